Context: an optimization exercise on an open-source flow, tuned for small area, a short achievable clock period and few clock cycles per item. The choices shown serve that exercise and are no tape-out recipe. Function was checked by simulation only, so behaviour that the tests miss may differ from the original. The runs stand in the order in which they began. Some may have run side by side, so a run need not build on the results above it, and the first need not be the original design. The series may have gaps, and a smaller design here may also do less where the tests do not look.

==> design/flow/config.mk <==
export PLATFORM = sky130hd
export DESIGN_NAME = pfe_bld
export DESIGN_NICKNAME = pfe_bld
export VERILOG_FILES = /design/flow/design.v
export SDC_FILE = /design/flow/constraint.sdc
export NUM_CORES = 4
export LEC_CHECK = 0
export CAP_MARGIN = 20
export CORE_MARGIN = 2
export CORE_UTILIZATION = 40
export SLEW_MARGIN = 20
==> design/flow/constraint.sdc <==
create_clock -name core_clock -period 16.0 [get_ports {clk}]
set_input_delay 3.2000 -clock core_clock [delete_from_list [all_inputs] [get_ports {clk}]]
set_output_delay 3.2000 -clock core_clock [all_outputs]
set_load 0.01 [all_outputs]
==> design/flow/design.v <==
module pfe_bld_color (
    input  wire [4:0]  op,
    input  wire [7:0]  s,
    input  wire [7:0]  d,
    input  wire [7:0]  sa,
    input  wire [7:0]  da,
    input  wire [23:0] quo,       
    output reg  [23:0] div_num,   
    output reg  [7:0]  div_den,
    output wire [7:0]  res
);
    localparam integer W = 22;
    function signed [W-1:0] div255(input signed [W-1:0] x);
        div255 = (x + (x >>> 8) + 22'sd128) >>> 8;
    endfunction
    function signed [W-1:0] smin(input signed [W-1:0] a, input signed [W-1:0] b);
        smin = (a < b) ? a : b;
    endfunction
    wire [15:0] p_sd    = s * d;
    wire [15:0] p_s_ida = s * (8'd255 - da);
    wire [15:0] p_d_isa = d * (8'd255 - sa);
    wire [15:0] p_sada  = sa * da;
    wire [15:0] p_sda   = s * da;
    wire [15:0] p_dsa   = d * sa;
    wire [15:0] p_sasa  = sa * sa;
    wire signed [8:0]  dif_d = $signed({1'b0, da}) - $signed({1'b0, d});
    wire signed [8:0]  dif_s = $signed({1'b0, sa}) - $signed({1'b0, s});
    wire signed [17:0] p_dif = dif_d * dif_s;
    wire signed [W-1:0] S     = $signed({{(W-8){1'b0}}, s});
    wire signed [W-1:0] D     = $signed({{(W-8){1'b0}}, d});
    wire signed [W-1:0] SD    = $signed({{(W-16){1'b0}}, p_sd});
    wire signed [W-1:0] SIDA  = $signed({{(W-16){1'b0}}, p_s_ida});
    wire signed [W-1:0] DISA  = $signed({{(W-16){1'b0}}, p_d_isa});
    wire signed [W-1:0] SADA  = $signed({{(W-16){1'b0}}, p_sada});
    wire signed [W-1:0] SDA   = $signed({{(W-16){1'b0}}, p_sda});
    wire signed [W-1:0] DSA   = $signed({{(W-16){1'b0}}, p_dsa});
    wire signed [W-1:0] DIF   = {{(W-18){p_dif[17]}}, p_dif};
    wire signed [W-1:0] U     = SIDA + DISA;
    wire signed [W-1:0] QMIN  = (quo > {8'd0, p_sada}) ? SADA : $signed({{(W-16){1'b0}}, quo[15:0]});
    wire signed [W-1:0] ovl_lo = div255(2 * SD + U);
    wire signed [W-1:0] ovl_hi = div255(SADA - 2 * DIF + U);
    always @* begin
        div_num = 24'd0;
        div_den = 8'd1;
        if (op == 5'd7 && d != 8'd0 && s < sa) begin           
            div_num = d * p_sasa;
            div_den = sa - s;
        end else if (op == 5'd8 && d < da && s != 8'd0) begin   
            div_num = (da - d) * p_sasa;
            div_den = s;
        end
    end
    reg signed [W-1:0] r;
    always @* begin
        case (op)
            5'd0:  r = S + div255(DISA);                                         
            5'd1:  r = div255(SD + U);                                           
            5'd2:  r = S + D - div255(SD);                                       
            5'd3:  r = ({1'b0, d, 1'b0} <= {2'b0, da}) ? ovl_lo : ovl_hi;        
            5'd4:  r = ({1'b0, s, 1'b0} <= {2'b0, sa}) ? ovl_lo : ovl_hi;        
            5'd5:  r = (SDA < DSA) ? S + div255(DISA) : D + div255(SIDA);        
            5'd6:  r = (SDA > DSA) ? S + div255(DISA) : D + div255(SIDA);        
            5'd7: begin                                                          
                if (d == 8'd0)      r = div255(SIDA);
                else if (s >= sa)   r = div255(SADA + U);
                else                r = div255(QMIN + U);
            end
            5'd8: begin                                                          
                if (d >= da)        r = div255(SADA + U);
                else if (s == 8'd0) r = div255(DISA);
                else                r = div255(SADA - QMIN + U);
            end
            5'd10: r = S + D - 2 * div255(smin(SDA, DSA));                       
            5'd11: r = S + D - 2 * div255(SD);                                   
            5'd16: r = S + div255(DISA);                                         
            5'd17: r = div255(SDA);                                              
            5'd18: r = div255(SIDA);                                             
            5'd19: r = div255(SDA) + div255(DISA);                               
            5'd20: r = div255(SIDA) + div255(DISA);                              
            default: r = 0;                                                      
        endcase
    end
    assign res = (r < 0) ? 8'd0 : (r > 255) ? 8'd255 : r[7:0];
endmodule
module pfe_bld_div (
    input  wire        clk,
    input  wire        load,      
    input  wire        step,
    input  wire [4:0]  cnt,       
    input  wire [23:0] num,
    input  wire [7:0]  den,
    output reg  [23:0] quo
);
    reg  [7:0] rem;
    wire [8:0] trial = {rem, num[5'd23 - cnt]};
    wire       ge    = trial >= {1'b0, den};
    always @(posedge clk) begin
        if (load) begin
            rem <= 8'd0;
        end else if (step) begin
            rem <= ge ? (trial - {1'b0, den}) : trial[7:0];
            quo <= {quo[22:0], ge};
        end
    end
endmodule
module pfe_bld (
    input  wire        clk,
    input  wire        rst,
    input  wire        in_valid,
    output wire        in_ready,
    input  wire [4:0]  in_op,
    input  wire [31:0] in_src,
    input  wire [31:0] in_dst,
    output reg         out_valid,
    input  wire        out_ready,
    output reg  [31:0] out_pix
);
    reg        s1_valid;
    reg [4:0]  s1_op;
    reg [31:0] s1_src;
    reg [31:0] s1_dst;
    reg [4:0]  div_cnt;
    wire is_div   = (s1_op == 5'd7) || (s1_op == 5'd8);
    wire div_done = (div_cnt == 5'd24);
    wire s1_done  = s1_valid && (!is_div || div_done);
    wire out_load = s1_done && (!out_valid || out_ready);
    wire in_fire  = in_valid && in_ready;
    wire div_step = s1_valid && is_div && !div_done;
    assign in_ready = !s1_valid || out_load;
    always @(posedge clk) begin
        if (rst) begin
            s1_valid <= 1'b0;
        end else if (in_fire) begin
            s1_valid <= 1'b1;
        end else if (out_load) begin
            s1_valid <= 1'b0;
        end
    end
    always @(posedge clk) begin
        if (in_fire) begin
            s1_op   <= in_op;
            s1_src  <= in_src;
            s1_dst  <= in_dst;
            div_cnt <= 5'd0;
        end else if (div_step) begin
            div_cnt <= div_cnt + 5'd1;
        end
    end
    wire [7:0] sa = s1_src[31:24];
    wire [7:0] da = s1_dst[31:24];
    wire [7:0] ch_res [0:2];
    genvar i;
    generate
        for (i = 0; i < 3; i = i + 1) begin : g_ch
            wire [23:0] num;
            wire [7:0]  den;
            wire [23:0] quo;
            pfe_bld_color u_color (
                .op(s1_op), .s(s1_src[8*i +: 8]), .d(s1_dst[8*i +: 8]),
                .sa(sa), .da(da), .quo(quo),
                .div_num(num), .div_den(den), .res(ch_res[i])
            );
            pfe_bld_div u_div (
                .clk(clk), .load(in_fire), .step(div_step), .cnt(div_cnt),
                .num(num), .den(den), .quo(quo)
            );
        end
    endgenerate
    wire [15:0] a_sada  = sa * da;
    wire [15:0] a_s_ida = sa * (8'd255 - da);
    wire [15:0] a_d_isa = da * (8'd255 - sa);
    function [9:0] div255u(input [16:0] x);
        div255u = (x + (x >> 8) + 17'd128) >> 8;
    endfunction
    reg [9:0] a;
    always @*
        case (s1_op)
            5'd0, 5'd1, 5'd2, 5'd3, 5'd4, 5'd5, 5'd6, 5'd7, 5'd8, 5'd10, 5'd11:
                   a = {2'b0, sa} + {2'b0, da} - div255u({1'b0, a_sada});      
            5'd16: a = {2'b0, sa} + div255u({1'b0, a_d_isa});                   
            5'd17: a = div255u({1'b0, a_sada});                                 
            5'd18: a = div255u({1'b0, a_s_ida});                                
            5'd19: a = {2'b0, da};                                              
            5'd20: a = div255u({1'b0, a_s_ida}) + div255u({1'b0, a_d_isa});     
            default: a = 10'd0;
        endcase
    wire [7:0] ra = (a > 10'd255) ? 8'd255 : a[7:0];
    always @(posedge clk) begin
        if (rst) begin
            out_valid <= 1'b0;
        end else if (out_load) begin
            out_valid <= 1'b1;
        end else if (out_ready) begin
            out_valid <= 1'b0;
        end
    end
    always @(posedge clk)
        if (out_load)
            out_pix <= {ra, ch_res[2], ch_res[1], ch_res[0]};
endmodule
==> design/flow/run.sh <==
#!/bin/bash
# synth_recipe.tcl (not shown) runs the flow's synth.tcl, then flattens the netlist and writes it again
# the make line also repeats each setting of config.mk as NAME=value (left out here)
make -C /OpenROAD-flow-scripts/flow DESIGN_CONFIG=/design/flow/config.mk WORK_HOME=/design/flow/orfs CLKGATE_MAP_FILE= SYNTH_SCRIPT=/design/flow/synth_recipe.tcl finish
==> results of run 1 <==
Yosys cell counts (192+ instances only):
| library cell | count |
|---|---|
| xor2_1 | 335 |
| xnor2_1 | 777 |
| inv_1 | 2530 |
| nor3_1 | 222 |
| a21o_1 | 389 |
| nor2_1 | 1645 |
| nand2_1 | 1581 |
| nand2b_1 | 192 |
| o21ai_0 | 511 |
| a21oi_1 | 799 |
| ha_1 | 2543 |
| fa_1 | 1696 |
| clkbuf_1 | 437 |
final timing paths:
path,to,depth (start not counted)
setup / recovery,g_ch[0].u_div.rem[0]$_SDFFE_PP0P_,52
hold / removal,g_ch[0].u_div.quo[19]$_DFFE_PP_,0
setup reg to reg,g_ch[0].u_div.rem[0]$_SDFFE_PP0P_,52
hold reg to reg,g_ch[0].u_div.quo[19]$_DFFE_PP_,0
cell type report:
| type | instances | area, um2 |
|---|---|---|
| diodes | 7 | 17.5 |
| clock buffers | 43 | 926 |
| clock inverters | 20 | 236 |
| fillers | 34021 | 192000 |
| inverters | 2566 | 9640 |
| multi-input cells | 13057 | 118000 |
| flip-flops and latches | 204 | 5820 |
| well taps | 4515 | 5650 |
| repair buffers | 476 | 3860 |
sequential cells by signal, summed over array words and instances, names as in the netlist:
register / cells
s1_src: 32
s1_op: 5
out_valid: 1
g_ch.u_div.rem: 24
g_ch.u_div.quo: 72
s1_valid: 1
out_pix: 32
div_cnt: 5
s1_dst: 32
metal layers:
| metal | GRT usage, % | vias up | wire length [um] |
|---|---|---|---|
| met4 | 14.5 | 14 | 30000 |
| li1 | - | 54361 | - |
| met1 | 37.3 | 58076 | 203000 |
| met2 | 46.5 | 4434 | 222000 |
| met3 | 4.36 | 1060 | 40400 |
| met5 | 0 | - | 93 |
placed cells by master, fill, tap and decap left out, types with 170 or more instances in the layout:
cell      instances
ha_1           2543
inv_1          2522
fa_1           1695
nor2_1         1632
nand2_1        1579
a21oi_1         796
xnor2_1         753
o21ai_0         509
a21o_1          389
buf_4           368
xor2_1          325
nor3_1          221
nand2b_1        192
nor2b_1         185
edfxtp_1        173
and2_1          170
cells by family (layout without fill, tap and decap cells):
logic type / Yosys count / count (layout) / synth area share [%]
adders and majority gates: 4249 / 4249 / 48.9
muxes: 129 / 129 / 1.18
DFF: 204 / 204 / 4.31
xor gates and xnor gates: 1117 / 1118 / 7.30
other: 0 / 7 / 0
and+or+nand+nor: 4635 / 4635 / 15.4
buffers and inverters: 3077 / 3105 / 8.57
AOI/OAI and AO/OA: 2926 / 2926 / 14.4
through the flow:
stage	hold WS, ns	utilization [%]	setup WS [ns]	cell area (um2)
after floorplan	0.424	-	1.44	135000
after global placement	0.432	42.5	1.25	143000
after detailed placement	0.436	42.5	1.04	143000
after CTS	0.444	42.9	0.921	144000
after global routing	0.464	42.9	0.00451	144000
final	0.447	42.9	1.01	144000
worst register-to-register path: cells and delay by family (launching register included):
kind / cells / cell delay, ns
xor+xnor: 2 / 0.49
compound gates: 23 / 5.47
buf+inv: 8 / 1.84
simple gates: 6 / 1.31
flops: 1 / 0.50
fa+ha+maj: 13 / 5.28
what timing repair did:
| item | 4_1_cts | 5_1_grt |
|---|---|---|
| resized for setup | 0 | 2 |
| endpoints found under the setup margin | 0 | 16 |
| setup buffers | 0 | 0 |
==> results.sh, run 1 <==
export IMPL_hold_start="g_ch[0].u_div.quo[18]$_DFFE_PP_"
export IMPL_cp_arrival_ns=15.65
export IMPL_slew_limit_headroom_pct=5.88
export IMPL_tritoncts="built"
export IMPL_io_pins=107
export IMPL_num_nets_final=20652
export IMPL_numCtsBuffers=35
export IMPL_ys_seq_elements=204
export IMPL_timing_worst_setup_path_type="reg2reg"
export IMPL_clock_insertion_delay_worst_skew_ns=0.75
export IMPL_path_delay_family="compound AO/OA/AOI/OAI gates"
export IMPL_crit_path_end_kind="register"
export IMPL_post_layout_nonfiller_instances=20888
export IMPL_maxClockFrequency_mhz=66.7
export IMPL_antenna_found_initial=34
export IMPL_cp_data_required_time_ns=16.66
export IMPL_drt_iter0_drc=9173
export IMPL_synth_top_cell_area_share_pct=25.2
export IMPL_global_route_usage_total_pct=28.8
export IMPL_ant_nets=0
export IMPL_die_area_mm2=0.342
export IMPL_regToRegStartpoint="s1_src[25]$_DFFE_PP_"
export IMPL_finalWorstPathRequiredPeriod_ns=14.99
export IMPL_path_common_cell="fa_1"
export IMPL_post_synth_top_area_cell="fa_1"
export IMPL_io_buffer_count=106
export IMPL_run_status="finished clean"
export IMPL_cp_start_kind="register"
export IMPL_floorplan_initialDensity_pct=40.1
export IMPL_crit_start="s1_src[25]$_DFFE_PP_"
export IMPL_ys_warnings_count=3
export IMPL_avgSynthCellArea_um2=8.25
export IMPL_vias_after_detailed_routing=117945
export IMPL_synth_yosys_seq_area_share_pct=4.31
export IMPL_finalSetupTns_ns=0
export IMPL_skew_ns=0.0816
export IMPL_net_count_synth=20649
export IMPL_tightest_slew_ns=1.40
export IMPL_clkSlewWorstSetupHoldPaths_ns=0.09
export IMPL_area_delta_synth_final_pct=6.87
export IMPL_gr_total_overflow=0
export IMPL_final_setup_violation_count=0
export IMPL_synthArstFlopShare_pct=0
export IMPL_totalWireLength_mm=495
export IMPL_finalMaxSlewViolations=0
export IMPL_hold_violation_total_from_the_final_report=0
export IMPL_route_detailed_vias_per_inst=5.65
export IMPL_placed_cells_incl_taps=20816
export IMPL_drive_above_1_share_pct=4.33
export IMPL_syn_instance_count=16337
export IMPL_global_route_wire_length_before_repair_mm=736
export IMPL_core_area_mm2=0.336
export IMPL_cp_num_buf_inv=8
export IMPL_setup_repair_after_global_routing_missed_its_margin="false"
export IMPL_dominantRegCellSynth="edfxtp_1"
export IMPL_clk_root_buffer_cell="clkbuf_16"
export IMPL_path_max_fanout=30
export IMPL_cts_htree_levels=2
export IMPL_yosysUniqueCellTypes=118
export IMPL_maximum_number_of_pins_on_one_net_before_global_route_repair=67
export IMPL_avgRoutedWirePerCell_um=23.7
export IMPL_maxCapViolations=0
export IMPL_timing_critical_path_slowest_stage_cell="nor2b_1"
export IMPL_cells_taking_the_most_area_after_synthesis="fa_1, ha_1, inv_1, xnor2_1, nor2_1"
export IMPL_clock_sinks=204
export IMPL_die_width_um=585
export IMPL_synth_enable_flop_cells=173
export IMPL_placement_rows=213
export IMPL_min_period_over_period_pct=93.7
export IMPL_cts_hold_buf=0
export IMPL_die_h_um=585
export IMPL_drt_drc_violations_left=0
export IMPL_place_detailed_hpwl_mm=403
export IMPL_first_pass_iteration_count_of_the_detailed_router=8
export IMPL_hp_class="reg2reg"
export IMPL_post_synth_instance_area_mm2=0.135
export IMPL_setup_reg_to_reg_worst_slack_ns=1.01
export IMPL_critical_path_max_stage_delay_ns=0.75
export IMPL_gpl_final_weighted_congestion=1.02
export IMPL_clock_tree_buffer_depth=3
export IMPL_first_global_vias=116779
Testbench counts, summed over its fixed seeds: cycles 62,288, items 16,384.
Power of run 1 is left out: the tool's default activity adds up to more than one toggle a clock period on the data nets, which glitch-free logic cannot reach.
==> run 2, diff against run 1 <==
==> design/flow/design.v (replaced) <==
module pfe_bld_sa (
    input  wire [7:0]  s,
    input  wire [10:0] a1,
    input  wire [10:0] a1g,
    input  wire [7:0]  sa,
    input  wire [9:0]  b2,
    input  wire [7:0]  gd,
    input  wire [7:0]  vr,
    input  wire        vneg,
    output wire [15:0] x,
    output wire [18:0] y
);
wire xt_1 = (s[0] & a1[6]) ^ (s[1] & a1[5]); wire xt_2 = (s[0] & a1[6]) & (s[1] & a1[5]);
wire xt_3 = (s[0] & a1[7]) ^ (s[1] & a1[6]) ^ (s[2] & a1[5]); wire xt_4 = ((s[0] & a1[7]) & (s[1] & a1[6])) | ((s[0] & a1[7]) & (s[2] & a1[5])) | ((s[1] & a1[6]) & (s[2] & a1[5]));
wire xt_5 = (s[3] & a1[4]) ^ (s[4] & a1[3]); wire xt_6 = (s[3] & a1[4]) & (s[4] & a1[3]);
wire xt_7 = (s[0] & a1[8]) ^ (s[1] & a1[7]) ^ (s[2] & a1[6]); wire xt_8 = ((s[0] & a1[8]) & (s[1] & a1[7])) | ((s[0] & a1[8]) & (s[2] & a1[6])) | ((s[1] & a1[7]) & (s[2] & a1[6]));
wire xt_9 = (s[3] & a1[5]) ^ (s[4] & a1[4]) ^ (s[5] & a1[3]); wire xt_10 = ((s[3] & a1[5]) & (s[4] & a1[4])) | ((s[3] & a1[5]) & (s[5] & a1[3])) | ((s[4] & a1[4]) & (s[5] & a1[3]));
wire xt_11 = (s[0] & a1[9]) ^ (s[1] & a1[8]) ^ (s[2] & a1[7]); wire xt_12 = ((s[0] & a1[9]) & (s[1] & a1[8])) | ((s[0] & a1[9]) & (s[2] & a1[7])) | ((s[1] & a1[8]) & (s[2] & a1[7]));
wire xt_13 = (s[3] & a1[6]) ^ (s[4] & a1[5]) ^ (s[5] & a1[4]); wire xt_14 = ((s[3] & a1[6]) & (s[4] & a1[5])) | ((s[3] & a1[6]) & (s[5] & a1[4])) | ((s[4] & a1[5]) & (s[5] & a1[4]));
wire xt_15 = ~(s[0] & a1[10]) ^ (s[1] & a1[9]) ^ (s[2] & a1[8]); wire xt_16 = (~(s[0] & a1[10]) & (s[1] & a1[9])) | (~(s[0] & a1[10]) & (s[2] & a1[8])) | ((s[1] & a1[9]) & (s[2] & a1[8]));
wire xt_17 = (s[3] & a1[7]) ^ (s[4] & a1[6]) ^ (s[5] & a1[5]); wire xt_18 = ((s[3] & a1[7]) & (s[4] & a1[6])) | ((s[3] & a1[7]) & (s[5] & a1[5])) | ((s[4] & a1[6]) & (s[5] & a1[5]));
wire xt_19 = (s[6] & a1[4]) ^ (s[7] & a1[3]); wire xt_20 = (s[6] & a1[4]) & (s[7] & a1[3]);
wire xt_21 = ~(s[1] & a1[10]) ^ (s[2] & a1[9]) ^ (s[3] & a1[8]); wire xt_22 = (~(s[1] & a1[10]) & (s[2] & a1[9])) | (~(s[1] & a1[10]) & (s[3] & a1[8])) | ((s[2] & a1[9]) & (s[3] & a1[8]));
wire xt_23 = (s[4] & a1[7]) ^ (s[5] & a1[6]) ^ (s[6] & a1[5]); wire xt_24 = ((s[4] & a1[7]) & (s[5] & a1[6])) | ((s[4] & a1[7]) & (s[6] & a1[5])) | ((s[5] & a1[6]) & (s[6] & a1[5]));
wire xt_25 = ~(s[2] & a1[10]) ^ (s[3] & a1[9]) ^ (s[4] & a1[8]); wire xt_26 = (~(s[2] & a1[10]) & (s[3] & a1[9])) | (~(s[2] & a1[10]) & (s[4] & a1[8])) | ((s[3] & a1[9]) & (s[4] & a1[8]));
wire xt_27 = (s[0] & a1[4]) ^ (s[1] & a1[3]); wire xt_28 = (s[0] & a1[4]) & (s[1] & a1[3]);
wire xt_29 = (s[0] & a1[5]) ^ (s[1] & a1[4]) ^ (s[2] & a1[3]); wire xt_30 = ((s[0] & a1[5]) & (s[1] & a1[4])) | ((s[0] & a1[5]) & (s[2] & a1[3])) | ((s[1] & a1[4]) & (s[2] & a1[3]));
wire xt_31 = (s[3] & a1[2]) ^ (s[4] & a1[1]); wire xt_32 = (s[3] & a1[2]) & (s[4] & a1[1]);
wire xt_33 = xt_1 ^ (s[2] & a1[4]) ^ (s[3] & a1[3]); wire xt_34 = (xt_1 & (s[2] & a1[4])) | (xt_1 & (s[3] & a1[3])) | ((s[2] & a1[4]) & (s[3] & a1[3]));
wire xt_35 = (s[4] & a1[2]) ^ (s[5] & a1[1]) ^ (s[6] & a1[0]); wire xt_36 = ((s[4] & a1[2]) & (s[5] & a1[1])) | ((s[4] & a1[2]) & (s[6] & a1[0])) | ((s[5] & a1[1]) & (s[6] & a1[0]));
wire xt_37 = xt_2 ^ xt_3 ^ xt_5; wire xt_38 = (xt_2 & xt_3) | (xt_2 & xt_5) | (xt_3 & xt_5);
wire xt_39 = (s[5] & a1[2]) ^ (s[6] & a1[1]) ^ (s[7] & a1[0]); wire xt_40 = ((s[5] & a1[2]) & (s[6] & a1[1])) | ((s[5] & a1[2]) & (s[7] & a1[0])) | ((s[6] & a1[1]) & (s[7] & a1[0]));
wire xt_41 = xt_4 ^ xt_6 ^ xt_7; wire xt_42 = (xt_4 & xt_6) | (xt_4 & xt_7) | (xt_6 & xt_7);
wire xt_43 = xt_9 ^ (s[6] & a1[2]) ^ (s[7] & a1[1]); wire xt_44 = (xt_9 & (s[6] & a1[2])) | (xt_9 & (s[7] & a1[1])) | ((s[6] & a1[2]) & (s[7] & a1[1]));
wire xt_45 = xt_8 ^ xt_10 ^ xt_11; wire xt_46 = (xt_8 & xt_10) | (xt_8 & xt_11) | (xt_10 & xt_11);
wire xt_47 = xt_13 ^ (s[6] & a1[3]) ^ (s[7] & a1[2]); wire xt_48 = (xt_13 & (s[6] & a1[3])) | (xt_13 & (s[7] & a1[2])) | ((s[6] & a1[3]) & (s[7] & a1[2]));
wire xt_49 = xt_12 ^ xt_14 ^ xt_15; wire xt_50 = (xt_12 & xt_14) | (xt_12 & xt_15) | (xt_14 & xt_15);
wire xt_51 = xt_17 ^ xt_19 ^ 1'b1; wire xt_52 = (xt_17 & xt_19) | (xt_17 & 1'b1) | (xt_19 & 1'b1);
wire xt_53 = xt_16 ^ xt_18 ^ xt_20; wire xt_54 = (xt_16 & xt_18) | (xt_16 & xt_20) | (xt_18 & xt_20);
wire xt_55 = xt_21 ^ xt_23 ^ (s[7] & a1[4]); wire xt_56 = (xt_21 & xt_23) | (xt_21 & (s[7] & a1[4])) | (xt_23 & (s[7] & a1[4]));
wire xt_57 = xt_22 ^ xt_24 ^ xt_25; wire xt_58 = (xt_22 & xt_24) | (xt_22 & xt_25) | (xt_24 & xt_25);
wire xt_59 = (s[5] & a1[7]) ^ (s[6] & a1[6]) ^ (s[7] & a1[5]); wire xt_60 = ((s[5] & a1[7]) & (s[6] & a1[6])) | ((s[5] & a1[7]) & (s[7] & a1[5])) | ((s[6] & a1[6]) & (s[7] & a1[5]));
wire xt_61 = xt_26 ^ ~(s[3] & a1[10]) ^ (s[4] & a1[9]); wire xt_62 = (xt_26 & ~(s[3] & a1[10])) | (xt_26 & (s[4] & a1[9])) | (~(s[3] & a1[10]) & (s[4] & a1[9]));
wire xt_63 = (s[5] & a1[8]) ^ (s[6] & a1[7]) ^ (s[7] & a1[6]); wire xt_64 = ((s[5] & a1[8]) & (s[6] & a1[7])) | ((s[5] & a1[8]) & (s[7] & a1[6])) | ((s[6] & a1[7]) & (s[7] & a1[6]));
wire xt_65 = ~(s[4] & a1[10]) ^ (s[5] & a1[9]) ^ (s[6] & a1[8]); wire xt_66 = (~(s[4] & a1[10]) & (s[5] & a1[9])) | (~(s[4] & a1[10]) & (s[6] & a1[8])) | ((s[5] & a1[9]) & (s[6] & a1[8]));
wire xt_67 = (s[0] & a1[3]) ^ (s[1] & a1[2]); wire xt_68 = (s[0] & a1[3]) & (s[1] & a1[2]);
wire xt_69 = xt_27 ^ (s[2] & a1[2]) ^ (s[3] & a1[1]); wire xt_70 = (xt_27 & (s[2] & a1[2])) | (xt_27 & (s[3] & a1[1])) | ((s[2] & a1[2]) & (s[3] & a1[1]));
wire xt_71 = xt_28 ^ xt_29 ^ xt_31; wire xt_72 = (xt_28 & xt_29) | (xt_28 & xt_31) | (xt_29 & xt_31);
wire xt_73 = xt_30 ^ xt_32 ^ xt_33; wire xt_74 = (xt_30 & xt_32) | (xt_30 & xt_33) | (xt_32 & xt_33);
wire xt_75 = xt_34 ^ xt_36 ^ xt_37; wire xt_76 = (xt_34 & xt_36) | (xt_34 & xt_37) | (xt_36 & xt_37);
wire xt_77 = xt_38 ^ xt_40 ^ xt_41; wire xt_78 = (xt_38 & xt_40) | (xt_38 & xt_41) | (xt_40 & xt_41);
wire xt_79 = xt_42 ^ xt_44 ^ xt_45; wire xt_80 = (xt_42 & xt_44) | (xt_42 & xt_45) | (xt_44 & xt_45);
wire xt_81 = xt_46 ^ xt_48 ^ xt_49; wire xt_82 = (xt_46 & xt_48) | (xt_46 & xt_49) | (xt_48 & xt_49);
wire xt_83 = xt_50 ^ xt_52 ^ xt_53; wire xt_84 = (xt_50 & xt_52) | (xt_50 & xt_53) | (xt_52 & xt_53);
wire xt_85 = xt_54 ^ xt_56 ^ xt_57; wire xt_86 = (xt_54 & xt_56) | (xt_54 & xt_57) | (xt_56 & xt_57);
wire xt_87 = xt_58 ^ xt_60 ^ xt_61; wire xt_88 = (xt_58 & xt_60) | (xt_58 & xt_61) | (xt_60 & xt_61);
wire xt_89 = xt_62 ^ xt_64 ^ xt_65; wire xt_90 = (xt_62 & xt_64) | (xt_62 & xt_65) | (xt_64 & xt_65);
wire xt_91 = xt_66 ^ ~(s[5] & a1[10]) ^ (s[6] & a1[9]); wire xt_92 = (xt_66 & ~(s[5] & a1[10])) | (xt_66 & (s[6] & a1[9])) | (~(s[5] & a1[10]) & (s[6] & a1[9]));
wire xt_93 = (s[0] & a1[2]) ^ (s[1] & a1[1]); wire xt_94 = (s[0] & a1[2]) & (s[1] & a1[1]);
wire xt_95 = xt_67 ^ (s[2] & a1[1]) ^ (s[3] & a1[0]); wire xt_96 = (xt_67 & (s[2] & a1[1])) | (xt_67 & (s[3] & a1[0])) | ((s[2] & a1[1]) & (s[3] & a1[0]));
wire xt_97 = xt_68 ^ xt_69 ^ (s[4] & a1[0]); wire xt_98 = (xt_68 & xt_69) | (xt_68 & (s[4] & a1[0])) | (xt_69 & (s[4] & a1[0]));
wire xt_99 = xt_70 ^ xt_71 ^ (s[5] & a1[0]); wire xt_100 = (xt_70 & xt_71) | (xt_70 & (s[5] & a1[0])) | (xt_71 & (s[5] & a1[0]));
wire xt_101 = xt_72 ^ xt_73 ^ xt_35; wire xt_102 = (xt_72 & xt_73) | (xt_72 & xt_35) | (xt_73 & xt_35);
wire xt_103 = xt_74 ^ xt_75 ^ xt_39; wire xt_104 = (xt_74 & xt_75) | (xt_74 & xt_39) | (xt_75 & xt_39);
wire xt_105 = xt_76 ^ xt_77 ^ xt_43; wire xt_106 = (xt_76 & xt_77) | (xt_76 & xt_43) | (xt_77 & xt_43);
wire xt_107 = xt_78 ^ xt_79 ^ xt_47; wire xt_108 = (xt_78 & xt_79) | (xt_78 & xt_47) | (xt_79 & xt_47);
wire xt_109 = xt_80 ^ xt_81 ^ xt_51; wire xt_110 = (xt_80 & xt_81) | (xt_80 & xt_51) | (xt_81 & xt_51);
wire xt_111 = xt_82 ^ xt_83 ^ xt_55; wire xt_112 = (xt_82 & xt_83) | (xt_82 & xt_55) | (xt_83 & xt_55);
wire xt_113 = xt_84 ^ xt_85 ^ xt_59; wire xt_114 = (xt_84 & xt_85) | (xt_84 & xt_59) | (xt_85 & xt_59);
wire xt_115 = xt_86 ^ xt_87 ^ xt_63; wire xt_116 = (xt_86 & xt_87) | (xt_86 & xt_63) | (xt_87 & xt_63);
wire xt_117 = xt_88 ^ xt_89 ^ (s[7] & a1[7]); wire xt_118 = (xt_88 & xt_89) | (xt_88 & (s[7] & a1[7])) | (xt_89 & (s[7] & a1[7]));
wire xt_119 = xt_90 ^ xt_91 ^ (s[7] & a1[8]); wire xt_120 = (xt_90 & xt_91) | (xt_90 & (s[7] & a1[8])) | (xt_91 & (s[7] & a1[8]));
wire [15:0] xt_a = {xt_118, xt_116, xt_114, xt_112, xt_110, xt_108, xt_106, xt_104, xt_102, xt_100, xt_98, xt_96, xt_94, xt_93, (s[0] & a1[1]), (s[0] & a1[0])};
wire [15:0] xt_b = {xt_119, xt_117, xt_115, xt_113, xt_111, xt_109, xt_107, xt_105, xt_103, xt_101, xt_99, xt_97, xt_95, (s[2] & a1[0]), (s[1] & a1[0]), 1'b0};
wire yt_1 = (s[0] & a1g[5]) ^ (s[1] & a1g[4]); wire yt_2 = (s[0] & a1g[5]) & (s[1] & a1g[4]);
wire yt_3 = (s[0] & a1g[6]) ^ (s[1] & a1g[5]) ^ (s[2] & a1g[4]); wire yt_4 = ((s[0] & a1g[6]) & (s[1] & a1g[5])) | ((s[0] & a1g[6]) & (s[2] & a1g[4])) | ((s[1] & a1g[5]) & (s[2] & a1g[4]));
wire yt_5 = (s[3] & a1g[3]) ^ (s[4] & a1g[2]) ^ (s[5] & a1g[1]); wire yt_6 = ((s[3] & a1g[3]) & (s[4] & a1g[2])) | ((s[3] & a1g[3]) & (s[5] & a1g[1])) | ((s[4] & a1g[2]) & (s[5] & a1g[1]));
wire yt_7 = (s[0] & a1g[7]) ^ (s[1] & a1g[6]) ^ (s[2] & a1g[5]); wire yt_8 = ((s[0] & a1g[7]) & (s[1] & a1g[6])) | ((s[0] & a1g[7]) & (s[2] & a1g[5])) | ((s[1] & a1g[6]) & (s[2] & a1g[5]));
wire yt_9 = (s[3] & a1g[4]) ^ (s[4] & a1g[3]) ^ (s[5] & a1g[2]); wire yt_10 = ((s[3] & a1g[4]) & (s[4] & a1g[3])) | ((s[3] & a1g[4]) & (s[5] & a1g[2])) | ((s[4] & a1g[3]) & (s[5] & a1g[2]));
wire yt_11 = (s[6] & a1g[1]) ^ (s[7] & a1g[0]) ^ (sa[0] & b2[7]); wire yt_12 = ((s[6] & a1g[1]) & (s[7] & a1g[0])) | ((s[6] & a1g[1]) & (sa[0] & b2[7])) | ((s[7] & a1g[0]) & (sa[0] & b2[7]));
wire yt_13 = (sa[1] & b2[6]) ^ (sa[2] & b2[5]); wire yt_14 = (sa[1] & b2[6]) & (sa[2] & b2[5]);
wire yt_15 = (s[0] & a1g[8]) ^ (s[1] & a1g[7]) ^ (s[2] & a1g[6]); wire yt_16 = ((s[0] & a1g[8]) & (s[1] & a1g[7])) | ((s[0] & a1g[8]) & (s[2] & a1g[6])) | ((s[1] & a1g[7]) & (s[2] & a1g[6]));
wire yt_17 = (s[3] & a1g[5]) ^ (s[4] & a1g[4]) ^ (s[5] & a1g[3]); wire yt_18 = ((s[3] & a1g[5]) & (s[4] & a1g[4])) | ((s[3] & a1g[5]) & (s[5] & a1g[3])) | ((s[4] & a1g[4]) & (s[5] & a1g[3]));
wire yt_19 = (s[6] & a1g[2]) ^ (s[7] & a1g[1]) ^ (sa[0] & b2[8]); wire yt_20 = ((s[6] & a1g[2]) & (s[7] & a1g[1])) | ((s[6] & a1g[2]) & (sa[0] & b2[8])) | ((s[7] & a1g[1]) & (sa[0] & b2[8]));
wire yt_21 = (sa[1] & b2[7]) ^ (sa[2] & b2[6]) ^ (sa[3] & b2[5]); wire yt_22 = ((sa[1] & b2[7]) & (sa[2] & b2[6])) | ((sa[1] & b2[7]) & (sa[3] & b2[5])) | ((sa[2] & b2[6]) & (sa[3] & b2[5]));
wire yt_23 = (sa[4] & b2[4]) ^ (sa[5] & b2[3]) ^ (sa[6] & b2[2]); wire yt_24 = ((sa[4] & b2[4]) & (sa[5] & b2[3])) | ((sa[4] & b2[4]) & (sa[6] & b2[2])) | ((sa[5] & b2[3]) & (sa[6] & b2[2]));
wire yt_25 = (s[0] & a1g[9]) ^ (s[1] & a1g[8]) ^ (s[2] & a1g[7]); wire yt_26 = ((s[0] & a1g[9]) & (s[1] & a1g[8])) | ((s[0] & a1g[9]) & (s[2] & a1g[7])) | ((s[1] & a1g[8]) & (s[2] & a1g[7]));
wire yt_27 = (s[3] & a1g[6]) ^ (s[4] & a1g[5]) ^ (s[5] & a1g[4]); wire yt_28 = ((s[3] & a1g[6]) & (s[4] & a1g[5])) | ((s[3] & a1g[6]) & (s[5] & a1g[4])) | ((s[4] & a1g[5]) & (s[5] & a1g[4]));
wire yt_29 = (s[6] & a1g[3]) ^ (s[7] & a1g[2]) ^ ~(sa[0] & b2[9]); wire yt_30 = ((s[6] & a1g[3]) & (s[7] & a1g[2])) | ((s[6] & a1g[3]) & ~(sa[0] & b2[9])) | ((s[7] & a1g[2]) & ~(sa[0] & b2[9]));
wire yt_31 = (sa[1] & b2[8]) ^ (sa[2] & b2[7]) ^ (sa[3] & b2[6]); wire yt_32 = ((sa[1] & b2[8]) & (sa[2] & b2[7])) | ((sa[1] & b2[8]) & (sa[3] & b2[6])) | ((sa[2] & b2[7]) & (sa[3] & b2[6]));
wire yt_33 = (sa[4] & b2[5]) ^ (sa[5] & b2[4]) ^ (sa[6] & b2[3]); wire yt_34 = ((sa[4] & b2[5]) & (sa[5] & b2[4])) | ((sa[4] & b2[5]) & (sa[6] & b2[3])) | ((sa[5] & b2[4]) & (sa[6] & b2[3]));
wire yt_35 = ~(s[0] & a1g[10]) ^ (s[1] & a1g[9]) ^ (s[2] & a1g[8]); wire yt_36 = (~(s[0] & a1g[10]) & (s[1] & a1g[9])) | (~(s[0] & a1g[10]) & (s[2] & a1g[8])) | ((s[1] & a1g[9]) & (s[2] & a1g[8]));
wire yt_37 = (s[3] & a1g[7]) ^ (s[4] & a1g[6]) ^ (s[5] & a1g[5]); wire yt_38 = ((s[3] & a1g[7]) & (s[4] & a1g[6])) | ((s[3] & a1g[7]) & (s[5] & a1g[5])) | ((s[4] & a1g[6]) & (s[5] & a1g[5]));
wire yt_39 = (s[6] & a1g[4]) ^ (s[7] & a1g[3]) ^ ~(sa[1] & b2[9]); wire yt_40 = ((s[6] & a1g[4]) & (s[7] & a1g[3])) | ((s[6] & a1g[4]) & ~(sa[1] & b2[9])) | ((s[7] & a1g[3]) & ~(sa[1] & b2[9]));
wire yt_41 = (sa[2] & b2[8]) ^ (sa[3] & b2[7]) ^ (sa[4] & b2[6]); wire yt_42 = ((sa[2] & b2[8]) & (sa[3] & b2[7])) | ((sa[2] & b2[8]) & (sa[4] & b2[6])) | ((sa[3] & b2[7]) & (sa[4] & b2[6]));
wire yt_43 = (sa[5] & b2[5]) ^ (sa[6] & b2[4]) ^ (sa[7] & b2[3]); wire yt_44 = ((sa[5] & b2[5]) & (sa[6] & b2[4])) | ((sa[5] & b2[5]) & (sa[7] & b2[3])) | ((sa[6] & b2[4]) & (sa[7] & b2[3]));
wire yt_45 = ~(s[1] & a1g[10]) ^ (s[2] & a1g[9]) ^ (s[3] & a1g[8]); wire yt_46 = (~(s[1] & a1g[10]) & (s[2] & a1g[9])) | (~(s[1] & a1g[10]) & (s[3] & a1g[8])) | ((s[2] & a1g[9]) & (s[3] & a1g[8]));
wire yt_47 = (s[4] & a1g[7]) ^ (s[5] & a1g[6]) ^ (s[6] & a1g[5]); wire yt_48 = ((s[4] & a1g[7]) & (s[5] & a1g[6])) | ((s[4] & a1g[7]) & (s[6] & a1g[5])) | ((s[5] & a1g[6]) & (s[6] & a1g[5]));
wire yt_49 = (s[7] & a1g[4]) ^ ~(sa[2] & b2[9]) ^ (sa[3] & b2[8]); wire yt_50 = ((s[7] & a1g[4]) & ~(sa[2] & b2[9])) | ((s[7] & a1g[4]) & (sa[3] & b2[8])) | (~(sa[2] & b2[9]) & (sa[3] & b2[8]));
wire yt_51 = (sa[4] & b2[7]) ^ (sa[5] & b2[6]); wire yt_52 = (sa[4] & b2[7]) & (sa[5] & b2[6]);
wire yt_53 = ~(s[2] & a1g[10]) ^ (s[3] & a1g[9]) ^ (s[4] & a1g[8]); wire yt_54 = (~(s[2] & a1g[10]) & (s[3] & a1g[9])) | (~(s[2] & a1g[10]) & (s[4] & a1g[8])) | ((s[3] & a1g[9]) & (s[4] & a1g[8]));
wire yt_55 = (s[5] & a1g[7]) ^ (s[6] & a1g[6]) ^ (s[7] & a1g[5]); wire yt_56 = ((s[5] & a1g[7]) & (s[6] & a1g[6])) | ((s[5] & a1g[7]) & (s[7] & a1g[5])) | ((s[6] & a1g[6]) & (s[7] & a1g[5]));
wire yt_57 = (s[0] & a1g[3]) ^ (s[1] & a1g[2]); wire yt_58 = (s[0] & a1g[3]) & (s[1] & a1g[2]);
wire yt_59 = (s[0] & a1g[4]) ^ (s[1] & a1g[3]) ^ (s[2] & a1g[2]); wire yt_60 = ((s[0] & a1g[4]) & (s[1] & a1g[3])) | ((s[0] & a1g[4]) & (s[2] & a1g[2])) | ((s[1] & a1g[3]) & (s[2] & a1g[2]));
wire yt_61 = (s[3] & a1g[1]) ^ (s[4] & a1g[0]) ^ (sa[0] & b2[4]); wire yt_62 = ((s[3] & a1g[1]) & (s[4] & a1g[0])) | ((s[3] & a1g[1]) & (sa[0] & b2[4])) | ((s[4] & a1g[0]) & (sa[0] & b2[4]));
wire yt_63 = yt_1 ^ (s[2] & a1g[3]) ^ (s[3] & a1g[2]); wire yt_64 = (yt_1 & (s[2] & a1g[3])) | (yt_1 & (s[3] & a1g[2])) | ((s[2] & a1g[3]) & (s[3] & a1g[2]));
wire yt_65 = (s[4] & a1g[1]) ^ (s[5] & a1g[0]) ^ (sa[0] & b2[5]); wire yt_66 = ((s[4] & a1g[1]) & (s[5] & a1g[0])) | ((s[4] & a1g[1]) & (sa[0] & b2[5])) | ((s[5] & a1g[0]) & (sa[0] & b2[5]));
wire yt_67 = (sa[1] & b2[4]) ^ (sa[2] & b2[3]) ^ (sa[3] & b2[2]); wire yt_68 = ((sa[1] & b2[4]) & (sa[2] & b2[3])) | ((sa[1] & b2[4]) & (sa[3] & b2[2])) | ((sa[2] & b2[3]) & (sa[3] & b2[2]));
wire yt_69 = yt_2 ^ yt_3 ^ yt_5; wire yt_70 = (yt_2 & yt_3) | (yt_2 & yt_5) | (yt_3 & yt_5);
wire yt_71 = (s[6] & a1g[0]) ^ (sa[0] & b2[6]) ^ (sa[1] & b2[5]); wire yt_72 = ((s[6] & a1g[0]) & (sa[0] & b2[6])) | ((s[6] & a1g[0]) & (sa[1] & b2[5])) | ((sa[0] & b2[6]) & (sa[1] & b2[5]));
wire yt_73 = (sa[2] & b2[4]) ^ (sa[3] & b2[3]) ^ (sa[4] & b2[2]); wire yt_74 = ((sa[2] & b2[4]) & (sa[3] & b2[3])) | ((sa[2] & b2[4]) & (sa[4] & b2[2])) | ((sa[3] & b2[3]) & (sa[4] & b2[2]));
wire yt_75 = (sa[5] & b2[1]) ^ (sa[6] & b2[0]); wire yt_76 = (sa[5] & b2[1]) & (sa[6] & b2[0]);
wire yt_77 = yt_4 ^ yt_6 ^ yt_7; wire yt_78 = (yt_4 & yt_6) | (yt_4 & yt_7) | (yt_6 & yt_7);
wire yt_79 = yt_9 ^ yt_11 ^ yt_13; wire yt_80 = (yt_9 & yt_11) | (yt_9 & yt_13) | (yt_11 & yt_13);
wire yt_81 = (sa[3] & b2[4]) ^ (sa[4] & b2[3]) ^ (sa[5] & b2[2]); wire yt_82 = ((sa[3] & b2[4]) & (sa[4] & b2[3])) | ((sa[3] & b2[4]) & (sa[5] & b2[2])) | ((sa[4] & b2[3]) & (sa[5] & b2[2]));
wire yt_83 = (sa[6] & b2[1]) ^ (sa[7] & b2[0]) ^ ~gd[7]; wire yt_84 = ((sa[6] & b2[1]) & (sa[7] & b2[0])) | ((sa[6] & b2[1]) & ~gd[7]) | ((sa[7] & b2[0]) & ~gd[7]);
wire yt_85 = yt_8 ^ yt_10 ^ yt_12; wire yt_86 = (yt_8 & yt_10) | (yt_8 & yt_12) | (yt_10 & yt_12);
wire yt_87 = yt_14 ^ yt_15 ^ yt_17; wire yt_88 = (yt_14 & yt_15) | (yt_14 & yt_17) | (yt_15 & yt_17);
wire yt_89 = yt_19 ^ yt_21 ^ yt_23; wire yt_90 = (yt_19 & yt_21) | (yt_19 & yt_23) | (yt_21 & yt_23);
wire yt_91 = (sa[7] & b2[1]) ^ gd[0] ^ vneg; wire yt_92 = ((sa[7] & b2[1]) & gd[0]) | ((sa[7] & b2[1]) & vneg) | (gd[0] & vneg);
wire yt_93 = yt_16 ^ yt_18 ^ yt_20; wire yt_94 = (yt_16 & yt_18) | (yt_16 & yt_20) | (yt_18 & yt_20);
wire yt_95 = yt_22 ^ yt_24 ^ yt_25; wire yt_96 = (yt_22 & yt_24) | (yt_22 & yt_25) | (yt_24 & yt_25);
wire yt_97 = yt_27 ^ yt_29 ^ yt_31; wire yt_98 = (yt_27 & yt_29) | (yt_27 & yt_31) | (yt_29 & yt_31);
wire yt_99 = yt_33 ^ (sa[7] & b2[2]) ^ gd[1]; wire yt_100 = (yt_33 & (sa[7] & b2[2])) | (yt_33 & gd[1]) | ((sa[7] & b2[2]) & gd[1]);
wire yt_101 = yt_26 ^ yt_28 ^ yt_30; wire yt_102 = (yt_26 & yt_28) | (yt_26 & yt_30) | (yt_28 & yt_30);
wire yt_103 = yt_32 ^ yt_34 ^ yt_35; wire yt_104 = (yt_32 & yt_34) | (yt_32 & yt_35) | (yt_34 & yt_35);
wire yt_105 = yt_37 ^ yt_39 ^ yt_41; wire yt_106 = (yt_37 & yt_39) | (yt_37 & yt_41) | (yt_39 & yt_41);
wire yt_107 = yt_43 ^ gd[2] ^ vneg; wire yt_108 = (yt_43 & gd[2]) | (yt_43 & vneg) | (gd[2] & vneg);
wire yt_109 = yt_36 ^ yt_38 ^ yt_40; wire yt_110 = (yt_36 & yt_38) | (yt_36 & yt_40) | (yt_38 & yt_40);
wire yt_111 = yt_42 ^ yt_44 ^ yt_45; wire yt_112 = (yt_42 & yt_44) | (yt_42 & yt_45) | (yt_44 & yt_45);
wire yt_113 = yt_47 ^ yt_49 ^ yt_51; wire yt_114 = (yt_47 & yt_49) | (yt_47 & yt_51) | (yt_49 & yt_51);
wire yt_115 = (sa[6] & b2[5]) ^ (sa[7] & b2[4]) ^ gd[3]; wire yt_116 = ((sa[6] & b2[5]) & (sa[7] & b2[4])) | ((sa[6] & b2[5]) & gd[3]) | ((sa[7] & b2[4]) & gd[3]);
wire yt_117 = yt_46 ^ yt_48 ^ yt_50; wire yt_118 = (yt_46 & yt_48) | (yt_46 & yt_50) | (yt_48 & yt_50);
wire yt_119 = yt_52 ^ yt_53 ^ yt_55; wire yt_120 = (yt_52 & yt_53) | (yt_52 & yt_55) | (yt_53 & yt_55);
wire yt_121 = ~(sa[3] & b2[9]) ^ (sa[4] & b2[8]) ^ (sa[5] & b2[7]); wire yt_122 = (~(sa[3] & b2[9]) & (sa[4] & b2[8])) | (~(sa[3] & b2[9]) & (sa[5] & b2[7])) | ((sa[4] & b2[8]) & (sa[5] & b2[7]));
wire yt_123 = (sa[6] & b2[6]) ^ (sa[7] & b2[5]) ^ gd[4]; wire yt_124 = ((sa[6] & b2[6]) & (sa[7] & b2[5])) | ((sa[6] & b2[6]) & gd[4]) | ((sa[7] & b2[5]) & gd[4]);
wire yt_125 = yt_54 ^ yt_56 ^ ~(s[3] & a1g[10]); wire yt_126 = (yt_54 & yt_56) | (yt_54 & ~(s[3] & a1g[10])) | (yt_56 & ~(s[3] & a1g[10]));
wire yt_127 = (s[4] & a1g[9]) ^ (s[5] & a1g[8]) ^ (s[6] & a1g[7]); wire yt_128 = ((s[4] & a1g[9]) & (s[5] & a1g[8])) | ((s[4] & a1g[9]) & (s[6] & a1g[7])) | ((s[5] & a1g[8]) & (s[6] & a1g[7]));
wire yt_129 = (s[7] & a1g[6]) ^ ~(sa[4] & b2[9]) ^ (sa[5] & b2[8]); wire yt_130 = ((s[7] & a1g[6]) & ~(sa[4] & b2[9])) | ((s[7] & a1g[6]) & (sa[5] & b2[8])) | (~(sa[4] & b2[9]) & (sa[5] & b2[8]));
wire yt_131 = (sa[6] & b2[7]) ^ (sa[7] & b2[6]) ^ gd[5]; wire yt_132 = ((sa[6] & b2[7]) & (sa[7] & b2[6])) | ((sa[6] & b2[7]) & gd[5]) | ((sa[7] & b2[6]) & gd[5]);
wire yt_133 = ~(s[4] & a1g[10]) ^ (s[5] & a1g[9]) ^ (s[6] & a1g[8]); wire yt_134 = (~(s[4] & a1g[10]) & (s[5] & a1g[9])) | (~(s[4] & a1g[10]) & (s[6] & a1g[8])) | ((s[5] & a1g[9]) & (s[6] & a1g[8]));
wire yt_135 = (s[7] & a1g[7]) ^ ~(sa[5] & b2[9]) ^ (sa[6] & b2[8]); wire yt_136 = ((s[7] & a1g[7]) & ~(sa[5] & b2[9])) | ((s[7] & a1g[7]) & (sa[6] & b2[8])) | (~(sa[5] & b2[9]) & (sa[6] & b2[8]));
wire yt_137 = (s[0] & a1g[2]) ^ (s[1] & a1g[1]) ^ (s[2] & a1g[0]); wire yt_138 = ((s[0] & a1g[2]) & (s[1] & a1g[1])) | ((s[0] & a1g[2]) & (s[2] & a1g[0])) | ((s[1] & a1g[1]) & (s[2] & a1g[0]));
wire yt_139 = yt_57 ^ (s[2] & a1g[1]) ^ (s[3] & a1g[0]); wire yt_140 = (yt_57 & (s[2] & a1g[1])) | (yt_57 & (s[3] & a1g[0])) | ((s[2] & a1g[1]) & (s[3] & a1g[0]));
wire yt_141 = (sa[0] & b2[3]) ^ (sa[1] & b2[2]) ^ (sa[2] & b2[1]); wire yt_142 = ((sa[0] & b2[3]) & (sa[1] & b2[2])) | ((sa[0] & b2[3]) & (sa[2] & b2[1])) | ((sa[1] & b2[2]) & (sa[2] & b2[1]));
wire yt_143 = yt_58 ^ yt_59 ^ yt_61; wire yt_144 = (yt_58 & yt_59) | (yt_58 & yt_61) | (yt_59 & yt_61);
wire yt_145 = (sa[1] & b2[3]) ^ (sa[2] & b2[2]) ^ (sa[3] & b2[1]); wire yt_146 = ((sa[1] & b2[3]) & (sa[2] & b2[2])) | ((sa[1] & b2[3]) & (sa[3] & b2[1])) | ((sa[2] & b2[2]) & (sa[3] & b2[1]));
wire yt_147 = (sa[4] & b2[0]) ^ ~gd[4]; wire yt_148 = (sa[4] & b2[0]) & ~gd[4];
wire yt_149 = yt_60 ^ yt_62 ^ yt_63; wire yt_150 = (yt_60 & yt_62) | (yt_60 & yt_63) | (yt_62 & yt_63);
wire yt_151 = yt_65 ^ yt_67 ^ (sa[4] & b2[1]); wire yt_152 = (yt_65 & yt_67) | (yt_65 & (sa[4] & b2[1])) | (yt_67 & (sa[4] & b2[1]));
wire yt_153 = (sa[5] & b2[0]) ^ ~gd[5] ^ (vr[5] ^ vneg); wire yt_154 = ((sa[5] & b2[0]) & ~gd[5]) | ((sa[5] & b2[0]) & (vr[5] ^ vneg)) | (~gd[5] & (vr[5] ^ vneg));
wire yt_155 = yt_64 ^ yt_66 ^ yt_68; wire yt_156 = (yt_64 & yt_66) | (yt_64 & yt_68) | (yt_66 & yt_68);
wire yt_157 = yt_69 ^ yt_71 ^ yt_73; wire yt_158 = (yt_69 & yt_71) | (yt_69 & yt_73) | (yt_71 & yt_73);
wire yt_159 = yt_75 ^ ~gd[6] ^ (vr[6] ^ vneg); wire yt_160 = (yt_75 & ~gd[6]) | (yt_75 & (vr[6] ^ vneg)) | (~gd[6] & (vr[6] ^ vneg));
wire yt_161 = yt_70 ^ yt_72 ^ yt_74; wire yt_162 = (yt_70 & yt_72) | (yt_70 & yt_74) | (yt_72 & yt_74);
wire yt_163 = yt_76 ^ yt_77 ^ yt_79; wire yt_164 = (yt_76 & yt_77) | (yt_76 & yt_79) | (yt_77 & yt_79);
wire yt_165 = yt_81 ^ yt_83 ^ (vr[7] ^ vneg); wire yt_166 = (yt_81 & yt_83) | (yt_81 & (vr[7] ^ vneg)) | (yt_83 & (vr[7] ^ vneg));
wire yt_167 = yt_78 ^ yt_80 ^ yt_82; wire yt_168 = (yt_78 & yt_80) | (yt_78 & yt_82) | (yt_80 & yt_82);
wire yt_169 = yt_84 ^ yt_85 ^ yt_87; wire yt_170 = (yt_84 & yt_85) | (yt_84 & yt_87) | (yt_85 & yt_87);
wire yt_171 = yt_89 ^ yt_91 ^ 1'b1; wire yt_172 = (yt_89 & yt_91) | (yt_89 & 1'b1) | (yt_91 & 1'b1);
wire yt_173 = yt_86 ^ yt_88 ^ yt_90; wire yt_174 = (yt_86 & yt_88) | (yt_86 & yt_90) | (yt_88 & yt_90);
wire yt_175 = yt_92 ^ yt_93 ^ yt_95; wire yt_176 = (yt_92 & yt_93) | (yt_92 & yt_95) | (yt_93 & yt_95);
wire yt_177 = yt_97 ^ yt_99 ^ vneg; wire yt_178 = (yt_97 & yt_99) | (yt_97 & vneg) | (yt_99 & vneg);
wire yt_179 = yt_94 ^ yt_96 ^ yt_98; wire yt_180 = (yt_94 & yt_96) | (yt_94 & yt_98) | (yt_96 & yt_98);
wire yt_181 = yt_100 ^ yt_101 ^ yt_103; wire yt_182 = (yt_100 & yt_101) | (yt_100 & yt_103) | (yt_101 & yt_103);
wire yt_183 = yt_105 ^ yt_107 ^ 1'b1; wire yt_184 = (yt_105 & yt_107) | (yt_105 & 1'b1) | (yt_107 & 1'b1);
wire yt_185 = yt_102 ^ yt_104 ^ yt_106; wire yt_186 = (yt_102 & yt_104) | (yt_102 & yt_106) | (yt_104 & yt_106);
wire yt_187 = yt_108 ^ yt_109 ^ yt_111; wire yt_188 = (yt_108 & yt_109) | (yt_108 & yt_111) | (yt_109 & yt_111);
wire yt_189 = yt_113 ^ yt_115 ^ vneg; wire yt_190 = (yt_113 & yt_115) | (yt_113 & vneg) | (yt_115 & vneg);
wire yt_191 = yt_110 ^ yt_112 ^ yt_114; wire yt_192 = (yt_110 & yt_112) | (yt_110 & yt_114) | (yt_112 & yt_114);
wire yt_193 = yt_116 ^ yt_117 ^ yt_119; wire yt_194 = (yt_116 & yt_117) | (yt_116 & yt_119) | (yt_117 & yt_119);
wire yt_195 = yt_121 ^ yt_123 ^ vneg; wire yt_196 = (yt_121 & yt_123) | (yt_121 & vneg) | (yt_123 & vneg);
wire yt_197 = yt_118 ^ yt_120 ^ yt_122; wire yt_198 = (yt_118 & yt_120) | (yt_118 & yt_122) | (yt_120 & yt_122);
wire yt_199 = yt_124 ^ yt_125 ^ yt_127; wire yt_200 = (yt_124 & yt_125) | (yt_124 & yt_127) | (yt_125 & yt_127);
wire yt_201 = yt_129 ^ yt_131 ^ vneg; wire yt_202 = (yt_129 & yt_131) | (yt_129 & vneg) | (yt_131 & vneg);
wire yt_203 = yt_126 ^ yt_128 ^ yt_130; wire yt_204 = (yt_126 & yt_128) | (yt_126 & yt_130) | (yt_128 & yt_130);
wire yt_205 = yt_132 ^ yt_133 ^ yt_135; wire yt_206 = (yt_132 & yt_133) | (yt_132 & yt_135) | (yt_133 & yt_135);
wire yt_207 = (sa[7] & b2[7]) ^ gd[6] ^ vneg; wire yt_208 = ((sa[7] & b2[7]) & gd[6]) | ((sa[7] & b2[7]) & vneg) | (gd[6] & vneg);
wire yt_209 = yt_134 ^ yt_136 ^ ~(s[5] & a1g[10]); wire yt_210 = (yt_134 & yt_136) | (yt_134 & ~(s[5] & a1g[10])) | (yt_136 & ~(s[5] & a1g[10]));
wire yt_211 = (s[6] & a1g[9]) ^ (s[7] & a1g[8]) ^ ~(sa[6] & b2[9]); wire yt_212 = ((s[6] & a1g[9]) & (s[7] & a1g[8])) | ((s[6] & a1g[9]) & ~(sa[6] & b2[9])) | ((s[7] & a1g[8]) & ~(sa[6] & b2[9]));
wire yt_213 = (sa[7] & b2[8]) ^ gd[7] ^ vneg; wire yt_214 = ((sa[7] & b2[8]) & gd[7]) | ((sa[7] & b2[8]) & vneg) | (gd[7] & vneg);
wire yt_215 = ~(s[6] & a1g[10]) ^ (s[7] & a1g[9]); wire yt_216 = ~(s[6] & a1g[10]) & (s[7] & a1g[9]);
wire yt_217 = (s[0] & a1g[0]) ^ (sa[0] & b2[0]) ^ ~gd[0]; wire yt_218 = ((s[0] & a1g[0]) & (sa[0] & b2[0])) | ((s[0] & a1g[0]) & ~gd[0]) | ((sa[0] & b2[0]) & ~gd[0]);
wire yt_219 = (s[0] & a1g[1]) ^ (s[1] & a1g[0]) ^ (sa[0] & b2[1]); wire yt_220 = ((s[0] & a1g[1]) & (s[1] & a1g[0])) | ((s[0] & a1g[1]) & (sa[0] & b2[1])) | ((s[1] & a1g[0]) & (sa[0] & b2[1]));
wire yt_221 = (sa[1] & b2[0]) ^ ~gd[1]; wire yt_222 = (sa[1] & b2[0]) & ~gd[1];
wire yt_223 = yt_137 ^ (sa[0] & b2[2]) ^ (sa[1] & b2[1]); wire yt_224 = (yt_137 & (sa[0] & b2[2])) | (yt_137 & (sa[1] & b2[1])) | ((sa[0] & b2[2]) & (sa[1] & b2[1]));
wire yt_225 = (sa[2] & b2[0]) ^ ~gd[2] ^ (vr[2] ^ vneg); wire yt_226 = ((sa[2] & b2[0]) & ~gd[2]) | ((sa[2] & b2[0]) & (vr[2] ^ vneg)) | (~gd[2] & (vr[2] ^ vneg));
wire yt_227 = yt_138 ^ yt_139 ^ yt_141; wire yt_228 = (yt_138 & yt_139) | (yt_138 & yt_141) | (yt_139 & yt_141);
wire yt_229 = (sa[3] & b2[0]) ^ ~gd[3] ^ (vr[3] ^ vneg); wire yt_230 = ((sa[3] & b2[0]) & ~gd[3]) | ((sa[3] & b2[0]) & (vr[3] ^ vneg)) | (~gd[3] & (vr[3] ^ vneg));
wire yt_231 = yt_140 ^ yt_142 ^ yt_143; wire yt_232 = (yt_140 & yt_142) | (yt_140 & yt_143) | (yt_142 & yt_143);
wire yt_233 = yt_145 ^ yt_147 ^ (vr[4] ^ vneg); wire yt_234 = (yt_145 & yt_147) | (yt_145 & (vr[4] ^ vneg)) | (yt_147 & (vr[4] ^ vneg));
wire yt_235 = yt_144 ^ yt_146 ^ yt_148; wire yt_236 = (yt_144 & yt_146) | (yt_144 & yt_148) | (yt_146 & yt_148);
wire yt_237 = yt_149 ^ yt_151 ^ yt_153; wire yt_238 = (yt_149 & yt_151) | (yt_149 & yt_153) | (yt_151 & yt_153);
wire yt_239 = yt_150 ^ yt_152 ^ yt_154; wire yt_240 = (yt_150 & yt_152) | (yt_150 & yt_154) | (yt_152 & yt_154);
wire yt_241 = yt_155 ^ yt_157 ^ yt_159; wire yt_242 = (yt_155 & yt_157) | (yt_155 & yt_159) | (yt_157 & yt_159);
wire yt_243 = yt_156 ^ yt_158 ^ yt_160; wire yt_244 = (yt_156 & yt_158) | (yt_156 & yt_160) | (yt_158 & yt_160);
wire yt_245 = yt_161 ^ yt_163 ^ yt_165; wire yt_246 = (yt_161 & yt_163) | (yt_161 & yt_165) | (yt_163 & yt_165);
wire yt_247 = yt_162 ^ yt_164 ^ yt_166; wire yt_248 = (yt_162 & yt_164) | (yt_162 & yt_166) | (yt_164 & yt_166);
wire yt_249 = yt_167 ^ yt_169 ^ yt_171; wire yt_250 = (yt_167 & yt_169) | (yt_167 & yt_171) | (yt_169 & yt_171);
wire yt_251 = yt_168 ^ yt_170 ^ yt_172; wire yt_252 = (yt_168 & yt_170) | (yt_168 & yt_172) | (yt_170 & yt_172);
wire yt_253 = yt_173 ^ yt_175 ^ yt_177; wire yt_254 = (yt_173 & yt_175) | (yt_173 & yt_177) | (yt_175 & yt_177);
wire yt_255 = yt_174 ^ yt_176 ^ yt_178; wire yt_256 = (yt_174 & yt_176) | (yt_174 & yt_178) | (yt_176 & yt_178);
wire yt_257 = yt_179 ^ yt_181 ^ yt_183; wire yt_258 = (yt_179 & yt_181) | (yt_179 & yt_183) | (yt_181 & yt_183);
wire yt_259 = yt_180 ^ yt_182 ^ yt_184; wire yt_260 = (yt_180 & yt_182) | (yt_180 & yt_184) | (yt_182 & yt_184);
wire yt_261 = yt_185 ^ yt_187 ^ yt_189; wire yt_262 = (yt_185 & yt_187) | (yt_185 & yt_189) | (yt_187 & yt_189);
wire yt_263 = yt_186 ^ yt_188 ^ yt_190; wire yt_264 = (yt_186 & yt_188) | (yt_186 & yt_190) | (yt_188 & yt_190);
wire yt_265 = yt_191 ^ yt_193 ^ yt_195; wire yt_266 = (yt_191 & yt_193) | (yt_191 & yt_195) | (yt_193 & yt_195);
wire yt_267 = yt_192 ^ yt_194 ^ yt_196; wire yt_268 = (yt_192 & yt_194) | (yt_192 & yt_196) | (yt_194 & yt_196);
wire yt_269 = yt_197 ^ yt_199 ^ yt_201; wire yt_270 = (yt_197 & yt_199) | (yt_197 & yt_201) | (yt_199 & yt_201);
wire yt_271 = yt_198 ^ yt_200 ^ yt_202; wire yt_272 = (yt_198 & yt_200) | (yt_198 & yt_202) | (yt_200 & yt_202);
wire yt_273 = yt_203 ^ yt_205 ^ yt_207; wire yt_274 = (yt_203 & yt_205) | (yt_203 & yt_207) | (yt_205 & yt_207);
wire yt_275 = yt_204 ^ yt_206 ^ yt_208; wire yt_276 = (yt_204 & yt_206) | (yt_204 & yt_208) | (yt_206 & yt_208);
wire yt_277 = yt_209 ^ yt_211 ^ yt_213; wire yt_278 = (yt_209 & yt_211) | (yt_209 & yt_213) | (yt_211 & yt_213);
wire yt_279 = yt_210 ^ yt_212 ^ yt_214; wire yt_280 = (yt_210 & yt_212) | (yt_210 & yt_214) | (yt_212 & yt_214);
wire yt_281 = yt_215 ^ ~(sa[7] & b2[9]) ^ vneg; wire yt_282 = (yt_215 & ~(sa[7] & b2[9])) | (yt_215 & vneg) | (~(sa[7] & b2[9]) & vneg);
wire yt_283 = yt_216 ^ ~(s[7] & a1g[10]) ^ vneg; wire yt_284 = (yt_216 & ~(s[7] & a1g[10])) | (yt_216 & vneg) | (~(s[7] & a1g[10]) & vneg);
wire yt_285 = yt_217 ^ (vr[0] ^ vneg); wire yt_286 = yt_217 & (vr[0] ^ vneg);
wire yt_287 = yt_218 ^ yt_219 ^ yt_221; wire yt_288 = (yt_218 & yt_219) | (yt_218 & yt_221) | (yt_219 & yt_221);
wire yt_289 = yt_220 ^ yt_222 ^ yt_223; wire yt_290 = (yt_220 & yt_222) | (yt_220 & yt_223) | (yt_222 & yt_223);
wire yt_291 = yt_224 ^ yt_226 ^ yt_227; wire yt_292 = (yt_224 & yt_226) | (yt_224 & yt_227) | (yt_226 & yt_227);
wire yt_293 = yt_228 ^ yt_230 ^ yt_231; wire yt_294 = (yt_228 & yt_230) | (yt_228 & yt_231) | (yt_230 & yt_231);
wire yt_295 = yt_232 ^ yt_234 ^ yt_235; wire yt_296 = (yt_232 & yt_234) | (yt_232 & yt_235) | (yt_234 & yt_235);
wire yt_297 = yt_236 ^ yt_238 ^ yt_239; wire yt_298 = (yt_236 & yt_238) | (yt_236 & yt_239) | (yt_238 & yt_239);
wire yt_299 = yt_240 ^ yt_242 ^ yt_243; wire yt_300 = (yt_240 & yt_242) | (yt_240 & yt_243) | (yt_242 & yt_243);
wire yt_301 = yt_244 ^ yt_246 ^ yt_247; wire yt_302 = (yt_244 & yt_246) | (yt_244 & yt_247) | (yt_246 & yt_247);
wire yt_303 = yt_248 ^ yt_250 ^ yt_251; wire yt_304 = (yt_248 & yt_250) | (yt_248 & yt_251) | (yt_250 & yt_251);
wire yt_305 = yt_252 ^ yt_254 ^ yt_255; wire yt_306 = (yt_252 & yt_254) | (yt_252 & yt_255) | (yt_254 & yt_255);
wire yt_307 = yt_256 ^ yt_258 ^ yt_259; wire yt_308 = (yt_256 & yt_258) | (yt_256 & yt_259) | (yt_258 & yt_259);
wire yt_309 = yt_260 ^ yt_262 ^ yt_263; wire yt_310 = (yt_260 & yt_262) | (yt_260 & yt_263) | (yt_262 & yt_263);
wire yt_311 = yt_264 ^ yt_266 ^ yt_267; wire yt_312 = (yt_264 & yt_266) | (yt_264 & yt_267) | (yt_266 & yt_267);
wire yt_313 = yt_268 ^ yt_270 ^ yt_271; wire yt_314 = (yt_268 & yt_270) | (yt_268 & yt_271) | (yt_270 & yt_271);
wire yt_315 = yt_272 ^ yt_274 ^ yt_275; wire yt_316 = (yt_272 & yt_274) | (yt_272 & yt_275) | (yt_274 & yt_275);
wire yt_317 = yt_276 ^ yt_278 ^ yt_279; wire yt_318 = (yt_276 & yt_278) | (yt_276 & yt_279) | (yt_278 & yt_279);
wire yt_319 = yt_280 ^ yt_282 ^ yt_283; wire yt_320 = (yt_280 & yt_282) | (yt_280 & yt_283) | (yt_282 & yt_283);
wire yt_321 = yt_285 ^ vneg; wire yt_322 = yt_285 & vneg;
wire yt_323 = yt_286 ^ yt_287 ^ (vr[1] ^ vneg); wire yt_324 = (yt_286 & yt_287) | (yt_286 & (vr[1] ^ vneg)) | (yt_287 & (vr[1] ^ vneg));
wire yt_325 = yt_288 ^ yt_289 ^ yt_225; wire yt_326 = (yt_288 & yt_289) | (yt_288 & yt_225) | (yt_289 & yt_225);
wire yt_327 = yt_290 ^ yt_291 ^ yt_229; wire yt_328 = (yt_290 & yt_291) | (yt_290 & yt_229) | (yt_291 & yt_229);
wire yt_329 = yt_292 ^ yt_293 ^ yt_233; wire yt_330 = (yt_292 & yt_293) | (yt_292 & yt_233) | (yt_293 & yt_233);
wire yt_331 = yt_294 ^ yt_295 ^ yt_237; wire yt_332 = (yt_294 & yt_295) | (yt_294 & yt_237) | (yt_295 & yt_237);
wire yt_333 = yt_296 ^ yt_297 ^ yt_241; wire yt_334 = (yt_296 & yt_297) | (yt_296 & yt_241) | (yt_297 & yt_241);
wire yt_335 = yt_298 ^ yt_299 ^ yt_245; wire yt_336 = (yt_298 & yt_299) | (yt_298 & yt_245) | (yt_299 & yt_245);
wire yt_337 = yt_300 ^ yt_301 ^ yt_249; wire yt_338 = (yt_300 & yt_301) | (yt_300 & yt_249) | (yt_301 & yt_249);
wire yt_339 = yt_302 ^ yt_303 ^ yt_253; wire yt_340 = (yt_302 & yt_303) | (yt_302 & yt_253) | (yt_303 & yt_253);
wire yt_341 = yt_304 ^ yt_305 ^ yt_257; wire yt_342 = (yt_304 & yt_305) | (yt_304 & yt_257) | (yt_305 & yt_257);
wire yt_343 = yt_306 ^ yt_307 ^ yt_261; wire yt_344 = (yt_306 & yt_307) | (yt_306 & yt_261) | (yt_307 & yt_261);
wire yt_345 = yt_308 ^ yt_309 ^ yt_265; wire yt_346 = (yt_308 & yt_309) | (yt_308 & yt_265) | (yt_309 & yt_265);
wire yt_347 = yt_310 ^ yt_311 ^ yt_269; wire yt_348 = (yt_310 & yt_311) | (yt_310 & yt_269) | (yt_311 & yt_269);
wire yt_349 = yt_312 ^ yt_313 ^ yt_273; wire yt_350 = (yt_312 & yt_313) | (yt_312 & yt_273) | (yt_313 & yt_273);
wire yt_351 = yt_314 ^ yt_315 ^ yt_277; wire yt_352 = (yt_314 & yt_315) | (yt_314 & yt_277) | (yt_315 & yt_277);
wire yt_353 = yt_316 ^ yt_317 ^ yt_281; wire yt_354 = (yt_316 & yt_317) | (yt_316 & yt_281) | (yt_317 & yt_281);
wire yt_355 = yt_318 ^ yt_319 ^ 1'b1; wire yt_356 = (yt_318 & yt_319) | (yt_318 & 1'b1) | (yt_319 & 1'b1);
wire yt_357 = yt_320 ^ yt_284 ^ vneg; wire yt_358 = (yt_320 & yt_284) | (yt_320 & vneg) | (yt_284 & vneg);
wire [18:0] yt_a = {yt_356, yt_354, yt_352, yt_350, yt_348, yt_346, yt_344, yt_342, yt_340, yt_338, yt_336, yt_334, yt_332, yt_330, yt_328, yt_326, yt_324, yt_322, yt_321};
wire [18:0] yt_b = {yt_357, yt_355, yt_353, yt_351, yt_349, yt_347, yt_345, yt_343, yt_341, yt_339, yt_337, yt_335, yt_333, yt_331, yt_329, yt_327, yt_325, yt_323, 1'b1};
    assign x = xt_a + xt_b;
    assign y = yt_a + yt_b;
endmodule
module pfe_bld_sb (
    input  wire [15:0] x,
    input  wire [18:0] y,
    input  wire [7:0]  s,
    input  wire [7:0]  d,
    input  wire        ks,      
    input  wire        kd,      
    input  wire [1:0]  am,      
    input  wire        mn,      
    input  wire        bm,      
    input  wire        dk,      
    input  wire        lt,      
    output wire [7:0]  res
);
    wire [16:0] txs = {1'b0, x} + {9'b0, x[15:8]} + 17'd128;
    wire [8:0]  tx  = txs[16:8];
    wire [18:0] tys = y + {{8{y[18]}}, y[18:8]} + 19'd128;
    wire [10:0] ty  = tys[18:8];
    wire [19:0] e = {y[18], y} - {4'b0, x} + {4'b0, s, 8'b0} - {12'b0, s} - {4'b0, d, 8'b0} + {12'b0, d};
    wire e_neg  = e[19];
    wire e_zero = (e == 20'd0);
    wire use_alt = (dk & !e_neg) | (lt & (e_neg | e_zero));
    wire [8:0]  u1 = (mn && (ty[8:0] < tx)) ? ty[8:0] : tx;
    reg  [12:0] ta;
    always @* case (am)
        2'd0: ta = 13'd0;
        2'd1: ta = {4'b0, u1};
        2'd2: ta = -{4'b0, u1};
        default: ta = -{3'b0, u1, 1'b0};
    endcase
    wire [12:0] r  = (ks ? {5'b0, s} : 13'd0) + (kd ? {5'b0, d} : 13'd0) + ta +
                     (bm ? {{2{ty[10]}}, ty} : 13'd0);
    wire [9:0]  ra = {2'b0, d} + {1'b0, tx};
    wire [12:0] rf = use_alt ? {3'b0, ra} : r;
    assign res = rf[12] ? 8'd0 : (rf[11:8] != 4'd0) ? 8'd255 : rf[7:0];
endmodule
module pfe_bld_dstep (
    input  wire [7:0] rem_i,
    input  wire [7:0] qs_i,
    input  wire [7:0] den,
    output wire [7:0] rem_o,
    output wire [7:0] qs_o
);
    wire [8:0] sh = {rem_i, qs_i[7]};
    wire [9:0] tr = {1'b0, sh} - {2'b0, den};
    wire ge = !tr[9];
    assign rem_o = ge ? tr[7:0] : sh[7:0];
    assign qs_o  = {qs_i[6:0], ge};
endmodule
module pfe_bld_prep (
    input  wire [4:0]  op,
    input  wire [7:0]  s,
    input  wire [7:0]  d,
    input  wire [7:0]  sa,
    input  wire [7:0]  da,
    output reg  [10:0] a1,
    output reg         m1g,
    output reg  [9:0]  b2,
    output reg         g,
    output wire        need,
    output wire [7:0]  den
);
    wire [7:0]  nda  = ~da;
    wire [10:0] a_nd  = {3'b0, nda};
    wire [10:0] a_da  = {3'b0, da};
    wire [10:0] a_d   = {3'b0, d};
    wire [10:0] a_mul = {3'b0, nda} + {3'b0, d};
    wire [10:0] a_lo  = {3'b0, nda} + {2'b0, d, 1'b0};
    wire [10:0] a_hi  = 11'd255 + {3'b0, da} - {2'b0, d, 1'b0};
    wire [9:0]  b_nd  = -{2'b0, d};
    wire [9:0]  b_d   = {2'b0, d};
    wire [9:0]  b_dmda = {2'b0, d} - {2'b0, da};
    wire [9:0]  b_damd = {2'b0, da} - {2'b0, d};
    wire ovl_lo = (op[0] ? ({d, 1'b0} <= {1'b0, da}) : ({s, 1'b0} <= {1'b0, sa}));
    wire nd7 = (d != 8'd0) && (s < sa);
    wire nd8 = (d < da) && (s != 8'd0);
    assign need = (op == 5'd7) ? nd7 : (op == 5'd8) ? nd8 : 1'b0;
    assign den  = (op == 5'd7) ? sa - s : s;
    always @* begin
        a1 = a_nd; m1g = 1'b0; b2 = b_nd; g = 1'b1;
        case (op)
            5'd1: begin a1 = a_mul; m1g = 1'b1; end
            5'd2, 5'd11: begin a1 = a_d; g = 1'b0; end
            5'd3, 5'd4: begin
                m1g = 1'b1;
                if (ovl_lo) a1 = a_lo;
                else begin a1 = a_hi; b2 = b_dmda; end
            end
            5'd10: begin a1 = a_da; b2 = b_d; g = 1'b0; end
            5'd17: begin a1 = a_da; g = 1'b0; end
            5'd19: a1 = a_da;
            5'd7: begin
                if (nd7) begin a1 = 11'd0; b2 = b_d; g = 1'b0; end
                else begin m1g = 1'b1; b2 = (d == 8'd0) ? 10'd0 : b_damd; end
            end
            5'd8: begin
                if (nd8) begin a1 = 11'd0; b2 = b_damd; g = 1'b0; end
                else begin m1g = 1'b1; b2 = (d >= da) ? b_damd : b_nd; end
            end
            default: ;
        endcase
    end
endmodule
module pfe_bld (
    input  wire        clk,
    input  wire        rst,
    input  wire        in_valid,
    output wire        in_ready,
    input  wire [4:0]  in_op,
    input  wire [31:0] in_src,
    input  wire [31:0] in_dst,
    output reg         out_valid,
    input  wire        out_ready,
    output reg  [31:0] out_pix
);
    genvar i;
    reg        v0;
    reg [4:0]  op0;
    reg [31:0] src0, dst0;
    reg        db0;               
    reg        bu0;               
    reg [2:0]  need0;             
    reg [2:0]  ph;                
    reg [10:0] a1r [0:2];
    reg [2:0]  m1gr;
    reg [9:0]  b2r [0:2];
    reg [2:0]  gr;
    reg [7:0]  den [0:2];
    reg [2:0]  vuse;
    reg        axn0;              
    reg        v1;
    reg        sv;                
    wire       busy0 = db0 && ((ph == 3'd0) ? (|need0) : (ph != 3'd6));
    wire       adv0  = v0 && !busy0 && (!v1 || !sv);
    assign in_ready  = !v0 || adv0;
    wire [7:0] sa = src0[31:24];
    wire [7:0] da = dst0[31:24];
    wire [10:0] pa1 [0:2];
    wire [9:0]  pb2 [0:2];
    wire [2:0]  pm1g, pg, pneed;
    wire [7:0]  pden [0:2];
    generate
        for (i = 0; i < 3; i = i + 1) begin : g_prep
            pfe_bld_prep u_prep (
                .op(in_op), .s(in_src[8*i +: 8]), .d(in_dst[8*i +: 8]),
                .sa(in_src[31:24]), .da(in_dst[31:24]),
                .a1(pa1[i]), .m1g(pm1g[i]), .b2(pb2[i]), .g(pg[i]),
                .need(pneed[i]), .den(pden[i])
            );
        end
    endgenerate
    always @(posedge clk) begin
        if (rst) v0 <= 1'b0;
        else if (in_ready) v0 <= in_valid;
        if (in_ready) begin
            op0   <= in_op;
            src0  <= in_src;
            dst0  <= in_dst;
            db0   <= (in_op == 5'd7) || (in_op == 5'd8);
            bu0   <= in_op == 5'd8;
            need0 <= pneed;
            axn0  <= (in_op == 5'd18) || (in_op == 5'd20);
        end
    end
    reg [7:0] rem [0:2];
    reg [7:0] qs  [0:2];
    reg [2:0] sat;
    wire [2:0] sat_now;
    wire all_sat = &(sat_now | ~need0);
    always @(posedge clk) begin
        if (rst) ph <= 3'd0;
        else if (adv0) ph <= 3'd0;
        else if (v0 && db0) begin
            case (ph)
                3'd0: ph <= (|need0) ? 3'd1 : 3'd0;
                3'd3: ph <= all_sat ? 3'd6 : 3'd4;
                3'd6: ph <= 3'd6;
                default: ph <= ph + 3'd1;
            endcase
        end
    end
    wire [15:0] xa [0:2];
    wire [18:0] ya [0:2];
    generate
        for (i = 0; i < 3; i = i + 1) begin : g_ch
            wire [7:0] s = src0[8*i +: 8];
            wire [7:0] d = dst0[8*i +: 8];
            pfe_bld_sa u_sa (
                .s(s), .a1(a1r[i]), .a1g(a1r[i] & {11{m1gr[i]}}), .sa(sa), .b2(b2r[i]),
                .gd(d & {8{gr[i]}}), .vr(qs[i] & {8{vuse[i]}}), .vneg(bu0 & vuse[i]),
                .x(xa[i]), .y(ya[i])
            );
            wire [7:0] r1, q1, r2, q2, r3, q3, r4, q4;
            pfe_bld_dstep u_d1 (.rem_i(rem[i]), .qs_i(qs[i]), .den(den[i]), .rem_o(r1), .qs_o(q1));
            pfe_bld_dstep u_d2 (.rem_i(r1), .qs_i(q1), .den(den[i]), .rem_o(r2), .qs_o(q2));
            pfe_bld_dstep u_d3 (.rem_i(r2), .qs_i(q2), .den(den[i]), .rem_o(r3), .qs_o(q3));
            pfe_bld_dstep u_d4 (.rem_i(r3), .qs_i(q3), .den(den[i]), .rem_o(r4), .qs_o(q4));
            assign sat_now[i] = sat[i] | (qs[i] >= da);
            wire [9:0] b_fin = bu0 ? (sat_now[i] ? -{2'b0, d} : {2'b0, da} - {2'b0, d} - {2'b0, qs[i]})
                                   : (sat_now[i] ? {2'b0, da} - {2'b0, d} : {2'b0, qs[i]} - {2'b0, d});
            wire ld = need0[i] && !in_ready;
            always @(posedge clk) begin
                if (in_ready) begin
                    a1r[i]  <= pa1[i];
                    m1gr[i] <= pm1g[i];
                    b2r[i]  <= pb2[i];
                    gr[i]   <= pg[i];
                    den[i]  <= pden[i];
                    vuse[i] <= 1'b0;
                end else if (ld && ph == 3'd2) begin
                    a1r[i]  <= 11'd0;
                    m1gr[i] <= 1'b0;
                    b2r[i]  <= {2'b0, r4};
                    gr[i]   <= 1'b0;
                end else if (ld && ph == 3'd3) begin
                    a1r[i]  <= {3'b0, ~da};
                    m1gr[i] <= 1'b1;
                    b2r[i]  <= b_fin;
                    gr[i]   <= 1'b1;
                    vuse[i] <= !sat_now[i];
                end
                case (ph)
                    3'd0, 3'd3: begin
                        rem[i] <= ya[i][15:8];
                        qs[i]  <= ya[i][7:0];
                    end
                    3'd1, 3'd2, 3'd4, 3'd5: begin
                        rem[i] <= r4;
                        qs[i]  <= q4;
                    end
                    default: ;
                endcase
                if (ph == 3'd1) sat[i] <= rem[i] >= den[i];
                else if (ph == 3'd3) sat[i] <= sat_now[i];
            end
        end
    endgenerate
    wire [7:0]  axa = axn0 ? ~da : da;
    wire [7:0]  nsa = ~sa;
    wire [15:0] xal = sa * axa;
    wire [15:0] yal = da * nsa;
    reg [15:0] x1 [0:2];
    reg [18:0] y1 [0:2];
    reg [23:0] c1s, c1d;
    reg [15:0] xal1, yal1;
    reg [7:0]  sa1, da1;
    reg        ks1, kd1, mn1, bm1, dk1, lt1;
    reg [1:0]  am1;
    reg [1:0]  aka1;              
    reg [1:0]  aam1;              
    reg        abm1;
    always @(posedge clk) begin
        if (rst) v1 <= 1'b0;
        else if (adv0) v1 <= 1'b1;
        else if (!sv) v1 <= 1'b0;
        if (adv0) begin
            x1[0] <= xa[0]; x1[1] <= xa[1]; x1[2] <= xa[2];
            y1[0] <= ya[0]; y1[1] <= ya[1]; y1[2] <= ya[2];
            c1s <= src0[23:0];
            c1d <= dst0[23:0];
            xal1 <= xal; yal1 <= yal;
            sa1 <= sa; da1 <= da;
            ks1 <= 1'b0; kd1 <= 1'b0; mn1 <= 1'b0; bm1 <= 1'b0; dk1 <= 1'b0; lt1 <= 1'b0; am1 <= 2'd0;
            aka1 <= 2'd0; aam1 <= 2'd0; abm1 <= 1'b0;
            case (op0)
                5'd0, 5'd16: begin ks1 <= 1'b1; bm1 <= 1'b1; end
                5'd1, 5'd3, 5'd4, 5'd7, 5'd8: bm1 <= 1'b1;
                5'd2: begin ks1 <= 1'b1; kd1 <= 1'b1; am1 <= 2'd2; end
                5'd5: begin ks1 <= 1'b1; bm1 <= 1'b1; dk1 <= 1'b1; end
                5'd6: begin ks1 <= 1'b1; bm1 <= 1'b1; lt1 <= 1'b1; end
                5'd10: begin ks1 <= 1'b1; kd1 <= 1'b1; am1 <= 2'd3; mn1 <= 1'b1; end
                5'd11: begin ks1 <= 1'b1; kd1 <= 1'b1; am1 <= 2'd3; end
                5'd17, 5'd18: am1 <= 2'd1;
                5'd19, 5'd20: begin am1 <= 2'd1; bm1 <= 1'b1; end
                default: ;
            endcase
            case (op0)
                5'd0, 5'd1, 5'd2, 5'd3, 5'd4, 5'd5, 5'd6, 5'd7, 5'd8, 5'd10, 5'd11:
                       begin aka1 <= 2'd3; aam1 <= 2'd2; end
                5'd16: begin aka1 <= 2'd1; abm1 <= 1'b1; end
                5'd17, 5'd18: aam1 <= 2'd1;
                5'd19: aka1 <= 2'd2;
                5'd20: begin aam1 <= 2'd1; abm1 <= 1'b1; end
                default: ;
            endcase
        end
    end
    wire [7:0] res [0:2];
    generate
        for (i = 0; i < 3; i = i + 1) begin : g_sb
            pfe_bld_sb u_sb (
                .x(x1[i]), .y(y1[i]), .s(c1s[8*i +: 8]), .d(c1d[8*i +: 8]),
                .ks(ks1), .kd(kd1), .am(am1), .mn(mn1), .bm(bm1), .dk(dk1), .lt(lt1),
                .res(res[i])
            );
        end
    endgenerate
    wire [16:0] txas = {1'b0, xal1} + {9'b0, xal1[15:8]} + 17'd128;
    wire [16:0] tyas = {1'b0, yal1} + {9'b0, yal1[15:8]} + 17'd128;
    wire [8:0]  txa  = txas[16:8];
    wire [8:0]  tya  = tyas[16:8];
    wire [9:0]  ta_a = (aam1 == 2'd1) ? {1'b0, txa} : (aam1 == 2'd2) ? -{1'b0, txa} : 10'd0;
    wire [9:0]  a    = (aka1[0] ? {2'b0, sa1} : 10'd0) + (aka1[1] ? {2'b0, da1} : 10'd0) + ta_a +
                       (abm1 ? {1'b0, tya} : 10'd0);
    wire [7:0]  ra   = (a[9:8] != 2'd0) ? 8'd255 : a[7:0];
    wire [31:0] pix1 = {ra, res[2], res[1], res[0]};
    reg  [31:0] spix;
    wire fire1 = v1 && !sv;
    wire ofree = !out_valid || out_ready;
    always @(posedge clk) begin
        if (rst) begin
            out_valid <= 1'b0;
            sv <= 1'b0;
        end else if (ofree) begin
            out_valid <= sv || fire1;
            sv <= 1'b0;
        end else if (fire1) begin
            sv <= 1'b1;
        end
        if (ofree)
            out_pix <= sv ? spix : pix1;
        if (!ofree && fire1)
            spix <= pix1;
    end
endmodule
==> run 2 against run 1 <==
  * Sequential share of layout area is 13 points higher
  * Maximum frequency is 34% higher
  * Synthesized cell count is 43% lower
  * Clock-buffer cell count increased by 34
  * Register-to-register slack gained 3.8 ns
  * Worst setup slack better by 3.8 ns
  * Global-route usage decreased by 3.0 points
  * Die area shrank 37%
  * Critical path type unchanged
  * Critical endpoint is now b2r[1][6]$_DFFE_PP_
==> results.sh, run 2 <==
export IMPL_timing_worst_setup_path_type="reg2reg"
export IMPL_clk_root_buffer_cell="clkbuf_16"
export IMPL_endpoint="b2r[1][6]$_DFFE_PP_"
export IMPL_cts_hold_buf=0
export IMPL_drive_above_1_share_pct=4.19
export IMPL_run_status="finished clean"
export IMPL_place_detailed_hpwl_mm=223
export IMPL_ff_latch_area_mm2=0.0151
export IMPL_die_h_um=463
export IMPL_avgSynthCellArea_um2=9.02
export IMPL_synth_top_cell_area_share_pct=21.7
export IMPL_num_nets_final=11331
export IMPL_clock_tree_buffer_depth=3
export IMPL_skew_ns=0.0477
export IMPL_maximum_number_of_pins_on_one_net_before_global_route_repair=137
export IMPL_fillCellCount=20651
export IMPL_netlist_top_cells_count="inv_1, ha_1, fa_1"
export IMPL_first_global_vias=68352
export IMPL_finalWorstPathRequiredPeriod_ns=11.19
export IMPL_first_pass_iteration_count_of_the_detailed_router=11
export IMPL_maxClockFrequency_mhz=89.4
export IMPL_die_area_mm2=0.215
export IMPL_yosys_cell_count_top_type="inv_1"
export IMPL_crit_path_end_kind="register"
export IMPL_regToRegStartpoint="den[1][1]$_DFFE_PN_"
export IMPL_global_route_usage_total_pct=25.7
export IMPL_tightest_slew_ns=1.06
export IMPL_largestRegisters="y1: 57 flops, x1: 48 flops, a1r: 33 flops"
export IMPL_gpl_final_weighted_congestion=0.970
export IMPL_drt_iter0_drc=5990
export IMPL_io_buffer_count=106
export IMPL_totalWireLength_mm=280
export IMPL_cells_taking_the_most_area_after_synthesis="fa_1, edfxtp_1, ha_1, inv_1, nand2_1"
export IMPL_cp_arrival_ns=11.58
export IMPL_hold_violation_total_from_the_final_report=0
export IMPL_setup_repair_after_global_routing_missed_its_margin="false"
export IMPL_finalMaxSlewViolations=0
export IMPL_worst_reg_to_reg_path_cell_count=43
export IMPL_gr_total_overflow=0
export IMPL_global_route_wire_length_before_repair_mm=423
export IMPL_ant_nets=0
export IMPL_crit_start="den[1][1]$_DFFE_PN_"
export IMPL_synth_enable_flop_cells=497
export IMPL_final_setup_violation_count=0
export IMPL_post_synth_instance_area_mm2=0.0844
export IMPL_cp_start_kind="register"
export IMPL_clock_insertion_delay_worst_skew_ns=0.70
export IMPL_cts_setup_buffers=0
export IMPL_clock_sinks=507
export IMPL_multi_input_comb_area_mm2=0.0624
export IMPL_io_pins=107
export IMPL_area_delta_synth_final_pct=7.78
export IMPL_numCtsBuffers=66
export IMPL_layout_common_cells="inv_1, ha_1, fa_1"
export IMPL_path_common_cell="o21ai_0"
export IMPL_core_area_mm2=0.210
export IMPL_critical_path_max_stage_delay_ns=0.63
export IMPL_syn_instance_count=9365
export IMPL_cp_data_required_time_ns=16.39
export IMPL_drt_drc_violations_left=0
export IMPL_regMostFlops="y1"
export IMPL_antenna_found_initial=13
export IMPL_path_max_fanout=12
export IMPL_finalSetupTns_ns=0
export IMPL_hp_class="reg2reg"
export IMPL_timing_critical_path_slowest_stage_cell="o41a_1"
export IMPL_die_width_um=463
export IMPL_cts_repair_resized=0
export IMPL_final_common_cell="inv_1"
export IMPL_post_synth_top_area_cell="fa_1"
export IMPL_tritoncts="built"
export IMPL_vias_after_detailed_routing=68209
export IMPL_ys_warnings_count=17
export IMPL_avgRoutedWirePerCell_um=22.9
export IMPL_maxCapViolations=0
export IMPL_dominantRegCellSynth="edfxtp_1"
export IMPL_min_period_over_period_pct=69.9
export IMPL_timing_rr_end="b2r[1][6]$_DFFE_PP_"
export IMPL_route_detailed_vias_per_inst=5.59
export IMPL_yosysUniqueCellTypes=111
export IMPL_net_count_synth=11358
export IMPL_synthArstFlopShare_pct=0
export IMPL_largest_reg_flops=57
export IMPL_ys_seq_elements=507
export IMPL_setup_reg_to_reg_worst_slack_ns=4.81
export IMPL_placement_rows=168
export IMPL_clkSlewWorstSetupHoldPaths_ns=0.06
export IMPL_cts_htree_levels=3
export IMPL_slew_limit_headroom_pct=29.2
export IMPL_floorplan_initialDensity_pct=40.3
export IMPL_synth_yosys_seq_area_share_pct=17.9
run 2: worst min-delay path by stage:
stage	from	endpoint	slack [ns]	cells past startpoint
after floorplan	src0[24]$_DFFE_PN_	sa1[0]$_DFFE_PP_	0.42	0
after global placement	sv$_SDFFE_PP0P_	v1$_SDFFE_PP0P_	0.48	2
after detailed placement	sv$_SDFFE_PP0P_	v1$_SDFFE_PP0P_	0.50	2
after CTS	sv$_SDFFE_PP0P_	v1$_SDFFE_PP0P_	0.51	2
after global routing	sv$_SDFFE_PP0P_	v1$_SDFFE_PP0P_	0.53	2
final	v1$_SDFFE_PP0P_	v1$_SDFFE_PP0P_	0.51	2
run 2: cell type report:
cell class              count  area share (%)
diodes                      3         0.00825
clock buffers              77            1.89
clock inverters            42           0.588
inverters                1534            6.34
multi-input cells        7012            68.6
flip-flops and latches    507            16.6
well taps                2805            3.86
repair buffers            217            2.08
run 2: layer usage:
metal | wire [um] | vias up | global-route usage, %
met5 | 0 | - | 0
met4 | 9660 | 0 | 7.98
met3 | 19400 | 408 | 3.98
met2 | 125000 | 2303 | 41.0
met1 | 126000 | 33964 | 35.8
li1 | - | 31534 | -
run 2: logic make-up after synthesis:
logic type	after synthesis	synth area share, %
adders and majority gates	1921	36.6
xor gates and xnor gates	494	5.15
AOI/OAI and AO/OA	1786	14.0
buffers and inverters	1846	8.24
muxes	176	2.49
DFF	507	17.9
and+or+nand+nor	2635	15.6
run 2: critical path: cells and delay by family, from the launching register on:
| family | cells | cell delay [ns] |
|---|---|---|
| mux | 4 | 1.50 |
| compound gates | 22 | 5.67 |
| buf+inv | 5 | 0.80 |
| fa+ha+maj | 4 | 0.98 |
| simple gates | 8 | 1.40 |
| flops | 1 | 0.51 |
run 2: stage by stage:
step                      instances  worst slack [ns]  hold slack, ns  area [um2]  utilization (%)
final                         12197              4.81           0.512       91000             43.4
after global routing          12195              3.99           0.533       91000             43.4
after CTS                     12194              4.86           0.510       91000             43.4
after detailed placement      12075              4.93           0.499       88700             42.3
after global placement        12075              4.90           0.476       88700             42.3
after floorplan                9365              6.85           0.424       84400                -
Testbench counts for the RTL of run 2, summed over its fixed seeds: cycles 24,838, items 16,384.
Power of run 2 is left out for the same reason.
==> run 3, diff against run 2 <==
--- a/design/flow/config.mk
+++ b/design/flow/config.mk
@@ -5,7 +5,9 @@
 export SDC_FILE = /design/flow/constraint.sdc
 export NUM_CORES = 4
 export LEC_CHECK = 0
+export ABC_CLOCK_PERIOD_IN_PS = 5000
 export CAP_MARGIN = 20
 export CORE_MARGIN = 2
 export CORE_UTILIZATION = 40
+export SETUP_SLACK_MARGIN = 5
 export SLEW_MARGIN = 20
==> run 3 against run 2 <==
  * First-iteration DRC count shrank 4.0%
  * Worst setup slack improved by 0.88 ns
  * Sequential share of layout area barely moved
  * Final area about the same
  * Final cell count barely moved
  * Critical path depth stayed put
  * Routed wire length is essentially flat
  * Global-route usage unchanged
  * Die area is the same
  * Critical path type unchanged
==> results.sh, run 3 <==
export IMPL_run_status="finished clean"
export IMPL_post_synth_top_area_cell="fa_1"
export IMPL_global_route_usage_total_pct=25.7
export IMPL_route_detailed_vias_per_inst=5.60
export IMPL_regToRegStartpoint="den[1][1]$_DFFE_PN_"
export IMPL_xor_xnor_share_of_the_synthesized_area_pct=5.15
export IMPL_timing_rr_end="b2r[1][1]$_DFFE_PP_"
export IMPL_yosys_mux_area_fraction_pct=2.49
export IMPL_hp_class="reg2reg"
export IMPL_gr_total_overflow=0
export IMPL_setup_repair_after_global_routing_missed_its_margin="false"
export IMPL_cp_num_buf_inv=5
export IMPL_synth_enable_flop_cells=497
export IMPL_grt_util_met2_pct=41.0
export IMPL_layout_common_cells="inv_1, ha_1, fa_1"
export IMPL_io_pins=107
export IMPL_ys_seq_elements=507
export IMPL_largest_reg_flops=57
export IMPL_clock_sinks=507
export IMPL_timing_worst_setup_path_type="reg2reg"
export IMPL_min_period_over_period_pct=64.4
export IMPL_numCtsBuffers=66
export IMPL_clock_insertion_delay_worst_skew_ns=0.70
export IMPL_drt_drc_violations_left=0
export IMPL_cp_data_required_time_ns=16.52
export IMPL_dominantRegCellSynth="edfxtp_1"
export IMPL_place_detailed_hpwl_mm=223
export IMPL_cts_htree_levels=3
export IMPL_synth_top_cell_area_share_pct=21.7
export IMPL_netlist_top_cells_count="inv_1, ha_1, fa_1"
export IMPL_worst_reg_to_reg_path_cell_count=43
export IMPL_hold_start="sv$_SDFFE_PP0P_"
export IMPL_cp_arrival_ns=10.83
export IMPL_die_h_um=463
export IMPL_num_nets_final=11334
export IMPL_globalRoute_busiestLayer="met2"
export IMPL_fin_worst_hold_slack_ns=0.511
export IMPL_global_route_wire_length_before_repair_mm=423
export IMPL_hold_violation_total_from_the_final_report=0
export IMPL_final_common_cell="inv_1"
export IMPL_cells_taking_the_most_area_after_synthesis="fa_1, edfxtp_1, ha_1, inv_1, nand2_1"
export IMPL_totalWireLength_mm=280
export IMPL_antenna_found_initial=13
export IMPL_io_buffer_count=106
export IMPL_post_synth_instance_area_mm2=0.0844
export IMPL_path_delay_family="compound AO/OA/AOI/OAI gates"
export IMPL_tritoncts="built"
export IMPL_avgRoutedWirePerCell_um=22.9
export IMPL_path_max_fanout=12
export IMPL_avgSynthCellArea_um2=9.02
export IMPL_ant_nets=0
export IMPL_maximum_number_of_pins_on_one_net_before_global_route_repair=137
export IMPL_die_width_um=463
export IMPL_crit_start="den[1][1]$_DFFE_PN_"
export IMPL_synth_compound_area_share_pct=14.0
export IMPL_endpoint="b2r[1][1]$_DFFE_PP_"
export IMPL_synthArstFlopShare_pct=0
export IMPL_slew_limit_headroom_pct=29.6
export IMPL_drive_above_1_share_pct=4.28
export IMPL_drt_iter0_drc=5752
export IMPL_tightest_slew_ns=1.04
export IMPL_yosysUniqueCellTypes=111
export IMPL_stdcell_area_mm2=0.0911
export IMPL_floorplan_initialDensity_pct=40.3
export IMPL_net_count_synth=11358
export IMPL_yosys_cell_count_top_type="inv_1"
export IMPL_first_pass_iteration_count_of_the_detailed_router=8
export IMPL_die_area_mm2=0.215
export IMPL_crit_path_end_kind="register"
export IMPL_clkSlewWorstSetupHoldPaths_ns=0.06
export IMPL_main_combinational_cell_family_by_area_after_synthesis="adder cells"
export IMPL_gpl_final_weighted_congestion=0.970
export IMPL_path_depth=43
export IMPL_regMostFlops="y1"
export IMPL_critical_path_max_stage_delay_ns=0.62
export IMPL_ys_warnings_count=17
export IMPL_vias_after_detailed_routing=68295
export IMPL_finalMaxSlewViolations=0
export IMPL_maxClockFrequency_mhz=97.0
export IMPL_largestRegisters="y1: 57 flops, x1: 48 flops, a1r: 33 flops"
export IMPL_first_global_vias=68352
export IMPL_synth_yosys_seq_area_share_pct=17.9
export IMPL_syn_instance_count=9365
export IMPL_timing_critical_path_slowest_stage_cell="o41a_2"
export IMPL_core_area_mm2=0.210
export IMPL_grt_use_met3_pct=3.98
export IMPL_dpl_cell_area_mm2=0.0887
export IMPL_maxCapViolations=0
export IMPL_clk_root_buffer_cell="clkbuf_16"
export IMPL_finalWorstPathRequiredPeriod_ns=10.31
export IMPL_synth_fa_ha_area_share_pct=36.6
export IMPL_synth_simple_gate_area_share_pct=15.6
export IMPL_finalSetupTns_ns=0
export IMPL_gr_usage_met1_pct=35.8
export IMPL_clock_tree_buffer_depth=3
export IMPL_area_delta_synth_final_pct=7.83
export IMPL_final_setup_violation_count=0
export IMPL_skew_ns=0.0455
export IMPL_cp_start_kind="register"
export IMPL_placement_rows=168
export IMPL_setup_reg_to_reg_worst_slack_ns=5.69
## run 3: cell types whose count changed in the layout (fill, tap and decap cells not counted), moves of 2 or more
cell	delta
o21ai_0	-4
o21ai_2	+2
buf_4	+3
o21ai_1	+2
## run 3: cell families (layout without fill, tap and decap cells)
family	Yosys count	count (layout)
AND/OR/NAND/NOR	2635	2635
XOR/XNOR	494	494
AO/OA/AOI/OAI	1786	1786
buffers and inverters	1846	1873
adder cells (fa/ha/maj)	1921	1921
multiplexers	176	176
other	0	3
flip-flops	507	507
## run 3: repair_timing
action                     4_1_cts  5_1_grt
pin swaps                        0        1
setup buffers                    0        3
resized for setup                1       10
hold buffers                     0        0
setup endpoints to repair       14       34
## run 3: worst min-delay path by stage
stage	to	depth (start not counted)
floorplan	sa1[0]$_DFFE_PP_	0
detailed placement	v1$_SDFFE_PP0P_	2
global placement	v1$_SDFFE_PP0P_	2
global route	v1$_SDFFE_PP0P_	2
finish	v1$_SDFFE_PP0P_	2
CTS	v1$_SDFFE_PP0P_	2
## run 3: stage by stage
stage / util (%) / setup slack (ns) / cells
2_1_floorplan: - / 6.85 / 9365
3_3_place_gp: 42.3 / 4.90 / 12075
3_5_place_dp: 42.3 / 4.93 / 12075
4_1_cts: 43.4 / 5.03 / 12194
5_1_grt: 43.4 / 5.01 / 12198
6_report: 43.4 / 5.69 / 12200
## run 3: worst min-delay path, cell delays in order (launching register included)
cell and delay [ns]:
dfxtp_1 0.31, nand2_1 0.09, a21oi_1 0.06
## run 3: area by class of cell
type / instances / area (um2)
clock inverters: 42 / 536
well taps: 2805 / 3510
diodes: 3 / 7.51
multi-input cells: 7012 / 62500
fillers: 20655 / 119000
clock buffers: 77 / 1720
inverters: 1534 / 5770
repair buffers: 220 / 1920
flip-flops and latches: 507 / 15100
## run 3: per-layer routing
layer  part of all wire, %  wire length [um]  vias up
li1                      -                 -    31532
met2                    45            125000     2352
met3                   7.0             19500      430
met1                    45            126000    33977
met5                0.0071                20        -
met4                   3.5              9830        4
Power of run 3 is left out for the same reason.
==> run 4, diff against run 3 <==
--- a/design/flow/design.v
+++ b/design/flow/design.v
@@ -274,36 +274,39 @@
     wire [8:0]  tx  = txs[16:8];
     wire [18:0] tys = y + {{8{y[18]}}, y[18:8]} + 19'd128;
     wire [10:0] ty  = tys[18:8];
-    wire [19:0] e = {y[18], y} - {4'b0, x} + {4'b0, s, 8'b0} - {12'b0, s} - {4'b0, d, 8'b0} + {12'b0, d};
-    wire e_neg  = e[19];
-    wire e_zero = (e == 20'd0);
-    wire use_alt = (dk & !e_neg) | (lt & (e_neg | e_zero));
-    wire [8:0]  u1 = (mn && (ty[8:0] < tx)) ? ty[8:0] : tx;
+    wire [19:0] f = {y[18], y} + {4'hf, ~x} + {4'h0, s, d} + {4'hf, ~d, ~s} + {18'd0, ~lt, lt};
+    wire f_neg   = f[19];
+    wire use_alt = dk ? !f_neg : (lt & f_neg);
+    wire y_lt_x = y[15:0] < x;
+    wire [8:0]  u  = (mn && y_lt_x) ? ty[8:0] : tx;
     reg  [12:0] ta;
     always @* case (am)
         2'd0: ta = 13'd0;
-        2'd1: ta = {4'b0, u1};
-        2'd2: ta = -{4'b0, u1};
-        default: ta = -{3'b0, u1, 1'b0};
+        2'd1: ta = {4'b0, u};
+        2'd2: ta = ~{4'b0, u} + 13'd1;
+        default: ta = ~{3'b0, u, 1'b0} + 13'd1;
     endcase
-    wire [12:0] r  = (ks ? {5'b0, s} : 13'd0) + (kd ? {5'b0, d} : 13'd0) + ta +
-                     (bm ? {{2{ty[10]}}, ty} : 13'd0);
+    wire [12:0] r  = ({5'b0, s} & {13{ks}}) + ({5'b0, d} & {13{kd}}) + ta + ({{2{ty[10]}}, ty} & {13{bm}});
     wire [9:0]  ra = {2'b0, d} + {1'b0, tx};
-    wire [12:0] rf = use_alt ? {3'b0, ra} : r;
-    assign res = rf[12] ? 8'd0 : (rf[11:8] != 4'd0) ? 8'd255 : rf[7:0];
+    wire [7:0]  cm = r[12] ? 8'd0 : (r[11:8] != 4'd0) ? 8'd255 : r[7:0];
+    wire [7:0]  ca = (ra[9:8] != 2'd0) ? 8'd255 : ra[7:0];
+    assign res = use_alt ? ca : cm;
 endmodule
-module pfe_bld_dstep (
+module pfe_bld_dstep4 (
     input  wire [7:0] rem_i,
     input  wire [7:0] qs_i,
     input  wire [7:0] den,
+    input  wire [9:0] den3,
     output wire [7:0] rem_o,
     output wire [7:0] qs_o
 );
-    wire [8:0] sh = {rem_i, qs_i[7]};
-    wire [9:0] tr = {1'b0, sh} - {2'b0, den};
-    wire ge = !tr[9];
-    assign rem_o = ge ? tr[7:0] : sh[7:0];
-    assign qs_o  = {qs_i[6:0], ge};
+    wire [9:0]  xx = {rem_i, qs_i[7:6]};
+    wire [10:0] t1 = {1'b0, xx} - {3'b0, den};
+    wire [10:0] t2 = {1'b0, xx} - {2'b0, den, 1'b0};
+    wire [10:0] t3 = {1'b0, xx} - {1'b0, den3};
+    wire g1 = !t1[10], g2 = !t2[10], g3 = !t3[10];
+    assign rem_o = g3 ? t3[7:0] : g2 ? t2[7:0] : g1 ? t1[7:0] : xx[7:0];
+    assign qs_o  = {qs_i[5:0], g2, g3 | (g1 & !g2)};
 endmodule
 module pfe_bld_prep (
     input  wire [4:0]  op,
@@ -311,49 +314,58 @@
     input  wire [7:0]  d,
     input  wire [7:0]  sa,
     input  wire [7:0]  da,
-    output reg  [10:0] a1,
+    output wire [10:0] a1,
     output reg         m1g,
     output reg  [9:0]  b2,
     output reg         g,
     output wire        need,
     output wire [7:0]  den
 );
-    wire [7:0]  nda  = ~da;
-    wire [10:0] a_nd  = {3'b0, nda};
-    wire [10:0] a_da  = {3'b0, da};
-    wire [10:0] a_d   = {3'b0, d};
-    wire [10:0] a_mul = {3'b0, nda} + {3'b0, d};
-    wire [10:0] a_lo  = {3'b0, nda} + {2'b0, d, 1'b0};
-    wire [10:0] a_hi  = 11'd255 + {3'b0, da} - {2'b0, d, 1'b0};
-    wire [9:0]  b_nd  = -{2'b0, d};
-    wire [9:0]  b_d   = {2'b0, d};
-    wire [9:0]  b_dmda = {2'b0, d} - {2'b0, da};
-    wire [9:0]  b_damd = {2'b0, da} - {2'b0, d};
-    wire ovl_lo = (op[0] ? ({d, 1'b0} <= {1'b0, da}) : ({s, 1'b0} <= {1'b0, sa}));
-    wire nd7 = (d != 8'd0) && (s < sa);
-    wire nd8 = (d < da) && (s != 8'd0);
-    assign need = (op == 5'd7) ? nd7 : (op == 5'd8) ? nd8 : 1'b0;
-    assign den  = (op == 5'd7) ? sa - s : s;
+    wire is7 = op == 5'd7, is8 = op == 5'd8;
+    wire is34 = (op == 5'd3) || (op == 5'd4);
+    wire [7:0] c_x = op[0] ? d : s;
+    wire [7:0] c_y = op[0] ? da : sa;
+    wire ovl_lo = {c_x, 1'b0} <= {1'b0, c_y};
+    wire [7:0] l_x = is7 ? s : d;
+    wire [7:0] l_y = is7 ? sa : da;
+    wire lt_c = l_x < l_y;                     
+    wire d_nz = d != 8'd0, s_nz = s != 8'd0;
+    assign need = is7 ? (d_nz & lt_c) : is8 ? (s_nz & lt_c) : 1'b0;
+    assign den  = is7 ? sa - s : s;
+    reg [10:0] p, q;
     always @* begin
-        a1 = a_nd; m1g = 1'b0; b2 = b_nd; g = 1'b1;
+        p = {3'b0, ~da}; q = 11'd0;
         case (op)
-            5'd1: begin a1 = a_mul; m1g = 1'b1; end
-            5'd2, 5'd11: begin a1 = a_d; g = 1'b0; end
-            5'd3, 5'd4: begin
-                m1g = 1'b1;
-                if (ovl_lo) a1 = a_lo;
-                else begin a1 = a_hi; b2 = b_dmda; end
-            end
-            5'd10: begin a1 = a_da; b2 = b_d; g = 1'b0; end
-            5'd17: begin a1 = a_da; g = 1'b0; end
-            5'd19: a1 = a_da;
+            5'd1: q = {3'b0, d};
+            5'd3, 5'd4: q = {2'b0, d, 1'b0};
+            5'd2, 5'd11: p = 11'd0;
+            5'd10, 5'd17, 5'd19: p = {3'b0, da};
+            5'd7: if (d_nz & lt_c) p = 11'd0;
+            5'd8: if (s_nz & lt_c) p = 11'd0;
+            default: ;
+        endcase
+        if (op == 5'd2 || op == 5'd11) q = {3'b0, d};
+    end
+    wire [10:0] a_sum = p + q;
+    wire [10:0] a_hi  = {2'b0, 1'b1, da} + ~{2'b0, d, 1'b0};    
+    assign a1 = (is34 && !ovl_lo) ? a_hi : a_sum;
+    wire [9:0] b_nd   = ~{2'b0, d} + 10'd1;
+    wire [9:0] b_dmda = {2'b0, d} - {2'b0, da};
+    wire [9:0] b_damd = {2'b0, da} - {2'b0, d};
+    always @* begin
+        b2 = b_nd; g = 1'b1; m1g = 1'b0;
+        case (op)
+            5'd1: m1g = 1'b1;
+            5'd3, 5'd4: begin m1g = 1'b1; if (!ovl_lo) b2 = b_dmda; end
+            5'd2, 5'd11, 5'd17: g = 1'b0;
+            5'd10: begin b2 = {2'b0, d}; g = 1'b0; end
             5'd7: begin
-                if (nd7) begin a1 = 11'd0; b2 = b_d; g = 1'b0; end
-                else begin m1g = 1'b1; b2 = (d == 8'd0) ? 10'd0 : b_damd; end
+                if (d_nz & lt_c) begin b2 = {2'b0, d}; g = 1'b0; end
+                else begin m1g = 1'b1; if (d_nz) b2 = b_damd; end
             end
             5'd8: begin
-                if (nd8) begin a1 = 11'd0; b2 = b_damd; g = 1'b0; end
-                else begin m1g = 1'b1; b2 = (d >= da) ? b_damd : b_nd; end
+                if (s_nz & lt_c) begin b2 = b_damd; g = 1'b0; end
+                else begin m1g = 1'b1; if (!lt_c) b2 = b_damd; end
             end
             default: ;
         endcase
@@ -378,19 +390,20 @@
     reg        db0;               
     reg        bu0;               
     reg [2:0]  need0;             
+    reg        busy0;             
     reg [2:0]  ph;                
     reg [10:0] a1r [0:2];
     reg [2:0]  m1gr;
     reg [9:0]  b2r [0:2];
     reg [2:0]  gr;
     reg [7:0]  den [0:2];
+    reg [9:0]  den3 [0:2];
     reg [2:0]  vuse;
     reg        axn0;              
     reg        v1;
     reg        sv;                
-    wire       busy0 = db0 && ((ph == 3'd0) ? (|need0) : (ph != 3'd6));
     wire       adv0  = v0 && !busy0 && (!v1 || !sv);
-    assign in_ready  = !v0 || adv0;
+    assign in_ready  = !v0 || (!busy0 && (!v1 || !sv));
     wire [7:0] sa = src0[31:24];
     wire [7:0] da = dst0[31:24];
     wire [10:0] pa1 [0:2];
@@ -407,6 +420,11 @@
             );
         end
     endgenerate
+    reg  [7:0] rem [0:2];
+    reg  [7:0] qs  [0:2];
+    reg  [2:0] sat;
+    wire [2:0] sat_now;
+    wire all_sat = &(sat_now | ~need0);
     always @(posedge clk) begin
         if (rst) v0 <= 1'b0;
         else if (in_ready) v0 <= in_valid;
@@ -418,13 +436,12 @@
             bu0   <= in_op == 5'd8;
             need0 <= pneed;
             axn0  <= (in_op == 5'd18) || (in_op == 5'd20);
+            busy0 <= |pneed;
+        end else begin
+            busy0 <= db0 && ((ph == 3'd0) ? (|need0) : (ph == 3'd1) || (ph == 3'd2) || (ph == 3'd4) ||
+                                                        (ph == 3'd3 && !all_sat));
         end
     end
-    reg [7:0] rem [0:2];
-    reg [7:0] qs  [0:2];
-    reg [2:0] sat;
-    wire [2:0] sat_now;
-    wire all_sat = &(sat_now | ~need0);
     always @(posedge clk) begin
         if (rst) ph <= 3'd0;
         else if (adv0) ph <= 3'd0;
@@ -448,13 +465,11 @@
                 .gd(d & {8{gr[i]}}), .vr(qs[i] & {8{vuse[i]}}), .vneg(bu0 & vuse[i]),
                 .x(xa[i]), .y(ya[i])
             );
-            wire [7:0] r1, q1, r2, q2, r3, q3, r4, q4;
-            pfe_bld_dstep u_d1 (.rem_i(rem[i]), .qs_i(qs[i]), .den(den[i]), .rem_o(r1), .qs_o(q1));
-            pfe_bld_dstep u_d2 (.rem_i(r1), .qs_i(q1), .den(den[i]), .rem_o(r2), .qs_o(q2));
-            pfe_bld_dstep u_d3 (.rem_i(r2), .qs_i(q2), .den(den[i]), .rem_o(r3), .qs_o(q3));
-            pfe_bld_dstep u_d4 (.rem_i(r3), .qs_i(q3), .den(den[i]), .rem_o(r4), .qs_o(q4));
+            wire [7:0] r1, q1, r2, q2;
+            pfe_bld_dstep4 u_d1 (.rem_i(rem[i]), .qs_i(qs[i]), .den(den[i]), .den3(den3[i]), .rem_o(r1), .qs_o(q1));
+            pfe_bld_dstep4 u_d2 (.rem_i(r1), .qs_i(q1), .den(den[i]), .den3(den3[i]), .rem_o(r2), .qs_o(q2));
             assign sat_now[i] = sat[i] | (qs[i] >= da);
-            wire [9:0] b_fin = bu0 ? (sat_now[i] ? -{2'b0, d} : {2'b0, da} - {2'b0, d} - {2'b0, qs[i]})
+            wire [9:0] b_fin = bu0 ? (sat_now[i] ? ~{2'b0, d} + 10'd1 : {2'b0, da} - {2'b0, d} - {2'b0, qs[i]})
                                    : (sat_now[i] ? {2'b0, da} - {2'b0, d} : {2'b0, qs[i]} - {2'b0, d});
             wire ld = need0[i] && !in_ready;
             always @(posedge clk) begin
@@ -468,7 +483,7 @@
                 end else if (ld && ph == 3'd2) begin
                     a1r[i]  <= 11'd0;
                     m1gr[i] <= 1'b0;
-                    b2r[i]  <= {2'b0, r4};
+                    b2r[i]  <= {2'b0, r2};
                     gr[i]   <= 1'b0;
                 end else if (ld && ph == 3'd3) begin
                     a1r[i]  <= {3'b0, ~da};
@@ -477,14 +492,15 @@
                     gr[i]   <= 1'b1;
                     vuse[i] <= !sat_now[i];
                 end
+                if (ph == 3'd0) den3[i] <= {2'b0, den[i]} + {1'b0, den[i], 1'b0};
                 case (ph)
                     3'd0, 3'd3: begin
                         rem[i] <= ya[i][15:8];
                         qs[i]  <= ya[i][7:0];
                     end
                     3'd1, 3'd2, 3'd4, 3'd5: begin
-                        rem[i] <= r4;
-                        qs[i]  <= q4;
+                        rem[i] <= r2;
+                        qs[i]  <= q2;
                     end
                     default: ;
                 endcase
--- a/design/flow/config.mk
+++ b/design/flow/config.mk
@@ -5,7 +5,6 @@
 export SDC_FILE = /design/flow/constraint.sdc
 export NUM_CORES = 4
 export LEC_CHECK = 0
-export ABC_CLOCK_PERIOD_IN_PS = 5000
 export CAP_MARGIN = 20
 export CORE_MARGIN = 2
 export CORE_UTILIZATION = 40
==> run 4 against run 3 <==
  * Still clean
  * Core utilization increased by 0.066 points
  * Non-clock buffer count decreased by 3
  * Critical path depth decreased by 16
  * Worst hold slack improved by 0.034 ns
  * Final area increased by 2.6%
  * Maximum frequency increased by 4.0%
  * Register-to-register slack improved by 2.6 ns
  * Area after synthesis increased by 2.4%
  * Flip-flop and latch count increased by 31
==> results.sh, run 4 <==
export IMPL_hp_class="reg2reg"
export IMPL_ys_warnings_count=19
export IMPL_gr_total_overflow=0
export IMPL_tightest_slew_ns=1.12
export IMPL_tritoncts="built"
export IMPL_drive_above_1_share_pct=4.02
export IMPL_dominantRegCellSynth="edfxtp_1"
export IMPL_finalWorstPathRequiredPeriod_ns=9.92
export IMPL_maxCapViolations=0
export IMPL_min_period_over_period_pct=62.0
export IMPL_cp_arrival_ns=10.46
export IMPL_die_area_mm2=0.220
export IMPL_io_pins=107
export IMPL_layout_common_cells="inv_1, ha_1, fa_1"
export IMPL_post_synth_top_area_cell="fa_1"
export IMPL_first_global_vias=71000
export IMPL_worst_reg_to_reg_path_cell_count=20
export IMPL_setup_repair_after_global_routing_missed_its_margin="false"
export IMPL_clock_insertion_delay_worst_skew_ns=0.72
export IMPL_ant_nets=0
export IMPL_cts_setup_buffers=0
export IMPL_cts_htree_levels=3
export IMPL_clk_root_buffer_cell="clkbuf_16"
export IMPL_cts_hold_buf=0
export IMPL_route_detailed_vias_per_inst=5.61
export IMPL_drt_iter0_drc=5839
export IMPL_post_synth_instance_area_mm2=0.0865
export IMPL_numCtsBuffers=76
export IMPL_avgRoutedWirePerCell_um=23.1
export IMPL_die_width_um=469
export IMPL_cts_repair_resized=0
export IMPL_timing_worst_setup_path_type="in2reg"
export IMPL_drt_drc_violations_left=0
export IMPL_path_max_fanout=58
export IMPL_place_detailed_hpwl_mm=228
export IMPL_clkSlewWorstSetupHoldPaths_ns=0.06
export IMPL_final_setup_violation_count=0
export IMPL_cp_start_kind="input pin"
export IMPL_avgSynthCellArea_um2=9.09
export IMPL_run_status="finished clean"
export IMPL_path_delay_family="compound AO/OA/AOI/OAI gates"
export IMPL_maxClockFrequency_mhz=101
export IMPL_net_count_synth=11589
export IMPL_global_route_wire_length_before_repair_mm=436
export IMPL_yosysUniqueCellTypes=99
export IMPL_hold_violation_total_from_the_final_report=0
export IMPL_synth_top_cell_area_share_pct=21.5
export IMPL_skew_ns=0.0512
export IMPL_io_buffer_count=106
export IMPL_floorplan_initialDensity_pct=40.3
export IMPL_vias_after_detailed_routing=69504
export IMPL_syn_instance_count=9514
export IMPL_largest_reg_flops=57
export IMPL_gpl_final_weighted_congestion=0.951
export IMPL_regMostFlops="y1"
export IMPL_timing_critical_path_slowest_stage_cell="clkdlybuf4s50_1"
export IMPL_yosys_cell_count_top_type="inv_1"
export IMPL_maximum_number_of_pins_on_one_net_before_global_route_repair=80
export IMPL_critical_path_max_stage_delay_ns=0.75
export IMPL_crit_path_end_kind="register"
export IMPL_antenna_found_initial=17
export IMPL_post_layout_nonfiller_instances=12385
export IMPL_holdPathStages=1
export IMPL_totalWireLength_mm=287
export IMPL_ys_seq_elements=538
export IMPL_first_pass_iteration_count_of_the_detailed_router=6
export IMPL_num_nets_final=11561
export IMPL_area_delta_synth_final_pct=7.96
export IMPL_path_depth=27
export IMPL_slew_limit_headroom_pct=25.5
export IMPL_die_h_um=469
export IMPL_clock_sinks=538
export IMPL_largestRegisters="y1: 57 flops, x1: 48 flops, a1r: 33 flops"
export IMPL_placed_cells_incl_taps=12245
export IMPL_finalMaxSlewViolations=0
export IMPL_cp_num_buf_inv=2
export IMPL_path_common_cell="a21oi_1"
export IMPL_cells_taking_the_most_area_after_synthesis="fa_1, edfxtp_1, ha_1, inv_1, xnor2_1"
export IMPL_stdcell_area_mm2=0.0934
export IMPL_synthArstFlopShare_pct=0
export IMPL_cp_data_required_time_ns=16.54
export IMPL_clock_tree_buffer_depth=3
export IMPL_finalSetupTns_ns=0
export IMPL_dpl_cell_area_mm2=0.0908
export IMPL_final_common_cell="inv_1"
export IMPL_netlist_top_cells_count="inv_1, ha_1, fa_1"
export IMPL_core_area_mm2=0.215
export IMPL_global_route_usage_total_pct=26.0
export IMPL_synth_yosys_seq_area_share_pct=18.5
export IMPL_placement_rows=170
export IMPL_synth_enable_flop_cells=527
[run 4: cell types whose count changed in the layout (fill, tap and decap cells not counted), sizes merged, moves of 37 or more]
cell / previous run / this run
inv: 1539 / 1477
xnor2: 324 / 369
nor2: 486 / 443
a21oi: 462 / 499
a21o: 174 / 215
ha: 1004 / 1071
o21ai: 401 / 484
[run 4: routing by layer]
metal	wire length, um	global-route usage, %	up-vias
met3	24300	4.84	491
li1	-	-	31959
met5	38	0	-
met2	125000	40.3	2632
met4	10300	8.48	6
met1	127000	36.5	34416
[run 4: final cells by class]
type	instances	area, um2
fillers	20929	121000
multi-input cells	7180	63800
flip-flops and latches	538	16000
inverters	1473	5540
well taps	2838	3550
clock buffers	85	2030
repair buffers	217	1900
clock inverters	50	512
diodes	4	10.0
[run 4: cells by family (layout without fill, tap and decap cells)]
group           after synthesis  in the layout  synth area share [%]
mux                         136            136                  1.87
simple gates               2572           2572                  14.9
buf+inv                    1796           1825                  7.81
fa+ha+maj                  2002           2002                  37.0
compound gates             1911           1911                  14.2
other cells                   0              4                     0
flops                       538            538                  18.5
xor+xnor                    559            559                  5.69
[run 4: metrics by stage]
step                worst slack, ns  util (%)  hold WS, ns
global route                   5.64      43.5        0.567
global placement               5.65      42.3        0.530
detailed placement             5.54      42.3        0.531
CTS                            6.31      43.4        0.549
finish                         6.08      43.5        0.545
floorplan                      7.48         -        0.424
[run 4: worst paths after layout]
kind / startpoint / endpoint / slack, ns
worst max-delay path: in_op[1] / a1r[2][8]$_SDFFCE_PP0P_ / 6.08
worst min-delay path: spix[23]$_DFFE_PP_ / out_pix[23]$_DFFE_PN_ / 0.54
worst max register to register: src0[1]$_DFFE_PN_ / rem[0][7]$_DFFE_PP_ / 8.33
worst min register to register: spix[23]$_DFFE_PP_ / out_pix[23]$_DFFE_PN_ / 0.54
[run 4: worst register-to-register path, delay by kind of cell (launching register included)]
kind,cells,cell delay [ns]
xor gates and xnor gates,1,0.56
buffers and inverters,3,0.14
DFF,1,0.99
adders and majority gates,7,3.33
and+or+nand+nor,5,0.96
AOI/OAI and AO/OA,4,1.55
Testbench counts for the RTL of run 4, summed over its fixed seeds: cycles 24,838, items 16,384.
Power of run 4 is left out for the same reason.
==> run 5, diff against run 4 <==
--- a/design/flow/design.v
+++ b/design/flow/design.v
@@ -384,6 +384,9 @@
     output reg  [31:0] out_pix
 );
     genvar i;
+    reg        vi;
+    reg [4:0]  opi;
+    reg [31:0] srci, dsti;
     reg        v0;
     reg [4:0]  op0;
     reg [31:0] src0, dst0;
@@ -402,8 +405,18 @@
     reg        axn0;              
     reg        v1;
     reg        sv;                
+    wire       ldp   = !v0 || (!busy0 && (!v1 || !sv));    
     wire       adv0  = v0 && !busy0 && (!v1 || !sv);
-    assign in_ready  = !v0 || (!busy0 && (!v1 || !sv));
+    assign in_ready  = !vi || ldp;
+    always @(posedge clk) begin
+        if (rst) vi <= 1'b0;
+        else if (in_ready) vi <= in_valid;
+        if (in_ready) begin
+            opi  <= in_op;
+            srci <= in_src;
+            dsti <= in_dst;
+        end
+    end
     wire [7:0] sa = src0[31:24];
     wire [7:0] da = dst0[31:24];
     wire [10:0] pa1 [0:2];
@@ -413,8 +426,8 @@
     generate
         for (i = 0; i < 3; i = i + 1) begin : g_prep
             pfe_bld_prep u_prep (
-                .op(in_op), .s(in_src[8*i +: 8]), .d(in_dst[8*i +: 8]),
-                .sa(in_src[31:24]), .da(in_dst[31:24]),
+                .op(opi), .s(srci[8*i +: 8]), .d(dsti[8*i +: 8]),
+                .sa(srci[31:24]), .da(dsti[31:24]),
                 .a1(pa1[i]), .m1g(pm1g[i]), .b2(pb2[i]), .g(pg[i]),
                 .need(pneed[i]), .den(pden[i])
             );
@@ -427,15 +440,15 @@
     wire all_sat = &(sat_now | ~need0);
     always @(posedge clk) begin
         if (rst) v0 <= 1'b0;
-        else if (in_ready) v0 <= in_valid;
-        if (in_ready) begin
-            op0   <= in_op;
-            src0  <= in_src;
-            dst0  <= in_dst;
-            db0   <= (in_op == 5'd7) || (in_op == 5'd8);
-            bu0   <= in_op == 5'd8;
+        else if (ldp) v0 <= vi;
+        if (ldp) begin
+            op0   <= opi;
+            src0  <= srci;
+            dst0  <= dsti;
+            db0   <= (opi == 5'd7) || (opi == 5'd8);
+            bu0   <= opi == 5'd8;
             need0 <= pneed;
-            axn0  <= (in_op == 5'd18) || (in_op == 5'd20);
+            axn0  <= (opi == 5'd18) || (opi == 5'd20);
             busy0 <= |pneed;
         end else begin
             busy0 <= db0 && ((ph == 3'd0) ? (|need0) : (ph == 3'd1) || (ph == 3'd2) || (ph == 3'd4) ||
@@ -471,9 +484,9 @@
             assign sat_now[i] = sat[i] | (qs[i] >= da);
             wire [9:0] b_fin = bu0 ? (sat_now[i] ? ~{2'b0, d} + 10'd1 : {2'b0, da} - {2'b0, d} - {2'b0, qs[i]})
                                    : (sat_now[i] ? {2'b0, da} - {2'b0, d} : {2'b0, qs[i]} - {2'b0, d});
-            wire ld = need0[i] && !in_ready;
+            wire ld = need0[i] && !ldp;
             always @(posedge clk) begin
-                if (in_ready) begin
+                if (ldp) begin
                     a1r[i]  <= pa1[i];
                     m1gr[i] <= pm1g[i];
                     b2r[i]  <= pb2[i];
==> run 5 against run 4 <==
  * Still clean
  * Synthesized cell count up 0.61%
  * Flip-flop and latch count up 70
  * Register-to-register slack better by 0.11 ns
  * Area after synthesis up 2.2%
  * Largest cell class unchanged
  * Highest routed layer unchanged
==> results.sh, run 5 <==
export IMPL_run_status="finished clean"
export IMPL_area_delta_synth_final_pct=8.16
export IMPL_cp_data_required_time_ns=16.47
export IMPL_dominantRegCellSynth="edfxtp_1"
export IMPL_setup_repair_after_global_routing_missed_its_margin="false"
export IMPL_io_pins=107
export IMPL_drt_drc_violations_left=0
export IMPL_totalWireLength_mm=285
export IMPL_endpoint="out_pix[6]$_DFFE_PN_"
export IMPL_cts_repair_resized=0
export IMPL_worst_reg_to_reg_path_cell_count=23
export IMPL_avgSynthCellArea_um2=9.24
export IMPL_crit_path_end_kind="register"
export IMPL_finish_utilization_pct=43.5
export IMPL_synth_enable_flop_cells=596
export IMPL_regToRegStartpoint="x1[0][13]$_DFFE_PP_"
export IMPL_ant_nets=0
export IMPL_skew_ns=0.0370
export IMPL_post_synth_instance_area_mm2=0.0884
export IMPL_slew_limit_headroom_pct=21.0
export IMPL_gr_total_overflow=0
export IMPL_global_route_usage_total_pct=25.2
export IMPL_cp_start_kind="register"
export IMPL_layout_common_cells="inv_1, ha_1, fa_1"
export IMPL_cts_setup_buffers=0
export IMPL_regMostFlops="y1"
export IMPL_finalSetupTns_ns=0
export IMPL_cells_taking_the_most_area_after_synthesis="fa_1, edfxtp_1, ha_1, inv_1, xnor2_1"
export IMPL_netlist_top_cells_count="inv_1, ha_1, fa_1"
export IMPL_gpl_final_weighted_congestion=0.946
export IMPL_ff_latch_area_mm2=0.0181
export IMPL_maxClockFrequency_mhz=132
export IMPL_multi_input_comb_area_mm2=0.0637
export IMPL_finalMaxSlewViolations=0
export IMPL_die_area_mm2=0.225
export IMPL_hold_violation_total_from_the_final_report=0
export IMPL_timing_worst_setup_path_type="reg2reg"
export IMPL_cp_arrival_ns=8.03
export IMPL_synthArstFlopShare_pct=0
export IMPL_holdPathStages=0
export IMPL_net_count_synth=11647
export IMPL_clock_sinks=608
export IMPL_path_max_fanout=8
export IMPL_maxCapViolations=0
export IMPL_tightest_slew_ns=1.18
export IMPL_clock_tree_buffer_depth=3
export IMPL_cts_htree_levels=3
export IMPL_first_global_vias=70974
export IMPL_vias_after_detailed_routing=69907
export IMPL_clock_insertion_delay_worst_skew_ns=0.73
export IMPL_placement_rows=172
export IMPL_fillCellCount=21232
export IMPL_numCtsBuffers=80
export IMPL_crit_start="x1[0][13]$_DFFE_PP_"
export IMPL_first_pass_iteration_count_of_the_detailed_router=6
export IMPL_die_width_um=474
export IMPL_route_detailed_vias_per_inst=5.56
export IMPL_place_detailed_hpwl_mm=226
export IMPL_floorplan_initialDensity_pct=40.3
export IMPL_num_nets_final=11620
export IMPL_ys_warnings_count=19
export IMPL_global_route_wire_length_before_repair_mm=432
export IMPL_setup_reg_to_reg_worst_slack_ns=8.44
export IMPL_finalWorstPathRequiredPeriod_ns=7.56
export IMPL_synth_yosys_seq_area_share_pct=20.5
export IMPL_ys_seq_elements=608
export IMPL_tritoncts="built"
export IMPL_core_area_mm2=0.220
export IMPL_clkSlewWorstSetupHoldPaths_ns=0.06
export IMPL_min_period_over_period_pct=47.2
export IMPL_clk_root_buffer_cell="clkbuf_16"
export IMPL_final_common_cell="inv_1"
export IMPL_hp_class="reg2reg"
export IMPL_timing_rr_end="out_pix[6]$_DFFE_PN_"
export IMPL_yosys_cell_count_top_type="inv_1"
export IMPL_die_h_um=474
export IMPL_synth_top_cell_area_share_pct=21.1
export IMPL_maximum_number_of_pins_on_one_net_before_global_route_repair=140
export IMPL_final_setup_violation_count=0
export IMPL_io_buffer_count=106
export IMPL_syn_instance_count=9572
export IMPL_drt_iter0_drc=5855
export IMPL_yosysUniqueCellTypes=98
export IMPL_largestRegisters="y1: 57 flops, x1: 48 flops, a1r: 33 flops"
export IMPL_antenna_found_initial=16
export IMPL_largest_reg_flops=57
export IMPL_cts_hold_buf=0
export IMPL_post_synth_top_area_cell="fa_1"
export IMPL_drive_above_1_share_pct=4.04
export IMPL_avgRoutedWirePerCell_um=22.7
==> run 5: cell types whose count changed after synthesis, moves of 16 or more <==
cell	change
or3_1	-20
nand2_1	+23
edfxtp_1	+69
o31ai_1	+20
xor2_1	-21
nor2_1	-16
==> run 5: worst max-delay path, cell delays in order (launching register included) <==
cell      delay (ns)
edfxtp_1        0.50
inv_1           0.16
ha_1            0.32
a211oi_1        0.26
o21ai_0         0.13
a211oi_1        0.53
o21a_1          0.46
mux2i_1         0.41
ha_1            0.30
nand3_1         0.15
nor3b_1         0.29
xor2_1          0.11
mux2_2          0.27
o21ai_0         0.21
fa_1            0.48
ha_1            0.26
o311ai_0        0.61
o221a_2         0.32
a21oi_1         0.08
xnor2_1         0.19
xnor2_1         0.10
xnor2_1         0.57
o21ai_0         0.28
mux2_2          0.32
==> run 5: stage by stage <==
| step | area, um2 | std cells | setup WS, ns | hold WS (ns) |
|---|---|---|---|---|
| after floorplan | 88400 | 9572 | 8.98 | 0.424 |
| after global placement | 92900 | 12421 | 8.75 | 0.438 |
| after detailed placement | 92900 | 12421 | 8.53 | 0.446 |
| after CTS | 95600 | 12568 | 8.51 | 0.451 |
| after global routing | 95600 | 12571 | 7.86 | 0.464 |
| final | 95700 | 12577 | 8.44 | 0.452 |
==> run 5: area by class of cell <==
class                   count  area share [%]
well taps                2958            3.87
multi-input cells        7175            66.6
flip-flops and latches    608            19.0
diodes                      9          0.0235
clock inverters            56           0.679
repair buffers            209            1.92
inverters                1471            5.78
clock buffers              91            2.18
==> run 5: per-layer routing <==
metal,up-vias,track usage (%),routed length [um]
li1,32273,-,-
met1,34506,34.7,127000
met2,2629,38.9,124000
met3,497,5.39,23100
met4,2,8.82,10900
met5,-,0,11
==> run 5: logic make-up (layout without fill, tap and decap cells) <==
logic type / Yosys count / in the layout / share of synthesized area [%]
simple gates: 2575 / 2575 / 14.5
buf+inv: 1789 / 1827 / 7.60
mux: 149 / 149 / 1.97
flops: 608 / 608 / 20.5
compound gates: 1913 / 1913 / 13.8
xor+xnor: 536 / 536 / 5.32
fa+ha+maj: 2002 / 2002 / 36.2
other cells: 0 / 9 / 0
==> run 5: how the worst min path moves through the flow <==
stage	start	to
floorplan	opi[1]$_DFFE_PP_	op0[1]$_DFFE_PN_
global placement	srci[24]$_DFFE_PP_	src0[24]$_DFFE_PN_
detailed placement	srci[24]$_DFFE_PP_	src0[24]$_DFFE_PN_
CTS	srci[24]$_DFFE_PP_	src0[24]$_DFFE_PN_
global route	srci[24]$_DFFE_PP_	src0[24]$_DFFE_PN_
finish	srci[24]$_DFFE_PP_	src0[24]$_DFFE_PN_
Testbench counts for the RTL of run 5, summed over its fixed seeds: cycles 24,846, items 16,384.
Power of run 5 is not shown: the default activity estimate is doubtful for this run.
==> run 6, diff against run 5 <==
--- a/design/flow/design.v
+++ b/design/flow/design.v
@@ -283,10 +283,11 @@
     always @* case (am)
         2'd0: ta = 13'd0;
         2'd1: ta = {4'b0, u};
-        2'd2: ta = ~{4'b0, u} + 13'd1;
-        default: ta = ~{3'b0, u, 1'b0} + 13'd1;
+        2'd2: ta = ~{4'b0, u};
+        default: ta = ~{3'b0, u, 1'b0};
     endcase
-    wire [12:0] r  = ({5'b0, s} & {13{ks}}) + ({5'b0, d} & {13{kd}}) + ta + ({{2{ty[10]}}, ty} & {13{bm}});
+    wire        tc = am[1];               
+    wire [12:0] r  = ({5'b0, s} & {13{ks}}) + ({5'b0, d} & {13{kd}}) + ta + ({{2{ty[10]}}, ty} & {13{bm}}) + {12'd0, tc};
     wire [9:0]  ra = {2'b0, d} + {1'b0, tx};
     wire [7:0]  cm = r[12] ? 8'd0 : (r[11:8] != 4'd0) ? 8'd255 : r[7:0];
     wire [7:0]  ca = (ra[9:8] != 2'd0) ? 8'd255 : ra[7:0];
@@ -332,43 +333,42 @@
     wire d_nz = d != 8'd0, s_nz = s != 8'd0;
     assign need = is7 ? (d_nz & lt_c) : is8 ? (s_nz & lt_c) : 1'b0;
     assign den  = is7 ? sa - s : s;
+    wire hi = is34 && !ovl_lo;
     reg [10:0] p, q;
     always @* begin
         p = {3'b0, ~da}; q = 11'd0;
         case (op)
             5'd1: q = {3'b0, d};
-            5'd3, 5'd4: q = {2'b0, d, 1'b0};
-            5'd2, 5'd11: p = 11'd0;
+            5'd3, 5'd4: if (hi) begin p = {2'b0, 1'b1, da}; q = ~{2'b0, d, 1'b0}; end
+                        else q = {2'b0, d, 1'b0};
+            5'd2, 5'd11: begin p = 11'd0; q = {3'b0, d}; end
             5'd10, 5'd17, 5'd19: p = {3'b0, da};
             5'd7: if (d_nz & lt_c) p = 11'd0;
             5'd8: if (s_nz & lt_c) p = 11'd0;
             default: ;
         endcase
-        if (op == 5'd2 || op == 5'd11) q = {3'b0, d};
     end
-    wire [10:0] a_sum = p + q;
-    wire [10:0] a_hi  = {2'b0, 1'b1, da} + ~{2'b0, d, 1'b0};    
-    assign a1 = (is34 && !ovl_lo) ? a_hi : a_sum;
-    wire [9:0] b_nd   = ~{2'b0, d} + 10'd1;
-    wire [9:0] b_dmda = {2'b0, d} - {2'b0, da};
-    wire [9:0] b_damd = {2'b0, da} - {2'b0, d};
+    assign a1 = p + q;
+    reg [9:0] bp, bq;
+    reg       bc;
     always @* begin
-        b2 = b_nd; g = 1'b1; m1g = 1'b0;
+        bp = ~{2'b0, d}; bq = 10'd0; bc = 1'b1; g = 1'b1; m1g = 1'b0;    
         case (op)
             5'd1: m1g = 1'b1;
-            5'd3, 5'd4: begin m1g = 1'b1; if (!ovl_lo) b2 = b_dmda; end
+            5'd3, 5'd4: begin m1g = 1'b1; if (hi) begin bp = {2'b0, d}; bq = ~{2'b0, da}; end end
             5'd2, 5'd11, 5'd17: g = 1'b0;
-            5'd10: begin b2 = {2'b0, d}; g = 1'b0; end
+            5'd10: begin bp = {2'b0, d}; bc = 1'b0; g = 1'b0; end
             5'd7: begin
-                if (d_nz & lt_c) begin b2 = {2'b0, d}; g = 1'b0; end
-                else begin m1g = 1'b1; if (d_nz) b2 = b_damd; end
+                if (d_nz & lt_c) begin bp = {2'b0, d}; bc = 1'b0; g = 1'b0; end
+                else begin m1g = 1'b1; if (d_nz) bq = {2'b0, da}; end
             end
             5'd8: begin
-                if (s_nz & lt_c) begin b2 = b_damd; g = 1'b0; end
-                else begin m1g = 1'b1; if (!lt_c) b2 = b_damd; end
+                if (s_nz & lt_c) begin bq = {2'b0, da}; g = 1'b0; end
+                else begin m1g = 1'b1; if (!lt_c) bq = {2'b0, da}; end
             end
             default: ;
         endcase
+        b2 = bp + bq + {9'd0, bc};
     end
 endmodule
 module pfe_bld (
==> run 6 against run 5 <==
  * Still clean
  * Routed wire length down 3.5%
  * Die area down 2.3%
  * Clock-buffer cell count down 1
  * Global-route usage down 0.18 points
  * Synthesized cell count down 3.5%
  * Largest cell class unchanged
  * Highest routed layer is now met4
==> results.sh, run 6 <==
export IMPL_timing_worst_setup_path_type="reg2reg"
export IMPL_vias_after_detailed_routing=67536
export IMPL_core_area_mm2=0.215
export IMPL_timing_critical_path_slowest_stage_cell="edfxtp_1"
export IMPL_grt_use_met3_pct=3.99
export IMPL_first_pass_iteration_count_of_the_detailed_router=6
export IMPL_globalRoute_busiestLayer="met2"
export IMPL_area_delta_synth_final_pct=7.71
export IMPL_timing_rr_end="rem[1][7]$_DFFE_PP_"
export IMPL_clock_tree_buffer_depth=3
export IMPL_final_setup_violation_count=0
export IMPL_totalWireLength_mm=275
export IMPL_post_synth_instance_area_mm2=0.0864
export IMPL_die_h_um=469
export IMPL_synth_enable_flop_cells=596
export IMPL_tightest_slew_ns=1.17
export IMPL_critical_path_cell_chain="and2_1, nand2_1, fa_1, fa_1, inv_1, fa_1, inv_1, fa_1, fa_1, inv_1, fa_1, ha_1, and3_1, o211ai_1, a31oi_1, o41ai_1, xnor2_1, nor2_1, a21oi_1"
export IMPL_crit_start="src0[14]$_DFFE_PN_"
export IMPL_ys_warnings_count=19
export IMPL_fillCellCount=20722
export IMPL_crit_path_end_kind="register"
export IMPL_syn_instance_count=9235
export IMPL_cts_htree_levels=3
export IMPL_finalMaxSlewViolations=0
export IMPL_numCtsBuffers=79
export IMPL_io_buffer_count=106
export IMPL_io_pins=107
export IMPL_final_common_cell="inv_1"
export IMPL_clock_sinks=608
export IMPL_drt_drc_violations_left=0
export IMPL_post_synth_top_area_cell="fa_1"
export IMPL_skew_ns=0.0360
export IMPL_ant_nets=0
export IMPL_cts_hold_buf=0
export IMPL_hp_class="reg2reg"
export IMPL_finalSetupTns_ns=0
export IMPL_gpl_final_weighted_congestion=0.980
export IMPL_maxClockFrequency_mhz=142
export IMPL_hold_start="ph[1]$_SDFFE_PP0P_"
export IMPL_setup_reg_to_reg_worst_slack_ns=8.94
export IMPL_cts_repair_resized=0
export IMPL_drt_iter0_drc=5905
export IMPL_yosys_cell_count_top_type="inv_1"
export IMPL_avgSynthCellArea_um2=9.36
export IMPL_regMostFlops="y1"
export IMPL_ff_latch_area_mm2=0.0181
export IMPL_clkSlewWorstSetupHoldPaths_ns=0.07
export IMPL_finalWorstPathRequiredPeriod_ns=7.06
export IMPL_holdPathEnd="ph[1]$_SDFFE_PP0P_"
export IMPL_num_nets_final=11233
export IMPL_synth_top_cell_area_share_pct=21.6
export IMPL_synthArstFlopShare_pct=0
export IMPL_critical_path_max_stage_delay_ns=0.91
export IMPL_path_max_fanout=15
export IMPL_placement_rows=170
export IMPL_setup_repair_after_global_routing_missed_its_margin="false"
export IMPL_gr_usage_met1_pct=35.1
export IMPL_cp_start_kind="register"
export IMPL_path_common_cell="fa_1"
export IMPL_multi_input_comb_area_mm2=0.0616
export IMPL_grt_util_met2_pct=39.4
export IMPL_hold_violation_total_from_the_final_report=0
export IMPL_layout_common_cells="inv_1, ha_1, fa_1"
export IMPL_global_route_usage_total_pct=25.0
export IMPL_holdPathStages=2
export IMPL_cts_setup_buffers=0
export IMPL_largestRegisters="y1: 57 flops, x1: 48 flops, a1r: 33 flops"
export IMPL_ys_seq_elements=608
export IMPL_slew_limit_headroom_pct=21.9
export IMPL_maxCapViolations=0
export IMPL_largest_reg_flops=57
export IMPL_gr_total_overflow=0
export IMPL_netlist_top_cells_count="inv_1, ha_1, fa_1"
export IMPL_global_route_wire_length_before_repair_mm=419
export IMPL_synth_yosys_seq_area_share_pct=21.0
export IMPL_net_count_synth=11280
export IMPL_avgRoutedWirePerCell_um=22.7
export IMPL_maximum_number_of_pins_on_one_net_before_global_route_repair=95
export IMPL_die_area_mm2=0.220
export IMPL_yosysUniqueCellTypes=110
export IMPL_place_detailed_hpwl_mm=218
export IMPL_first_global_vias=68789
export IMPL_antenna_found_initial=16
export IMPL_cp_num_buf_inv=3
export IMPL_floorplan_initialDensity_pct=40.3
export IMPL_min_period_over_period_pct=44.1
export IMPL_path_delay_family="adder cells"
export IMPL_die_width_um=469
export IMPL_regToRegStartpoint="src0[14]$_DFFE_PN_"
export IMPL_drive_above_1_share_pct=3.45
export IMPL_clock_insertion_delay_worst_skew_ns=0.74
export IMPL_cp_data_required_time_ns=16.43
export IMPL_tritoncts="built"
export IMPL_run_status="finished clean"
export IMPL_worst_reg_to_reg_path_cell_count=19
export IMPL_diodes=0
export IMPL_clk_root_buffer_cell="clkbuf_16"
export IMPL_dominantRegCellSynth="edfxtp_1"
export IMPL_cp_arrival_ns=7.49
export IMPL_route_detailed_vias_per_inst=5.59
export IMPL_cells_taking_the_most_area_after_synthesis="fa_1, edfxtp_1, ha_1, inv_1, and2_1"
[run 6: cell count changes in the layout (fill, tap and decap cells not counted), sizes merged, moves of 25 or more]
cell / delta
a21o: -46
a21oi: -99
a22o: +26
and2: +38
ha: -33
mux2: -36
nand2: -136
nor2: +33
nor3: +25
o21ai: -38
o21bai: -44
xnor2: -31
[run 6: cells by family (layout without fill, tap and decap cells)]
family / count (synthesis) / count (layout) / synth area share [%]
buffers and inverters: 1780 / 1793 / 7.79
multiplexers: 97 / 97 / 1.39
AND/OR/NAND/NOR: 2539 / 2539 / 14.9
flip-flops: 608 / 608 / 21.0
AO/OA/AOI/OAI: 1732 / 1732 / 13.1
adder cells (fa/ha/maj): 1973 / 1973 / 36.7
XOR/XNOR: 506 / 506 / 5.13
[run 6: metrics by stage]
step / hold WS, ns / setup WS, ns / cells / utilization (%) / cell area, um2
floorplan: 0.421 / 8.98 / 9235 / - / 86400
global placement: 0.482 / 9.15 / 11941 / 42.1 / 90400
detailed placement: 0.500 / 9.07 / 11942 / 42.1 / 90500
CTS: 0.510 / 9.03 / 12083 / 43.3 / 93000
global route: 0.533 / 8.48 / 12086 / 43.4 / 93100
finish: 0.513 / 8.94 / 12086 / 43.4 / 93100
[run 6: worst max-delay path by stage]
stage,endpoint,depth (start not counted)
global route,rem[2][7]$_DFFE_PP_,18
detailed placement,rem[1][7]$_DFFE_PP_,19
CTS,rem[1][7]$_DFFE_PP_,19
finish,rem[1][7]$_DFFE_PP_,19
global placement,rem[1][7]$_DFFE_PP_,19
floorplan,spix[0]$_DFFE_PP_,2
[run 6: tightest hold or removal path: stages (launching register included)]
cell     delay (ns)
dfxtp_1        0.34
nand2_1        0.07
a21oi_1        0.05
[run 6: final cells by class]
class                   instances  area share [%]
clock buffers                  90            2.19
repair buffers                191            1.84
inverters                    1461            5.90
well taps                    2838            3.82
clock inverters                51           0.558
flip-flops and latches        608            19.5
multi-input cells            6847            66.2
[run 6: metal layers]
metal | vias up | wire length, um
li1 | 31050 | -
met1 | 33563 | 122000
met2 | 2498 | 122000
met3 | 425 | 21200
met4 | 0 | 9730
met5 | - | 0
Testbench counts for the RTL of run 6, summed over its fixed seeds: cycles 24,846, items 16,384.
Power of run 6 is left out: the tool's default activity adds up to more than one toggle a clock period on the data nets, which glitch-free logic cannot reach.
==> run 7, diff against run 6 <==
--- a/design/flow/config.mk
+++ b/design/flow/config.mk
@@ -7,6 +7,6 @@
 export LEC_CHECK = 0
 export CAP_MARGIN = 20
 export CORE_MARGIN = 2
-export CORE_UTILIZATION = 40
+export CORE_UTILIZATION = 60
 export SETUP_SLACK_MARGIN = 5
 export SLEW_MARGIN = 20
==> run 7 against run 6 <==
  * Non-clock buffer count unchanged
  * Clock-buffer cell count decreased by 2
  * Critical endpoint is now y1[0][17]$_DFFE_PP_
  * Flip-flop and latch count unchanged
  * Final cell count decreased by 7.8%
  * Still clean on timing, DRC and antenna
  * Maximum frequency about the same
  * Worst setup slack improved by 0.0018 ns
  * Critical path depth increased by 1
  * Worst hold slack got worse by 0.013 ns
==> results.sh, run 7 <==
export IMPL_main_combinational_cell_family_by_area_after_synthesis="adder cells"
export IMPL_ant_nets=0
export IMPL_placement_rows=139
export IMPL_synth_simple_gate_area_share_pct=14.9
export IMPL_avgSynthCellArea_um2=9.36
export IMPL_cts_htree_levels=3
export IMPL_die_h_um=383
export IMPL_synth_yosys_seq_area_share_pct=21.0
export IMPL_global_route_usage_total_pct=36.4
export IMPL_hp_class="reg2reg"
export IMPL_routedLengthMet1_mm=111
export IMPL_fillCellCount=12054
export IMPL_final_common_cell="inv_1"
export IMPL_largest_reg_flops=57
export IMPL_net_count_synth=11280
export IMPL_clock_insertion_delay_worst_skew_ns=0.70
export IMPL_dominantRegCellSynth="edfxtp_1"
export IMPL_cts_repair_resized=0
export IMPL_cp_start_kind="register"
export IMPL_syn_instance_count=9235
export IMPL_antenna_found_initial=8
export IMPL_crit_path_end_kind="register"
export IMPL_netlist_top_cells_count="inv_1, ha_1, fa_1"
export IMPL_first_pass_iteration_count_of_the_detailed_router=6
export IMPL_numCtsBuffers=75
export IMPL_cp_data_required_time_ns=16.44
export IMPL_cts_hold_buf=0
export IMPL_io_buffer_count=106
export IMPL_clock_sinks=608
export IMPL_slew_limit_headroom_pct=22.1
export IMPL_yosysUniqueCellTypes=110
export IMPL_floorplan_initialDensity_pct=60.3
export IMPL_timing_critical_path_slowest_stage_cell="edfxtp_1"
export IMPL_gpl_final_weighted_congestion=0.985
export IMPL_vias_after_detailed_routing=68232
export IMPL_place_detailed_hpwl_mm=210
export IMPL_xor_xnor_share_of_the_synthesized_area_pct=5.13
export IMPL_yosys_mux_area_fraction_pct=1.39
export IMPL_routed_wl_met2_mm=117
export IMPL_drive_above_1_share_pct=3.44
export IMPL_area_delta_synth_final_pct=6.31
export IMPL_finalMaxSlewViolations=0
export IMPL_die_area_mm2=0.147
export IMPL_drt_drc_violations_left=0
export IMPL_wl_met3_mm=25.5
export IMPL_post_synth_instance_area_mm2=0.0864
export IMPL_synth_compound_area_share_pct=13.1
export IMPL_cells_taking_the_most_area_after_synthesis="fa_1, edfxtp_1, ha_1, inv_1, and2_1"
export IMPL_synth_top_cell_area_share_pct=21.6
export IMPL_synth_fa_ha_area_share_pct=36.7
export IMPL_tritoncts="built"
export IMPL_clock_tree_buffer_depth=3
export IMPL_clk_root_buffer_cell="clkbuf_16"
export IMPL_finalSetupTns_ns=0
export IMPL_io_pins=107
export IMPL_avgRoutedWirePerCell_um=23.7
export IMPL_setup_repair_after_global_routing_missed_its_margin="false"
export IMPL_placed_cells_incl_taps=11008
export IMPL_min_period_over_period_pct=44.1
export IMPL_first_global_vias=68527
export IMPL_totalWireLength_mm=264
export IMPL_path_max_fanout=37
export IMPL_post_layout_nonfiller_instances=11148
export IMPL_cp_arrival_ns=7.49
export IMPL_layout_common_cells="inv_1, ha_1, fa_1"
export IMPL_cts_setup_buffers=0
export IMPL_critical_path_max_stage_delay_ns=0.97
export IMPL_drt_iter0_drc=6083
export IMPL_maxClockFrequency_mhz=142
export IMPL_route_detailed_vias_per_inst=6.12
export IMPL_post_synth_top_area_cell="fa_1"
export IMPL_run_status="finished clean"
export IMPL_final_setup_violation_count=0
export IMPL_ys_seq_elements=608
export IMPL_global_route_wire_length_before_repair_mm=408
export IMPL_largestRegisters="y1: 57 flops, x1: 48 flops, a1r: 33 flops"
export IMPL_critical_path_cell_chain="buf_4, nand2_1, inv_1, fa_1, inv_1, fa_1, fa_1, inv_1, fa_1, inv_1, fa_1, inv_1, ha_1, or3_1, or3_1, a211oi_1, o31ai_1, a21o_1, a21oi_1, xnor2_1"
export IMPL_gr_total_overflow=0
export IMPL_core_area_mm2=0.143
export IMPL_hold_violation_total_from_the_final_report=0
export IMPL_clkSlewWorstSetupHoldPaths_ns=0.06
export IMPL_top_layer_used="met5"
export IMPL_tightest_slew_ns=1.17
export IMPL_maximum_number_of_pins_on_one_net_before_global_route_repair=140
export IMPL_synth_enable_flop_cells=596
export IMPL_skew_ns=0.0313
export IMPL_num_nets_final=11229
export IMPL_yosys_cell_count_top_type="inv_1"
export IMPL_synthArstFlopShare_pct=0
export IMPL_ys_warnings_count=19
export IMPL_timing_worst_setup_path_type="reg2reg"
export IMPL_finalWorstPathRequiredPeriod_ns=7.06
export IMPL_die_width_um=383
export IMPL_maxCapViolations=0
export IMPL_regMostFlops="y1"
==> run 7: cell families (layout without fill, tap and decap cells) <==
kind of cell | after synthesis | in the layout
and+or+nand+nor | 2539 | 2539
DFF | 608 | 608
other | 0 | 3
buffers and inverters | 1780 | 1787
adders and majority gates | 1973 | 1973
xor gates and xnor gates | 506 | 506
AOI/OAI and AO/OA | 1732 | 1732
muxes | 97 | 97
==> run 7: final timing paths <==
kind	from	to	slack, ns	depth (start not counted)
max	bu0$_DFFE_PN_	y1[0][17]$_DFFE_PP_	8.94	20
min	ph[1]$_SDFFE_PP0P_	ph[1]$_SDFFE_PP0P_	0.50	2
max reg2reg	bu0$_DFFE_PN_	y1[0][17]$_DFFE_PP_	8.94	20
min reg2reg	ph[1]$_SDFFE_PP0P_	ph[1]$_SDFFE_PP0P_	0.50	2
==> run 7: layout make-up <==
type | instances | area (um2) | area share, %
multi-input cells | 6847 | 61600 | 67.1
flip-flops and latches | 608 | 18100 | 19.7
inverters | 1461 | 5490 | 5.98
well taps | 1903 | 2380 | 2.59
clock buffers | 88 | 1980 | 2.15
repair buffers | 191 | 1710 | 1.86
clock inverters | 47 | 547 | 0.595
diodes | 3 | 7.51 | 0.00817
==> run 7: per-layer routing <==
layer  track usage [%]  up-vias
li1                  -    31071
met1              50.8    33630
met2              56.6     3041
met3              7.29      488
met4              12.4        2
met5                 0        -
==> run 7: metrics by stage <==
stage               utilization [%]  cell area [um2]  setup slack [ns]  hold WS [ns]
finish                         64.1            91800              8.94         0.499
global route                   64.1            91800              8.55         0.527
CTS                            64.1            91800              8.97         0.501
detailed placement             62.3            89300              9.03         0.495
global placement               62.3            89300              9.10         0.482
floorplan                         -            86400              8.98         0.421
==> run 7: worst max-delay path, delay by kind of cell, from the launching register on <==
family	cells	cell delay (ns)
and+or+nand+nor	3	1.09
AOI/OAI and AO/OA	4	0.91
DFF	1	0.97
xor gates and xnor gates	1	0.09
adders and majority gates	6	2.40
buffers and inverters	6	1.32
Power of run 7 is left out for the same reason.
==> run 8, diff against run 7 <==
--- a/design/flow/design.v
+++ b/design/flow/design.v
@@ -482,8 +482,9 @@
             pfe_bld_dstep4 u_d1 (.rem_i(rem[i]), .qs_i(qs[i]), .den(den[i]), .den3(den3[i]), .rem_o(r1), .qs_o(q1));
             pfe_bld_dstep4 u_d2 (.rem_i(r1), .qs_i(q1), .den(den[i]), .den3(den3[i]), .rem_o(r2), .qs_o(q2));
             assign sat_now[i] = sat[i] | (qs[i] >= da);
-            wire [9:0] b_fin = bu0 ? (sat_now[i] ? ~{2'b0, d} + 10'd1 : {2'b0, da} - {2'b0, d} - {2'b0, qs[i]})
-                                   : (sat_now[i] ? {2'b0, da} - {2'b0, d} : {2'b0, qs[i]} - {2'b0, d});
+            wire       bw   = bu0 & !sat_now[i];
+            wire [9:0] f_p  = bu0 ? (sat_now[i] ? 10'd0 : {2'b0, da}) : (sat_now[i] ? {2'b0, da} : {2'b0, qs[i]});
+            wire [9:0] b_fin = ~{2'b0, d} + f_p + (bw ? ~{2'b0, qs[i]} : 10'd0) + {8'd0, bw, !bw};
             wire ld = need0[i] && !ldp;
             always @(posedge clk) begin
                 if (ldp) begin
--- a/design/flow/config.mk
+++ b/design/flow/config.mk
@@ -7,6 +7,6 @@
 export LEC_CHECK = 0
 export CAP_MARGIN = 20
 export CORE_MARGIN = 2
-export CORE_UTILIZATION = 60
+export CORE_UTILIZATION = 40
 export SETUP_SLACK_MARGIN = 5
 export SLEW_MARGIN = 20
==> run 8 against run 7 <==
  * Area after synthesis fell by 1.4%
  * Register-to-register slack got worse by 0.04 ns
  * Global-route usage fell by 12 points
  * Clock-buffer cell count rose by 4
  * Final area is 0.10% higher
  * Critical path depth grew 3
  * First-iteration DRC count shrank 12%
  * Sequential share of layout area about the same
  * Worst setup slack worse by 0.039 ns
  * Die area is 47% higher
  * Clock skew increased by 0.0041 ns
  * Critical endpoint is now b2r[2][7]$_DFFE_PP_
==> results.sh, run 8 <==
export IMPL_run_status="finished clean"
export IMPL_critical_path_max_stage_delay_ns=0.78
export IMPL_min_period_over_period_pct=44.3
export IMPL_netlist_top_cells_count="inv_1, ha_1, fa_1"
export IMPL_ff_latch_area_mm2=0.0181
export IMPL_final_setup_violation_count=0
export IMPL_place_detailed_hpwl_mm=210
export IMPL_multi_input_comb_area_mm2=0.0604
export IMPL_maxCapViolations=0
export IMPL_cp_arrival_ns=7.53
export IMPL_net_count_synth=11073
export IMPL_numCtsBuffers=78
export IMPL_cp_data_required_time_ns=16.44
export IMPL_gpl_final_weighted_congestion=0.968
export IMPL_antenna_found_initial=8
export IMPL_tightest_slew_ns=1.17
export IMPL_area_delta_synth_final_pct=7.96
export IMPL_route_detailed_vias_per_inst=5.51
export IMPL_cp_num_buf_inv=3
export IMPL_path_max_fanout=11
export IMPL_gr_total_overflow=0
export IMPL_cts_htree_levels=3
export IMPL_cp_start_kind="register"
export IMPL_timing_critical_path_slowest_stage_cell="edfxtp_1"
export IMPL_drive_above_1_share_pct=3.50
export IMPL_slew_limit_headroom_pct=22.0
export IMPL_avgRoutedWirePerCell_um=22.2
export IMPL_maximum_number_of_pins_on_one_net_before_global_route_repair=142
export IMPL_post_synth_top_area_cell="fa_1"
export IMPL_setup_reg_to_reg_worst_slack_ns=8.91
export IMPL_maxClockFrequency_mhz=141
export IMPL_floorplan_initialDensity_pct=40.2
export IMPL_synth_enable_flop_cells=596
export IMPL_clock_tree_buffer_depth=3
export IMPL_clock_insertion_delay_worst_skew_ns=0.71
export IMPL_cells_taking_the_most_area_after_synthesis="fa_1, edfxtp_1, ha_1, inv_1, and2_1"
export IMPL_hp_class="reg2reg"
export IMPL_synth_yosys_seq_area_share_pct=21.3
export IMPL_hold_violation_total_from_the_final_report=0
export IMPL_timing_worst_setup_path_type="reg2reg"
export IMPL_largest_reg_flops=57
export IMPL_fillCellCount=20530
export IMPL_post_synth_instance_area_mm2=0.0852
export IMPL_first_global_vias=66625
export IMPL_first_pass_iteration_count_of_the_detailed_router=6
export IMPL_global_route_wire_length_before_repair_mm=405
export IMPL_ant_nets=0
export IMPL_finalSetupTns_ns=0
export IMPL_setup_repair_after_global_routing_missed_its_margin="false"
export IMPL_io_pins=107
export IMPL_dpl_cell_area_mm2=0.0892
export IMPL_clk_root_buffer_cell="clkbuf_16"
export IMPL_ys_warnings_count=19
export IMPL_clkSlewWorstSetupHoldPaths_ns=0.06
export IMPL_finalWorstPathRequiredPeriod_ns=7.09
export IMPL_crit_start="dst0[25]$_DFFE_PN_"
export IMPL_path_delay_family="compound AO/OA/AOI/OAI gates"
export IMPL_placed_cells_incl_taps=11718
export IMPL_clock_sinks=608
export IMPL_avgSynthCellArea_um2=9.43
export IMPL_tritoncts="built"
export IMPL_vias_after_detailed_routing=65399
export IMPL_dominantRegCellSynth="edfxtp_1"
export IMPL_syn_instance_count=9034
export IMPL_die_width_um=465
export IMPL_post_layout_nonfiller_instances=11863
export IMPL_final_common_cell="inv_1"
export IMPL_drt_drc_violations_left=0
export IMPL_largestRegisters="y1: 57 flops, x1: 48 flops, a1r: 33 flops"
export IMPL_path_common_cell="fa_1"
export IMPL_cts_hold_buf=0
export IMPL_cts_repair_resized=0
export IMPL_drt_iter0_drc=5354
export IMPL_finalMaxSlewViolations=0
export IMPL_regToRegStartpoint="dst0[25]$_DFFE_PN_"
export IMPL_synth_top_cell_area_share_pct=22.4
export IMPL_stdcell_area_mm2=0.0919
export IMPL_io_buffer_count=106
export IMPL_critical_path_cell_chain="clkinv_1, ha_1, a21o_1, a21o_1, a211oi_1, o21bai_1, a31oi_1, nand2_1, fa_1, inv_1, fa_1, ha_1, inv_1, fa_1, nor2b_1, o21ai_0, a21boi_0, o21ai_0, nand2b_1, xnor2_1, o22ai_1, a31oi_1, o221ai_1"
export IMPL_crit_path_end_kind="register"
export IMPL_global_route_usage_total_pct=24.3
export IMPL_hold_start="spix[0]$_DFFE_PP_"
export IMPL_yosysUniqueCellTypes=105
export IMPL_skew_ns=0.0353
export IMPL_die_h_um=465
export IMPL_layout_common_cells="inv_1, ha_1, fa_1"
export IMPL_ys_seq_elements=608
export IMPL_cts_setup_buffers=0
export IMPL_num_nets_final=11016
export IMPL_die_area_mm2=0.217
export IMPL_synthArstFlopShare_pct=0
export IMPL_regMostFlops="y1"
export IMPL_placement_rows=169
export IMPL_yosys_cell_count_top_type="inv_1"
export IMPL_totalWireLength_mm=264
export IMPL_core_area_mm2=0.212
-- run 8: cell count changes in the layout (fill, tap and decap cells not counted), moves of 21 or more --
cell,delta
xnor2_1,-33
a22o_1,+26
nor2_1,-30
fa_1,+21
o21ai_0,-77
ha_1,-27
-- run 8: metal layers --
layer	track usage [%]	part of all wire (%)
met2	37.4	43
met3	3.71	7.6
met1	34.8	45
met4	7.82	3.6
met5	0	0
-- run 8: cell families (layout without fill, tap and decap cells) --
family                     after synthesis  after routing  synth area share (%)
AOI/OAI and AO/OA                     1611           1611                  12.6
xor gates and xnor gates               471            471                  4.84
adders and majority gates             1967           1967                  37.3
buffers and inverters                 1778           1783                  7.89
DFF                                    608            608                  21.3
muxes                                   98             98                  1.20
other                                    0              3                     0
and+or+nand+nor                       2501           2501                  14.9
-- run 8: tightest hold or removal path, cell delays in order, from the launching register on --
cell,delay (ns)
edfxtp_1,0.31
nand2_1,0.05
o31ai_1,0.06
-- run 8: worst paths after layout --
| check | end | depth (start not counted) |
|---|---|---|
| setup / recovery | b2r[2][7]$_DFFE_PP_ | 23 |
| hold / removal | out_pix[0]$_DFFE_PN_ | 2 |
| setup reg to reg | b2r[2][7]$_DFFE_PP_ | 23 |
| hold reg to reg | out_pix[0]$_DFFE_PN_ | 2 |
-- run 8: metrics by stage --
step / hold slack [ns] / util (%) / worst slack (ns)
after floorplan: 0.424 / - / 8.98
after global placement: 0.519 / 42.1 / 9.18
after detailed placement: 0.518 / 42.1 / 9.04
after CTS: 0.529 / 43.4 / 9.04
after global routing: 0.567 / 43.4 / 8.59
final: 0.528 / 43.4 / 8.91
-- run 8: area by class of cell --
type | count | area share (%)
antenna | 3 | 0.00817
clock buffer | 92 | 2.24
clock inverter | 50 | 0.705
inverter | 1450 | 5.93
multi-input combinational | 6648 | 65.7
sequential | 608 | 19.7
tap | 2821 | 3.84
timing repair buffer | 191 | 1.85
Testbench counts for the RTL of run 8, summed over its fixed seeds: cycles 24,846, items 16,384.
Power of run 8 is left out for the same reason.
==> run 9, diff against run 8 <==
--- a/design/flow/config.mk
+++ b/design/flow/config.mk
@@ -5,8 +5,9 @@
 export SDC_FILE = /design/flow/constraint.sdc
 export NUM_CORES = 4
 export LEC_CHECK = 0
-export CAP_MARGIN = 20
+export CAP_MARGIN = 50
 export CORE_MARGIN = 2
 export CORE_UTILIZATION = 40
+export PLACE_DENSITY = 0.7
 export SETUP_SLACK_MARGIN = 5
-export SLEW_MARGIN = 20
+export SLEW_MARGIN = 50
==> run 9 against run 8 <==
  * Still clean
  * Area after synthesis unchanged
  * Clock skew up 0.017 ns
  * Sequential share of layout area decreased by 0.13 points
  * Maximum frequency is 1.7% higher
  * Clock-buffer cell count fell by 9
  * Critical endpoint is now out_pix[10]$_DFFE_PN_
  * Largest cell class unchanged
==> results.sh, run 9 <==
export IMPL_cp_arrival_ns=7.39
export IMPL_cts_setup_buffers=0
export IMPL_num_nets_final=11059
export IMPL_clkSlewWorstSetupHoldPaths_ns=0.06
export IMPL_yosysUniqueCellTypes=105
export IMPL_maxClockFrequency_mhz=143
export IMPL_netlist_top_cells_count="inv_1, ha_1, fa_1"
export IMPL_avgSynthCellArea_um2=9.43
export IMPL_critical_path_max_stage_delay_ns=0.53
export IMPL_first_global_vias=67899
export IMPL_finalWorstPathRequiredPeriod_ns=6.97
export IMPL_synth_enable_flop_cells=596
export IMPL_synth_fa_ha_area_share_pct=37.3
export IMPL_die_width_um=465
export IMPL_synth_compound_area_share_pct=12.6
export IMPL_largest_reg_flops=57
export IMPL_layout_common_cells="inv_1, ha_1, fa_1"
export IMPL_cells_taking_the_most_area_after_synthesis="fa_1, edfxtp_1, ha_1, inv_1, and2_1"
export IMPL_synthArstFlopShare_pct=0
export IMPL_net_count_synth=11073
export IMPL_min_period_over_period_pct=43.6
export IMPL_dominantRegCellSynth="edfxtp_1"
export IMPL_route_detailed_vias_per_inst=5.61
export IMPL_maxCapViolations=0
export IMPL_cts_htree_levels=3
export IMPL_io_buffer_count=106
export IMPL_cp_start_kind="register"
export IMPL_finalMaxSlewViolations=0
export IMPL_yosys_cell_count_top_type="inv_1"
export IMPL_cp_data_required_time_ns=16.42
export IMPL_drive_above_1_share_pct=4.25
export IMPL_critical_path_cell_chain="inv_1, ha_1, inv_1, ha_1, a2111oi_0, o21ai_0, o2111ai_1, a21oi_1, nor3_1, o21ai_0, and3_1, fa_1, inv_1, fa_1, inv_1, ha_1, nor3_1, o21ai_0, a41o_1, or3_1, a21oi_1, a21oi_1, o311a_1"
export IMPL_placement_rows=169
export IMPL_syn_instance_count=9034
export IMPL_antenna_found_initial=9
export IMPL_drt_drc_violations_left=0
export IMPL_skew_ns=0.0525
export IMPL_core_area_mm2=0.212
export IMPL_yosys_mux_area_fraction_pct=1.20
export IMPL_place_detailed_hpwl_mm=209
export IMPL_maximum_number_of_pins_on_one_net_before_global_route_repair=141
export IMPL_final_common_cell="inv_1"
export IMPL_xor_xnor_share_of_the_synthesized_area_pct=4.84
export IMPL_tightest_slew_ns=0.822
export IMPL_finalSetupTns_ns=0
export IMPL_tritoncts="built"
export IMPL_clk_root_buffer_cell="clkbuf_16"
export IMPL_post_synth_top_area_cell="fa_1"
export IMPL_timing_worst_setup_path_type="reg2reg"
export IMPL_hold_violation_total_from_the_final_report=0
export IMPL_crit_start="y1[1][15]$_DFFE_PP_"
export IMPL_setup_repair_after_global_routing_missed_its_margin="false"
export IMPL_worst_reg_to_reg_path_cell_count=23
export IMPL_regToRegStartpoint="y1[1][15]$_DFFE_PP_"
export IMPL_global_route_usage_total_pct=24.1
export IMPL_avgRoutedWirePerCell_um=22.1
export IMPL_largestRegisters="y1: 57 flops, x1: 48 flops, a1r: 33 flops"
export IMPL_synth_top_cell_area_share_pct=22.4
export IMPL_synth_yosys_seq_area_share_pct=21.3
export IMPL_die_area_mm2=0.217
export IMPL_regMostFlops="y1"
export IMPL_drt_iter0_drc=5905
export IMPL_timing_rr_end="out_pix[10]$_DFFE_PN_"
export IMPL_ys_seq_elements=608
export IMPL_final_setup_violation_count=0
export IMPL_area_delta_synth_final_pct=8.65
export IMPL_clock_tree_buffer_depth=3
export IMPL_die_h_um=465
export IMPL_slew_limit_headroom_pct=45.2
export IMPL_post_synth_instance_area_mm2=0.0852
export IMPL_hp_class="reg2reg"
export IMPL_path_max_fanout=8
export IMPL_global_route_wire_length_before_repair_mm=405
export IMPL_gr_total_overflow=0
export IMPL_clock_sinks=608
export IMPL_timing_critical_path_slowest_stage_cell="edfxtp_1"
export IMPL_totalWireLength_mm=263
export IMPL_ant_nets=0
export IMPL_run_status="finished clean"
export IMPL_path_common_cell="inv_1"
export IMPL_endpoint="out_pix[10]$_DFFE_PN_"
export IMPL_numCtsBuffers=75
export IMPL_cts_hold_buf=0
export IMPL_cts_repair_resized=0
export IMPL_floorplan_initialDensity_pct=40.2
export IMPL_ys_warnings_count=19
export IMPL_main_combinational_cell_family_by_area_after_synthesis="adder cells"
export IMPL_vias_after_detailed_routing=66772
export IMPL_finish_utilization_pct=43.7
export IMPL_crit_path_end_kind="register"
export IMPL_synth_simple_gate_area_share_pct=14.9
export IMPL_io_pins=107
export IMPL_first_pass_iteration_count_of_the_detailed_router=7
export IMPL_clock_insertion_delay_worst_skew_ns=0.72
export IMPL_setup_reg_to_reg_worst_slack_ns=9.03
export IMPL_gpl_final_weighted_congestion=1.01
-- run 9: cell counts after synthesis --
Identical to the previous run, type by type.
-- run 9: how the worst min path moves through the flow --
stage,start,to,cells past startpoint
2_1_floorplan,dst0[28]$_DFFE_PN_,da1[4]$_DFFE_PP_,0
3_3_place_gp,spix[7]$_DFFE_PP_,out_pix[7]$_DFFE_PN_,2
3_5_place_dp,spix[6]$_DFFE_PP_,out_pix[6]$_DFFE_PN_,2
4_1_cts,ph[1]$_SDFFE_PP0P_,ph[1]$_SDFFE_PP0P_,2
5_1_grt,spix[0]$_DFFE_PP_,out_pix[0]$_DFFE_PN_,2
6_report,spix[5]$_DFFE_PP_,out_pix[5]$_DFFE_PN_,2
-- run 9: critical path: cells and delay by family, from the launching register on --
kind                       cells  cell delay (ns)
adders and majority gates      5             1.78
and+or+nand+nor                4             1.22
DFF                            1             0.53
AOI/OAI and AO/OA             10             2.94
buffers and inverters          4             0.21
-- run 9: area by class of cell --
cell class	count	area (um2)
inverters	1450	5470
clock inverters	51	629
multi-input cells	6648	60600
flip-flops and latches	608	18100
fillers	20111	119000
well taps	2821	3530
repair buffers	237	2200
clock buffers	83	1930
diodes	4	10.0
-- run 9: logic make-up (layout without fill, tap and decap cells) --
| family | Yosys count | after routing |
|---|---|---|
| and+or+nand+nor | 2501 | 2501 |
| other | 0 | 4 |
| DFF | 608 | 608 |
| adders and majority gates | 1967 | 1967 |
| buffers and inverters | 1778 | 1821 |
| AOI/OAI and AO/OA | 1611 | 1611 |
| xor gates and xnor gates | 471 | 471 |
| muxes | 98 | 98 |
-- run 9: per-stage QoR --
stage | cell area [um2] | setup WS, ns | hold WS (ns) | instances
after CTS | 92200 | 9.00 | 0.538 | 11881
after global routing | 92500 | 8.43 | 0.565 | 11898
after detailed placement | 89700 | 9.04 | 0.524 | 11747
after global placement | 89200 | 9.17 | 0.515 | 11721
after floorplan | 85200 | 8.98 | 0.424 | 9034
final | 92500 | 9.03 | 0.536 | 11902
-- run 9: per-layer routing --
layer	wire length, um	vias to the layer above	share of wire [%]	GRT usage [%]
met5	27	-	0.010	0
met1	112000	32940	43	33.2
met4	12200	4	4.6	9.74
met2	116000	2879	44	37.2
met3	23100	583	8.8	4.67
li1	-	30366	-	-
Power of run 9 is left out for the same reason.
==> run 10, diff against run 9 <==
==> design/flow/flow/run.sh (new file) <==
#!/bin/bash
set -euo pipefail
bash standard.sh SETUP_SLACK_MARGIN=9.5 finish > standard.log 2>&1
==> design/flow/standard.sh (new file) <==
#!/bin/bash
# synth_recipe.tcl (not shown) runs the flow's synth.tcl, then flattens the netlist and writes it again
# the make line also repeats each setting of config.mk as NAME=value (left out here)
make -C /OpenROAD-flow-scripts/flow DESIGN_CONFIG=/design/flow/config.mk WORK_HOME=/design/flow/orfs CLKGATE_MAP_FILE= SYNTH_SCRIPT=/design/flow/synth_recipe.tcl "${@:-finish}"
==> design/flow/config.mk (replaced) <==
export PLATFORM = sky130hd
export DESIGN_NAME = pfe_bld
export DESIGN_NICKNAME = pfe_bld
export VERILOG_FILES = /design/flow/design.v
export SDC_FILE = /design/flow/constraint.sdc
export NUM_CORES = 4
export LEC_CHECK = 0
export CAP_MARGIN = 20
export CORE_MARGIN = 2
export CORE_UTILIZATION = 40
export SLEW_MARGIN = 20
removed: design/flow/run.sh
==> run 10 against run 9 <==
  * Now fails the layout checks on antenna violations
  * Final area increased by 1.3%
  * Global-route usage increased by 0.49 points
  * Die area unchanged
  * Final cell count increased by 0.89%
  * Critical path depth decreased by 1
  * Area after synthesis unchanged
==> results.sh, run 10 <==
export IMPL_run_status="failed layout checks"
export IMPL_failed_checks="antenna violations"
export IMPL_numCtsBuffers=79
export IMPL_io_buffer_count=106
export IMPL_min_period_over_period_pct=39.5
export IMPL_drt_iter0_drc=5687
export IMPL_final_setup_violation_count=0
export IMPL_ys_warnings_count=19
export IMPL_gr_total_overflow=0
export IMPL_dominantRegCellSynth="edfxtp_1"
export IMPL_cts_htree_levels=3
export IMPL_synth_top_cell_area_share_pct=22.4
export IMPL_drive_above_1_share_pct=5.92
export IMPL_totalWireLength_mm=269
export IMPL_layout_common_cells="inv_1, ha_1, fa_1"
export IMPL_avgRoutedWirePerCell_um=22.4
export IMPL_netlist_top_cells_count="inv_1, ha_1, fa_1"
export IMPL_syn_instance_count=9034
export IMPL_die_width_um=465
export IMPL_maxClockFrequency_mhz=158
export IMPL_clock_insertion_delay_worst_skew_ns=0.72
export IMPL_placement_rows=169
export IMPL_clock_tree_buffer_depth=3
export IMPL_ys_seq_elements=608
export IMPL_skew_ns=0.0392
export IMPL_drt_drc_violations_left=0
export IMPL_synth_enable_flop_cells=596
export IMPL_synthArstFlopShare_pct=0
export IMPL_num_nets_final=11148
export IMPL_die_area_mm2=0.217
export IMPL_ant_nets=1
export IMPL_tritoncts="built"
export IMPL_finalMaxSlewViolations=0
export IMPL_finish_utilization_pct=44.2
export IMPL_antenna_found_initial=12
export IMPL_timing_worst_setup_path_type="reg2reg"
export IMPL_synth_yosys_seq_area_share_pct=21.3
export IMPL_finalSetupTns_ns=0
export IMPL_cp_start_kind="register"
export IMPL_yosys_cell_count_top_type="inv_1"
export IMPL_cp_arrival_ns=6.87
export IMPL_setup_repair_after_global_routing_missed_its_margin="true"
export IMPL_net_count_synth=11073
export IMPL_maxCapViolations=0
export IMPL_hold_violation_total_from_the_final_report=0
export IMPL_post_synth_instance_area_mm2=0.0852
export IMPL_regMostFlops="y1"
export IMPL_fin_worst_hold_slack_ns=0.532
export IMPL_post_synth_top_area_cell="fa_1"
export IMPL_clock_sinks=608
export IMPL_largest_reg_flops=57
export IMPL_cp_data_required_time_ns=16.55
export IMPL_hp_class="reg2reg"
export IMPL_largestRegisters="y1: 57 flops, x1: 48 flops, a1r: 33 flops"
export IMPL_first_global_vias=67156
export IMPL_cells_taking_the_most_area_after_synthesis="fa_1, edfxtp_1, ha_1, inv_1, and2_1"
export IMPL_core_area_mm2=0.212
export IMPL_clkSlewWorstSetupHoldPaths_ns=0.06
export IMPL_path_max_fanout=16
export IMPL_global_route_usage_total_pct=24.6
export IMPL_avgSynthCellArea_um2=9.43
export IMPL_finalWorstPathRequiredPeriod_ns=6.32
export IMPL_maximum_number_of_pins_on_one_net_before_global_route_repair=140
export IMPL_area_delta_synth_final_pct=10.1
export IMPL_vias_after_detailed_routing=66750
export IMPL_global_route_wire_length_before_repair_mm=409
export IMPL_io_pins=107
export IMPL_crit_path_end_kind="register"
export IMPL_floorplan_initialDensity_pct=40.2
export IMPL_tightest_slew_ns=1.07
export IMPL_route_detailed_vias_per_inst=5.56
export IMPL_final_common_cell="inv_1"
export IMPL_place_detailed_hpwl_mm=209
export IMPL_clk_root_buffer_cell="clkbuf_16"
export IMPL_slew_limit_headroom_pct=28.3
export IMPL_yosysUniqueCellTypes=105
export IMPL_gpl_final_weighted_congestion=0.956
export IMPL_first_pass_iteration_count_of_the_detailed_router=6
export IMPL_die_h_um=465
[run 10: worst paths after layout]
kind | from | endpoint | slack [ns] | depth (start not counted)
max | m1gr[2]$_DFFE_PP_ | rem[2][7]$_DFFE_PP_ | 9.68 | 22
min | vi$_SDFFE_PP0P_ | v0$_SDFFE_PP0N_ | 0.53 | 2
max reg2reg | m1gr[2]$_DFFE_PP_ | rem[2][7]$_DFFE_PP_ | 9.68 | 22
min reg2reg | vi$_SDFFE_PP0P_ | v0$_SDFFE_PP0N_ | 0.53 | 2
[run 10: area by class of cell]
type,count,area [um2]
clock buffer,85,2050
antenna,15,37.5
timing repair buffer,321,2900
tap,2821,3530
sequential,608,18100
clock inverter,59,651
inverter,1450,5470
multi-input combinational,6649,61000
fill,20375,118000
[run 10: logic make-up (layout without fill, tap and decap cells)]
logic type	count (synthesis)	in the layout	share of synthesized area, %
AND/OR/NAND/NOR	2501	2501	14.9
buffers and inverters	1778	1915	7.89
other	0	15	0
XOR/XNOR	471	471	4.84
multiplexers	98	98	1.20
flip-flops	608	608	21.3
adder cells (fa/ha/maj)	1967	1967	37.3
AO/OA/AOI/OAI	1611	1612	12.6
[run 10: worst max-delay path: stages, from the launching register on]
cell and delay, ns:
edfxtp_1 0.43, buf_4 0.20, buf_4 0.14, clkbuf_16 0.17, and3_1 0.20, fa_1 0.51
inv_1 0.06, fa_1 0.51, fa_1 0.55, inv_1 0.06, fa_1 0.54, inv_1 0.05
fa_1 0.50, inv_1 0.05, ha_1 0.32, nand2_1 0.09, o211ai_1 0.30, or3b_4 0.46
a311oi_2 0.32, nor2_1 0.12, xnor2_2 0.27, nand2_1 0.11, a22oi_1 0.16
[run 10: layer usage]
metal / track usage (%) / wire [um]
met1: 35.2 / 121000
met2: 37.7 / 117000
met3: 4.01 / 20900
met4: 8.39 / 10300
met5: 0 / 0
[run 10: what timing repair did]
item	in CTS	in global routing
pin swaps	2	21
gates cloned	0	4
hold endpoints to repair	0	0
setup buffers	24	107
endpoints found under the setup margin	93	157
resized for setup	31	118
hold buffers	0	0
[run 10: metrics by stage]
stage | instance area (um2) | worst slack (ns) | cells
after floorplan | 85200 | 9.86 | 9034
after global placement | 89200 | 9.08 | 11714
after detailed placement | 89200 | 9.03 | 11714
after CTS | 92300 | 9.51 | 11882
after global routing | 93700 | 9.49 | 11999
final | 93700 | 9.68 | 12008
Power of run 10 is left out for the same reason.
==> run 11, diff against run 10 <==
==> design/flow/flow/run.sh (replaced) <==
#!/bin/bash
set -euo pipefail
bash standard.sh SETUP_SLACK_MARGIN=11 finish > standard.log 2>&1
==> run 11 against run 10 <==
  * Now clean on timing, DRC and antenna
  * Via count up 6.3%
  * First-iteration DRC count up 11%
  * Core utilization up 5.9 points
  * Synthesized cell count unchanged
  * Worst setup slack better by 0.30 ns
  * Critical endpoint is now out_pix[16]$_DFFE_PN_
==> results.sh, run 11 <==
export IMPL_place_detailed_hpwl_mm=215
export IMPL_post_synth_instance_area_mm2=0.0852
export IMPL_min_period_over_period_pct=37.7
export IMPL_yosys_cell_count_top_type="inv_1"
export IMPL_largestRegisters="y1: 57 flops, x1: 48 flops, a1r: 33 flops"
export IMPL_slew_limit_headroom_pct=22.8
export IMPL_cp_data_required_time_ns=16.46
export IMPL_netlist_top_cells_count="inv_1, ha_1, fa_1"
export IMPL_maxClockFrequency_mhz=166
export IMPL_tightest_slew_ns=1.15
export IMPL_layout_common_cells="inv_1, fa_1, ha_1"
export IMPL_maximum_number_of_pins_on_one_net_before_global_route_repair=84
export IMPL_net_count_synth=11073
export IMPL_regMostFlops="y1"
export IMPL_avgRoutedWirePerCell_um=23.6
export IMPL_die_area_mm2=0.217
export IMPL_avgSynthCellArea_um2=9.43
export IMPL_gpl_final_weighted_congestion=0.949
export IMPL_syn_instance_count=9034
export IMPL_die_h_um=465
export IMPL_yosysUniqueCellTypes=105
export IMPL_timing_worst_setup_path_type="reg2reg"
export IMPL_floorplan_initialDensity_pct=40.2
export IMPL_clkSlewWorstSetupHoldPaths_ns=0.06
export IMPL_hp_class="reg2reg"
export IMPL_ys_seq_elements=608
export IMPL_final_setup_violation_count=0
export IMPL_die_width_um=465
export IMPL_global_route_usage_total_pct=26.8
export IMPL_clock_tree_buffer_depth=3
export IMPL_drt_drc_violations_left=0
export IMPL_route_detailed_vias_per_inst=5.62
export IMPL_synthArstFlopShare_pct=0
export IMPL_ant_nets=0
export IMPL_totalWireLength_mm=298
export IMPL_cp_arrival_ns=6.48
export IMPL_finalWorstPathRequiredPeriod_ns=6.02
export IMPL_placement_rows=169
export IMPL_final_common_cell="inv_1"
export IMPL_gr_usage_met1_pct=37.0
export IMPL_antenna_found_initial=17
export IMPL_finalSetupTns_ns=0
export IMPL_drt_iter0_drc=6319
export IMPL_synth_enable_flop_cells=596
export IMPL_area_delta_synth_final_pct=24.8
export IMPL_finalMaxSlewViolations=0
export IMPL_dominantRegCellSynth="edfxtp_1"
export IMPL_synth_top_cell_area_share_pct=22.4
export IMPL_dpl_cell_area_mm2=0.0903
export IMPL_grt_use_met3_pct=4.49
export IMPL_globalRoute_busiestLayer="met2"
export IMPL_setup_repair_after_global_routing_missed_its_margin="true"
export IMPL_grt_util_met2_pct=42.1
export IMPL_core_area_mm2=0.212
export IMPL_run_status="finished clean"
export IMPL_hold_violation_total_from_the_final_report=0
export IMPL_gr_total_overflow=0
export IMPL_global_route_wire_length_before_repair_mm=444
export IMPL_clk_root_buffer_cell="clkbuf_16"
export IMPL_ys_warnings_count=19
export IMPL_dpl_worst_slack_ns=9.21
export IMPL_clock_insertion_delay_worst_skew_ns=0.74
export IMPL_cells_taking_the_most_area_after_synthesis="fa_1, edfxtp_1, ha_1, inv_1, and2_1"
export IMPL_clock_sinks=608
export IMPL_cp_start_kind="register"
export IMPL_cts_htree_levels=3
export IMPL_num_nets_final=11787
export IMPL_tritoncts="built"
export IMPL_drive_above_1_share_pct=21.8
export IMPL_path_max_fanout=8
export IMPL_largest_reg_flops=57
export IMPL_io_pins=107
export IMPL_io_buffer_count=106
export IMPL_numCtsBuffers=81
export IMPL_synth_yosys_seq_area_share_pct=21.3
export IMPL_vias_after_detailed_routing=70981
export IMPL_skew_ns=0.0519
export IMPL_post_synth_top_area_cell="fa_1"
export IMPL_crit_path_end_kind="register"
export IMPL_stdcell_area_mm2=0.106
export IMPL_first_global_vias=72070
export IMPL_maxCapViolations=0
export IMPL_final_critical_path_setup_slack_ns=9.98
export IMPL_first_pass_iteration_count_of_the_detailed_router=8
## run 11: changes by cell type in the layout (fill, tap and decap cells not counted), sizes merged, moves of 3 or more
cell      delta
clkinvlp    +18
bufbuf       +9
diode       -12
inv         -19
buf        +624
clkbuf      +13
nand2        +3
bufinv       -5
## run 11: final cells by class
| class | count | area, um2 |
|---|---|---|
| diodes | 3 | 7.51 |
| clock buffers | 96 | 2170 |
| clock inverters | 54 | 473 |
| fillers | 19040 | 106000 |
| inverters | 1450 | 5550 |
| multi-input cells | 6652 | 67200 |
| flip-flops and latches | 608 | 18100 |
| well taps | 2821 | 3530 |
| repair buffers | 955 | 9220 |
## run 11: metal layers
metal / share of wire, % / wire, um / up-vias
met2: 45 / 133000 / 3060
met3: 8.4 / 25100 / 705
met5: 0.012 / 35 / -
met1: 42 / 127000 / 35354
li1: - / - / 31856
met4: 4.5 / 13400 / 6
## run 11: metrics by stage
step / utilization, % / instances / hold WS (ns)
after floorplan: - / 9034 / 0.424
after global placement: 42.6 / 11711 / 0.525
after detailed placement: 42.6 / 11712 / 0.534
after CTS: 48.0 / 12429 / 0.542
after global routing: 50.1 / 12638 / 0.552
final: 50.1 / 12639 / 0.541
## run 11: worst max-delay path: stages (launching register included)
cell and delay (ns):
edfxtp_1 0.59, ha_1 0.37, ha_1 0.21, or4_4 0.50, nor3_4 0.27, nor3_4 0.08, o31a_1 0.34, or4b_1 0.48
o211ai_1 0.19, o221a_2 0.25, ha_1 0.26, ha_4 0.24, ha_4 0.17, nor3_2 0.18, nand4_1 0.22, buf_4 0.21
nand2_1 0.05, o221ai_1 0.16, nor4_4 0.17, buf_6 0.18, a21oi_1 0.07, mux2_4 0.27, mux2_4 0.25
## run 11: path summary, 6_finish.rpt
check	startpoint	to	slack (ns)	cells past startpoint
setup / recovery	y1[2][17]$_DFFE_PP_	out_pix[16]$_DFFE_PN_	9.98	22
hold / removal	spix[28]$_DFFE_PP_	out_pix[28]$_DFFE_PN_	0.54	1
setup reg to reg	y1[2][17]$_DFFE_PP_	out_pix[16]$_DFFE_PN_	9.98	22
hold reg to reg	spix[28]$_DFFE_PP_	out_pix[28]$_DFFE_PN_	0.54	1
## run 11: cells by family after synthesis
group	Yosys count	share of synthesized area, %
buffers and inverters	1778	7.89
adder cells (fa/ha/maj)	1967	37.3
AND/OR/NAND/NOR	2501	14.9
flip-flops	608	21.3
XOR/XNOR	471	4.84
multiplexers	98	1.20
AO/OA/AOI/OAI	1611	12.6
## run 11: repair_timing
action,CTS,global route
hold buffers,0,0
gates cloned,30,5
setup buffers,537,201
pin swaps,405,465
endpoints found under the setup margin,233,210
resized for setup,832,626
Power of run 11 is left out for the same reason.
==> run 12, diff against run 11 <==
==> design/flow/flow/run.sh (replaced) <==
#!/bin/bash
set -euo pipefail
bash standard.sh SETUP_SLACK_MARGIN=9 finish > standard.log 2>&1
==> run 12 against run 11 <==
  * Final area fell by 13%
  * Worst hold slack worse by 0.011 ns
  * Clock-buffer cell count shrank 11
  * Register-to-register slack got worse by 0.71 ns
  * Still clean
  * Worst setup slack got worse by 0.71 ns
  * Die area unchanged
  * Critical path depth down 3
==> results.sh, run 12 <==
export IMPL_maxCapViolations=0
export IMPL_finalMaxSlewViolations=0
export IMPL_layout_common_cells="inv_1, ha_1, fa_1"
export IMPL_floorplan_initialDensity_pct=40.2
export IMPL_largest_reg_flops=57
export IMPL_die_width_um=465
export IMPL_global_route_usage_total_pct=24.5
export IMPL_crit_path_end_kind="register"
export IMPL_num_nets_final=11025
export IMPL_gpl_final_weighted_congestion=0.956
export IMPL_holdPathStages=2
export IMPL_die_area_mm2=0.217
export IMPL_post_synth_instance_area_mm2=0.0852
export IMPL_clock_tree_buffer_depth=3
export IMPL_cp_start_kind="register"
export IMPL_synth_yosys_seq_area_share_pct=21.3
export IMPL_io_pins=107
export IMPL_fillCellCount=20483
export IMPL_global_route_wire_length_before_repair_mm=407
export IMPL_critical_path_max_stage_delay_ns=0.82
export IMPL_hold_start="vi$_SDFFE_PP0P_"
export IMPL_synthArstFlopShare_pct=0
export IMPL_setup_repair_after_global_routing_missed_its_margin="false"
export IMPL_area_delta_synth_final_pct=8.23
export IMPL_core_area_mm2=0.212
export IMPL_clock_insertion_delay_worst_skew_ns=0.72
export IMPL_yosys_cell_count_top_type="inv_1"
export IMPL_clkSlewWorstSetupHoldPaths_ns=0.06
export IMPL_finalWorstPathRequiredPeriod_ns=6.74
export IMPL_worst_reg_to_reg_path_cell_count=19
export IMPL_path_delay_family="adder cells"
export IMPL_maxClockFrequency_mhz=148
export IMPL_cp_arrival_ns=7.15
export IMPL_ys_warnings_count=19
export IMPL_final_common_cell="inv_1"
export IMPL_cts_htree_levels=3
export IMPL_dominantRegCellSynth="edfxtp_1"
export IMPL_yosysUniqueCellTypes=105
export IMPL_first_global_vias=66949
export IMPL_clk_root_buffer_cell="clkbuf_16"
export IMPL_multi_input_comb_area_mm2=0.0606
export IMPL_drt_drc_violations_left=0
export IMPL_placement_rows=169
export IMPL_hp_class="reg2reg"
export IMPL_crit_start="src0[6]$_DFFE_PN_"
export IMPL_ant_nets=0
export IMPL_totalWireLength_mm=266
export IMPL_route_detailed_vias_per_inst=5.55
export IMPL_slew_limit_headroom_pct=26.2
export IMPL_skew_ns=0.0411
export IMPL_maximum_number_of_pins_on_one_net_before_global_route_repair=140
export IMPL_critical_path_cell_chain="and2_1, nand2_1, fa_1, fa_1, inv_1, fa_1, inv_1, fa_1, fa_1, inv_1, fa_1, ha_1, a41oi_1, o21a_1, o31ai_1, a21oi_1, a21oi_1, xnor2_1, a221oi_1"
export IMPL_synth_enable_flop_cells=596
export IMPL_ys_seq_elements=608
export IMPL_drt_iter0_drc=5585
export IMPL_avgRoutedWirePerCell_um=22.4
export IMPL_cells_taking_the_most_area_after_synthesis="fa_1, edfxtp_1, ha_1, inv_1, and2_1"
export IMPL_antenna_found_initial=13
export IMPL_drive_above_1_share_pct=3.90
export IMPL_tightest_slew_ns=1.10
export IMPL_syn_instance_count=9034
export IMPL_min_period_over_period_pct=42.1
export IMPL_path_max_fanout=15
export IMPL_setup_reg_to_reg_worst_slack_ns=9.26
export IMPL_cp_data_required_time_ns=16.41
export IMPL_path_common_cell="fa_1"
export IMPL_timing_critical_path_slowest_stage_cell="edfxtp_1"
export IMPL_path_depth=19
export IMPL_timing_worst_setup_path_type="reg2reg"
export IMPL_ff_latch_area_mm2=0.0181
export IMPL_run_status="finished clean"
export IMPL_post_synth_top_area_cell="fa_1"
export IMPL_final_setup_violation_count=0
export IMPL_die_h_um=465
export IMPL_regMostFlops="y1"
export IMPL_hold_violation_total_from_the_final_report=0
export IMPL_tritoncts="built"
export IMPL_netlist_top_cells_count="inv_1, ha_1, fa_1"
export IMPL_place_detailed_hpwl_mm=209
export IMPL_clock_sinks=608
export IMPL_numCtsBuffers=79
export IMPL_cp_num_buf_inv=3
export IMPL_vias_after_detailed_routing=65942
export IMPL_synth_top_cell_area_share_pct=22.4
export IMPL_avgSynthCellArea_um2=9.43
export IMPL_io_buffer_count=106
export IMPL_gr_total_overflow=0
export IMPL_finalSetupTns_ns=0
export IMPL_cts_hold_buf=0
export IMPL_regToRegStartpoint="src0[6]$_DFFE_PN_"
export IMPL_net_count_synth=11073
export IMPL_first_pass_iteration_count_of_the_detailed_router=6
export IMPL_largestRegisters="y1: 57 flops, x1: 48 flops, a1r: 33 flops"
==> run 12: cell count changes in the layout (fill, tap and decap cells not counted), sizes merged <==
cell	before	now
clkbuf	101	85
clkinv	36	35
buf	836	93
clkinvlp	31	11
clkdlybuf4s50	105	106
diode	3	10
nand2	690	687
inv	1433	1454
or2	16	15
bufbuf	9	0
bufinv	4	9
==> run 12: cells by family after synthesis <==
kind of cell / share of synthesized area (%)
buffers and inverters: 7.89
AOI/OAI and AO/OA: 12.6
and+or+nand+nor: 14.9
adders and majority gates: 37.3
DFF: 21.3
xor gates and xnor gates: 4.84
muxes: 1.20
==> run 12: area by class of cell <==
| cell class | count | area share [%] |
|---|---|---|
| tap | 2821 | 3.83 |
| timing repair buffer | 199 | 1.92 |
| clock buffer | 85 | 2.23 |
| multi-input combinational | 6648 | 65.7 |
| antenna | 10 | 0.0271 |
| inverter | 1450 | 5.92 |
| sequential | 608 | 19.7 |
| clock inverter | 59 | 0.706 |
==> run 12: layer usage <==
metal	vias to the layer above	track usage, %	wire [um]	part of all wire, %
met2	2414	37.6	115000	43
met5	-	0	13	0.0049
met3	465	3.95	20200	7.6
met1	32751	35.0	120000	45
met4	2	8.05	9800	3.7
li1	30310	-	-	-
==> run 12: metrics by stage <==
stage	cell area, um2	cells	setup WS (ns)	hold WS, ns	util [%]
floorplan	85200	9034	9.86	0.424	-
global placement	89200	11714	9.08	0.524	42.1
detailed placement	89200	11714	9.03	0.529	42.1
CTS	91900	11858	9.04	0.534	43.4
global route	92200	11875	8.98	0.548	43.5
finish	92200	11880	9.26	0.530	43.5
==> run 12: tightest hold or removal path: stages (launching register included) <==
cell	delay, ns
dfxtp_1	0.34
nor2_1	0.11
nor2_1	0.04
==> run 12: repair_timing <==
item	4_1_cts	5_1_grt
resized for setup	1	23
setup buffers	0	12
setup endpoints to repair	1	86
==> run 12: final timing paths <==
check,endpoint
max reg2reg,rem[0][7]$_DFFE_PP_
min reg2reg,v0$_SDFFE_PP0N_
min,v0$_SDFFE_PP0N_
max,rem[0][7]$_DFFE_PP_
Power of run 12 is left out for the same reason.
==> run 13, diff against run 12 <==
==> design/flow/flow/run.sh (replaced) <==
#!/bin/bash
set -euo pipefail
bash standard.sh SETUP_SLACK_MARGIN=10 finish > standard.log 2>&1
==> run 13 against run 12 <==
  * Still clean on timing, DRC and antenna
  * Register-to-register slack better by 0.62 ns
  * Final cell count up 2.7%
  * Flip-flop and latch count unchanged
  * Final area up 6.2%
  * Clock-buffer cell count down 4
==> results.sh, run 13 <==
export IMPL_vias_after_detailed_routing=68098
export IMPL_main_combinational_cell_family_by_area_after_synthesis="adder cells"
export IMPL_clock_sinks=608
export IMPL_avgRoutedWirePerCell_um=22.6
export IMPL_first_pass_iteration_count_of_the_detailed_router=8
export IMPL_clk_root_buffer_cell="clkbuf_16"
export IMPL_fillCellCount=19981
export IMPL_die_h_um=465
export IMPL_syn_instance_count=9034
export IMPL_cells_taking_the_most_area_after_synthesis="fa_1, edfxtp_1, ha_1, inv_1, and2_1"
export IMPL_clkSlewWorstSetupHoldPaths_ns=0.06
export IMPL_netlist_top_cells_count="inv_1, ha_1, fa_1"
export IMPL_synthArstFlopShare_pct=0
export IMPL_slew_limit_headroom_pct=22.4
export IMPL_ys_warnings_count=19
export IMPL_drt_drc_violations_left=0
export IMPL_synth_fa_ha_area_share_pct=37.3
export IMPL_setup_reg_to_reg_worst_slack_ns=9.88
export IMPL_timing_critical_path_slowest_stage_cell="edfxtp_1"
export IMPL_gr_total_overflow=0
export IMPL_fin_worst_hold_slack_ns=0.524
export IMPL_skew_ns=0.0479
export IMPL_holdPathEnd="src0[24]$_DFFE_PN_"
export IMPL_hp_class="reg2reg"
export IMPL_synth_top_cell_area_share_pct=22.4
export IMPL_cp_start_kind="register"
export IMPL_layout_common_cells="inv_1, ha_1, fa_1"
export IMPL_area_delta_synth_final_pct=14.9
export IMPL_gpl_final_weighted_congestion=0.972
export IMPL_die_area_mm2=0.217
export IMPL_finalSetupTns_ns=0
export IMPL_totalWireLength_mm=276
export IMPL_regMostFlops="y1"
export IMPL_antenna_found_initial=16
export IMPL_critical_path_cell_chain="ha_1, ha_1, nand4_1, a211oi_4, o31a_1, o21a_1, nor2_1, xnor2_1, and2_1, fa_1, inv_1, fa_1, buf_4, fa_2, nor2b_2, o2111ai_2, nand4_1, nand4_1, nor3b_4, nor4_4, buf_6, a21oi_2, mux2_4, mux2_4"
export IMPL_yosys_cell_count_top_type="inv_1"
export IMPL_synth_enable_flop_cells=596
export IMPL_run_status="finished clean"
export IMPL_maxClockFrequency_mhz=163
export IMPL_maxCapViolations=0
export IMPL_worst_reg_to_reg_path_cell_count=24
export IMPL_io_pins=107
export IMPL_maximum_number_of_pins_on_one_net_before_global_route_repair=84
export IMPL_finalMaxSlewViolations=0
export IMPL_core_area_mm2=0.212
export IMPL_post_synth_instance_area_mm2=0.0852
export IMPL_tightest_slew_ns=1.16
export IMPL_post_synth_top_area_cell="fa_1"
export IMPL_tritoncts="built"
export IMPL_avgSynthCellArea_um2=9.43
export IMPL_setup_repair_after_global_routing_missed_its_margin="true"
export IMPL_min_period_over_period_pct=38.2
export IMPL_path_delay_family="adder cells"
export IMPL_net_count_synth=11073
export IMPL_synth_simple_gate_area_share_pct=14.9
export IMPL_global_route_wire_length_before_repair_mm=416
export IMPL_cp_num_buf_inv=3
export IMPL_yosysUniqueCellTypes=105
export IMPL_cts_htree_levels=3
export IMPL_place_detailed_hpwl_mm=210
export IMPL_synth_yosys_seq_area_share_pct=21.3
export IMPL_dominantRegCellSynth="edfxtp_1"
export IMPL_finalWorstPathRequiredPeriod_ns=6.12
export IMPL_yosys_mux_area_fraction_pct=1.20
export IMPL_path_common_cell="nand4_1"
export IMPL_timing_worst_setup_path_type="reg2reg"
export IMPL_final_setup_violation_count=0
export IMPL_num_nets_final=11359
export IMPL_drive_above_1_share_pct=11.5
export IMPL_cp_arrival_ns=6.56
export IMPL_holdPathStages=0
export IMPL_path_max_fanout=8
export IMPL_synth_compound_area_share_pct=12.6
export IMPL_hold_start="srci[24]$_DFFE_PP_"
export IMPL_first_global_vias=68475
export IMPL_hold_violation_total_from_the_final_report=0
export IMPL_io_buffer_count=106
export IMPL_die_width_um=465
export IMPL_drt_iter0_drc=5561
export IMPL_numCtsBuffers=78
export IMPL_xor_xnor_share_of_the_synthesized_area_pct=4.84
export IMPL_finish_utilization_pct=46.2
export IMPL_route_detailed_vias_per_inst=5.58
export IMPL_largestRegisters="y1: 57 flops, x1: 48 flops, a1r: 33 flops"
export IMPL_cp_data_required_time_ns=16.44
export IMPL_critical_path_max_stage_delay_ns=0.51
export IMPL_timing_rr_end="out_pix[21]$_DFFE_PN_"
export IMPL_clock_tree_buffer_depth=3
export IMPL_global_route_usage_total_pct=25.0
export IMPL_placement_rows=169
export IMPL_final_common_cell="inv_1"
export IMPL_ant_nets=0
export IMPL_largest_reg_flops=57
export IMPL_ys_seq_elements=608
export IMPL_floorplan_initialDensity_pct=40.2
export IMPL_clock_insertion_delay_worst_skew_ns=0.74
export IMPL_crit_path_end_kind="register"
export IMPL_regToRegStartpoint="y1[2][10]$_DFFE_PP_"
==> run 13: per-stage QoR <==
| step | instance area [um2] | cells | worst slack, ns |
|---|---|---|---|
| 2_1_floorplan | 85200 | 9034 | 10.11 |
| 3_3_place_gp | 89200 | 11716 | 9.18 |
| 3_5_place_dp | 89200 | 11717 | 9.02 |
| 4_1_cts | 94400 | 12027 | 9.94 |
| 5_1_grt | 97900 | 12202 | 9.68 |
| 6_report | 97900 | 12206 | 9.88 |
==> run 13: cell families (layout without fill, tap and decap cells) <==
family	count (synthesis)	count (layout)
XOR/XNOR	471	471
buffers and inverters	1778	2124
flip-flops	608	608
multiplexers	98	98
other	0	5
AO/OA/AOI/OAI	1611	1611
adder cells (fa/ha/maj)	1967	1967
AND/OR/NAND/NOR	2501	2501
==> run 13: per-layer routing <==
metal	global-route usage, %	wire, um	part of all wire, %
met1	35.2	122000	44
met2	38.6	121000	44
met3	4.37	22400	8.1
met4	8.48	11100	4.0
met5	0.0878	56	0.020
==> run 13: worst max-delay path by stage <==
stage,from,end,cells past startpoint
after global routing,y1[2][11]$_DFFE_PP_,out_pix[21]$_DFFE_PN_,26
after CTS,m1gr[1]$_DFFE_PP_,y1[1][18]$_DFFE_PP_,21
after global placement,y1[0][11]$_DFFE_PP_,out_pix[2]$_DFFE_PN_,22
after floorplan,yal1[10]$_DFFE_PP_,out_pix[29]$_DFFE_PN_,26
after detailed placement,y1[0][11]$_DFFE_PP_,out_pix[5]$_DFFE_PN_,22
final,y1[2][10]$_DFFE_PP_,out_pix[21]$_DFFE_PN_,24
==> run 13: area by class of cell <==
cell class	count	area (um2)	share of cell area, %
Multi-Input combinational cell	6648	63000	64.4
Sequential cell	608	18100	18.5
Inverter	1450	5470	5.59
Timing Repair Buffer	534	5030	5.14
Tap cell	2821	3530	3.61
Clock buffer	81	1960	2.01
Clock inverter	59	733	0.749
Antenna cell	5	12.5	0.0128
==> run 13: what timing repair did <==
action                                 CTS  global route
setup endpoints to repair              168           159
gates resized for setup                228           436
pin swaps                               55           209
setup buffers                          166           161
cloned                                   4            12
endpoints found under the hold margin    0             0
hold buffers                             0             0
Power of run 13 is left out for the same reason.
==> run 14, diff against run 13 <==
==> design/flow/design.v (replaced) <==
module pfe_bld_sa (
    input  wire [7:0]  s,
    input  wire [10:0] a1,
    input  wire [10:0] a1g,
    input  wire [7:0]  sa,
    input  wire [9:0]  b2,
    input  wire [7:0]  gd,
    output wire [15:0] x,
    output wire [18:0] y
);
wire xt_1 = (s[0] & a1[6]) ^ (s[1] & a1[5]); wire xt_2 = (s[0] & a1[6]) & (s[1] & a1[5]);
wire xt_3 = (s[0] & a1[7]) ^ (s[1] & a1[6]) ^ (s[2] & a1[5]); wire xt_4 = ((s[0] & a1[7]) & (s[1] & a1[6])) | ((s[0] & a1[7]) & (s[2] & a1[5])) | ((s[1] & a1[6]) & (s[2] & a1[5]));
wire xt_5 = (s[3] & a1[4]) ^ (s[4] & a1[3]); wire xt_6 = (s[3] & a1[4]) & (s[4] & a1[3]);
wire xt_7 = (s[0] & a1[8]) ^ (s[1] & a1[7]) ^ (s[2] & a1[6]); wire xt_8 = ((s[0] & a1[8]) & (s[1] & a1[7])) | ((s[0] & a1[8]) & (s[2] & a1[6])) | ((s[1] & a1[7]) & (s[2] & a1[6]));
wire xt_9 = (s[3] & a1[5]) ^ (s[4] & a1[4]) ^ (s[5] & a1[3]); wire xt_10 = ((s[3] & a1[5]) & (s[4] & a1[4])) | ((s[3] & a1[5]) & (s[5] & a1[3])) | ((s[4] & a1[4]) & (s[5] & a1[3]));
wire xt_11 = (s[0] & a1[9]) ^ (s[1] & a1[8]) ^ (s[2] & a1[7]); wire xt_12 = ((s[0] & a1[9]) & (s[1] & a1[8])) | ((s[0] & a1[9]) & (s[2] & a1[7])) | ((s[1] & a1[8]) & (s[2] & a1[7]));
wire xt_13 = (s[3] & a1[6]) ^ (s[4] & a1[5]) ^ (s[5] & a1[4]); wire xt_14 = ((s[3] & a1[6]) & (s[4] & a1[5])) | ((s[3] & a1[6]) & (s[5] & a1[4])) | ((s[4] & a1[5]) & (s[5] & a1[4]));
wire xt_15 = ~(s[0] & a1[10]) ^ (s[1] & a1[9]) ^ (s[2] & a1[8]); wire xt_16 = (~(s[0] & a1[10]) & (s[1] & a1[9])) | (~(s[0] & a1[10]) & (s[2] & a1[8])) | ((s[1] & a1[9]) & (s[2] & a1[8]));
wire xt_17 = (s[3] & a1[7]) ^ (s[4] & a1[6]) ^ (s[5] & a1[5]); wire xt_18 = ((s[3] & a1[7]) & (s[4] & a1[6])) | ((s[3] & a1[7]) & (s[5] & a1[5])) | ((s[4] & a1[6]) & (s[5] & a1[5]));
wire xt_19 = (s[6] & a1[4]) ^ (s[7] & a1[3]); wire xt_20 = (s[6] & a1[4]) & (s[7] & a1[3]);
wire xt_21 = ~(s[1] & a1[10]) ^ (s[2] & a1[9]) ^ (s[3] & a1[8]); wire xt_22 = (~(s[1] & a1[10]) & (s[2] & a1[9])) | (~(s[1] & a1[10]) & (s[3] & a1[8])) | ((s[2] & a1[9]) & (s[3] & a1[8]));
wire xt_23 = (s[4] & a1[7]) ^ (s[5] & a1[6]) ^ (s[6] & a1[5]); wire xt_24 = ((s[4] & a1[7]) & (s[5] & a1[6])) | ((s[4] & a1[7]) & (s[6] & a1[5])) | ((s[5] & a1[6]) & (s[6] & a1[5]));
wire xt_25 = ~(s[2] & a1[10]) ^ (s[3] & a1[9]) ^ (s[4] & a1[8]); wire xt_26 = (~(s[2] & a1[10]) & (s[3] & a1[9])) | (~(s[2] & a1[10]) & (s[4] & a1[8])) | ((s[3] & a1[9]) & (s[4] & a1[8]));
wire xt_27 = (s[0] & a1[4]) ^ (s[1] & a1[3]); wire xt_28 = (s[0] & a1[4]) & (s[1] & a1[3]);
wire xt_29 = (s[0] & a1[5]) ^ (s[1] & a1[4]) ^ (s[2] & a1[3]); wire xt_30 = ((s[0] & a1[5]) & (s[1] & a1[4])) | ((s[0] & a1[5]) & (s[2] & a1[3])) | ((s[1] & a1[4]) & (s[2] & a1[3]));
wire xt_31 = (s[3] & a1[2]) ^ (s[4] & a1[1]); wire xt_32 = (s[3] & a1[2]) & (s[4] & a1[1]);
wire xt_33 = xt_1 ^ (s[2] & a1[4]) ^ (s[3] & a1[3]); wire xt_34 = (xt_1 & (s[2] & a1[4])) | (xt_1 & (s[3] & a1[3])) | ((s[2] & a1[4]) & (s[3] & a1[3]));
wire xt_35 = (s[4] & a1[2]) ^ (s[5] & a1[1]) ^ (s[6] & a1[0]); wire xt_36 = ((s[4] & a1[2]) & (s[5] & a1[1])) | ((s[4] & a1[2]) & (s[6] & a1[0])) | ((s[5] & a1[1]) & (s[6] & a1[0]));
wire xt_37 = xt_2 ^ xt_3 ^ xt_5; wire xt_38 = (xt_2 & xt_3) | (xt_2 & xt_5) | (xt_3 & xt_5);
wire xt_39 = (s[5] & a1[2]) ^ (s[6] & a1[1]) ^ (s[7] & a1[0]); wire xt_40 = ((s[5] & a1[2]) & (s[6] & a1[1])) | ((s[5] & a1[2]) & (s[7] & a1[0])) | ((s[6] & a1[1]) & (s[7] & a1[0]));
wire xt_41 = xt_4 ^ xt_6 ^ xt_7; wire xt_42 = (xt_4 & xt_6) | (xt_4 & xt_7) | (xt_6 & xt_7);
wire xt_43 = xt_9 ^ (s[6] & a1[2]) ^ (s[7] & a1[1]); wire xt_44 = (xt_9 & (s[6] & a1[2])) | (xt_9 & (s[7] & a1[1])) | ((s[6] & a1[2]) & (s[7] & a1[1]));
wire xt_45 = xt_8 ^ xt_10 ^ xt_11; wire xt_46 = (xt_8 & xt_10) | (xt_8 & xt_11) | (xt_10 & xt_11);
wire xt_47 = xt_13 ^ (s[6] & a1[3]) ^ (s[7] & a1[2]); wire xt_48 = (xt_13 & (s[6] & a1[3])) | (xt_13 & (s[7] & a1[2])) | ((s[6] & a1[3]) & (s[7] & a1[2]));
wire xt_49 = xt_12 ^ xt_14 ^ xt_15; wire xt_50 = (xt_12 & xt_14) | (xt_12 & xt_15) | (xt_14 & xt_15);
wire xt_51 = xt_17 ^ xt_19 ^ 1'b1; wire xt_52 = (xt_17 & xt_19) | (xt_17 & 1'b1) | (xt_19 & 1'b1);
wire xt_53 = xt_16 ^ xt_18 ^ xt_20; wire xt_54 = (xt_16 & xt_18) | (xt_16 & xt_20) | (xt_18 & xt_20);
wire xt_55 = xt_21 ^ xt_23 ^ (s[7] & a1[4]); wire xt_56 = (xt_21 & xt_23) | (xt_21 & (s[7] & a1[4])) | (xt_23 & (s[7] & a1[4]));
wire xt_57 = xt_22 ^ xt_24 ^ xt_25; wire xt_58 = (xt_22 & xt_24) | (xt_22 & xt_25) | (xt_24 & xt_25);
wire xt_59 = (s[5] & a1[7]) ^ (s[6] & a1[6]) ^ (s[7] & a1[5]); wire xt_60 = ((s[5] & a1[7]) & (s[6] & a1[6])) | ((s[5] & a1[7]) & (s[7] & a1[5])) | ((s[6] & a1[6]) & (s[7] & a1[5]));
wire xt_61 = xt_26 ^ ~(s[3] & a1[10]) ^ (s[4] & a1[9]); wire xt_62 = (xt_26 & ~(s[3] & a1[10])) | (xt_26 & (s[4] & a1[9])) | (~(s[3] & a1[10]) & (s[4] & a1[9]));
wire xt_63 = (s[5] & a1[8]) ^ (s[6] & a1[7]) ^ (s[7] & a1[6]); wire xt_64 = ((s[5] & a1[8]) & (s[6] & a1[7])) | ((s[5] & a1[8]) & (s[7] & a1[6])) | ((s[6] & a1[7]) & (s[7] & a1[6]));
wire xt_65 = ~(s[4] & a1[10]) ^ (s[5] & a1[9]) ^ (s[6] & a1[8]); wire xt_66 = (~(s[4] & a1[10]) & (s[5] & a1[9])) | (~(s[4] & a1[10]) & (s[6] & a1[8])) | ((s[5] & a1[9]) & (s[6] & a1[8]));
wire xt_67 = (s[0] & a1[3]) ^ (s[1] & a1[2]); wire xt_68 = (s[0] & a1[3]) & (s[1] & a1[2]);
wire xt_69 = xt_27 ^ (s[2] & a1[2]) ^ (s[3] & a1[1]); wire xt_70 = (xt_27 & (s[2] & a1[2])) | (xt_27 & (s[3] & a1[1])) | ((s[2] & a1[2]) & (s[3] & a1[1]));
wire xt_71 = xt_28 ^ xt_29 ^ xt_31; wire xt_72 = (xt_28 & xt_29) | (xt_28 & xt_31) | (xt_29 & xt_31);
wire xt_73 = xt_30 ^ xt_32 ^ xt_33; wire xt_74 = (xt_30 & xt_32) | (xt_30 & xt_33) | (xt_32 & xt_33);
wire xt_75 = xt_34 ^ xt_36 ^ xt_37; wire xt_76 = (xt_34 & xt_36) | (xt_34 & xt_37) | (xt_36 & xt_37);
wire xt_77 = xt_38 ^ xt_40 ^ xt_41; wire xt_78 = (xt_38 & xt_40) | (xt_38 & xt_41) | (xt_40 & xt_41);
wire xt_79 = xt_42 ^ xt_44 ^ xt_45; wire xt_80 = (xt_42 & xt_44) | (xt_42 & xt_45) | (xt_44 & xt_45);
wire xt_81 = xt_46 ^ xt_48 ^ xt_49; wire xt_82 = (xt_46 & xt_48) | (xt_46 & xt_49) | (xt_48 & xt_49);
wire xt_83 = xt_50 ^ xt_52 ^ xt_53; wire xt_84 = (xt_50 & xt_52) | (xt_50 & xt_53) | (xt_52 & xt_53);
wire xt_85 = xt_54 ^ xt_56 ^ xt_57; wire xt_86 = (xt_54 & xt_56) | (xt_54 & xt_57) | (xt_56 & xt_57);
wire xt_87 = xt_58 ^ xt_60 ^ xt_61; wire xt_88 = (xt_58 & xt_60) | (xt_58 & xt_61) | (xt_60 & xt_61);
wire xt_89 = xt_62 ^ xt_64 ^ xt_65; wire xt_90 = (xt_62 & xt_64) | (xt_62 & xt_65) | (xt_64 & xt_65);
wire xt_91 = xt_66 ^ ~(s[5] & a1[10]) ^ (s[6] & a1[9]); wire xt_92 = (xt_66 & ~(s[5] & a1[10])) | (xt_66 & (s[6] & a1[9])) | (~(s[5] & a1[10]) & (s[6] & a1[9]));
wire xt_93 = (s[0] & a1[2]) ^ (s[1] & a1[1]); wire xt_94 = (s[0] & a1[2]) & (s[1] & a1[1]);
wire xt_95 = xt_67 ^ (s[2] & a1[1]) ^ (s[3] & a1[0]); wire xt_96 = (xt_67 & (s[2] & a1[1])) | (xt_67 & (s[3] & a1[0])) | ((s[2] & a1[1]) & (s[3] & a1[0]));
wire xt_97 = xt_68 ^ xt_69 ^ (s[4] & a1[0]); wire xt_98 = (xt_68 & xt_69) | (xt_68 & (s[4] & a1[0])) | (xt_69 & (s[4] & a1[0]));
wire xt_99 = xt_70 ^ xt_71 ^ (s[5] & a1[0]); wire xt_100 = (xt_70 & xt_71) | (xt_70 & (s[5] & a1[0])) | (xt_71 & (s[5] & a1[0]));
wire xt_101 = xt_72 ^ xt_73 ^ xt_35; wire xt_102 = (xt_72 & xt_73) | (xt_72 & xt_35) | (xt_73 & xt_35);
wire xt_103 = xt_74 ^ xt_75 ^ xt_39; wire xt_104 = (xt_74 & xt_75) | (xt_74 & xt_39) | (xt_75 & xt_39);
wire xt_105 = xt_76 ^ xt_77 ^ xt_43; wire xt_106 = (xt_76 & xt_77) | (xt_76 & xt_43) | (xt_77 & xt_43);
wire xt_107 = xt_78 ^ xt_79 ^ xt_47; wire xt_108 = (xt_78 & xt_79) | (xt_78 & xt_47) | (xt_79 & xt_47);
wire xt_109 = xt_80 ^ xt_81 ^ xt_51; wire xt_110 = (xt_80 & xt_81) | (xt_80 & xt_51) | (xt_81 & xt_51);
wire xt_111 = xt_82 ^ xt_83 ^ xt_55; wire xt_112 = (xt_82 & xt_83) | (xt_82 & xt_55) | (xt_83 & xt_55);
wire xt_113 = xt_84 ^ xt_85 ^ xt_59; wire xt_114 = (xt_84 & xt_85) | (xt_84 & xt_59) | (xt_85 & xt_59);
wire xt_115 = xt_86 ^ xt_87 ^ xt_63; wire xt_116 = (xt_86 & xt_87) | (xt_86 & xt_63) | (xt_87 & xt_63);
wire xt_117 = xt_88 ^ xt_89 ^ (s[7] & a1[7]); wire xt_118 = (xt_88 & xt_89) | (xt_88 & (s[7] & a1[7])) | (xt_89 & (s[7] & a1[7]));
wire xt_119 = xt_90 ^ xt_91 ^ (s[7] & a1[8]); wire xt_120 = (xt_90 & xt_91) | (xt_90 & (s[7] & a1[8])) | (xt_91 & (s[7] & a1[8]));
wire [15:0] xt_a = {xt_118, xt_116, xt_114, xt_112, xt_110, xt_108, xt_106, xt_104, xt_102, xt_100, xt_98, xt_96, xt_94, xt_93, (s[0] & a1[1]), (s[0] & a1[0])};
wire [15:0] xt_b = {xt_119, xt_117, xt_115, xt_113, xt_111, xt_109, xt_107, xt_105, xt_103, xt_101, xt_99, xt_97, xt_95, (s[2] & a1[0]), (s[1] & a1[0]), 1'b0};
wire yt_1 = (s[0] & a1g[6]) ^ (s[1] & a1g[5]) ^ (s[2] & a1g[4]); wire yt_2 = ((s[0] & a1g[6]) & (s[1] & a1g[5])) | ((s[0] & a1g[6]) & (s[2] & a1g[4])) | ((s[1] & a1g[5]) & (s[2] & a1g[4]));
wire yt_3 = (s[0] & a1g[7]) ^ (s[1] & a1g[6]) ^ (s[2] & a1g[5]); wire yt_4 = ((s[0] & a1g[7]) & (s[1] & a1g[6])) | ((s[0] & a1g[7]) & (s[2] & a1g[5])) | ((s[1] & a1g[6]) & (s[2] & a1g[5]));
wire yt_5 = (s[3] & a1g[4]) ^ (s[4] & a1g[3]) ^ (s[5] & a1g[2]); wire yt_6 = ((s[3] & a1g[4]) & (s[4] & a1g[3])) | ((s[3] & a1g[4]) & (s[5] & a1g[2])) | ((s[4] & a1g[3]) & (s[5] & a1g[2]));
wire yt_7 = (s[6] & a1g[1]) ^ (s[7] & a1g[0]); wire yt_8 = (s[6] & a1g[1]) & (s[7] & a1g[0]);
wire yt_9 = (s[0] & a1g[8]) ^ (s[1] & a1g[7]) ^ (s[2] & a1g[6]); wire yt_10 = ((s[0] & a1g[8]) & (s[1] & a1g[7])) | ((s[0] & a1g[8]) & (s[2] & a1g[6])) | ((s[1] & a1g[7]) & (s[2] & a1g[6]));
wire yt_11 = (s[3] & a1g[5]) ^ (s[4] & a1g[4]) ^ (s[5] & a1g[3]); wire yt_12 = ((s[3] & a1g[5]) & (s[4] & a1g[4])) | ((s[3] & a1g[5]) & (s[5] & a1g[3])) | ((s[4] & a1g[4]) & (s[5] & a1g[3]));
wire yt_13 = (s[6] & a1g[2]) ^ (s[7] & a1g[1]) ^ (sa[0] & b2[8]); wire yt_14 = ((s[6] & a1g[2]) & (s[7] & a1g[1])) | ((s[6] & a1g[2]) & (sa[0] & b2[8])) | ((s[7] & a1g[1]) & (sa[0] & b2[8]));
wire yt_15 = (sa[1] & b2[7]) ^ (sa[2] & b2[6]) ^ (sa[3] & b2[5]); wire yt_16 = ((sa[1] & b2[7]) & (sa[2] & b2[6])) | ((sa[1] & b2[7]) & (sa[3] & b2[5])) | ((sa[2] & b2[6]) & (sa[3] & b2[5]));
wire yt_17 = (s[0] & a1g[9]) ^ (s[1] & a1g[8]) ^ (s[2] & a1g[7]); wire yt_18 = ((s[0] & a1g[9]) & (s[1] & a1g[8])) | ((s[0] & a1g[9]) & (s[2] & a1g[7])) | ((s[1] & a1g[8]) & (s[2] & a1g[7]));
wire yt_19 = (s[3] & a1g[6]) ^ (s[4] & a1g[5]) ^ (s[5] & a1g[4]); wire yt_20 = ((s[3] & a1g[6]) & (s[4] & a1g[5])) | ((s[3] & a1g[6]) & (s[5] & a1g[4])) | ((s[4] & a1g[5]) & (s[5] & a1g[4]));
wire yt_21 = (s[6] & a1g[3]) ^ (s[7] & a1g[2]) ^ ~(sa[0] & b2[9]); wire yt_22 = ((s[6] & a1g[3]) & (s[7] & a1g[2])) | ((s[6] & a1g[3]) & ~(sa[0] & b2[9])) | ((s[7] & a1g[2]) & ~(sa[0] & b2[9]));
wire yt_23 = (sa[1] & b2[8]) ^ (sa[2] & b2[7]) ^ (sa[3] & b2[6]); wire yt_24 = ((sa[1] & b2[8]) & (sa[2] & b2[7])) | ((sa[1] & b2[8]) & (sa[3] & b2[6])) | ((sa[2] & b2[7]) & (sa[3] & b2[6]));
wire yt_25 = ~(s[0] & a1g[10]) ^ (s[1] & a1g[9]) ^ (s[2] & a1g[8]); wire yt_26 = (~(s[0] & a1g[10]) & (s[1] & a1g[9])) | (~(s[0] & a1g[10]) & (s[2] & a1g[8])) | ((s[1] & a1g[9]) & (s[2] & a1g[8]));
wire yt_27 = (s[3] & a1g[7]) ^ (s[4] & a1g[6]) ^ (s[5] & a1g[5]); wire yt_28 = ((s[3] & a1g[7]) & (s[4] & a1g[6])) | ((s[3] & a1g[7]) & (s[5] & a1g[5])) | ((s[4] & a1g[6]) & (s[5] & a1g[5]));
wire yt_29 = (s[6] & a1g[4]) ^ (s[7] & a1g[3]) ^ ~(sa[1] & b2[9]); wire yt_30 = ((s[6] & a1g[4]) & (s[7] & a1g[3])) | ((s[6] & a1g[4]) & ~(sa[1] & b2[9])) | ((s[7] & a1g[3]) & ~(sa[1] & b2[9]));
wire yt_31 = (sa[2] & b2[8]) ^ (sa[3] & b2[7]) ^ (sa[4] & b2[6]); wire yt_32 = ((sa[2] & b2[8]) & (sa[3] & b2[7])) | ((sa[2] & b2[8]) & (sa[4] & b2[6])) | ((sa[3] & b2[7]) & (sa[4] & b2[6]));
wire yt_33 = ~(s[1] & a1g[10]) ^ (s[2] & a1g[9]) ^ (s[3] & a1g[8]); wire yt_34 = (~(s[1] & a1g[10]) & (s[2] & a1g[9])) | (~(s[1] & a1g[10]) & (s[3] & a1g[8])) | ((s[2] & a1g[9]) & (s[3] & a1g[8]));
wire yt_35 = (s[4] & a1g[7]) ^ (s[5] & a1g[6]) ^ (s[6] & a1g[5]); wire yt_36 = ((s[4] & a1g[7]) & (s[5] & a1g[6])) | ((s[4] & a1g[7]) & (s[6] & a1g[5])) | ((s[5] & a1g[6]) & (s[6] & a1g[5]));
wire yt_37 = (s[7] & a1g[4]) ^ ~(sa[2] & b2[9]); wire yt_38 = (s[7] & a1g[4]) & ~(sa[2] & b2[9]);
wire yt_39 = ~(s[2] & a1g[10]) ^ (s[3] & a1g[9]) ^ (s[4] & a1g[8]); wire yt_40 = (~(s[2] & a1g[10]) & (s[3] & a1g[9])) | (~(s[2] & a1g[10]) & (s[4] & a1g[8])) | ((s[3] & a1g[9]) & (s[4] & a1g[8]));
wire yt_41 = (s[0] & a1g[4]) ^ (s[1] & a1g[3]) ^ (s[2] & a1g[2]); wire yt_42 = ((s[0] & a1g[4]) & (s[1] & a1g[3])) | ((s[0] & a1g[4]) & (s[2] & a1g[2])) | ((s[1] & a1g[3]) & (s[2] & a1g[2]));
wire yt_43 = (s[0] & a1g[5]) ^ (s[1] & a1g[4]) ^ (s[2] & a1g[3]); wire yt_44 = ((s[0] & a1g[5]) & (s[1] & a1g[4])) | ((s[0] & a1g[5]) & (s[2] & a1g[3])) | ((s[1] & a1g[4]) & (s[2] & a1g[3]));
wire yt_45 = (s[3] & a1g[2]) ^ (s[4] & a1g[1]) ^ (s[5] & a1g[0]); wire yt_46 = ((s[3] & a1g[2]) & (s[4] & a1g[1])) | ((s[3] & a1g[2]) & (s[5] & a1g[0])) | ((s[4] & a1g[1]) & (s[5] & a1g[0]));
wire yt_47 = (sa[0] & b2[5]) ^ (sa[1] & b2[4]); wire yt_48 = (sa[0] & b2[5]) & (sa[1] & b2[4]);
wire yt_49 = yt_1 ^ (s[3] & a1g[3]) ^ (s[4] & a1g[2]); wire yt_50 = (yt_1 & (s[3] & a1g[3])) | (yt_1 & (s[4] & a1g[2])) | ((s[3] & a1g[3]) & (s[4] & a1g[2]));
wire yt_51 = (s[5] & a1g[1]) ^ (s[6] & a1g[0]) ^ (sa[0] & b2[6]); wire yt_52 = ((s[5] & a1g[1]) & (s[6] & a1g[0])) | ((s[5] & a1g[1]) & (sa[0] & b2[6])) | ((s[6] & a1g[0]) & (sa[0] & b2[6]));
wire yt_53 = (sa[1] & b2[5]) ^ (sa[2] & b2[4]) ^ (sa[3] & b2[3]); wire yt_54 = ((sa[1] & b2[5]) & (sa[2] & b2[4])) | ((sa[1] & b2[5]) & (sa[3] & b2[3])) | ((sa[2] & b2[4]) & (sa[3] & b2[3]));
wire yt_55 = (sa[4] & b2[2]) ^ (sa[5] & b2[1]); wire yt_56 = (sa[4] & b2[2]) & (sa[5] & b2[1]);
wire yt_57 = yt_2 ^ yt_3 ^ yt_5; wire yt_58 = (yt_2 & yt_3) | (yt_2 & yt_5) | (yt_3 & yt_5);
wire yt_59 = yt_7 ^ (sa[0] & b2[7]) ^ (sa[1] & b2[6]); wire yt_60 = (yt_7 & (sa[0] & b2[7])) | (yt_7 & (sa[1] & b2[6])) | ((sa[0] & b2[7]) & (sa[1] & b2[6]));
wire yt_61 = (sa[2] & b2[5]) ^ (sa[3] & b2[4]) ^ (sa[4] & b2[3]); wire yt_62 = ((sa[2] & b2[5]) & (sa[3] & b2[4])) | ((sa[2] & b2[5]) & (sa[4] & b2[3])) | ((sa[3] & b2[4]) & (sa[4] & b2[3]));
wire yt_63 = (sa[5] & b2[2]) ^ (sa[6] & b2[1]) ^ (sa[7] & b2[0]); wire yt_64 = ((sa[5] & b2[2]) & (sa[6] & b2[1])) | ((sa[5] & b2[2]) & (sa[7] & b2[0])) | ((sa[6] & b2[1]) & (sa[7] & b2[0]));
wire yt_65 = yt_4 ^ yt_6 ^ yt_8; wire yt_66 = (yt_4 & yt_6) | (yt_4 & yt_8) | (yt_6 & yt_8);
wire yt_67 = yt_9 ^ yt_11 ^ yt_13; wire yt_68 = (yt_9 & yt_11) | (yt_9 & yt_13) | (yt_11 & yt_13);
wire yt_69 = yt_15 ^ (sa[4] & b2[4]) ^ (sa[5] & b2[3]); wire yt_70 = (yt_15 & (sa[4] & b2[4])) | (yt_15 & (sa[5] & b2[3])) | ((sa[4] & b2[4]) & (sa[5] & b2[3]));
wire yt_71 = (sa[6] & b2[2]) ^ (sa[7] & b2[1]) ^ gd[0]; wire yt_72 = ((sa[6] & b2[2]) & (sa[7] & b2[1])) | ((sa[6] & b2[2]) & gd[0]) | ((sa[7] & b2[1]) & gd[0]);
wire yt_73 = yt_10 ^ yt_12 ^ yt_14; wire yt_74 = (yt_10 & yt_12) | (yt_10 & yt_14) | (yt_12 & yt_14);
wire yt_75 = yt_16 ^ yt_17 ^ yt_19; wire yt_76 = (yt_16 & yt_17) | (yt_16 & yt_19) | (yt_17 & yt_19);
wire yt_77 = yt_21 ^ yt_23 ^ (sa[4] & b2[5]); wire yt_78 = (yt_21 & yt_23) | (yt_21 & (sa[4] & b2[5])) | (yt_23 & (sa[4] & b2[5]));
wire yt_79 = (sa[5] & b2[4]) ^ (sa[6] & b2[3]) ^ (sa[7] & b2[2]); wire yt_80 = ((sa[5] & b2[4]) & (sa[6] & b2[3])) | ((sa[5] & b2[4]) & (sa[7] & b2[2])) | ((sa[6] & b2[3]) & (sa[7] & b2[2]));
wire yt_81 = yt_18 ^ yt_20 ^ yt_22; wire yt_82 = (yt_18 & yt_20) | (yt_18 & yt_22) | (yt_20 & yt_22);
wire yt_83 = yt_24 ^ yt_25 ^ yt_27; wire yt_84 = (yt_24 & yt_25) | (yt_24 & yt_27) | (yt_25 & yt_27);
wire yt_85 = yt_29 ^ yt_31 ^ (sa[5] & b2[5]); wire yt_86 = (yt_29 & yt_31) | (yt_29 & (sa[5] & b2[5])) | (yt_31 & (sa[5] & b2[5]));
wire yt_87 = (sa[6] & b2[4]) ^ (sa[7] & b2[3]) ^ gd[2]; wire yt_88 = ((sa[6] & b2[4]) & (sa[7] & b2[3])) | ((sa[6] & b2[4]) & gd[2]) | ((sa[7] & b2[3]) & gd[2]);
wire yt_89 = yt_26 ^ yt_28 ^ yt_30; wire yt_90 = (yt_26 & yt_28) | (yt_26 & yt_30) | (yt_28 & yt_30);
wire yt_91 = yt_32 ^ yt_33 ^ yt_35; wire yt_92 = (yt_32 & yt_33) | (yt_32 & yt_35) | (yt_33 & yt_35);
wire yt_93 = yt_37 ^ (sa[3] & b2[8]) ^ (sa[4] & b2[7]); wire yt_94 = (yt_37 & (sa[3] & b2[8])) | (yt_37 & (sa[4] & b2[7])) | ((sa[3] & b2[8]) & (sa[4] & b2[7]));
wire yt_95 = (sa[5] & b2[6]) ^ (sa[6] & b2[5]) ^ (sa[7] & b2[4]); wire yt_96 = ((sa[5] & b2[6]) & (sa[6] & b2[5])) | ((sa[5] & b2[6]) & (sa[7] & b2[4])) | ((sa[6] & b2[5]) & (sa[7] & b2[4]));
wire yt_97 = yt_34 ^ yt_36 ^ yt_38; wire yt_98 = (yt_34 & yt_36) | (yt_34 & yt_38) | (yt_36 & yt_38);
wire yt_99 = yt_39 ^ (s[5] & a1g[7]) ^ (s[6] & a1g[6]); wire yt_100 = (yt_39 & (s[5] & a1g[7])) | (yt_39 & (s[6] & a1g[6])) | ((s[5] & a1g[7]) & (s[6] & a1g[6]));
wire yt_101 = (s[7] & a1g[5]) ^ ~(sa[3] & b2[9]) ^ (sa[4] & b2[8]); wire yt_102 = ((s[7] & a1g[5]) & ~(sa[3] & b2[9])) | ((s[7] & a1g[5]) & (sa[4] & b2[8])) | (~(sa[3] & b2[9]) & (sa[4] & b2[8]));
wire yt_103 = (sa[5] & b2[7]) ^ (sa[6] & b2[6]) ^ (sa[7] & b2[5]); wire yt_104 = ((sa[5] & b2[7]) & (sa[6] & b2[6])) | ((sa[5] & b2[7]) & (sa[7] & b2[5])) | ((sa[6] & b2[6]) & (sa[7] & b2[5]));
wire yt_105 = yt_40 ^ ~(s[3] & a1g[10]) ^ (s[4] & a1g[9]); wire yt_106 = (yt_40 & ~(s[3] & a1g[10])) | (yt_40 & (s[4] & a1g[9])) | (~(s[3] & a1g[10]) & (s[4] & a1g[9]));
wire yt_107 = (s[5] & a1g[8]) ^ (s[6] & a1g[7]) ^ (s[7] & a1g[6]); wire yt_108 = ((s[5] & a1g[8]) & (s[6] & a1g[7])) | ((s[5] & a1g[8]) & (s[7] & a1g[6])) | ((s[6] & a1g[7]) & (s[7] & a1g[6]));
wire yt_109 = ~(sa[4] & b2[9]) ^ (sa[5] & b2[8]) ^ (sa[6] & b2[7]); wire yt_110 = (~(sa[4] & b2[9]) & (sa[5] & b2[8])) | (~(sa[4] & b2[9]) & (sa[6] & b2[7])) | ((sa[5] & b2[8]) & (sa[6] & b2[7]));
wire yt_111 = ~(s[4] & a1g[10]) ^ (s[5] & a1g[9]) ^ (s[6] & a1g[8]); wire yt_112 = (~(s[4] & a1g[10]) & (s[5] & a1g[9])) | (~(s[4] & a1g[10]) & (s[6] & a1g[8])) | ((s[5] & a1g[9]) & (s[6] & a1g[8]));
wire yt_113 = (s[0] & a1g[2]) ^ (s[1] & a1g[1]); wire yt_114 = (s[0] & a1g[2]) & (s[1] & a1g[1]);
wire yt_115 = (s[0] & a1g[3]) ^ (s[1] & a1g[2]) ^ (s[2] & a1g[1]); wire yt_116 = ((s[0] & a1g[3]) & (s[1] & a1g[2])) | ((s[0] & a1g[3]) & (s[2] & a1g[1])) | ((s[1] & a1g[2]) & (s[2] & a1g[1]));
wire yt_117 = (s[3] & a1g[0]) ^ (sa[0] & b2[3]) ^ (sa[1] & b2[2]); wire yt_118 = ((s[3] & a1g[0]) & (sa[0] & b2[3])) | ((s[3] & a1g[0]) & (sa[1] & b2[2])) | ((sa[0] & b2[3]) & (sa[1] & b2[2]));
wire yt_119 = yt_41 ^ (s[3] & a1g[1]) ^ (s[4] & a1g[0]); wire yt_120 = (yt_41 & (s[3] & a1g[1])) | (yt_41 & (s[4] & a1g[0])) | ((s[3] & a1g[1]) & (s[4] & a1g[0]));
wire yt_121 = (sa[0] & b2[4]) ^ (sa[1] & b2[3]) ^ (sa[2] & b2[2]); wire yt_122 = ((sa[0] & b2[4]) & (sa[1] & b2[3])) | ((sa[0] & b2[4]) & (sa[2] & b2[2])) | ((sa[1] & b2[3]) & (sa[2] & b2[2]));
wire yt_123 = (sa[3] & b2[1]) ^ (sa[4] & b2[0]); wire yt_124 = (sa[3] & b2[1]) & (sa[4] & b2[0]);
wire yt_125 = yt_42 ^ yt_43 ^ yt_45; wire yt_126 = (yt_42 & yt_43) | (yt_42 & yt_45) | (yt_43 & yt_45);
wire yt_127 = yt_47 ^ (sa[2] & b2[3]) ^ (sa[3] & b2[2]); wire yt_128 = (yt_47 & (sa[2] & b2[3])) | (yt_47 & (sa[3] & b2[2])) | ((sa[2] & b2[3]) & (sa[3] & b2[2]));
wire yt_129 = (sa[4] & b2[1]) ^ (sa[5] & b2[0]) ^ ~gd[5]; wire yt_130 = ((sa[4] & b2[1]) & (sa[5] & b2[0])) | ((sa[4] & b2[1]) & ~gd[5]) | ((sa[5] & b2[0]) & ~gd[5]);
wire yt_131 = yt_44 ^ yt_46 ^ yt_48; wire yt_132 = (yt_44 & yt_46) | (yt_44 & yt_48) | (yt_46 & yt_48);
wire yt_133 = yt_49 ^ yt_51 ^ yt_53; wire yt_134 = (yt_49 & yt_51) | (yt_49 & yt_53) | (yt_51 & yt_53);
wire yt_135 = yt_55 ^ (sa[6] & b2[0]) ^ ~gd[6]; wire yt_136 = (yt_55 & (sa[6] & b2[0])) | (yt_55 & ~gd[6]) | ((sa[6] & b2[0]) & ~gd[6]);
wire yt_137 = yt_50 ^ yt_52 ^ yt_54; wire yt_138 = (yt_50 & yt_52) | (yt_50 & yt_54) | (yt_52 & yt_54);
wire yt_139 = yt_56 ^ yt_57 ^ yt_59; wire yt_140 = (yt_56 & yt_57) | (yt_56 & yt_59) | (yt_57 & yt_59);
wire yt_141 = yt_61 ^ yt_63 ^ ~gd[7]; wire yt_142 = (yt_61 & yt_63) | (yt_61 & ~gd[7]) | (yt_63 & ~gd[7]);
wire yt_143 = yt_58 ^ yt_60 ^ yt_62; wire yt_144 = (yt_58 & yt_60) | (yt_58 & yt_62) | (yt_60 & yt_62);
wire yt_145 = yt_64 ^ yt_65 ^ yt_67; wire yt_146 = (yt_64 & yt_65) | (yt_64 & yt_67) | (yt_65 & yt_67);
wire yt_147 = yt_69 ^ yt_71 ^ 1'b1; wire yt_148 = (yt_69 & yt_71) | (yt_69 & 1'b1) | (yt_71 & 1'b1);
wire yt_149 = yt_66 ^ yt_68 ^ yt_70; wire yt_150 = (yt_66 & yt_68) | (yt_66 & yt_70) | (yt_68 & yt_70);
wire yt_151 = yt_72 ^ yt_73 ^ yt_75; wire yt_152 = (yt_72 & yt_73) | (yt_72 & yt_75) | (yt_73 & yt_75);
wire yt_153 = yt_77 ^ yt_79 ^ gd[1]; wire yt_154 = (yt_77 & yt_79) | (yt_77 & gd[1]) | (yt_79 & gd[1]);
wire yt_155 = yt_74 ^ yt_76 ^ yt_78; wire yt_156 = (yt_74 & yt_76) | (yt_74 & yt_78) | (yt_76 & yt_78);
wire yt_157 = yt_80 ^ yt_81 ^ yt_83; wire yt_158 = (yt_80 & yt_81) | (yt_80 & yt_83) | (yt_81 & yt_83);
wire yt_159 = yt_85 ^ yt_87 ^ 1'b1; wire yt_160 = (yt_85 & yt_87) | (yt_85 & 1'b1) | (yt_87 & 1'b1);
wire yt_161 = yt_82 ^ yt_84 ^ yt_86; wire yt_162 = (yt_82 & yt_84) | (yt_82 & yt_86) | (yt_84 & yt_86);
wire yt_163 = yt_88 ^ yt_89 ^ yt_91; wire yt_164 = (yt_88 & yt_89) | (yt_88 & yt_91) | (yt_89 & yt_91);
wire yt_165 = yt_93 ^ yt_95 ^ gd[3]; wire yt_166 = (yt_93 & yt_95) | (yt_93 & gd[3]) | (yt_95 & gd[3]);
wire yt_167 = yt_90 ^ yt_92 ^ yt_94; wire yt_168 = (yt_90 & yt_92) | (yt_90 & yt_94) | (yt_92 & yt_94);
wire yt_169 = yt_96 ^ yt_97 ^ yt_99; wire yt_170 = (yt_96 & yt_97) | (yt_96 & yt_99) | (yt_97 & yt_99);
wire yt_171 = yt_101 ^ yt_103 ^ gd[4]; wire yt_172 = (yt_101 & yt_103) | (yt_101 & gd[4]) | (yt_103 & gd[4]);
wire yt_173 = yt_98 ^ yt_100 ^ yt_102; wire yt_174 = (yt_98 & yt_100) | (yt_98 & yt_102) | (yt_100 & yt_102);
wire yt_175 = yt_104 ^ yt_105 ^ yt_107; wire yt_176 = (yt_104 & yt_105) | (yt_104 & yt_107) | (yt_105 & yt_107);
wire yt_177 = yt_109 ^ (sa[7] & b2[6]) ^ gd[5]; wire yt_178 = (yt_109 & (sa[7] & b2[6])) | (yt_109 & gd[5]) | ((sa[7] & b2[6]) & gd[5]);
wire yt_179 = yt_106 ^ yt_108 ^ yt_110; wire yt_180 = (yt_106 & yt_108) | (yt_106 & yt_110) | (yt_108 & yt_110);
wire yt_181 = yt_111 ^ (s[7] & a1g[7]) ^ ~(sa[5] & b2[9]); wire yt_182 = (yt_111 & (s[7] & a1g[7])) | (yt_111 & ~(sa[5] & b2[9])) | ((s[7] & a1g[7]) & ~(sa[5] & b2[9]));
wire yt_183 = (sa[6] & b2[8]) ^ (sa[7] & b2[7]) ^ gd[6]; wire yt_184 = ((sa[6] & b2[8]) & (sa[7] & b2[7])) | ((sa[6] & b2[8]) & gd[6]) | ((sa[7] & b2[7]) & gd[6]);
wire yt_185 = yt_112 ^ ~(s[5] & a1g[10]) ^ (s[6] & a1g[9]); wire yt_186 = (yt_112 & ~(s[5] & a1g[10])) | (yt_112 & (s[6] & a1g[9])) | (~(s[5] & a1g[10]) & (s[6] & a1g[9]));
wire yt_187 = (s[7] & a1g[8]) ^ ~(sa[6] & b2[9]) ^ (sa[7] & b2[8]); wire yt_188 = ((s[7] & a1g[8]) & ~(sa[6] & b2[9])) | ((s[7] & a1g[8]) & (sa[7] & b2[8])) | (~(sa[6] & b2[9]) & (sa[7] & b2[8]));
wire yt_189 = (s[0] & a1g[1]) ^ (s[1] & a1g[0]); wire yt_190 = (s[0] & a1g[1]) & (s[1] & a1g[0]);
wire yt_191 = yt_113 ^ (s[2] & a1g[0]) ^ (sa[0] & b2[2]); wire yt_192 = (yt_113 & (s[2] & a1g[0])) | (yt_113 & (sa[0] & b2[2])) | ((s[2] & a1g[0]) & (sa[0] & b2[2]));
wire yt_193 = (sa[1] & b2[1]) ^ (sa[2] & b2[0]); wire yt_194 = (sa[1] & b2[1]) & (sa[2] & b2[0]);
wire yt_195 = yt_114 ^ yt_115 ^ yt_117; wire yt_196 = (yt_114 & yt_115) | (yt_114 & yt_117) | (yt_115 & yt_117);
wire yt_197 = (sa[2] & b2[1]) ^ (sa[3] & b2[0]) ^ ~gd[3]; wire yt_198 = ((sa[2] & b2[1]) & (sa[3] & b2[0])) | ((sa[2] & b2[1]) & ~gd[3]) | ((sa[3] & b2[0]) & ~gd[3]);
wire yt_199 = yt_116 ^ yt_118 ^ yt_119; wire yt_200 = (yt_116 & yt_118) | (yt_116 & yt_119) | (yt_118 & yt_119);
wire yt_201 = yt_121 ^ yt_123 ^ ~gd[4]; wire yt_202 = (yt_121 & yt_123) | (yt_121 & ~gd[4]) | (yt_123 & ~gd[4]);
wire yt_203 = yt_120 ^ yt_122 ^ yt_124; wire yt_204 = (yt_120 & yt_122) | (yt_120 & yt_124) | (yt_122 & yt_124);
wire yt_205 = yt_125 ^ yt_127 ^ yt_129; wire yt_206 = (yt_125 & yt_127) | (yt_125 & yt_129) | (yt_127 & yt_129);
wire yt_207 = yt_126 ^ yt_128 ^ yt_130; wire yt_208 = (yt_126 & yt_128) | (yt_126 & yt_130) | (yt_128 & yt_130);
wire yt_209 = yt_131 ^ yt_133 ^ yt_135; wire yt_210 = (yt_131 & yt_133) | (yt_131 & yt_135) | (yt_133 & yt_135);
wire yt_211 = yt_132 ^ yt_134 ^ yt_136; wire yt_212 = (yt_132 & yt_134) | (yt_132 & yt_136) | (yt_134 & yt_136);
wire yt_213 = yt_137 ^ yt_139 ^ yt_141; wire yt_214 = (yt_137 & yt_139) | (yt_137 & yt_141) | (yt_139 & yt_141);
wire yt_215 = yt_138 ^ yt_140 ^ yt_142; wire yt_216 = (yt_138 & yt_140) | (yt_138 & yt_142) | (yt_140 & yt_142);
wire yt_217 = yt_143 ^ yt_145 ^ yt_147; wire yt_218 = (yt_143 & yt_145) | (yt_143 & yt_147) | (yt_145 & yt_147);
wire yt_219 = yt_144 ^ yt_146 ^ yt_148; wire yt_220 = (yt_144 & yt_146) | (yt_144 & yt_148) | (yt_146 & yt_148);
wire yt_221 = yt_149 ^ yt_151 ^ yt_153; wire yt_222 = (yt_149 & yt_151) | (yt_149 & yt_153) | (yt_151 & yt_153);
wire yt_223 = yt_150 ^ yt_152 ^ yt_154; wire yt_224 = (yt_150 & yt_152) | (yt_150 & yt_154) | (yt_152 & yt_154);
wire yt_225 = yt_155 ^ yt_157 ^ yt_159; wire yt_226 = (yt_155 & yt_157) | (yt_155 & yt_159) | (yt_157 & yt_159);
wire yt_227 = yt_156 ^ yt_158 ^ yt_160; wire yt_228 = (yt_156 & yt_158) | (yt_156 & yt_160) | (yt_158 & yt_160);
wire yt_229 = yt_161 ^ yt_163 ^ yt_165; wire yt_230 = (yt_161 & yt_163) | (yt_161 & yt_165) | (yt_163 & yt_165);
wire yt_231 = yt_162 ^ yt_164 ^ yt_166; wire yt_232 = (yt_162 & yt_164) | (yt_162 & yt_166) | (yt_164 & yt_166);
wire yt_233 = yt_167 ^ yt_169 ^ yt_171; wire yt_234 = (yt_167 & yt_169) | (yt_167 & yt_171) | (yt_169 & yt_171);
wire yt_235 = yt_168 ^ yt_170 ^ yt_172; wire yt_236 = (yt_168 & yt_170) | (yt_168 & yt_172) | (yt_170 & yt_172);
wire yt_237 = yt_173 ^ yt_175 ^ yt_177; wire yt_238 = (yt_173 & yt_175) | (yt_173 & yt_177) | (yt_175 & yt_177);
wire yt_239 = yt_174 ^ yt_176 ^ yt_178; wire yt_240 = (yt_174 & yt_176) | (yt_174 & yt_178) | (yt_176 & yt_178);
wire yt_241 = yt_179 ^ yt_181 ^ yt_183; wire yt_242 = (yt_179 & yt_181) | (yt_179 & yt_183) | (yt_181 & yt_183);
wire yt_243 = yt_180 ^ yt_182 ^ yt_184; wire yt_244 = (yt_180 & yt_182) | (yt_180 & yt_184) | (yt_182 & yt_184);
wire yt_245 = yt_185 ^ yt_187 ^ gd[7]; wire yt_246 = (yt_185 & yt_187) | (yt_185 & gd[7]) | (yt_187 & gd[7]);
wire yt_247 = yt_186 ^ yt_188 ^ ~(s[6] & a1g[10]); wire yt_248 = (yt_186 & yt_188) | (yt_186 & ~(s[6] & a1g[10])) | (yt_188 & ~(s[6] & a1g[10]));
wire yt_249 = (s[7] & a1g[9]) ^ ~(sa[7] & b2[9]); wire yt_250 = (s[7] & a1g[9]) & ~(sa[7] & b2[9]);
wire yt_251 = (s[0] & a1g[0]) ^ (sa[0] & b2[0]); wire yt_252 = (s[0] & a1g[0]) & (sa[0] & b2[0]);
wire yt_253 = yt_189 ^ (sa[0] & b2[1]) ^ (sa[1] & b2[0]); wire yt_254 = (yt_189 & (sa[0] & b2[1])) | (yt_189 & (sa[1] & b2[0])) | ((sa[0] & b2[1]) & (sa[1] & b2[0]));
wire yt_255 = yt_190 ^ yt_191 ^ yt_193; wire yt_256 = (yt_190 & yt_191) | (yt_190 & yt_193) | (yt_191 & yt_193);
wire yt_257 = yt_192 ^ yt_194 ^ yt_195; wire yt_258 = (yt_192 & yt_194) | (yt_192 & yt_195) | (yt_194 & yt_195);
wire yt_259 = yt_196 ^ yt_198 ^ yt_199; wire yt_260 = (yt_196 & yt_198) | (yt_196 & yt_199) | (yt_198 & yt_199);
wire yt_261 = yt_200 ^ yt_202 ^ yt_203; wire yt_262 = (yt_200 & yt_202) | (yt_200 & yt_203) | (yt_202 & yt_203);
wire yt_263 = yt_204 ^ yt_206 ^ yt_207; wire yt_264 = (yt_204 & yt_206) | (yt_204 & yt_207) | (yt_206 & yt_207);
wire yt_265 = yt_208 ^ yt_210 ^ yt_211; wire yt_266 = (yt_208 & yt_210) | (yt_208 & yt_211) | (yt_210 & yt_211);
wire yt_267 = yt_212 ^ yt_214 ^ yt_215; wire yt_268 = (yt_212 & yt_214) | (yt_212 & yt_215) | (yt_214 & yt_215);
wire yt_269 = yt_216 ^ yt_218 ^ yt_219; wire yt_270 = (yt_216 & yt_218) | (yt_216 & yt_219) | (yt_218 & yt_219);
wire yt_271 = yt_220 ^ yt_222 ^ yt_223; wire yt_272 = (yt_220 & yt_222) | (yt_220 & yt_223) | (yt_222 & yt_223);
wire yt_273 = yt_224 ^ yt_226 ^ yt_227; wire yt_274 = (yt_224 & yt_226) | (yt_224 & yt_227) | (yt_226 & yt_227);
wire yt_275 = yt_228 ^ yt_230 ^ yt_231; wire yt_276 = (yt_228 & yt_230) | (yt_228 & yt_231) | (yt_230 & yt_231);
wire yt_277 = yt_232 ^ yt_234 ^ yt_235; wire yt_278 = (yt_232 & yt_234) | (yt_232 & yt_235) | (yt_234 & yt_235);
wire yt_279 = yt_236 ^ yt_238 ^ yt_239; wire yt_280 = (yt_236 & yt_238) | (yt_236 & yt_239) | (yt_238 & yt_239);
wire yt_281 = yt_240 ^ yt_242 ^ yt_243; wire yt_282 = (yt_240 & yt_242) | (yt_240 & yt_243) | (yt_242 & yt_243);
wire yt_283 = yt_244 ^ yt_246 ^ yt_247; wire yt_284 = (yt_244 & yt_246) | (yt_244 & yt_247) | (yt_246 & yt_247);
wire yt_285 = yt_248 ^ yt_250 ^ ~(s[7] & a1g[10]); wire yt_286 = (yt_248 & yt_250) | (yt_248 & ~(s[7] & a1g[10])) | (yt_250 & ~(s[7] & a1g[10]));
wire yt_287 = yt_251 ^ ~gd[0]; wire yt_288 = yt_251 & ~gd[0];
wire yt_289 = yt_252 ^ yt_253 ^ ~gd[1]; wire yt_290 = (yt_252 & yt_253) | (yt_252 & ~gd[1]) | (yt_253 & ~gd[1]);
wire yt_291 = yt_254 ^ yt_255 ^ ~gd[2]; wire yt_292 = (yt_254 & yt_255) | (yt_254 & ~gd[2]) | (yt_255 & ~gd[2]);
wire yt_293 = yt_256 ^ yt_257 ^ yt_197; wire yt_294 = (yt_256 & yt_257) | (yt_256 & yt_197) | (yt_257 & yt_197);
wire yt_295 = yt_258 ^ yt_259 ^ yt_201; wire yt_296 = (yt_258 & yt_259) | (yt_258 & yt_201) | (yt_259 & yt_201);
wire yt_297 = yt_260 ^ yt_261 ^ yt_205; wire yt_298 = (yt_260 & yt_261) | (yt_260 & yt_205) | (yt_261 & yt_205);
wire yt_299 = yt_262 ^ yt_263 ^ yt_209; wire yt_300 = (yt_262 & yt_263) | (yt_262 & yt_209) | (yt_263 & yt_209);
wire yt_301 = yt_264 ^ yt_265 ^ yt_213; wire yt_302 = (yt_264 & yt_265) | (yt_264 & yt_213) | (yt_265 & yt_213);
wire yt_303 = yt_266 ^ yt_267 ^ yt_217; wire yt_304 = (yt_266 & yt_267) | (yt_266 & yt_217) | (yt_267 & yt_217);
wire yt_305 = yt_268 ^ yt_269 ^ yt_221; wire yt_306 = (yt_268 & yt_269) | (yt_268 & yt_221) | (yt_269 & yt_221);
wire yt_307 = yt_270 ^ yt_271 ^ yt_225; wire yt_308 = (yt_270 & yt_271) | (yt_270 & yt_225) | (yt_271 & yt_225);
wire yt_309 = yt_272 ^ yt_273 ^ yt_229; wire yt_310 = (yt_272 & yt_273) | (yt_272 & yt_229) | (yt_273 & yt_229);
wire yt_311 = yt_274 ^ yt_275 ^ yt_233; wire yt_312 = (yt_274 & yt_275) | (yt_274 & yt_233) | (yt_275 & yt_233);
wire yt_313 = yt_276 ^ yt_277 ^ yt_237; wire yt_314 = (yt_276 & yt_277) | (yt_276 & yt_237) | (yt_277 & yt_237);
wire yt_315 = yt_278 ^ yt_279 ^ yt_241; wire yt_316 = (yt_278 & yt_279) | (yt_278 & yt_241) | (yt_279 & yt_241);
wire yt_317 = yt_280 ^ yt_281 ^ yt_245; wire yt_318 = (yt_280 & yt_281) | (yt_280 & yt_245) | (yt_281 & yt_245);
wire yt_319 = yt_282 ^ yt_283 ^ yt_249; wire yt_320 = (yt_282 & yt_283) | (yt_282 & yt_249) | (yt_283 & yt_249);
wire yt_321 = yt_284 ^ yt_285 ^ 1'b1; wire yt_322 = (yt_284 & yt_285) | (yt_284 & 1'b1) | (yt_285 & 1'b1);
wire [18:0] yt_a = {yt_322, yt_320, yt_318, yt_316, yt_314, yt_312, yt_310, yt_308, yt_306, yt_304, yt_302, yt_300, yt_298, yt_296, yt_294, yt_292, yt_290, yt_288, yt_287};
wire [18:0] yt_b = {yt_286, yt_321, yt_319, yt_317, yt_315, yt_313, yt_311, yt_309, yt_307, yt_305, yt_303, yt_301, yt_299, yt_297, yt_295, yt_293, yt_291, yt_289, 1'b1};
    assign x = xt_a + xt_b;
    assign y = yt_a + yt_b;
endmodule
module pfe_bld_sb1 (
    input  wire [15:0] x,
    input  wire [18:0] y,
    input  wire [8:0]  dv,      
    input  wire        fm,      
    input  wire [7:0]  s,
    input  wire [7:0]  d,
    input  wire        ks,      
    input  wire        kd,      
    input  wire [1:0]  am,      
    input  wire        mn,      
    input  wire        bm,      
    input  wire        dk,      
    input  wire        lt,      
    output wire [12:0] ra,
    output wire [12:0] rb,
    output wire [7:0]  ca,
    output wire        use_alt
);
    wire        vn  = fm & dv[8];
    wire [18:0] yv  = y + ({11'd0, dv[7:0] & {8{fm}}} ^ {19{vn}}) + {18'd0, vn};
    wire [16:0] txs = {1'b0, x} + {9'b0, x[15:8]} + 17'd128;
    wire [8:0]  tx  = txs[16:8];
    wire [18:0] tys = yv + {{8{yv[18]}}, yv[18:8]} + 19'd128;
    wire [10:0] ty  = tys[18:8];
    wire [19:0] f = {y[18], y} + {4'hf, ~x} + {4'h0, s, d} + {4'hf, ~d, ~s} + {18'd0, ~lt, lt};
    assign use_alt = dk ? !f[19] : (lt & f[19]);
    wire y_lt_x = y[15:0] < x;
    wire [8:0]  u  = (mn && y_lt_x) ? ty[8:0] : tx;
    reg  [12:0] ta;
    always @* case (am)
        2'd0: ta = 13'd0;
        2'd1: ta = {4'b0, u};
        2'd2: ta = ~{4'b0, u};
        default: ta = ~{3'b0, u, 1'b0};
    endcase
    wire [12:0] k  = ({5'b0, s} & {13{ks}}) + ({5'b0, d} & {13{kd}}) + {12'd0, am[1]};
    wire [12:0] tb = {{2{ty[10]}}, ty} & {13{bm}};
    assign ra = k ^ ta ^ tb;
    assign rb = {((k & ta) | (k & tb) | (ta & tb)), 1'b0};
    wire [9:0]  al = {2'b0, d} + {1'b0, tx};
    assign ca = (al[9:8] != 2'd0) ? 8'd255 : al[7:0];
endmodule
module pfe_bld_sb2 (
    input  wire [12:0] ra,
    input  wire [12:0] rb,
    input  wire [7:0]  ca,
    input  wire        use_alt,
    output wire [7:0]  res
);
    wire [12:0] r  = ra + rb;
    wire [7:0]  cm = r[12] ? 8'd0 : (r[11:8] != 4'd0) ? 8'd255 : r[7:0];
    assign res = use_alt ? ca : cm;
endmodule
module pfe_bld_dstep4 (
    input  wire [7:0] rem_i,
    input  wire [7:0] qs_i,
    input  wire [7:0] den,
    input  wire [9:0] den3,
    output wire [7:0] rem_o,
    output wire [7:0] qs_o
);
    wire [9:0]  xx = {rem_i, qs_i[7:6]};
    wire [10:0] t1 = {1'b0, xx} - {3'b0, den};
    wire [10:0] t2 = {1'b0, xx} - {2'b0, den, 1'b0};
    wire [10:0] t3 = {1'b0, xx} - {1'b0, den3};
    wire g1 = !t1[10], g2 = !t2[10], g3 = !t3[10];
    assign rem_o = g3 ? t3[7:0] : g2 ? t2[7:0] : g1 ? t1[7:0] : xx[7:0];
    assign qs_o  = {qs_i[5:0], g2, g3 | (g1 & !g2)};
endmodule
module pfe_bld_prep (
    input  wire [4:0]  op,
    input  wire [7:0]  s,
    input  wire [7:0]  d,
    input  wire [7:0]  sa,
    input  wire [7:0]  da,
    output wire [10:0] a1,
    output reg         m1g,
    output reg  [9:0]  b2,
    output reg         g,
    output wire        need,
    output wire [7:0]  den
);
    wire is7 = op == 5'd7, is8 = op == 5'd8;
    wire is34 = (op == 5'd3) || (op == 5'd4);
    wire [7:0] c_x = op[0] ? d : s;
    wire [7:0] c_y = op[0] ? da : sa;
    wire ovl_lo = {c_x, 1'b0} <= {1'b0, c_y};
    wire [7:0] l_x = is7 ? s : d;
    wire [7:0] l_y = is7 ? sa : da;
    wire lt_c = l_x < l_y;                     
    wire d_nz = d != 8'd0, s_nz = s != 8'd0;
    assign need = is7 ? (d_nz & lt_c) : is8 ? (s_nz & lt_c) : 1'b0;
    assign den  = is7 ? sa - s : s;
    wire hi = is34 && !ovl_lo;
    reg [10:0] p, q;
    always @* begin
        p = {3'b0, ~da}; q = 11'd0;
        case (op)
            5'd1: q = {3'b0, d};
            5'd3, 5'd4: if (hi) begin p = {2'b0, 1'b1, da}; q = ~{2'b0, d, 1'b0}; end
                        else q = {2'b0, d, 1'b0};
            5'd2, 5'd11: begin p = 11'd0; q = {3'b0, d}; end
            5'd10, 5'd17, 5'd19: p = {3'b0, da};
            5'd7: if (d_nz & lt_c) p = 11'd0;
            5'd8: if (s_nz & lt_c) p = 11'd0;
            default: ;
        endcase
    end
    assign a1 = p + q;
    reg [9:0] bp, bq;
    reg       bc;
    always @* begin
        bp = ~{2'b0, d}; bq = 10'd0; bc = 1'b1; g = 1'b1; m1g = 1'b0;    
        case (op)
            5'd1: m1g = 1'b1;
            5'd3, 5'd4: begin m1g = 1'b1; if (hi) begin bp = {2'b0, d}; bq = ~{2'b0, da}; end end
            5'd2, 5'd11, 5'd17: g = 1'b0;
            5'd10: begin bp = {2'b0, d}; bc = 1'b0; g = 1'b0; end
            5'd7: begin
                if (d_nz & lt_c) begin bp = {2'b0, d}; bc = 1'b0; g = 1'b0; end
                else begin m1g = 1'b1; if (d_nz) bq = {2'b0, da}; end
            end
            5'd8: begin
                if (s_nz & lt_c) begin bq = {2'b0, da}; g = 1'b0; end
                else begin m1g = 1'b1; if (!lt_c) bq = {2'b0, da}; end
            end
            default: ;
        endcase
        b2 = bp + bq + {9'd0, bc};
    end
endmodule
module pfe_bld (
    input  wire        clk,
    input  wire        rst,
    input  wire        in_valid,
    output wire        in_ready,
    input  wire [4:0]  in_op,
    input  wire [31:0] in_src,
    input  wire [31:0] in_dst,
    output reg         out_valid,
    input  wire        out_ready,
    output reg  [31:0] out_pix
);
    genvar i;
    reg        vi;
    reg [4:0]  opi;
    reg [31:0] srci, dsti;
    reg        v0;
    reg [4:0]  op0;
    reg [31:0] src0, dst0;
    reg        db0;               
    reg        bu0;               
    reg [2:0]  need0;             
    reg        busy0;             
    reg [2:0]  ph;                
    reg [10:0] a1r [0:2];
    reg [2:0]  m1gr;
    reg [9:0]  b2r [0:2];
    reg [2:0]  gr;
    reg [7:0]  den [0:2];
    reg [9:0]  den3 [0:2];
    reg [2:0]  vuse;
    reg        axn0;              
    reg        v1;
    reg        sv;                
    reg        v2;
    wire       fire2 = v2 && !sv;                      
    wire       free1 = !v1 || !v2 || !sv;               
    wire       adv1  = v1 && (!v2 || !sv);              
    wire       ldp   = !v0 || (!busy0 && free1);        
    wire       adv0  = v0 && !busy0 && free1;
    assign in_ready  = !vi || ldp;
    always @(posedge clk) begin
        if (rst) vi <= 1'b0;
        else if (in_ready) vi <= in_valid;
        if (in_ready) begin
            opi  <= in_op;
            srci <= in_src;
            dsti <= in_dst;
        end
    end
    wire [7:0] sa = src0[31:24];
    wire [7:0] da = dst0[31:24];
    wire [10:0] pa1 [0:2];
    wire [9:0]  pb2 [0:2];
    wire [2:0]  pm1g, pg, pneed;
    wire [7:0]  pden [0:2];
    generate
        for (i = 0; i < 3; i = i + 1) begin : g_prep
            pfe_bld_prep u_prep (
                .op(opi), .s(srci[8*i +: 8]), .d(dsti[8*i +: 8]),
                .sa(srci[31:24]), .da(dsti[31:24]),
                .a1(pa1[i]), .m1g(pm1g[i]), .b2(pb2[i]), .g(pg[i]),
                .need(pneed[i]), .den(pden[i])
            );
        end
    endgenerate
    reg  [7:0] rem [0:2];
    reg  [7:0] qs  [0:2];
    reg  [2:0] sat;
    wire [2:0] sat_now;
    wire all_sat = &(sat_now | ~need0);
    always @(posedge clk) begin
        if (rst) v0 <= 1'b0;
        else if (ldp) v0 <= vi;
        if (ldp) begin
            op0   <= opi;
            src0  <= srci;
            dst0  <= dsti;
            db0   <= (opi == 5'd7) || (opi == 5'd8);
            bu0   <= opi == 5'd8;
            need0 <= pneed;
            axn0  <= (opi == 5'd18) || (opi == 5'd20);
            busy0 <= |pneed;
        end else begin
            busy0 <= db0 && ((ph == 3'd0) ? (|need0) : (ph == 3'd1) || (ph == 3'd2) ||
                                                        (ph == 3'd3 && !all_sat));
        end
    end
    always @(posedge clk) begin
        if (rst) ph <= 3'd0;
        else if (adv0) ph <= 3'd0;
        else if (v0 && db0) begin
            case (ph)
                3'd0: ph <= (|need0) ? 3'd1 : 3'd0;
                3'd3: ph <= all_sat ? 3'd6 : 3'd4;
                3'd6: ph <= 3'd6;
                default: ph <= ph + 3'd1;
            endcase
        end
    end
    wire [15:0] xa [0:2];
    wire [8:0]  dvo [0:2];
    wire [18:0] ya [0:2];
    generate
        for (i = 0; i < 3; i = i + 1) begin : g_ch
            wire [7:0] s = src0[8*i +: 8];
            wire [7:0] d = dst0[8*i +: 8];
            pfe_bld_sa u_sa (
                .s(s), .a1(a1r[i]), .a1g(a1r[i] & {11{m1gr[i]}}), .sa(sa), .b2(b2r[i]),
                .gd(d & {8{gr[i]}}),
                .x(xa[i]), .y(ya[i])
            );
            wire [7:0] r1, q1, r2, q2;
            pfe_bld_dstep4 u_d1 (.rem_i(rem[i]), .qs_i(qs[i]), .den(den[i]), .den3(den3[i]), .rem_o(r1), .qs_o(q1));
            pfe_bld_dstep4 u_d2 (.rem_i(r1), .qs_i(q1), .den(den[i]), .den3(den3[i]), .rem_o(r2), .qs_o(q2));
            assign sat_now[i] = sat[i] | (qs[i] >= da);
            assign dvo[i] = {bu0 & vuse[i], (ph == 3'd5 ? q2 : qs[i]) & {8{vuse[i]}}};
            wire       bw   = bu0 & !sat_now[i];
            wire [9:0] f_p  = bu0 ? (sat_now[i] ? 10'd0 : {2'b0, da}) : (sat_now[i] ? {2'b0, da} : {2'b0, qs[i]});
            wire [9:0] b_fin = ~{2'b0, d} + f_p + (bw ? ~{2'b0, qs[i]} : 10'd0) + {8'd0, bw, !bw};
            wire ld = need0[i] && !ldp;
            always @(posedge clk) begin
                if (ldp) begin
                    a1r[i]  <= pa1[i];
                    m1gr[i] <= pm1g[i];
                    b2r[i]  <= pb2[i];
                    gr[i]   <= pg[i];
                    den[i]  <= pden[i];
                    vuse[i] <= 1'b0;
                end else if (ld && ph == 3'd2) begin
                    a1r[i]  <= 11'd0;
                    m1gr[i] <= 1'b0;
                    b2r[i]  <= {2'b0, r2};
                    gr[i]   <= 1'b0;
                end else if (ld && ph == 3'd3) begin
                    a1r[i]  <= {3'b0, ~da};
                    m1gr[i] <= 1'b1;
                    b2r[i]  <= b_fin;
                    gr[i]   <= 1'b1;
                    vuse[i] <= !sat_now[i];
                end
                if (ph == 3'd0) den3[i] <= {2'b0, den[i]} + {1'b0, den[i], 1'b0};
                case (ph)
                    3'd0, 3'd3: begin
                        rem[i] <= ya[i][15:8];
                        qs[i]  <= ya[i][7:0];
                    end
                    3'd1, 3'd2, 3'd4, 3'd5: begin
                        rem[i] <= r2;
                        qs[i]  <= q2;
                    end
                    default: ;
                endcase
                if (ph == 3'd1) sat[i] <= rem[i] >= den[i];
                else if (ph == 3'd3) sat[i] <= sat_now[i];
            end
        end
    endgenerate
    wire [7:0]  axa = axn0 ? ~da : da;
    wire [7:0]  nsa = ~sa;
    wire [15:0] xal = sa * axa;
    wire [15:0] yal = da * nsa;
    reg [15:0] x1 [0:2];          
    reg [18:0] y1 [0:2];
    reg [23:0] c1s, c1d;
    reg [15:0] xal1, yal1;
    reg [7:0]  sa1, da1;
    reg        ks1, kd1, mn1, bm1, dk1, lt1, fm1;
    reg [1:0]  am1;
    reg [1:0]  aka1;              
    reg [1:0]  aam1;              
    reg        abm1;
    always @(posedge clk) begin
        if (rst) v1 <= 1'b0;
        else if (adv0) v1 <= 1'b1;
        else if (adv1) v1 <= 1'b0;
        if (adv0) begin
            x1[0] <= db0 ? {7'd0, dvo[0]} : xa[0];
            x1[1] <= db0 ? {7'd0, dvo[1]} : xa[1];
            x1[2] <= db0 ? {7'd0, dvo[2]} : xa[2];
            y1[0] <= ya[0]; y1[1] <= ya[1]; y1[2] <= ya[2];
            c1s <= src0[23:0];
            c1d <= dst0[23:0];
            xal1 <= xal; yal1 <= yal;
            sa1 <= sa; da1 <= da;
            fm1 <= db0;
            ks1 <= 1'b0; kd1 <= 1'b0; mn1 <= 1'b0; bm1 <= 1'b0; dk1 <= 1'b0; lt1 <= 1'b0; am1 <= 2'd0;
            aka1 <= 2'd0; aam1 <= 2'd0; abm1 <= 1'b0;
            case (op0)
                5'd0, 5'd16: begin ks1 <= 1'b1; bm1 <= 1'b1; end
                5'd1, 5'd3, 5'd4, 5'd7, 5'd8: bm1 <= 1'b1;
                5'd2: begin ks1 <= 1'b1; kd1 <= 1'b1; am1 <= 2'd2; end
                5'd5: begin ks1 <= 1'b1; bm1 <= 1'b1; dk1 <= 1'b1; end
                5'd6: begin ks1 <= 1'b1; bm1 <= 1'b1; lt1 <= 1'b1; end
                5'd10: begin ks1 <= 1'b1; kd1 <= 1'b1; am1 <= 2'd3; mn1 <= 1'b1; end
                5'd11: begin ks1 <= 1'b1; kd1 <= 1'b1; am1 <= 2'd3; end
                5'd17, 5'd18: am1 <= 2'd1;
                5'd19, 5'd20: begin am1 <= 2'd1; bm1 <= 1'b1; end
                default: ;
            endcase
            case (op0)
                5'd0, 5'd1, 5'd2, 5'd3, 5'd4, 5'd5, 5'd6, 5'd7, 5'd8, 5'd10, 5'd11:
                       begin aka1 <= 2'd3; aam1 <= 2'd2; end
                5'd16: begin aka1 <= 2'd1; abm1 <= 1'b1; end
                5'd17, 5'd18: aam1 <= 2'd1;
                5'd19: aka1 <= 2'd2;
                5'd20: begin aam1 <= 2'd1; abm1 <= 1'b1; end
                default: ;
            endcase
        end
    end
    wire [12:0] bra [0:2];
    wire [12:0] brb [0:2];
    wire [7:0]  bca [0:2];
    wire [2:0]  balt;
    generate
        for (i = 0; i < 3; i = i + 1) begin : g_sb1
            pfe_bld_sb1 u_sb1 (
                .x(x1[i]), .y(y1[i]), .dv(x1[i][8:0]), .fm(fm1),
                .s(c1s[8*i +: 8]), .d(c1d[8*i +: 8]),
                .ks(ks1), .kd(kd1), .am(am1), .mn(mn1), .bm(bm1), .dk(dk1), .lt(lt1),
                .ra(bra[i]), .rb(brb[i]), .ca(bca[i]), .use_alt(balt[i])
            );
        end
    endgenerate
    wire [16:0] txas = {1'b0, xal1} + {9'b0, xal1[15:8]} + 17'd128;
    wire [16:0] tyas = {1'b0, yal1} + {9'b0, yal1[15:8]} + 17'd128;
    wire [8:0]  txa  = txas[16:8];
    wire [8:0]  tya  = tyas[16:8];
    wire [9:0]  ta_a = (aam1 == 2'd1) ? {1'b0, txa} : (aam1 == 2'd2) ? -{1'b0, txa} : 10'd0;
    wire [9:0]  a    = (aka1[0] ? {2'b0, sa1} : 10'd0) + (aka1[1] ? {2'b0, da1} : 10'd0) + ta_a +
                       (abm1 ? {1'b0, tya} : 10'd0);
    reg [12:0] ra2 [0:2];
    reg [12:0] rb2 [0:2];
    reg [7:0]  ca2 [0:2];
    reg [2:0]  alt2;
    reg [9:0]  a2;
    always @(posedge clk) begin
        if (rst) v2 <= 1'b0;
        else if (adv1) v2 <= 1'b1;
        else if (fire2) v2 <= 1'b0;
        if (adv1) begin
            ra2[0] <= bra[0]; ra2[1] <= bra[1]; ra2[2] <= bra[2];
            rb2[0] <= brb[0]; rb2[1] <= brb[1]; rb2[2] <= brb[2];
            ca2[0] <= bca[0]; ca2[1] <= bca[1]; ca2[2] <= bca[2];
            alt2 <= balt;
            a2 <= a;
        end
    end
    wire [7:0] res [0:2];
    generate
        for (i = 0; i < 3; i = i + 1) begin : g_sb2
            pfe_bld_sb2 u_sb2 (.ra(ra2[i]), .rb(rb2[i]), .ca(ca2[i]), .use_alt(alt2[i]), .res(res[i]));
        end
    endgenerate
    wire [7:0]  ra   = (a2[9:8] != 2'd0) ? 8'd255 : a2[7:0];
    wire [31:0] pix2 = {ra, res[2], res[1], res[0]};
    reg  [31:0] spix;
    wire ofree = !out_valid || out_ready;
    always @(posedge clk) begin
        if (rst) begin
            out_valid <= 1'b0;
            sv <= 1'b0;
        end else if (ofree) begin
            out_valid <= sv || fire2;
            sv <= 1'b0;
        end else if (fire2) begin
            sv <= 1'b1;
        end
        if (ofree)
            out_pix <= sv ? spix : pix2;
        if (!ofree && fire2)
            spix <= pix2;
    end
endmodule
==> run 14 against run 13 <==
  * Sequential share of layout area grew 2.2 points
  * Clock-buffer cell count rose by 24
  * Final cell count is 4.4% higher
  * Routed wire length up 5.0%
  * Final area increased by 5.1%
  * Flip-flop and latch count rose by 105
  * Via count up 3.1%
  * Clock skew rose by 0.013 ns
  * Critical path depth unchanged
  * Largest cell class unchanged
  * Maximum frequency decreased by 1.8%
==> results.sh, run 14 <==
export IMPL_path_delay_family="compound AO/OA/AOI/OAI gates"
export IMPL_main_combinational_cell_family_by_area_after_synthesis="adder cells"
export IMPL_hold_start="v1$_SDFFE_PP0P_"
export IMPL_io_buffer_count=106
export IMPL_finalWorstPathRequiredPeriod_ns=6.23
export IMPL_layout_common_cells="inv_1, ha_1, fa_1"
export IMPL_hp_class="reg2reg"
export IMPL_core_area_mm2=0.222
export IMPL_num_nets_final=11697
export IMPL_cp_arrival_ns=6.73
export IMPL_critical_path_max_stage_delay_ns=0.56
export IMPL_finalSetupTns_ns=0
export IMPL_setup_repair_after_global_routing_missed_its_margin="true"
export IMPL_timing_worst_setup_path_type="reg2reg"
export IMPL_regToRegStartpoint="x1[0][8]$_DFFE_PP_"
export IMPL_final_common_cell="inv_1"
export IMPL_avgRoutedWirePerCell_um=22.8
export IMPL_crit_path_end_kind="register"
export IMPL_final_setup_violation_count=0
export IMPL_regMostFlops="y1"
export IMPL_yosys_cell_count_top_type="inv_1"
export IMPL_vias_after_detailed_routing=70203
export IMPL_global_route_wire_length_before_repair_mm=429
export IMPL_cts_hold_buf=0
export IMPL_avgSynthCellArea_um2=9.53
export IMPL_synth_fa_ha_area_share_pct=34.9
export IMPL_drt_iter0_drc=5731
export IMPL_path_max_fanout=5
export IMPL_finalMaxSlewViolations=0
export IMPL_synth_compound_area_share_pct=12.5
export IMPL_slew_limit_headroom_pct=3.59
export IMPL_yosys_mux_area_fraction_pct=1.64
export IMPL_clock_insertion_delay_worst_skew_ns=0.77
export IMPL_first_pass_iteration_count_of_the_detailed_router=5
export IMPL_placement_rows=173
export IMPL_global_route_usage_total_pct=25.1
export IMPL_synth_yosys_seq_area_share_pct=23.9
export IMPL_antenna_found_initial=24
export IMPL_yosysUniqueCellTypes=105
export IMPL_die_area_mm2=0.226
export IMPL_critical_path_cell_chain="buf_12, mux2_4, and2_4, fa_2, a21oi_2, nor2_2, or4_4, a31oi_4, o31ai_4, o41ai_2, buf_4, xnor2_4, ha_4, ha_4, o21a_1, o211ai_1, a31oi_4, o311a_4, or3_4, a31oi_4, mux2i_1, o21ai_1, fa_2, inv_1"
export IMPL_post_synth_top_area_cell="edfxtp_1"
export IMPL_holdPathEnd="v1$_SDFFE_PP0P_"
export IMPL_largest_reg_flops=57
export IMPL_clock_tree_buffer_depth=3
export IMPL_cp_data_required_time_ns=16.49
export IMPL_numCtsBuffers=90
export IMPL_clk_root_buffer_cell="clkbuf_16"
export IMPL_route_detailed_vias_per_inst=5.51
export IMPL_die_width_um=476
export IMPL_timing_rr_end="ra2[0][6]$_DFFE_PP_"
export IMPL_largestRegisters="y1: 57 flops, x1: 48 flops"
export IMPL_run_status="finished clean"
export IMPL_cts_htree_levels=3
export IMPL_post_synth_instance_area_mm2=0.0890
export IMPL_synth_top_cell_area_share_pct=23.6
export IMPL_area_delta_synth_final_pct=15.5
export IMPL_tritoncts="built"
export IMPL_first_global_vias=70150
export IMPL_ys_warnings_count=25
export IMPL_ys_seq_elements=713
export IMPL_ant_nets=0
export IMPL_cp_num_buf_inv=3
export IMPL_gpl_final_weighted_congestion=0.942
export IMPL_hold_violation_total_from_the_final_report=0
export IMPL_synth_simple_gate_area_share_pct=14.0
export IMPL_maxCapViolations=0
export IMPL_gr_total_overflow=0
export IMPL_maxClockFrequency_mhz=160
export IMPL_holdPathStages=2
export IMPL_place_detailed_hpwl_mm=216
export IMPL_xor_xnor_share_of_the_synthesized_area_pct=5.42
export IMPL_setup_reg_to_reg_worst_slack_ns=9.77
export IMPL_synthArstFlopShare_pct=0
export IMPL_totalWireLength_mm=290
export IMPL_min_period_over_period_pct=39.0
export IMPL_worst_reg_to_reg_path_cell_count=24
export IMPL_floorplan_initialDensity_pct=40.2
export IMPL_cp_start_kind="register"
export IMPL_die_h_um=476
export IMPL_syn_instance_count=9344
export IMPL_tightest_slew_ns=1.45
export IMPL_drive_above_1_share_pct=12.2
export IMPL_cells_taking_the_most_area_after_synthesis="edfxtp_1, fa_1, ha_1, inv_1, xnor2_1"
export IMPL_io_pins=107
export IMPL_skew_ns=0.0607
export IMPL_timing_critical_path_slowest_stage_cell="fa_2"
export IMPL_maximum_number_of_pins_on_one_net_before_global_route_repair=97
export IMPL_drt_drc_violations_left=0
export IMPL_net_count_synth=11365
export IMPL_netlist_top_cells_count="inv_1, ha_1, fa_1"
export IMPL_clock_sinks=713
export IMPL_path_common_cell="a31oi_4"
export IMPL_dominantRegCellSynth="edfxtp_1"
export IMPL_synth_enable_flop_cells=700
export IMPL_clkSlewWorstSetupHoldPaths_ns=0.06
==> run 14: how the worst max path moves through the flow <==
stage	slack (ns)	cells after the start	from	to
finish	9.77	24	x1[0][8]$_DFFE_PP_	ra2[0][6]$_DFFE_PP_
global route	9.53	26	x1[0][8]$_DFFE_PP_	ra2[0][6]$_DFFE_PP_
CTS	9.87	25	x1[1][8]$_DFFE_PP_	ra2[1][5]$_DFFE_PP_
detailed placement	8.96	23	fm1$_DFFE_PP_	ra2[1][5]$_DFFE_PP_
global placement	9.10	24	fm1$_DFFE_PP_	ra2[1][5]$_DFFE_PP_
floorplan	10.0	24	x1[0][8]$_DFFE_PP_	ra2[0][6]$_DFFE_PP_
==> run 14: repair_timing <==
| action | in CTS | in global routing |
|---|---|---|
| cloned | 11 | 11 |
| setup buffers | 199 | 150 |
| gates resized for setup | 247 | 429 |
| pin swaps | 100 | 219 |
| setup endpoints to repair | 174 | 156 |
==> run 14: area by class of cell <==
| cell class | count | area [um2] |
|---|---|---|
| Timing Repair Buffer | 559 | 5260 |
| Fill cell | 20840 | 119000 |
| Inverter | 1496 | 5660 |
| Clock inverter | 62 | 709 |
| Multi-Input combinational cell | 6815 | 63800 |
| Clock buffer | 105 | 2340 |
| Sequential cell | 713 | 21300 |
| Timing Repair inverter | 1 | 16.3 |
| Antenna cell | 13 | 32.5 |
| Tap cell | 2975 | 3720 |
==> run 14: cell families after synthesis <==
kind of cell / after synthesis
buffers and inverters: 1820
DFF: 713
and+or+nand+nor: 2481
muxes: 140
AOI/OAI and AO/OA: 1693
xor gates and xnor gates: 548
adders and majority gates: 1949
==> run 14: tightest hold or removal path: cells and delay by family, from the launching register on <==
family           cells  cell delay, ns
AO/OA/AOI/OAI        1            0.06
flip-flops           1            0.34
AND/OR/NAND/NOR      1            0.08
==> run 14: layer usage <==
metal	part of all wire (%)	GRT usage (%)	vias up	routed length [um]
li1	-	-	32137	-
met1	42	33.9	34703	123000
met2	46	40.6	2703	133000
met3	7.4	3.79	646	21400
met4	4.4	9.10	14	12600
met5	0.028	0	-	81
==> run 14: through the flow <==
step	utilization, %	hold WS, ns	cells	worst slack (ns)	cell area (um2)
2_1_floorplan	-	0.421	9344	10.0	89100
3_3_place_gp	42.1	0.489	12187	9.10	93400
3_5_place_dp	42.1	0.496	12188	8.96	93400
4_1_cts	44.9	0.512	12565	9.87	99400
5_1_grt	46.4	0.541	12728	9.53	103000
6_report	46.4	0.516	12739	9.77	103000
Testbench counts for the RTL of run 14, summed over its fixed seeds: cycles 23,653, items 16,384.
Power of run 14 is left out for the same reason.
==> run 15, diff against run 14 <==
==> design/flow/flow/run.sh (replaced) <==
#!/bin/bash
set -euo pipefail
bash standard.sh SETUP_SLACK_MARGIN=11 finish > standard.log 2>&1
==> run 15 against run 14 <==
  * Still clean
  * Non-clock buffer count is 465 higher
  * Via count is 3.8% higher
  * First-iteration DRC count is 0.92% lower
  * Global-route usage is 0.83 points higher
  * Maximum frequency is 1.2% higher
  * Clock skew is 0.0018 ns higher
  * Register-to-register slack better by 0.07 ns
  * Sequential share of layout area is 1.7 points lower
  * Synthesized cell count stayed put
  * Final cell count is 3.6% higher
  * Clock-buffer cell count is 9 higher
==> results.sh, run 15 <==
export IMPL_slew_limit_headroom_pct=20.2
export IMPL_avgSynthCellArea_um2=9.53
export IMPL_place_detailed_hpwl_mm=215
export IMPL_synthArstFlopShare_pct=0
export IMPL_multi_input_comb_area_mm2=0.0679
export IMPL_synth_yosys_seq_area_share_pct=23.9
export IMPL_io_buffer_count=106
export IMPL_die_h_um=476
export IMPL_largestRegisters="y1: 57 flops, x1: 48 flops"
export IMPL_cp_num_buf_inv=4
export IMPL_run_status="finished clean"
export IMPL_timing_critical_path_slowest_stage_cell="fa_2"
export IMPL_path_max_fanout=6
export IMPL_clk_root_buffer_cell="clkbuf_16"
export IMPL_antenna_found_initial=13
export IMPL_global_route_wire_length_before_repair_mm=445
export IMPL_final_setup_violation_count=0
export IMPL_dominantRegCellSynth="edfxtp_1"
export IMPL_first_global_vias=73631
export IMPL_clock_sinks=713
export IMPL_critical_path_max_stage_delay_ns=0.56
export IMPL_min_period_over_period_pct=38.5
export IMPL_avgRoutedWirePerCell_um=22.8
export IMPL_synth_top_cell_area_share_pct=23.6
export IMPL_post_synth_instance_area_mm2=0.0890
export IMPL_core_area_mm2=0.222
export IMPL_crit_path_end_kind="register"
export IMPL_clock_tree_buffer_depth=3
export IMPL_drive_above_1_share_pct=21.9
export IMPL_routedLengthMet1_mm=125
export IMPL_ant_nets=0
export IMPL_route_detailed_vias_per_inst=5.52
export IMPL_placement_rows=173
export IMPL_setup_reg_to_reg_worst_slack_ns=9.84
export IMPL_ys_seq_elements=713
export IMPL_area_delta_synth_final_pct=25.8
export IMPL_post_synth_top_area_cell="edfxtp_1"
export IMPL_finalSetupTns_ns=0
export IMPL_stdcell_area_mm2=0.112
export IMPL_numCtsBuffers=92
export IMPL_cells_taking_the_most_area_after_synthesis="edfxtp_1, fa_1, ha_1, inv_1, xnor2_1"
export IMPL_finalMaxSlewViolations=0
export IMPL_yosys_cell_count_top_type="inv_1"
export IMPL_maximum_number_of_pins_on_one_net_before_global_route_repair=80
export IMPL_maxClockFrequency_mhz=162
export IMPL_drt_iter0_drc=5678
export IMPL_ff_latch_area_mm2=0.0213
export IMPL_cts_hold_buf=0
export IMPL_totalWireLength_mm=301
export IMPL_setup_repair_after_global_routing_missed_its_margin="true"
export IMPL_global_route_usage_total_pct=25.9
export IMPL_clkSlewWorstSetupHoldPaths_ns=0.06
export IMPL_vias_after_detailed_routing=72852
export IMPL_finalWorstPathRequiredPeriod_ns=6.16
export IMPL_synth_enable_flop_cells=700
export IMPL_cp_start_kind="register"
export IMPL_first_pass_iteration_count_of_the_detailed_router=6
export IMPL_syn_instance_count=9344
export IMPL_routed_wl_met2_mm=139
export IMPL_hp_class="reg2reg"
export IMPL_path_delay_family="compound AO/OA/AOI/OAI gates"
export IMPL_wl_met3_mm=22.0
export IMPL_fillCellCount=19731
export IMPL_cts_htree_levels=3
export IMPL_die_width_um=476
export IMPL_cp_arrival_ns=6.66
export IMPL_hold_violation_total_from_the_final_report=0
export IMPL_final_common_cell="inv_1"
export IMPL_gr_total_overflow=0
export IMPL_die_area_mm2=0.226
export IMPL_netlist_top_cells_count="inv_1, ha_1, fa_1"
export IMPL_drt_drc_violations_left=0
export IMPL_io_pins=107
export IMPL_cp_data_required_time_ns=16.50
export IMPL_num_nets_final=12166
export IMPL_tightest_slew_ns=1.20
export IMPL_maxCapViolations=0
export IMPL_largest_reg_flops=57
export IMPL_floorplan_initialDensity_pct=40.2
export IMPL_tritoncts="built"
export IMPL_skew_ns=0.0626
export IMPL_layout_common_cells="inv_1, ha_1, fa_1"
export IMPL_ys_warnings_count=25
export IMPL_clock_insertion_delay_worst_skew_ns=0.77
export IMPL_regMostFlops="y1"
export IMPL_dpl_cell_area_mm2=0.0947
export IMPL_fin_worst_hold_slack_ns=0.461
export IMPL_yosysUniqueCellTypes=105
export IMPL_timing_worst_setup_path_type="reg2reg"
export IMPL_top_layer_used="met5"
export IMPL_net_count_synth=11365
export IMPL_gpl_final_weighted_congestion=0.946
[run 15: cell count changes in the layout (fill, tap and decap cells not counted), moves of 66 or more]
cell / change
o21ai_0: -71
inv_2: +70
buf_4: +290
inv_1: -79
ha_1: -83
buf_6: +100
ha_4: +66
a21oi_1: -83
[run 15: cell type report]
| cell class | instances | area share, % |
|---|---|---|
| Antenna cell | 6 | 0.0134 |
| Clock buffer | 114 | 2.18 |
| Clock inverter | 55 | 0.594 |
| Inverter | 1496 | 5.10 |
| Multi-Input combinational cell | 6816 | 60.6 |
| Sequential cell | 713 | 19.0 |
| Tap cell | 2975 | 3.32 |
| Timing Repair Buffer | 1024 | 9.11 |
| Timing Repair inverter | 2 | 0.0291 |
[run 15: metrics by stage]
stage / instances / setup slack (ns) / util, %
6_report: 13201 / 9.84 / 50.5
5_1_grt: 13196 / 9.61 / 50.5
4_1_cts: 12952 / 9.86 / 48.2
3_5_place_dp: 12186 / 9.31 / 42.7
3_3_place_gp: 12186 / 9.47 / 42.7
2_1_floorplan: 9344 / 10.05 / -
[run 15: routing by layer]
metal  vias up  global-route usage [%]
li1      33122                       -
met1     36296                    34.4
met2      2772                    42.1
met3       658                    4.10
met4         4                    10.6
met5         -                       0
[run 15: final timing paths]
kind,to,cells past startpoint,startpoint
setup / recovery,ra2[0][6]$_DFFE_PP_,27,fm1$_DFFE_PP_
hold / removal,src0[24]$_DFFE_PN_,0,srci[24]$_DFFE_PP_
setup reg to reg,ra2[0][6]$_DFFE_PP_,27,fm1$_DFFE_PP_
hold reg to reg,src0[24]$_DFFE_PN_,0,srci[24]$_DFFE_PP_
[run 15: worst register-to-register path: stages (launching register included)]
cell and delay, ns:
edfxtp_1 0.48, clkinv_4 0.15, buf_6 0.14, nor2_2 0.05, ha_2 0.19, or2_4 0.27, o22ai_1 0.37, o31ai_4 0.14
o41ai_4 0.40, o21ai_2 0.15, o21ai_2 0.19, a21boi_2 0.09, o21a_1 0.18, nor2_2 0.13, xor2_1 0.16, ha_1 0.26
inv_2 0.07, ha_4 0.22, and3b_1 0.18, nand3_2 0.10, nand3_4 0.11, o311a_4 0.38, or3_4 0.40, a31oi_4 0.19
mux2i_1 0.19, o21ai_1 0.12, fa_2 0.57, inv_1 0.04
[run 15: kinds of logic (layout without fill, tap and decap cells)]
kind of cell,after synthesis,in the layout,synth area share (%)
other,0,6,0
xor gates and xnor gates,548,548,5.42
adders and majority gates,1949,1949,34.9
muxes,140,140,1.64
and+or+nand+nor,2481,2484,14.0
DFF,713,713,23.9
AOI/OAI and AO/OA,1693,1695,12.5
buffers and inverters,1820,2691,7.70
[run 15: repair_timing]
action / in CTS / in global routing
gates resized for setup: 792 / 629
setup endpoints to repair: 239 / 238
setup buffers: 564 / 226
pin swaps: 409 / 428
cloned: 33 / 14
Power of run 15 is left out for the same reason.
==> run 16, diff against run 15 <==
--- a/design/flow/design.v
+++ b/design/flow/design.v
@@ -252,6 +252,7 @@
     input  wire        lt,      
     output wire [12:0] ra,
     output wire [12:0] rb,
+    output wire [10:0] tbo,
     output wire [7:0]  ca,
     output wire        use_alt
 );
@@ -273,20 +274,21 @@
         default: ta = ~{3'b0, u, 1'b0};
     endcase
     wire [12:0] k  = ({5'b0, s} & {13{ks}}) + ({5'b0, d} & {13{kd}}) + {12'd0, am[1]};
-    wire [12:0] tb = {{2{ty[10]}}, ty} & {13{bm}};
-    assign ra = k ^ ta ^ tb;
-    assign rb = {((k & ta) | (k & tb) | (ta & tb)), 1'b0};
+    assign ra = k;
+    assign rb = ta;
+    assign tbo = ty & {11{bm}};
     wire [9:0]  al = {2'b0, d} + {1'b0, tx};
     assign ca = (al[9:8] != 2'd0) ? 8'd255 : al[7:0];
 endmodule
 module pfe_bld_sb2 (
     input  wire [12:0] ra,
     input  wire [12:0] rb,
+    input  wire [10:0] tb,
     input  wire [7:0]  ca,
     input  wire        use_alt,
     output wire [7:0]  res
 );
-    wire [12:0] r  = ra + rb;
+    wire [12:0] r  = ra + rb + {{2{tb[10]}}, tb};
     wire [7:0]  cm = r[12] ? 8'd0 : (r[11:8] != 4'd0) ? 8'd255 : r[7:0];
     assign res = use_alt ? ca : cm;
 endmodule
@@ -582,6 +584,7 @@
     wire [12:0] bra [0:2];
     wire [12:0] brb [0:2];
     wire [7:0]  bca [0:2];
+    wire [10:0] btb [0:2];
     wire [2:0]  balt;
     generate
         for (i = 0; i < 3; i = i + 1) begin : g_sb1
@@ -589,7 +592,7 @@
                 .x(x1[i]), .y(y1[i]), .dv(x1[i][8:0]), .fm(fm1),
                 .s(c1s[8*i +: 8]), .d(c1d[8*i +: 8]),
                 .ks(ks1), .kd(kd1), .am(am1), .mn(mn1), .bm(bm1), .dk(dk1), .lt(lt1),
-                .ra(bra[i]), .rb(brb[i]), .ca(bca[i]), .use_alt(balt[i])
+                .ra(bra[i]), .rb(brb[i]), .tbo(btb[i]), .ca(bca[i]), .use_alt(balt[i])
             );
         end
     endgenerate
@@ -603,6 +606,7 @@
     reg [12:0] ra2 [0:2];
     reg [12:0] rb2 [0:2];
     reg [7:0]  ca2 [0:2];
+    reg [10:0] tb2 [0:2];
     reg [2:0]  alt2;
     reg [9:0]  a2;
     always @(posedge clk) begin
@@ -613,6 +617,7 @@
             ra2[0] <= bra[0]; ra2[1] <= bra[1]; ra2[2] <= bra[2];
             rb2[0] <= brb[0]; rb2[1] <= brb[1]; rb2[2] <= brb[2];
             ca2[0] <= bca[0]; ca2[1] <= bca[1]; ca2[2] <= bca[2];
+            tb2[0] <= btb[0]; tb2[1] <= btb[1]; tb2[2] <= btb[2];
             alt2 <= balt;
             a2 <= a;
         end
@@ -620,7 +625,7 @@
     wire [7:0] res [0:2];
     generate
         for (i = 0; i < 3; i = i + 1) begin : g_sb2
-            pfe_bld_sb2 u_sb2 (.ra(ra2[i]), .rb(rb2[i]), .ca(ca2[i]), .use_alt(alt2[i]), .res(res[i]));
+            pfe_bld_sb2 u_sb2 (.ra(ra2[i]), .rb(rb2[i]), .tb(tb2[i]), .ca(ca2[i]), .use_alt(alt2[i]), .res(res[i]));
         end
     endgenerate
     wire [7:0]  ra   = (a2[9:8] != 2'd0) ? 8'd255 : a2[7:0];
==> design/flow/flow/run.sh (replaced) <==
#!/bin/bash
set -euo pipefail
bash standard.sh SETUP_SLACK_MARGIN=9.5 finish > standard.log 2>&1
==> run 16 against run 15 <==
  * Register-to-register slack worse by 0.13 ns
  * First-iteration DRC count grew 7.8%
  * Via count down 5.8%
  * Clock skew decreased by 0.010 ns
  * Final cell count is 5.3% lower
  * Synthesized cell count barely moved
  * Sequential share of layout area is 3.3 points higher
  * Core utilization shrank 6.5 points
  * Global-route usage down 1.8 points
  * Critical endpoint is now rem[1][5]$_DFFE_PP_
==> results.sh, run 16 <==
export IMPL_post_synth_instance_area_mm2=0.0899
export IMPL_cp_start_kind="register"
export IMPL_cts_hold_buf=0
export IMPL_cp_num_buf_inv=4
export IMPL_finalMaxSlewViolations=0
export IMPL_maxCapViolations=0
export IMPL_drt_drc_violations_left=0
export IMPL_maximum_number_of_pins_on_one_net_before_global_route_repair=141
export IMPL_antenna_found_initial=21
export IMPL_avgSynthCellArea_um2=9.61
export IMPL_crit_path_end_kind="register"
export IMPL_io_buffer_count=106
export IMPL_gpl_final_weighted_congestion=0.938
export IMPL_clock_insertion_delay_worst_skew_ns=0.76
export IMPL_ys_seq_elements=738
export IMPL_critical_path_cell_chain="inv_1, ha_1, inv_1, fa_1, a21oi_2, and4b_1, o311a_1, a211oi_4, nor2b_1, mux2i_1, o21ai_1, inv_1, ha_1, nor2b_1, o31a_1, o21a_1, o21ai_0, a21oi_1, or2_2, nor3_2, buf_4, nand2_1, o21ai_0, mux2_2"
export IMPL_critical_path_max_stage_delay_ns=0.48
export IMPL_path_common_cell="inv_1"
export IMPL_syn_instance_count=9353
export IMPL_ant_nets=0
export IMPL_numCtsBuffers=90
export IMPL_gr_total_overflow=0
export IMPL_die_width_um=478
export IMPL_synthArstFlopShare_pct=0
export IMPL_timing_worst_setup_path_type="reg2reg"
export IMPL_post_layout_nonfiller_instances=12496
export IMPL_clock_sinks=738
export IMPL_setup_reg_to_reg_worst_slack_ns=9.72
export IMPL_maxClockFrequency_mhz=159
export IMPL_final_common_cell="inv_1"
export IMPL_io_pins=107
export IMPL_finalSetupTns_ns=0
export IMPL_die_area_mm2=0.229
export IMPL_first_global_vias=69583
export IMPL_global_route_wire_length_before_repair_mm=423
export IMPL_cp_arrival_ns=6.90
export IMPL_dpl_worst_slack_ns=8.79
export IMPL_vias_after_detailed_routing=68598
export IMPL_final_critical_path_setup_slack_ns=9.72
export IMPL_regMostFlops="y1"
export IMPL_tightest_slew_ns=1.11
export IMPL_first_pass_iteration_count_of_the_detailed_router=8
export IMPL_cells_taking_the_most_area_after_synthesis="edfxtp_1, fa_1, ha_1, inv_1, xnor2_1"
export IMPL_hold_violation_total_from_the_final_report=0
export IMPL_clk_root_buffer_cell="clkbuf_16"
export IMPL_drt_iter0_drc=6123
export IMPL_die_h_um=478
export IMPL_placement_rows=174
export IMPL_floorplan_initialDensity_pct=40.1
export IMPL_route_detailed_vias_per_inst=5.49
export IMPL_yosysUniqueCellTypes=99
export IMPL_hp_class="reg2reg"
export IMPL_avgRoutedWirePerCell_um=22.3
export IMPL_layout_common_cells="inv_1, ha_1, fa_1"
export IMPL_setup_repair_after_global_routing_missed_its_margin="true"
export IMPL_path_delay_family="compound AO/OA/AOI/OAI gates"
export IMPL_synth_yosys_seq_area_share_pct=24.5
export IMPL_num_nets_final=11450
export IMPL_tritoncts="built"
export IMPL_cts_htree_levels=3
export IMPL_netlist_top_cells_count="inv_1, ha_1, fa_1"
export IMPL_post_synth_top_area_cell="edfxtp_1"
export IMPL_place_detailed_hpwl_mm=219
export IMPL_dominantRegCellSynth="edfxtp_1"
export IMPL_largestRegisters="y1: 57 flops, x1: 48 flops"
export IMPL_timing_critical_path_slowest_stage_cell="edfxtp_1"
export IMPL_cp_data_required_time_ns=16.61
export IMPL_final_setup_violation_count=0
export IMPL_global_route_usage_total_pct=24.1
export IMPL_drive_above_1_share_pct=5.73
export IMPL_totalWireLength_mm=279
export IMPL_ys_warnings_count=27
export IMPL_core_area_mm2=0.224
export IMPL_clkSlewWorstSetupHoldPaths_ns=0.06
export IMPL_min_period_over_period_pct=39.3
export IMPL_run_status="finished clean"
export IMPL_synth_top_cell_area_share_pct=24.2
export IMPL_clock_tree_buffer_depth=3
export IMPL_skew_ns=0.0521
export IMPL_slew_limit_headroom_pct=25.5
export IMPL_yosys_cell_count_top_type="inv_1"
export IMPL_synth_enable_flop_cells=725
export IMPL_net_count_synth=11383
export IMPL_area_delta_synth_final_pct=9.78
export IMPL_path_max_fanout=15
export IMPL_finalWorstPathRequiredPeriod_ns=6.28
export IMPL_largest_reg_flops=57
export IMPL_placed_cells_incl_taps=12211
run 16: cell count changes after synthesis, moves of 16 or more:
cell | before | now
a21o_1 | 180 | 208
a21oi_1 | 403 | 452
a31oi_1 | 54 | 38
edfxtp_1 | 700 | 725
inv_1 | 1491 | 1467
nand2b_1 | 108 | 127
nor2_1 | 466 | 429
o21ai_0 | 351 | 315
run 16: path summary, 6_finish.rpt:
check | cells past startpoint | startpoint | end
hold / removal | 2 | v1$_SDFFE_PP0P_ | v1$_SDFFE_PP0P_
setup reg to reg | 24 | qs[1][6]$_DFFE_PP_ | rem[1][5]$_DFFE_PP_
setup / recovery | 24 | qs[1][6]$_DFFE_PP_ | rem[1][5]$_DFFE_PP_
hold reg to reg | 2 | v1$_SDFFE_PP0P_ | v1$_SDFFE_PP0P_
run 16: metal layers:
layer | global-route usage (%) | vias up | wire (um)
met5 | 0 | - | 80
met4 | 8.40 | 10 | 10900
met3 | 4.10 | 457 | 21200
met2 | 38.2 | 2402 | 125000
met1 | 33.3 | 33977 | 122000
li1 | - | 31752 | -
run 16: cell type report:
type	instances	area (um2)
Tap cell	2992	3740
Clock buffer	99	2310
Clock inverter	69	803
Antenna cell	8	20.0
Inverter	1470	5540
Timing Repair Buffer	303	2700
Multi-Input combinational cell	6817	61500
Sequential cell	738	22000
Fill cell	21323	125000
run 16: worst reg2reg max path, delay by kind of cell (launching register included):
family | cells | cell delay (ns)
AO/OA/AOI/OAI | 9 | 2.45
adder cells (fa/ha/maj) | 3 | 0.98
buffers and inverters | 4 | 0.75
flip-flops | 1 | 0.48
multiplexers | 2 | 0.37
AND/OR/NAND/NOR | 6 | 1.12
run 16: through the flow:
step                      util [%]  hold WS (ns)  cell area (um2)
final                         44.0         0.502            98700
after global placement        42.0         0.487            94200
after CTS                     43.5         0.501            97500
after floorplan                  -         0.421            89900
after detailed placement      42.0         0.494            94200
after global routing          44.0         0.512            98700
run 16: repair_timing:
item	in CTS	in global routing
cloned	0	2
pin swaps	3	14
setup buffers	15	92
endpoints found under the setup margin	84	118
resized for setup	35	87
run 16: kinds of logic after synthesis:
kind of cell               after synthesis  share of synthesized area [%]
and+or+nand+nor                       2457                           13.8
adders and majority gates             1958                           34.7
buffers and inverters                 1799                           7.54
AOI/OAI and AO/OA                     1733                           12.8
DFF                                    738                           24.5
xor gates and xnor gates               541                           5.27
muxes                                  127                           1.46
Testbench counts for the RTL of run 16, summed over its fixed seeds: cycles 23,653, items 16,384.
Power of run 16 is left out for the same reason.
==> run 17, diff against run 16 <==
==> design/flow/flow/run.sh (replaced) <==
#!/bin/bash
set -euo pipefail
bash standard.sh SETUP_SLACK_MARGIN=10 finish > standard.log 2>&1
==> run 17 against run 16 <==
  * Sequential share of layout area shrank 0.95 points
  * Clock skew shrank 0.0044 ns
  * Worst setup slack gained 0.34 ns
  * Worst hold slack gained 0.033 ns
  * Synthesized cell count is the same
  * Core utilization grew 2.0 points
  * Flip-flop and latch count is the same
  * Highest routed layer unchanged
  * Final area grew 4.4%
==> results.sh, run 17 <==
export IMPL_run_status="finished clean"
export IMPL_holdPathEnd="spix[26]$_DFFE_PP_"
export IMPL_io_buffer_count=106
export IMPL_vias_after_detailed_routing=70462
export IMPL_xor_xnor_share_of_the_synthesized_area_pct=5.27
export IMPL_dpl_cell_area_mm2=0.0942
export IMPL_post_synth_top_area_cell="edfxtp_1"
export IMPL_global_route_usage_total_pct=24.5
export IMPL_route_detailed_vias_per_inst=5.54
export IMPL_ys_warnings_count=27
export IMPL_maximum_number_of_pins_on_one_net_before_global_route_repair=113
export IMPL_ant_nets=0
export IMPL_numCtsBuffers=94
export IMPL_maxCapViolations=0
export IMPL_path_max_fanout=10
export IMPL_min_period_over_period_pct=37.2
export IMPL_holdPathStages=1
export IMPL_hold_start="a2[2]$_DFFE_PP_"
export IMPL_clkSlewWorstSetupHoldPaths_ns=0.06
export IMPL_gr_total_overflow=0
export IMPL_largest_reg_flops=57
export IMPL_worst_reg_to_reg_path_cell_count=23
export IMPL_hold_violation_total_from_the_final_report=0
export IMPL_cp_arrival_ns=6.45
export IMPL_grt_use_met3_pct=4.55
export IMPL_synth_top_cell_area_share_pct=24.2
export IMPL_final_common_cell="inv_1"
export IMPL_yosys_mux_area_fraction_pct=1.46
export IMPL_crit_path_end_kind="register"
export IMPL_ys_seq_elements=738
export IMPL_antenna_found_initial=18
export IMPL_synth_compound_area_share_pct=12.8
export IMPL_synth_enable_flop_cells=725
export IMPL_first_pass_iteration_count_of_the_detailed_router=6
export IMPL_maxClockFrequency_mhz=168
export IMPL_floorplan_initialDensity_pct=40.1
export IMPL_finalMaxSlewViolations=0
export IMPL_tritoncts="built"
export IMPL_cp_start_kind="register"
export IMPL_final_setup_violation_count=0
export IMPL_avgRoutedWirePerCell_um=22.9
export IMPL_avgSynthCellArea_um2=9.61
export IMPL_cts_hold_buf=0
export IMPL_drive_above_1_share_pct=10.7
export IMPL_main_combinational_cell_family_by_area_after_synthesis="adder cells"
export IMPL_drt_iter0_drc=5978
export IMPL_globalRoute_busiestLayer="met2"
export IMPL_grt_util_met2_pct=38.4
export IMPL_synth_yosys_seq_area_share_pct=24.5
export IMPL_netlist_top_cells_count="inv_1, ha_1, fa_1"
export IMPL_regToRegStartpoint="m1gr[1]$_DFFE_PP_"
export IMPL_synth_fa_ha_area_share_pct=34.7
export IMPL_timing_rr_end="y1[1][18]$_DFFE_PP_"
export IMPL_hp_class="reg2reg"
export IMPL_regMostFlops="y1"
export IMPL_clock_tree_buffer_depth=3
export IMPL_stdcell_area_mm2=0.103
export IMPL_gr_usage_met1_pct=33.6
export IMPL_post_synth_instance_area_mm2=0.0899
export IMPL_die_width_um=478
export IMPL_tightest_slew_ns=1.09
export IMPL_setup_repair_after_global_routing_missed_its_margin="true"
export IMPL_layout_common_cells="inv_1, ha_1, fa_1"
export IMPL_cp_data_required_time_ns=16.51
export IMPL_yosys_cell_count_top_type="inv_1"
export IMPL_yosysUniqueCellTypes=99
export IMPL_first_global_vias=70317
export IMPL_clk_root_buffer_cell="clkbuf_16"
export IMPL_core_area_mm2=0.224
export IMPL_finalWorstPathRequiredPeriod_ns=5.95
export IMPL_die_h_um=478
export IMPL_place_detailed_hpwl_mm=219
export IMPL_area_delta_synth_final_pct=14.6
export IMPL_clock_insertion_delay_worst_skew_ns=0.77
export IMPL_placement_rows=174
export IMPL_syn_instance_count=9353
export IMPL_cells_taking_the_most_area_after_synthesis="edfxtp_1, fa_1, ha_1, inv_1, xnor2_1"
export IMPL_dominantRegCellSynth="edfxtp_1"
export IMPL_synthArstFlopShare_pct=0
export IMPL_die_area_mm2=0.229
export IMPL_synth_simple_gate_area_share_pct=13.8
export IMPL_global_route_wire_length_before_repair_mm=429
export IMPL_fillCellCount=20971
export IMPL_num_nets_final=11678
export IMPL_net_count_synth=11383
export IMPL_io_pins=107
export IMPL_skew_ns=0.0477
export IMPL_clock_sinks=738
export IMPL_setup_reg_to_reg_worst_slack_ns=10.05
export IMPL_gpl_final_weighted_congestion=0.938
export IMPL_drt_drc_violations_left=0
export IMPL_timing_worst_setup_path_type="reg2reg"
export IMPL_slew_limit_headroom_pct=27.1
export IMPL_cts_htree_levels=3
export IMPL_finalSetupTns_ns=0
export IMPL_totalWireLength_mm=292
export IMPL_largestRegisters="y1: 57 flops, x1: 48 flops"
[run 17: cell counts after synthesis]
No cell type changed its count.
[run 17: critical path, cell delays in order (launching register included)]
cell and delay (ns):
edfxtp_1 0.49, buf_6 0.18, clkbuf_16 0.16, and3_1 0.17, fa_2 0.56, inv_1 0.05
fa_1 0.48, inv_1 0.05, fa_1 0.47, inv_1 0.06, fa_1 0.41, inv_2 0.07
fa_1 0.40, inv_1 0.08, fa_1 0.43, inv_2 0.08, ha_4 0.21, nor2_1 0.13
a211o_1 0.23, o21ai_4 0.09, o21ba_4 0.21, a41o_1 0.21, o41ai_2 0.37, xnor2_1 0.10
[run 17: through the flow]
step	hold WS, ns	util (%)	std cells	setup WS, ns
global route	0.569	46.0	12717	9.84
finish	0.535	46.0	12725	10.05
CTS	0.530	44.4	12528	9.83
detailed placement	0.494	42.0	12208	8.99
global placement	0.486	42.0	12208	9.18
floorplan	0.421	-	9353	10.03
[run 17: final cells by class]
cell class | instances | area, um2 | area share (%)
inverter | 1470 | 5560 | 5.39
multi-input combinational | 6818 | 63300 | 61.4
timing repair buffer | 526 | 5200 | 5.05
antenna | 10 | 25.0 | 0.0243
clock inverter | 59 | 746 | 0.724
clock buffer | 112 | 2440 | 2.37
sequential | 738 | 22000 | 21.4
tap | 2992 | 3740 | 3.63
[run 17: logic make-up (layout without fill, tap and decap cells)]
logic type	Yosys count	count (layout)
multiplexers	127	127
adder cells (fa/ha/maj)	1958	1958
XOR/XNOR	541	541
buffers and inverters	1799	2167
other	0	10
AO/OA/AOI/OAI	1733	1733
flip-flops	738	738
AND/OR/NAND/NOR	2457	2459
[run 17: what timing repair did]
| action | in CTS | in global routing |
|---|---|---|
| hold endpoints to repair | 0 | 0 |
| setup buffers | 141 | 161 |
| endpoints found under the setup margin | 171 | 143 |
| pin swaps | 47 | 179 |
| gates cloned | 8 | 25 |
| resized for setup | 176 | 395 |
[run 17: how the worst max path moves through the flow]
stage / start / endpoint / slack, ns / cells past startpoint
6_report: m1gr[1]$_DFFE_PP_ / y1[1][18]$_DFFE_PP_ / 10.05 / 23
4_1_cts: sv$_SDFFE_PP0P_ / in_ready / 9.83 / 6
3_5_place_dp: fm1$_DFFE_PP_ / rb2[0][9]$_DFFE_PP_ / 8.99 / 25
3_3_place_gp: fm1$_DFFE_PP_ / rb2[1][8]$_DFFE_PP_ / 9.18 / 24
2_1_floorplan: v2$_SDFFE_PP0P_ / in_ready / 10.03 / 6
5_1_grt: fm1$_DFFE_PP_ / rb2[2][8]$_DFFE_PP_ / 9.84 / 27
[run 17: per-layer routing]
layer / routed length, um / share of wire [%]
met2: 130000 / 45
met5: 25 / 0.0086
met3: 23300 / 8.0
met4: 12700 / 4.4
met1: 126000 / 43
Power of run 17 is left out for the same reason.
==> run 18, diff against run 17 <==
==> design/flow/flow/run.sh (replaced) <==
#!/bin/bash
set -euo pipefail
bash standard.sh SETUP_SLACK_MARGIN=10.5 finish > standard.log 2>&1
==> run 18 against run 17 <==
  * Clock skew down 0.0013 ns
  * Critical endpoint is now rem[2][7]$_DFFE_PP_
  * Routed wire length up 2.8%
  * Still clean on timing, DRC and antenna
  * Critical path depth down 2
  * Die area unchanged
  * Via count up 2.1%
  * Clock-buffer cell count down 14
  * Critical path type unchanged
==> results.sh, run 18 <==
export IMPL_run_status="finished clean"
export IMPL_ys_seq_elements=738
export IMPL_clock_insertion_delay_worst_skew_ns=0.77
export IMPL_synth_top_cell_area_share_pct=24.2
export IMPL_cp_arrival_ns=6.41
export IMPL_num_nets_final=11932
export IMPL_cp_data_required_time_ns=16.50
export IMPL_setup_repair_after_global_routing_missed_its_margin="true"
export IMPL_min_period_over_period_pct=36.9
export IMPL_first_pass_iteration_count_of_the_detailed_router=6
export IMPL_die_area_mm2=0.229
export IMPL_fillCellCount=20490
export IMPL_tritoncts="built"
export IMPL_crit_path_end_kind="register"
export IMPL_global_route_usage_total_pct=25.8
export IMPL_maxClockFrequency_mhz=169
export IMPL_die_width_um=478
export IMPL_layout_common_cells="inv_1, ha_1, fa_1"
export IMPL_finalWorstPathRequiredPeriod_ns=5.91
export IMPL_synth_yosys_seq_area_share_pct=24.5
export IMPL_yosysUniqueCellTypes=99
export IMPL_placement_rows=174
export IMPL_clkSlewWorstSetupHoldPaths_ns=0.06
export IMPL_critical_path_cell_chain="buf_12, and2_1, fa_1, inv_2, fa_1, ha_2, fa_1, inv_1, fa_1, inv_2, fa_1, inv_2, ha_4, and3_4, a21oi_4, o211ai_1, and3_4, nor4_4, nor3_2, xnor2_2, a21o_1"
export IMPL_path_delay_family="adder cells"
export IMPL_yosys_cell_count_top_type="inv_1"
export IMPL_post_synth_top_area_cell="edfxtp_1"
export IMPL_global_route_wire_length_before_repair_mm=449
export IMPL_slew_limit_headroom_pct=24.9
export IMPL_antenna_found_initial=22
export IMPL_dominantRegCellSynth="edfxtp_1"
export IMPL_route_detailed_vias_per_inst=5.55
export IMPL_path_common_cell="fa_1"
export IMPL_maxCapViolations=0
export IMPL_gr_total_overflow=0
export IMPL_setup_reg_to_reg_worst_slack_ns=10.09
export IMPL_regMostFlops="y1"
export IMPL_finalMaxSlewViolations=0
export IMPL_cells_taking_the_most_area_after_synthesis="edfxtp_1, fa_1, ha_1, inv_1, xnor2_1"
export IMPL_timing_critical_path_slowest_stage_cell="fa_1"
export IMPL_drt_drc_violations_left=0
export IMPL_clock_sinks=738
export IMPL_largestRegisters="y1: 57 flops, x1: 48 flops"
export IMPL_area_delta_synth_final_pct=19.6
export IMPL_final_setup_violation_count=0
export IMPL_avgSynthCellArea_um2=9.61
export IMPL_wl_met3_mm=24.5
export IMPL_ys_warnings_count=27
export IMPL_clock_tree_buffer_depth=3
export IMPL_gpl_final_weighted_congestion=0.954
export IMPL_hold_violation_total_from_the_final_report=0
export IMPL_avgRoutedWirePerCell_um=23.1
export IMPL_drt_iter0_drc=6107
export IMPL_cp_num_buf_inv=5
export IMPL_vias_after_detailed_routing=71953
export IMPL_drive_above_1_share_pct=16.5
export IMPL_tightest_slew_ns=1.12
export IMPL_ant_nets=0
export IMPL_totalWireLength_mm=300
export IMPL_finalSetupTns_ns=0
export IMPL_finish_utilization_pct=48.0
export IMPL_maximum_number_of_pins_on_one_net_before_global_route_repair=107
export IMPL_top_layer_used="met5"
export IMPL_first_global_vias=73427
export IMPL_syn_instance_count=9353
export IMPL_io_pins=107
export IMPL_net_count_synth=11383
export IMPL_core_area_mm2=0.224
export IMPL_cts_htree_levels=3
export IMPL_skew_ns=0.0465
export IMPL_synthArstFlopShare_pct=0
export IMPL_netlist_top_cells_count="inv_1, ha_1, fa_1"
export IMPL_routedLengthMet1_mm=126
export IMPL_place_detailed_hpwl_mm=220
export IMPL_cp_start_kind="register"
export IMPL_timing_worst_setup_path_type="reg2reg"
export IMPL_routed_wl_met2_mm=135
export IMPL_io_buffer_count=106
export IMPL_final_common_cell="inv_1"
export IMPL_post_synth_instance_area_mm2=0.0899
export IMPL_numCtsBuffers=88
export IMPL_clk_root_buffer_cell="clkbuf_16"
export IMPL_critical_path_max_stage_delay_ns=0.54
export IMPL_path_max_fanout=47
export IMPL_die_h_um=478
export IMPL_largest_reg_flops=57
export IMPL_floorplan_initialDensity_pct=40.1
export IMPL_hp_class="reg2reg"
export IMPL_synth_enable_flop_cells=725
run 18: cell counts after synthesis:
No cell type changed its count.
run 18: cell type report:
class,instances,area (um2),share of cell area (%)
multi-input combinational,6817,65500,60.9
clock buffer,98,2250,2.09
clock inverter,63,658,0.612
inverter,1470,5580,5.19
timing repair buffer,787,7750,7.21
antenna,6,15.0,0.0140
sequential,738,22000,20.5
tap,2992,3740,3.48
run 18: cell families after synthesis:
| family | count (synthesis) | synth area share [%] |
|---|---|---|
| AOI/OAI and AO/OA | 1733 | 12.8 |
| xor gates and xnor gates | 541 | 5.27 |
| adders and majority gates | 1958 | 34.7 |
| buffers and inverters | 1799 | 7.54 |
| DFF | 738 | 24.5 |
| muxes | 127 | 1.46 |
| and+or+nand+nor | 2457 | 13.8 |
run 18: routing by layer:
layer  GRT usage [%]  vias to the layer above
li1                -                    32718
met1            34.4                    35749
met2            41.2                     2776
met3            4.83                      694
met4            10.3                       16
met5               0                        -
run 18: timing repair:
item,CTS,global route
pin swaps,262,321
setup buffers,369,176
gates resized for setup,589,476
hold buffers,0,0
setup endpoints to repair,204,185
gates cloned,29,7
run 18: path summary, 6_finish.rpt:
path / from / endpoint / depth (start not counted)
max reg2reg: src0[25]$_DFFE_PN_ / rem[2][7]$_DFFE_PP_ / 21
max: src0[25]$_DFFE_PN_ / rem[2][7]$_DFFE_PP_ / 21
min: a2[0]$_DFFE_PP_ / spix[24]$_DFFE_PP_ / 1
min reg2reg: a2[0]$_DFFE_PP_ / spix[24]$_DFFE_PP_ / 1
run 18: per-stage QoR:
stage	cells	hold slack [ns]	worst slack [ns]	cell area (um2)
after detailed placement	12222	0.498	9.37	94600
after global placement	12222	0.488	9.47	94600
after global routing	12966	0.558	9.91	108000
final	12971	0.525	10.09	108000
after floorplan	9353	0.421	10.29	90400
after CTS	12781	0.532	10.25	104000
Power of run 18 is left out for the same reason.
==> run 19, diff against run 18 <==
==> design/flow/flow/run.sh (replaced) <==
#!/bin/bash
set -euo pipefail
bash standard.sh SETUP_SLACK_MARGIN=10.25 finish > standard.log 2>&1
==> run 19 against run 18 <==
  * Flip-flop and latch count unchanged
  * Core utilization decreased by 1.1 points
  * Critical path depth increased by 4
  * Non-clock buffer count decreased by 156
  * Synthesized cell count unchanged
  * Clock skew decreased by 0.0062 ns
  * Sequential share of layout area increased by 0.50 points
  * Worst hold slack got worse by 0.090 ns
==> results.sh, run 19 <==
export IMPL_run_status="finished clean"
export IMPL_synth_yosys_seq_area_share_pct=24.5
export IMPL_dpl_cell_area_mm2=0.0943
export IMPL_drt_drc_violations_left=0
export IMPL_path_max_fanout=6
export IMPL_first_global_vias=71037
export IMPL_timing_critical_path_slowest_stage_cell="fa_1"
export IMPL_finalMaxSlewViolations=0
export IMPL_setup_reg_to_reg_worst_slack_ns=9.91
export IMPL_avgSynthCellArea_um2=9.61
export IMPL_ys_warnings_count=27
export IMPL_io_pins=107
export IMPL_cp_num_buf_inv=9
export IMPL_synthArstFlopShare_pct=0
export IMPL_avgRoutedWirePerCell_um=23.0
export IMPL_num_nets_final=11778
export IMPL_numCtsBuffers=90
export IMPL_antenna_found_initial=15
export IMPL_netlist_top_cells_count="inv_1, ha_1, fa_1"
export IMPL_area_delta_synth_final_pct=16.8
export IMPL_post_layout_nonfiller_instances=12830
export IMPL_clk_root_buffer_cell="clkbuf_16"
export IMPL_finalSetupTns_ns=0
export IMPL_maximum_number_of_pins_on_one_net_before_global_route_repair=132
export IMPL_regMostFlops="y1"
export IMPL_fin_worst_hold_slack_ns=0.435
export IMPL_slew_limit_headroom_pct=6.27
export IMPL_post_synth_top_area_cell="edfxtp_1"
export IMPL_placement_rows=174
export IMPL_place_detailed_hpwl_mm=220
export IMPL_synth_enable_flop_cells=725
export IMPL_tightest_slew_ns=1.41
export IMPL_route_detailed_vias_per_inst=5.53
export IMPL_path_delay_family="adder cells"
export IMPL_layout_common_cells="inv_1, ha_1, fa_1"
export IMPL_final_common_cell="inv_1"
export IMPL_critical_path_max_stage_delay_ns=0.55
export IMPL_maxCapViolations=0
export IMPL_global_route_usage_total_pct=25.1
export IMPL_cp_start_kind="register"
export IMPL_yosys_cell_count_top_type="inv_1"
export IMPL_io_buffer_count=106
export IMPL_cp_data_required_time_ns=16.52
export IMPL_clock_insertion_delay_worst_skew_ns=0.76
export IMPL_cells_taking_the_most_area_after_synthesis="edfxtp_1, fa_1, ha_1, inv_1, xnor2_1"
export IMPL_totalWireLength_mm=295
export IMPL_gpl_final_weighted_congestion=0.938
export IMPL_largestRegisters="y1: 57 flops, x1: 48 flops"
export IMPL_clock_sinks=738
export IMPL_drt_iter0_drc=6134
export IMPL_die_width_um=478
export IMPL_hp_class="reg2reg"
export IMPL_tritoncts="built"
export IMPL_path_common_cell="inv_2"
export IMPL_largest_reg_flops=57
export IMPL_hold_violation_total_from_the_final_report=0
export IMPL_synth_top_cell_area_share_pct=24.2
export IMPL_yosysUniqueCellTypes=99
export IMPL_net_count_synth=11383
export IMPL_stdcell_area_mm2=0.105
export IMPL_syn_instance_count=9353
export IMPL_first_pass_iteration_count_of_the_detailed_router=7
export IMPL_die_area_mm2=0.229
export IMPL_cts_htree_levels=3
export IMPL_crit_path_end_kind="register"
export IMPL_global_route_wire_length_before_repair_mm=437
export IMPL_finalWorstPathRequiredPeriod_ns=6.09
export IMPL_dominantRegCellSynth="edfxtp_1"
export IMPL_placed_cells_incl_taps=12209
export IMPL_die_h_um=478
export IMPL_floorplan_initialDensity_pct=40.1
export IMPL_post_synth_instance_area_mm2=0.0899
export IMPL_cp_arrival_ns=6.61
export IMPL_setup_repair_after_global_routing_missed_its_margin="true"
export IMPL_vias_after_detailed_routing=70902
export IMPL_timing_worst_setup_path_type="reg2reg"
export IMPL_maxClockFrequency_mhz=164
export IMPL_ys_seq_elements=738
export IMPL_clock_tree_buffer_depth=3
export IMPL_min_period_over_period_pct=38.1
export IMPL_drive_above_1_share_pct=13.5
export IMPL_ant_nets=0
export IMPL_final_setup_violation_count=0
export IMPL_gr_total_overflow=0
export IMPL_core_area_mm2=0.224
export IMPL_skew_ns=0.0402
export IMPL_clkSlewWorstSetupHoldPaths_ns=0.07
run 19: cell counts after synthesis:
No cell type changed its count.
run 19: final timing paths:
path,from,to,cells past startpoint
setup / recovery,m1gr[2]$_DFFE_PP_,rem[2][7]$_DFFE_PP_,25
setup reg to reg,m1gr[2]$_DFFE_PP_,rem[2][7]$_DFFE_PP_,25
hold reg to reg,srci[24]$_DFFE_PP_,src0[24]$_DFFE_PN_,0
hold / removal,srci[24]$_DFFE_PP_,src0[24]$_DFFE_PN_,0
run 19: layer usage:
layer	routed length, um	GRT usage (%)	up-vias
li1	-	-	32438
met1	125000	33.6	35266
met2	133000	39.7	2609
met3	23600	5.14	587
met4	13500	9.60	2
met5	11	0	-
run 19: area by class of cell:
cell class / count / area (um2)
Clock buffer: 108 / 2390
Inverter: 1470 / 5580
Clock inverter: 57 / 631
Antenna cell: 17 / 42.5
Multi-Input combinational cell: 6817 / 64400
Tap cell: 2992 / 3740
Sequential cell: 738 / 22000
Fill cell: 20760 / 119000
Timing Repair Buffer: 631 / 6180
run 19: logic make-up after synthesis:
family          Yosys count  share of synthesized area [%]
compound gates         1733                           12.8
xor+xnor                541                           5.27
fa+ha+maj              1958                           34.7
buf+inv                1799                           7.54
flops                   738                           24.5
mux                     127                           1.46
simple gates           2457                           13.8
run 19: through the flow:
step	setup slack [ns]	utilization, %
floorplan	10.25	-
global placement	8.68	42.1
detailed placement	8.99	42.1
CTS	10.07	45.2
global route	9.74	46.8
finish	9.91	46.9
run 19: timing repair:
action	CTS	global route
pin swaps	116	300
endpoints found under the setup margin	184	152
hold buffers	0	0
setup buffers	228	180
cloned	19	12
resized for setup	347	478
Power of run 19 is left out for the same reason.

re-timing with driven ports:
Ports are ideal in the flow. The routed layouts listed here were re-timed in OpenROAD. Step 1, drivers: a clkbuf_16 drives clk and a buf_2 each remaining input, both assumed. Step 2, shift: input delay + t, output delay - t, t = (earliest + latest rising clock arrival at the registers) / 2. This alone moves slack from input paths to output paths. a / b / c = ideal / step 1 / step 2; a / b = the first two.
| run | shift t [ns] | setup slack, ns | hold WS [ns] | clock arrival spread, ns | pins driven straight from the clock port |
|---|---|---|---|---|---|
| run 1 | 0.799 | 1.008 / 1.008 / 1.008 | 0.447 / 0.447 / 0.447 | 0.083 / 0.083 | 1 |
| run 2 | 0.776 | 4.809 / 4.809 / 4.809 | 0.512 / 0.512 / 0.512 | 0.050 / 0.049 | 1 |
| run 3 | 0.770 | 5.689 / 5.689 / 5.689 | 0.511 / 0.511 / 0.511 | 0.046 / 0.047 | 1 |
| run 4 | 0.783 | 6.082 / 6.149 / 5.366 | 0.545 / 0.545 / 0.545 | 0.051 / 0.052 | 1 |
| run 5 | 0.799 | 8.443 / 8.443 / 8.443 | 0.452 / 0.452 / 0.452 | 0.036 / 0.037 | 1 |
| run 6 | 0.816 | 8.943 / 8.943 / 8.943 | 0.513 / 0.513 / 0.513 | 0.041 / 0.041 | 1 |
| run 7 | 0.772 | 8.945 / 8.945 / 8.945 | 0.499 / 0.499 / 0.499 | 0.033 / 0.033 | 1 |
| run 8 | 0.776 | 8.906 / 8.906 / 8.906 | 0.528 / 0.528 / 0.528 | 0.039 / 0.039 | 1 |
| run 9 | 0.787 | 9.027 / 9.027 / 9.027 | 0.536 / 0.536 / 0.536 | 0.058 / 0.058 | 1 |
| run 10 | 0.804 | 9.680 / 9.680 / 9.680 | 0.532 / 0.532 / 0.532 | 0.053 / 0.053 | 1 |
| run 11 | 0.808 | 9.975 / 9.975 / 9.975 | 0.541 / 0.541 / 0.541 | 0.053 / 0.053 | 1 |
| run 12 | 0.803 | 9.263 / 9.263 / 9.263 | 0.530 / 0.530 / 0.530 | 0.058 / 0.058 | 1 |
| run 13 | 0.809 | 9.881 / 9.881 / 9.881 | 0.524 / 0.524 / 0.524 | 0.049 / 0.050 | 1 |
| run 14 | 0.834 | 9.767 / 9.767 / 9.767 | 0.516 / 0.516 / 0.516 | 0.061 / 0.062 | 1 |
| run 15 | 0.828 | 9.840 / 9.840 / 9.840 | 0.461 / 0.461 / 0.461 | 0.065 / 0.065 | 1 |
| run 16 | 0.815 | 9.715 / 9.715 / 9.715 | 0.502 / 0.502 / 0.502 | 0.055 / 0.055 | 1 |
| run 17 | 0.824 | 10.053 / 10.032 / 10.053 | 0.535 / 0.535 / 0.535 | 0.057 / 0.057 | 1 |
| run 18 | 0.832 | 10.090 / 10.090 / 10.090 | 0.525 / 0.525 / 0.525 | 0.054 / 0.054 | 1 |
| run 19 | 0.824 | 9.911 / 9.911 / 9.911 | 0.435 / 0.435 / 0.435 | 0.044 / 0.045 | 1 |
For run 4, which loses most, drivers alone change the setup slack by +0.067 ns; drivers and shift together by -0.716 ns.
